What follows belongs to an exercise in optimizing a design on an open flow for a short achievable clock period; a production flow would make more cautious choices. Where RTL was checked, it was by simulation tests only, not by an equivalence proof against the original. Runs are listed by start time; runs that overlapped did not see each other's results, and the first one shown may already differ from the original design. Some runs may be left out. An edit can pass the tests and still lose a function that they never use. No functional check of the RTL was part of runs 1 to 6, 9 to 16, 18, 19, 21, 22, 24, 25, 27 to 29 and 32 to 35.

## flow/run.sh

```bash
#!/bin/bash
# synth_recipe.tcl (not shown) runs the flow's synth.tcl, then flattens the netlist and writes it again
# the make line also repeats each setting of config.mk as NAME=value (left out here)
make -C /OpenROAD-flow-scripts/flow DESIGN_CONFIG=/design/flow/config.mk WORK_HOME=/design/flow/orfs CLKGATE_MAP_FILE= SYNTH_SCRIPT=/design/flow/synth_recipe.tcl finish
```

## flow/config.mk

```make
export PLATFORM = sky130hd
export DESIGN_NAME = pwmcore
export DESIGN_NICKNAME = pwmcore
export VERILOG_FILES = /design/flow/design.v
export SDC_FILE = /design/flow/constraint.sdc
export NUM_CORES = 4
export LEC_CHECK = 0
export CAP_MARGIN = 20
export CORE_MARGIN = 2
export CORE_UTILIZATION = 40
export PLACE_DENSITY = 0.6
export SLEW_MARGIN = 20
```

## flow/constraint.sdc

```tcl
create_clock -name core_clock -period 7.6 [get_ports {clk}]
set_input_delay 1.5200 -clock core_clock [delete_from_list [all_inputs] [get_ports {clk}]]
set_output_delay 1.5200 -clock core_clock [all_outputs]
set_load 0.01 [all_outputs]
```

## flow/design.v

```verilog
module pwmcore (
    input  wire        clk,
    input  wire        rst,           
    input  wire        cmd_valid,
    input  wire [31:0] cmd_word,
    output reg         resp_valid,
    output reg  [31:0] resp_word,
    input  wire [7:0]  ev_in,
    output wire [3:0]  pin_h,
    output wire [3:0]  pin_l,
    output wire        irq_fault,
    output wire [3:0]  irq_match,
    output wire        irq_ovf
);
    localparam N = 4;
    reg [15:0] period;
    reg        direction;       
    reg        mode;            
    reg [9:0]  div;
    reg        enabled;
    reg [15:0] cnt;
    reg        phase;
    reg [9:0]  presc;
    reg [15:0] max_duty;
    reg [15:0] active  [0:N-1];
    reg [15:0] pending [0:N-1];
    reg [N-1:0] raw;
    reg [7:0]  dt_low  [0:N-1];
    reg [7:0]  dt_high [0:N-1];
    reg [7:0]  dt_cnt  [0:N-1];
    reg        fstate;          
    reg        forced;
    reg        restart;         
    reg        safe;            
    reg [7:0]  evmask;
    reg [N-1:0] match;
    reg        ovf;
    reg        faultif;
    reg        cfgerr;
    reg [7:0]  ev_prev;         
    wire [3:0]  op     = cmd_word[31:28];
    wire [3:0]  idx    = cmd_word[27:24];
    wire [15:0] value  = cmd_word[15:0];
    wire [15:0] c_period = cmd_word[15:0];
    wire [9:0]  c_div    = cmd_word[25:16];
    wire        c_mode   = cmd_word[26];
    wire        c_dir    = cmd_word[27];
    wire [7:0]  c_low    = cmd_word[15:8];
    wire [7:0]  c_high   = cmd_word[7:0];
    localparam OP_CFGCAR  = 4'h1, OP_CFGMAX = 4'h2, OP_CFGDT   = 4'h3,
               OP_CFGFLT  = 4'h4, OP_START  = 4'h5, OP_STOP    = 4'h6,
               OP_WRDUTY  = 4'h7, OP_RDDUTY = 4'h8, OP_FIRE    = 4'h9,
               OP_CLRFLT  = 4'hA, OP_STATUS = 4'hB, OP_RDFLAGS = 4'hC,
               OP_ACK     = 4'hD;
    reg illegal;
    always @(*) begin
        case (op)
            OP_CFGCAR:  illegal = 1'b0;
            OP_CFGMAX:  illegal = |cmd_word[27:16];
            OP_CFGDT:   illegal = (|cmd_word[23:16]) || (idx >= N);
            OP_CFGFLT:  illegal = |cmd_word[25:8];
            OP_START, OP_STOP, OP_CLRFLT, OP_STATUS, OP_RDFLAGS:
                        illegal = |cmd_word[27:0];
            OP_WRDUTY:  illegal = (|cmd_word[23:16]) || (idx >= N);
            OP_RDDUTY:  illegal = (|cmd_word[23:17]) || (|cmd_word[15:0]) || (idx >= N);
            OP_FIRE:    illegal = (|cmd_word[23:0]) || (idx >= 8);
            OP_ACK:     illegal = |cmd_word[27:10];
            default:    illegal = 1'b1;
        endcase
    end
    reg car_dt_bad;
    reg max_val_bad;
    integer k;
    always @(*) begin
        car_dt_bad  = 1'b0;
        max_val_bad = 1'b0;
        for (k = 0; k < N; k = k + 1) begin
            if ({8'd0, dt_low[k]} + {8'd0, dt_high[k]} >= {1'b0, c_period})
                car_dt_bad = 1'b1;
            if (active[k] > value || pending[k] > value)
                max_val_bad = 1'b1;
        end
    end
    reg cfg_error;
    always @(*) begin
        case (op)
            OP_CFGCAR: cfg_error = enabled || (c_period == 16'd0) || (c_div == 10'd0) ||
                                   (c_period <= max_duty) || car_dt_bad;
            OP_CFGMAX: cfg_error = enabled || (value >= period) || max_val_bad;
            OP_CFGDT:  cfg_error = enabled || ({8'd0, c_low} + {8'd0, c_high} >= {1'b0, period});
            OP_CFGFLT: cfg_error = enabled;
            OP_WRDUTY: cfg_error = (value > max_duty);
            OP_START:  cfg_error = cfgerr;
            default:   cfg_error = 1'b0;
        endcase
    end
    wire cmd_ok  = cmd_valid && !illegal && !cfg_error;
    wire cmd_cfe = cmd_valid && !illegal && cfg_error;
    wire do_cfgcar = cmd_ok && (op == OP_CFGCAR);
    wire do_cfgmax = cmd_ok && (op == OP_CFGMAX);
    wire do_cfgdt  = cmd_ok && (op == OP_CFGDT);
    wire do_cfgflt = cmd_ok && (op == OP_CFGFLT);
    wire do_start  = cmd_ok && (op == OP_START);
    wire do_stop   = cmd_ok && (op == OP_STOP);
    wire do_wrduty = cmd_ok && (op == OP_WRDUTY);
    wire do_fire   = cmd_ok && (op == OP_FIRE);
    wire do_clrflt = cmd_ok && (op == OP_CLRFLT);
    wire do_ack    = cmd_ok && (op == OP_ACK);
    wire [15:0] flags_word = {2'b00, fstate, enabled, forced, cfgerr, faultif, ovf,
                              4'b0000, match};
    reg [15:0] rd_data;
    always @(*) begin
        case (op)
            OP_RDDUTY:  rd_data = cmd_word[16] ? pending[idx[1:0]] : active[idx[1:0]];
            OP_STATUS:  rd_data = {15'd0, fstate};
            OP_RDFLAGS: rd_data = flags_word;
            default:    rd_data = 16'd0;
        endcase
    end
    wire        en1      = do_start ? 1'b1 : (do_stop ? 1'b0 : enabled);
    wire        fstate1  = do_fire && evmask[idx[2:0]] ? 1'b1 :
                           (do_clrflt ? 1'b0 : fstate);
    wire        fire_latch = do_fire && evmask[idx[2:0]] && !fstate;
    wire        forced1   = fire_latch ? 1'b1 : forced;
    wire        restart1 = do_cfgflt ? cmd_word[27] : restart;
    wire        safe1    = do_cfgflt ? cmd_word[26] : safe;
    wire [7:0]  evmask1  = do_cfgflt ? cmd_word[7:0] : evmask;
    wire [N-1:0] match1  = do_ack ? (match & ~cmd_word[N-1:0]) : match;
    wire        ovf1     = do_ack ? (ovf & ~cmd_word[8]) : ovf;
    wire        faultif1 = fire_latch ? 1'b1 :
                           (do_ack ? (faultif & ~cmd_word[9]) : faultif);
    wire [15:0] pending1 [0:N-1];
    genvar g;
    generate
        for (g = 0; g < N; g = g + 1) begin : g_pend
            assign pending1[g] = (do_wrduty && idx[1:0] == g) ? value : pending[g];
        end
    endgenerate
    wire tick = en1 && ({1'b0, presc} + 11'd1 >= {1'b0, div});
    reg [15:0] cnt2;
    reg        phase2;
    reg        boundary;
    always @(*) begin
        cnt2     = cnt;
        phase2   = phase;
        boundary = 1'b0;
        if (mode == 1'b0) begin
            if (direction == 1'b0) begin
                if (cnt == 16'd0) begin
                    cnt2 = period; boundary = 1'b1;
                end else begin
                    cnt2 = cnt - 16'd1;
                end
            end else begin
                if (cnt == period) begin
                    cnt2 = 16'd0; boundary = 1'b1;
                end else begin
                    cnt2 = cnt + 16'd1;
                end
            end
        end else begin
            if (direction == 1'b0) begin
                if (phase == 1'b0 && cnt > 16'd0) begin
                    cnt2 = cnt - 16'd1;
                end else begin
                    cnt2 = cnt + 16'd1;
                    if (cnt2 == period) begin
                        phase2 = 1'b0; boundary = 1'b1;
                    end else begin
                        phase2 = 1'b1;
                    end
                end
            end else begin
                if (phase == 1'b0 && cnt < period) begin
                    cnt2 = cnt + 16'd1;
                end else begin
                    cnt2 = cnt - 16'd1;
                    if (cnt2 == 16'd0) begin
                        phase2 = 1'b0; boundary = 1'b1;
                    end else begin
                        phase2 = 1'b1;
                    end
                end
            end
        end
    end
    wire tick_b = tick && boundary;
    wire fstate2 = (tick_b && fstate1 && restart1) ? 1'b0 : fstate1;
    wire forced2  = (tick_b && !fstate2) ? 1'b0 : forced1;
    wire [15:0] active2 [0:N-1];
    wire [N-1:0] r2;
    wire [N-1:0] match_hit;
    wire [7:0]  dt_cnt2 [0:N-1];
    generate
        for (g = 0; g < N; g = g + 1) begin : g_ch
            assign active2[g]   = tick_b ? pending1[g] : active[g];
            assign match_hit[g] = (cnt2 == active2[g]) && !phase2;
            assign r2[g]        = (cnt2 < active2[g]);
            assign dt_cnt2[g]   = (r2[g] != raw[g]) ? (r2[g] ? dt_high[g] : dt_low[g]) :
                                  (dt_cnt[g] != 8'd0 ? dt_cnt[g] - 8'd1 : 8'd0);
        end
    endgenerate
    wire [7:0] ev_rise = ev_in & ~ev_prev;
    wire       ev_latch = (|(ev_rise & evmask1)) && !fstate2;
    integer i;
    always @(posedge clk) begin
        if (rst) begin
            period    <= 16'hFFFF;
            direction <= 1'b0;
            mode      <= 1'b0;
            div       <= 10'd1;
            enabled   <= 1'b0;
            cnt       <= 16'hFFFF;
            phase     <= 1'b0;
            presc     <= 10'd0;
            max_duty  <= 16'd0;
            for (i = 0; i < N; i = i + 1) begin
                active[i]  <= 16'd0;
                pending[i] <= 16'd0;
                dt_low[i]  <= 8'd0;
                dt_high[i] <= 8'd0;
                dt_cnt[i]  <= 8'd0;
            end
            raw        <= {N{1'b0}};
            fstate     <= 1'b0;
            forced      <= 1'b0;
            restart    <= 1'b0;
            safe       <= 1'b0;
            evmask     <= 8'h00;
            match      <= {N{1'b0}};
            ovf        <= 1'b0;
            faultif    <= 1'b0;
            cfgerr     <= 1'b0;
            ev_prev    <= 8'h00;
            resp_valid <= 1'b0;
            resp_word  <= 32'd0;
        end else begin
            ev_prev    <= ev_in;
            resp_valid <= cmd_valid;
            if (cmd_valid) begin
                if (illegal)
                    resp_word <= 32'hA000_0000;
                else if (cfg_error)
                    resp_word <= 32'h9000_0000;
                else
                    resp_word <= {16'd0, rd_data};
            end
            if (cmd_cfe)
                cfgerr <= 1'b1;
            if (do_cfgcar) begin
                period    <= c_period;
                direction <= c_dir;
                mode      <= c_mode;
                div       <= c_div;
            end
            if (do_cfgmax)
                max_duty <= value;
            if (do_cfgdt) begin
                dt_low[idx[1:0]]  <= c_low;
                dt_high[idx[1:0]] <= c_high;
            end
            restart <= restart1;
            safe    <= safe1;
            evmask  <= evmask1;
            enabled <= en1;
            for (i = 0; i < N; i = i + 1)
                pending[i] <= pending1[i];
            if (do_cfgcar) begin
                cnt   <= c_dir ? 16'd0 : c_period;
                phase <= 1'b0;
                presc <= 10'd0;
                for (i = 0; i < N; i = i + 1) begin
                    raw[i]    <= ((c_dir ? 16'd0 : c_period) < active[i]);
                    dt_cnt[i] <= 8'd0;
                end
            end else if (en1) begin
                if (tick) begin
                    presc <= 10'd0;
                    cnt   <= cnt2;
                    phase <= phase2;
                    for (i = 0; i < N; i = i + 1) begin
                        active[i] <= active2[i];
                        raw[i]    <= r2[i];
                        dt_cnt[i] <= dt_cnt2[i];
                    end
                end else begin
                    presc <= presc + 10'd1;
                end
            end
            match <= tick ? (match1 | match_hit) : match1;
            ovf   <= tick_b ? 1'b1 : ovf1;
            if (ev_latch) begin
                fstate  <= 1'b1;
                forced   <= 1'b1;
                faultif <= 1'b1;
            end else begin
                fstate  <= fstate2;
                forced   <= forced2;
                faultif <= faultif1;
            end
        end
    end
    generate
        for (g = 0; g < N; g = g + 1) begin : g_pin
            wire dt_zero = (dt_cnt[g] == 8'd0);
            wire out_h   = enabled &&  raw[g] && dt_zero;
            wire out_l   = enabled && !raw[g] && dt_zero;
            assign pin_h[g] = forced ? safe : out_h;
            assign pin_l[g] = forced ? safe : out_l;
        end
    endgenerate
    assign irq_fault = faultif;
    assign irq_match = match;
    assign irq_ovf   = ovf;
endmodule
```

==> key figures, run 1 <==
Clock network
  – Htree depth: 2
  – Clk buf depth: 3
  – CTS Buf Count: 44
  – Clk Latency, worst-skew pair: slightly above 0.6 ns
  – Root Driver: clkbuf_16
  – CTS tree: built
  – Clock sink count: between 300 and 400
  – Cts hold-fix bufs: 0
  – Clock slew at reported path FFs: approximately 0.060 ns

Critical path
  – Critical path origin: cmd_word[10]
  – CP Class: in2reg
  – Worst-path cell with the longest stage delay: or3b_4
  – Worst Setup Start Kind: input pin
  – CP peak stage delay: roughly 0.45 ns
  – Worst Path Required: around 8.1 ns
  – Critical path peak fanout: 8
  – Worst Path Arrival: about 8 ns
  – Worst r2r src: cnt[2]
  – Cell mode on critical path: nand2_1
  – CP endpoint kind: register

Route
  – Violation count after the first detailed-route iteration: around 2200
  – Router iterations before antenna repair: 6
  – Final ANT Viol Nets: 0
  – DRC viols: 0
  – Final wirelength: between 100 and 150 mm
  – Via Count: ~25000
  – Detail-routed via count per cell: 5.87
  – Routed wire per std cell: approximately 24 um

Floorplanning
  – Die area: a little over 0.07 mm^2
  – Die height: 265 um
  – Die W: between 200 and 300 um
  – I/O pin count: 90
  – Initial Utilization: 40.5%
  – Core Region: 0.0674 mm^2
  – # rows: between 90 and 100

Synth
  – Post-synth EDFFs: between 60 and 70
  – Top cells by area, synth: dfxtp_1, ha_1, edfxtp_1
  – Mapped Avg Cell Area: slightly below 9 um^2
  – Number of synthesized register bits: 347
  – Mapped Area: around 0.027 mm^2
  – Async S/R FF share, synth: 0%
  – Synth Flop Type: dfxtp_1
  – Register area share after synthesis: roughly 28%
  – Post-synth cell types: 80
  – Area share of the largest cell type after synthesis: 20.7%
  – Yosys Warn Count: 4
  – Synthesized instance count: slightly above 3000
  – Synth area leader: dfxtp_1

STA
  – Setup violators final: 0
  – Max-slew headroom: 25.0%
  – Period utilization: between 90% and 100%
  – Measured slew at the worst slew-check pin: between 1 and 1.5 ns
  – Hold Fails Final Rpt: 0
  – Post-Route Setup TNS: 0 ns
  – Fmax: about 0.14 GHz
  – Final min period: 7.36 ns
  – Max-slew violations: 0
  – Worst clock skew: approximately 0.040 ns
  – WHS: 0.452 ns

GRT
  – Vias in the first global route: roughly 24000
  – Met2 usage: around 45%
  – Initial antenna violation count: 3
  – Overflow after GRT: 0
  – Largest net degree at the start of global routing: 85
  – Tot GR Track Use: 28.3%
  – GR met1 Demand/Resource: 38.3%
  – First-pass GRT wire length: between 150 and 200 mm
  – Most Crowded Layer GR: met2
  – Met3 Use GR: 4.28%

Finish
  – Layout Nets: 3775
  – Core Util, Final: about half
  – Diode count: 0
  – Share of cells above drive strength 1: about 16%
  – Most common cell after layout, fill and taps aside: ha_1
  – Most frequent cells in the layout: ha_1, dfxtp_1, buf_4
  – Area Growth Syn to Fin: 19.3%

Run status
  – Outcome: no timing/DRC/antenna violations

Run
  – Maxcap violations: 0

Placement
  – Count of port buffers added during placement: 76
  – Post-DP HPWL: between 70 and 80 mm
  – Final Wtd Congestion: 0.959

Hold path
  – Hold path startpoint: div[2]
  – Min-delay worst type: reg2reg
[timing repair]
item	4_1_cts	5_1_grt
hold endpoints to repair	0	0
resized for setup	7	103
setup buffers	0	12
pin swaps	1	36
cloned	1	3
endpoints found under the setup margin	32	36
[metal layers]
layer	wire length [um]	part of all wire, %
met1	43700	43
met3	8410	8.3
met4	4810	4.7
met5	13	0.013
met2	44700	44
[cell families (layout without fill, tap and decap cells)]
family | Yosys count | after routing | share of synthesized area (%)
other | 1 | 13 | 0.0137
muxes | 232 | 234 | 10.4
DFF | 347 | 347 | 27.8
adders and majority gates | 412 | 412 | 19.0
xor gates and xnor gates | 93 | 93 | 2.98
AOI/OAI and AO/OA | 700 | 700 | 16.8
buffers and inverters | 376 | 613 | 5.48
and+or+nand+nor | 943 | 943 | 17.5
[worst max-delay path, delay by kind of cell]
family	cells	cell delay [ns]
mux	1	0.14
fa+ha+maj	3	0.97
buf+inv	7	1.34
simple gates	8	1.46
xor+xnor	1	0.10
compound gates	14	2.34
[cell type report]
cell class,count,area (um^2)
flip-flops and latches,347,7590
inverters,198,743
repair buffers,334,2880
well taps,873,1090
clock buffers,64,1320
multi-input cells,2395,18800
clock inverters,17,191
fillers,6482,34800
[path summary, 6_finish.rpt]
check,endpoint,slack [ns],cells past startpoint
worst max register to register,dt_cnt[1][2],0.92,26
worst max-delay path,dt_cnt[1][2],0.24,34
worst min-delay path,div[2],0.45,2
worst min register to register,div[2],0.45,2
[synthesized netlist by cell type, drive strengths merged (30+ instances only)]
cell    instances
a21o           99
nor4           38
xor2           36
buf            44
nand3          42
nand4          58
nand2b         30
o21ai         131
mux2           83
o211ai         38
edfxtp         64
inv           198
xnor2          57
ha            407
nor2          230
nor2b          45
dfxtp         283
and2          111
nand2         234
clkbuf        134
mux4           34
mux2i         115
a21oi         187
nor3           58
[state kept, by name, summed over array words and instances, names as in the netlist, 10 cells and up]
register   cells
presc         10
active        64
cnt           16
dt_high       32
max_duty      16
dt_cnt        32
period        16
dt_low        32
resp_word     19
div           10
pending       64
[metrics by stage]
step | setup WS, ns | std cells | instance area (um^2)
2_1_floorplan | 0.0605 | 3116 | 27400
3_3_place_gp | -0.768 | 4131 | 30500
3_5_place_dp | -0.874 | 4131 | 30500
4_1_cts | 0.00632 | 4213 | 32100
5_1_grt | -0.0592 | 4228 | 32600
6_report | 0.236 | 4228 | 32600
Power of run 1 is not shown: the default activity estimate is doubtful for this run.
==> run 2: changes to the inputs <==
==> flow/design.v (replaced) <==
module pwmcore (
    input  wire        clk,
    input  wire        rst,           
    input  wire        cmd_valid,
    input  wire [31:0] cmd_word,
    output reg         resp_valid,
    output wire [31:0] resp_word,
    input  wire [7:0]  ev_in,
    output reg  [3:0]  pin_h,
    output reg  [3:0]  pin_l,
    output wire        irq_fault,
    output wire [3:0]  irq_match,
    output wire        irq_ovf
);
    localparam N = 4;
    reg [15:0] period;
    reg [15:0] period_m1;       
    reg        direction;       
    reg        mode;            
    reg [9:0]  div;
    reg        enabled;
    reg [15:0] ncnt;            
    reg        nphase;          
    reg        nbnd;            
    reg [9:0]  presc;
    reg        phit;            
    reg [15:0] max_duty;
    reg [15:0] active  [0:N-1];
    reg [15:0] pending [0:N-1];
    reg [N-1:0] raw;
    reg [7:0]  dt_low  [0:N-1];
    reg [7:0]  dt_high [0:N-1];
    reg [7:0]  dt_cnt  [0:N-1];
    reg        fstate;          
    reg        forced;
    reg        restart;         
    reg        safe;
    reg [7:0]  evmask;
    reg [N-1:0] match;
    reg        ovf;
    reg        faultif;
    reg        cfgerr;
    reg [7:0]  ev_prev;
    reg        resp_hi31, resp_hi29, resp_hi28;
    reg [15:0] resp_lo;
    wire [3:0]  op       = cmd_word[31:28];
    wire [1:0]  ix       = cmd_word[25:24];
    wire [15:0] value    = cmd_word[15:0];
    wire [15:0] c_period = cmd_word[15:0];
    wire [9:0]  c_div    = cmd_word[25:16];
    wire        c_mode   = cmd_word[26];
    wire        c_dir    = cmd_word[27];
    wire [7:0]  c_low    = cmd_word[15:8];
    wire [7:0]  c_high   = cmd_word[7:0];
    wire z_7_0   = ~|cmd_word[7:0];
    wire z_9_8   = ~|cmd_word[9:8];
    wire z_15_10 = ~|cmd_word[15:10];
    wire z_16    = ~cmd_word[16];
    wire z_23_17 = ~|cmd_word[23:17];
    wire z_25_24 = ~|cmd_word[25:24];
    wire z_27_26 = ~|cmd_word[27:26];
    wire z_15_0  = z_7_0 & z_9_8 & z_15_10;
    wire z_23_16 = z_16 & z_23_17;
    wire z_27_0  = z_15_0 & z_23_16 & z_25_24 & z_27_26;
    wire is_car = cmd_valid & (op == 4'h1);
    wire is_max = cmd_valid & (op == 4'h2);
    wire is_dt  = cmd_valid & (op == 4'h3);
    wire is_flt = cmd_valid & (op == 4'h4);
    wire is_sta = cmd_valid & (op == 4'h5);
    wire is_stp = cmd_valid & (op == 4'h6);
    wire is_wr  = cmd_valid & (op == 4'h7);
    wire is_rd  = cmd_valid & (op == 4'h8);
    wire is_fir = cmd_valid & (op == 4'h9);
    wire is_clr = cmd_valid & (op == 4'hA);
    wire is_st  = cmd_valid & (op == 4'hB);
    wire is_rf  = cmd_valid & (op == 4'hC);
    wire is_ack = cmd_valid & (op == 4'hD);
    wire lg_car = is_car;
    wire lg_max = is_max & z_23_16 & z_25_24 & z_27_26;
    wire lg_dt  = is_dt  & z_23_16 & z_27_26;
    wire lg_flt = is_flt & z_9_8 & z_15_10 & z_23_16 & z_25_24;
    wire lg_sta = is_sta & z_27_0;
    wire lg_stp = is_stp & z_27_0;
    wire lg_wr  = is_wr  & z_23_16 & z_27_26;
    wire lg_rd  = is_rd  & z_23_17 & z_15_0 & z_27_26;
    wire lg_fir = is_fir & z_15_0 & z_23_16 & ~cmd_word[27];
    wire lg_clr = is_clr & z_27_0;
    wire lg_st  = is_st  & z_27_0;
    wire lg_rf  = is_rf  & z_27_0;
    wire lg_ack = is_ack & z_15_10 & z_23_16 & z_25_24 & z_27_26;
    integer k;
    reg car_dt_bad, max_ap_bad;
    always @(*) begin
        car_dt_bad = 1'b0;
        max_ap_bad = 1'b0;
        for (k = 0; k < N; k = k + 1) begin
            if ({8'd0, dt_low[k]} + {8'd0, dt_high[k]} >= {1'b0, c_period})
                car_dt_bad = 1'b1;
            if (active[k] > value || pending[k] > value)
                max_ap_bad = 1'b1;
        end
    end
    wire er_car = enabled | ~|c_period | ~|c_div | (c_period <= max_duty) | car_dt_bad;
    wire er_max = enabled | (value >= period) | max_ap_bad;
    wire er_dt  = enabled | ({8'd0, c_low} + {8'd0, c_high} >= {1'b0, period});
    wire er_flt = enabled;
    wire er_wr  = (value > max_duty);
    wire er_sta = cfgerr;
    wire ok_car = lg_car & ~er_car;
    wire ok_max = lg_max & ~er_max;
    wire ok_dt  = lg_dt  & ~er_dt;
    wire ok_flt = lg_flt & ~er_flt;
    wire ok_sta = lg_sta & ~er_sta;
    wire ok_stp = lg_stp;
    wire ok_wr  = lg_wr  & ~er_wr;
    wire ok_fir = lg_fir;
    wire ok_clr = lg_clr;
    wire ok_ack = lg_ack;
    wire cfe = (lg_car & er_car) | (lg_max & er_max) | (lg_dt & er_dt) |
               (lg_flt & er_flt) | (lg_wr & er_wr) | (lg_sta & er_sta);
    wire legal = lg_car | lg_max | lg_dt | lg_flt | lg_sta | lg_stp | lg_wr |
                 lg_rd | lg_fir | lg_clr | lg_st | lg_rf | lg_ack;
    wire en1 = ok_sta | (enabled & ~ok_stp);
    wire fire_hit = ok_fir & evmask[cmd_word[26:24]];
    wire fstate1  = fire_hit | (fstate & ~ok_clr);
    wire fire_latch = fire_hit & ~fstate;
    wire forced1  = forced | fire_latch;
    wire restart1 = ok_flt ? cmd_word[27] : restart;
    wire safe1    = ok_flt ? cmd_word[26] : safe;
    wire [7:0] evmask1 = ok_flt ? cmd_word[7:0] : evmask;
    wire [N-1:0] wr_sel;
    genvar g;
    generate
        for (g = 0; g < N; g = g + 1) begin : g_wr
            assign wr_sel[g] = ok_wr & (ix == g);
        end
    endgenerate
    wire tick   = en1 & phit;
    wire tick_b = tick & nbnd;
    reg [15:0] s_cnt;
    reg        s_phase;
    reg        s_bnd;
    always @(*) begin
        s_cnt   = ncnt;
        s_phase = nphase;
        s_bnd   = 1'b0;
        if (mode == 1'b0) begin
            if (direction == 1'b0) begin
                if (ncnt == 16'd0) begin
                    s_cnt = period; s_bnd = 1'b1;
                end else begin
                    s_cnt = ncnt - 16'd1;
                end
            end else begin
                if (ncnt == period) begin
                    s_cnt = 16'd0; s_bnd = 1'b1;
                end else begin
                    s_cnt = ncnt + 16'd1;
                end
            end
        end else begin
            if (direction == 1'b0) begin
                if (nphase == 1'b0 && ncnt != 16'd0) begin
                    s_cnt = ncnt - 16'd1;
                end else begin
                    s_cnt = ncnt + 16'd1;
                    if (ncnt == period_m1) begin
                        s_phase = 1'b0; s_bnd = 1'b1;
                    end else begin
                        s_phase = 1'b1;
                    end
                end
            end else begin
                if (nphase == 1'b0 && ncnt < period) begin
                    s_cnt = ncnt + 16'd1;
                end else begin
                    s_cnt = ncnt - 16'd1;
                    if (ncnt == 16'd1) begin
                        s_phase = 1'b0; s_bnd = 1'b1;
                    end else begin
                        s_phase = 1'b1;
                    end
                end
            end
        end
    end
    wire [15:0] c_period_m1 = c_period - 16'd1;
    wire fstate2 = fstate1 & ~(tick_b & restart1);
    wire forced2 = forced1 & ~(tick_b & ~fstate2);
    wire ev_any   = |(ev_in & ~ev_prev & evmask1);
    wire ev_latch = ev_any & ~fstate2;
    wire fstate_n  = fstate2 | ev_any;
    wire forced_n  = forced2 | ev_latch;
    wire faultif_n = ev_latch | fire_latch | (faultif & ~(ok_ack & cmd_word[9]));
    wire        lt_v = ncnt < value;
    wire        eq_v = ncnt == value;
    reg [15:0]  pending_n [0:N-1];
    reg [15:0]  active_n  [0:N-1];
    reg [N-1:0] raw_n;
    reg [7:0]   dt_n      [0:N-1];
    reg [N-1:0] match_n;
    reg [N-1:0] h_n, l_n;
    reg [7:0] dec, a1, a0, t1, t0;
    reg       dz, z1, z0, r2, hit, init_lt;
    integer i;
    always @(*) begin
        for (i = 0; i < N; i = i + 1) begin
            pending_n[i] = wr_sel[i] ? value : pending[i];
            active_n[i]  = tick_b ? pending_n[i] : active[i];
            r2  = tick_b ? (wr_sel[i] ? lt_v : (ncnt < pending[i])) : (ncnt < active[i]);
            hit = ~nphase & (tick_b ? (wr_sel[i] ? eq_v : (ncnt == pending[i]))
                                    : (ncnt == active[i]));
            dz  = (dt_cnt[i] == 8'd0);
            dec = dz ? 8'd0 : dt_cnt[i] - 8'd1;
            a1  = raw[i] ? dec : dt_high[i];
            a0  = raw[i] ? dt_low[i] : dec;
            z1  = raw[i] ? (dt_cnt[i] <= 8'd1) : (dt_high[i] == 8'd0);
            z0  = raw[i] ? (dt_low[i] == 8'd0) : (dt_cnt[i] <= 8'd1);
            t1  = ok_car ? 8'd0 : (tick ? a1 : dt_cnt[i]);
            t0  = ok_car ? 8'd0 : (tick ? a0 : dt_cnt[i]);
            dt_n[i] = r2 ? t1 : t0;
            init_lt  = (c_dir ? 16'd0 : c_period) < active[i];
            raw_n[i] = ok_car ? init_lt : (tick ? r2 : raw[i]);
            match_n[i] = (match[i] & ~(ok_ack & cmd_word[i])) | (tick & hit);
            h_n[i] = en1 & (tick ? ( r2 & z1) : ( raw[i] & dz));
            l_n[i] = en1 & (tick ? (~r2 & z0) : (~raw[i] & dz));
        end
    end
    wire ovf_n = tick_b | (ovf & ~(ok_ack & cmd_word[8]));
    wire [15:0] flags_word = {2'b00, fstate, enabled, forced, cfgerr, faultif, ovf,
                              4'b0000, match};
    wire [15:0] rd_duty = cmd_word[16] ? pending[ix] : active[ix];
    wire [15:0] rd_data = ({16{lg_rd}} & rd_duty) |
                          ({16{lg_st}} & {15'd0, fstate}) |
                          ({16{lg_rf}} & flags_word);
    always @(posedge clk) begin
        resp_hi31 <= ~legal | cfe;
        resp_hi29 <= ~legal;
        resp_hi28 <= legal & cfe;
        resp_lo   <= rd_data;
        if (rst) begin
            period    <= 16'hFFFF;
            period_m1 <= 16'hFFFE;
            direction <= 1'b0;
            mode      <= 1'b0;
            div       <= 10'd1;
            enabled   <= 1'b0;
            ncnt      <= 16'hFFFE;
            nphase    <= 1'b0;
            nbnd      <= 1'b0;
            presc     <= 10'd0;
            phit      <= 1'b1;
            max_duty  <= 16'd0;
            for (i = 0; i < N; i = i + 1) begin
                active[i]  <= 16'd0;
                pending[i] <= 16'd0;
                dt_low[i]  <= 8'd0;
                dt_high[i] <= 8'd0;
                dt_cnt[i]  <= 8'd0;
            end
            raw        <= {N{1'b0}};
            fstate     <= 1'b0;
            forced     <= 1'b0;
            restart    <= 1'b0;
            safe       <= 1'b0;
            evmask     <= 8'h00;
            match      <= {N{1'b0}};
            ovf        <= 1'b0;
            faultif    <= 1'b0;
            cfgerr     <= 1'b0;
            ev_prev    <= 8'h00;
            resp_valid <= 1'b0;
            pin_h      <= {N{1'b0}};
            pin_l      <= {N{1'b0}};
        end else begin
            ev_prev    <= ev_in;
            resp_valid <= cmd_valid;
            if (cfe)
                cfgerr <= 1'b1;
            if (ok_car) begin
                period    <= c_period;
                period_m1 <= c_period_m1;
                direction <= c_dir;
                mode      <= c_mode;
                div       <= c_div;
            end
            if (ok_max)
                max_duty <= value;
            for (i = 0; i < N; i = i + 1)
                if (ok_dt && ix == i) begin
                    dt_low[i]  <= c_low;
                    dt_high[i] <= c_high;
                end
            restart <= restart1;
            safe    <= safe1;
            evmask  <= evmask1;
            enabled <= en1;
            if (ok_car || tick)
                presc <= 10'd0;
            else if (en1)
                presc <= presc + 10'd1;
            if (ok_car)
                phit <= (c_div == 10'd1);
            else if (tick)
                phit <= (div <= 10'd1);
            else if (en1)
                phit <= ({1'b0, presc} + 11'd2 >= {1'b0, div});
            if (ok_car) begin
                ncnt   <= c_dir ? 16'd1 : c_period_m1;
                nphase <= 1'b0;
                nbnd   <= 1'b0;
            end else if (tick) begin
                ncnt   <= s_cnt;
                nphase <= s_phase;
                nbnd   <= s_bnd;
            end
            for (i = 0; i < N; i = i + 1) begin
                pending[i] <= pending_n[i];
                active[i]  <= active_n[i];
                dt_cnt[i]  <= dt_n[i];
            end
            raw   <= raw_n;
            match <= match_n;
            ovf   <= ovf_n;
            fstate  <= fstate_n;
            forced  <= forced_n;
            faultif <= faultif_n;
            for (i = 0; i < N; i = i + 1) begin
                pin_h[i] <= forced_n ? safe1 : h_n[i];
                pin_l[i] <= forced_n ? safe1 : l_n[i];
            end
        end
    end
    assign resp_word = {resp_hi31, 1'b0, resp_hi29, resp_hi28, 12'd0, resp_lo};
    assign irq_fault = faultif;
    assign irq_match = match;
    assign irq_ovf   = ovf;
endmodule
--- a/flow/config.mk
+++ b/flow/config.mk
@@ -5,8 +5,10 @@
 export SDC_FILE = /design/flow/constraint.sdc
 export NUM_CORES = 4
 export LEC_CHECK = 0
+export ABC_CLOCK_PERIOD_IN_PS = 2500
 export CAP_MARGIN = 20
 export CORE_MARGIN = 2
 export CORE_UTILIZATION = 40
 export PLACE_DENSITY = 0.6
+export SETUP_SLACK_MARGIN = 4.8
 export SLEW_MARGIN = 20
==> run 2 against run 1 <==
Register-to-register slack improved by 2.4 ns. Critical path depth down 13. Flip-flop and latch count is 26 higher. Final area is 26% higher. Utilization grew 7.6 points. Global-route usage rose by 3.5 points. Fmax up 65%. First-iteration DRC count increased by 55%. Critical path type unchanged. Non-clock buffer count rose by 132. Sequential share of layout area fell by 4.9 points. Cell count is 15% higher. Worst setup slack gained 2.9 ns. Largest cell class unchanged.
==> key figures, run 2 <==
Synth
  – Area share of the largest cell type after synthesis: 25.2% (+4.4 points)
  – Mapped Avg Cell Area: 8.40 um^2 (-4.5%)
  – Post-synth cell types: 75 (-6.3%)
  – Synthesized instance count: 3531 (+14%)
  – Top cells by area, synth: dfxtp_1, ha_1, mux2i_1
  – Synth Flop Type: dfxtp_1
  – Most frequent cell after synthesis: ha_1
  – Synth area leader: dfxtp_1
  – Number of synthesized register bits: 373 (+7.5%)
  – Post-synth EDFFs: 0 (-100%)
  – Mapped Area: 0.0297 mm^2 (+8.6%)
  – Register area share after synthesis: 25.2% (-2.6 points)
  – Async S/R FF share, synth: 0% (unchanged)
  – Most frequent cells after synthesis: ha_1, nor2_1, dfxtp_1
  – Yosys Warn Count: 9 (+5)

Run status
  – Outcome: no timing/DRC/antenna violations

Finish
  – Most common cell after layout, fill and taps aside: ha_1
  – FILL cells: 6226 (-3.9%)
  – Share of cells above drive strength 1: 27.1% (+11 points)
  – Most frequent cells in the layout: ha_1, nor2_1, dfxtp_1
  – Area Growth Syn to Fin: 37.9%
  – Core Util, Final: 55.9% (+7.6 points)
  – Diode count: 0 (unchanged)
  – Regs by FF count: active (64), pending (64)
  – Layout Nets: 4422 (+17%)

Critical path
  – Worst Setup Start Kind: input pin
  – RR Endpoint: resp_hi31
  – Worst-path cell with the longest stage delay: or3_4
  – Critical path peak fanout: 8 (unchanged)
  – Worst r2r src: dt_low[2][1]
  – Crit-path cells: buf_6 > buf_12 > ha_4 > fa_2 > a21oi_2 > nor2_1 > nor2_1 > o21bai_1 > a21oi_2 > nor2b_1 > o21ai_1 > nand2b_1 > ha_4 > or3_4 > o31a_1 > nor3_4 > buf_6 > buf_12 > nand2_8 > mux2i_1 > nor2_1
  – CP endpoint kind: register
  – Worst Path Required: 8.09 ns (-0.05 ns)
  – Worst reg2reg path depth: 18 (-31%)
  – Reg2reg setup slack: 3.29 ns (+2.37 ns)
  – Cell mode on critical path: nor2_1
  – CP Class: in2reg
  – Worst Path Arrival: 4.95 ns (-2.95 ns)
  – CP peak stage delay: 0.40 ns (-0.05 ns)

Clock network
  – Clk Latency, worst-skew pair: 0.63 ns (about the same)
  – Htree depth: 2 (unchanged)
  – CTS tree: built
  – Clock sink count: 373 (+7.5%)
  – Clk buf depth: 3 (unchanged)
  – Cts hold-fix bufs: 0 (unchanged)
  – Root Driver: clkbuf_16
  – Clock slew at reported path FFs: 0.06 ns (about the same)
  – CTS Buf Count: 45 (+2.3%)

Floorplanning
  – Die area: 0.0764 mm^2 (+8.5%)
  – Die W: 276 um (+4.2%)
  – I/O pin count: 90 (unchanged)
  – Initial Utilization: 40.5% (about the same)
  – # rows: 99 (+4.2%)
  – Core Region: 0.0732 mm^2 (+8.6%)
  – Die height: 276 um (+4.2%)

Route
  – Violation count after the first detailed-route iteration: 3335 (+55%)
  – DRC viols: 0 (unchanged)
  – Final wirelength: 130 mm (+28%)
  – Via Count: 30300 (+22%)
  – Routed wire per std cell: 26.8 um (+11%)
  – Detail-routed via count per cell: 6.23 (+6.2%)
  – Final ANT Viol Nets: 0 (unchanged)
  – Router iterations before antenna repair: 6 (unchanged)

GRT
  – First-pass GRT wire length: 185 mm (+23%)
  – Largest net degree at the start of global routing: 85 (unchanged)
  – Vias in the first global route: 28600 (+21%)
  – Initial antenna violation count: 1 (-2)
  – Tot GR Track Use: 31.7% (+3.5 points)
  – Overflow after GRT: 0 (unchanged)

Hold path
  – Worst hold endpoint: div[4]
  – Min-delay worst type: reg2reg
  – Hold Crit Depth: 2 (unchanged)
  – Hold path startpoint: div[4]

STA
  – Final min period: 4.46 ns (-2.90 ns)
  – Measured slew at the worst slew-check pin: 1.20 ns (+0.0778 ns)
  – Setup violators final: 0 (unchanged)
  – Max-slew headroom: 19.9% (-5.1 points)
  – Max-slew violations: 0 (unchanged)
  – RSZ-0062 raised after global routing: true
  – Hold Fails Final Rpt: 0 (unchanged)
  – Period utilization: 58.7% (-38 points)
  – Worst clock skew: 0.0355 ns (-0.00434 ns)
  – Post-Route Setup TNS: 0 ns (unchanged)
  – Fmax: 0.224 GHz (+65%)

Placement
  – Post-DP HPWL: 80.2 mm (+5.9%)
  – Final Wtd Congestion: 0.940 (-2.0%)
  – Count of port buffers added during placement: 76 (unchanged)

Run
  – Maxcap violations: 0 (unchanged)
[run 2: cell types whose count changed in the layout (fill, tap and decap cells not counted), sizes merged, moves of 59 or more]
cell,delta
dfxtp,+90
inv,+61
clkdlybuf4s50,-59
and2,-98
a211oi,+69
ha,+87
mux2,-69
mux2i,+102
nor2,+180
buf,+135
edfxtp,-64
[run 2: per-layer routing]
layer  vias to the layer above  routed length, um  GRT usage, %
met3                       563              14700          7.99
met5                         -                  0         0.313
li1                      13500                  -             -
met1                     14400              50900          40.8
met2                      1803              55400          48.4
met4                         0               9510          17.8
[run 2: logic make-up after synthesis]
logic type      synth area share [%]
compound gates                  16.9
xor+xnor                        3.60
fa+ha+maj                       21.2
buf+inv                         5.98
flops                           25.2
mux                             10.5
other cells                   0.0126
simple gates                    16.6
[run 2: stage by stage]
step / hold slack (ns) / instance area, um^2 / setup slack, ns / instances
6_report: 0.473 / 40900 / 3.14 / 4873
5_1_grt: 0.500 / 40900 / 3.02 / 4873
4_1_cts: 0.460 / 38500 / 3.28 / 4790
3_5_place_dp: 0.452 / 32200 / 1.08 / 4467
3_3_place_gp: 0.443 / 32100 / 1.09 / 4466
2_1_floorplan: 0.435 / 30800 / 2.88 / 3543
[run 2: layout make-up]
class                   instances  area [um^2]  area share [%]
repair buffers                466         5650            13.8
inverters                     263         1030            2.52
flip-flops and latches        373         7510            18.4
clock inverters                27          290           0.709
multi-input cells            2731        24000            58.8
well taps                     959         1200            2.93
clock buffers                  54         1190            2.91
[run 2: critical path: cells and delay by family]
kind	cells	cell delay, ns
adders and majority gates	3	0.67
buffers and inverters	4	0.54
muxes	1	0.25
AOI/OAI and AO/OA	5	0.86
and+or+nand+nor	8	1.11
[run 2: how the worst max path moves through the flow]
stage	startpoint	to
after global routing	cmd_word[8]	dt_low[0][6]
after floorplan	cmd_word[0]	dt_high[1][6]
after CTS	cmd_word[8]	dt_low[2][3]
after global placement	cmd_word[12]	dt_cnt[2][3]
after detailed placement	cmd_word[12]	dt_cnt[2][2]
final	cmd_word[8]	dt_low[0][6]
[run 2: what timing repair did]
| action | 4_1_cts | 5_1_grt |
|---|---|---|
| gates resized for setup | 670 | 346 |
| pin swaps | 132 | 150 |
| endpoints found under the setup margin | 398 | 368 |
| setup buffers | 209 | 71 |
| gates cloned | 33 | 12 |
Power of run 2 is not shown: the default activity estimate is doubtful for this run.
==> run 3: changes to the inputs <==
==> flow/config.mk (replaced) <==
export PLATFORM = sky130hd
export DESIGN_NAME = pwmcore
export DESIGN_NICKNAME = pwmcore
export VERILOG_FILES = /design/flow/design.v
export SDC_FILE = /design/flow/constraint.sdc
export NUM_CORES = 4
export LEC_CHECK = 0
export CAP_MARGIN = 20
export CORE_MARGIN = 2
export CORE_UTILIZATION = 40
export PLACE_DENSITY = 0.6
export SLEW_MARGIN = 20
==> run 3 against run 2 <==
Final area fell by 19%. Utilization fell by 11 points. Die area did not move. Global-route usage fell by 3.8 points. Worst setup slack got worse by 1.6 ns. Clock-buffer cell count rose by 5. Highest routed layer unchanged. Clock skew rose by 0.0032 ns. First-iteration DRC count fell by 18%. Flip-flop and latch count did not move. Synthesized area did not move. Critical path depth fell by 8. Fmax fell by 26%.
==> key figures, run 3 <==
Run status
  – Outcome: no timing/DRC/antenna violations

GRT
  – Vias in the first global route: 25200 (-12%)
  – Initial antenna violation count: 3 (+2)
  – Tot GR Track Use: 28.0% (-3.8 points)
  – Largest net degree at the start of global routing: 167 (+96%)
  – Overflow after GRT: 0 (unchanged)
  – First-pass GRT wire length: 164 mm (-11%)

Critical path
  – Reg2reg setup slack: 2.71 ns (-0.58 ns)
  – Worst Path Required: 8.03 ns (-0.06 ns)
  – Critical path peak fanout: 30 (+22)
  – RR Endpoint: dt_cnt[1][4]
  – CP Class: in2reg
  – CP endpoint kind: register
  – Worst Setup Start Kind: input pin
  – Worst r2r src: dt_low[1][0]
  – Worst reg2reg path depth: 20 (+2)
  – Worst Path Arrival: 6.48 ns (+1.53 ns)

Finish
  – Regs by FF count: active (64), pending (64)
  – Layout Nets: 4098 (-7.3%)
  – Share of cells above drive strength 1: 6.88% (-20 points)
  – Area Growth Syn to Fin: 11.4%
  – Most frequent cells in the layout: ha_1, nor2_1, dfxtp_1
  – Most common cell after layout, fill and taps aside: ha_1
  – Final cell count without fillers: 4551 (-6.6%)

Clock network
  – Root Driver: clkbuf_16
  – Post-CTS Resized: 0 (-100%)
  – Clk Latency, worst-skew pair: 0.61 ns (-0.02 ns)
  – Number of setup buffers added after CTS: 0 (-100%)
  – Clock sink count: 373 (unchanged)
  – Clock slew at reported path FFs: 0.06 ns (about the same)
  – Clk buf depth: 3 (unchanged)
  – CTS tree: built
  – Cts hold-fix bufs: 0 (unchanged)
  – CTS Buf Count: 44 (-2.2%)
  – Htree depth: 2 (unchanged)

Floorplanning
  – Die W: 276 um (unchanged)
  – Initial Utilization: 40.5% (unchanged)
  – # rows: 99 (unchanged)
  – Die area: 0.0764 mm^2 (unchanged)
  – Die height: 276 um (unchanged)
  – Core Region: 0.0732 mm^2 (unchanged)
  – I/O pin count: 90 (unchanged)

Synth
  – Synth Flop Type: dfxtp_1
  – Most frequent cell after synthesis: ha_1
  – Post-synth cell types: 75 (unchanged)
  – Post-synth EDFFs: 0 (unchanged)
  – Mapped Avg Cell Area: 8.40 um^2 (unchanged)
  – Top cells by area, synth: dfxtp_1, ha_1, mux2i_1
  – Synthesized instance count: 3531 (unchanged)
  – Yosys Warn Count: 9 (unchanged)
  – Area share of the largest cell type after synthesis: 25.2% (unchanged)
  – Async S/R FF share, synth: 0% (unchanged)
  – Number of synthesized register bits: 373 (unchanged)
  – Mapped Area: 0.0297 mm^2 (unchanged)
  – Most frequent cells after synthesis: ha_1, nor2_1, dfxtp_1
  – Synth area leader: dfxtp_1
  – Register area share after synthesis: 25.2% (unchanged)

Placement
  – Final Wtd Congestion: 0.984 (+4.7%)
  – DP Cell Count: 4469 (+0.045%)
  – Post-DP HPWL: 81.7 mm (+1.8%)
  – Count of port buffers added during placement: 76 (unchanged)

STA
  – Fmax: 0.165 GHz (-26%)
  – Post-Route Setup TNS: 0 ns (unchanged)
  – Hold Fails Final Rpt: 0 (unchanged)
  – Max-slew violations: 0 (unchanged)
  – Setup violators final: 0 (unchanged)
  – Period utilization: 79.7% (+21 points)
  – Max-slew headroom: 20.4% (+0.57 points)
  – Worst clock skew: 0.0387 ns (+0.00319 ns)
  – RSZ-0062 raised after global routing: false
  – Measured slew at the worst slew-check pin: 1.18 ns (-0.0195 ns)
  – Final min period: 6.06 ns (+1.60 ns)

Hold path
  – Hold Crit Depth: 2 (unchanged)
  – Min-delay worst type: reg2reg
  – Worst hold endpoint: div[4]
  – Hold path startpoint: div[4]

Route
  – Final wirelength: 110 mm (-16%)
  – Violation count after the first detailed-route iteration: 2727 (-18%)
  – Routed wire per std cell: 24.1 um (-9.8%)
  – Via Count: 27100 (-11%)
  – DRC viols: 0 (unchanged)
  – Router iterations before antenna repair: 6 (unchanged)
  – Detail-routed via count per cell: 5.97 (-4.2%)
  – Final ANT Viol Nets: 0 (unchanged)

Run
  – Maxcap violations: 0 (unchanged)
-- run 3: critical path, stage by stage --
cell,delay [ns]
clkdlybuf4s50_1,0.82
ha_1,0.51
nand2_1,0.06
nor4_1,0.51
a21boi_0,0.28
and3b_1,0.25
a2111oi_1,0.85
and4_2,0.62
buf_4,0.32
buf_4,0.38
o21ai_0,0.15
o31ai_1,0.08
o21ai_0,0.11
-- run 3: worst max path at each step --
stage / to / start / slack [ns] / cells past startpoint
after floorplan: max_duty[15] / cmd_word[14] / 2.48 / 14
after CTS: ncnt[4] / cmd_word[8] / 1.62 / 13
final: ncnt[4] / cmd_word[8] / 1.54 / 13
after detailed placement: ncnt[4] / cmd_word[8] / 1.02 / 13
after global placement: ncnt[4] / cmd_word[8] / 0.79 / 13
after global routing: dt_high[3][1] / cmd_word[8] / 1.33 / 21
-- run 3: cells by family after synthesis --
kind of cell    after synthesis  synth area share [%]
simple gates               1037                  16.6
compound gates              782                  16.9
fa+ha+maj                   499                  21.2
buf+inv                     450                  5.98
flops                       373                  25.2
mux                         267                  10.5
xor+xnor                    122                  3.60
other cells                   1                0.0126
-- run 3: final cells by class --
cell class / count / area [um^2]
antenna: 2 / 5.00
fill: 7230 / 40100
timing repair buffer: 154 / 1340
clock buffer: 59 / 1240
inverter: 263 / 987
sequential: 373 / 7470
multi-input combinational: 2720 / 20600
clock inverter: 21 / 279
tap: 959 / 1200
-- run 3: per-layer routing --
layer / GRT usage, % / up-vias / wire length (um) / part of all wire, %
li1: - / 12800 / - / -
met5: 0 / - / 0 / 0
met3: 4.26 / 215 / 9600 / 8.7
met4: 10.4 / 0 / 4320 / 3.9
met2: 42.9 / 1122 / 46800 / 43
met1: 39.4 / 13000 / 49200 / 45
-- run 3: stage by stage --
stage / instance area (um^2) / hold WS, ns / worst slack (ns) / util [%]
floorplan: 29700 / 0.426 / 2.48 / -
global placement: 31500 / 0.447 / 0.793 / 43.1
detailed placement: 31500 / 0.453 / 1.02 / 43.1
CTS: 33100 / 0.461 / 1.62 / 45.2
global route: 33100 / 0.479 / 1.33 / 45.2
finish: 33100 / 0.457 / 1.54 / 45.2
Power of run 3 is not shown: the default activity estimate is doubtful for this run.
==> run 4: changes to the inputs <==
--- a/flow/design.v
+++ b/flow/design.v
@@ -13,16 +13,76 @@
     output wire        irq_ovf
 );
     localparam N = 4;
+    function automatic pfx16(input [15:0] g_in, input [15:0] p_in);
+        reg [15:0] g, p;
+        integer s, j;
+        begin
+            g = g_in;
+            p = p_in;
+            for (s = 1; s < 16; s = s * 2)
+                for (j = 0; j < 16; j = j + 2 * s) begin
+                    g[j+2*s-1] = g[j+2*s-1] | (p[j+2*s-1] & g[j+s-1]);
+                    p[j+2*s-1] = p[j+2*s-1] & p[j+s-1];
+                end
+            pfx16 = g[15];
+        end
+    endfunction
+    function automatic lt16(input [15:0] a, input [15:0] b);
+        lt16 = pfx16(~a & b, ~(a ^ b));
+    endfunction
+    function automatic sum_ge(input [7:0] lo, input [7:0] hi, input [15:0] p);
+        reg [8:0]  nq, s, b;
+        reg [9:0]  c;
+        integer j;
+        begin
+            nq = ~p[8:0];
+            c[0] = 1'b0;
+            for (j = 0; j < 9; j = j + 1) begin
+                s[j]   = (j < 8 ? lo[j] ^ hi[j] : 1'b0) ^ nq[j];
+                c[j+1] = (j < 8) ? ((lo[j] & hi[j]) | (lo[j] & nq[j]) | (hi[j] & nq[j])) : 1'b0;
+            end
+            b = {c[8:1], 1'b1};
+            sum_ge = ~|p[15:9] & pfx16({7'd0, s & b}, {7'h7F, s | b});
+        end
+    endfunction
+    function automatic [15:0] inc16(input [15:0] a);
+        integer j;
+        begin
+            for (j = 0; j < 16; j = j + 1)
+                inc16[j] = a[j] ^ (&(a | ~((16'd1 << j) - 16'd1)));
+        end
+    endfunction
+    function automatic [15:0] dec16(input [15:0] a);
+        integer j;
+        begin
+            for (j = 0; j < 16; j = j + 1)
+                dec16[j] = a[j] ^ ~(|(a & ((16'd1 << j) - 16'd1)));
+        end
+    endfunction
+    function automatic [9:0] dec10(input [9:0] a);
+        integer j;
+        begin
+            for (j = 0; j < 10; j = j + 1)
+                dec10[j] = a[j] ^ ~(|(a & ((10'd1 << j) - 10'd1)));
+        end
+    endfunction
+    function automatic [7:0] dec8(input [7:0] a);
+        integer j;
+        begin
+            for (j = 0; j < 8; j = j + 1)
+                dec8[j] = a[j] ^ ~(|(a & ((8'd1 << j) - 8'd1)));
+        end
+    endfunction
     reg [15:0] period;
     reg [15:0] period_m1;       
     reg        direction;       
     reg        mode;            
-    reg [9:0]  div;
+    reg [9:0]  div_m1;          
     reg        enabled;
     reg [15:0] ncnt;            
     reg        nphase;          
     reg        nbnd;            
-    reg [9:0]  presc;
+    reg [9:0]  prem;            
     reg        phit;            
     reg [15:0] max_duty;
     reg [15:0] active  [0:N-1];
@@ -41,14 +101,40 @@
     reg        faultif;
     reg        cfgerr;
     reg [7:0]  ev_prev;
+    reg        pend_car, pend_max, pend_dt;
+    reg [31:0] cw;              
+    reg [15:0] cw_pm1;          
+    reg [N-1:0] cw_raw;         
     reg        resp_hi31, resp_hi29, resp_hi28;
     reg [15:0] resp_lo;
+    wire [15:0] period_e    = pend_car ? cw[15:0] : period;
+    wire [15:0] period_m1_e = pend_car ? cw_pm1 : period_m1;
+    wire        direction_e = pend_car ? cw[27] : direction;
+    wire        mode_e      = pend_car ? cw[26] : mode;
+    wire [9:0]  div_m1_e    = pend_car ? dec10(cw[25:16]) : div_m1;
+    wire [15:0] ncnt_e      = pend_car ? (cw[27] ? 16'd1 : cw_pm1) : ncnt;
+    wire        nphase_e    = pend_car ? 1'b0 : nphase;
+    wire        nbnd_e      = pend_car ? 1'b0 : nbnd;
+    wire [9:0]  prem_e      = pend_car ? dec10(cw[25:16]) : prem;
+    wire        phit_e      = pend_car ? (cw[25:16] == 10'd1) : phit;
+    wire [N-1:0] raw_e      = pend_car ? cw_raw : raw;
+    wire [15:0] max_duty_e  = pend_max ? cw[15:0] : max_duty;
+    reg [7:0] dt_low_e [0:N-1];
+    reg [7:0] dt_high_e [0:N-1];
+    reg [7:0] dt_cnt_e [0:N-1];
+    integer i;
+    always @(*) begin
+        for (i = 0; i < N; i = i + 1) begin
+            dt_low_e[i]  = (pend_dt && cw[25:24] == i) ? cw[15:8] : dt_low[i];
+            dt_high_e[i] = (pend_dt && cw[25:24] == i) ? cw[7:0]  : dt_high[i];
+            dt_cnt_e[i]  = pend_car ? 8'd0 : dt_cnt[i];
+        end
+    end
     wire [3:0]  op       = cmd_word[31:28];
     wire [1:0]  ix       = cmd_word[25:24];
     wire [15:0] value    = cmd_word[15:0];
     wire [15:0] c_period = cmd_word[15:0];
     wire [9:0]  c_div    = cmd_word[25:16];
-    wire        c_mode   = cmd_word[26];
     wire        c_dir    = cmd_word[27];
     wire [7:0]  c_low    = cmd_word[15:8];
     wire [7:0]  c_high   = cmd_word[7:0];
@@ -88,23 +174,22 @@
     wire lg_st  = is_st  & z_27_0;
     wire lg_rf  = is_rf  & z_27_0;
     wire lg_ack = is_ack & z_15_10 & z_23_16 & z_25_24 & z_27_26;
-    integer k;
     reg car_dt_bad, max_ap_bad;
     always @(*) begin
         car_dt_bad = 1'b0;
         max_ap_bad = 1'b0;
-        for (k = 0; k < N; k = k + 1) begin
-            if ({8'd0, dt_low[k]} + {8'd0, dt_high[k]} >= {1'b0, c_period})
+        for (i = 0; i < N; i = i + 1) begin
+            if (sum_ge(dt_low_e[i], dt_high_e[i], c_period))
                 car_dt_bad = 1'b1;
-            if (active[k] > value || pending[k] > value)
+            if (lt16(value, active[i]) || lt16(value, pending[i]))
                 max_ap_bad = 1'b1;
         end
     end
-    wire er_car = enabled | ~|c_period | ~|c_div | (c_period <= max_duty) | car_dt_bad;
-    wire er_max = enabled | (value >= period) | max_ap_bad;
-    wire er_dt  = enabled | ({8'd0, c_low} + {8'd0, c_high} >= {1'b0, period});
+    wire er_car = enabled | ~|c_period | ~|c_div | ~lt16(max_duty_e, c_period) | car_dt_bad;
+    wire er_max = enabled | ~lt16(value, period_e) | max_ap_bad;
+    wire er_dt  = enabled | sum_ge(c_low, c_high, period_e);
     wire er_flt = enabled;
-    wire er_wr  = (value > max_duty);
+    wire er_wr  = lt16(max_duty_e, value);
     wire er_sta = cfgerr;
     wire ok_car = lg_car & ~er_car;
     wire ok_max = lg_max & ~er_max;
@@ -135,47 +220,50 @@
             assign wr_sel[g] = ok_wr & (ix == g);
         end
     endgenerate
-    wire tick   = en1 & phit;
-    wire tick_b = tick & nbnd;
+    wire tick   = en1 & phit_e;
+    wire tick_b = tick & nbnd_e;
+    wire [15:0] ncnt_inc = inc16(ncnt_e);
+    wire [15:0] ncnt_dec = dec16(ncnt_e);
+    wire        ncnt_z   = (ncnt_e == 16'd0);
     reg [15:0] s_cnt;
     reg        s_phase;
     reg        s_bnd;
     always @(*) begin
-        s_cnt   = ncnt;
-        s_phase = nphase;
+        s_cnt   = ncnt_e;
+        s_phase = nphase_e;
         s_bnd   = 1'b0;
-        if (mode == 1'b0) begin
-            if (direction == 1'b0) begin
-                if (ncnt == 16'd0) begin
-                    s_cnt = period; s_bnd = 1'b1;
+        if (mode_e == 1'b0) begin
+            if (direction_e == 1'b0) begin
+                if (ncnt_z) begin
+                    s_cnt = period_e; s_bnd = 1'b1;
                 end else begin
-                    s_cnt = ncnt - 16'd1;
+                    s_cnt = ncnt_dec;
                 end
             end else begin
-                if (ncnt == period) begin
+                if (ncnt_e == period_e) begin
                     s_cnt = 16'd0; s_bnd = 1'b1;
                 end else begin
-                    s_cnt = ncnt + 16'd1;
+                    s_cnt = ncnt_inc;
                 end
             end
         end else begin
-            if (direction == 1'b0) begin
-                if (nphase == 1'b0 && ncnt != 16'd0) begin
-                    s_cnt = ncnt - 16'd1;
+            if (direction_e == 1'b0) begin
+                if (nphase_e == 1'b0 && !ncnt_z) begin
+                    s_cnt = ncnt_dec;
                 end else begin
-                    s_cnt = ncnt + 16'd1;
-                    if (ncnt == period_m1) begin
+                    s_cnt = ncnt_inc;
+                    if (ncnt_e == period_m1_e) begin
                         s_phase = 1'b0; s_bnd = 1'b1;
                     end else begin
                         s_phase = 1'b1;
                     end
                 end
             end else begin
-                if (nphase == 1'b0 && ncnt < period) begin
-                    s_cnt = ncnt + 16'd1;
+                if (nphase_e == 1'b0 && lt16(ncnt_e, period_e)) begin
+                    s_cnt = ncnt_inc;
                 end else begin
-                    s_cnt = ncnt - 16'd1;
-                    if (ncnt == 16'd1) begin
+                    s_cnt = ncnt_dec;
+                    if (ncnt_e == 16'd1) begin
                         s_phase = 1'b0; s_bnd = 1'b1;
                     end else begin
                         s_phase = 1'b1;
@@ -184,7 +272,6 @@
             end
         end
     end
-    wire [15:0] c_period_m1 = c_period - 16'd1;
     wire fstate2 = fstate1 & ~(tick_b & restart1);
     wire forced2 = forced1 & ~(tick_b & ~fstate2);
     wire ev_any   = |(ev_in & ~ev_prev & evmask1);
@@ -192,38 +279,37 @@
     wire fstate_n  = fstate2 | ev_any;
     wire forced_n  = forced2 | ev_latch;
     wire faultif_n = ev_latch | fire_latch | (faultif & ~(ok_ack & cmd_word[9]));
-    wire        lt_v = ncnt < value;
-    wire        eq_v = ncnt == value;
+    wire        lt_v = lt16(ncnt_e, value);
+    wire        eq_v = ncnt_e == value;
     reg [15:0]  pending_n [0:N-1];
     reg [15:0]  active_n  [0:N-1];
     reg [N-1:0] raw_n;
     reg [7:0]   dt_n      [0:N-1];
     reg [N-1:0] match_n;
     reg [N-1:0] h_n, l_n;
-    reg [7:0] dec, a1, a0, t1, t0;
-    reg       dz, z1, z0, r2, hit, init_lt;
-    integer i;
+    reg [N-1:0] car_raw;
+    reg [7:0] dec, a1, a0;
+    reg       dz, z1, z0, r2, hit;
     always @(*) begin
         for (i = 0; i < N; i = i + 1) begin
             pending_n[i] = wr_sel[i] ? value : pending[i];
             active_n[i]  = tick_b ? pending_n[i] : active[i];
-            r2  = tick_b ? (wr_sel[i] ? lt_v : (ncnt < pending[i])) : (ncnt < active[i]);
-            hit = ~nphase & (tick_b ? (wr_sel[i] ? eq_v : (ncnt == pending[i]))
-                                    : (ncnt == active[i]));
-            dz  = (dt_cnt[i] == 8'd0);
-            dec = dz ? 8'd0 : dt_cnt[i] - 8'd1;
-            a1  = raw[i] ? dec : dt_high[i];
-            a0  = raw[i] ? dt_low[i] : dec;
-            z1  = raw[i] ? (dt_cnt[i] <= 8'd1) : (dt_high[i] == 8'd0);
-            z0  = raw[i] ? (dt_low[i] == 8'd0) : (dt_cnt[i] <= 8'd1);
-            t1  = ok_car ? 8'd0 : (tick ? a1 : dt_cnt[i]);
-            t0  = ok_car ? 8'd0 : (tick ? a0 : dt_cnt[i]);
-            dt_n[i] = r2 ? t1 : t0;
-            init_lt  = (c_dir ? 16'd0 : c_period) < active[i];
-            raw_n[i] = ok_car ? init_lt : (tick ? r2 : raw[i]);
+            r2  = tick_b ? (wr_sel[i] ? lt_v : lt16(ncnt_e, pending[i]))
+                         : lt16(ncnt_e, active[i]);
+            hit = ~nphase_e & (tick_b ? (wr_sel[i] ? eq_v : (ncnt_e == pending[i]))
+                                      : (ncnt_e == active[i]));
+            dz  = (dt_cnt_e[i] == 8'd0);
+            dec = dz ? 8'd0 : dec8(dt_cnt_e[i]);
+            a1  = raw_e[i] ? dec : dt_high_e[i];
+            a0  = raw_e[i] ? dt_low_e[i] : dec;
+            z1  = raw_e[i] ? (dt_cnt_e[i][7:1] == 7'd0) : (dt_high_e[i] == 8'd0);
+            z0  = raw_e[i] ? (dt_low_e[i] == 8'd0) : (dt_cnt_e[i][7:1] == 7'd0);
+            dt_n[i] = tick ? (r2 ? a1 : a0) : dt_cnt_e[i];
+            raw_n[i] = tick ? r2 : raw_e[i];
             match_n[i] = (match[i] & ~(ok_ack & cmd_word[i])) | (tick & hit);
-            h_n[i] = en1 & (tick ? ( r2 & z1) : ( raw[i] & dz));
-            l_n[i] = en1 & (tick ? (~r2 & z0) : (~raw[i] & dz));
+            h_n[i] = en1 & (tick ? ( r2 & z1) : ( raw_e[i] & dz));
+            l_n[i] = en1 & (tick ? (~r2 & z0) : (~raw_e[i] & dz));
+            car_raw[i] = ~c_dir & lt16(c_period, active[i]) | c_dir & (|active[i]);
         end
     end
     wire ovf_n = tick_b | (ovf & ~(ok_ack & cmd_word[8]));
@@ -238,17 +324,20 @@
         resp_hi29 <= ~legal;
         resp_hi28 <= legal & cfe;
         resp_lo   <= rd_data;
+        cw     <= cmd_word;
+        cw_pm1 <= dec16(c_period);
+        cw_raw <= car_raw;
         if (rst) begin
             period    <= 16'hFFFF;
             period_m1 <= 16'hFFFE;
             direction <= 1'b0;
             mode      <= 1'b0;
-            div       <= 10'd1;
+            div_m1    <= 10'd0;
             enabled   <= 1'b0;
             ncnt      <= 16'hFFFE;
             nphase    <= 1'b0;
             nbnd      <= 1'b0;
-            presc     <= 10'd0;
+            prem      <= 10'd0;
             phit      <= 1'b1;
             max_duty  <= 16'd0;
             for (i = 0; i < N; i = i + 1) begin
@@ -272,47 +361,49 @@
             resp_valid <= 1'b0;
             pin_h      <= {N{1'b0}};
             pin_l      <= {N{1'b0}};
+            pend_car   <= 1'b0;
+            pend_max   <= 1'b0;
+            pend_dt    <= 1'b0;
         end else begin
             ev_prev    <= ev_in;
             resp_valid <= cmd_valid;
             if (cfe)
                 cfgerr <= 1'b1;
-            if (ok_car) begin
-                period    <= c_period;
-                period_m1 <= c_period_m1;
-                direction <= c_dir;
-                mode      <= c_mode;
-                div       <= c_div;
+            pend_car <= ok_car;
+            pend_max <= ok_max;
+            pend_dt  <= ok_dt;
+            period    <= period_e;
+            period_m1 <= period_m1_e;
+            direction <= direction_e;
+            mode      <= mode_e;
+            div_m1    <= div_m1_e;
+            max_duty  <= max_duty_e;
+            for (i = 0; i < N; i = i + 1) begin
+                dt_low[i]  <= dt_low_e[i];
+                dt_high[i] <= dt_high_e[i];
             end
-            if (ok_max)
-                max_duty <= value;
-            for (i = 0; i < N; i = i + 1)
-                if (ok_dt && ix == i) begin
-                    dt_low[i]  <= c_low;
-                    dt_high[i] <= c_high;
-                end
             restart <= restart1;
             safe    <= safe1;
             evmask  <= evmask1;
             enabled <= en1;
-            if (ok_car || tick)
-                presc <= 10'd0;
-            else if (en1)
-                presc <= presc + 10'd1;
-            if (ok_car)
-                phit <= (c_div == 10'd1);
-            else if (tick)
-                phit <= (div <= 10'd1);
-            else if (en1)
-                phit <= ({1'b0, presc} + 11'd2 >= {1'b0, div});
-            if (ok_car) begin
-                ncnt   <= c_dir ? 16'd1 : c_period_m1;
-                nphase <= 1'b0;
-                nbnd   <= 1'b0;
-            end else if (tick) begin
+            if (tick) begin
+                prem <= div_m1_e;
+                phit <= (div_m1_e == 10'd0);
+            end else if (en1) begin
+                prem <= dec10(prem_e);
+                phit <= (prem_e == 10'd1);
+            end else begin
+                prem <= prem_e;
+                phit <= phit_e;
+            end
+            if (tick) begin
                 ncnt   <= s_cnt;
                 nphase <= s_phase;
                 nbnd   <= s_bnd;
+            end else begin
+                ncnt   <= ncnt_e;
+                nphase <= nphase_e;
+                nbnd   <= nbnd_e;
             end
             for (i = 0; i < N; i = i + 1) begin
                 pending[i] <= pending_n[i];
--- a/flow/config.mk
+++ b/flow/config.mk
@@ -5,8 +5,10 @@
 export SDC_FILE = /design/flow/constraint.sdc
 export NUM_CORES = 4
 export LEC_CHECK = 0
+export ABC_CLOCK_PERIOD_IN_PS = 2500
 export CAP_MARGIN = 20
 export CORE_MARGIN = 2
 export CORE_UTILIZATION = 40
 export PLACE_DENSITY = 0.6
+export SETUP_SLACK_MARGIN = 4.8
 export SLEW_MARGIN = 20
==> run 4 against run 3 <==
Still clean on timing, DRC and antenna. Fmax increased by 56%. Clock skew decreased by 0.011 ns. First-iteration DRC count increased by 17%. Global-route usage increased by 4.7 points. Critical path type unchanged. Largest cell class unchanged.
==> key figures, run 4 <==
Run status
  – Outcome: no timing/DRC/antenna violations

Placement
  – Count of port buffers added during placement: 76 (unchanged)
  – DP Cell Count: 4146 (-7.2%)
  – Final Wtd Congestion: 0.996 (+1.2%)
  – Post-DP HPWL: 78.3 mm (-4.1%)

Route
  – Router iterations before antenna repair: 7 (+1)
  – Final wirelength: 127 mm (+16%)
  – Final ANT Viol Nets: 0 (unchanged)
  – Detail-routed via count per cell: 6.35 (+6.4%)
  – Violation count after the first detailed-route iteration: 3200 (+17%)
  – Routed wire per std cell: 27.5 um (+14%)
  – DRC viols: 0 (unchanged)
  – Via Count: 29300 (+7.9%)

Floorplanning
  – # rows: 97 (-2.0%)
  – Die W: 269 um (-2.5%)
  – Die area: 0.0726 mm^2 (-4.9%)
  – Die height: 269 um (-2.5%)
  – Core Region: 0.0699 mm^2 (-4.5%)
  – I/O pin count: 90 (unchanged)
  – Initial Utilization: 40.3% (-0.21 points)

Critical path
  – Worst Path Arrival: 4.40 ns (-2.08 ns)
  – CP endpoint kind: register
  – Worst Setup Start Kind: input pin
  – Crit-path cells: buf_2 > buf_6 > inv_1 > mux2i_1 > or4_4 > and2_4 > a21o_1 > o31a_1 > or4_4 > o31ai_1
  – Reg2reg setup slack: 3.75 ns (+1.04 ns)
  – Cell mode on critical path: or4_4
  – CP peak stage delay: 0.55 ns (-0.30 ns)
  – CP Class: in2reg
  – Worst-path cell with the longest stage delay: or4_4
  – Worst Path Required: 8.13 ns (+0.10 ns)
  – Critical path peak fanout: 39 (+30%)

STA
  – Measured slew at the worst slew-check pin: 1.01 ns (-0.170 ns)
  – Setup violators final: 0 (unchanged)
  – Hold Fails Final Rpt: 0 (unchanged)
  – Fmax: 0.258 GHz (+56%)
  – Period utilization: 51.0% (-29 points)
  – Worst clock skew: 0.0275 ns (-0.0112 ns)
  – Max-slew violations: 0 (unchanged)
  – Max-slew headroom: 30.6% (+10 points)
  – Post-Route Setup TNS: 0 ns (unchanged)
  – RSZ-0062 raised after global routing: true
  – Final min period: 3.88 ns (-2.18 ns)

GRT
  – Tot GR Track Use: 32.7% (+4.7 points)
  – Overflow after GRT: 0 (unchanged)
  – Vias in the first global route: 27600 (+9.4%)
  – First-pass GRT wire length: 180 mm (+10%)
  – Initial antenna violation count: 6 (+3)
  – Largest net degree at the start of global routing: 89 (-47%)

Synth
  – Number of synthesized register bits: 424 (+14%)
  – Mapped Area: 0.0282 mm^2 (-5.0%)
  – Most frequent cell after synthesis: nor2_1
  – Compound-Gate Fraction of Synth Area: 18.1% (+1.1 points)
  – Most frequent cells after synthesis: nor2_1, dfxtp_1, ha_1
  – Largest family of logic cells by synthesized area: simple AND/OR/NAND/NOR gates
  – Mapped Avg Cell Area: 8.76 um^2 (+4.2%)
  – Xor/xnor share of the synthesized area: 1.37% (-2.2 points)
  – Synth Flop Type: dfxtp_1
  – Post-synth EDFFs: 0 (unchanged)
  – Area share of the largest cell type after synthesis: 30.1% (+4.9 points)
  – Top cells by area, synth: dfxtp_1, ha_1, mux2i_1
  – Yosys Warn Count: 12 (+3)
  – Post-synthesis mux area share: 9.31% (-1.2 points)
  – Post-synthesis simple-gate area fraction: 19.0% (+2.4 points)
  – Register area share after synthesis: 30.1% (+4.9 points)
  – Async S/R FF share, synth: 0% (unchanged)
  – Adder-Cell Fraction of Synth Area: 18.2% (-2.9 points)
  – Synth area leader: dfxtp_1
  – Post-synth cell types: 88 (+17%)
  – Synthesized instance count: 3220 (-8.8%)

Clock network
  – Cts hold-fix bufs: 0 (unchanged)
  – CTS tree: built
  – Clock sink count: 424 (+14%)
  – Htree depth: 2 (unchanged)
  – Clk buf depth: 3 (unchanged)
  – Root Driver: clkbuf_16
  – Clk Latency, worst-skew pair: 0.62 ns (about the same)
  – Clock slew at reported path FFs: 0.06 ns (about the same)
  – CTS Buf Count: 49 (+11%)

Finish
  – Final cell count without fillers: 4616 (+1.4%)
  – Layout Nets: 4064 (-0.83%)
  – Regs by FF count: active (64), pending (64)
  – Most common cell after layout, fill and taps aside: dfxtp_1
  – Most frequent cells in the layout: dfxtp_1, nor2_1, ha_1
  – Area Growth Syn to Fin: 42.0%
  – Share of cells above drive strength 1: 31.1% (+24 points)

Run
  – Maxcap violations: 0 (unchanged)

Hold path
  – Min-delay worst type: reg2reg
==> run 4: cell count changes in the layout (fill, tap and decap cells not counted), sizes merged, moves of 48 or more <==
cell           before  now
buf                82  454
dfxtp             373  424
clkdlybuf4s50      71    8
inv               264   90
ha                494  345
o21ai             171  123
mux2i             219  162
==> run 4: repair_timing <==
| item | CTS | global route |
|---|---|---|
| setup endpoints to repair | 295 | 243 |
| setup buffers | 281 | 58 |
| gates resized for setup | 885 | 262 |
| cloned | 31 | 11 |
| pin swaps | 176 | 88 |
==> run 4: final cells by class <==
type | instances | area (um^2)
clock inverters | 19 | 234
diodes | 1 | 2.50
flip-flops and latches | 424 | 8530
clock buffers | 69 | 1440
multi-input cells | 2540 | 22400
repair buffers | 516 | 5720
fillers | 5944 | 29900
inverters | 106 | 547
repair inverters | 1 | 7.51
well taps | 940 | 1180
==> run 4: worst max-delay path: cells and delay by family <==
family	cells	cell delay, ns
simple gates	3	1.15
compound gates	3	0.57
buf+inv	3	0.89
mux	1	0.19
==> run 4: path summary, 6_finish.rpt <==
kind,to,from,cells after the start
setup / recovery,pin_l[2],cmd_word[25],10
hold / removal,match[2],match[2],2
setup reg to reg,dt_cnt[2][0],pend_car,16
hold reg to reg,match[2],match[2],2
==> run 4: metrics by stage <==
| step | utilization, % | setup slack (ns) | area, um^2 | hold slack [ns] |
|---|---|---|---|---|
| 2_1_floorplan | - | 3.28 | 29000 | 0.426 |
| 4_1_cts | 54.5 | 3.82 | 38100 | 0.478 |
| 5_1_grt | 57.3 | 3.67 | 40000 | 0.504 |
| 3_3_place_gp | 43.6 | 1.63 | 30500 | 0.455 |
| 3_5_place_dp | 43.6 | 1.48 | 30500 | 0.466 |
| 6_report | 57.3 | 3.72 | 40000 | 0.486 |
==> run 4: kinds of logic after synthesis <==
| family | Yosys count |
|---|---|
| multiplexers | 217 |
| flip-flops | 424 |
| AO/OA/AOI/OAI | 769 |
| XOR/XNOR | 44 |
| buffers and inverters | 272 |
| other | 1 |
| AND/OR/NAND/NOR | 1104 |
| adder cells (fa/ha/maj) | 389 |
==> run 4: per-layer routing <==
layer	vias to the layer above	share of wire, %	GRT usage (%)
met1	14100	38	41.6
li1	12900	-	-
met2	1799	42	48.9
met5	-	0.031	0
met3	537	11	6.98
met4	6	8.9	24.1
Power of run 4 is not shown: the default activity estimate is doubtful for this run.
==> run 5: changes to the inputs <==
==> flow/config.mk (replaced) <==
export PLATFORM = sky130hd
export DESIGN_NAME = pwmcore
export DESIGN_NICKNAME = pwmcore
export VERILOG_FILES = /design/flow/design.v
export SDC_FILE = /design/flow/constraint.sdc
export NUM_CORES = 4
export LEC_CHECK = 0
export ABC_CLOCK_PERIOD_IN_PS = 1000
export CAP_MARGIN = 20
export CORE_MARGIN = 2
export CORE_UTILIZATION = 40
export PLACE_DENSITY = 0.6
export SETUP_SLACK_MARGIN = 5
export SLEW_MARGIN = 20
==> run 5 against run 4 <==
Worst setup slack lost 0.058 ns. Flip-flop and latch count did not move. Cell count grew 0.43%. Clock-buffer cell count shrank 7. First-iteration DRC count rose by 8.6%. Register-to-register slack worse by 0.07 ns. Critical endpoint is now resp_hi31. Highest routed layer unchanged. Die area did not move. Non-clock buffer count rose by 19.
==> key figures, run 5 <==
Synth
  – Post-synth cell types: 88 (unchanged)
  – Adder-Cell Fraction of Synth Area: 18.2% (unchanged)
  – Compound-Gate Fraction of Synth Area: 18.1% (unchanged)
  – Synthesized instance count: 3220 (unchanged)
  – Yosys Warn Count: 12 (unchanged)
  – Xor/xnor share of the synthesized area: 1.37% (unchanged)
  – Register area share after synthesis: 30.1% (unchanged)
  – Post-synthesis simple-gate area fraction: 19.0% (unchanged)
  – Most frequent cell after synthesis: nor2_1
  – Post-synthesis mux area share: 9.31% (unchanged)
  – Synth area leader: dfxtp_1
  – Post-synth EDFFs: 0 (unchanged)
  – Mapped Avg Cell Area: 8.76 um^2 (unchanged)
  – Area share of the largest cell type after synthesis: 30.1% (unchanged)
  – Top cells by area, synth: dfxtp_1, ha_1, mux2i_1
  – Number of synthesized register bits: 424 (unchanged)
  – Synth Flop Type: dfxtp_1
  – Async S/R FF share, synth: 0% (unchanged)
  – Most frequent cells after synthesis: nor2_1, dfxtp_1, ha_1
  – Mapped Area: 0.0282 mm^2 (unchanged)
  – Largest family of logic cells by synthesized area: simple AND/OR/NAND/NOR gates

Critical path
  – Worst path top cell family by delay: simple AND/OR/NAND/NOR gates
  – Critical path peak fanout: 6 (-85%)
  – CP Class: in2reg
  – Worst Path Required: 8.10 ns (-0.03 ns)
  – WP buf/inv: 3 (unchanged)
  – Crit-path cells: buf_6 > buf_12 > buf_4 > fa_1 > a222oi_1 > a22oi_2 > nor2_2 > nor4_4 > nand4_1 > nor4b_4 > a211o_1 > nand4b_1
  – CP peak stage delay: 0.53 ns (-0.02 ns)
  – Worst Path Arrival: 4.44 ns (+0.04 ns)
  – Worst-path cell with the longest stage delay: fa_1
  – Worst Setup Start Kind: input pin
  – CP endpoint kind: register

Route
  – Detail-routed via count per cell: 6.41 (+0.90%)
  – Via Count: 29700 (+1.3%)
  – Router iterations before antenna repair: 10 (+3)
  – Violation count after the first detailed-route iteration: 3474 (+8.6%)
  – Routed wire per std cell: 27.7 um (+0.60%)
  – DRC viols: 0 (unchanged)
  – Final wirelength: 128 mm (+1.0%)
  – Final ANT Viol Nets: 0 (unchanged)

Floorplanning
  – Die W: 269 um (unchanged)
  – I/O pin count: 90 (unchanged)
  – Initial Utilization: 40.3% (unchanged)
  – Core Region: 0.0699 mm^2 (unchanged)
  – Die height: 269 um (unchanged)
  – # rows: 97 (unchanged)
  – Die area: 0.0726 mm^2 (unchanged)

Clock network
  – CTS tree: built
  – Clock slew at reported path FFs: 0.06 ns (about the same)
  – Htree depth: 2 (unchanged)
  – Root Driver: clkbuf_16
  – Clk buf depth: 3 (unchanged)
  – Clock sink count: 424 (unchanged)
  – Clk Latency, worst-skew pair: 0.64 ns (+0.02 ns)
  – CTS Buf Count: 49 (unchanged)

Run
  – Maxcap violations: 0 (unchanged)

STA
  – Measured slew at the worst slew-check pin: 1.13 ns (+0.117 ns)
  – Hold Fails Final Rpt: 0 (unchanged)
  – Fmax: 0.254 GHz (-1.5%)
  – Setup violators final: 0 (unchanged)
  – Period utilization: 51.8% (+0.76 points)
  – Post-Route Setup TNS: 0 ns (unchanged)
  – Max-slew violations: 0 (unchanged)
  – Worst clock skew: 0.0350 ns (+0.00755 ns)
  – Max-slew headroom: 23.2% (-7.4 points)
  – Final min period: 3.93 ns (+0.0580 ns)
  – RSZ-0062 raised after global routing: true

Placement
  – Count of port buffers added during placement: 76 (unchanged)
  – Final Wtd Congestion: 0.988 (-0.81%)
  – Post-DP HPWL: 78.1 mm (-0.33%)

Finish
  – Layout Nets: 4083 (+0.47%)
  – Share of cells above drive strength 1: 34.0% (+2.9 points)
  – Regs by FF count: active (64), pending (64)
  – FILL cells: 5757 (-3.1%)
  – Most frequent cells in the layout: dfxtp_1, nor2_1, ha_1
  – Area Growth Syn to Fin: 45.6%
  – Most common cell after layout, fill and taps aside: dfxtp_1
  – Diode count: 0 (-1)

GRT
  – Overflow after GRT: 0 (unchanged)
  – First-pass GRT wire length: 182 mm (+1.2%)
  – Tot GR Track Use: 33.0% (+0.29 points)
  – Largest net degree at the start of global routing: 88 (-1.1%)
  – Initial antenna violation count: 4 (-2)
  – Vias in the first global route: 27700 (+0.24%)

Run status
  – Outcome: no timing/DRC/antenna violations

Hold path
  – Min-delay worst type: reg2reg
[run 5: cell count changes in the layout (fill, tap and decap cells not counted), moves of 23 or more]
cell | previous run | this run
nor2_1 | 357 | 334
nor2_4 | 56 | 81
buf_6 | 107 | 130
a211oi_1 | 49 | 25
a211oi_2 | 46 | 70
[run 5: layer usage]
layer  share of wire [%]  up-vias  track usage [%]
li1                    -    12900                -
met1                  39    14300             42.8
met2                  42     1884             50.4
met3                  11      568             7.13
met4                 7.9        6             19.5
met5               0.034        -                0
[run 5: kinds of logic (layout without fill, tap and decap cells)]
kind of cell	count (synthesis)	count (layout)
AOI/OAI and AO/OA	769	772
muxes	217	217
other	1	13
adders and majority gates	389	389
and+or+nand+nor	1104	1106
DFF	424	424
xor gates and xnor gates	44	44
buffers and inverters	272	731
[run 5: final cells by class]
class	instances	area, um^2	area share (%)
Clock buffer	62	1370	3.33
Clock inverter	28	390	0.951
Inverter	106	541	1.32
Multi-Input combinational cell	2541	22900	55.7
Sequential cell	424	8550	20.8
Tap cell	940	1180	2.86
Timing Repair Buffer	535	6140	15.0
[run 5: final timing paths]
kind,startpoint,to,slack (ns),depth (start not counted)
worst min-delay path,period_m1[4],period_m1[4],0.49,2
worst max-delay path,cmd_word[5],resp_hi31,3.67,12
worst max register to register,cw[24],resp_hi31,3.68,11
worst min register to register,period_m1[4],period_m1[4],0.49,2
[run 5: worst min-delay path, cell delays in order, from the launching register on]
cell and delay, ns:
dfxtp_1 0.30, mux2i_1 0.09, nand2_1 0.07
[run 5: metrics by stage]
step                      worst slack, ns  hold WS (ns)  cell area (um^2)  util (%)  instances
after floorplan                      3.28         0.426             29000         -       3232
after global placement               1.61         0.450             30500      43.6       4147
after detailed placement             1.50         0.472             30500      43.6       4147
after CTS                            3.88         0.483             38700      55.4       4539
after global routing                 3.56         0.514             41100      58.7       4636
final                                3.67         0.489             41100      58.7       4636
[run 5: what timing repair did]
action / CTS / global route
gates cloned: 39 / 9
hold buffers: 0 / 0
setup endpoints to repair: 311 / 280
pin swaps: 205 / 168
gates resized for setup: 1060 / 302
setup buffers: 263 / 88
Power of run 5 is not shown: the default activity estimate is doubtful for this run.
==> run 6: changes to the inputs <==
==> flow/design.v (replaced) <==
module pwmcore (
    input  wire        clk,
    input  wire        rst,           
    input  wire        cmd_valid,
    input  wire [31:0] cmd_word,
    output reg         resp_valid,
    output wire [31:0] resp_word,
    input  wire [7:0]  ev_in,
    output reg  [3:0]  pin_h,
    output reg  [3:0]  pin_l,
    output wire        irq_fault,
    output wire [3:0]  irq_match,
    output wire        irq_ovf
);
    localparam N = 4;
    function automatic pfx16(input [15:0] g_in, input [15:0] p_in);
        reg [15:0] g, p;
        integer s, j;
        begin
            g = g_in;
            p = p_in;
            for (s = 1; s < 16; s = s * 2)
                for (j = 0; j < 16; j = j + 2 * s) begin
                    g[j+2*s-1] = g[j+2*s-1] | (p[j+2*s-1] & g[j+s-1]);
                    p[j+2*s-1] = p[j+2*s-1] & p[j+s-1];
                end
            pfx16 = g[15];
        end
    endfunction
    function automatic lt16(input [15:0] a, input [15:0] b);
        lt16 = pfx16(~a & b, ~(a ^ b));
    endfunction
    function automatic sum_ge(input [7:0] lo, input [7:0] hi, input [15:0] p);
        reg [8:0]  nq, s, b;
        reg [9:0]  c;
        integer j;
        begin
            nq = ~p[8:0];
            c[0] = 1'b0;
            for (j = 0; j < 9; j = j + 1) begin
                s[j]   = (j < 8 ? lo[j] ^ hi[j] : 1'b0) ^ nq[j];
                c[j+1] = (j < 8) ? ((lo[j] & hi[j]) | (lo[j] & nq[j]) | (hi[j] & nq[j])) : 1'b0;
            end
            b = {c[8:1], 1'b1};
            sum_ge = ~|p[15:9] & pfx16({7'd0, s & b}, {7'h7F, s | b});
        end
    endfunction
    function automatic [15:0] inc16(input [15:0] a);
        integer j;
        begin
            for (j = 0; j < 16; j = j + 1)
                inc16[j] = a[j] ^ (&(a | ~((16'd1 << j) - 16'd1)));
        end
    endfunction
    function automatic [15:0] dec16(input [15:0] a);
        integer j;
        begin
            for (j = 0; j < 16; j = j + 1)
                dec16[j] = a[j] ^ ~(|(a & ((16'd1 << j) - 16'd1)));
        end
    endfunction
    function automatic [9:0] dec10(input [9:0] a);
        integer j;
        begin
            for (j = 0; j < 10; j = j + 1)
                dec10[j] = a[j] ^ ~(|(a & ((10'd1 << j) - 10'd1)));
        end
    endfunction
    function automatic [7:0] dec8(input [7:0] a);
        integer j;
        begin
            for (j = 0; j < 8; j = j + 1)
                dec8[j] = a[j] ^ ~(|(a & ((8'd1 << j) - 8'd1)));
        end
    endfunction
    reg        enabled;
    reg        fstate;          
    reg        forced;
    reg        restart;         
    reg        safe;
    reg [7:0]  evmask;
    reg [N-1:0] match;
    reg        ovf;
    reg        faultif;
    reg        cfgerr;
    reg [7:0]  ev_prev;
    reg        resp_hi31, resp_hi29, resp_hi28;
    reg [15:0] resp_lo;
    reg        pend_car, pend_max, pend_dt;
    reg [N-1:0] wr_r;           
    reg [31:0] cw;              
    reg [15:0] cw_pm1;          
    reg [N-1:0] cw_raw;         
    reg [N-1:0] r2_r;           
    reg [15:0] period;
    reg [15:0] period_m1;       
    reg        direction;       
    reg        mode;            
    reg [9:0]  div_m1;          
    reg [15:0] max_duty;
    reg [7:0]  dt_low  [0:N-1];
    reg [7:0]  dt_high [0:N-1];
    reg [15:0] ncnt_p;          
    reg        nphase_p;        
    reg        nbnd_p;          
    reg [15:0] ncnt_s;          
    reg        nphase_s;
    reg        nbnd_s;
    reg [9:0]  prem_p;          
    reg [9:0]  prem_d;          
    reg        phit_p;          
    reg        phit_d;          
    reg [15:0] pending_p [0:N-1];
    reg [15:0] active_p  [0:N-1];
    reg [N-1:0] raw_p;
    reg [7:0]  dt_p  [0:N-1];
    reg [7:0]  dt_a1 [0:N-1];   
    reg [7:0]  dt_a0 [0:N-1];   
    wire        tk  = enabled & phit_p;       
    wire        tkb = tk & nbnd_p;            
    wire [15:0] period_e    = pend_car ? cw[15:0] : period;
    wire [15:0] period_m1_e = pend_car ? cw_pm1 : period_m1;
    wire        direction_e = pend_car ? cw[27] : direction;
    wire        mode_e      = pend_car ? cw[26] : mode;
    wire [9:0]  div_m1_e    = pend_car ? dec10(cw[25:16]) : div_m1;
    wire [15:0] max_duty_e  = pend_max ? cw[15:0] : max_duty;
    wire [15:0] ncnt_e   = pend_car ? (cw[27] ? 16'd1 : cw_pm1) : (tk ? ncnt_s : ncnt_p);
    wire        nphase_e = ~pend_car & (tk ? nphase_s : nphase_p);
    wire        nbnd_e   = ~pend_car & (tk ? nbnd_s : nbnd_p);
    wire [9:0]  prem_e   = pend_car ? dec10(cw[25:16]) :
                           tk ? div_m1 : (enabled ? prem_d : prem_p);
    wire        phit_e   = pend_car ? (cw[25:16] == 10'd1) :
                           tk ? (div_m1 == 10'd0) : (enabled ? phit_d : phit_p);
    reg [7:0]  dt_low_e  [0:N-1];
    reg [7:0]  dt_high_e [0:N-1];
    reg [7:0]  dt_e      [0:N-1];
    reg [15:0] pending_e [0:N-1];
    reg [15:0] active_e  [0:N-1];
    reg [N-1:0] raw_e;
    integer i;
    always @(*) begin
        for (i = 0; i < N; i = i + 1) begin
            dt_low_e[i]  = (pend_dt && cw[25:24] == i) ? cw[15:8] : dt_low[i];
            dt_high_e[i] = (pend_dt && cw[25:24] == i) ? cw[7:0]  : dt_high[i];
            pending_e[i] = wr_r[i] ? cw[15:0] : pending_p[i];
            active_e[i]  = tkb ? pending_e[i] : active_p[i];
            raw_e[i]     = pend_car ? cw_raw[i] : (tk ? r2_r[i] : raw_p[i]);
            dt_e[i]      = pend_car ? 8'd0 : (tk ? (r2_r[i] ? dt_a1[i] : dt_a0[i]) : dt_p[i]);
        end
    end
    wire [15:0] ncnt_inc = inc16(ncnt_e);
    wire [15:0] ncnt_dec = dec16(ncnt_e);
    wire        ncnt_z   = (ncnt_e == 16'd0);
    reg [15:0] s_cnt;
    reg        s_phase;
    reg        s_bnd;
    always @(*) begin
        s_cnt   = ncnt_e;
        s_phase = nphase_e;
        s_bnd   = 1'b0;
        if (mode_e == 1'b0) begin
            if (direction_e == 1'b0) begin
                if (ncnt_z) begin
                    s_cnt = period_e; s_bnd = 1'b1;
                end else begin
                    s_cnt = ncnt_dec;
                end
            end else begin
                if (ncnt_e == period_e) begin
                    s_cnt = 16'd0; s_bnd = 1'b1;
                end else begin
                    s_cnt = ncnt_inc;
                end
            end
        end else begin
            if (direction_e == 1'b0) begin
                if (nphase_e == 1'b0 && !ncnt_z) begin
                    s_cnt = ncnt_dec;
                end else begin
                    s_cnt = ncnt_inc;
                    if (ncnt_e == period_m1_e) begin
                        s_phase = 1'b0; s_bnd = 1'b1;
                    end else begin
                        s_phase = 1'b1;
                    end
                end
            end else begin
                if (nphase_e == 1'b0 && lt16(ncnt_e, period_e)) begin
                    s_cnt = ncnt_inc;
                end else begin
                    s_cnt = ncnt_dec;
                    if (ncnt_e == 16'd1) begin
                        s_phase = 1'b0; s_bnd = 1'b1;
                    end else begin
                        s_phase = 1'b1;
                    end
                end
            end
        end
    end
    reg [7:0] a1 [0:N-1];
    reg [7:0] a0 [0:N-1];
    reg [N-1:0] dz, z1, z0;
    reg [7:0] dec;
    always @(*) begin
        for (i = 0; i < N; i = i + 1) begin
            dz[i] = (dt_e[i] == 8'd0);
            dec   = dz[i] ? 8'd0 : dec8(dt_e[i]);
            a1[i] = raw_e[i] ? dec : dt_high_e[i];
            a0[i] = raw_e[i] ? dt_low_e[i] : dec;
            z1[i] = raw_e[i] ? (dt_e[i][7:1] == 7'd0) : (dt_high_e[i] == 8'd0);
            z0[i] = raw_e[i] ? (dt_low_e[i] == 8'd0) : (dt_e[i][7:1] == 7'd0);
        end
    end
    wire [3:0]  op       = cmd_word[31:28];
    wire [1:0]  ix       = cmd_word[25:24];
    wire [15:0] value    = cmd_word[15:0];
    wire [15:0] c_period = cmd_word[15:0];
    wire [9:0]  c_div    = cmd_word[25:16];
    wire        c_dir    = cmd_word[27];
    wire [7:0]  c_low    = cmd_word[15:8];
    wire [7:0]  c_high   = cmd_word[7:0];
    wire z_7_0   = ~|cmd_word[7:0];
    wire z_9_8   = ~|cmd_word[9:8];
    wire z_15_10 = ~|cmd_word[15:10];
    wire z_16    = ~cmd_word[16];
    wire z_23_17 = ~|cmd_word[23:17];
    wire z_25_24 = ~|cmd_word[25:24];
    wire z_27_26 = ~|cmd_word[27:26];
    wire z_15_0  = z_7_0 & z_9_8 & z_15_10;
    wire z_23_16 = z_16 & z_23_17;
    wire z_27_0  = z_15_0 & z_23_16 & z_25_24 & z_27_26;
    wire is_car = cmd_valid & (op == 4'h1);
    wire is_max = cmd_valid & (op == 4'h2);
    wire is_dt  = cmd_valid & (op == 4'h3);
    wire is_flt = cmd_valid & (op == 4'h4);
    wire is_sta = cmd_valid & (op == 4'h5);
    wire is_stp = cmd_valid & (op == 4'h6);
    wire is_wr  = cmd_valid & (op == 4'h7);
    wire is_rd  = cmd_valid & (op == 4'h8);
    wire is_fir = cmd_valid & (op == 4'h9);
    wire is_clr = cmd_valid & (op == 4'hA);
    wire is_st  = cmd_valid & (op == 4'hB);
    wire is_rf  = cmd_valid & (op == 4'hC);
    wire is_ack = cmd_valid & (op == 4'hD);
    wire lg_car = is_car;
    wire lg_max = is_max & z_23_16 & z_25_24 & z_27_26;
    wire lg_dt  = is_dt  & z_23_16 & z_27_26;
    wire lg_flt = is_flt & z_9_8 & z_15_10 & z_23_16 & z_25_24;
    wire lg_sta = is_sta & z_27_0;
    wire lg_stp = is_stp & z_27_0;
    wire lg_wr  = is_wr  & z_23_16 & z_27_26;
    wire lg_rd  = is_rd  & z_23_17 & z_15_0 & z_27_26;
    wire lg_fir = is_fir & z_15_0 & z_23_16 & ~cmd_word[27];
    wire lg_clr = is_clr & z_27_0;
    wire lg_st  = is_st  & z_27_0;
    wire lg_rf  = is_rf  & z_27_0;
    wire lg_ack = is_ack & z_15_10 & z_23_16 & z_25_24 & z_27_26;
    reg car_dt_bad, max_ap_bad;
    reg [N-1:0] car_raw;
    always @(*) begin
        car_dt_bad = 1'b0;
        max_ap_bad = 1'b0;
        for (i = 0; i < N; i = i + 1) begin
            if (sum_ge(dt_low_e[i], dt_high_e[i], c_period))
                car_dt_bad = 1'b1;
            if (lt16(value, active_e[i]) || lt16(value, pending_e[i]))
                max_ap_bad = 1'b1;
            car_raw[i] = ~c_dir & lt16(c_period, active_e[i]) | c_dir & (|active_e[i]);
        end
    end
    wire er_car = enabled | ~|c_period | ~|c_div | ~lt16(max_duty_e, c_period) | car_dt_bad;
    wire er_max = enabled | ~lt16(value, period_e) | max_ap_bad;
    wire er_dt  = enabled | sum_ge(c_low, c_high, period_e);
    wire er_flt = enabled;
    wire er_wr  = lt16(max_duty_e, value);
    wire er_sta = cfgerr;
    wire ok_car = lg_car & ~er_car;
    wire ok_max = lg_max & ~er_max;
    wire ok_dt  = lg_dt  & ~er_dt;
    wire ok_flt = lg_flt & ~er_flt;
    wire ok_sta = lg_sta & ~er_sta;
    wire ok_stp = lg_stp;
    wire ok_wr  = lg_wr  & ~er_wr;
    wire ok_fir = lg_fir;
    wire ok_clr = lg_clr;
    wire ok_ack = lg_ack;
    wire cfe = (lg_car & er_car) | (lg_max & er_max) | (lg_dt & er_dt) |
               (lg_flt & er_flt) | (lg_wr & er_wr) | (lg_sta & er_sta);
    wire legal = lg_car | lg_max | lg_dt | lg_flt | lg_sta | lg_stp | lg_wr |
                 lg_rd | lg_fir | lg_clr | lg_st | lg_rf | lg_ack;
    wire [N-1:0] wr_sel;
    genvar g;
    generate
        for (g = 0; g < N; g = g + 1) begin : g_wr
            assign wr_sel[g] = ok_wr & (ix == g);
        end
    endgenerate
    wire en1 = ok_sta | (enabled & ~ok_stp);
    wire tick   = en1 & phit_e;
    wire tick_b = tick & nbnd_e;
    wire fire_hit   = ok_fir & evmask[cmd_word[26:24]];
    wire fire_latch = fire_hit & ~fstate;
    wire fstate1    = fire_hit | (fstate & ~ok_clr);
    wire forced1    = forced | fire_latch;
    wire restart1   = ok_flt ? cmd_word[27] : restart;
    wire safe1      = ok_flt ? cmd_word[26] : safe;
    wire [7:0] evmask1 = ok_flt ? cmd_word[7:0] : evmask;
    wire fstate2 = fstate1 & ~(tick_b & restart1);
    wire forced2 = forced1 & ~(tick_b & ~fstate2);
    wire ev_any   = |(ev_in & ~ev_prev & evmask1);
    wire ev_latch = ev_any & ~fstate2;
    wire fstate_n  = fstate2 | ev_any;
    wire forced_n  = forced2 | ev_latch;
    wire faultif_n = ev_latch | fire_latch | (faultif & ~(ok_ack & cmd_word[9]));
    wire ovf_n     = tick_b | (ovf & ~(ok_ack & cmd_word[8]));
    wire lt_v = lt16(ncnt_e, value);
    wire eq_v = ncnt_e == value;
    reg [N-1:0] r2, hit, match_n, h_n, l_n;
    always @(*) begin
        for (i = 0; i < N; i = i + 1) begin
            r2[i]  = tick_b ? (wr_sel[i] ? lt_v : lt16(ncnt_e, pending_e[i]))
                            : lt16(ncnt_e, active_e[i]);
            hit[i] = ~nphase_e & (tick_b ? (wr_sel[i] ? eq_v : (ncnt_e == pending_e[i]))
                                         : (ncnt_e == active_e[i]));
            match_n[i] = (match[i] & ~(ok_ack & cmd_word[i])) | (tick & hit[i]);
            h_n[i] = en1 & (tick ? ( r2[i] & z1[i]) : ( raw_e[i] & dz[i]));
            l_n[i] = en1 & (tick ? (~r2[i] & z0[i]) : (~raw_e[i] & dz[i]));
        end
    end
    wire [15:0] flags_word = {2'b00, fstate, enabled, forced, cfgerr, faultif, ovf,
                              4'b0000, match};
    wire [15:0] rd_duty = cmd_word[16] ? pending_e[ix] : active_e[ix];
    wire [15:0] rd_data = ({16{lg_rd}} & rd_duty) |
                          ({16{lg_st}} & {15'd0, fstate}) |
                          ({16{lg_rf}} & flags_word);
    always @(posedge clk) begin
        resp_hi31 <= ~legal | cfe;
        resp_hi29 <= ~legal;
        resp_hi28 <= legal & cfe;
        resp_lo   <= rd_data;
        cw     <= cmd_word;
        cw_pm1 <= dec16(c_period);
        cw_raw <= car_raw;
        r2_r   <= r2;
        ncnt_s   <= s_cnt;
        nphase_s <= s_phase;
        nbnd_s   <= s_bnd;
        prem_d   <= dec10(prem_e);
        phit_d   <= (prem_e == 10'd1);
        for (i = 0; i < N; i = i + 1) begin
            dt_a1[i] <= a1[i];
            dt_a0[i] <= a0[i];
        end
        if (rst) begin
            enabled    <= 1'b0;
            fstate     <= 1'b0;
            forced     <= 1'b0;
            restart    <= 1'b0;
            safe       <= 1'b0;
            evmask     <= 8'h00;
            match      <= {N{1'b0}};
            ovf        <= 1'b0;
            faultif    <= 1'b0;
            cfgerr     <= 1'b0;
            ev_prev    <= 8'h00;
            resp_valid <= 1'b0;
            pin_h      <= {N{1'b0}};
            pin_l      <= {N{1'b0}};
            pend_car   <= 1'b0;
            pend_max   <= 1'b0;
            pend_dt    <= 1'b0;
            wr_r       <= {N{1'b0}};
            period    <= 16'hFFFF;
            period_m1 <= 16'hFFFE;
            direction <= 1'b0;
            mode      <= 1'b0;
            div_m1    <= 10'd0;
            max_duty  <= 16'd0;
            ncnt_p    <= 16'hFFFE;
            nphase_p  <= 1'b0;
            nbnd_p    <= 1'b0;
            prem_p    <= 10'd0;
            phit_p    <= 1'b1;
            raw_p     <= {N{1'b0}};
            for (i = 0; i < N; i = i + 1) begin
                dt_low[i]    <= 8'd0;
                dt_high[i]   <= 8'd0;
                pending_p[i] <= 16'd0;
                active_p[i]  <= 16'd0;
                dt_p[i]      <= 8'd0;
            end
        end else begin
            enabled    <= en1;
            fstate     <= fstate_n;
            forced     <= forced_n;
            restart    <= restart1;
            safe       <= safe1;
            evmask     <= evmask1;
            match      <= match_n;
            ovf        <= ovf_n;
            faultif    <= faultif_n;
            if (cfe)
                cfgerr <= 1'b1;
            ev_prev    <= ev_in;
            resp_valid <= cmd_valid;
            for (i = 0; i < N; i = i + 1) begin
                pin_h[i] <= forced_n ? safe1 : h_n[i];
                pin_l[i] <= forced_n ? safe1 : l_n[i];
            end
            pend_car   <= ok_car;
            pend_max   <= ok_max;
            pend_dt    <= ok_dt;
            wr_r       <= wr_sel;
            period    <= period_e;
            period_m1 <= period_m1_e;
            direction <= direction_e;
            mode      <= mode_e;
            div_m1    <= div_m1_e;
            max_duty  <= max_duty_e;
            ncnt_p    <= ncnt_e;
            nphase_p  <= nphase_e;
            nbnd_p    <= nbnd_e;
            prem_p    <= prem_e;
            phit_p    <= phit_e;
            raw_p     <= raw_e;
            for (i = 0; i < N; i = i + 1) begin
                dt_low[i]    <= dt_low_e[i];
                dt_high[i]   <= dt_high_e[i];
                pending_p[i] <= pending_e[i];
                active_p[i]  <= active_e[i];
                dt_p[i]      <= dt_e[i];
            end
        end
    end
    assign resp_word = {resp_hi31, 1'b0, resp_hi29, resp_hi28, 12'd0, resp_lo};
    assign irq_fault = faultif;
    assign irq_match = match;
    assign irq_ovf   = ovf;
endmodule
==> flow/config.mk (replaced) <==
export PLATFORM = sky130hd
export DESIGN_NAME = pwmcore
export DESIGN_NICKNAME = pwmcore
export VERILOG_FILES = /design/flow/design.v
export SDC_FILE = /design/flow/constraint.sdc
export NUM_CORES = 4
export LEC_CHECK = 0
export ABC_CLOCK_PERIOD_IN_PS = 2500
export CAP_MARGIN = 20
export CORE_MARGIN = 2
export CORE_UTILIZATION = 40
export PLACE_DENSITY = 0.6
export SETUP_SLACK_MARGIN = 4.8
export SLEW_MARGIN = 20
==> run 6 against run 5 <==
Flip-flop and latch count increased by 101. Synthesized cell count rose by 9.5%. Wire length increased by 3.7%. Clock-buffer cell count is 21 higher. Non-clock buffer count is 51 higher. Cell count increased by 10%. Critical path type unchanged. Critical endpoint unchanged.
==> key figures, run 6 <==
Run status
  – Outcome: no timing/DRC/antenna violations

Synth
  – Synth Flop Type: dfxtp_1
  – Most frequent cells after synthesis: dfxtp_1, nor2_1, ha_1
  – Most frequent cell after synthesis: dfxtp_1
  – Post-synth cell types: 104 (+18%)
  – Compound-Gate Fraction of Synth Area: 15.7% (-2.4 points)
  – Post-synthesis mux area share: 11.2% (+1.9 points)
  – Register area share after synthesis: 33.2% (+3.1 points)
  – Post-synthesis simple-gate area fraction: 17.1% (-1.9 points)
  – Synth area leader: dfxtp_1
  – Mapped Area: 0.0316 mm^2 (+12%)
  – Largest family of logic cells by synthesized area: simple AND/OR/NAND/NOR gates
  – Top cells by area, synth: dfxtp_1, ha_1, mux2i_1
  – Async S/R FF share, synth: 0% (unchanged)
  – Area share of the largest cell type after synthesis: 33.2% (+3.1 points)
  – Number of synthesized register bits: 525 (+24%)
  – Xor/xnor share of the synthesized area: 1.43% (+0.060 points)
  – Synthesized instance count: 3525 (+9.5%)
  – Mapped Avg Cell Area: 8.98 um^2 (+2.5%)
  – Yosys Warn Count: 15 (+3)
  – Adder-Cell Fraction of Synth Area: 16.1% (-2.1 points)
  – Post-synth EDFFs: 0 (unchanged)

STA
  – Fmax: 0.248 GHz (-2.3%)
  – WHS: 0.471 ns (-0.0184 ns)
  – Post-Route Setup TNS: 0 ns (unchanged)
  – Period utilization: 53.0% (+1.2 points)
  – Worst clock skew: 0.0505 ns (+0.0154 ns)
  – Max-slew violations: 0 (unchanged)
  – Setup violators final: 0 (unchanged)
  – Measured slew at the worst slew-check pin: 1.07 ns (-0.0563 ns)
  – RSZ-0062 raised after global routing: true
  – Hold Fails Final Rpt: 0 (unchanged)
  – Final min period: 4.02 ns (+0.0914 ns)
  – Max-slew headroom: 27.7% (+4.5 points)

Finish
  – Share of cells above drive strength 1: 32.7% (-1.3 points)
  – Regs by FF count: active_p (64), pending_p (64)
  – Area Growth Syn to Fin: 38.0%
  – Most frequent cells in the layout: dfxtp_1, nor2_1, buf_4
  – Layout Nets: 4436 (+8.6%)
  – Most common cell after layout, fill and taps aside: dfxtp_1

Route
  – Via Count: 30600 (+2.9%)
  – Final ANT Viol Nets: 0 (unchanged)
  – Detail-routed via count per cell: 5.98 (-6.6%)
  – Final wirelength: 133 mm (+3.7%)
  – Routed wire per std cell: 26.1 um (-5.9%)
  – Violation count after the first detailed-route iteration: 3822 (+10%)
  – DRC viols: 0 (unchanged)
  – Router iterations before antenna repair: 8 (-2)

Clock network
  – Htree depth: 2 (unchanged)
  – Root Driver: clkbuf_16
  – Clk buf depth: 3 (unchanged)
  – Clock slew at reported path FFs: 0.06 ns (about the same)
  – Clk Latency, worst-skew pair: 0.68 ns (+0.04 ns)
  – Clock sink count: 525 (+24%)
  – CTS Buf Count: 59 (+20%)
  – CTS tree: built
  – Cts hold-fix bufs: 0 (unchanged)

GRT
  – Initial antenna violation count: 12 (+8)
  – Tot GR Track Use: 31.3% (-1.7 points)
  – First-pass GRT wire length: 190 mm (+4.5%)
  – Overflow after GRT: 0 (unchanged)
  – Largest net degree at the start of global routing: 148 (+68%)
  – Vias in the first global route: 28500 (+2.9%)

Floorplanning
  – Die W: 285 um (+5.9%)
  – I/O pin count: 90 (unchanged)
  – Die area: 0.0814 mm^2 (+12%)
  – # rows: 103 (+6.2%)
  – Die height: 285 um (+5.9%)
  – Initial Utilization: 40.3% (-0.075 points)
  – Core Region: 0.0786 mm^2 (+12%)

Run
  – Maxcap violations: 0 (unchanged)

Placement
  – Post-DP HPWL: 84.6 mm (+8.4%)
  – Count of port buffers added during placement: 76 (unchanged)
  – Final Wtd Congestion: 1.00 (+1.7%)

Critical path
  – Critical path peak fanout: 6 (unchanged)
  – Worst Path Required: 8.14 ns (+0.04 ns)
  – Worst Path Arrival: 4.56 ns (+0.12 ns)
  – CP Class: in2reg
  – Worst Setup Start Kind: input pin
  – CP endpoint kind: register

Hold path
  – Min-delay worst type: reg2reg
run 6: metrics by stage:
| stage | cells | instance area, um^2 | setup WS, ns | utilization (%) |
|---|---|---|---|---|
| global route | 5106 | 43700 | 3.55 | 55.6 |
| detailed placement | 4550 | 33900 | 1.83 | 43.1 |
| finish | 5109 | 43700 | 3.58 | 55.6 |
| floorplan | 3537 | 32300 | 3.38 | - |
| global placement | 4550 | 33900 | 1.85 | 43.1 |
| CTS | 4974 | 41400 | 3.65 | 52.7 |
run 6: repair_timing:
item                                    4_1_cts  5_1_grt
endpoints found under the setup margin      201      164
setup buffers                               297      131
gates cloned                                 21        0
resized for setup                           833      325
pin swaps                                   156      128
run 6: cell families (layout without fill, tap and decap cells):
kind of cell / after synthesis / after routing
XOR/XNOR: 50 / 50
flip-flops: 525 / 525
adder cells (fa/ha/maj): 385 / 385
AO/OA/AOI/OAI: 748 / 749
other: 1 / 17
multiplexers: 306 / 306
buffers and inverters: 401 / 913
AND/OR/NAND/NOR: 1109 / 1114
run 6: layer usage:
metal / GRT usage (%) / share of wire, % / up-vias
li1: - / - / 13600
met2: 46.0 / 42 / 1736
met5: 0 / 0.053 / -
met1: 42.9 / 40 / 14800
met4: 16.6 / 6.4 / 10
met3: 6.47 / 12 / 442
run 6: worst paths after layout:
kind,to,cells past startpoint,start,slack [ns]
hold reg to reg,div_m1[0],1,cw[16],0.47
setup reg to reg,resp_hi31,17,phit_p,3.58
setup / recovery,resp_hi31,13,cmd_word[11],3.58
hold / removal,div_m1[0],1,cw[16],0.47
run 6: worst max-delay path, cell delays in order:
cell        delay, ns
clkbuf_4         0.24
clkinvlp_4       0.22
buf_4            0.21
ha_1             0.32
nand4_1          0.13
nor2_2           0.05
a21boi_2         0.15
a311o_1          0.33
or4_4            0.44
nor4_4           0.43
o221ai_2         0.18
a311oi_2         0.24
nand3b_1         0.10
run 6: cell type report:
cell class                 instances  area (um^2)
tap                             1050         1310
clock buffer                      83         1670
inverter                         221          931
timing repair buffer             586         5980
antenna                            4         10.0
clock inverter                    23          260
fill                            6776        34900
multi-input combinational       2617        22900
sequential                       525        10600
Power of run 6 is not shown: the default activity estimate is doubtful for this run.
==> run 7: changes to the inputs <==
--- a/flow/design.v
+++ b/flow/design.v
@@ -73,6 +73,43 @@
                 dec8[j] = a[j] ^ ~(|(a & ((8'd1 << j) - 8'd1)));
         end
     endfunction
+    function automatic [17:0] step(input [15:0] c, input ph, input [15:0] per,
+                                   input [15:0] per_m1, input md, input dir);
+        reg [15:0] ci, cd, sc;
+        reg        cz, sp, sb;
+        begin
+            ci = inc16(c);
+            cd = dec16(c);
+            cz = (c == 16'd0);
+            sc = c; sp = ph; sb = 1'b0;
+            if (md == 1'b0) begin
+                if (dir == 1'b0) begin
+                    if (cz) begin sc = per; sb = 1'b1; end
+                    else sc = cd;
+                end else begin
+                    if (c == per) begin sc = 16'd0; sb = 1'b1; end
+                    else sc = ci;
+                end
+            end else begin
+                if (dir == 1'b0) begin
+                    if (ph == 1'b0 && !cz) sc = cd;
+                    else begin
+                        sc = ci;
+                        if (c == per_m1) begin sp = 1'b0; sb = 1'b1; end
+                        else sp = 1'b1;
+                    end
+                end else begin
+                    if (ph == 1'b0 && lt16(c, per)) sc = ci;
+                    else begin
+                        sc = cd;
+                        if (c == 16'd1) begin sp = 1'b0; sb = 1'b1; end
+                        else sp = 1'b1;
+                    end
+                end
+            end
+            step = {sc, sp, sb};
+        end
+    endfunction
     reg        enabled;
     reg        fstate;          
     reg        forced;
@@ -148,56 +185,12 @@
             dt_e[i]      = pend_car ? 8'd0 : (tk ? (r2_r[i] ? dt_a1[i] : dt_a0[i]) : dt_p[i]);
         end
     end
-    wire [15:0] ncnt_inc = inc16(ncnt_e);
-    wire [15:0] ncnt_dec = dec16(ncnt_e);
-    wire        ncnt_z   = (ncnt_e == 16'd0);
-    reg [15:0] s_cnt;
-    reg        s_phase;
-    reg        s_bnd;
-    always @(*) begin
-        s_cnt   = ncnt_e;
-        s_phase = nphase_e;
-        s_bnd   = 1'b0;
-        if (mode_e == 1'b0) begin
-            if (direction_e == 1'b0) begin
-                if (ncnt_z) begin
-                    s_cnt = period_e; s_bnd = 1'b1;
-                end else begin
-                    s_cnt = ncnt_dec;
-                end
-            end else begin
-                if (ncnt_e == period_e) begin
-                    s_cnt = 16'd0; s_bnd = 1'b1;
-                end else begin
-                    s_cnt = ncnt_inc;
-                end
-            end
-        end else begin
-            if (direction_e == 1'b0) begin
-                if (nphase_e == 1'b0 && !ncnt_z) begin
-                    s_cnt = ncnt_dec;
-                end else begin
-                    s_cnt = ncnt_inc;
-                    if (ncnt_e == period_m1_e) begin
-                        s_phase = 1'b0; s_bnd = 1'b1;
-                    end else begin
-                        s_phase = 1'b1;
-                    end
-                end
-            end else begin
-                if (nphase_e == 1'b0 && lt16(ncnt_e, period_e)) begin
-                    s_cnt = ncnt_inc;
-                end else begin
-                    s_cnt = ncnt_dec;
-                    if (ncnt_e == 16'd1) begin
-                        s_phase = 1'b0; s_bnd = 1'b1;
-                    end else begin
-                        s_phase = 1'b1;
-                    end
-                end
-            end
-        end
-    end
+    wire [15:0] cw_init = cw[27] ? 16'd1 : cw_pm1;
+    wire [17:0] st_s    = step(ncnt_s, nphase_s, period, period_m1, mode, direction);
+    wire [17:0] st_c    = step(cw_init, 1'b0, cw[15:0], cw_pm1, cw[26], cw[27]);
+    wire [15:0] s_cnt   = pend_car ? st_c[17:2] : (tk ? st_s[17:2] : ncnt_s);
+    wire        s_phase = pend_car ? st_c[1]    : (tk ? st_s[1]    : nphase_s);
+    wire        s_bnd   = pend_car ? st_c[0]    : (tk ? st_s[0]    : nbnd_s);
     reg [7:0] a1 [0:N-1];
     reg [7:0] a0 [0:N-1];
     reg [N-1:0] dz, z1, z0;
@@ -314,18 +307,23 @@
     wire forced_n  = forced2 | ev_latch;
     wire faultif_n = ev_latch | fire_latch | (faultif & ~(ok_ack & cmd_word[9]));
     wire ovf_n     = tick_b | (ovf & ~(ok_ack & cmd_word[8]));
-    wire lt_v = lt16(ncnt_e, value);
-    wire eq_v = ncnt_e == value;
-    reg [N-1:0] r2, hit, match_n, h_n, l_n;
+    wire vnz  = |value;
+    wire bnd  = phit_e & nbnd_e;              
+    wire ncz  = (ncnt_e == 16'd0);
+    reg [N-1:0] la, lp, ea, ep, r2, hit, match_n, h_n, l_n;
     always @(*) begin
         for (i = 0; i < N; i = i + 1) begin
-            r2[i]  = tick_b ? (wr_sel[i] ? lt_v : lt16(ncnt_e, pending_e[i]))
-                            : lt16(ncnt_e, active_e[i]);
-            hit[i] = ~nphase_e & (tick_b ? (wr_sel[i] ? eq_v : (ncnt_e == pending_e[i]))
-                                         : (ncnt_e == active_e[i]));
+            la[i] = lt16(ncnt_e, active_e[i]);
+            lp[i] = lt16(ncnt_e, pending_e[i]);
+            ea[i] = (ncnt_e == active_e[i]);
+            ep[i] = (ncnt_e == pending_e[i]);
+            r2[i]  = bnd ? (wr_sel[i] ? (ncz & vnz) : lp[i]) : la[i];
+            hit[i] = ~nphase_e & (bnd ? (wr_sel[i] ? (ncz & ~vnz) : ep[i]) : ea[i]);
             match_n[i] = (match[i] & ~(ok_ack & cmd_word[i])) | (tick & hit[i]);
-            h_n[i] = en1 & (tick ? ( r2[i] & z1[i]) : ( raw_e[i] & dz[i]));
-            l_n[i] = en1 & (tick ? (~r2[i] & z0[i]) : (~raw_e[i] & dz[i]));
+            h_n[i] = en1 & (bnd ? (wr_sel[i] ? (ncz & z1[i] & vnz) : (lp[i] & z1[i]))
+                                : (phit_e ? (la[i] & z1[i]) : (raw_e[i] & dz[i])));
+            l_n[i] = en1 & (bnd ? (wr_sel[i] ? (~(ncz & vnz) & z0[i]) : (~lp[i] & z0[i]))
+                                : (phit_e ? (~la[i] & z0[i]) : (~raw_e[i] & dz[i])));
         end
     end
     wire [15:0] flags_word = {2'b00, fstate, enabled, forced, cfgerr, faultif, ovf,
@@ -343,9 +341,6 @@
         cw_pm1 <= dec16(c_period);
         cw_raw <= car_raw;
         r2_r   <= r2;
-        ncnt_s   <= s_cnt;
-        nphase_s <= s_phase;
-        nbnd_s   <= s_bnd;
         prem_d   <= dec10(prem_e);
         phit_d   <= (prem_e == 10'd1);
         for (i = 0; i < N; i = i + 1) begin
@@ -380,6 +375,9 @@
             ncnt_p    <= 16'hFFFE;
             nphase_p  <= 1'b0;
             nbnd_p    <= 1'b0;
+            ncnt_s    <= 16'hFFFD;
+            nphase_s  <= 1'b0;
+            nbnd_s    <= 1'b0;
             prem_p    <= 10'd0;
             phit_p    <= 1'b1;
             raw_p     <= {N{1'b0}};
@@ -421,6 +419,9 @@
             ncnt_p    <= ncnt_e;
             nphase_p  <= nphase_e;
             nbnd_p    <= nbnd_e;
+            ncnt_s    <= s_cnt;
+            nphase_s  <= s_phase;
+            nbnd_s    <= s_bnd;
             prem_p    <= prem_e;
             phit_p    <= phit_e;
             raw_p     <= raw_e;
==> flow/config.mk (replaced) <==
export PLATFORM = sky130hd
export DESIGN_NAME = pwmcore
export DESIGN_NICKNAME = pwmcore
export VERILOG_FILES = /design/flow/design.v
export SDC_FILE = /design/flow/constraint.sdc
export NUM_CORES = 4
export LEC_CHECK = 0
export CAP_MARGIN = 20
export CORE_MARGIN = 2
export CORE_UTILIZATION = 40
export PLACE_DENSITY = 0.6
export SETUP_SLACK_MARGIN = 4.2
export SLEW_MARGIN = 20
==> run 7 against run 6 <==
Cell count is 1.5% higher. Clock skew is 0.0093 ns lower. Hold slack better by 0.030 ns.
==> key figures, run 7 <==
Floorplanning
  – Die height: 292 um (+2.4%)
  – I/O pin count: 90 (unchanged)
  – Initial Utilization: 40.4% (+0.15 points)
  – # rows: 105 (+1.9%)
  – Core Region: 0.0821 mm^2 (+4.4%)
  – Die W: 292 um (+2.4%)
  – Die area: 0.0853 mm^2 (+4.8%)

Synth
  – Compound-Gate Fraction of Synth Area: 16.8% (+1.1 points)
  – Register area share after synthesis: 31.7% (-1.5 points)
  – Post-synthesis mux area share: 10.5% (-0.69 points)
  – Most frequent cell after synthesis: dfxtp_1
  – Post-synth cell types: 91 (-13%)
  – Post-synthesis simple-gate area fraction: 17.8% (+0.72 points)
  – Adder-Cell Fraction of Synth Area: 15.9% (-0.16 points)
  – Area share of the largest cell type after synthesis: 31.7% (-1.5 points)
  – Synth area leader: dfxtp_1
  – Number of synthesized register bits: 525 (unchanged)
  – Async S/R FF share, synth: 0% (unchanged)
  – Largest family of logic cells by synthesized area: simple AND/OR/NAND/NOR gates
  – Most frequent cells after synthesis: dfxtp_1, nor2_1, ha_1
  – Mapped Area: 0.0332 mm^2 (+4.8%)
  – Yosys Warn Count: 15 (unchanged)
  – Mapped Avg Cell Area: 8.61 um^2 (-4.1%)
  – Synthesized instance count: 3852 (+9.3%)
  – Synth Flop Type: dfxtp_1
  – Top cells by area, synth: dfxtp_1, ha_1, mux2i_1
  – Post-synth EDFFs: 0 (unchanged)
  – Xor/xnor share of the synthesized area: 1.53% (+0.10 points)

GRT
  – Tot GR Track Use: 30.5% (-0.74 points)
  – Vias in the first global route: 29500 (+3.7%)
  – Largest net degree at the start of global routing: 122 (-18%)
  – Initial antenna violation count: 5 (-7)
  – Overflow after GRT: 0 (unchanged)
  – First-pass GRT wire length: 196 mm (+2.9%)

Placement
  – Placed inst area: 0.0353 mm^2 (+4.1%)
  – DP Cell Count: 4889 (+7.5%)
  – Post-DP HPWL: 92.5 mm (+9.3%)
  – Final Wtd Congestion: 1.02 (+1.2%)
  – Count of port buffers added during placement: 76 (unchanged)

STA
  – Worst clock skew: 0.0412 ns (-0.00929 ns)
  – Fmax: 0.268 GHz (+8.0%)
  – Final min period: 3.73 ns (-0.299 ns)
  – Hold Fails Final Rpt: 0 (unchanged)
  – Post-Route Setup TNS: 0 ns (unchanged)
  – Max-slew violations: 0 (unchanged)
  – Period utilization: 49.0% (-3.9 points)
  – Max-slew headroom: 22.5% (-5.2 points)
  – Measured slew at the worst slew-check pin: 1.15 ns (+0.0809 ns)
  – RSZ-0062 raised after global routing: true
  – Setup violators final: 0 (unchanged)

Clock network
  – Clk buf depth: 3 (unchanged)
  – CTS Buf Count: 57 (-3.4%)
  – CTS tree: built
  – Root Driver: clkbuf_16
  – Clock sink count: 525 (unchanged)
  – Htree depth: 2 (unchanged)
  – Clk Latency, worst-skew pair: 0.66 ns (-0.02 ns)
  – Cts hold-fix bufs: 0 (unchanged)
  – Clock slew at reported path FFs: 0.06 ns (about the same)

Route
  – Via Count: 31600 (+3.4%)
  – Router iterations before antenna repair: 6 (-2)
  – Routed wire per std cell: 25.9 um (-0.74%)
  – DRC viols: 0 (unchanged)
  – Met2 wire length: 56.7 mm (+2.3%)
  – Violation count after the first detailed-route iteration: 3500 (-8.4%)
  – Top sig layer: met5
  – Final ANT Viol Nets: 0 (unchanged)
  – Detail-routed via count per cell: 6.10 (+1.9%)
  – Met3 wire len: 13.4 mm (-13%)
  – Final wirelength: 134 mm (+0.75%)
  – WL met1: 57.9 mm (+7.9%)

Critical path
  – Worst Path Arrival: 4.19 ns (-0.37 ns)
  – RR Endpoint: cfgerr
  – Critical path peak fanout: 4 (-2)
  – Worst r2r src: wr_r[1]
  – Reg2reg setup slack: 3.90 ns (+0.32 ns)
  – CP peak stage delay: 0.36 ns (-0.08 ns)
  – CP endpoint kind: register
  – CP Class: in2reg
  – Worst Setup Start Kind: input pin
  – Crit-path cells: buf_2 > buf_8 > clkinvlp_4 > buf_6 > ha_1 > a21o_1 > a21o_1 > a221oi_2 > o21ai_2 > nor4_4 > o2111ai_2 > a32oi_2 > a41oi_1
  – Worst reg2reg path depth: 14 (-3)
  – Worst Path Required: 8.06 ns (-0.08 ns)
  – Worst-path cell with the longest stage delay: nor4_4
  – Cell mode on critical path: a21o_1

Finish
  – Design area: 0.0411 mm^2 (-6.0%)
  – Area Growth Syn to Fin: 23.8%
  – Layout Nets: 4500 (+1.4%)
  – Share of cells above drive strength 1: 20.3% (-12 points)
  – Core Util, Final: 50.0% (-5.5 points)
  – Regs by FF count: active_p (64), pending_p (64)
  – Most common cell after layout, fill and taps aside: dfxtp_1
  – Most frequent cells in the layout: dfxtp_1, nor2_1, ha_1
  – Final cell count without fillers: 5186 (+1.5%)

Run status
  – Outcome: no timing/DRC/antenna violations

Hold path
  – Hold path startpoint: div_m1[8]
  – Worst hold endpoint: div_m1[8]
  – Min-delay worst type: reg2reg
  – Hold Crit Depth: 2 (+1)

Run
  – Maxcap violations: 0 (unchanged)
==> run 7: kinds of logic after synthesis <==
logic type | Yosys count
adders and majority gates | 402
muxes | 304
DFF | 525
and+or+nand+nor | 1230
buffers and inverters | 468
AOI/OAI and AO/OA | 864
other | 1
xor gates and xnor gates | 58
==> run 7: through the flow <==
step           hold WS (ns)  setup WS [ns]
6_report              0.500           3.87
4_1_cts               0.500           3.96
2_1_floorplan         0.445           3.72
5_1_grt               0.524           3.74
3_5_place_dp          0.486           2.00
3_3_place_gp          0.475           2.18
==> run 7: worst max-delay path by stage <==
stage,startpoint,endpoint,depth (start not counted)
6_report,cmd_word[13],cfgerr,13
5_1_grt,cw[14],cfgerr,14
4_1_cts,wr_r[2],cfgerr,16
3_5_place_dp,cmd_word[9],cfgerr,11
3_3_place_gp,cmd_word[5],cfgerr,12
2_1_floorplan,cmd_word[1],cfgerr,9
==> run 7: final cells by class <==
type,count,area [um^2]
diodes,4,10.0
clock buffers,72,1570
clock inverters,34,384
fillers,7633,41000
inverters,247,998
multi-input cells,2876,22700
flip-flops and latches,525,10600
well taps,1070,1340
repair buffers,358,3500
==> run 7: timing repair <==
| item | 4_1_cts | 5_1_grt |
|---|---|---|
| cloned | 8 | 3 |
| setup buffers | 144 | 32 |
| pin swaps | 64 | 64 |
| hold endpoints to repair | 0 | 0 |
| resized for setup | 435 | 193 |
| endpoints found under the setup margin | 149 | 74 |
==> run 7: worst max-delay path, delay by kind of cell <==
kind                       cells  cell delay (ns)
AOI/OAI and AO/OA              7             1.38
buffers and inverters          4             0.61
and+or+nand+nor                1             0.36
adders and majority gates      1             0.30
==> run 7: layer usage <==
layer / vias up / global-route usage (%)
met5: - / 0
met4: 4 / 12.5
met3: 335 / 5.59
met2: 1652 / 45.7
met1: 15300 / 43.1
li1: 14300 / -
Power of run 7 is not shown: the default activity estimate is doubtful for this run.
==> run 8: changes to the inputs <==
--- a/flow/config.mk
+++ b/flow/config.mk
@@ -5,9 +5,10 @@
 export SDC_FILE = /design/flow/constraint.sdc
 export NUM_CORES = 4
 export LEC_CHECK = 0
+export ABC_CLOCK_PERIOD_IN_PS = 2500
 export CAP_MARGIN = 20
 export CORE_MARGIN = 2
 export CORE_UTILIZATION = 40
 export PLACE_DENSITY = 0.6
-export SETUP_SLACK_MARGIN = 4.2
+export SETUP_SLACK_MARGIN = 4.8
 export SLEW_MARGIN = 20
==> run 8 against run 7 <==
Fmax up 1.2%. Die area unchanged. Worst setup slack better by 0.045 ns. Clock skew down 0.017 ns. Flip-flop and latch count unchanged. Via count up 4.6%. Hold slack worse by 0.025 ns. Synthesized area unchanged. Sequential share of layout area down 2.3 points. First-iteration DRC count up 15%. Final area up 11%. Highest routed layer unchanged.
==> key figures, run 8 <==
Synth
  – Synth area leader: dfxtp_1
  – Post-synthesis simple-gate area fraction: 17.8% (unchanged)
  – Post-synth EDFFs: 0 (unchanged)
  – Mapped Area: 0.0332 mm^2 (unchanged)
  – Area share of the largest cell type after synthesis: 31.7% (unchanged)
  – Most frequent cell after synthesis: dfxtp_1
  – Adder-Cell Fraction of Synth Area: 15.9% (unchanged)
  – Post-synthesis mux area share: 10.5% (unchanged)
  – Async S/R FF share, synth: 0% (unchanged)
  – Register area share after synthesis: 31.7% (unchanged)
  – Mapped Avg Cell Area: 8.61 um^2 (unchanged)
  – Post-synth cell types: 91 (unchanged)
  – Most frequent cells after synthesis: dfxtp_1, nor2_1, ha_1
  – Number of synthesized register bits: 525 (unchanged)
  – Synthesized instance count: 3852 (unchanged)
  – Xor/xnor share of the synthesized area: 1.53% (unchanged)
  – Compound-Gate Fraction of Synth Area: 16.8% (unchanged)
  – Yosys Warn Count: 15 (unchanged)
  – Largest family of logic cells by synthesized area: simple AND/OR/NAND/NOR gates
  – Synth Flop Type: dfxtp_1
  – Top cells by area, synth: dfxtp_1, ha_1, mux2i_1

GRT
  – Overflow after GRT: 0 (unchanged)
  – Tot GR Track Use: 32.0% (+1.5 points)
  – First-pass GRT wire length: 205 mm (+4.5%)
  – Largest net degree at the start of global routing: 171 (+40%)
  – Vias in the first global route: 30500 (+3.2%)
  – Initial antenna violation count: 5 (unchanged)

Placement
  – Post-Place Setup Slack: 1.90 ns (-0.103 ns)
  – Final Wtd Congestion: 1.01 (-1.1%)
  – Placed inst area: 0.0359 mm^2 (+1.8%)
  – Post-DP HPWL: 94.9 mm (+2.6%)
  – Count of port buffers added during placement: 76 (unchanged)
  – DP Cell Count: 4901 (+0.25%)

Floorplanning
  – Core Region: 0.0821 mm^2 (unchanged)
  – Die W: 292 um (unchanged)
  – Initial Utilization: 40.4% (unchanged)
  – Die area: 0.0853 mm^2 (unchanged)
  – # rows: 105 (unchanged)
  – Die height: 292 um (unchanged)
  – I/O pin count: 90 (unchanged)

Run status
  – Outcome: no timing/DRC/antenna violations

Hold path
  – Min-delay worst type: reg2reg

STA
  – Final min period: 3.68 ns (-0.0446 ns)
  – Max-slew headroom: 31.4% (+9.0 points)
  – Worst clock skew: 0.0241 ns (-0.0171 ns)
  – RSZ-0062 raised after global routing: true
  – Period utilization: 48.4% (-0.59 points)
  – Worst setup margin: 3.92 ns (+0.0446 ns)
  – Measured slew at the worst slew-check pin: 1.02 ns (-0.135 ns)
  – Fmax: 0.272 GHz (+1.2%)
  – Max-slew violations: 0 (unchanged)
  – Post-Route Setup TNS: 0 ns (unchanged)
  – Hold Fails Final Rpt: 0 (unchanged)
  – Setup violators final: 0 (unchanged)

Route
  – Routed wire per std cell: 26.8 um (+3.7%)
  – DRC viols: 0 (unchanged)
  – Via Count: 33100 (+4.6%)
  – Final wirelength: 145 mm (+7.8%)
  – Final ANT Viol Nets: 0 (unchanged)
  – Detail-routed via count per cell: 6.13 (+0.53%)
  – Router iterations before antenna repair: 5 (-1)
  – Violation count after the first detailed-route iteration: 4035 (+15%)

Critical path
  – Critical path peak fanout: 9 (+5)
  – Worst path top cell family by delay: simple AND/OR/NAND/NOR gates
  – Worst Setup Start Kind: register
  – CP endpoint kind: register
  – Crit-path cells: buf_8 > buf_6 > and2_4 > nand2_1 > a21oi_2 > a31oi_4 > ha_1 > nand4_1 > nor3_4 > nand2_2 > nor2_4 > a211oi_4 > buf_4 > or4_1 > o211a_1 > o21ai_1
  – Worst-path cell with the longest stage delay: dfxtp_4
  – WP buf/inv: 3 (-1)
  – Worst Path Arrival: 4.25 ns (+0.06 ns)
  – CP Class: reg2reg
  – Worst Path Required: 8.17 ns (+0.11 ns)
  – CP peak stage delay: 0.49 ns (+0.13 ns)

Finish
  – Layout Nets: 4711 (+4.7%)
  – Design area: 0.0455 mm^2 (+11%)
  – FILL cells: 7112 (-6.8%)
  – Area Growth Syn to Fin: 37.2%
  – Share of cells above drive strength 1: 30.8% (+11 points)
  – Most frequent cells in the layout: dfxtp_1, nor2_1, buf_4
  – Final cell count without fillers: 5395 (+4.0%)
  – Most common cell after layout, fill and taps aside: dfxtp_1
  – Regs by FF count: active_p (64), pending_p (64)

Clock network
  – Clock slew at reported path FFs: 0.06 ns (about the same)
  – Htree depth: 2 (unchanged)
  – Clk buf depth: 3 (unchanged)
  – CTS tree: built
  – Clk Latency, worst-skew pair: 0.65 ns (about the same)
  – Root Driver: clkbuf_16
  – Clock sink count: 525 (unchanged)
  – CTS Buf Count: 58 (+1.8%)

Run
  – Maxcap violations: 0 (unchanged)
-- run 8: cell types whose count changed in the layout (fill, tap and decap cells not counted), moves of 26 or more --
cell,previous run,this run
buf_6,31,77
dfxtp_4,8,34
mux2i_1,185,159
o21ai_0,147,117
ha_1,332,293
a211oi_1,67,37
ha_4,20,55
buf_4,211,324
nor2_1,452,423
buf_12,35,61
clkdlybuf4s50_1,42,8
-- run 8: path summary, 6_finish.rpt --
path / depth (start not counted) / end / from / slack, ns
worst max-delay path: 16 / pin_h[3] / enabled / 3.92
worst min-delay path: 1 / div_m1[0] / cw[16] / 0.48
worst max register to register: 16 / pin_h[3] / enabled / 3.92
worst min register to register: 1 / div_m1[0] / cw[16] / 0.48
-- run 8: what timing repair did --
action                     in CTS  in global routing
gates resized for setup       786                412
hold buffers                    0                  0
gates cloned                   17                 10
pin swaps                     118                164
setup buffers                 222                136
setup endpoints to repair     213                133
-- run 8: layer usage --
| metal | wire length (um) | GRT usage [%] | up-vias |
|---|---|---|---|
| met5 | 12 | 0 | - |
| met4 | 7800 | 13.2 | 2 |
| met3 | 16200 | 6.86 | 432 |
| met2 | 61400 | 48.8 | 1885 |
| met1 | 59400 | 43.8 | 16000 |
| li1 | - | - | 14800 |
-- run 8: area by class of cell --
| type | count | area (um^2) | share of cell area (%) |
|---|---|---|---|
| Multi-Input combinational cell | 2883 | 24600 | 54.1 |
| Clock inverter | 27 | 394 | 0.866 |
| Clock buffer | 81 | 1720 | 3.78 |
| Tap cell | 1070 | 1340 | 2.94 |
| Antenna cell | 1 | 2.50 | 0.00550 |
| Timing Repair Buffer | 560 | 5730 | 12.6 |
| Timing Repair inverter | 1 | 11.3 | 0.0247 |
| Sequential cell | 525 | 10700 | 23.4 |
| Inverter | 247 | 1030 | 2.26 |
-- run 8: logic make-up (layout without fill, tap and decap cells) --
kind of cell	count (synthesis)	in the layout
adders and majority gates	402	402
xor gates and xnor gates	58	58
muxes	304	304
DFF	525	525
buffers and inverters	468	916
and+or+nand+nor	1230	1239
other	1	14
AOI/OAI and AO/OA	864	867
-- run 8: metrics by stage --
step / util [%] / hold slack (ns)
2_1_floorplan: - / 0.445
3_3_place_gp: 43.7 / 0.471
3_5_place_dp: 43.7 / 0.469
4_1_cts: 51.8 / 0.475
5_1_grt: 55.5 / 0.512
6_report: 55.5 / 0.476
Power of run 8 is not shown: the default activity estimate is doubtful for this run.
==> run 9: changes to the inputs <==
--- a/flow/design.v
+++ b/flow/design.v
@@ -153,6 +153,8 @@
     reg [7:0]  dt_p  [0:N-1];
     reg [7:0]  dt_a1 [0:N-1];   
     reg [7:0]  dt_a0 [0:N-1];   
+    reg [N-1:0] a1z_r, a1o_r;   
+    reg [N-1:0] a0z_r, a0o_r;   
     wire        tk  = enabled & phit_p;       
     wire        tkb = tk & nbnd_p;            
     wire [15:0] period_e    = pend_car ? cw[15:0] : period;
@@ -161,7 +163,8 @@
     wire        mode_e      = pend_car ? cw[26] : mode;
     wire [9:0]  div_m1_e    = pend_car ? dec10(cw[25:16]) : div_m1;
     wire [15:0] max_duty_e  = pend_max ? cw[15:0] : max_duty;
-    wire [15:0] ncnt_e   = pend_car ? (cw[27] ? 16'd1 : cw_pm1) : (tk ? ncnt_s : ncnt_p);
+    wire [15:0] cw_init  = cw[27] ? 16'd1 : cw_pm1;
+    wire [15:0] ncnt_e   = pend_car ? cw_init : (tk ? ncnt_s : ncnt_p);
     wire        nphase_e = ~pend_car & (tk ? nphase_s : nphase_p);
     wire        nbnd_e   = ~pend_car & (tk ? nbnd_s : nbnd_p);
     wire [9:0]  prem_e   = pend_car ? dec10(cw[25:16]) :
@@ -185,7 +188,6 @@
             dt_e[i]      = pend_car ? 8'd0 : (tk ? (r2_r[i] ? dt_a1[i] : dt_a0[i]) : dt_p[i]);
         end
     end
-    wire [15:0] cw_init = cw[27] ? 16'd1 : cw_pm1;
     wire [17:0] st_s    = step(ncnt_s, nphase_s, period, period_m1, mode, direction);
     wire [17:0] st_c    = step(cw_init, 1'b0, cw[15:0], cw_pm1, cw[26], cw[27]);
     wire [15:0] s_cnt   = pend_car ? st_c[17:2] : (tk ? st_s[17:2] : ncnt_s);
@@ -195,14 +197,16 @@
     reg [7:0] a0 [0:N-1];
     reg [N-1:0] dz, z1, z0;
     reg [7:0] dec;
+    reg       d1;
     always @(*) begin
         for (i = 0; i < N; i = i + 1) begin
-            dz[i] = (dt_e[i] == 8'd0);
-            dec   = dz[i] ? 8'd0 : dec8(dt_e[i]);
+            dz[i] = pend_car | (tk ? (r2_r[i] ? a1z_r[i] : a0z_r[i]) : (dt_p[i] == 8'd0));
+            d1    = pend_car | (tk ? (r2_r[i] ? a1o_r[i] : a0o_r[i]) : (dt_p[i][7:1] == 7'd0));
+            dec   = (dt_e[i] == 8'd0) ? 8'd0 : dec8(dt_e[i]);
             a1[i] = raw_e[i] ? dec : dt_high_e[i];
             a0[i] = raw_e[i] ? dt_low_e[i] : dec;
-            z1[i] = raw_e[i] ? (dt_e[i][7:1] == 7'd0) : (dt_high_e[i] == 8'd0);
-            z0[i] = raw_e[i] ? (dt_low_e[i] == 8'd0) : (dt_e[i][7:1] == 7'd0);
+            z1[i] = raw_e[i] ? d1 : (dt_high_e[i] == 8'd0);
+            z0[i] = raw_e[i] ? (dt_low_e[i] == 8'd0) : d1;
         end
     end
     wire [3:0]  op       = cmd_word[31:28];
@@ -257,9 +261,9 @@
         for (i = 0; i < N; i = i + 1) begin
             if (sum_ge(dt_low_e[i], dt_high_e[i], c_period))
                 car_dt_bad = 1'b1;
-            if (lt16(value, active_e[i]) || lt16(value, pending_e[i]))
+            if (lt16(value, active_p[i]) || lt16(value, pending_e[i]))
                 max_ap_bad = 1'b1;
-            car_raw[i] = ~c_dir & lt16(c_period, active_e[i]) | c_dir & (|active_e[i]);
+            car_raw[i] = ~c_dir & lt16(c_period, active_p[i]) | c_dir & (|active_p[i]);
         end
     end
     wire er_car = enabled | ~|c_period | ~|c_div | ~lt16(max_duty_e, c_period) | car_dt_bad;
@@ -309,14 +313,20 @@
     wire ovf_n     = tick_b | (ovf & ~(ok_ack & cmd_word[8]));
     wire vnz  = |value;
     wire bnd  = phit_e & nbnd_e;              
-    wire ncz  = (ncnt_e == 16'd0);
+    wire ncz  = pend_car ? (cw_init == 16'd0) : (tk ? (ncnt_s == 16'd0) : (ncnt_p == 16'd0));
     reg [N-1:0] la, lp, ea, ep, r2, hit, match_n, h_n, l_n;
     always @(*) begin
         for (i = 0; i < N; i = i + 1) begin
-            la[i] = lt16(ncnt_e, active_e[i]);
-            lp[i] = lt16(ncnt_e, pending_e[i]);
-            ea[i] = (ncnt_e == active_e[i]);
-            ep[i] = (ncnt_e == pending_e[i]);
+            lp[i] = pend_car ? lt16(cw_init, pending_e[i]) :
+                    (tk ? lt16(ncnt_s, pending_e[i]) : lt16(ncnt_p, pending_e[i]));
+            ep[i] = pend_car ? (cw_init == pending_e[i]) :
+                    (tk ? (ncnt_s == pending_e[i]) : (ncnt_p == pending_e[i]));
+            la[i] = pend_car ? lt16(cw_init, active_p[i]) :
+                    (tk ? (nbnd_p ? lt16(ncnt_s, pending_e[i]) : lt16(ncnt_s, active_p[i]))
+                        : lt16(ncnt_p, active_p[i]));
+            ea[i] = pend_car ? (cw_init == active_p[i]) :
+                    (tk ? (nbnd_p ? (ncnt_s == pending_e[i]) : (ncnt_s == active_p[i]))
+                        : (ncnt_p == active_p[i]));
             r2[i]  = bnd ? (wr_sel[i] ? (ncz & vnz) : lp[i]) : la[i];
             hit[i] = ~nphase_e & (bnd ? (wr_sel[i] ? (ncz & ~vnz) : ep[i]) : ea[i]);
             match_n[i] = (match[i] & ~(ok_ack & cmd_word[i])) | (tick & hit[i]);
@@ -346,6 +356,10 @@
         for (i = 0; i < N; i = i + 1) begin
             dt_a1[i] <= a1[i];
             dt_a0[i] <= a0[i];
+            a1z_r[i] <= (a1[i] == 8'd0);
+            a1o_r[i] <= (a1[i][7:1] == 7'd0);
+            a0z_r[i] <= (a0[i] == 8'd0);
+            a0o_r[i] <= (a0[i][7:1] == 7'd0);
         end
         if (rst) begin
             enabled    <= 1'b0;
==> run 9 against run 8 <==
Sequential share of layout area decreased by 2.6 points. Utilization down 1.1 points. Synthesized area rose by 18%. Critical path type unchanged. Via count increased by 22%. Clock-buffer cell count increased by 4. Worst setup slack improved by 0.032 ns. Cell count increased by 17%. Hold slack better by 0.018 ns. First-iteration DRC count is 22% higher. Final area increased by 16%. Flip-flop and latch count up 16. Die area increased by 18%. Critical endpoint is now pin_h[2].
==> key figures, run 9 <==
Run status
  – Outcome: no timing/DRC/antenna violations

Synth
  – Synthesized instance count: 4548 (+18%)
  – Post-synth cell types: 104 (+14%)
  – Mapped Area: 0.0392 mm^2 (+18%)
  – Mapped Avg Cell Area: 8.62 um^2 (about the same)
  – Most frequent cells after synthesis: nor2_1, ha_1, dfxtp_1
  – Yosys Warn Count: 15 (unchanged)
  – Xor/xnor share of the synthesized area: 1.50% (-0.034 points)
  – Compound-Gate Fraction of Synth Area: 17.3% (+0.50 points)
  – Synth area leader: dfxtp_1
  – Register area share after synthesis: 27.6% (-4.0 points)
  – Number of synthesized register bits: 541 (+3.0%)
  – Largest family of logic cells by synthesized area: adder cells
  – Synth Flop Type: dfxtp_1
  – Adder-Cell Fraction of Synth Area: 21.5% (+5.6 points)
  – Most frequent cell after synthesis: nor2_1
  – Post-synth EDFFs: 0 (unchanged)
  – Post-synthesis simple-gate area fraction: 18.1% (+0.32 points)
  – Top cells by area, synth: dfxtp_1, ha_1, mux2i_1
  – Post-synthesis mux area share: 9.45% (-1.1 points)
  – Async S/R FF share, synth: 0% (unchanged)
  – Area share of the largest cell type after synthesis: 27.6% (-4.0 points)

Clock network
  – Clk Latency, worst-skew pair: 0.70 ns (+0.05 ns)
  – Cts hold-fix bufs: 0 (unchanged)
  – Clk buf depth: 3 (unchanged)
  – Clock slew at reported path FFs: 0.07 ns (about the same)
  – CTS tree: built
  – Clock sink count: 541 (+3.0%)
  – CTS Buf Count: 60 (+3.4%)
  – Root Driver: clkbuf_16
  – Htree depth: 2 (unchanged)

Route
  – Via Count: 40500 (+22%)
  – Router iterations before antenna repair: 6 (+1)
  – Violation count after the first detailed-route iteration: 4903 (+22%)
  – DRC viols: 0 (unchanged)
  – Final ANT Viol Nets: 0 (unchanged)
  – Detail-routed via count per cell: 6.39 (+4.2%)
  – Final wirelength: 189 mm (+31%)
  – Routed wire per std cell: 29.9 um (+11%)

Finish
  – Layout Nets: 5698 (+21%)
  – Final cell count without fillers: 6336 (+17%)
  – Most common cell after layout, fill and taps aside: nor2_1
  – Design area: 0.0527 mm^2 (+16%)
  – Share of cells above drive strength 1: 29.0% (-1.8 points)
  – Most frequent cells in the layout: nor2_1, ha_1, dfxtp_1
  – Regs by FF count: active_p (64), pending_p (64)
  – Area Growth Syn to Fin: 34.4%

Hold path
  – Hold Crit Depth: 2 (+1)
  – Min-delay worst type: reg2reg
  – Hold path startpoint: match[1]
  – Worst hold endpoint: match[1]

GRT
  – Overflow after GRT: 0 (unchanged)
  – Vias in the first global route: 37900 (+24%)
  – First-pass GRT wire length: 264 mm (+29%)
  – Tot GR Track Use: 36.0% (+4.0 points)
  – Initial antenna violation count: 6 (+1)
  – Largest net degree at the start of global routing: 96 (-44%)

Placement
  – Post-DP HPWL: 127 mm (+33%)
  – DP Cell Count: 5753 (+17%)
  – Placed inst area: 0.0417 mm^2 (+16%)
  – Final Wtd Congestion: 1.06 (+5.1%)
  – Count of port buffers added during placement: 76 (unchanged)

Floorplanning
  – Die area: 0.101 mm^2 (+18%)
  – I/O pin count: 90 (unchanged)
  – Core Region: 0.0969 mm^2 (+18%)
  – # rows: 114 (+8.6%)
  – Die height: 317 um (+8.6%)
  – Initial Utilization: 40.5% (+0.068 points)
  – Die W: 317 um (+8.6%)

STA
  – Max-slew violations: 0 (unchanged)
  – Max-slew headroom: 31.9% (+0.51 points)
  – Final min period: 3.65 ns (-0.0322 ns)
  – Post-Route Setup TNS: 0 ns (unchanged)
  – Measured slew at the worst slew-check pin: 1.02 ns (+0.00179 ns)
  – RSZ-0062 raised after global routing: true
  – Period utilization: 48.0% (-0.42 points)
  – Fmax: 0.274 GHz (+0.88%)
  – Worst clock skew: 0.0344 ns (+0.0104 ns)
  – Setup violators final: 0 (unchanged)
  – Hold Fails Final Rpt: 0 (unchanged)

Critical path
  – Critical path peak fanout: 8 (-1)
  – CP endpoint kind: register
  – CP Class: reg2reg
  – Worst reg2reg path depth: 14 (-2)
  – Reg2reg setup slack: 3.95 ns (+0.03 ns)
  – Worst r2r src: wr_r[2]
  – Worst Path Required: 8.24 ns (+0.07 ns)
  – Worst Path Arrival: 4.29 ns (+0.04 ns)
  – Worst Setup Start Kind: register
  – RR Endpoint: pin_h[2]

Run
  – Maxcap violations: 0 (unchanged)
## run 9: changes by cell type after synthesis, sizes merged, moves of 14 or more
cell / change
a2111oi: +17
a21o: +45
a21oi: +110
dfxtp: +16
ha: +256
inv: -48
mux2: +25
nand2: -18
nand3: +40
nand4: +29
nor2: +171
nor3: +14
o211ai: +24
o21a: +15
## run 9: cell type report
cell class	count	area [um^2]
diodes	6	15.0
clock buffers	85	1740
clock inverters	24	407
fillers	8437	44200
inverters	200	1030
multi-input cells	3605	30800
flip-flops and latches	541	11000
well taps	1276	1600
repair buffers	597	6030
repair inverters	2	32.5
## run 9: logic make-up after synthesis
group,Yosys count
xor+xnor,67
other cells,1
simple gates,1491
compound gates,1053
fa+ha+maj,653
flops,541
buf+inv,420
mux,322
## run 9: repair_timing
| action | in CTS | in global routing |
|---|---|---|
| setup buffers | 309 | 138 |
| gates resized for setup | 929 | 351 |
| setup endpoints to repair | 288 | 192 |
| cloned | 15 | 6 |
| pin swaps | 143 | 142 |
## run 9: worst max-delay path by stage
stage,start,end,slack (ns),cells past startpoint
finish,wr_r[2],pin_h[2],3.95,14
global route,cw[24],pend_car,3.92,14
CTS,wr_r[2],pin_h[2],4.07,13
detailed placement,cmd_word[1],resp_hi31,1.91,12
global placement,cmd_word[1],resp_hi31,1.87,12
floorplan,cmd_word[1],cfgerr,3.61,12
## run 9: critical path: stages, from the launching register on
cell	delay [ns]
dfxtp_4	0.38
buf_12	0.19
mux2i_4	0.37
clkinvlp_4	0.26
buf_6	0.18
ha_4	0.26
nand4_1	0.12
nor2_2	0.16
nand4_1	0.16
o221ai_2	0.24
o211ai_1	0.31
mux2i_2	0.34
mux2i_1	0.14
o32a_1	0.36
o21ai_2	0.11
## run 9: stage by stage
step                      hold WS (ns)  setup slack, ns  util [%]
after global placement           0.475             1.87      43.1
after detailed placement         0.480             1.91      43.1
after CTS                        0.496             4.07      51.3
after global routing             0.520             3.92      54.4
after floorplan                  0.432             3.61         -
final                            0.494             3.95      54.4
## run 9: per-layer routing
layer / share of wire (%) / track usage (%) / up-vias
met3: 12 / 9.44 / 778
met5: 0.020 / 0 / -
met4: 8.7 / 26.3 / 6
met2: 40 / 51.6 / 2655
li1: - / - / 17600
met1: 39 / 46.6 / 19400
Power of run 9 is not shown: the default activity estimate is doubtful for this run.
==> run 10: changes to the inputs <==
--- a/flow/design.v
+++ b/flow/design.v
@@ -121,7 +121,8 @@
     reg        faultif;
     reg        cfgerr;
     reg [7:0]  ev_prev;
-    reg        resp_hi31, resp_hi29, resp_hi28;
+    reg        resp_hi29;
+    reg        ra31, ra28, rb, rc;
     reg [15:0] resp_lo;
     reg        pend_car, pend_max, pend_dt;
     reg [N-1:0] wr_r;           
@@ -271,7 +272,8 @@
     wire er_dt  = enabled | sum_ge(c_low, c_high, period_e);
     wire er_flt = enabled;
     wire er_wr  = lt16(max_duty_e, value);
-    wire er_sta = cfgerr;
+    wire cfgerr_e = cfgerr | ra28 | rb | rc;    
+    wire er_sta = cfgerr_e;
     wire ok_car = lg_car & ~er_car;
     wire ok_max = lg_max & ~er_max;
     wire ok_dt  = lg_dt  & ~er_dt;
@@ -282,8 +284,11 @@
     wire ok_fir = lg_fir;
     wire ok_clr = lg_clr;
     wire ok_ack = lg_ack;
-    wire cfe = (lg_car & er_car) | (lg_max & er_max) | (lg_dt & er_dt) |
-               (lg_flt & er_flt) | (lg_wr & er_wr) | (lg_sta & er_sta);
+    wire cfe_a = (lg_car & (enabled | ~|c_period | ~|c_div)) | (lg_max & enabled) |
+                 (lg_dt & enabled) | (lg_flt & er_flt) | (lg_wr & er_wr) | (lg_sta & er_sta);
+    wire cfe_b = lg_car & (~lt16(max_duty_e, c_period) | car_dt_bad) |
+                 lg_dt & sum_ge(c_low, c_high, period_e);
+    wire cfe_c = lg_max & (~lt16(value, period_e) | max_ap_bad);
     wire legal = lg_car | lg_max | lg_dt | lg_flt | lg_sta | lg_stp | lg_wr |
                  lg_rd | lg_fir | lg_clr | lg_st | lg_rf | lg_ack;
     wire [N-1:0] wr_sel;
@@ -336,16 +341,14 @@
                                 : (phit_e ? (~la[i] & z0[i]) : (~raw_e[i] & dz[i])));
         end
     end
-    wire [15:0] flags_word = {2'b00, fstate, enabled, forced, cfgerr, faultif, ovf,
+    wire [15:0] flags_word = {2'b00, fstate, enabled, forced, cfgerr_e, faultif, ovf,
                               4'b0000, match};
     wire [15:0] rd_duty = cmd_word[16] ? pending_e[ix] : active_e[ix];
     wire [15:0] rd_data = ({16{lg_rd}} & rd_duty) |
                           ({16{lg_st}} & {15'd0, fstate}) |
                           ({16{lg_rf}} & flags_word);
     always @(posedge clk) begin
-        resp_hi31 <= ~legal | cfe;
         resp_hi29 <= ~legal;
-        resp_hi28 <= legal & cfe;
         resp_lo   <= rd_data;
         cw     <= cmd_word;
         cw_pm1 <= dec16(c_period);
@@ -372,6 +375,10 @@
             ovf        <= 1'b0;
             faultif    <= 1'b0;
             cfgerr     <= 1'b0;
+            ra31       <= 1'b0;
+            ra28       <= 1'b0;
+            rb         <= 1'b0;
+            rc         <= 1'b0;
             ev_prev    <= 8'h00;
             resp_valid <= 1'b0;
             pin_h      <= {N{1'b0}};
@@ -412,8 +419,11 @@
             match      <= match_n;
             ovf        <= ovf_n;
             faultif    <= faultif_n;
-            if (cfe)
-                cfgerr <= 1'b1;
+            cfgerr     <= cfgerr_e;
+            ra31       <= ~legal | cfe_a;
+            ra28       <= legal & cfe_a;
+            rb         <= cfe_b;
+            rc         <= cfe_c;
             ev_prev    <= ev_in;
             resp_valid <= cmd_valid;
             for (i = 0; i < N; i = i + 1) begin
@@ -448,7 +458,7 @@
             end
         end
     end
-    assign resp_word = {resp_hi31, 1'b0, resp_hi29, resp_hi28, 12'd0, resp_lo};
+    assign resp_word = {ra31 | rb | rc, 1'b0, resp_hi29, ra28 | rb | rc, 12'd0, resp_lo};
     assign irq_fault = faultif;
     assign irq_match = match;
     assign irq_ovf   = ovf;
==> run 10 against run 9 <==
Utilization fell by 0.71 points. Flip-flop and latch count up 2. Synthesized area shrank 2.0%. Critical path depth grew 2. Cell count down 1.9%. Non-clock buffer count down 24. Fmax fell by 2.8%. Final area shrank 3.0%. Global-route usage is 2.5 points lower. Clock-buffer cell count fell by 4. First-iteration DRC count is 10% lower.
==> key figures, run 10 <==
Hold path
  – Min-delay worst type: reg2reg

STA
  – Period utilization: 49.4% (+1.4 points)
  – Fmax: 0.266 GHz (-2.8%)
  – Final min period: 3.75 ns (+0.105 ns)
  – Post-Route Setup TNS: 0 ns (unchanged)
  – Max-slew headroom: 30.3% (-1.6 points)
  – Hold Fails Final Rpt: 0 (unchanged)
  – Measured slew at the worst slew-check pin: 1.04 ns (+0.0166 ns)
  – RSZ-0062 raised after global routing: true
  – Worst setup margin: 3.85 ns (-0.105 ns)
  – Max-slew violations: 0 (unchanged)
  – Setup violators final: 0 (unchanged)
  – Worst clock skew: 0.0341 ns (-0.000323 ns)

Clock network
  – Clock sink count: 543 (+0.37%)
  – Cts hold-fix bufs: 0 (unchanged)
  – CTS tree: built
  – Clk Latency, worst-skew pair: 0.69 ns (about the same)
  – CTS Buf Count: 61 (+1.7%)
  – Clk buf depth: 3 (unchanged)
  – Root Driver: clkbuf_16
  – Htree depth: 2 (unchanged)
  – Clock slew at reported path FFs: 0.06 ns (about the same)

Synth
  – Post-synth cell types: 88 (-15%)
  – Async S/R FF share, synth: 0% (unchanged)
  – Top cells by area, synth: dfxtp_1, ha_1, mux2i_1
  – Mapped Area: 0.0384 mm^2 (-2.0%)
  – Synth Flop Type: dfxtp_1
  – Area share of the largest cell type after synthesis: 28.3% (+0.66 points)
  – Register area share after synthesis: 28.3% (+0.66 points)
  – Number of synthesized register bits: 543 (+0.37%)
  – Most frequent cell after synthesis: ha_1
  – Synthesized instance count: 4456 (-2.0%)
  – Synth area leader: dfxtp_1
  – Mapped Avg Cell Area: 8.62 um^2 (about the same)
  – Most frequent cells after synthesis: ha_1, nor2_1, dfxtp_1
  – Post-synth EDFFs: 0 (unchanged)
  – Yosys Warn Count: 15 (unchanged)

Route
  – WL met1: 69.9 mm (-5.1%)
  – Final ANT Viol Nets: 0 (unchanged)
  – Router iterations before antenna repair: 8 (+2)
  – Violation count after the first detailed-route iteration: 4406 (-10%)
  – Detail-routed via count per cell: 6.24 (-2.3%)
  – Met2 wire length: 71.2 mm (-6.7%)
  – DRC viols: 0 (unchanged)
  – Met3 wire len: 20.1 mm (-11%)
  – Top sig layer: met4
  – Via Count: 38800 (-4.1%)
  – Final wirelength: 174 mm (-8.0%)
  – Routed wire per std cell: 28.0 um (-6.3%)

Placement
  – Count of port buffers added during placement: 76 (unchanged)
  – Post-Place Setup Slack: 1.93 ns (+0.0266 ns)
  – Post-DP HPWL: 118 mm (-7.1%)
  – Placed inst area: 0.0410 mm^2 (-1.7%)
  – Final Wtd Congestion: 0.999 (-5.4%)

Critical path
  – Worst Path Required: 8.18 ns (-0.06 ns)
  – Worst Setup Start Kind: input pin
  – CP Class: in2reg
  – CP endpoint kind: register
  – Critical path peak fanout: 4 (-4)
  – Worst Path Arrival: 4.34 ns (+0.05 ns)

Floorplanning
  – Die height: 314 um (-0.98%)
  – # rows: 113 (-0.88%)
  – Die W: 314 um (-0.98%)
  – Initial Utilization: 40.4% (-0.093 points)
  – I/O pin count: 90 (unchanged)
  – Die area: 0.0986 mm^2 (-2.0%)
  – Core Region: 0.0952 mm^2 (-1.8%)

GRT
  – First-pass GRT wire length: 244 mm (-7.4%)
  – Largest net degree at the start of global routing: 82 (-15%)
  – Initial antenna violation count: 4 (-2)
  – Overflow after GRT: 0 (unchanged)
  – Tot GR Track Use: 33.5% (-2.5 points)
  – Vias in the first global route: 36000 (-4.9%)

Finish
  – Most frequent cells in the layout: ha_1, nor2_1, dfxtp_1
  – Core Util, Final: 53.7% (-0.71 points)
  – Design area: 0.0511 mm^2 (-3.0%)
  – Area Growth Syn to Fin: 32.9%
  – Most common cell after layout, fill and taps aside: ha_1
  – Regs by FF count: active_p (64), pending_p (64)
  – Share of cells above drive strength 1: 26.8% (-2.2 points)
  – FILL cells: 8327 (-1.3%)
  – Layout Nets: 5592 (-1.9%)

Run status
  – Outcome: no timing/DRC/antenna violations

Run
  – Maxcap violations: 0 (unchanged)
## run 10: cell types whose count changed after synthesis, moves of 17 or more
| cell | previous run | this run |
|---|---|---|
| nor2_1 | 627 | 590 |
| nand2_1 | 260 | 290 |
| a21oi_1 | 342 | 325 |
| mux2i_1 | 244 | 269 |
| nor2b_1 | 69 | 45 |
| buf_2 | 40 | 7 |
| a21o_1 | 95 | 68 |
| clkbuf_1 | 129 | 159 |
## run 10: kinds of logic (layout without fill, tap and decap cells)
| family | after synthesis | in the layout | share of synthesized area [%] |
|---|---|---|---|
| and+or+nand+nor | 1439 | 1443 | 17.4 |
| DFF | 543 | 543 | 28.3 |
| buffers and inverters | 419 | 897 | 4.29 |
| muxes | 337 | 337 | 10.0 |
| xor gates and xnor gates | 65 | 65 | 1.48 |
| AOI/OAI and AO/OA | 995 | 995 | 16.4 |
| adders and majority gates | 657 | 657 | 22.1 |
| other | 1 | 16 | 0.00976 |
## run 10: final cells by class
cell class / count / area (um^2) / share of cell area (%)
Antenna cell: 3 / 7.51 / 0.0147
Clock buffer: 81 / 1730 / 3.39
Clock inverter: 31 / 440 / 0.862
Inverter: 211 / 1010 / 1.97
Multi-Input combinational cell: 3510 / 29400 / 57.6
Sequential cell: 543 / 11000 / 21.6
Tap cell: 1265 / 1580 / 3.10
Timing Repair Buffer: 573 / 5830 / 11.4
Timing Repair inverter: 1 / 30.0 / 0.0588
## run 10: repair_timing
item / in CTS / in global routing
setup endpoints to repair: 349 / 232
setup buffers: 285 / 116
gates resized for setup: 878 / 289
gates cloned: 10 / 8
pin swaps: 131 / 128
endpoints found under the hold margin: 0 / 0
## run 10: worst paths after layout
path              slack [ns]  cells after the start         start           end
setup reg to reg        3.98                     15       wr_r[0]      pin_h[0]
hold reg to reg         0.49                      2  period_m1[4]  period_m1[4]
hold / removal          0.49                      2  period_m1[4]  period_m1[4]
setup / recovery        3.85                     16   cmd_word[1]      pin_h[0]
## run 10: metal layers
layer	GRT usage [%]	up-vias
met2	49.2	2416
met5	0	-
met1	44.4	18500
met4	19.8	0
met3	8.33	614
li1	-	17200
## run 10: worst max-delay path, stage by stage
cell,delay [ns]
buf_6,0.09
buf_6,0.13
clkinvlp_4,0.10
buf_6,0.10
ha_4,0.13
nand3_4,0.08
inv_2,0.06
nand4_1,0.15
buf_4,0.20
or4_4,0.49
a21oi_4,0.22
o31ai_4,0.09
o2bb2ai_2,0.14
or3_4,0.40
or3_4,0.35
o311ai_2,0.08
## run 10: through the flow
step                hold WS, ns  cells
global placement          0.476   5684
floorplan                 0.445   4468
global route              0.509   6216
CTS                       0.495   6091
detailed placement        0.480   5684
finish                    0.492   6218
Power of run 10 is not shown: the default activity estimate is doubtful for this run.
==> run 11: changes to the inputs <==
--- a/flow/design.v
+++ b/flow/design.v
@@ -124,7 +124,10 @@
     reg        resp_hi29;
     reg        ra31, ra28, rb, rc;
     reg [15:0] resp_lo;
-    reg        pend_car, pend_max, pend_dt;
+    reg        pc_a, pc_e, pm_a, pm_e, pd_a, pd_e;
+    wire       pend_car = pc_a & ~pc_e;
+    wire       pend_max = pm_a & ~pm_e;
+    wire       pend_dt  = pd_a & ~pd_e;
     reg [N-1:0] wr_r;           
     reg [31:0] cw;              
     reg [15:0] cw_pm1;          
@@ -156,6 +159,7 @@
     reg [7:0]  dt_a0 [0:N-1];   
     reg [N-1:0] a1z_r, a1o_r;   
     reg [N-1:0] a0z_r, a0o_r;   
+    reg [N-1:0] lpp_r, lap_r, epp_r, eap_r;
     wire        tk  = enabled & phit_p;       
     wire        tkb = tk & nbnd_p;            
     wire [15:0] period_e    = pend_car ? cw[15:0] : period;
@@ -267,16 +271,10 @@
             car_raw[i] = ~c_dir & lt16(c_period, active_p[i]) | c_dir & (|active_p[i]);
         end
     end
-    wire er_car = enabled | ~|c_period | ~|c_div | ~lt16(max_duty_e, c_period) | car_dt_bad;
-    wire er_max = enabled | ~lt16(value, period_e) | max_ap_bad;
-    wire er_dt  = enabled | sum_ge(c_low, c_high, period_e);
     wire er_flt = enabled;
     wire er_wr  = lt16(max_duty_e, value);
     wire cfgerr_e = cfgerr | ra28 | rb | rc;    
     wire er_sta = cfgerr_e;
-    wire ok_car = lg_car & ~er_car;
-    wire ok_max = lg_max & ~er_max;
-    wire ok_dt  = lg_dt  & ~er_dt;
     wire ok_flt = lg_flt & ~er_flt;
     wire ok_sta = lg_sta & ~er_sta;
     wire ok_stp = lg_stp;
@@ -318,20 +316,28 @@
     wire ovf_n     = tick_b | (ovf & ~(ok_ack & cmd_word[8]));
     wire vnz  = |value;
     wire bnd  = phit_e & nbnd_e;              
+    wire lt_s_cw = lt16(ncnt_s, cw[15:0]);
+    wire lt_p_cw = lt16(ncnt_p, cw[15:0]);
+    wire eq_s_cw = (ncnt_s == cw[15:0]);
+    wire eq_p_cw = (ncnt_p == cw[15:0]);
     wire ncz  = pend_car ? (cw_init == 16'd0) : (tk ? (ncnt_s == 16'd0) : (ncnt_p == 16'd0));
     reg [N-1:0] la, lp, ea, ep, r2, hit, match_n, h_n, l_n;
     always @(*) begin
         for (i = 0; i < N; i = i + 1) begin
-            lp[i] = pend_car ? lt16(cw_init, pending_e[i]) :
-                    (tk ? lt16(ncnt_s, pending_e[i]) : lt16(ncnt_p, pending_e[i]));
-            ep[i] = pend_car ? (cw_init == pending_e[i]) :
-                    (tk ? (ncnt_s == pending_e[i]) : (ncnt_p == pending_e[i]));
-            la[i] = pend_car ? lt16(cw_init, active_p[i]) :
-                    (tk ? (nbnd_p ? lt16(ncnt_s, pending_e[i]) : lt16(ncnt_s, active_p[i]))
-                        : lt16(ncnt_p, active_p[i]));
-            ea[i] = pend_car ? (cw_init == active_p[i]) :
-                    (tk ? (nbnd_p ? (ncnt_s == pending_e[i]) : (ncnt_s == active_p[i]))
-                        : (ncnt_p == active_p[i]));
+            lp[i] = pend_car ? (cw[27] ? (|pending_p[i][15:1]) : lt16(cw_pm1, pending_p[i])) :
+                    tk ? (wr_r[i] ? lt_s_cw : lt16(ncnt_s, pending_p[i])) :
+                         (wr_r[i] ? lt_p_cw : lpp_r[i]);
+            ep[i] = pend_car ? (cw[27] ? (pending_p[i] == 16'd1) : (cw_pm1 == pending_p[i])) :
+                    tk ? (wr_r[i] ? eq_s_cw : (ncnt_s == pending_p[i])) :
+                         (wr_r[i] ? eq_p_cw : epp_r[i]);
+            la[i] = pend_car ? (cw[27] ? (|active_p[i][15:1]) : lt16(cw_pm1, active_p[i])) :
+                    tk ? (nbnd_p ? (wr_r[i] ? lt_s_cw : lt16(ncnt_s, pending_p[i]))
+                                 : lt16(ncnt_s, active_p[i])) :
+                         lap_r[i];
+            ea[i] = pend_car ? (cw[27] ? (active_p[i] == 16'd1) : (cw_pm1 == active_p[i])) :
+                    tk ? (nbnd_p ? (wr_r[i] ? eq_s_cw : (ncnt_s == pending_p[i]))
+                                 : (ncnt_s == active_p[i])) :
+                         eap_r[i];
             r2[i]  = bnd ? (wr_sel[i] ? (ncz & vnz) : lp[i]) : la[i];
             hit[i] = ~nphase_e & (bnd ? (wr_sel[i] ? (ncz & ~vnz) : ep[i]) : ea[i]);
             match_n[i] = (match[i] & ~(ok_ack & cmd_word[i])) | (tick & hit[i]);
@@ -383,9 +389,13 @@
             resp_valid <= 1'b0;
             pin_h      <= {N{1'b0}};
             pin_l      <= {N{1'b0}};
-            pend_car   <= 1'b0;
-            pend_max   <= 1'b0;
-            pend_dt    <= 1'b0;
+            pc_a       <= 1'b0;
+            pm_a       <= 1'b0;
+            pd_a       <= 1'b0;
+            lpp_r      <= {N{1'b0}};
+            lap_r      <= {N{1'b0}};
+            epp_r      <= {N{1'b0}};
+            eap_r      <= {N{1'b0}};
             wr_r       <= {N{1'b0}};
             period    <= 16'hFFFF;
             period_m1 <= 16'hFFFE;
@@ -430,9 +440,16 @@
                 pin_h[i] <= forced_n ? safe1 : h_n[i];
                 pin_l[i] <= forced_n ? safe1 : l_n[i];
             end
-            pend_car   <= ok_car;
-            pend_max   <= ok_max;
-            pend_dt    <= ok_dt;
+            pc_a       <= lg_car & ~(enabled | ~|c_period | ~|c_div);
+            pc_e       <= ~lt16(max_duty_e, c_period) | car_dt_bad;
+            pm_a       <= lg_max & ~enabled;
+            pm_e       <= ~lt16(value, period_e) | max_ap_bad;
+            pd_a       <= lg_dt & ~enabled;
+            pd_e       <= sum_ge(c_low, c_high, period_e);
+            lpp_r      <= lp;
+            lap_r      <= la;
+            epp_r      <= ep;
+            eap_r      <= ea;
             wr_r       <= wr_sel;
             period    <= period_e;
             period_m1 <= period_m1_e;
==> run 11 against run 10 <==
Still clean on timing, DRC and antenna. Fmax shrank 0.60%. Die area is 3.6% higher. Global-route usage grew 2.5 points. Sequential share of layout area increased by 0.089 points. Wire length is 11% higher. Cell count rose by 4.6%. Synthesized area up 3.7%. Final area rose by 3.6%. Clock-buffer cell count up 13. Critical path type is now reg2reg. Largest cell class unchanged.
==> key figures, run 11 <==
GRT
  – Largest net degree at the start of global routing: 76 (-7.3%)
  – First-pass GRT wire length: 269 mm (+10%)
  – Overflow after GRT: 0 (unchanged)
  – Vias in the first global route: 38300 (+6.2%)
  – Initial antenna violation count: 9 (+5)
  – Tot GR Track Use: 36.0% (+2.5 points)

Synth
  – Synth area leader: dfxtp_1
  – Mapped Area: 0.0398 mm^2 (+3.7%)
  – Most frequent cells after synthesis: nor2_1, dfxtp_1, ha_1
  – Synth Flop Type: dfxtp_1
  – Post-synth cell types: 111 (+26%)
  – Async S/R FF share, synth: 0% (unchanged)
  – Yosys Warn Count: 15 (unchanged)
  – Post-synthesis mux area share: 8.56% (-1.4 points)
  – Mapped Avg Cell Area: 8.49 um^2 (-1.6%)
  – Post-synthesis simple-gate area fraction: 19.1% (+1.7 points)
  – Adder-Cell Fraction of Synth Area: 18.0% (-4.1 points)
  – Largest family of logic cells by synthesized area: simple AND/OR/NAND/NOR gates
  – Number of synthesized register bits: 562 (+3.5%)
  – Compound-Gate Fraction of Synth Area: 16.8% (+0.41 points)
  – Register area share after synthesis: 28.3% (about the same)
  – Xor/xnor share of the synthesized area: 4.07% (+2.6 points)
  – Area share of the largest cell type after synthesis: 28.1% (-0.20 points)
  – Most frequent cell after synthesis: nor2_1
  – Post-synth EDFFs: 3 (+3)
  – Top cells by area, synth: dfxtp_1, ha_1, mux2i_1
  – Synthesized instance count: 4695 (+5.4%)

Run status
  – Outcome: no timing/DRC/antenna violations

Hold path
  – Min-delay worst type: reg2reg
  – Hold path startpoint: period_m1[0]
  – Worst hold endpoint: period_m1[0]
  – Hold Crit Depth: 2 (unchanged)

Critical path
  – CP Class: reg2reg
  – RR Endpoint: pc_e
  – CP endpoint kind: register
  – Critical path peak fanout: 5 (+1)
  – Worst Path Required: 8.09 ns (-0.09 ns)
  – Worst Path Arrival: 4.27 ns (-0.07 ns)
  – Worst Setup Start Kind: register
  – Worst reg2reg path depth: 15 (unchanged)
  – Worst r2r src: pd_e
  – Reg2reg setup slack: 3.82 ns (-0.16 ns)

Run
  – Maxcap violations: 0 (unchanged)

Route
  – Final ANT Viol Nets: 0 (unchanged)
  – Violation count after the first detailed-route iteration: 5605 (+27%)
  – Via Count: 41500 (+7.1%)
  – Final wirelength: 193 mm (+11%)
  – DRC viols: 0 (unchanged)
  – Detail-routed via count per cell: 6.39 (+2.4%)
  – Router iterations before antenna repair: 6 (-2)
  – Routed wire per std cell: 29.7 um (+6.1%)

STA
  – Hold Fails Final Rpt: 0 (unchanged)
  – Measured slew at the worst slew-check pin: 1.18 ns (+0.142 ns)
  – Worst clock skew: 0.0455 ns (+0.0114 ns)
  – Final min period: 3.78 ns (+0.0225 ns)
  – RSZ-0062 raised after global routing: true
  – Fmax: 0.265 GHz (-0.60%)
  – Worst setup margin: 3.82 ns (-0.0225 ns)
  – Setup violators final: 0 (unchanged)
  – Max-slew violations: 0 (unchanged)
  – Period utilization: 49.7% (+0.30 points)
  – Post-Route Setup TNS: 0 ns (unchanged)
  – Max-slew headroom: 21.3% (-9.0 points)

Floorplanning
  – I/O pin count: 90 (unchanged)
  – Die height: 320 um (+1.8%)
  – # rows: 115 (+1.8%)
  – Core Region: 0.0986 mm^2 (+3.6%)
  – Die W: 320 um (+1.8%)
  – Die area: 0.102 mm^2 (+3.6%)
  – Initial Utilization: 40.4% (about the same)

Finish
  – Regs by FF count: active_p (64), pending_p (64)
  – Area Growth Syn to Fin: 32.8%
  – Most common cell after layout, fill and taps aside: nor2_1
  – Share of cells above drive strength 1: 26.8% (about the same)
  – Layout Nets: 5744 (+2.7%)
  – Most frequent cells in the layout: nor2_1, dfxtp_1, ha_1

Clock network
  – CTS tree: built
  – Clock slew at reported path FFs: 0.06 ns (about the same)
  – Clk Latency, worst-skew pair: 0.66 ns (-0.03 ns)
  – Root Driver: clkbuf_16
  – CTS Buf Count: 68 (+11%)
  – Clock sink count: 562 (+3.5%)
  – Clk buf depth: 3 (unchanged)
  – Htree depth: 3 (+1)

Placement
  – Post-Place Setup Slack: 2.01 ns (+0.0709 ns)
  – Count of port buffers added during placement: 76 (unchanged)
  – Final Wtd Congestion: 1.04 (+4.1%)
  – Post-DP HPWL: 126 mm (+6.7%)
run 11: routing by layer:
metal	track usage (%)	up-vias	wire [um]
met5	0	-	304
met4	21.5	12	15100
met3	12.7	827	26700
met2	51.4	2943	77300
met1	46.3	19700	73700
li1	-	18000	-
run 11: layout make-up:
class	instances	area [um^2]
Inverter	226	1040
Timing Repair Buffer	627	6420
Fill cell	8715	45700
Sequential cell	562	11500
Multi-Input combinational cell	3672	30000
Clock inverter	24	327
Clock buffer	94	1960
Antenna cell	9	22.5
Tap cell	1287	1610
run 11: worst max-delay path: stages, from the launching register on:
cell,delay (ns)
edfxtp_1,0.47
nor2b_4,0.18
and3_4,0.22
buf_12,0.14
mux2i_4,0.23
inv_2,0.08
fa_1,0.52
inv_1,0.05
maj3_2,0.31
maj3_2,0.31
maj3_2,0.31
maj3_2,0.31
a21oi_2,0.11
o21a_1,0.15
nor4bb_2,0.06
nor2_1,0.14
run 11: worst max path at each step:
stage	startpoint	endpoint	slack (ns)
finish	pd_e	pc_e	3.82
global route	cw[25]	rb	3.70
floorplan	cmd_word[1]	rb	3.64
detailed placement	cmd_word[3]	pc_e	2.01
global placement	cmd_word[3]	pc_e	2.06
CTS	pd_e	pc_e	3.89
run 11: per-stage QoR:
| step | utilization (%) | hold slack (ns) | instance area (um^2) | std cells |
|---|---|---|---|---|
| global route | 53.7 | 0.526 | 52900 | 6494 |
| floorplan | - | 0.448 | 40600 | 4707 |
| detailed placement | 43.0 | 0.461 | 42400 | 5919 |
| CTS | 50.9 | 0.468 | 50100 | 6353 |
| finish | 53.7 | 0.475 | 52900 | 6501 |
| global placement | 43.0 | 0.454 | 42400 | 5919 |
run 11: what timing repair did:
action / in CTS / in global routing
pin swaps: 188 / 174
gates cloned: 18 / 2
hold buffers: 0 / 0
setup buffers: 298 / 137
gates resized for setup: 848 / 348
endpoints found under the setup margin: 318 / 129
run 11: cells by family after synthesis:
kind of cell,after synthesis
fa+ha+maj,552
mux,296
xor+xnor,185
flops,562
other cells,1
buf+inv,476
simple gates,1581
compound gates,1042
Power of run 11 is not shown: the default activity estimate is doubtful for this run.
==> run 12: changes to the inputs <==
--- a/flow/design.v
+++ b/flow/design.v
@@ -27,8 +27,28 @@
             pfx16 = g[15];
         end
     endfunction
+    function automatic [1:0] cmp16(input [15:0] a, input [15:0] b);
+        reg [15:0] l, m;
+        reg        lh, mh;
+        integer s, j;
+        begin
+            l = ~a & b;
+            m = a & ~b;
+            for (s = 1; s < 16; s = s * 2)
+                for (j = 0; j < 16; j = j + 2 * s) begin
+                    lh = l[j+2*s-1];
+                    mh = m[j+2*s-1];
+                    l[j+2*s-1] = lh | (~mh & l[j+s-1]);
+                    m[j+2*s-1] = mh | (~lh & m[j+s-1]);
+                end
+            cmp16 = {l[15], m[15]};
+        end
+    endfunction
     function automatic lt16(input [15:0] a, input [15:0] b);
-        lt16 = pfx16(~a & b, ~(a ^ b));
+        lt16 = cmp16(a, b) >> 1;
+    endfunction
+    function automatic eq16(input [15:0] a, input [15:0] b);
+        eq16 = ~|cmp16(a, b);
     endfunction
     function automatic sum_ge(input [7:0] lo, input [7:0] hi, input [15:0] p);
         reg [8:0]  nq, s, b;
@@ -87,7 +107,7 @@
                     if (cz) begin sc = per; sb = 1'b1; end
                     else sc = cd;
                 end else begin
-                    if (c == per) begin sc = 16'd0; sb = 1'b1; end
+                    if (eq16(c, per)) begin sc = 16'd0; sb = 1'b1; end
                     else sc = ci;
                 end
             end else begin
@@ -95,7 +115,7 @@
                     if (ph == 1'b0 && !cz) sc = cd;
                     else begin
                         sc = ci;
-                        if (c == per_m1) begin sp = 1'b0; sb = 1'b1; end
+                        if (eq16(c, per_m1)) begin sp = 1'b0; sb = 1'b1; end
                         else sp = 1'b1;
                     end
                 end else begin
@@ -318,8 +338,8 @@
     wire bnd  = phit_e & nbnd_e;              
     wire lt_s_cw = lt16(ncnt_s, cw[15:0]);
     wire lt_p_cw = lt16(ncnt_p, cw[15:0]);
-    wire eq_s_cw = (ncnt_s == cw[15:0]);
-    wire eq_p_cw = (ncnt_p == cw[15:0]);
+    wire eq_s_cw = eq16(ncnt_s, cw[15:0]);
+    wire eq_p_cw = eq16(ncnt_p, cw[15:0]);
     wire ncz  = pend_car ? (cw_init == 16'd0) : (tk ? (ncnt_s == 16'd0) : (ncnt_p == 16'd0));
     reg [N-1:0] la, lp, ea, ep, r2, hit, match_n, h_n, l_n;
     always @(*) begin
@@ -327,16 +347,16 @@
             lp[i] = pend_car ? (cw[27] ? (|pending_p[i][15:1]) : lt16(cw_pm1, pending_p[i])) :
                     tk ? (wr_r[i] ? lt_s_cw : lt16(ncnt_s, pending_p[i])) :
                          (wr_r[i] ? lt_p_cw : lpp_r[i]);
-            ep[i] = pend_car ? (cw[27] ? (pending_p[i] == 16'd1) : (cw_pm1 == pending_p[i])) :
-                    tk ? (wr_r[i] ? eq_s_cw : (ncnt_s == pending_p[i])) :
+            ep[i] = pend_car ? (cw[27] ? (pending_p[i] == 16'd1) : eq16(cw_pm1, pending_p[i])) :
+                    tk ? (wr_r[i] ? eq_s_cw : eq16(ncnt_s, pending_p[i])) :
                          (wr_r[i] ? eq_p_cw : epp_r[i]);
             la[i] = pend_car ? (cw[27] ? (|active_p[i][15:1]) : lt16(cw_pm1, active_p[i])) :
                     tk ? (nbnd_p ? (wr_r[i] ? lt_s_cw : lt16(ncnt_s, pending_p[i]))
                                  : lt16(ncnt_s, active_p[i])) :
                          lap_r[i];
-            ea[i] = pend_car ? (cw[27] ? (active_p[i] == 16'd1) : (cw_pm1 == active_p[i])) :
-                    tk ? (nbnd_p ? (wr_r[i] ? eq_s_cw : (ncnt_s == pending_p[i]))
-                                 : (ncnt_s == active_p[i])) :
+            ea[i] = pend_car ? (cw[27] ? (active_p[i] == 16'd1) : eq16(cw_pm1, active_p[i])) :
+                    tk ? (nbnd_p ? (wr_r[i] ? eq_s_cw : eq16(ncnt_s, pending_p[i]))
+                                 : eq16(ncnt_s, active_p[i])) :
                          eap_r[i];
             r2[i]  = bnd ? (wr_sel[i] ? (ncz & vnz) : lp[i]) : la[i];
             hit[i] = ~nphase_e & (bnd ? (wr_sel[i] ? (ncz & ~vnz) : ep[i]) : ea[i]);
==> run 12 against run 11 <==
Still clean. Sequential share of layout area rose by 0.84 points. Flip-flop and latch count is the same. Clock-buffer cell count increased by 3. Synthesized area is 4.6% lower. Die area decreased by 4.5%. Non-clock buffer count fell by 11. Cell count is 0.26% higher. Synthesized cell count up 3.4%. First-iteration DRC count increased by 19%.
==> key figures, run 12 <==
STA
  – WHS: 0.485 ns (+0.0103 ns)
  – Hold Fails Final Rpt: 0 (unchanged)
  – RSZ-0062 raised after global routing: true
  – Post-Route Setup TNS: 0 ns (unchanged)
  – Fmax: 0.233 GHz (-12%)
  – Period utilization: 56.4% (+6.7 points)
  – Max-slew violations: 0 (unchanged)
  – Setup violators final: 0 (unchanged)
  – Worst clock skew: 0.0511 ns (+0.00560 ns)
  – Measured slew at the worst slew-check pin: 1.29 ns (+0.114 ns)
  – Max-slew headroom: 13.0% (-8.3 points)
  – Final min period: 4.28 ns (+0.508 ns)

Clock network
  – Clock sink count: 562 (unchanged)
  – Cts hold-fix bufs: 0 (unchanged)
  – Htree depth: 3 (unchanged)
  – CTS Buf Count: 69 (+1.5%)
  – Clk buf depth: 3 (unchanged)
  – CTS tree: built
  – Clk Latency, worst-skew pair: 0.69 ns (+0.03 ns)
  – Clock slew at reported path FFs: 0.06 ns (about the same)
  – Root Driver: clkbuf_16

Critical path
  – Critical path peak fanout: 5 (unchanged)
  – CP Class: reg2reg
  – CP endpoint kind: register
  – Worst Setup Start Kind: register
  – Worst Path Arrival: 4.82 ns (+0.55 ns)
  – Worst reg2reg path depth: 15 (unchanged)
  – Worst r2r src: pc_e
  – Reg2reg setup slack: 3.32 ns (-0.51 ns)
  – Worst Path Required: 8.14 ns (+0.05 ns)
  – RR Endpoint: pd_e

Finish
  – Regs by FF count: active_p (64), pending_p (64)
  – Layout Nets: 5324 (-7.3%)
  – Design area: 0.0507 mm^2 (-4.1%)
  – Share of cells above drive strength 1: 26.3% (-0.52 points)
  – Most frequent cells in the layout: nor2_1, dfxtp_1, buf_4
  – Final cell count without fillers: 6518 (+0.26%)
  – Most common cell after layout, fill and taps aside: nor2_1
  – Area Growth Syn to Fin: 33.4%

Hold path
  – Worst hold endpoint: period_m1[0]
  – Hold path startpoint: period_m1[0]
  – Min-delay worst type: reg2reg
  – Hold Crit Depth: 2 (unchanged)

Route
  – Final wirelength: 196 mm (+1.8%)
  – Violation count after the first detailed-route iteration: 6662 (+19%)
  – Detail-routed via count per cell: 6.62 (+3.6%)
  – Router iterations before antenna repair: 18 (+12)
  – DRC viols: 0 (unchanged)
  – Via Count: 43200 (+3.9%)
  – Routed wire per std cell: 30.1 um (+1.5%)
  – Final ANT Viol Nets: 0 (unchanged)

Placement
  – Final Wtd Congestion: 1.05 (+1.3%)
  – Post-DP HPWL: 128 mm (+1.9%)
  – Placed inst area: 0.0405 mm^2 (-4.4%)
  – Count of port buffers added during placement: 76 (unchanged)
  – DP Cell Count: 5982 (+1.1%)

GRT
  – First-pass GRT wire length: 272 mm (+1.3%)
  – Initial antenna violation count: 10 (+1)
  – Overflow after GRT: 0 (unchanged)
  – Vias in the first global route: 38900 (+1.8%)
  – Tot GR Track Use: 37.9% (+1.9 points)
  – Largest net degree at the start of global routing: 142 (+87%)

Synth
  – Mapped Avg Cell Area: 7.83 um^2 (-7.7%)
  – Synth area leader: dfxtp_1
  – Synth Flop Type: dfxtp_1
  – Post-synth EDFFs: 3 (unchanged)
  – Register area share after synthesis: 29.7% (+1.4 points)
  – Most frequent cells after synthesis: nor2_1, dfxtp_1, nand2_1
  – Number of synthesized register bits: 562 (unchanged)
  – Async S/R FF share, synth: 0% (unchanged)
  – Most frequent cell after synthesis: nor2_1
  – Area share of the largest cell type after synthesis: 29.4% (+1.4 points)
  – Post-synth cell types: 104 (-6.3%)
  – Mapped Area: 0.0380 mm^2 (-4.6%)
  – Top cells by area, synth: dfxtp_1, nor2_1, mux2i_1
  – Yosys Warn Count: 15 (unchanged)
  – Synthesized instance count: 4853 (+3.4%)

Run
  – Maxcap violations: 0 (unchanged)

Run status
  – Outcome: no timing/DRC/antenna violations

Floorplanning
  – Die area: 0.0975 mm^2 (-4.5%)
  – Die W: 312 um (-2.3%)
  – Core Region: 0.0946 mm^2 (-4.0%)
  – Die height: 312 um (-2.3%)
  – Initial Utilization: 40.2% (-0.23 points)
  – # rows: 113 (-1.7%)
  – I/O pin count: 90 (unchanged)
==> run 12: cell types whose count changed in the layout (fill, tap and decap cells not counted), moves of 35 or more <==
cell,previous run,this run
a31oi_1,33,82
ha_1,442,34
ha_4,53,4
maj3_1,2,143
maj3_2,6,52
nand2b_1,14,118
nand4_1,120,37
nor2_1,579,625
nor2b_1,47,141
o31ai_1,17,52
xnor2_1,119,55
==> run 12: cells by family after synthesis <==
logic type | count (synthesis) | share of synthesized area, %
AOI/OAI and AO/OA | 1311 | 22.8
xor gates and xnor gates | 91 | 2.13
adders and majority gates | 277 | 8.60
buffers and inverters | 599 | 6.18
DFF | 562 | 29.7
muxes | 292 | 8.85
other | 1 | 0.00987
and+or+nand+nor | 1720 | 21.8
==> run 12: worst max-delay path by stage <==
stage                  from        to  slack, ns  depth (start not counted)
3_3_place_gp   cmd_word[10]  pin_h[3]       1.64                         11
6_report               pc_e      pd_e       3.32                         15
3_5_place_dp   cmd_word[10]  pin_h[3]       1.58                         11
5_1_grt                pc_e        rb       3.28                         16
4_1_cts         cmd_word[0]        rb       3.44                         14
2_1_floorplan   cmd_word[1]        rb       3.17                         13
==> run 12: cell type report <==
cell class	count	area (um^2)
Multi-Input combinational cell	3710	27700
Clock buffer	97	2020
Timing Repair Buffer	616	6540
Sequential cell	562	11400
Timing Repair inverter	1	5.00
Tap cell	1265	1580
Clock inverter	25	310
Inverter	239	1120
Fill cell	8519	43900
Antenna cell	3	7.51
==> run 12: metrics by stage <==
stage / utilization (%) / worst slack, ns
after global placement: 42.8 / 1.64
after detailed placement: 42.8 / 1.58
after floorplan: - / 3.17
after CTS: 50.9 / 3.44
after global routing: 53.6 / 3.28
final: 53.6 / 3.32
==> run 12: metal layers <==
metal	global-route usage, %	up-vias	part of all wire, %
met5	0	-	0.035
met4	24.8	12	8.5
met3	13.1	970	15
met2	52.5	3439	39
met1	49.6	20500	38
li1	-	18200	-
==> run 12: worst max-delay path, stage by stage (launching register included) <==
cell,delay (ns)
edfxtp_1,0.42
nand2b_4,0.24
buf_12,0.18
mux2i_1,0.14
buf_4,0.24
inv_4,0.05
fa_1,0.48
or2_4,0.30
a2111oi_4,0.38
nor3_2,0.07
maj3_2,0.30
maj3_2,0.29
maj3_2,0.29
maj3_2,0.33
nor3_4,0.25
buf_4,0.16
==> run 12: repair_timing <==
item | in CTS | in global routing
setup buffers | 261 | 119
pin swaps | 167 | 184
resized for setup | 851 | 369
gates cloned | 24 | 7
endpoints found under the setup margin | 273 | 138
hold endpoints to repair | 0 | 0
Power of run 12 is not shown: the default activity estimate is doubtful for this run.
==> run 13: changes to the inputs <==
--- a/flow/design.v
+++ b/flow/design.v
@@ -161,6 +161,7 @@
     reg [15:0] max_duty;
     reg [7:0]  dt_low  [0:N-1];
     reg [7:0]  dt_high [0:N-1];
+    reg [8:0]  dt_sum  [0:N-1];     
     reg [15:0] ncnt_p;          
     reg        nphase_p;        
     reg        nbnd_p;          
@@ -198,6 +199,8 @@
                            tk ? (div_m1 == 10'd0) : (enabled ? phit_d : phit_p);
     reg [7:0]  dt_low_e  [0:N-1];
     reg [7:0]  dt_high_e [0:N-1];
+    reg [8:0]  dt_sum_e  [0:N-1];
+    wire [8:0] cw_sum = {1'b0, cw[15:8]} + {1'b0, cw[7:0]};    
     reg [7:0]  dt_e      [0:N-1];
     reg [15:0] pending_e [0:N-1];
     reg [15:0] active_e  [0:N-1];
@@ -207,6 +210,7 @@
         for (i = 0; i < N; i = i + 1) begin
             dt_low_e[i]  = (pend_dt && cw[25:24] == i) ? cw[15:8] : dt_low[i];
             dt_high_e[i] = (pend_dt && cw[25:24] == i) ? cw[7:0]  : dt_high[i];
+            dt_sum_e[i]  = (pend_dt && cw[25:24] == i) ? cw_sum   : dt_sum[i];
             pending_e[i] = wr_r[i] ? cw[15:0] : pending_p[i];
             active_e[i]  = tkb ? pending_e[i] : active_p[i];
             raw_e[i]     = pend_car ? cw_raw[i] : (tk ? r2_r[i] : raw_p[i]);
@@ -220,13 +224,14 @@
     wire        s_bnd   = pend_car ? st_c[0]    : (tk ? st_s[0]    : nbnd_s);
     reg [7:0] a1 [0:N-1];
     reg [7:0] a0 [0:N-1];
-    reg [N-1:0] dz, z1, z0;
+    reg [N-1:0] dz, z1, z0, d2;
     reg [7:0] dec;
     reg       d1;
     always @(*) begin
         for (i = 0; i < N; i = i + 1) begin
             dz[i] = pend_car | (tk ? (r2_r[i] ? a1z_r[i] : a0z_r[i]) : (dt_p[i] == 8'd0));
             d1    = pend_car | (tk ? (r2_r[i] ? a1o_r[i] : a0o_r[i]) : (dt_p[i][7:1] == 7'd0));
+            d2[i] = (dt_e[i][7:2] == 6'd0) & ~(dt_e[i][1] & dt_e[i][0]);    
             dec   = (dt_e[i] == 8'd0) ? 8'd0 : dec8(dt_e[i]);
             a1[i] = raw_e[i] ? dec : dt_high_e[i];
             a0[i] = raw_e[i] ? dt_low_e[i] : dec;
@@ -284,7 +289,7 @@
         car_dt_bad = 1'b0;
         max_ap_bad = 1'b0;
         for (i = 0; i < N; i = i + 1) begin
-            if (sum_ge(dt_low_e[i], dt_high_e[i], c_period))
+            if (~lt16({7'd0, dt_sum_e[i]}, c_period))
                 car_dt_bad = 1'b1;
             if (lt16(value, active_p[i]) || lt16(value, pending_e[i]))
                 max_ap_bad = 1'b1;
@@ -385,10 +390,10 @@
         for (i = 0; i < N; i = i + 1) begin
             dt_a1[i] <= a1[i];
             dt_a0[i] <= a0[i];
-            a1z_r[i] <= (a1[i] == 8'd0);
-            a1o_r[i] <= (a1[i][7:1] == 7'd0);
-            a0z_r[i] <= (a0[i] == 8'd0);
-            a0o_r[i] <= (a0[i][7:1] == 7'd0);
+            a1z_r[i] <= z1[i];
+            a1o_r[i] <= raw_e[i] ? d2[i] : (dt_high_e[i][7:1] == 7'd0);
+            a0z_r[i] <= z0[i];
+            a0o_r[i] <= raw_e[i] ? (dt_low_e[i][7:1] == 7'd0) : d2[i];
         end
         if (rst) begin
             enabled    <= 1'b0;
@@ -435,6 +440,7 @@
             for (i = 0; i < N; i = i + 1) begin
                 dt_low[i]    <= 8'd0;
                 dt_high[i]   <= 8'd0;
+                dt_sum[i]    <= 9'd0;
                 pending_p[i] <= 16'd0;
                 active_p[i]  <= 16'd0;
                 dt_p[i]      <= 8'd0;
@@ -489,6 +495,7 @@
             for (i = 0; i < N; i = i + 1) begin
                 dt_low[i]    <= dt_low_e[i];
                 dt_high[i]   <= dt_high_e[i];
+                dt_sum[i]    <= dt_sum_e[i];
                 pending_p[i] <= pending_e[i];
                 active_p[i]  <= active_e[i];
                 dt_p[i]      <= dt_e[i];
==> run 13 against run 12 <==
Critical path type unchanged. Worst setup slack improved by 0.063 ns. Non-clock buffer count decreased by 99. Via count decreased by 2.5%. Still clean. Highest routed layer unchanged. Synthesized area grew 0.98%.
==> key figures, run 13 <==
Synth
  – Most frequent cells after synthesis: nor2_1, dfxtp_1, nand2_1
  – Post-synth EDFFs: 3 (unchanged)
  – Yosys Warn Count: 17 (+2)
  – Area share of the largest cell type after synthesis: 31.0% (+1.6 points)
  – Number of synthesized register bits: 598 (+6.4%)
  – Mapped Area: 0.0384 mm^2 (+0.98%)
  – Mapped Avg Cell Area: 7.66 um^2 (-2.1%)
  – Synthesized instance count: 5008 (+3.2%)
  – Async S/R FF share, synth: 0% (unchanged)
  – Most frequent cell after synthesis: nor2_1
  – Top cells by area, synth: dfxtp_1, nor2_1, mux2i_1
  – Register area share after synthesis: 31.3% (+1.6 points)
  – Post-synth cell types: 100 (-3.8%)
  – Synth area leader: dfxtp_1
  – Synth Flop Type: dfxtp_1

GRT
  – Vias in the first global route: 38200 (-2.0%)
  – First-pass GRT wire length: 266 mm (-2.2%)
  – Tot GR Track Use: 36.8% (-1.1 points)
  – Initial antenna violation count: 8 (-2)
  – Largest net degree at the start of global routing: 87 (-39%)
  – Overflow after GRT: 0 (unchanged)

STA
  – Worst clock skew: 0.0356 ns (-0.0155 ns)
  – Measured slew at the worst slew-check pin: 1.13 ns (-0.167 ns)
  – Setup violators final: 0 (unchanged)
  – Post-Route Setup TNS: 0 ns (unchanged)
  – Max-slew violations: 0 (unchanged)
  – Final min period: 4.22 ns (-0.0633 ns)
  – Max-slew headroom: 22.8% (+9.8 points)
  – RSZ-0062 raised after global routing: true
  – Fmax: 0.237 GHz (+1.5%)
  – Period utilization: 55.5% (-0.83 points)
  – Hold Fails Final Rpt: 0 (unchanged)

Finish
  – Most frequent cells in the layout: nor2_1, dfxtp_1, nand2_1
  – Design area: 0.0495 mm^2 (-2.4%)
  – Layout Nets: 5323 (-0.019%)
  – Area Growth Syn to Fin: 29.0%
  – Regs by FF count: active_p (64), pending_p (64), dt_sum (36)
  – Share of cells above drive strength 1: 23.0% (-3.2 points)
  – Most common cell after layout, fill and taps aside: nor2_1

Clock network
  – CTS tree: built
  – Clock sink count: 598 (+6.4%)
  – CTS Buf Count: 70 (+1.4%)
  – Clk Latency, worst-skew pair: 0.66 ns (-0.03 ns)
  – Clk buf depth: 3 (unchanged)
  – Htree depth: 3 (unchanged)
  – Clock slew at reported path FFs: 0.06 ns (about the same)
  – Root Driver: clkbuf_16

Placement
  – Post-DP HPWL: 128 mm (+0.12%)
  – Final Wtd Congestion: 1.06 (+0.85%)
  – Placed inst area: 0.0407 mm^2 (+0.36%)
  – Count of port buffers added during placement: 76 (unchanged)

Critical path
  – Reg2reg setup slack: 3.38 ns (+0.06 ns)
  – Worst r2r src: pc_e
  – Setup crit end: rb
  – Worst Path Arrival: 4.79 ns (-0.03 ns)
  – CP endpoint kind: register
  – RR Endpoint: rb
  – Worst Setup Start Kind: register
  – Worst Path Required: 8.17 ns (+0.03 ns)
  – CP Class: reg2reg
  – Worst reg2reg path depth: 16 (+1)
  – Critical path origin: pc_e
  – Critical path peak fanout: 5 (unchanged)

Route
  – Final wirelength: 190 mm (-3.3%)
  – Via Count: 42100 (-2.5%)
  – DRC viols: 0 (unchanged)
  – Violation count after the first detailed-route iteration: 6156 (-7.6%)
  – Detail-routed via count per cell: 6.44 (-2.7%)
  – Final ANT Viol Nets: 0 (unchanged)
  – Router iterations before antenna repair: 9 (-9)
  – Routed wire per std cell: 29.1 um (-3.6%)

Run
  – Maxcap violations: 0 (unchanged)

Floorplanning
  – Die area: 0.0984 mm^2 (+0.97%)
  – Die W: 314 um (+0.48%)
  – Die height: 314 um (+0.48%)
  – # rows: 113 (unchanged)
  – Initial Utilization: 40.4% (+0.21 points)
  – I/O pin count: 90 (unchanged)
  – Core Region: 0.0950 mm^2 (+0.45%)

Hold path
  – Min-delay worst type: reg2reg

Run status
  – Outcome: no timing/DRC/antenna violations
-- run 13: worst max-delay path: stages (launching register included) --
cell	delay, ns
edfxtp_1	0.45
nand2b_4	0.27
mux2i_1	0.19
buf_4	0.20
inv_2	0.05
fa_1	0.45
maj3_2	0.31
maj3_2	0.30
maj3_2	0.30
maj3_2	0.31
a21oi_2	0.10
o21ai_1	0.07
maj3_2	0.29
maj3_2	0.32
nor3_4	0.30
nand2_1	0.10
a21oi_1	0.12
-- run 13: worst min path at each step --
stage	start	endpoint	slack, ns	cells past startpoint
global route	dt_sum[2][0]	dt_sum[2][0]	0.49	2
detailed placement	dt_sum[2][0]	dt_sum[2][0]	0.45	2
CTS	dt_sum[2][0]	dt_sum[2][0]	0.46	2
floorplan	dt_sum[0][0]	dt_sum[0][0]	0.43	2
global placement	dt_sum[0][0]	dt_sum[0][0]	0.44	2
finish	dt_sum[2][1]	dt_sum[2][1]	0.46	2
-- run 13: per-layer routing --
layer,track usage (%),up-vias,routed length (um)
li1,-,18400,-
met1,48.5,20000,73800
met2,51.7,2936,75800
met3,10.6,741,24800
met4,24.7,4,15600
met5,0,-,24
-- run 13: area by class of cell --
| type | instances | area, um^2 |
|---|---|---|
| antenna | 1 | 2.50 |
| clock buffer | 95 | 1990 |
| clock inverter | 31 | 460 |
| fill | 9052 | 45500 |
| inverter | 199 | 948 |
| multi-input combinational | 3829 | 26700 |
| sequential | 598 | 12100 |
| tap | 1265 | 1580 |
| timing repair buffer | 517 | 5700 |
-- run 13: metrics by stage --
stage / setup slack [ns] / hold WS, ns / instances / utilization [%]
after floorplan: 3.01 / 0.431 / 5020 / -
after global placement: 2.02 / 0.438 / 6099 / 42.8
after detailed placement: 1.98 / 0.447 / 6099 / 42.8
after CTS: 3.46 / 0.457 / 6424 / 49.7
after global routing: 3.30 / 0.493 / 6534 / 52.1
final: 3.38 / 0.462 / 6535 / 52.1
-- run 13: logic make-up after synthesis --
| group | count (synthesis) | share of synthesized area [%] |
|---|---|---|
| compound gates | 1370 | 23.0 |
| xor+xnor | 71 | 1.62 |
| fa+ha+maj | 264 | 7.50 |
| buf+inv | 594 | 6.01 |
| flops | 598 | 31.3 |
| mux | 265 | 8.01 |
| other cells | 1 | 0.00977 |
| simple gates | 1845 | 22.6 |
-- run 13: timing repair --
item                       4_1_cts  5_1_grt
setup buffers                  182      102
setup endpoints to repair      279      166
resized for setup              776      321
pin swaps                      140      183
cloned                          17        8
hold buffers                     0        0
Power of run 13 is not shown: the default activity estimate is doubtful for this run.
==> run 14: changes to the inputs <==
--- a/flow/design.v
+++ b/flow/design.v
@@ -161,7 +161,6 @@
     reg [15:0] max_duty;
     reg [7:0]  dt_low  [0:N-1];
     reg [7:0]  dt_high [0:N-1];
-    reg [8:0]  dt_sum  [0:N-1];     
     reg [15:0] ncnt_p;          
     reg        nphase_p;        
     reg        nbnd_p;          
@@ -199,8 +198,6 @@
                            tk ? (div_m1 == 10'd0) : (enabled ? phit_d : phit_p);
     reg [7:0]  dt_low_e  [0:N-1];
     reg [7:0]  dt_high_e [0:N-1];
-    reg [8:0]  dt_sum_e  [0:N-1];
-    wire [8:0] cw_sum = {1'b0, cw[15:8]} + {1'b0, cw[7:0]};    
     reg [7:0]  dt_e      [0:N-1];
     reg [15:0] pending_e [0:N-1];
     reg [15:0] active_e  [0:N-1];
@@ -210,15 +207,17 @@
         for (i = 0; i < N; i = i + 1) begin
             dt_low_e[i]  = (pend_dt && cw[25:24] == i) ? cw[15:8] : dt_low[i];
             dt_high_e[i] = (pend_dt && cw[25:24] == i) ? cw[7:0]  : dt_high[i];
-            dt_sum_e[i]  = (pend_dt && cw[25:24] == i) ? cw_sum   : dt_sum[i];
             pending_e[i] = wr_r[i] ? cw[15:0] : pending_p[i];
             active_e[i]  = tkb ? pending_e[i] : active_p[i];
             raw_e[i]     = pend_car ? cw_raw[i] : (tk ? r2_r[i] : raw_p[i]);
             dt_e[i]      = pend_car ? 8'd0 : (tk ? (r2_r[i] ? dt_a1[i] : dt_a0[i]) : dt_p[i]);
         end
     end
-    wire [17:0] st_s    = step(ncnt_s, nphase_s, period, period_m1, mode, direction);
-    wire [17:0] st_c    = step(cw_init, 1'b0, cw[15:0], cw_pm1, cw[26], cw[27]);
+    wire [17:0] st_s, st_c;
+    pwmcore_step u_st_s (.c(ncnt_s), .ph(nphase_s), .per(period), .per_m1(period_m1),
+                         .md(mode), .dir(direction), .st(st_s));
+    pwmcore_step u_st_c (.c(cw_init), .ph(1'b0), .per(cw[15:0]), .per_m1(cw_pm1),
+                         .md(cw[26]), .dir(cw[27]), .st(st_c));
     wire [15:0] s_cnt   = pend_car ? st_c[17:2] : (tk ? st_s[17:2] : ncnt_s);
     wire        s_phase = pend_car ? st_c[1]    : (tk ? st_s[1]    : nphase_s);
     wire        s_bnd   = pend_car ? st_c[0]    : (tk ? st_s[0]    : nbnd_s);
@@ -283,21 +282,45 @@
     wire lg_st  = is_st  & z_27_0;
     wire lg_rf  = is_rf  & z_27_0;
     wire lg_ack = is_ack & z_15_10 & z_23_16 & z_25_24 & z_27_26;
+    wire [N-1:0] cdt_ge, v_lt_act, v_lt_pend, c_lt_act;
+    wire [N-1:0] m_lt_pp, m_eq_pp, m_lt_ap, m_eq_ap;
+    wire [N-1:0] s_lt_pp, s_eq_pp, s_lt_ap, s_eq_ap;
+    wire md_lt_v, md_lt_c, v_lt_per, dt_ge;
+    wire lt_s_cw, eq_s_cw, lt_p_cw, eq_p_cw;
+    genvar gc;
+    generate
+        for (gc = 0; gc < N; gc = gc + 1) begin : g_cmp
+            pwmcore_sumge u_cdt  (.lo(dt_low_e[gc]), .hi(dt_high_e[gc]), .p(c_period), .ge(cdt_ge[gc]));
+            pwmcore_cmp16 u_vact (.a(value), .b(active_p[gc]), .lt(v_lt_act[gc]), .eq());
+            pwmcore_cmp16 u_vpnd (.a(value), .b(pending_e[gc]), .lt(v_lt_pend[gc]), .eq());
+            pwmcore_cmp16 u_cact (.a(c_period), .b(active_p[gc]), .lt(c_lt_act[gc]), .eq());
+            pwmcore_cmp16 u_mpp  (.a(cw_pm1), .b(pending_p[gc]), .lt(m_lt_pp[gc]), .eq(m_eq_pp[gc]));
+            pwmcore_cmp16 u_map  (.a(cw_pm1), .b(active_p[gc]), .lt(m_lt_ap[gc]), .eq(m_eq_ap[gc]));
+            pwmcore_cmp16 u_spp  (.a(ncnt_s), .b(pending_p[gc]), .lt(s_lt_pp[gc]), .eq(s_eq_pp[gc]));
+            pwmcore_cmp16 u_sap  (.a(ncnt_s), .b(active_p[gc]), .lt(s_lt_ap[gc]), .eq(s_eq_ap[gc]));
+        end
+    endgenerate
+    pwmcore_cmp16 u_mdv  (.a(max_duty_e), .b(value), .lt(md_lt_v), .eq());
+    pwmcore_cmp16 u_mdc  (.a(max_duty_e), .b(c_period), .lt(md_lt_c), .eq());
+    pwmcore_cmp16 u_vper (.a(value), .b(period_e), .lt(v_lt_per), .eq());
+    pwmcore_sumge u_dt   (.lo(c_low), .hi(c_high), .p(period_e), .ge(dt_ge));
+    pwmcore_cmp16 u_scw  (.a(ncnt_s), .b(cw[15:0]), .lt(lt_s_cw), .eq(eq_s_cw));
+    pwmcore_cmp16 u_pcw  (.a(ncnt_p), .b(cw[15:0]), .lt(lt_p_cw), .eq(eq_p_cw));
     reg car_dt_bad, max_ap_bad;
     reg [N-1:0] car_raw;
     always @(*) begin
         car_dt_bad = 1'b0;
         max_ap_bad = 1'b0;
         for (i = 0; i < N; i = i + 1) begin
-            if (~lt16({7'd0, dt_sum_e[i]}, c_period))
+            if (cdt_ge[i])
                 car_dt_bad = 1'b1;
-            if (lt16(value, active_p[i]) || lt16(value, pending_e[i]))
+            if (v_lt_act[i] || v_lt_pend[i])
                 max_ap_bad = 1'b1;
-            car_raw[i] = ~c_dir & lt16(c_period, active_p[i]) | c_dir & (|active_p[i]);
+            car_raw[i] = ~c_dir & c_lt_act[i] | c_dir & (|active_p[i]);
         end
     end
     wire er_flt = enabled;
-    wire er_wr  = lt16(max_duty_e, value);
+    wire er_wr  = md_lt_v;
     wire cfgerr_e = cfgerr | ra28 | rb | rc;    
     wire er_sta = cfgerr_e;
     wire ok_flt = lg_flt & ~er_flt;
@@ -309,9 +332,8 @@
     wire ok_ack = lg_ack;
     wire cfe_a = (lg_car & (enabled | ~|c_period | ~|c_div)) | (lg_max & enabled) |
                  (lg_dt & enabled) | (lg_flt & er_flt) | (lg_wr & er_wr) | (lg_sta & er_sta);
-    wire cfe_b = lg_car & (~lt16(max_duty_e, c_period) | car_dt_bad) |
-                 lg_dt & sum_ge(c_low, c_high, period_e);
-    wire cfe_c = lg_max & (~lt16(value, period_e) | max_ap_bad);
+    wire cfe_b = lg_car & (~md_lt_c | car_dt_bad) | lg_dt & dt_ge;
+    wire cfe_c = lg_max & (~v_lt_per | max_ap_bad);
     wire legal = lg_car | lg_max | lg_dt | lg_flt | lg_sta | lg_stp | lg_wr |
                  lg_rd | lg_fir | lg_clr | lg_st | lg_rf | lg_ack;
     wire [N-1:0] wr_sel;
@@ -341,27 +363,23 @@
     wire ovf_n     = tick_b | (ovf & ~(ok_ack & cmd_word[8]));
     wire vnz  = |value;
     wire bnd  = phit_e & nbnd_e;              
-    wire lt_s_cw = lt16(ncnt_s, cw[15:0]);
-    wire lt_p_cw = lt16(ncnt_p, cw[15:0]);
-    wire eq_s_cw = eq16(ncnt_s, cw[15:0]);
-    wire eq_p_cw = eq16(ncnt_p, cw[15:0]);
     wire ncz  = pend_car ? (cw_init == 16'd0) : (tk ? (ncnt_s == 16'd0) : (ncnt_p == 16'd0));
     reg [N-1:0] la, lp, ea, ep, r2, hit, match_n, h_n, l_n;
     always @(*) begin
         for (i = 0; i < N; i = i + 1) begin
-            lp[i] = pend_car ? (cw[27] ? (|pending_p[i][15:1]) : lt16(cw_pm1, pending_p[i])) :
-                    tk ? (wr_r[i] ? lt_s_cw : lt16(ncnt_s, pending_p[i])) :
+            lp[i] = pend_car ? (cw[27] ? (|pending_p[i][15:1]) : m_lt_pp[i]) :
+                    tk ? (wr_r[i] ? lt_s_cw : s_lt_pp[i]) :
                          (wr_r[i] ? lt_p_cw : lpp_r[i]);
-            ep[i] = pend_car ? (cw[27] ? (pending_p[i] == 16'd1) : eq16(cw_pm1, pending_p[i])) :
-                    tk ? (wr_r[i] ? eq_s_cw : eq16(ncnt_s, pending_p[i])) :
+            ep[i] = pend_car ? (cw[27] ? (pending_p[i] == 16'd1) : m_eq_pp[i]) :
+                    tk ? (wr_r[i] ? eq_s_cw : s_eq_pp[i]) :
                          (wr_r[i] ? eq_p_cw : epp_r[i]);
-            la[i] = pend_car ? (cw[27] ? (|active_p[i][15:1]) : lt16(cw_pm1, active_p[i])) :
-                    tk ? (nbnd_p ? (wr_r[i] ? lt_s_cw : lt16(ncnt_s, pending_p[i]))
-                                 : lt16(ncnt_s, active_p[i])) :
+            la[i] = pend_car ? (cw[27] ? (|active_p[i][15:1]) : m_lt_ap[i]) :
+                    tk ? (nbnd_p ? (wr_r[i] ? lt_s_cw : s_lt_pp[i])
+                                 : s_lt_ap[i]) :
                          lap_r[i];
-            ea[i] = pend_car ? (cw[27] ? (active_p[i] == 16'd1) : eq16(cw_pm1, active_p[i])) :
-                    tk ? (nbnd_p ? (wr_r[i] ? eq_s_cw : eq16(ncnt_s, pending_p[i]))
-                                 : eq16(ncnt_s, active_p[i])) :
+            ea[i] = pend_car ? (cw[27] ? (active_p[i] == 16'd1) : m_eq_ap[i]) :
+                    tk ? (nbnd_p ? (wr_r[i] ? eq_s_cw : s_eq_pp[i])
+                                 : s_eq_ap[i]) :
                          eap_r[i];
             r2[i]  = bnd ? (wr_sel[i] ? (ncz & vnz) : lp[i]) : la[i];
             hit[i] = ~nphase_e & (bnd ? (wr_sel[i] ? (ncz & ~vnz) : ep[i]) : ea[i]);
@@ -440,7 +458,6 @@
             for (i = 0; i < N; i = i + 1) begin
                 dt_low[i]    <= 8'd0;
                 dt_high[i]   <= 8'd0;
-                dt_sum[i]    <= 9'd0;
                 pending_p[i] <= 16'd0;
                 active_p[i]  <= 16'd0;
                 dt_p[i]      <= 8'd0;
@@ -467,11 +484,11 @@
                 pin_l[i] <= forced_n ? safe1 : l_n[i];
             end
             pc_a       <= lg_car & ~(enabled | ~|c_period | ~|c_div);
-            pc_e       <= ~lt16(max_duty_e, c_period) | car_dt_bad;
+            pc_e       <= ~md_lt_c | car_dt_bad;
             pm_a       <= lg_max & ~enabled;
-            pm_e       <= ~lt16(value, period_e) | max_ap_bad;
+            pm_e       <= ~v_lt_per | max_ap_bad;
             pd_a       <= lg_dt & ~enabled;
-            pd_e       <= sum_ge(c_low, c_high, period_e);
+            pd_e       <= dt_ge;
             lpp_r      <= lp;
             lap_r      <= la;
             epp_r      <= ep;
@@ -495,7 +512,6 @@
             for (i = 0; i < N; i = i + 1) begin
                 dt_low[i]    <= dt_low_e[i];
                 dt_high[i]   <= dt_high_e[i];
-                dt_sum[i]    <= dt_sum_e[i];
                 pending_p[i] <= pending_e[i];
                 active_p[i]  <= active_e[i];
                 dt_p[i]      <= dt_e[i];
@@ -507,3 +523,104 @@
     assign irq_match = match;
     assign irq_ovf   = ovf;
 endmodule
+module pwmcore_cmp16 (
+    input  wire [15:0] a,
+    input  wire [15:0] b,
+    output wire        lt,
+    output wire        eq
+);
+    reg [15:0] l, m;
+    reg        lh, mh;
+    integer s, j;
+    always @(*) begin
+        l = ~a & b;
+        m = a & ~b;
+        for (s = 1; s < 16; s = s * 2)
+            for (j = 0; j < 16; j = j + 2 * s) begin
+                lh = l[j+2*s-1];
+                mh = m[j+2*s-1];
+                l[j+2*s-1] = lh | (~mh & l[j+s-1]);
+                m[j+2*s-1] = mh | (~lh & m[j+s-1]);
+            end
+    end
+    assign lt = l[15];
+    assign eq = ~l[15] & ~m[15];
+endmodule
+module pwmcore_sumge (
+    input  wire [7:0]  lo,
+    input  wire [7:0]  hi,
+    input  wire [15:0] p,
+    output wire        ge
+);
+    reg [8:0]  nq, s, b;
+    reg [9:0]  c;
+    reg [15:0] g, pp;
+    integer j, k;
+    always @(*) begin
+        nq = ~p[8:0];
+        c[0] = 1'b0;
+        for (j = 0; j < 9; j = j + 1) begin
+            s[j]   = (j < 8 ? lo[j] ^ hi[j] : 1'b0) ^ nq[j];
+            c[j+1] = (j < 8) ? ((lo[j] & hi[j]) | (lo[j] & nq[j]) | (hi[j] & nq[j])) : 1'b0;
+        end
+        b  = {c[8:1], 1'b1};
+        g  = {7'd0, s & b};
+        pp = {7'h7F, s | b};
+        for (k = 1; k < 16; k = k * 2)
+            for (j = 0; j < 16; j = j + 2 * k) begin
+                g[j+2*k-1]  = g[j+2*k-1] | (pp[j+2*k-1] & g[j+k-1]);
+                pp[j+2*k-1] = pp[j+2*k-1] & pp[j+k-1];
+            end
+    end
+    assign ge = ~|p[15:9] & g[15];
+endmodule
+module pwmcore_step (
+    input  wire [15:0] c,
+    input  wire        ph,
+    input  wire [15:0] per,
+    input  wire [15:0] per_m1,
+    input  wire        md,
+    input  wire        dir,
+    output reg  [17:0] st
+);
+    wire lt_cp, eq_cp, eq_cm;
+    pwmcore_cmp16 u_cp (.a(c), .b(per), .lt(lt_cp), .eq(eq_cp));
+    pwmcore_cmp16 u_cm (.a(c), .b(per_m1), .lt(), .eq(eq_cm));
+    reg [15:0] ci, cd, sc;
+    reg        cz, sp, sb;
+    integer j;
+    always @(*) begin
+        for (j = 0; j < 16; j = j + 1) begin
+            ci[j] = c[j] ^ (&(c | ~((16'd1 << j) - 16'd1)));
+            cd[j] = c[j] ^ ~(|(c & ((16'd1 << j) - 16'd1)));
+        end
+        cz = (c == 16'd0);
+        sc = c; sp = ph; sb = 1'b0;
+        if (md == 1'b0) begin
+            if (dir == 1'b0) begin
+                if (cz) begin sc = per; sb = 1'b1; end
+                else sc = cd;
+            end else begin
+                if (eq_cp) begin sc = 16'd0; sb = 1'b1; end
+                else sc = ci;
+            end
+        end else begin
+            if (dir == 1'b0) begin
+                if (ph == 1'b0 && !cz) sc = cd;
+                else begin
+                    sc = ci;
+                    if (eq_cm) begin sp = 1'b0; sb = 1'b1; end
+                    else sp = 1'b1;
+                end
+            end else begin
+                if (ph == 1'b0 && lt_cp) sc = ci;
+                else begin
+                    sc = cd;
+                    if (c == 16'd1) begin sp = 1'b0; sb = 1'b1; end
+                    else sp = 1'b1;
+                end
+            end
+        end
+        st = {sc, sp, sb};
+    end
+endmodule
--- a/flow/config.mk
+++ b/flow/config.mk
@@ -12,3 +12,5 @@
 export PLACE_DENSITY = 0.6
 export SETUP_SLACK_MARGIN = 4.8
 export SLEW_MARGIN = 20
+export SYNTH_HIERARCHICAL = 1
+export SYNTH_MINIMUM_KEEP_SIZE = 0
==> run 14 against run 13 <==
Sequential share of layout area fell by 4.3 points. Final area rose by 14%. Global-route usage shrank 3.8 points. Non-clock buffer count up 14. Still clean. Clock skew fell by 0.0016 ns. Largest cell class unchanged. Die area rose by 16%. Register-to-register slack improved by 0.52 ns. Fmax rose by 14%. Synthesized area up 16%. Critical endpoint is now match[3]. Flip-flop and latch count shrank 36.
==> key figures, run 14 <==
Synth
  – Mapped Avg Cell Area: 7.80 um^2 (+1.8%)
  – Mapped Area: 0.0446 mm^2 (+16%)
  – Yosys Warn Count: 38 (+21)
  – Synthesized instance count: 5724 (+14%)

STA
  – Worst setup margin: 3.89 ns (+0.512 ns)
  – Final min period: 3.71 ns (-0.512 ns)
  – Max-slew headroom: 31.9% (+9.1 points)
  – Post-Route Setup TNS: 0 ns (unchanged)
  – Worst clock skew: 0.0340 ns (-0.00158 ns)
  – Measured slew at the worst slew-check pin: 0.993 ns (-0.133 ns)
  – Period utilization: 48.8% (-6.7 points)
  – RSZ-0062 raised after global routing: true
  – Hold Fails Final Rpt: 0 (unchanged)
  – Setup violators final: 0 (unchanged)
  – Max-slew violations: 0 (unchanged)
  – Fmax: 0.270 GHz (+14%)

GRT
  – Met2 usage: 47.7% (-4.0 points)
  – Tot GR Track Use: 33.0% (-3.8 points)
  – Initial antenna violation count: 9 (+1)
  – Most Crowded Layer GR: met2
  – First-pass GRT wire length: 280 mm (+5.3%)
  – Overflow after GRT: 0 (unchanged)
  – Vias in the first global route: 42000 (+10%)
  – GR met1 Demand/Resource: 43.7% (-4.8 points)
  – Largest net degree at the start of global routing: 162 (+86%)
  – Met3 Use GR: 9.92% (-0.71 points)

Route
  – DRC viols: 0 (unchanged)
  – Final wirelength: 198 mm (+4.3%)
  – Routed wire per std cell: 25.9 um (-11%)
  – Final ANT Viol Nets: 0 (unchanged)
  – Router iterations before antenna repair: 8 (-1)
  – Violation count after the first detailed-route iteration: 5852 (-4.9%)
  – Detail-routed via count per cell: 6.08 (-5.6%)
  – Via Count: 46500 (+10%)

Floorplanning
  – Die height: 338 um (+7.8%)
  – Die area: 0.114 mm^2 (+16%)
  – Initial Utilization: 40.3% (-0.054 points)
  – # rows: 122 (+8.0%)
  – I/O pin count: 90 (unchanged)
  – Die W: 338 um (+7.8%)
  – Core Region: 0.111 mm^2 (+16%)

Critical path
  – CP endpoint kind: register
  – CP Class: in2reg
  – Worst Path Required: 8.15 ns (-0.02 ns)
  – Worst Path Arrival: 4.26 ns (-0.53 ns)
  – Critical path peak fanout: 4 (-1)
  – Worst Setup Start Kind: input pin

Placement
  – Final Wtd Congestion: 1.00 (-5.4%)
  – Count of port buffers added during placement: 76 (unchanged)
  – Post-Place Setup Slack: 2.48 ns (+0.500 ns)
  – DP Cell Count: 7196 (+18%)
  – Post-DP HPWL: 124 mm (-3.4%)

Run status
  – Outcome: no timing/DRC/antenna violations

Clock network
  – Clk buf depth: 3 (unchanged)
  – CTS Buf Count: 67 (-4.3%)
  – Clock slew at reported path FFs: 0.06 ns (about the same)
  – Clk Latency, worst-skew pair: 0.66 ns (about the same)
  – Htree depth: 3 (unchanged)
  – CTS tree: built
  – Root Driver: clkbuf_16
  – Clock sink count: 562 (-6.0%)

Finish
  – Regs by FF count: active_p (64), pending_p (64)
  – Most common cell after layout, fill and taps aside: nor2_1
  – Most frequent cells in the layout: nor2_1, inv_1, dfxtp_1
  – Share of cells above drive strength 1: 24.9% (+1.9 points)
  – Final cell count without fillers: 7649 (+17%)
  – Area Growth Syn to Fin: 26.2%
  – FILL cells: 10300 (+14%)
  – Layout Nets: 6236 (+17%)

Run
  – Maxcap violations: 0 (unchanged)

Hold path
  – Min-delay worst type: reg2reg
## run 14: worst max-delay path, cell delays in order
cell	delay, ns
buf_16	0.12
nor2b_4	0.12
maj3_2	0.29
maj3_2	0.29
maj3_2	0.33
a21oi_4	0.14
o221ai_4	0.16
nor4_4	0.43
and3_4	0.30
nor2_1	0.07
a211oi_2	0.19
a21oi_1	0.08
a32o_1	0.21
## run 14: routing by layer
layer | part of all wire (%) | up-vias
li1 | - | 20700
met1 | 39 | 22300
met2 | 41 | 2743
met3 | 13 | 674
met4 | 6.6 | 10
met5 | 0.028 | -
## run 14: metrics by stage
stage / hold WS [ns] / instance area (um^2) / utilization [%]
floorplan: 0.440 / 45200 / -
global placement: 0.451 / 47500 / 42.9
detailed placement: 0.458 / 47500 / 42.9
CTS: 0.471 / 53800 / 48.6
global route: 0.496 / 56300 / 50.9
finish: 0.466 / 56400 / 50.9
## run 14: repair_timing
item,4_1_cts,5_1_grt
setup buffers,170,118
gates resized for setup,593,357
gates cloned,30,10
setup endpoints to repair,278,193
pin swaps,124,130
hold buffers,0,0
## run 14: area by class of cell
cell class	instances	area, um^2	area share, %
clock buffers	95	1940	3.45
diodes	6	15.0	0.0266
well taps	1488	1860	3.30
repair buffers	531	6120	10.9
flip-flops and latches	562	11400	20.3
clock inverters	24	288	0.511
inverters	660	2510	4.45
multi-input cells	4283	32200	57.1
## run 14: path summary, 6_finish.rpt
kind,start,to,slack (ns),depth (start not counted)
worst max-delay path,cmd_word[8],match[3],3.89,13
worst min register to register,period_m1[6],period_m1[6],0.47,2
worst min-delay path,period_m1[6],period_m1[6],0.47,2
worst max register to register,pd_e,rb,3.90,17
Power of run 14 is not shown: the default activity estimate is doubtful for this run.
==> run 15: changes to the inputs <==
--- a/flow/design.v
+++ b/flow/design.v
@@ -213,11 +213,8 @@
             dt_e[i]      = pend_car ? 8'd0 : (tk ? (r2_r[i] ? dt_a1[i] : dt_a0[i]) : dt_p[i]);
         end
     end
-    wire [17:0] st_s, st_c;
-    pwmcore_step u_st_s (.c(ncnt_s), .ph(nphase_s), .per(period), .per_m1(period_m1),
-                         .md(mode), .dir(direction), .st(st_s));
-    pwmcore_step u_st_c (.c(cw_init), .ph(1'b0), .per(cw[15:0]), .per_m1(cw_pm1),
-                         .md(cw[26]), .dir(cw[27]), .st(st_c));
+    wire [17:0] st_s    = step(ncnt_s, nphase_s, period, period_m1, mode, direction);
+    wire [17:0] st_c    = step(cw_init, 1'b0, cw[15:0], cw_pm1, cw[26], cw[27]);
     wire [15:0] s_cnt   = pend_car ? st_c[17:2] : (tk ? st_s[17:2] : ncnt_s);
     wire        s_phase = pend_car ? st_c[1]    : (tk ? st_s[1]    : nphase_s);
     wire        s_bnd   = pend_car ? st_c[0]    : (tk ? st_s[0]    : nbnd_s);
@@ -290,9 +287,11 @@
     genvar gc;
     generate
         for (gc = 0; gc < N; gc = gc + 1) begin : g_cmp
-            pwmcore_sumge u_cdt  (.lo(dt_low_e[gc]), .hi(dt_high_e[gc]), .p(c_period), .ge(cdt_ge[gc]));
+            pwmcore_sumge u_cdt  (.lo(dt_low[gc]), .hi(dt_high[gc]), .p(c_period), .ge(cdt_r[gc]));
+            assign cdt_ge[gc] = (pend_dt && cw[25:24] == gc) ? cdt_cw : cdt_r[gc];
             pwmcore_cmp16 u_vact (.a(value), .b(active_p[gc]), .lt(v_lt_act[gc]), .eq());
-            pwmcore_cmp16 u_vpnd (.a(value), .b(pending_e[gc]), .lt(v_lt_pend[gc]), .eq());
+            pwmcore_cmp16 u_vpnd (.a(value), .b(pending_p[gc]), .lt(v_lt_pr[gc]), .eq());
+            assign v_lt_pend[gc] = wr_r[gc] ? v_lt_cw : v_lt_pr[gc];
             pwmcore_cmp16 u_cact (.a(c_period), .b(active_p[gc]), .lt(c_lt_act[gc]), .eq());
             pwmcore_cmp16 u_mpp  (.a(cw_pm1), .b(pending_p[gc]), .lt(m_lt_pp[gc]), .eq(m_eq_pp[gc]));
             pwmcore_cmp16 u_map  (.a(cw_pm1), .b(active_p[gc]), .lt(m_lt_ap[gc]), .eq(m_eq_ap[gc]));
@@ -300,10 +299,22 @@
             pwmcore_cmp16 u_sap  (.a(ncnt_s), .b(active_p[gc]), .lt(s_lt_ap[gc]), .eq(s_eq_ap[gc]));
         end
     endgenerate
-    pwmcore_cmp16 u_mdv  (.a(max_duty_e), .b(value), .lt(md_lt_v), .eq());
-    pwmcore_cmp16 u_mdc  (.a(max_duty_e), .b(c_period), .lt(md_lt_c), .eq());
-    pwmcore_cmp16 u_vper (.a(value), .b(period_e), .lt(v_lt_per), .eq());
-    pwmcore_sumge u_dt   (.lo(c_low), .hi(c_high), .p(period_e), .ge(dt_ge));
+    wire [N-1:0] cdt_r, v_lt_pr;
+    wire cdt_cw, v_lt_cw, cw_lt_v, md_lt_vr, cw_lt_c, md_lt_cr, v_lt_cwp, v_lt_pr1;
+    wire dt_ge_cw, dt_ge_r;
+    pwmcore_sumge u_cdtc (.lo(cw[15:8]), .hi(cw[7:0]), .p(c_period), .ge(cdt_cw));
+    pwmcore_cmp16 u_vcw  (.a(value), .b(cw[15:0]), .lt(v_lt_cw), .eq());
+    pwmcore_cmp16 u_cwv  (.a(cw[15:0]), .b(value), .lt(cw_lt_v), .eq());
+    pwmcore_cmp16 u_mdv  (.a(max_duty), .b(value), .lt(md_lt_vr), .eq());
+    pwmcore_cmp16 u_cwc  (.a(cw[15:0]), .b(c_period), .lt(cw_lt_c), .eq());
+    pwmcore_cmp16 u_mdc  (.a(max_duty), .b(c_period), .lt(md_lt_cr), .eq());
+    pwmcore_cmp16 u_vper (.a(value), .b(period), .lt(v_lt_pr1), .eq());
+    pwmcore_sumge u_dtc  (.lo(c_low), .hi(c_high), .p(cw[15:0]), .ge(dt_ge_cw));
+    pwmcore_sumge u_dt   (.lo(c_low), .hi(c_high), .p(period), .ge(dt_ge_r));
+    assign md_lt_v  = pend_max ? cw_lt_v : md_lt_vr;
+    assign md_lt_c  = pend_max ? cw_lt_c : md_lt_cr;
+    assign v_lt_per = pend_car ? v_lt_cw : v_lt_pr1;
+    assign dt_ge    = pend_car ? dt_ge_cw : dt_ge_r;
     pwmcore_cmp16 u_scw  (.a(ncnt_s), .b(cw[15:0]), .lt(lt_s_cw), .eq(eq_s_cw));
     pwmcore_cmp16 u_pcw  (.a(ncnt_p), .b(cw[15:0]), .lt(lt_p_cw), .eq(eq_p_cw));
     reg car_dt_bad, max_ap_bad;
@@ -574,53 +585,3 @@
     end
     assign ge = ~|p[15:9] & g[15];
 endmodule
-module pwmcore_step (
-    input  wire [15:0] c,
-    input  wire        ph,
-    input  wire [15:0] per,
-    input  wire [15:0] per_m1,
-    input  wire        md,
-    input  wire        dir,
-    output reg  [17:0] st
-);
-    wire lt_cp, eq_cp, eq_cm;
-    pwmcore_cmp16 u_cp (.a(c), .b(per), .lt(lt_cp), .eq(eq_cp));
-    pwmcore_cmp16 u_cm (.a(c), .b(per_m1), .lt(), .eq(eq_cm));
-    reg [15:0] ci, cd, sc;
-    reg        cz, sp, sb;
-    integer j;
-    always @(*) begin
-        for (j = 0; j < 16; j = j + 1) begin
-            ci[j] = c[j] ^ (&(c | ~((16'd1 << j) - 16'd1)));
-            cd[j] = c[j] ^ ~(|(c & ((16'd1 << j) - 16'd1)));
-        end
-        cz = (c == 16'd0);
-        sc = c; sp = ph; sb = 1'b0;
-        if (md == 1'b0) begin
-            if (dir == 1'b0) begin
-                if (cz) begin sc = per; sb = 1'b1; end
-                else sc = cd;
-            end else begin
-                if (eq_cp) begin sc = 16'd0; sb = 1'b1; end
-                else sc = ci;
-            end
-        end else begin
-            if (dir == 1'b0) begin
-                if (ph == 1'b0 && !cz) sc = cd;
-                else begin
-                    sc = ci;
-                    if (eq_cm) begin sp = 1'b0; sb = 1'b1; end
-                    else sp = 1'b1;
-                end
-            end else begin
-                if (ph == 1'b0 && lt_cp) sc = ci;
-                else begin
-                    sc = cd;
-                    if (c == 16'd1) begin sp = 1'b0; sb = 1'b1; end
-                    else sp = 1'b1;
-                end
-            end
-        end
-        st = {sc, sp, sb};
-    end
-endmodule
==> run 15 against run 14 <==
Final area fell by 2.4%. Still clean on timing, DRC and antenna. Wire length rose by 7.9%. Clock-buffer cell count rose by 3. Flip-flop and latch count did not move. Synthesized cell count rose by 0.54%. Highest routed layer unchanged. Worst setup slack got worse by 0.16 ns. Non-clock buffer count fell by 85. Die area fell by 1.1%. Hold slack improved by 0.00051 ns. Register-to-register slack got worse by 0.10 ns. Critical endpoint is now pin_h[1].
==> key figures, run 15 <==
Run status
  – Outcome: no timing/DRC/antenna violations

STA
  – Fmax: 0.259 GHz (-4.1%)
  – RSZ-0062 raised after global routing: true
  – Period utilization: 50.9% (+2.1 points)
  – Worst clock skew: 0.0470 ns (+0.0130 ns)
  – Final min period: 3.87 ns (+0.158 ns)
  – WHS: 0.467 ns (+0.000506 ns)
  – Post-Route Setup TNS: 0 ns (unchanged)
  – Setup violators final: 0 (unchanged)
  – Measured slew at the worst slew-check pin: 1.13 ns (+0.133 ns)
  – Hold Fails Final Rpt: 0 (unchanged)
  – Max-slew violations: 0 (unchanged)
  – Max-slew headroom: 24.9% (-7.0 points)

Critical path
  – CP Class: in2reg
  – Worst reg2reg path depth: 8 (-9)
  – Worst Path Required: 8.18 ns (+0.03 ns)
  – Worst Setup Start Kind: input pin
  – Worst Path Arrival: 4.44 ns (+0.18 ns)
  – RR Endpoint: pin_l[2]
  – Critical path peak fanout: 4 (unchanged)
  – Reg2reg setup slack: 3.80 ns (-0.10 ns)
  – Worst r2r src: div_m1[5]
  – CP endpoint kind: register

Clock network
  – CTS tree: built
  – Clk Latency, worst-skew pair: 0.69 ns (+0.03 ns)
  – Cts hold-fix bufs: 0 (unchanged)
  – Root Driver: clkbuf_16
  – Htree depth: 3 (unchanged)
  – Clock sink count: 562 (unchanged)
  – Clock slew at reported path FFs: 0.07 ns (about the same)
  – CTS Buf Count: 70 (+4.5%)
  – Clk buf depth: 3 (unchanged)

Finish
  – Multi-input gate area: 0.0316 mm^2 (-1.9%)
  – Area Growth Syn to Fin: 24.5%
  – Share of cells above drive strength 1: 22.5% (-2.5 points)
  – Most common cell after layout, fill and taps aside: nor2_1
  – Most frequent cells in the layout: nor2_1, inv_1, nand2_1
  – Layout Nets: 6178 (-0.93%)
  – Regs by FF count: active_p (64), pending_p (64)
  – FILL cells: 10300 (+0.0097%)
  – Sequential Area: 0.0115 mm^2 (+0.75%)

Synth
  – Synthesized instance count: 5755 (+0.54%)
  – Yosys Warn Count: 37 (-2.6%)
  – Mapped Area: 0.0442 mm^2 (-1.1%)
  – Mapped Avg Cell Area: 7.67 um^2 (-1.6%)

GRT
  – Tot GR Track Use: 36.1% (+3.1 points)
  – First-pass GRT wire length: 299 mm (+6.7%)
  – Vias in the first global route: 42900 (+2.1%)
  – Largest net degree at the start of global routing: 97 (-40%)
  – Initial antenna violation count: 12 (+3)
  – Overflow after GRT: 0 (unchanged)

Floorplanning
  – I/O pin count: 90 (unchanged)
  – # rows: 121 (-0.82%)
  – Die area: 0.113 mm^2 (-1.1%)
  – Die W: 336 um (-0.54%)
  – Core Region: 0.109 mm^2 (-1.4%)
  – Initial Utilization: 40.5% (+0.12 points)
  – Die height: 336 um (-0.54%)

Route
  – Detail-routed via count per cell: 6.26 (+3.0%)
  – Routed wire per std cell: 28.2 um (+9.0%)
  – Final wirelength: 214 mm (+7.9%)
  – WL met1: 80.5 mm (+3.9%)
  – Final ANT Viol Nets: 0 (unchanged)
  – DRC viols: 0 (unchanged)
  – Violation count after the first detailed-route iteration: 6278 (+7.3%)
  – Router iterations before antenna repair: 8 (unchanged)
  – Met3 wire len: 30.6 mm (+16%)
  – Via Count: 47400 (+1.9%)
  – Top sig layer: met5
  – Met2 wire length: 85.1 mm (+5.1%)

Hold path
  – Worst hold endpoint: period_m1[0]
  – Hold path startpoint: period_m1[0]
  – Hold Crit Depth: 2 (unchanged)
  – Min-delay worst type: reg2reg

Placement
  – Count of port buffers added during placement: 76 (unchanged)
  – Post-DP HPWL: 134 mm (+8.4%)
  – Final Wtd Congestion: 1.03 (+2.7%)

Run
  – Maxcap violations: 0 (unchanged)
run 15: worst max-delay path by stage:
stage	start	cells past startpoint	to
after floorplan	cmd_word[8]	14	pin_h[1]
after global placement	cmd_word[8]	12	rc
after detailed placement	cmd_word[8]	12	rc
after CTS	cmd_word[8]	15	pin_h[1]
after global routing	cmd_word[1]	13	pin_l[2]
final	cmd_word[8]	15	pin_h[1]
run 15: critical path: stages:
cell      delay (ns)
buf_16          0.11
nor2b_4         0.11
maj3_2          0.30
maj3_2          0.29
maj3_2          0.30
a21oi_2         0.12
o221ai_2        0.09
mux2_4          0.34
nor4_4          0.21
nand2_1         0.15
nor2_2          0.18
mux2_4          0.33
a21o_1          0.18
a21oi_2         0.13
o21ai_1         0.07
run 15: final cells by class:
class / count / area share, %
repair buffers: 446 / 9.47
diodes: 8 / 0.0364
inverters: 590 / 4.17
well taps: 1476 / 3.36
multi-input cells: 4361 / 57.4
clock inverters: 30 / 0.942
flip-flops and latches: 562 / 20.9
clock buffers: 98 / 3.69
run 15: timing repair:
item | CTS | global route
setup buffers | 136 | 85
hold endpoints to repair | 0 | 0
pin swaps | 82 | 101
setup endpoints to repair | 348 | 168
gates cloned | 21 | 6
gates resized for setup | 565 | 267
run 15: metrics by stage:
step,util (%),setup slack [ns],cell area [um^2],instances
floorplan,-,3.29,44700,5767
global placement,43.1,2.51,47100,7186
detailed placement,43.1,2.46,47100,7187
CTS,48.7,3.78,53100,7472
global route,50.4,3.67,55000,7564
finish,50.4,3.73,55000,7571
run 15: per-layer routing:
layer / vias up / global-route usage [%]
li1: 20800 / -
met1: 22500 / 46.6
met2: 3308 / 51.7
met3: 836 / 11.2
met4: 4 / 23.5
met5: - / 0
Power of run 15 is not shown: the default activity estimate is doubtful for this run.
==> run 16: changes to the inputs <==
--- a/flow/design.v
+++ b/flow/design.v
@@ -243,42 +243,11 @@
     wire        c_dir    = cmd_word[27];
     wire [7:0]  c_low    = cmd_word[15:8];
     wire [7:0]  c_high   = cmd_word[7:0];
-    wire z_7_0   = ~|cmd_word[7:0];
-    wire z_9_8   = ~|cmd_word[9:8];
-    wire z_15_10 = ~|cmd_word[15:10];
-    wire z_16    = ~cmd_word[16];
-    wire z_23_17 = ~|cmd_word[23:17];
-    wire z_25_24 = ~|cmd_word[25:24];
-    wire z_27_26 = ~|cmd_word[27:26];
-    wire z_15_0  = z_7_0 & z_9_8 & z_15_10;
-    wire z_23_16 = z_16 & z_23_17;
-    wire z_27_0  = z_15_0 & z_23_16 & z_25_24 & z_27_26;
-    wire is_car = cmd_valid & (op == 4'h1);
-    wire is_max = cmd_valid & (op == 4'h2);
-    wire is_dt  = cmd_valid & (op == 4'h3);
-    wire is_flt = cmd_valid & (op == 4'h4);
-    wire is_sta = cmd_valid & (op == 4'h5);
-    wire is_stp = cmd_valid & (op == 4'h6);
-    wire is_wr  = cmd_valid & (op == 4'h7);
-    wire is_rd  = cmd_valid & (op == 4'h8);
-    wire is_fir = cmd_valid & (op == 4'h9);
-    wire is_clr = cmd_valid & (op == 4'hA);
-    wire is_st  = cmd_valid & (op == 4'hB);
-    wire is_rf  = cmd_valid & (op == 4'hC);
-    wire is_ack = cmd_valid & (op == 4'hD);
-    wire lg_car = is_car;
-    wire lg_max = is_max & z_23_16 & z_25_24 & z_27_26;
-    wire lg_dt  = is_dt  & z_23_16 & z_27_26;
-    wire lg_flt = is_flt & z_9_8 & z_15_10 & z_23_16 & z_25_24;
-    wire lg_sta = is_sta & z_27_0;
-    wire lg_stp = is_stp & z_27_0;
-    wire lg_wr  = is_wr  & z_23_16 & z_27_26;
-    wire lg_rd  = is_rd  & z_23_17 & z_15_0 & z_27_26;
-    wire lg_fir = is_fir & z_15_0 & z_23_16 & ~cmd_word[27];
-    wire lg_clr = is_clr & z_27_0;
-    wire lg_st  = is_st  & z_27_0;
-    wire lg_rf  = is_rf  & z_27_0;
-    wire lg_ack = is_ack & z_15_10 & z_23_16 & z_25_24 & z_27_26;
+    wire lg_car, lg_max, lg_dt, lg_flt, lg_sta, lg_stp, lg_wr, lg_rd, lg_fir,
+         lg_clr, lg_st, lg_rf, lg_ack;
+    pwmcore_dec u_dec (.cmd_valid(cmd_valid), .cmd_word(cmd_word),
+                       .lg({lg_ack, lg_rf, lg_st, lg_clr, lg_fir, lg_rd, lg_wr,
+                            lg_stp, lg_sta, lg_flt, lg_dt, lg_max, lg_car}));
     wire [N-1:0] cdt_ge, v_lt_act, v_lt_pend, c_lt_act;
     wire [N-1:0] m_lt_pp, m_eq_pp, m_lt_ap, m_eq_ap;
     wire [N-1:0] s_lt_pp, s_eq_pp, s_lt_ap, s_eq_ap;
@@ -375,7 +344,21 @@
     wire vnz  = |value;
     wire bnd  = phit_e & nbnd_e;              
     wire ncz  = pend_car ? (cw_init == 16'd0) : (tk ? (ncnt_s == 16'd0) : (ncnt_p == 16'd0));
-    reg [N-1:0] la, lp, ea, ep, r2, hit, match_n, h_n, l_n;
+    reg [N-1:0] la, lp, ea, ep;
+    wire [N-1:0] r2, match_n, ph_n, pl_n;
+    genvar gh;
+    generate
+        for (gh = 0; gh < N; gh = gh + 1) begin : g_ch
+            pwmcore_chan u_ch (
+                .en1(en1), .tick(tick), .bnd(bnd), .phit(phit_e), .nphase(nphase_e),
+                .wr(wr_sel[gh]), .ncz(ncz), .vnz(vnz),
+                .lp(lp[gh]), .la(la[gh]), .ep(ep[gh]), .ea(ea[gh]),
+                .z1(z1[gh]), .z0(z0[gh]), .dz(dz[gh]), .raw(raw_e[gh]),
+                .match(match[gh]), .ack(ok_ack & cmd_word[gh]),
+                .forced_n(forced_n), .safe(safe1),
+                .r2(r2[gh]), .match_n(match_n[gh]), .pin_h_n(ph_n[gh]), .pin_l_n(pl_n[gh]));
+        end
+    endgenerate
     always @(*) begin
         for (i = 0; i < N; i = i + 1) begin
             lp[i] = pend_car ? (cw[27] ? (|pending_p[i][15:1]) : m_lt_pp[i]) :
@@ -392,13 +375,6 @@
                     tk ? (nbnd_p ? (wr_r[i] ? eq_s_cw : s_eq_pp[i])
                                  : s_eq_ap[i]) :
                          eap_r[i];
-            r2[i]  = bnd ? (wr_sel[i] ? (ncz & vnz) : lp[i]) : la[i];
-            hit[i] = ~nphase_e & (bnd ? (wr_sel[i] ? (ncz & ~vnz) : ep[i]) : ea[i]);
-            match_n[i] = (match[i] & ~(ok_ack & cmd_word[i])) | (tick & hit[i]);
-            h_n[i] = en1 & (bnd ? (wr_sel[i] ? (ncz & z1[i] & vnz) : (lp[i] & z1[i]))
-                                : (phit_e ? (la[i] & z1[i]) : (raw_e[i] & dz[i])));
-            l_n[i] = en1 & (bnd ? (wr_sel[i] ? (~(ncz & vnz) & z0[i]) : (~lp[i] & z0[i]))
-                                : (phit_e ? (~la[i] & z0[i]) : (~raw_e[i] & dz[i])));
         end
     end
     wire [15:0] flags_word = {2'b00, fstate, enabled, forced, cfgerr_e, faultif, ovf,
@@ -491,8 +467,8 @@
             ev_prev    <= ev_in;
             resp_valid <= cmd_valid;
             for (i = 0; i < N; i = i + 1) begin
-                pin_h[i] <= forced_n ? safe1 : h_n[i];
-                pin_l[i] <= forced_n ? safe1 : l_n[i];
+                pin_h[i] <= ph_n[i];
+                pin_l[i] <= pl_n[i];
             end
             pc_a       <= lg_car & ~(enabled | ~|c_period | ~|c_div);
             pc_e       <= ~md_lt_c | car_dt_bad;
@@ -585,3 +561,67 @@
     end
     assign ge = ~|p[15:9] & g[15];
 endmodule
+module pwmcore_dec (
+    input  wire        cmd_valid,
+    input  wire [31:0] cmd_word,
+    output wire [12:0] lg
+);
+    wire [3:0] op = cmd_word[31:28];
+    wire z_7_0   = ~|cmd_word[7:0];
+    wire z_9_8   = ~|cmd_word[9:8];
+    wire z_15_10 = ~|cmd_word[15:10];
+    wire z_16    = ~cmd_word[16];
+    wire z_23_17 = ~|cmd_word[23:17];
+    wire z_25_24 = ~|cmd_word[25:24];
+    wire z_27_26 = ~|cmd_word[27:26];
+    wire z_15_0  = z_7_0 & z_9_8 & z_15_10;
+    wire z_23_16 = z_16 & z_23_17;
+    wire z_27_0  = z_15_0 & z_23_16 & z_25_24 & z_27_26;
+    wire is_car = cmd_valid & (op == 4'h1);
+    wire is_max = cmd_valid & (op == 4'h2);
+    wire is_dt  = cmd_valid & (op == 4'h3);
+    wire is_flt = cmd_valid & (op == 4'h4);
+    wire is_sta = cmd_valid & (op == 4'h5);
+    wire is_stp = cmd_valid & (op == 4'h6);
+    wire is_wr  = cmd_valid & (op == 4'h7);
+    wire is_rd  = cmd_valid & (op == 4'h8);
+    wire is_fir = cmd_valid & (op == 4'h9);
+    wire is_clr = cmd_valid & (op == 4'hA);
+    wire is_st  = cmd_valid & (op == 4'hB);
+    wire is_rf  = cmd_valid & (op == 4'hC);
+    wire is_ack = cmd_valid & (op == 4'hD);
+    wire lg_car = is_car;
+    wire lg_max = is_max & z_23_16 & z_25_24 & z_27_26;
+    wire lg_dt  = is_dt  & z_23_16 & z_27_26;
+    wire lg_flt = is_flt & z_9_8 & z_15_10 & z_23_16 & z_25_24;
+    wire lg_sta = is_sta & z_27_0;
+    wire lg_stp = is_stp & z_27_0;
+    wire lg_wr  = is_wr  & z_23_16 & z_27_26;
+    wire lg_rd  = is_rd  & z_23_17 & z_15_0 & z_27_26;
+    wire lg_fir = is_fir & z_15_0 & z_23_16 & ~cmd_word[27];
+    wire lg_clr = is_clr & z_27_0;
+    wire lg_st  = is_st  & z_27_0;
+    wire lg_rf  = is_rf  & z_27_0;
+    wire lg_ack = is_ack & z_15_10 & z_23_16 & z_25_24 & z_27_26;
+    assign lg = {lg_ack, lg_rf, lg_st, lg_clr, lg_fir, lg_rd, lg_wr,
+                 lg_stp, lg_sta, lg_flt, lg_dt, lg_max, lg_car};
+endmodule
+module pwmcore_chan (
+    input  wire en1, tick, bnd, phit, nphase,
+    input  wire wr, ncz, vnz,
+    input  wire lp, la, ep, ea,
+    input  wire z1, z0, dz, raw,
+    input  wire match, ack,
+    input  wire forced_n, safe,
+    output wire r2, match_n, pin_h_n, pin_l_n
+);
+    wire hit = ~nphase & (bnd ? (wr ? (ncz & ~vnz) : ep) : ea);
+    wire h_n = en1 & (bnd ? (wr ? (ncz & z1 & vnz) : (lp & z1))
+                          : (phit ? (la & z1) : (raw & dz)));
+    wire l_n = en1 & (bnd ? (wr ? (~(ncz & vnz) & z0) : (~lp & z0))
+                          : (phit ? (~la & z0) : (~raw & dz)));
+    assign r2      = bnd ? (wr ? (ncz & vnz) : lp) : la;
+    assign match_n = (match & ~ack) | (tick & hit);
+    assign pin_h_n = forced_n ? safe : h_n;
+    assign pin_l_n = forced_n ? safe : l_n;
+endmodule
==> run 16 against run 15 <==
Still clean. Cell count up 0.37%. Die area up 0.85%. Utilization down 1.1 points. Final area down 0.95%. First-iteration DRC count down 4.2%. Global-route usage down 1.9 points. Clock-buffer cell count down 8. Critical path type unchanged.
==> key figures, run 16 <==
Clock network
  – CTS tree: built
  – Htree depth: 3 (unchanged)
  – Cts hold-fix bufs: 0 (unchanged)
  – Root Driver: clkbuf_16
  – Clk buf depth: 3 (unchanged)
  – Clock sink count: 562 (unchanged)
  – Clk Latency, worst-skew pair: 0.68 ns (about the same)
  – CTS Buf Count: 68 (-2.9%)
  – Clock slew at reported path FFs: 0.06 ns (about the same)

GRT
  – Largest net degree at the start of global routing: 205 (+110%)
  – First-pass GRT wire length: 289 mm (-3.1%)
  – Overflow after GRT: 0 (unchanged)
  – Tot GR Track Use: 34.3% (-1.9 points)
  – Initial antenna violation count: 13 (+1)
  – Vias in the first global route: 43000 (+0.31%)

Run status
  – Outcome: no timing/DRC/antenna violations

Placement
  – Final Wtd Congestion: 0.978 (-5.2%)
  – Post-DP HPWL: 125 mm (-6.9%)
  – Count of port buffers added during placement: 76 (unchanged)

Finish
  – Area Growth Syn to Fin: 22.3%
  – Regs by FF count: active_p (64), pending_p (64)
  – Most frequent cells in the layout: nor2_1, nand2_1, dfxtp_1
  – Most common cell after layout, fill and taps aside: nor2_1
  – Layout Nets: 6189 (+0.18%)
  – Share of cells above drive strength 1: 20.0% (-2.4 points)
  – FILL cells: 10600 (+2.8%)

Route
  – DRC viols: 0 (unchanged)
  – Final wirelength: 203 mm (-5.1%)
  – Via Count: 46900 (-1.0%)
  – Final ANT Viol Nets: 0 (unchanged)
  – Routed wire per std cell: 26.7 um (-5.4%)
  – Router iterations before antenna repair: 6 (-2)
  – Detail-routed via count per cell: 6.17 (-1.4%)
  – Violation count after the first detailed-route iteration: 6017 (-4.2%)

STA
  – Hold Fails Final Rpt: 0 (unchanged)
  – Period utilization: 56.5% (+5.7 points)
  – Setup violators final: 0 (unchanged)
  – Max-slew headroom: 3.48% (-21 points)
  – Max-slew violations: 0 (unchanged)
  – Measured slew at the worst slew-check pin: 1.45 ns (+0.322 ns)
  – Final min period: 4.30 ns (+0.430 ns)
  – Post-Route Setup TNS: 0 ns (unchanged)
  – Worst clock skew: 0.0468 ns (-0.000168 ns)
  – RSZ-0062 raised after global routing: true
  – Fmax: 0.233 GHz (-10%)

Floorplanning
  – Core Region: 0.111 mm^2 (+1.2%)
  – # rows: 122 (+0.83%)
  – Die area: 0.114 mm^2 (+0.85%)
  – Die height: 338 um (+0.43%)
  – Die W: 338 um (+0.43%)
  – I/O pin count: 90 (unchanged)
  – Initial Utilization: 40.3% (-0.15 points)

Run
  – Maxcap violations: 0 (unchanged)

Critical path
  – Critical path peak fanout: 5 (+1)
  – CP Class: in2reg
  – Worst Path Required: 8.19 ns (about the same)
  – Worst Setup Start Kind: input pin
  – Worst Path Arrival: 4.88 ns (+0.44 ns)
  – CP endpoint kind: register

Hold path
  – Min-delay worst type: reg2reg

Synth
  – Mapped Area: 0.0445 mm^2 (+0.86%)
  – Yosys Warn Count: 37 (unchanged)
  – Mapped Avg Cell Area: 7.68 um^2 (about the same)
  – Synthesized instance count: 5801 (+0.80%)
==> run 16: worst max-delay path, stage by stage <==
cell and delay, ns:
buf_8 0.11, or4_4 0.55, nor4_4 0.26, nor2b_4 0.31, mux2i_1 0.30, nor3b_1 0.08, or4_4 0.56, nor4_4 0.24
o21ai_4 0.13, nand2b_4 0.17, or3b_1 0.39, o311ai_1 0.09, nor2b_1 0.17
==> run 16: repair_timing <==
action,4_1_cts,5_1_grt
pin swaps,78,66
endpoints found under the setup margin,250,162
hold endpoints to repair,0,0
gates cloned,27,6
resized for setup,556,172
setup buffers,153,50
==> run 16: path summary, 6_finish.rpt <==
path	slack (ns)	end	startpoint	cells past startpoint
min	0.47	period_m1[0]	period_m1[0]	2
max	3.30	pin_h[1]	cmd_word[25]	13
max reg2reg	3.80	pin_h[1]	cw[5]	15
min reg2reg	0.47	period_m1[0]	period_m1[0]	2
==> run 16: per-stage QoR <==
step | instance area [um^2] | utilization, % | hold WS, ns | setup slack (ns) | instances
after floorplan | 45000 | - | 0.437 | 2.89 | 5813
after global placement | 47200 | 42.7 | 0.458 | 1.74 | 7224
after detailed placement | 47200 | 42.7 | 0.465 | 1.72 | 7224
after CTS | 53300 | 48.2 | 0.476 | 3.41 | 7527
after global routing | 54400 | 49.3 | 0.498 | 3.24 | 7586
final | 54500 | 49.3 | 0.474 | 3.30 | 7599
==> run 16: layout make-up <==
type,count,area (um^2),area share (%)
antenna,16,40.0,0.0735
sequential,562,11400,21.0
clock buffer,90,1910,3.51
clock inverter,33,487,0.893
multi-input combinational,4387,31400,57.7
timing repair buffer,409,4960,9.10
tap,1488,1860,3.42
inverter,614,2360,4.34
==> run 16: per-layer routing <==
metal  track usage [%]  up-vias  wire, um  share of wire (%)
met4              21.1        2     14700                7.3
met5                 0        -        11             0.0054
met3              9.48      796     25200                 12
met2              51.0     2879     84200                 42
met1              43.8    22400     78600                 39
li1                  -    20800         -                  -
Power of run 16 is not shown: the default activity estimate is doubtful for this run.
==> run 17: changes to the inputs <==
--- a/flow/design.v
+++ b/flow/design.v
@@ -243,11 +243,42 @@
     wire        c_dir    = cmd_word[27];
     wire [7:0]  c_low    = cmd_word[15:8];
     wire [7:0]  c_high   = cmd_word[7:0];
-    wire lg_car, lg_max, lg_dt, lg_flt, lg_sta, lg_stp, lg_wr, lg_rd, lg_fir,
-         lg_clr, lg_st, lg_rf, lg_ack;
-    pwmcore_dec u_dec (.cmd_valid(cmd_valid), .cmd_word(cmd_word),
-                       .lg({lg_ack, lg_rf, lg_st, lg_clr, lg_fir, lg_rd, lg_wr,
-                            lg_stp, lg_sta, lg_flt, lg_dt, lg_max, lg_car}));
+    wire z_7_0   = ~|cmd_word[7:0];
+    wire z_9_8   = ~|cmd_word[9:8];
+    wire z_15_10 = ~|cmd_word[15:10];
+    wire z_16    = ~cmd_word[16];
+    wire z_23_17 = ~|cmd_word[23:17];
+    wire z_25_24 = ~|cmd_word[25:24];
+    wire z_27_26 = ~|cmd_word[27:26];
+    wire z_15_0  = z_7_0 & z_9_8 & z_15_10;
+    wire z_23_16 = z_16 & z_23_17;
+    wire z_27_0  = z_15_0 & z_23_16 & z_25_24 & z_27_26;
+    wire is_car = cmd_valid & (op == 4'h1);
+    wire is_max = cmd_valid & (op == 4'h2);
+    wire is_dt  = cmd_valid & (op == 4'h3);
+    wire is_flt = cmd_valid & (op == 4'h4);
+    wire is_sta = cmd_valid & (op == 4'h5);
+    wire is_stp = cmd_valid & (op == 4'h6);
+    wire is_wr  = cmd_valid & (op == 4'h7);
+    wire is_rd  = cmd_valid & (op == 4'h8);
+    wire is_fir = cmd_valid & (op == 4'h9);
+    wire is_clr = cmd_valid & (op == 4'hA);
+    wire is_st  = cmd_valid & (op == 4'hB);
+    wire is_rf  = cmd_valid & (op == 4'hC);
+    wire is_ack = cmd_valid & (op == 4'hD);
+    wire lg_car = is_car;
+    wire lg_max = is_max & z_23_16 & z_25_24 & z_27_26;
+    wire lg_dt  = is_dt  & z_23_16 & z_27_26;
+    wire lg_flt = is_flt & z_9_8 & z_15_10 & z_23_16 & z_25_24;
+    wire lg_sta = is_sta & z_27_0;
+    wire lg_stp = is_stp & z_27_0;
+    wire lg_wr  = is_wr  & z_23_16 & z_27_26;
+    wire lg_rd  = is_rd  & z_23_17 & z_15_0 & z_27_26;
+    wire lg_fir = is_fir & z_15_0 & z_23_16 & ~cmd_word[27];
+    wire lg_clr = is_clr & z_27_0;
+    wire lg_st  = is_st  & z_27_0;
+    wire lg_rf  = is_rf  & z_27_0;
+    wire lg_ack = is_ack & z_15_10 & z_23_16 & z_25_24 & z_27_26;
     wire [N-1:0] cdt_ge, v_lt_act, v_lt_pend, c_lt_act;
     wire [N-1:0] m_lt_pp, m_eq_pp, m_lt_ap, m_eq_ap;
     wire [N-1:0] s_lt_pp, s_eq_pp, s_lt_ap, s_eq_ap;
@@ -256,11 +287,9 @@
     genvar gc;
     generate
         for (gc = 0; gc < N; gc = gc + 1) begin : g_cmp
-            pwmcore_sumge u_cdt  (.lo(dt_low[gc]), .hi(dt_high[gc]), .p(c_period), .ge(cdt_r[gc]));
-            assign cdt_ge[gc] = (pend_dt && cw[25:24] == gc) ? cdt_cw : cdt_r[gc];
+            pwmcore_sumge u_cdt  (.lo(dt_low_e[gc]), .hi(dt_high_e[gc]), .p(c_period), .ge(cdt_ge[gc]));
             pwmcore_cmp16 u_vact (.a(value), .b(active_p[gc]), .lt(v_lt_act[gc]), .eq());
-            pwmcore_cmp16 u_vpnd (.a(value), .b(pending_p[gc]), .lt(v_lt_pr[gc]), .eq());
-            assign v_lt_pend[gc] = wr_r[gc] ? v_lt_cw : v_lt_pr[gc];
+            pwmcore_cmp16 u_vpnd (.a(value), .b(pending_e[gc]), .lt(v_lt_pend[gc]), .eq());
             pwmcore_cmp16 u_cact (.a(c_period), .b(active_p[gc]), .lt(c_lt_act[gc]), .eq());
             pwmcore_cmp16 u_mpp  (.a(cw_pm1), .b(pending_p[gc]), .lt(m_lt_pp[gc]), .eq(m_eq_pp[gc]));
             pwmcore_cmp16 u_map  (.a(cw_pm1), .b(active_p[gc]), .lt(m_lt_ap[gc]), .eq(m_eq_ap[gc]));
@@ -268,22 +297,10 @@
             pwmcore_cmp16 u_sap  (.a(ncnt_s), .b(active_p[gc]), .lt(s_lt_ap[gc]), .eq(s_eq_ap[gc]));
         end
     endgenerate
-    wire [N-1:0] cdt_r, v_lt_pr;
-    wire cdt_cw, v_lt_cw, cw_lt_v, md_lt_vr, cw_lt_c, md_lt_cr, v_lt_cwp, v_lt_pr1;
-    wire dt_ge_cw, dt_ge_r;
-    pwmcore_sumge u_cdtc (.lo(cw[15:8]), .hi(cw[7:0]), .p(c_period), .ge(cdt_cw));
-    pwmcore_cmp16 u_vcw  (.a(value), .b(cw[15:0]), .lt(v_lt_cw), .eq());
-    pwmcore_cmp16 u_cwv  (.a(cw[15:0]), .b(value), .lt(cw_lt_v), .eq());
-    pwmcore_cmp16 u_mdv  (.a(max_duty), .b(value), .lt(md_lt_vr), .eq());
-    pwmcore_cmp16 u_cwc  (.a(cw[15:0]), .b(c_period), .lt(cw_lt_c), .eq());
-    pwmcore_cmp16 u_mdc  (.a(max_duty), .b(c_period), .lt(md_lt_cr), .eq());
-    pwmcore_cmp16 u_vper (.a(value), .b(period), .lt(v_lt_pr1), .eq());
-    pwmcore_sumge u_dtc  (.lo(c_low), .hi(c_high), .p(cw[15:0]), .ge(dt_ge_cw));
-    pwmcore_sumge u_dt   (.lo(c_low), .hi(c_high), .p(period), .ge(dt_ge_r));
-    assign md_lt_v  = pend_max ? cw_lt_v : md_lt_vr;
-    assign md_lt_c  = pend_max ? cw_lt_c : md_lt_cr;
-    assign v_lt_per = pend_car ? v_lt_cw : v_lt_pr1;
-    assign dt_ge    = pend_car ? dt_ge_cw : dt_ge_r;
+    pwmcore_cmp16 u_mdv  (.a(max_duty_e), .b(value), .lt(md_lt_v), .eq());
+    pwmcore_cmp16 u_mdc  (.a(max_duty_e), .b(c_period), .lt(md_lt_c), .eq());
+    pwmcore_cmp16 u_vper (.a(value), .b(period_e), .lt(v_lt_per), .eq());
+    pwmcore_sumge u_dt   (.lo(c_low), .hi(c_high), .p(period_e), .ge(dt_ge));
     pwmcore_cmp16 u_scw  (.a(ncnt_s), .b(cw[15:0]), .lt(lt_s_cw), .eq(eq_s_cw));
     pwmcore_cmp16 u_pcw  (.a(ncnt_p), .b(cw[15:0]), .lt(lt_p_cw), .eq(eq_p_cw));
     reg car_dt_bad, max_ap_bad;
@@ -344,21 +361,7 @@
     wire vnz  = |value;
     wire bnd  = phit_e & nbnd_e;              
     wire ncz  = pend_car ? (cw_init == 16'd0) : (tk ? (ncnt_s == 16'd0) : (ncnt_p == 16'd0));
-    reg [N-1:0] la, lp, ea, ep;
-    wire [N-1:0] r2, match_n, ph_n, pl_n;
-    genvar gh;
-    generate
-        for (gh = 0; gh < N; gh = gh + 1) begin : g_ch
-            pwmcore_chan u_ch (
-                .en1(en1), .tick(tick), .bnd(bnd), .phit(phit_e), .nphase(nphase_e),
-                .wr(wr_sel[gh]), .ncz(ncz), .vnz(vnz),
-                .lp(lp[gh]), .la(la[gh]), .ep(ep[gh]), .ea(ea[gh]),
-                .z1(z1[gh]), .z0(z0[gh]), .dz(dz[gh]), .raw(raw_e[gh]),
-                .match(match[gh]), .ack(ok_ack & cmd_word[gh]),
-                .forced_n(forced_n), .safe(safe1),
-                .r2(r2[gh]), .match_n(match_n[gh]), .pin_h_n(ph_n[gh]), .pin_l_n(pl_n[gh]));
-        end
-    endgenerate
+    reg [N-1:0] la, lp, ea, ep, r2, hit, match_n, h_n, l_n;
     always @(*) begin
         for (i = 0; i < N; i = i + 1) begin
             lp[i] = pend_car ? (cw[27] ? (|pending_p[i][15:1]) : m_lt_pp[i]) :
@@ -375,6 +378,13 @@
                     tk ? (nbnd_p ? (wr_r[i] ? eq_s_cw : s_eq_pp[i])
                                  : s_eq_ap[i]) :
                          eap_r[i];
+            r2[i]  = bnd ? (wr_sel[i] ? (ncz & vnz) : lp[i]) : la[i];
+            hit[i] = ~nphase_e & (bnd ? (wr_sel[i] ? (ncz & ~vnz) : ep[i]) : ea[i]);
+            match_n[i] = (match[i] & ~(ok_ack & cmd_word[i])) | (tick & hit[i]);
+            h_n[i] = en1 & (bnd ? (wr_sel[i] ? (ncz & z1[i] & vnz) : (lp[i] & z1[i]))
+                                : (phit_e ? (la[i] & z1[i]) : (raw_e[i] & dz[i])));
+            l_n[i] = en1 & (bnd ? (wr_sel[i] ? (~(ncz & vnz) & z0[i]) : (~lp[i] & z0[i]))
+                                : (phit_e ? (~la[i] & z0[i]) : (~raw_e[i] & dz[i])));
         end
     end
     wire [15:0] flags_word = {2'b00, fstate, enabled, forced, cfgerr_e, faultif, ovf,
@@ -467,8 +477,8 @@
             ev_prev    <= ev_in;
             resp_valid <= cmd_valid;
             for (i = 0; i < N; i = i + 1) begin
-                pin_h[i] <= ph_n[i];
-                pin_l[i] <= pl_n[i];
+                pin_h[i] <= forced_n ? safe1 : h_n[i];
+                pin_l[i] <= forced_n ? safe1 : l_n[i];
             end
             pc_a       <= lg_car & ~(enabled | ~|c_period | ~|c_div);
             pc_e       <= ~md_lt_c | car_dt_bad;
@@ -561,67 +571,3 @@
     end
     assign ge = ~|p[15:9] & g[15];
 endmodule
-module pwmcore_dec (
-    input  wire        cmd_valid,
-    input  wire [31:0] cmd_word,
-    output wire [12:0] lg
-);
-    wire [3:0] op = cmd_word[31:28];
-    wire z_7_0   = ~|cmd_word[7:0];
-    wire z_9_8   = ~|cmd_word[9:8];
-    wire z_15_10 = ~|cmd_word[15:10];
-    wire z_16    = ~cmd_word[16];
-    wire z_23_17 = ~|cmd_word[23:17];
-    wire z_25_24 = ~|cmd_word[25:24];
-    wire z_27_26 = ~|cmd_word[27:26];
-    wire z_15_0  = z_7_0 & z_9_8 & z_15_10;
-    wire z_23_16 = z_16 & z_23_17;
-    wire z_27_0  = z_15_0 & z_23_16 & z_25_24 & z_27_26;
-    wire is_car = cmd_valid & (op == 4'h1);
-    wire is_max = cmd_valid & (op == 4'h2);
-    wire is_dt  = cmd_valid & (op == 4'h3);
-    wire is_flt = cmd_valid & (op == 4'h4);
-    wire is_sta = cmd_valid & (op == 4'h5);
-    wire is_stp = cmd_valid & (op == 4'h6);
-    wire is_wr  = cmd_valid & (op == 4'h7);
-    wire is_rd  = cmd_valid & (op == 4'h8);
-    wire is_fir = cmd_valid & (op == 4'h9);
-    wire is_clr = cmd_valid & (op == 4'hA);
-    wire is_st  = cmd_valid & (op == 4'hB);
-    wire is_rf  = cmd_valid & (op == 4'hC);
-    wire is_ack = cmd_valid & (op == 4'hD);
-    wire lg_car = is_car;
-    wire lg_max = is_max & z_23_16 & z_25_24 & z_27_26;
-    wire lg_dt  = is_dt  & z_23_16 & z_27_26;
-    wire lg_flt = is_flt & z_9_8 & z_15_10 & z_23_16 & z_25_24;
-    wire lg_sta = is_sta & z_27_0;
-    wire lg_stp = is_stp & z_27_0;
-    wire lg_wr  = is_wr  & z_23_16 & z_27_26;
-    wire lg_rd  = is_rd  & z_23_17 & z_15_0 & z_27_26;
-    wire lg_fir = is_fir & z_15_0 & z_23_16 & ~cmd_word[27];
-    wire lg_clr = is_clr & z_27_0;
-    wire lg_st  = is_st  & z_27_0;
-    wire lg_rf  = is_rf  & z_27_0;
-    wire lg_ack = is_ack & z_15_10 & z_23_16 & z_25_24 & z_27_26;
-    assign lg = {lg_ack, lg_rf, lg_st, lg_clr, lg_fir, lg_rd, lg_wr,
-                 lg_stp, lg_sta, lg_flt, lg_dt, lg_max, lg_car};
-endmodule
-module pwmcore_chan (
-    input  wire en1, tick, bnd, phit, nphase,
-    input  wire wr, ncz, vnz,
-    input  wire lp, la, ep, ea,
-    input  wire z1, z0, dz, raw,
-    input  wire match, ack,
-    input  wire forced_n, safe,
-    output wire r2, match_n, pin_h_n, pin_l_n
-);
-    wire hit = ~nphase & (bnd ? (wr ? (ncz & ~vnz) : ep) : ea);
-    wire h_n = en1 & (bnd ? (wr ? (ncz & z1 & vnz) : (lp & z1))
-                          : (phit ? (la & z1) : (raw & dz)));
-    wire l_n = en1 & (bnd ? (wr ? (~(ncz & vnz) & z0) : (~lp & z0))
-                          : (phit ? (~la & z0) : (~raw & dz)));
-    assign r2      = bnd ? (wr ? (ncz & vnz) : lp) : la;
-    assign match_n = (match & ~ack) | (tick & hit);
-    assign pin_h_n = forced_n ? safe : h_n;
-    assign pin_l_n = forced_n ? safe : l_n;
-endmodule
==> run 17 against run 16 <==
Wire length down 3.9%. Hold slack improved by 0.0079 ns. Sequential share of layout area increased by 0.057 points. Critical path depth rose by 1. Highest routed layer unchanged. Synthesized area fell by 3.5%. Critical endpoint is now rb. Global-route usage fell by 0.94 points.
==> key figures, run 17 <==
Critical path
  – CP endpoint kind: register
  – Worst Setup Start Kind: register
  – Worst Path Required: 8.12 ns (-0.07 ns)
  – Critical path peak fanout: 5 (unchanged)
  – CP Class: reg2reg
  – Worst Path Arrival: 4.08 ns (-0.80 ns)

STA
  – Final min period: 3.57 ns (-0.728 ns)
  – WHS: 0.482 ns (+0.00792 ns)
  – Setup violators final: 0 (unchanged)
  – Fmax: 0.280 GHz (+20%)
  – Worst clock skew: 0.0216 ns (-0.0252 ns)
  – Measured slew at the worst slew-check pin: 1.05 ns (-0.396 ns)
  – RSZ-0062 raised after global routing: true
  – Max-slew violations: 0 (unchanged)
  – Post-Route Setup TNS: 0 ns (unchanged)
  – Period utilization: 47.0% (-9.6 points)
  – Max-slew headroom: 27.9% (+24 points)
  – Hold Fails Final Rpt: 0 (unchanged)

Hold path
  – Min-delay worst type: reg2reg

GRT
  – Vias in the first global route: 40400 (-6.1%)
  – Largest net degree at the start of global routing: 96 (-53%)
  – Tot GR Track Use: 33.3% (-0.94 points)
  – Initial antenna violation count: 12 (-1)
  – First-pass GRT wire length: 274 mm (-5.2%)
  – Overflow after GRT: 0 (unchanged)

Run status
  – Outcome: no timing/DRC/antenna violations

Clock network
  – CTS Buf Count: 68 (unchanged)
  – Clk buf depth: 3 (unchanged)
  – Clk Latency, worst-skew pair: 0.67 ns (about the same)
  – Root Driver: clkbuf_16
  – CTS tree: built
  – Cts hold-fix bufs: 0 (unchanged)
  – Clock slew at reported path FFs: 0.07 ns (about the same)
  – Htree depth: 3 (unchanged)
  – Clock sink count: 562 (unchanged)

Route
  – Final wirelength: 195 mm (-3.9%)
  – Final ANT Viol Nets: 0 (unchanged)
  – Violation count after the first detailed-route iteration: 5745 (-4.5%)
  – DRC viols: 0 (unchanged)
  – Via Count: 44400 (-5.2%)
  – Detail-routed via count per cell: 6.08 (-1.5%)
  – Router iterations before antenna repair: 6 (unchanged)
  – Routed wire per std cell: 26.7 um (-0.11%)

Floorplanning
  – I/O pin count: 90 (unchanged)
  – Initial Utilization: 40.2% (-0.090 points)
  – Die height: 332 um (-1.7%)
  – Die W: 332 um (-1.7%)
  – Die area: 0.110 mm^2 (-3.4%)
  – Core Region: 0.107 mm^2 (-3.3%)
  – # rows: 120 (-1.6%)

Synth
  – Mapped Area: 0.0430 mm^2 (-3.5%)
  – Mapped Avg Cell Area: 7.81 um^2 (+1.7%)
  – Yosys Warn Count: 37 (unchanged)
  – Synthesized instance count: 5505 (-5.1%)

Finish
  – Most frequent cells in the layout: nor2_1, inv_1, dfxtp_1
  – Most common cell after layout, fill and taps aside: nor2_1
  – Design area: 0.0543 mm^2 (-0.24%)
  – Share of cells above drive strength 1: 23.9% (+3.9 points)
  – Regs by FF count: active_p (64), pending_p (64)
  – Layout Nets: 5988 (-3.2%)
  – Area Growth Syn to Fin: 26.4%

Placement
  – Count of port buffers added during placement: 76 (unchanged)
  – Final Wtd Congestion: 1.00 (+2.5%)
  – Placed inst area: 0.0458 mm^2 (-3.0%)
  – Post-DP HPWL: 123 mm (-1.8%)

Run
  – Maxcap violations: 0 (unchanged)
[run 17: layer usage]
layer	GRT usage [%]	part of all wire, %	vias to the layer above	wire length (um)
met4	17.3	6.1	6	11800
met2	49.7	42	2742	81500
met1	43.5	39	21200	75800
met5	0	0.019	-	37
li1	-	-	19900	-
met3	9.70	13	576	25700
[run 17: final cells by class]
cell class / count / area [um^2]
Fill cell: 10100 / 52600
Inverter: 633 / 2440
Multi-Input combinational cell: 4087 / 30600
Clock buffer: 93 / 1930
Tap cell: 1403 / 1760
Sequential cell: 562 / 11400
Clock inverter: 26 / 389
Antenna cell: 5 / 12.5
Timing Repair Buffer: 505 / 5830
[run 17: final timing paths]
check,startpoint,slack [ns],endpoint,depth (start not counted)
setup reg to reg,pd_a,4.03,rb,14
hold / removal,period_m1[9],0.48,period_m1[9],2
setup / recovery,pd_a,4.03,rb,14
hold reg to reg,period_m1[9],0.48,period_m1[9],2
[run 17: critical path: stages, from the launching register on]
cell and delay, ns:
dfxtp_1 0.46, nor4b_4 0.26, buf_6 0.19, buf_8 0.16
mux2i_4 0.29, inv_1 0.09, fa_1 0.47, nand2b_1 0.12
o2111ai_2 0.13, a222oi_1 0.47, o21ai_2 0.17, nor4_2 0.27
nand2_1 0.10, a22oi_1 0.16, nor2_1 0.07
[run 17: repair_timing]
| action | in CTS | in global routing |
|---|---|---|
| gates cloned | 28 | 11 |
| gates resized for setup | 666 | 255 |
| setup buffers | 151 | 109 |
| pin swaps | 111 | 98 |
| endpoints found under the hold margin | 0 | 0 |
| setup endpoints to repair | 363 | 320 |
[run 17: stage by stage]
stage | cells | util, % | setup slack, ns
finish | 7314 | 50.8 | 4.03
global placement | 6891 | 42.8 | 2.55
CTS | 7189 | 48.8 | 4.08
detailed placement | 6891 | 42.8 | 2.52
floorplan | 5517 | - | 3.69
global route | 7309 | 50.8 | 3.93
Power of run 17 is not shown: the default activity estimate is doubtful for this run.
==> run 18: changes to the inputs <==
--- a/flow/design.v
+++ b/flow/design.v
@@ -6,8 +6,8 @@
     output reg         resp_valid,
     output wire [31:0] resp_word,
     input  wire [7:0]  ev_in,
-    output reg  [3:0]  pin_h,
-    output reg  [3:0]  pin_l,
+    output wire [3:0]  pin_h,
+    output wire [3:0]  pin_l,
     output wire        irq_fault,
     output wire [3:0]  irq_match,
     output wire        irq_ovf
@@ -136,9 +136,13 @@
     reg        restart;         
     reg        safe;
     reg [7:0]  evmask;
-    reg [N-1:0] match;
-    reg        ovf;
-    reg        faultif;
+    reg [N-1:0] match_k, match_s;
+    reg        ovf_k, ovf_s;
+    reg        faultif_k, faultif_s;
+    wire [N-1:0] match = match_k | match_s;
+    wire       ovf     = ovf_k | ovf_s;
+    wire       faultif = faultif_k | faultif_s;
+    reg [N-1:0] ph_r, pl_r;
     reg        cfgerr;
     reg [7:0]  ev_prev;
     reg        resp_hi29;
@@ -356,12 +360,14 @@
     wire ev_latch = ev_any & ~fstate2;
     wire fstate_n  = fstate2 | ev_any;
     wire forced_n  = forced2 | ev_latch;
-    wire faultif_n = ev_latch | fire_latch | (faultif & ~(ok_ack & cmd_word[9]));
-    wire ovf_n     = tick_b | (ovf & ~(ok_ack & cmd_word[8]));
+    wire faultif_kn = fire_latch | (faultif & ~(ok_ack & cmd_word[9]));
+    wire faultif_sn = ev_latch;
+    wire ovf_kn     = ovf & ~(ok_ack & cmd_word[8]);
+    wire ovf_sn     = tick_b;
     wire vnz  = |value;
     wire bnd  = phit_e & nbnd_e;              
     wire ncz  = pend_car ? (cw_init == 16'd0) : (tk ? (ncnt_s == 16'd0) : (ncnt_p == 16'd0));
-    reg [N-1:0] la, lp, ea, ep, r2, hit, match_n, h_n, l_n;
+    reg [N-1:0] la, lp, ea, ep, r2, hit, match_kn, match_sn, h_n, l_n;
     always @(*) begin
         for (i = 0; i < N; i = i + 1) begin
             lp[i] = pend_car ? (cw[27] ? (|pending_p[i][15:1]) : m_lt_pp[i]) :
@@ -380,7 +386,8 @@
                          eap_r[i];
             r2[i]  = bnd ? (wr_sel[i] ? (ncz & vnz) : lp[i]) : la[i];
             hit[i] = ~nphase_e & (bnd ? (wr_sel[i] ? (ncz & ~vnz) : ep[i]) : ea[i]);
-            match_n[i] = (match[i] & ~(ok_ack & cmd_word[i])) | (tick & hit[i]);
+            match_kn[i] = match[i] & ~(ok_ack & cmd_word[i]);
+            match_sn[i] = tick & hit[i];
             h_n[i] = en1 & (bnd ? (wr_sel[i] ? (ncz & z1[i] & vnz) : (lp[i] & z1[i]))
                                 : (phit_e ? (la[i] & z1[i]) : (raw_e[i] & dz[i])));
             l_n[i] = en1 & (bnd ? (wr_sel[i] ? (~(ncz & vnz) & z0[i]) : (~lp[i] & z0[i]))
@@ -417,9 +424,12 @@
             restart    <= 1'b0;
             safe       <= 1'b0;
             evmask     <= 8'h00;
-            match      <= {N{1'b0}};
-            ovf        <= 1'b0;
-            faultif    <= 1'b0;
+            match_k    <= {N{1'b0}};
+            match_s    <= {N{1'b0}};
+            ovf_k      <= 1'b0;
+            ovf_s      <= 1'b0;
+            faultif_k  <= 1'b0;
+            faultif_s  <= 1'b0;
             cfgerr     <= 1'b0;
             ra31       <= 1'b0;
             ra28       <= 1'b0;
@@ -427,8 +437,8 @@
             rc         <= 1'b0;
             ev_prev    <= 8'h00;
             resp_valid <= 1'b0;
-            pin_h      <= {N{1'b0}};
-            pin_l      <= {N{1'b0}};
+            ph_r       <= {N{1'b0}};
+            pl_r       <= {N{1'b0}};
             pc_a       <= 1'b0;
             pm_a       <= 1'b0;
             pd_a       <= 1'b0;
@@ -466,9 +476,12 @@
             restart    <= restart1;
             safe       <= safe1;
             evmask     <= evmask1;
-            match      <= match_n;
-            ovf        <= ovf_n;
-            faultif    <= faultif_n;
+            match_k    <= match_kn;
+            match_s    <= match_sn;
+            ovf_k      <= ovf_kn;
+            ovf_s      <= ovf_sn;
+            faultif_k  <= faultif_kn;
+            faultif_s  <= faultif_sn;
             cfgerr     <= cfgerr_e;
             ra31       <= ~legal | cfe_a;
             ra28       <= legal & cfe_a;
@@ -477,8 +490,8 @@
             ev_prev    <= ev_in;
             resp_valid <= cmd_valid;
             for (i = 0; i < N; i = i + 1) begin
-                pin_h[i] <= forced_n ? safe1 : h_n[i];
-                pin_l[i] <= forced_n ? safe1 : l_n[i];
+                ph_r[i] <= h_n[i];
+                pl_r[i] <= l_n[i];
             end
             pc_a       <= lg_car & ~(enabled | ~|c_period | ~|c_div);
             pc_e       <= ~md_lt_c | car_dt_bad;
@@ -516,6 +529,8 @@
         end
     end
     assign resp_word = {ra31 | rb | rc, 1'b0, resp_hi29, ra28 | rb | rc, 12'd0, resp_lo};
+    assign pin_h     = forced ? {N{safe}} : ph_r;
+    assign pin_l     = forced ? {N{safe}} : pl_r;
     assign irq_fault = faultif;
     assign irq_match = match;
     assign irq_ovf   = ovf;
==> run 18 against run 17 <==
Hold slack got worse by 0.020 ns. Still clean on timing, DRC and antenna. Highest routed layer unchanged. Utilization increased by 0.40 points. Synthesized area decreased by 0.73%. Via count increased by 1.4%. Non-clock buffer count decreased by 10.
==> key figures, run 18 <==
Run status
  – Outcome: no timing/DRC/antenna violations

Floorplanning
  – Die W: 331 um (-0.36%)
  – Die area: 0.109 mm^2 (-0.72%)
  – Core Region: 0.106 mm^2 (-1.3%)
  – Die height: 331 um (-0.36%)
  – I/O pin count: 90 (unchanged)
  – # rows: 119 (-0.83%)
  – Initial Utilization: 40.4% (+0.21 points)

Finish
  – FILL cells: 9707 (-3.8%)
  – Area Growth Syn to Fin: 26.7%
  – Most frequent cells in the layout: nor2_1, inv_1, dfxtp_1
  – Layout Nets: 5996 (+0.13%)
  – Most common cell after layout, fill and taps aside: nor2_1
  – Share of cells above drive strength 1: 23.9% (-0.057 points)
  – Regs by FF count: active_p (64), pending_p (64)

Clock network
  – Clk buf depth: 3 (unchanged)
  – Clock slew at reported path FFs: 0.07 ns (about the same)
  – Htree depth: 3 (unchanged)
  – Clock sink count: 568 (+1.1%)
  – Cts hold-fix bufs: 0 (unchanged)
  – CTS Buf Count: 68 (unchanged)
  – CTS tree: built
  – Clk Latency, worst-skew pair: 0.66 ns (about the same)
  – Root Driver: clkbuf_16

Route
  – Routed wire per std cell: 26.7 um (about the same)
  – Final wirelength: 195 mm (about the same)
  – Final ANT Viol Nets: 0 (unchanged)
  – DRC viols: 0 (unchanged)
  – Router iterations before antenna repair: 7 (+1)
  – Violation count after the first detailed-route iteration: 6183 (+7.6%)
  – Detail-routed via count per cell: 6.16 (+1.4%)
  – Via Count: 45000 (+1.4%)

Critical path
  – Worst Setup Start Kind: input pin
  – Critical path peak fanout: 6 (+1)
  – RR Endpoint: rb
  – Worst Path Required: 8.17 ns (+0.05 ns)
  – Reg2reg setup slack: 4.07 ns (+0.04 ns)
  – CP Class: in2reg
  – Worst reg2reg path depth: 15 (+1)
  – CP endpoint kind: register
  – Worst Path Arrival: 4.29 ns (+0.21 ns)
  – Worst r2r src: pd_e

GRT
  – First-pass GRT wire length: 276 mm (+0.48%)
  – Largest net degree at the start of global routing: 76 (-21%)
  – Initial antenna violation count: 13 (+1)
  – Tot GR Track Use: 34.0% (+0.65 points)
  – Overflow after GRT: 0 (unchanged)
  – Vias in the first global route: 40700 (+0.84%)

STA
  – Fmax: 0.269 GHz (-3.9%)
  – Post-Route Setup TNS: 0 ns (unchanged)
  – Hold Fails Final Rpt: 0 (unchanged)
  – Period utilization: 48.9% (+1.9 points)
  – Max-slew headroom: 14.3% (-14 points)
  – Final min period: 3.72 ns (+0.146 ns)
  – Measured slew at the worst slew-check pin: 1.27 ns (+0.219 ns)
  – Worst clock skew: 0.0354 ns (+0.0138 ns)
  – RSZ-0062 raised after global routing: true
  – Setup violators final: 0 (unchanged)
  – Max-slew violations: 0 (unchanged)

Synth
  – Mapped Avg Cell Area: 7.73 um^2 (-0.96%)
  – Mapped Area: 0.0427 mm^2 (-0.73%)
  – Yosys Warn Count: 37 (unchanged)
  – Synthesized instance count: 5518 (+0.24%)

Placement
  – Final Wtd Congestion: 0.977 (-2.6%)
  – Count of port buffers added during placement: 76 (unchanged)
  – Post-DP HPWL: 120 mm (-2.4%)

Hold path
  – Hold path startpoint: period_m1[0]
  – Worst hold endpoint: period_m1[0]
  – Hold Crit Depth: 2 (unchanged)
  – Min-delay worst type: reg2reg

Run
  – Maxcap violations: 0 (unchanged)
[run 18: timing repair]
item / 4_1_cts / 5_1_grt
setup endpoints to repair: 328 / 154
cloned: 26 / 6
gates resized for setup: 657 / 260
pin swaps: 116 / 112
setup buffers: 193 / 85
[run 18: critical path, cell delays in order]
cell and delay, ns:
buf_6 0.09, or4_4 0.63, or4b_4 0.59, nor3_4 0.16, and3_4 0.24, a31o_4 0.14
a22oi_2 0.10, or2_4 0.36, inv_8 0.11, o211ai_4 0.12, nor3_2 0.21
[run 18: worst max path at each step]
| stage | to | startpoint |
|---|---|---|
| after floorplan | match_s[0] | cmd_word[20] |
| after global placement | resp_lo[0] | cmd_word[0] |
| after detailed placement | resp_lo[0] | cmd_word[0] |
| after CTS | faultif_s | cmd_word[23] |
| after global routing | faultif_s | cmd_word[23] |
| final | match_s[2] | cmd_word[23] |
[run 18: metal layers]
metal	part of all wire, %	GRT usage, %	wire length, um	up-vias
met1	39	45.1	75900	21400
met5	0.15	0.609	289	-
met4	7.1	20.5	13800	12
met2	41	48.8	79000	2994
met3	13	9.29	26000	757
li1	-	-	-	19900
[run 18: cell type report]
cell class                 count  area [um^2]  area share, %
multi-input combinational   4067        30100           55.6
sequential                   568        11600           21.4
timing repair buffer         495         5830           10.8
inverter                     665         2570           4.75
clock buffer                  96         1960           3.62
tap                         1391         1740           3.22
clock inverter                25          309          0.571
antenna                        7         17.5         0.0324
[run 18: per-stage QoR]
stage | cells | setup WS, ns | cell area (um^2) | util (%) | hold slack (ns)
after CTS | 7216 | 3.86 | 52200 | 49.5 | 0.456
after global placement | 6876 | 2.27 | 45400 | 43.0 | 0.444
after detailed placement | 6876 | 2.14 | 45400 | 43.0 | 0.449
after global routing | 7308 | 3.82 | 54100 | 51.2 | 0.498
after floorplan | 5530 | 3.66 | 43200 | - | 0.436
final | 7314 | 3.88 | 54100 | 51.2 | 0.462
Power of run 18 is not shown: the default activity estimate is doubtful for this run.
==> run 19: changes to the inputs <==
--- a/flow/design.v
+++ b/flow/design.v
@@ -142,11 +142,13 @@
     wire [N-1:0] match = match_k | match_s;
     wire       ovf     = ovf_k | ovf_s;
     wire       faultif = faultif_k | faultif_s;
-    reg [N-1:0] ph_r, pl_r;
+    reg [N-1:0] ha_r, hb_r, la_r, lb_r;
     reg        cfgerr;
     reg [7:0]  ev_prev;
     reg        resp_hi29;
-    reg        ra31, ra28, rb, rc;
+    reg        ra31, ra28;
+    reg [5:0]  rx;              
+    wire       rbc = |rx;
     reg [15:0] resp_lo;
     reg        pc_a, pc_e, pm_a, pm_e, pd_a, pd_e;
     wire       pend_car = pc_a & ~pc_e;
@@ -322,7 +324,7 @@
     end
     wire er_flt = enabled;
     wire er_wr  = md_lt_v;
-    wire cfgerr_e = cfgerr | ra28 | rb | rc;    
+    wire cfgerr_e = cfgerr | ra28 | rbc;    
     wire er_sta = cfgerr_e;
     wire ok_flt = lg_flt & ~er_flt;
     wire ok_sta = lg_sta & ~er_sta;
@@ -333,8 +335,6 @@
     wire ok_ack = lg_ack;
     wire cfe_a = (lg_car & (enabled | ~|c_period | ~|c_div)) | (lg_max & enabled) |
                  (lg_dt & enabled) | (lg_flt & er_flt) | (lg_wr & er_wr) | (lg_sta & er_sta);
-    wire cfe_b = lg_car & (~md_lt_c | car_dt_bad) | lg_dt & dt_ge;
-    wire cfe_c = lg_max & (~v_lt_per | max_ap_bad);
     wire legal = lg_car | lg_max | lg_dt | lg_flt | lg_sta | lg_stp | lg_wr |
                  lg_rd | lg_fir | lg_clr | lg_st | lg_rf | lg_ack;
     wire [N-1:0] wr_sel;
@@ -367,7 +367,7 @@
     wire vnz  = |value;
     wire bnd  = phit_e & nbnd_e;              
     wire ncz  = pend_car ? (cw_init == 16'd0) : (tk ? (ncnt_s == 16'd0) : (ncnt_p == 16'd0));
-    reg [N-1:0] la, lp, ea, ep, r2, hit, match_kn, match_sn, h_n, l_n;
+    reg [N-1:0] la, lp, ea, ep, r2, hit, match_kn, match_sn, ha_n, hb_n, la_n, lb_n;
     always @(*) begin
         for (i = 0; i < N; i = i + 1) begin
             lp[i] = pend_car ? (cw[27] ? (|pending_p[i][15:1]) : m_lt_pp[i]) :
@@ -388,10 +388,10 @@
             hit[i] = ~nphase_e & (bnd ? (wr_sel[i] ? (ncz & ~vnz) : ep[i]) : ea[i]);
             match_kn[i] = match[i] & ~(ok_ack & cmd_word[i]);
             match_sn[i] = tick & hit[i];
-            h_n[i] = en1 & (bnd ? (wr_sel[i] ? (ncz & z1[i] & vnz) : (lp[i] & z1[i]))
-                                : (phit_e ? (la[i] & z1[i]) : (raw_e[i] & dz[i])));
-            l_n[i] = en1 & (bnd ? (wr_sel[i] ? (~(ncz & vnz) & z0[i]) : (~lp[i] & z0[i]))
-                                : (phit_e ? (~la[i] & z0[i]) : (~raw_e[i] & dz[i])));
+            ha_n[i] = bnd ? (ncz & z1[i] & vnz) : (phit_e ? (la[i] & z1[i]) : (raw_e[i] & dz[i]));
+            hb_n[i] = bnd ? (lp[i] & z1[i])     : (phit_e ? (la[i] & z1[i]) : (raw_e[i] & dz[i]));
+            la_n[i] = bnd ? (~(ncz & vnz) & z0[i]) : (phit_e ? (~la[i] & z0[i]) : (~raw_e[i] & dz[i]));
+            lb_n[i] = bnd ? (~lp[i] & z0[i])       : (phit_e ? (~la[i] & z0[i]) : (~raw_e[i] & dz[i]));
         end
     end
     wire [15:0] flags_word = {2'b00, fstate, enabled, forced, cfgerr_e, faultif, ovf,
@@ -433,12 +433,13 @@
             cfgerr     <= 1'b0;
             ra31       <= 1'b0;
             ra28       <= 1'b0;
-            rb         <= 1'b0;
-            rc         <= 1'b0;
+            rx         <= 6'd0;
             ev_prev    <= 8'h00;
             resp_valid <= 1'b0;
-            ph_r       <= {N{1'b0}};
-            pl_r       <= {N{1'b0}};
+            ha_r       <= {N{1'b0}};
+            hb_r       <= {N{1'b0}};
+            la_r       <= {N{1'b0}};
+            lb_r       <= {N{1'b0}};
             pc_a       <= 1'b0;
             pm_a       <= 1'b0;
             pd_a       <= 1'b0;
@@ -485,13 +486,19 @@
             cfgerr     <= cfgerr_e;
             ra31       <= ~legal | cfe_a;
             ra28       <= legal & cfe_a;
-            rb         <= cfe_b;
-            rc         <= cfe_c;
+            rx[0]      <= lg_car & (~md_lt_c | cdt_ge[0]);
+            rx[1]      <= lg_car & (cdt_ge[1] | cdt_ge[2] | cdt_ge[3]);
+            rx[2]      <= lg_dt & dt_ge;
+            rx[3]      <= lg_max & (~v_lt_per | v_lt_act[0] | v_lt_act[1]);
+            rx[4]      <= lg_max & (v_lt_act[2] | v_lt_act[3] | v_lt_pend[0]);
+            rx[5]      <= lg_max & (v_lt_pend[1] | v_lt_pend[2] | v_lt_pend[3]);
             ev_prev    <= ev_in;
             resp_valid <= cmd_valid;
             for (i = 0; i < N; i = i + 1) begin
-                ph_r[i] <= h_n[i];
-                pl_r[i] <= l_n[i];
+                ha_r[i] <= ha_n[i];
+                hb_r[i] <= hb_n[i];
+                la_r[i] <= la_n[i];
+                lb_r[i] <= lb_n[i];
             end
             pc_a       <= lg_car & ~(enabled | ~|c_period | ~|c_div);
             pc_e       <= ~md_lt_c | car_dt_bad;
@@ -528,9 +535,9 @@
             end
         end
     end
-    assign resp_word = {ra31 | rb | rc, 1'b0, resp_hi29, ra28 | rb | rc, 12'd0, resp_lo};
-    assign pin_h     = forced ? {N{safe}} : ph_r;
-    assign pin_l     = forced ? {N{safe}} : pl_r;
+    assign resp_word = {ra31 | rbc, 1'b0, resp_hi29, ra28 | rbc, 12'd0, resp_lo};
+    assign pin_h     = forced ? {N{safe}} : ({N{enabled}} & ((wr_r & ha_r) | (~wr_r & hb_r)));
+    assign pin_l     = forced ? {N{safe}} : ({N{enabled}} & ((wr_r & la_r) | (~wr_r & lb_r)));
     assign irq_fault = faultif;
     assign irq_match = match;
     assign irq_ovf   = ovf;
==> run 19 against run 18 <==
Still clean. Non-clock buffer count up 36. Critical path depth increased by 1. Die area up 0.95%. Via count rose by 0.32%. Flip-flop and latch count grew 12. First-iteration DRC count is 1.3% higher. Synthesized cell count down 0.38%. Synthesized area grew 0.97%. Wire length grew 3.2%. Sequential share of layout area up 0.22 points. Worst setup slack improved by 0.14 ns.
==> key figures, run 19 <==
Critical path
  – Worst-path cell with the longest stage delay: or4_4
  – Critical path peak fanout: 8 (+2)
  – Worst Setup Start Kind: input pin
  – Worst path top cell family by delay: simple AND/OR/NAND/NOR gates
  – WP buf/inv: 3 (+1)
  – Worst r2r src: ncnt_s[8]
  – Critical path origin: cmd_word[11]
  – CP endpoint kind: register
  – Cell mode on critical path: nor3_4
  – Worst Path Arrival: 4.10 ns (-0.19 ns)
  – Worst Path Required: 8.13 ns (-0.04 ns)
  – CP Class: in2reg
  – Crit-path cells: buf_6 > or4_4 > nor3_4 > nand4_1 > nor3_4 > buf_12 > buf_8 > mux2i_1 > nor3b_1 > nor4_1 > a21oi_2 > o21bai_1
  – CP peak stage delay: 0.60 ns (-0.03 ns)

STA
  – Period utilization: 47.0% (-1.9 points)
  – Post-Route Setup TNS: 0 ns (unchanged)
  – Final min period: 3.57 ns (-0.143 ns)
  – Max-slew violations: 0 (unchanged)
  – Measured slew at the worst slew-check pin: 1.12 ns (-0.153 ns)
  – Fmax: 0.280 GHz (+4.0%)
  – Worst setup margin: 4.03 ns (+0.143 ns)
  – Max-slew headroom: 24.8% (+10 points)
  – RSZ-0062 raised after global routing: true
  – Setup violators final: 0 (unchanged)
  – Hold Fails Final Rpt: 0 (unchanged)
  – Worst clock skew: 0.0559 ns (+0.0205 ns)

GRT
  – First-pass GRT wire length: 283 mm (+2.7%)
  – Initial antenna violation count: 11 (-2)
  – Largest net degree at the start of global routing: 111 (+46%)
  – Vias in the first global route: 40700 (+0.052%)
  – Overflow after GRT: 0 (unchanged)
  – Tot GR Track Use: 34.7% (+0.74 points)

Run
  – Maxcap violations: 0 (unchanged)

Clock network
  – CTS Buf Count: 71 (+4.4%)
  – Clock sink count: 580 (+2.1%)
  – Root Driver: clkbuf_16
  – CTS tree: built
  – Clock slew at reported path FFs: 0.06 ns (about the same)
  – Clk buf depth: 3 (unchanged)
  – Clk Latency, worst-skew pair: 0.66 ns (about the same)
  – Htree depth: 3 (unchanged)

Floorplanning
  – Initial Utilization: 40.3% (-0.12 points)
  – I/O pin count: 90 (unchanged)
  – Core Region: 0.107 mm^2 (+1.3%)
  – # rows: 120 (+0.84%)
  – Die height: 332 um (+0.48%)
  – Die W: 332 um (+0.48%)
  – Die area: 0.110 mm^2 (+0.95%)

Finish
  – Layout Nets: 6010 (+0.23%)
  – FILL cells: 9922 (+2.2%)
  – Final cell count without fillers: 7345 (+0.42%)
  – Most frequent cells in the layout: nor2_1, inv_1, dfxtp_1
  – Core Util, Final: 51.3% (+0.065 points)
  – Regs by FF count: active_p (64), pending_p (64)
  – Area Growth Syn to Fin: 27.3%
  – Share of cells above drive strength 1: 24.9% (+0.98 points)
  – Most common cell after layout, fill and taps aside: nor2_1

Placement
  – Count of port buffers added during placement: 76 (unchanged)
  – Post-DP HPWL: 125 mm (+4.4%)
  – DP Cell Count: 6869 (-0.10%)
  – Final Wtd Congestion: 0.976 (-0.10%)
  – Post-Place Setup Slack: 2.70 ns (+0.556 ns)

Hold path
  – Min-delay worst type: reg2reg
  – Hold path startpoint: period_m1[0]

Route
  – Router iterations before antenna repair: 8 (+1)
  – Final ANT Viol Nets: 0 (unchanged)
  – Via Count: 45200 (+0.32%)
  – Violation count after the first detailed-route iteration: 6266 (+1.3%)
  – Detail-routed via count per cell: 6.15 (-0.10%)
  – DRC viols: 0 (unchanged)
  – Final wirelength: 201 mm (+3.2%)
  – Routed wire per std cell: 27.4 um (+2.8%)

Synth
  – Yosys Warn Count: 37 (unchanged)
  – Synthesized instance count: 5497 (-0.38%)
  – Mapped Avg Cell Area: 7.84 um^2 (+1.4%)
  – Mapped Area: 0.0431 mm^2 (+0.97%)

Run status
  – Outcome: no timing/DRC/antenna violations
[run 19: routing by layer]
metal  part of all wire [%]  global-route usage, %  vias to the layer above
li1                       -                      -                    20000
met1                     39                   45.6                    21600
met2                     41                   49.8                     2955
met3                     14                   10.1                      667
met4                    6.9                   21.4                        4
met5                 0.0099                      0                        -
[run 19: worst paths after layout]
check            endpoint  slack (ns)  depth (start not counted)
max                fstate        4.03                         12
min          period_m1[0]        0.47                          2
max reg2reg       hb_r[2]        4.05                         16
min reg2reg  period_m1[0]        0.47                          2
[run 19: worst min-delay path: cells and delay by family (launching register included)]
kind	cells	cell delay [ns]
AND/OR/NAND/NOR	1	0.05
AO/OA/AOI/OAI	1	0.05
flip-flops	1	0.31
[run 19: per-stage QoR]
| step | cell area [um^2] | hold WS (ns) |
|---|---|---|
| 2_1_floorplan | 43600 | 0.444 |
| 3_3_place_gp | 45800 | 0.458 |
| 3_5_place_dp | 45800 | 0.460 |
| 4_1_cts | 52700 | 0.467 |
| 5_1_grt | 54800 | 0.501 |
| 6_report | 54800 | 0.470 |
[run 19: layout make-up]
| type | instances | area (um^2) | share of cell area [%] |
|---|---|---|---|
| multi-input cells | 4045 | 30200 | 55.2 |
| flip-flops and latches | 580 | 11800 | 21.6 |
| repair buffers | 531 | 6060 | 11.1 |
| inverters | 650 | 2500 | 4.55 |
| clock buffers | 104 | 2140 | 3.90 |
| well taps | 1403 | 1760 | 3.20 |
| clock inverters | 26 | 283 | 0.516 |
| diodes | 6 | 15.0 | 0.0274 |
[run 19: repair_timing]
item,4_1_cts,5_1_grt
setup buffers,222,95
setup endpoints to repair,345,223
gates cloned,18,5
resized for setup,634,282
pin swaps,106,121
hold buffers,0,0
Power of run 19 is not shown: the default activity estimate is doubtful for this run.
==> run 20: changes to the inputs <==
==> flow/design.v: back to that of run 17 <==
--- a/flow/config.mk
+++ b/flow/config.mk
@@ -5,7 +5,7 @@
 export SDC_FILE = /design/flow/constraint.sdc
 export NUM_CORES = 4
 export LEC_CHECK = 0
-export ABC_CLOCK_PERIOD_IN_PS = 2500
+export ABC_AREA = 1
 export CAP_MARGIN = 20
 export CORE_MARGIN = 2
 export CORE_UTILIZATION = 40
==> run 20 against run 19 <==
Clock skew is 0.018 ns lower. Flip-flop and latch count is 18 lower. Hold slack better by 0.011 ns. Global-route usage is 0.99 points lower. Fmax is 16% higher. Critical path depth is 5 higher. Sequential share of layout area is 0.55 points lower. Worst setup slack better by 0.49 ns. Die area is 1.1% higher. Largest cell class unchanged.
==> key figures, run 20 <==
Synth
  – Yosys Warn Count: 37 (unchanged)
  – Synthesized instance count: 7646 (+39%)
  – Mapped Area: 0.0436 mm^2 (+1.1%)
  – Mapped Avg Cell Area: 5.70 um^2 (-27%)

Clock network
  – Clock sink count: 562 (-3.1%)
  – CTS Buf Count: 70 (-1.4%)
  – Root Driver: clkbuf_16
  – CTS tree: built
  – Htree depth: 3 (unchanged)
  – Clk buf depth: 3 (unchanged)
  – Clk Latency, worst-skew pair: 0.66 ns (about the same)
  – Clock slew at reported path FFs: 0.06 ns (about the same)

STA
  – Measured slew at the worst slew-check pin: 1.21 ns (+0.0868 ns)
  – Max-slew violations: 0 (unchanged)
  – Setup violators final: 0 (unchanged)
  – Period utilization: 40.6% (-6.4 points)
  – Hold Fails Final Rpt: 0 (unchanged)
  – Worst clock skew: 0.0379 ns (-0.0180 ns)
  – Post-Route Setup TNS: 0 ns (unchanged)
  – Fmax: 0.324 GHz (+16%)
  – RSZ-0062 raised after global routing: true
  – Max-slew headroom: 18.9% (-5.9 points)
  – WHS: 0.481 ns (+0.0109 ns)
  – Final min period: 3.08 ns (-0.489 ns)

Critical path
  – Reg2reg setup slack: 4.57 ns (+0.52 ns)
  – CP Class: in2reg
  – Critical path peak fanout: 7 (-1)
  – Worst path top cell family by delay: simple AND/OR/NAND/NOR gates
  – CP peak stage delay: 0.27 ns (-0.33 ns)
  – Worst Path Required: 8.13 ns (about the same)
  – Crit-path cells: dlygate4sd2_1 > nor2_4 > nand4_4 > nor2_4 > buf_6 > buf_6 > nand3_4 > nand2_2 > nand3_2 > nand2_2 > nor2_4 > nand2_2 > nand2_4 > nand2_8 > clkinv_8 > nand2_2 > a21oi_2
  – RR Endpoint: pm_e
  – Worst-path cell with the longest stage delay: dlygate4sd2_1
  – Setup crit end: pin_h[1]
  – Worst path depth: 17 (+5)
  – Worst reg2reg path depth: 15 (-1)
  – Worst r2r src: wr_r[3]
  – WP buf/inv: 4 (+1)
  – Critical path origin: cmd_word[19]
  – CP endpoint kind: register
  – Worst Setup Start Kind: input pin
  – Worst Path Arrival: 3.61 ns (-0.49 ns)
  – Cell mode on critical path: nand2_2

Finish
  – Most common cell after layout, fill and taps aside: nand2_1
  – Layout Nets: 8151 (+36%)
  – Area Growth Syn to Fin: 24.5%
  – Multi-input gate area: 0.0279 mm^2 (-7.7%)
  – FILL cells: 11100 (+12%)
  – Share of cells above drive strength 1: 16.9% (-8.0 points)
  – Regs by FF count: active_p (64), pending_p (64)
  – Most frequent cells in the layout: nand2_1, inv_1, nor2_1
  – Design area: 0.0543 mm^2 (-1.0%)
  – Sequential Area: 0.0114 mm^2 (-3.5%)

GRT
  – Overflow after GRT: 0 (unchanged)
  – Tot GR Track Use: 33.7% (-0.99 points)
  – Initial antenna violation count: 8 (-3)
  – Vias in the first global route: 44800 (+9.8%)
  – Largest net degree at the start of global routing: 128 (+15%)
  – First-pass GRT wire length: 282 mm (-0.46%)

Route
  – DRC viols: 0 (unchanged)
  – Final wirelength: 198 mm (-1.5%)
  – Via Count: 50800 (+12%)
  – Routed wire per std cell: 20.9 um (-24%)
  – Violation count after the first detailed-route iteration: 5970 (-4.7%)
  – Detail-routed via count per cell: 5.35 (-13%)
  – Router iterations before antenna repair: 6 (-2)
  – Final ANT Viol Nets: 0 (unchanged)

Placement
  – Post-DP HPWL: 132 mm (+5.3%)
  – Placed inst area: 0.0463 mm^2 (+1.1%)
  – Count of port buffers added during placement: 76 (unchanged)
  – Final Wtd Congestion: 0.986 (+1.0%)

Floorplanning
  – I/O pin count: 90 (unchanged)
  – Core Region: 0.108 mm^2 (+1.4%)
  – Initial Utilization: 40.2% (-0.10 points)
  – Die W: 334 um (+0.56%)
  – # rows: 121 (+0.83%)
  – Die height: 334 um (+0.56%)
  – Die area: 0.112 mm^2 (+1.1%)

Run
  – Maxcap violations: 0 (unchanged)

Run status
  – Outcome: no timing/DRC/antenna violations

Hold path
  – Min-delay worst type: reg2reg
run 20: final cells by class:
type / instances / area share (%)
antenna: 7 / 0.0323
timing repair buffer: 475 / 9.85
tap: 1414 / 3.26
clock buffer: 99 / 3.71
inverter: 1397 / 10.2
clock inverter: 24 / 0.463
sequential: 562 / 21.1
timing repair inverter: 2 / 0.0254
multi-input combinational: 5512 / 51.5
run 20: through the flow:
stage / util (%) / std cells / worst slack (ns)
after floorplan: - / 7658 / 4.38
after global placement: 42.8 / 9084 / 2.66
after detailed placement: 42.8 / 9084 / 2.71
after CTS: 47.8 / 9371 / 4.54
after global routing: 50.1 / 9487 / 4.40
final: 50.1 / 9492 / 4.52
run 20: what timing repair did:
action	4_1_cts	5_1_grt
endpoints found under the setup margin	348	199
setup buffers	133	103
cloned	31	11
hold buffers	0	0
resized for setup	596	439
pin swaps	68	139
run 20: how the worst min path moves through the flow:
stage,startpoint,end,slack [ns],cells past startpoint
floorplan,period_m1[8],period_m1[8],0.45,2
global placement,period_m1[9],period_m1[9],0.47,2
detailed placement,cfgerr,cfgerr,0.47,2
CTS,cfgerr,cfgerr,0.48,2
global route,cfgerr,cfgerr,0.52,2
finish,div_m1[8],div_m1[8],0.48,2
run 20: worst min-delay path, cell delays in order, from the launching register on:
cell and delay, ns:
dfxtp_1 0.30, nand2_1 0.07, a21oi_1 0.06
run 20: per-layer routing:
| layer | wire length (um) | share of wire (%) | track usage [%] | vias to the layer above |
|---|---|---|---|---|
| met1 | 80600 | 41 | 44.7 | 23300 |
| met5 | 13 | 0.0066 | 0 | - |
| met2 | 82800 | 42 | 51.0 | 2581 |
| li1 | - | - | - | 24300 |
| met4 | 12500 | 6.3 | 17.9 | 2 |
| met3 | 22300 | 11 | 7.29 | 552 |
Power of run 20 is not shown: the default activity estimate is doubtful for this run.
==> run 21: changes to the inputs <==
==> flow/design.v: back to that of run 19 <==
==> run 21 against run 20 <==
Wire length rose by 2.1%. Cell count is 0.73% lower. First-iteration DRC count is 4.4% higher. Global-route usage up 0.25 points. Utilization decreased by 0.27 points. Critical endpoint is now pin_l[1]. Largest cell class unchanged.
==> key figures, run 21 <==
Placement
  – Count of port buffers added during placement: 76 (unchanged)
  – Placed inst area: 0.0466 mm^2 (+0.50%)
  – Post-Place Setup Slack: 2.87 ns (+0.164 ns)
  – Post-DP HPWL: 138 mm (+5.2%)
  – Final Wtd Congestion: 0.976 (-1.0%)

Route
  – Routed wire per std cell: 21.5 um (+2.9%)
  – Detail-routed via count per cell: 5.41 (+1.1%)
  – DRC viols: 0 (unchanged)
  – Router iterations before antenna repair: 6 (unchanged)
  – Final ANT Viol Nets: 0 (unchanged)
  – Violation count after the first detailed-route iteration: 6234 (+4.4%)
  – Via Count: 50900 (+0.35%)
  – Final wirelength: 202 mm (+2.1%)

Floorplanning
  – I/O pin count: 90 (unchanged)
  – # rows: 121 (unchanged)
  – Die area: 0.112 mm^2 (+0.55%)
  – Core Region: 0.109 mm^2 (+0.28%)
  – Die height: 335 um (+0.27%)
  – Initial Utilization: 40.3% (+0.11 points)
  – Die W: 335 um (+0.27%)

STA
  – Max-slew headroom: 27.7% (+8.8 points)
  – Worst clock skew: 0.0260 ns (-0.0119 ns)
  – Worst setup margin: 4.16 ns (-0.357 ns)
  – Setup violators final: 0 (unchanged)
  – Measured slew at the worst slew-check pin: 1.07 ns (-0.132 ns)
  – Max-slew violations: 0 (unchanged)
  – Period utilization: 45.3% (+4.7 points)
  – Hold Fails Final Rpt: 0 (unchanged)
  – RSZ-0062 raised after global routing: true
  – Final min period: 3.44 ns (+0.357 ns)
  – Post-Route Setup TNS: 0 ns (unchanged)
  – WHS: 0.489 ns (+0.00865 ns)
  – Fmax: 0.291 GHz (-10%)

Critical path
  – Worst Setup Start Kind: register
  – Worst path top cell family by delay: buffers and inverters
  – Crit-path cells: clkinvlp_4 > buf_12 > nor2_4 > buf_6 > o21ai_2 > o21ai_1 > buf_2
  – Worst Path Required: 6.08 ns (-2.05 ns)
  – CP Class: reg2out
  – Worst-path cell with the longest stage delay: dfxtp_4
  – CP peak stage delay: 0.36 ns (+0.09 ns)
  – WP buf/inv: 4 (unchanged)
  – CP endpoint kind: primary output
  – Worst Path Arrival: 1.92 ns (-1.69 ns)
  – Critical path peak fanout: 5 (-2)

Clock network
  – Clock slew at reported path FFs: 0.06 ns (about the same)
  – CTS tree: built
  – CTS Buf Count: 70 (unchanged)
  – Htree depth: 3 (unchanged)
  – Cts hold-fix bufs: 0 (unchanged)
  – Clk buf depth: 3 (unchanged)
  – Root Driver: clkbuf_16
  – Clk Latency, worst-skew pair: 0.65 ns (about the same)
  – Clock sink count: 580 (+3.2%)

Finish
  – Area Growth Syn to Fin: 23.5%
  – Layout Nets: 8089 (-0.76%)
  – Design area: 0.0541 mm^2 (-0.26%)
  – Diode count: 0 (-7)
  – Most common cell after layout, fill and taps aside: nand2_1
  – Sequential Area: 0.0118 mm^2 (+2.9%)
  – Multi-input gate area: 0.0280 mm^2 (+0.17%)
  – Regs by FF count: active_p (64), pending_p (64)
  – FILL cells: 11000 (-0.88%)
  – Most frequent cells in the layout: nand2_1, inv_1, nor2_1
  – Share of cells above drive strength 1: 16.2% (-0.68 points)

Synth
  – Mapped Area: 0.0438 mm^2 (+0.55%)
  – Mapped Avg Cell Area: 5.74 um^2 (+0.75%)
  – Yosys Warn Count: 37 (unchanged)
  – Synthesized instance count: 7631 (-0.20%)

Run status
  – Outcome: no timing/DRC/antenna violations

GRT
  – Tot GR Track Use: 34.0% (+0.25 points)
  – First-pass GRT wire length: 285 mm (+0.94%)
  – Initial antenna violation count: 11 (+3)
  – Largest net degree at the start of global routing: 97 (-24%)
  – Vias in the first global route: 44700 (-0.15%)
  – Overflow after GRT: 0 (unchanged)

Run
  – Maxcap violations: 0 (unchanged)

Hold path
  – Min-delay worst type: reg2reg
[run 21: through the flow]
stage,utilization [%],std cells
after CTS,47.7,9319
after floorplan,-,7643
after global routing,49.8,9423
final,49.8,9423
after global placement,42.8,9059
after detailed placement,42.9,9059
[run 21: layer usage]
| layer | up-vias | share of wire (%) | global-route usage [%] | wire (um) |
|---|---|---|---|---|
| met4 | 8 | 7.0 | 18.9 | 14200 |
| met2 | 2698 | 42 | 52.2 | 85000 |
| met5 | - | 0.028 | 0 | 56 |
| met1 | 23500 | 40 | 45.3 | 81600 |
| met3 | 533 | 11 | 5.44 | 21600 |
| li1 | 24200 | - | - | - |
[run 21: what timing repair did]
| item | 4_1_cts | 5_1_grt |
|---|---|---|
| hold endpoints to repair | 0 | 0 |
| cloned | 21 | 14 |
| gates resized for setup | 636 | 374 |
| setup buffers | 116 | 90 |
| pin swaps | 67 | 80 |
| setup endpoints to repair | 298 | 182 |
[run 21: area by class of cell]
type / instances / share of cell area [%]
repair buffers: 443 / 9.05
flip-flops and latches: 580 / 21.7
repair inverters: 5 / 0.0555
multi-input cells: 5490 / 51.7
clock buffers: 97 / 3.70
well taps: 1414 / 3.27
inverters: 1368 / 9.87
clock inverters: 26 / 0.647
[run 21: path summary, 6_finish.rpt]
| path | slack, ns | end | start | depth (start not counted) |
|---|---|---|---|---|
| worst max register to register | 4.43 | pm_e | wr_r[3] | 15 |
| worst min register to register | 0.49 | period_m1[6] | period_m1[6] | 2 |
| worst min-delay path | 0.49 | period_m1[6] | period_m1[6] | 2 |
| worst max-delay path | 4.16 | pin_l[1] | enabled | 7 |
[run 21: tightest hold or removal path, cell delays in order (launching register included)]
cell and delay, ns:
dfxtp_1 0.32, nand2_1 0.06, nand3_1 0.05
Power of run 21 is not shown: the default activity estimate is doubtful for this run.
==> run 22: changes to the inputs <==
==> flow/design.v: back to that of run 15 <==
==> run 22 against run 21 <==
Still clean. Worst setup slack improved by 0.19 ns. Clock-buffer cell count increased by 6. Sequential share of layout area decreased by 0.55 points. Synthesized cell count increased by 2.4%. Via count increased by 0.90%. Die area increased by 2.3%. Non-clock buffer count decreased by 114. Largest cell class unchanged.
==> key figures, run 22 <==
Critical path
  – CP peak stage delay: 0.46 ns (+0.10 ns)
  – Critical path peak fanout: 6 (+1)
  – Worst Setup Start Kind: input pin
  – CP endpoint kind: register
  – Worst path top cell family by delay: simple AND/OR/NAND/NOR gates
  – Crit-path cells: buf_16 > buf_12 > buf_16 > buf_4 > nand2_1 > nand2_1 > nand2_2 > a21oi_4 > a21boi_2 > nand2_2 > or4_4 > a211oi_4 > buf_6 > nand3_2
  – Worst Path Required: 8.01 ns (+1.93 ns)
  – Worst-path cell with the longest stage delay: or4_4
  – Worst Path Arrival: 3.66 ns (+1.74 ns)
  – CP Class: in2reg
  – WP buf/inv: 5 (+1)

STA
  – Setup violators final: 0 (unchanged)
  – Max-slew headroom: 31.5% (+3.8 points)
  – Final min period: 3.25 ns (-0.192 ns)
  – RSZ-0062 raised after global routing: true
  – Period utilization: 42.7% (-2.5 points)
  – Max-slew violations: 0 (unchanged)
  – Fmax: 0.308 GHz (+5.9%)
  – Hold Fails Final Rpt: 0 (unchanged)
  – Measured slew at the worst slew-check pin: 1.03 ns (-0.0458 ns)
  – Worst clock skew: 0.0414 ns (+0.0154 ns)
  – Post-Route Setup TNS: 0 ns (unchanged)

Floorplanning
  – Die W: 339 um (+1.2%)
  – Core Region: 0.111 mm^2 (+2.1%)
  – # rows: 122 (+0.83%)
  – Die height: 339 um (+1.2%)
  – Die area: 0.115 mm^2 (+2.3%)
  – I/O pin count: 90 (unchanged)
  – Initial Utilization: 40.4% (+0.11 points)

Route
  – Detail-routed via count per cell: 5.36 (-0.80%)
  – Violation count after the first detailed-route iteration: 6322 (+1.4%)
  – Final ANT Viol Nets: 0 (unchanged)
  – Routed wire per std cell: 20.9 um (-2.8%)
  – Via Count: 51400 (+0.90%)
  – DRC viols: 0 (unchanged)
  – Router iterations before antenna repair: 8 (+2)
  – Final wirelength: 200 mm (-1.1%)

GRT
  – Tot GR Track Use: 33.1% (-0.86 points)
  – Met3 Use GR: 7.05% (+1.6 points)
  – Overflow after GRT: 0 (unchanged)
  – Most Crowded Layer GR: met2
  – GR met1 Demand/Resource: 44.3% (-1.0 points)
  – Met2 usage: 48.8% (-3.4 points)
  – Largest net degree at the start of global routing: 95 (-2.1%)
  – First-pass GRT wire length: 288 mm (+1.1%)
  – Vias in the first global route: 45100 (+0.82%)
  – Initial antenna violation count: 13 (+2)

Clock network
  – Htree depth: 3 (unchanged)
  – Clock slew at reported path FFs: 0.07 ns (about the same)
  – CTS Buf Count: 71 (+1.4%)
  – CTS tree: built
  – Root Driver: clkbuf_16
  – Clk buf depth: 3 (unchanged)
  – Clock sink count: 562 (-3.1%)
  – Clk Latency, worst-skew pair: 0.68 ns (+0.03 ns)

Finish
  – Area Growth Syn to Fin: 19.7%
  – Most common cell after layout, fill and taps aside: nand2_1
  – Layout Nets: 8178 (+1.1%)
  – Regs by FF count: active_p (64), pending_p (64)
  – Share of cells above drive strength 1: 13.7% (-2.5 points)
  – Most frequent cells in the layout: nand2_1, inv_1, nor2_1

Synth
  – Mapped Area: 0.0449 mm^2 (+2.4%)
  – Synthesized instance count: 7816 (+2.4%)
  – Mapped Avg Cell Area: 5.74 um^2 (about the same)
  – Yosys Warn Count: 37 (unchanged)

Placement
  – Final Wtd Congestion: 0.998 (+2.2%)
  – Post-DP HPWL: 138 mm (-0.48%)
  – Count of port buffers added during placement: 76 (unchanged)

Hold path
  – Min-delay worst type: reg2reg

Run status
  – Outcome: no timing/DRC/antenna violations

Run
  – Maxcap violations: 0 (unchanged)
## run 22: worst paths after layout
kind                 from       end  slack, ns  cells after the start
max          cmd_word[15]      pm_e       4.35                     14
min               restart   restart       0.48                      2
max reg2reg          pc_e  pin_l[2]       4.48                     16
min reg2reg       restart   restart       0.48                      2
## run 22: final cells by class
| type | instances | area [um^2] |
|---|---|---|
| Fill cell | 11500 | 57300 |
| Inverter | 1274 | 5010 |
| Antenna cell | 7 | 17.5 |
| Timing Repair inverter | 3 | 26.3 |
| Clock inverter | 28 | 294 |
| Tap cell | 1488 | 1860 |
| Sequential cell | 562 | 11400 |
| Timing Repair Buffer | 329 | 4020 |
| Clock buffer | 103 | 2100 |
| Multi-Input combinational cell | 5790 | 29000 |
## run 22: stage by stage
step	hold slack, ns	area, um^2	worst slack (ns)	instances	util, %
6_report	0.480	53700	4.35	9584	48.4
3_3_place_gp	0.460	47400	2.52	9279	42.7
2_1_floorplan	0.446	45000	4.47	7828	-
4_1_cts	0.478	52200	4.48	9513	47.0
5_1_grt	0.508	53700	4.30	9577	48.4
3_5_place_dp	0.470	47400	2.52	9279	42.7
## run 22: timing repair
item	4_1_cts	5_1_grt
hold buffers	0	0
setup buffers	87	55
gates resized for setup	472	232
gates cloned	16	9
endpoints found under the setup margin	261	138
pin swaps	60	70
## run 22: worst reg2reg max path, cell delays in order, from the launching register on
cell      delay [ns]
edfxtp_1        0.38
inv_2           0.15
nand2_8         0.26
nand2_8         0.17
inv_12          0.24
buf_8           0.30
nand2_1         0.14
o221ai_2        0.08
buf_6           0.26
nand2_1         0.14
o21ai_2         0.34
nand2_1         0.09
nand3_1         0.12
nand3_1         0.09
nor2_1          0.13
nor2_2          0.04
nor2_1          0.08
## run 22: per-layer routing
layer  vias to the layer above  wire, um  part of all wire, %
li1                      24700         -                    -
met1                     23400     81100                   41
met2                      2684     81700                   41
met3                       566     23700                   12
met4                        10     13600                  6.8
met5                         -        73                0.036
Power of run 22 is not shown: the default activity estimate is doubtful for this run.
==> run 23: changes to the inputs <==
==> flow/design.v: back to that of run 17 <==
--- a/flow/config.mk
+++ b/flow/config.mk
@@ -8,9 +8,9 @@
 export ABC_AREA = 1
 export CAP_MARGIN = 20
 export CORE_MARGIN = 2
-export CORE_UTILIZATION = 40
-export PLACE_DENSITY = 0.6
-export SETUP_SLACK_MARGIN = 4.8
+export CORE_UTILIZATION = 50
+export PLACE_DENSITY = 0.7
+export SETUP_SLACK_MARGIN = 5
 export SLEW_MARGIN = 20
 export SYNTH_HIERARCHICAL = 1
 export SYNTH_MINIMUM_KEEP_SIZE = 0
==> run 23 against run 22 <==
Flip-flop and latch count unchanged. Still clean on timing, DRC and antenna. Register-to-register slack improved by 0.05 ns. Wire length decreased by 3.5%. Non-clock buffer count increased by 167. Via count increased by 0.11%. Clock-buffer cell count decreased by 10. Highest routed layer unchanged.
==> key figures, run 23 <==
Critical path
  – Worst Path Arrival: 3.68 ns (+0.02 ns)
  – WP buf/inv: 5 (unchanged)
  – Worst path top cell family by delay: simple AND/OR/NAND/NOR gates
  – Critical path peak fanout: 6 (unchanged)
  – Worst path depth: 18 (+4)
  – RR Endpoint: pm_e
  – CP peak stage delay: 0.30 ns (-0.16 ns)
  – CP endpoint kind: register
  – Cell mode on critical path: nand2_4
  – Worst r2r src: cw[4]
  – Worst-path cell with the longest stage delay: nor3_4
  – Reg2reg setup slack: 4.53 ns (+0.05 ns)
  – CP Class: in2reg
  – Worst reg2reg path depth: 14 (-2)
  – Worst Setup Start Kind: input pin
  – Crit-path cells: buf_12 > buf_12 > clkinv_4 > nand2_4 > nor3_4 > nand3_4 > inv_4 > nand2_4 > nor2_4 > nand3_4 > nand2_4 > nand3_2 > nand2_2 > nand2_4 > nand2_8 > nand2_8 > buf_4 > a21oi_2
  – Worst Path Required: 8.17 ns (+0.16 ns)
  – Setup crit end: pin_l[3]
  – Critical path origin: cmd_word[12]

Floorplanning
  – Die W: 299 um (-12%)
  – Die area: 0.0895 mm^2 (-22%)
  – # rows: 108 (-11%)
  – I/O pin count: 90 (unchanged)
  – Die height: 299 um (-12%)
  – Core Region: 0.0866 mm^2 (-22%)
  – Initial Utilization: 50.3% (+9.9 points)

STA
  – Max-slew headroom: 23.7% (-7.8 points)
  – Setup violators final: 0 (unchanged)
  – Worst clock skew: 0.0405 ns (-0.000904 ns)
  – Measured slew at the worst slew-check pin: 1.13 ns (+0.106 ns)
  – RSZ-0062 raised after global routing: true
  – Post-Route Setup TNS: 0 ns (unchanged)
  – Fmax: 0.322 GHz (+4.6%)
  – Max-slew violations: 0 (unchanged)
  – Period utilization: 40.9% (-1.9 points)
  – Hold Fails Final Rpt: 0 (unchanged)
  – Final min period: 3.11 ns (-0.143 ns)

Finish
  – Most frequent cells in the layout: nand2_1, inv_1, nor2_1
  – Multi-input gate area: 0.0281 mm^2 (-3.1%)
  – Final cell count without fillers: 9245 (-3.5%)
  – Area Growth Syn to Fin: 25.4%
  – Regs by FF count: active_p (64), pending_p (64)
  – FILL cells: 7877 (-31%)
  – Design area: 0.0547 mm^2 (+1.8%)
  – Layout Nets: 8164 (-0.17%)
  – Share of cells above drive strength 1: 17.9% (+4.1 points)
  – Core Util, Final: 63.1% (+15 points)
  – Most common cell after layout, fill and taps aside: nand2_1
  – Sequential Area: 0.0114 mm^2 (+0.59%)

Run status
  – Outcome: no timing/DRC/antenna violations

Placement
  – Placed inst area: 0.0460 mm^2 (-3.0%)
  – Count of port buffers added during placement: 76 (unchanged)
  – Post-DP HPWL: 125 mm (-8.9%)
  – Final Wtd Congestion: 1.01 (+1.6%)
  – DP Cell Count: 8812 (-5.0%)

Clock network
  – Clk buf depth: 3 (unchanged)
  – Clk Latency, worst-skew pair: 0.66 ns (-0.02 ns)
  – Clock slew at reported path FFs: 0.06 ns (about the same)
  – CTS Buf Count: 69 (-2.8%)
  – Root Driver: clkbuf_16
  – Clock sink count: 562 (unchanged)
  – Htree depth: 3 (unchanged)
  – CTS tree: built

Route
  – DRC viols: 0 (unchanged)
  – Routed wire per std cell: 20.9 um (about the same)
  – Violation count after the first detailed-route iteration: 6320 (-0.032%)
  – Detail-routed via count per cell: 5.57 (+3.8%)
  – Final ANT Viol Nets: 0 (unchanged)
  – Router iterations before antenna repair: 6 (-2)
  – Via Count: 51400 (+0.11%)
  – Final wirelength: 193 mm (-3.5%)

Synth
  – Yosys Warn Count: 37 (unchanged)
  – Mapped Avg Cell Area: 5.70 um^2 (-0.68%)
  – Synthesized instance count: 7646 (-2.2%)
  – Mapped Area: 0.0436 mm^2 (-2.8%)

Run
  – Maxcap violations: 0 (unchanged)

GRT
  – Initial antenna violation count: 7 (-6)
  – Vias in the first global route: 45800 (+1.6%)
  – Largest net degree at the start of global routing: 116 (+22%)
  – First-pass GRT wire length: 277 mm (-3.8%)
  – Overflow after GRT: 0 (unchanged)
  – Tot GR Track Use: 40.9% (+7.8 points)

Hold path
  – Min-delay worst type: reg2reg
[run 23: layout make-up]
type | count | share of cell area, %
repair buffers | 496 | 10.4
clock inverters | 33 | 0.840
clock buffers | 93 | 3.56
diodes | 2 | 0.00915
repair inverters | 3 | 0.0481
well taps | 1155 | 2.64
flip-flops and latches | 562 | 20.9
multi-input cells | 5504 | 51.4
inverters | 1397 | 10.1
[run 23: metrics by stage]
step | setup slack [ns] | hold slack, ns
2_1_floorplan | 4.38 | 0.446
3_3_place_gp | 2.67 | 0.459
3_5_place_dp | 2.58 | 0.463
4_1_cts | 4.60 | 0.478
5_1_grt | 4.38 | 0.507
6_report | 4.49 | 0.474
[run 23: how the worst min path moves through the flow]
stage / from / end / slack, ns / depth (start not counted)
floorplan: period_m1[8] / period_m1[8] / 0.45 / 2
global placement: period_m1[9] / period_m1[9] / 0.46 / 2
detailed placement: period_m1[9] / period_m1[9] / 0.46 / 2
CTS: period_m1[8] / period_m1[8] / 0.48 / 2
global route: div_m1[1] / div_m1[1] / 0.51 / 2
finish: period_m1[8] / period_m1[8] / 0.47 / 2
[run 23: per-layer routing]
layer  track usage [%]  share of wire [%]
met3              11.4                 13
met1              52.1                 38
met5                 0              0.034
met2              60.8                 41
met4              26.4                8.0
[run 23: timing repair]
action,in CTS,in global routing
resized for setup,823,401
pin swaps,120,110
setup buffers,166,102
setup endpoints to repair,412,199
cloned,30,7
hold buffers,0,0
[run 23: worst min-delay path: cells and delay by family, from the launching register on]
family / cells / cell delay (ns)
AO/OA/AOI/OAI: 1 / 0.06
flip-flops: 1 / 0.32
AND/OR/NAND/NOR: 1 / 0.05
Power of run 23 is not shown: the default activity estimate is doubtful for this run.
==> run 24: changes to the inputs <==
==> flow/design.v: back to that of run 9 <==
--- a/flow/config.mk
+++ b/flow/config.mk
@@ -8,9 +8,7 @@
 export ABC_AREA = 1
 export CAP_MARGIN = 20
 export CORE_MARGIN = 2
-export CORE_UTILIZATION = 50
-export PLACE_DENSITY = 0.7
-export SETUP_SLACK_MARGIN = 5
+export CORE_UTILIZATION = 40
+export PLACE_DENSITY = 0.6
+export SETUP_SLACK_MARGIN = 4.8
 export SLEW_MARGIN = 20
-export SYNTH_HIERARCHICAL = 1
-export SYNTH_MINIMUM_KEEP_SIZE = 0
==> run 24 against run 23 <==
Still clean on timing, DRC and antenna. Hold slack worse by 0.0040 ns. Non-clock buffer count decreased by 10. Via count decreased by 15%. Flip-flop and latch count fell by 21. Clock-buffer cell count decreased by 1. Final area shrank 7.5%.
==> key figures, run 24 <==
Synth
  – Mapped Area: 0.0399 mm^2 (-8.4%)
  – Async S/R FF share, synth: 0%
  – Mapped Avg Cell Area: 6.93 um^2 (+22%)
  – Post-synth EDFFs: 0
  – Largest family of logic cells by synthesized area: simple AND/OR/NAND/NOR gates
  – Synth Flop Type: dfxtp_1
  – Synth area leader: dfxtp_1
  – Post-synthesis simple-gate area fraction: a little over a quarter
  – Top cells by area, synth: dfxtp_1, ha_1, nand2_1
  – Yosys Warn Count: 15 (-59%)
  – Xor/xnor share of the synthesized area: 0.636%
  – Synthesized instance count: 5762 (-25%)
  – Most frequent cells after synthesis: nand2_1, nor2_1, ha_1
  – Post-synth cell types: 69
  – Post-synthesis mux area share: less than 1%
  – Most frequent cell after synthesis: nand2_1
  – Register area share after synthesis: between 20 and 30%
  – Area share of the largest cell type after synthesis: a little over a quarter
  – Compound-Gate Fraction of Synth Area: 15.6%
  – Number of synthesized register bits: between 500 and 600
  – Adder-Cell Fraction of Synth Area: 21.0%

Critical path
  – Worst r2r src: cw[0]
  – Worst Setup Start Kind: input pin
  – Worst Path Arrival: 3.79 ns (+0.11 ns)
  – Reg2reg setup slack: 4.45 ns (-0.08 ns)
  – Worst Path Required: 8.13 ns (-0.04 ns)
  – Worst reg2reg path depth: 20 (+6)
  – RR Endpoint: resp_hi31
  – CP Class: in2reg
  – CP endpoint kind: register
  – Critical path peak fanout: 7 (+1)

Finish
  – FILL cells: 9568 (+21%)
  – Area Growth Syn to Fin: 26.6%
  – Share of cells above drive strength 1: 19.8% (+1.9 points)
  – Sequential Area: 0.0110 mm^2 (-3.9%)
  – Final cell count without fillers: 7463 (-19%)
  – Regs by FF count: active_p (64), pending_p (64)
  – Core Util, Final: 51.2% (-12 points)
  – Layout Nets: 6815 (-17%)
  – Most frequent cells in the layout: nand2_1, ha_1, nor2_1
  – Most common cell after layout, fill and taps aside: nand2_1
  – Multi-input gate area: 0.0282 mm^2 (+0.44%)

Placement
  – Count of port buffers added during placement: 76 (unchanged)
  – DP Cell Count: 7005 (-21%)
  – Post-DP HPWL: 129 mm (+3.1%)
  – Final Wtd Congestion: 1.07 (+5.1%)

Floorplanning
  – Core Region: 0.0987 mm^2 (+14%)
  – Die area: 0.102 mm^2 (+14%)
  – I/O pin count: 90 (unchanged)
  – Die W: 320 um (+6.9%)
  – Initial Utilization: 40.5% (-9.9 points)
  – # rows: 115 (+6.5%)
  – Die height: 320 um (+6.9%)

Route
  – Detail-routed via count per cell: 5.88 (+5.7%)
  – Routed wire per std cell: 25.1 um (+20%)
  – Via Count: 43900 (-15%)
  – DRC viols: 0 (unchanged)
  – Final ANT Viol Nets: 0 (unchanged)
  – Router iterations before antenna repair: 8 (+2)
  – Final wirelength: 187 mm (-3.2%)
  – Violation count after the first detailed-route iteration: 5525 (-13%)

STA
  – Hold Fails Final Rpt: 0 (unchanged)
  – Period utilization: 42.8% (+2.0 points)
  – Final min period: 3.25 ns (+0.148 ns)
  – Setup violators final: 0 (unchanged)
  – Fmax: 0.307 GHz (-4.6%)
  – Post-Route Setup TNS: 0 ns (unchanged)
  – RSZ-0062 raised after global routing: true
  – Max-slew headroom: 38.2% (+15 points)
  – Measured slew at the worst slew-check pin: 0.925 ns (-0.208 ns)
  – Max-slew violations: 0 (unchanged)
  – WHS: 0.470 ns (-0.00396 ns)
  – Worst clock skew: 0.0411 ns (+0.000589 ns)

Hold path
  – Worst hold endpoint: period_m1[9]
  – Hold path startpoint: cw_pm1[9]
  – Min-delay worst type: reg2reg
  – Hold Crit Depth: 2 (unchanged)

Run
  – Maxcap violations: 0 (unchanged)

GRT
  – Initial antenna violation count: 5 (-2)
  – Overflow after GRT: 0 (unchanged)
  – First-pass GRT wire length: 265 mm (-4.3%)
  – Vias in the first global route: 39700 (-13%)
  – Largest net degree at the start of global routing: 85 (-27%)
  – Tot GR Track Use: 35.0% (-5.9 points)

Clock network
  – CTS Buf Count: 60 (-13%)
  – Root Driver: clkbuf_16
  – Clock sink count: 541 (-3.7%)
  – Cts hold-fix bufs: 0 (unchanged)
  – Clock slew at reported path FFs: 0.06 ns (about the same)
  – Htree depth: 2 (-1)
  – Clk buf depth: 3 (unchanged)
  – Clk Latency, worst-skew pair: 0.69 ns (+0.03 ns)
  – CTS tree: built

Run status
  – Outcome: no timing/DRC/antenna violations
==> run 24: worst max-delay path by stage <==
stage	from	endpoint	slack, ns	cells past startpoint
2_1_floorplan	cmd_word[5]	resp_hi31	4.37	13
5_1_grt	cmd_word[5]	cfgerr	4.30	18
3_5_place_dp	cmd_word[3]	resp_hi31	2.57	11
6_report	cmd_word[5]	resp_hi31	4.35	16
4_1_cts	cmd_word[5]	pin_h[2]	4.51	19
3_3_place_gp	cmd_word[16]	pin_h[1]	2.60	18
==> run 24: worst max-delay path: stages <==
cell	delay, ns
buf_6	0.07
buf_12	0.12
clkinvlp_4	0.14
buf_12	0.17
fa_2	0.56
nor2_2	0.05
o21ai_2	0.12
o221ai_1	0.14
a21oi_1	0.19
nand2_1	0.10
nand2_2	0.10
nand2_2	0.08
nand2_2	0.11
nand2_4	0.07
a21oi_4	0.12
nand4_1	0.10
==> run 24: layout make-up <==
class                           count  area share (%)
Antenna cell                        3          0.0148
Clock buffer                       92            3.54
Clock inverter                     19           0.613
Inverter                          623            5.39
Multi-Input combinational cell   4410            55.8
Sequential cell                   541            21.7
Tap cell                         1287            3.18
Timing Repair Buffer              486            9.67
Timing Repair inverter              2          0.0346
==> run 24: cell families after synthesis <==
group / Yosys count
simple gates: 2598
compound gates: 1109
buf+inv: 825
fa+ha+maj: 648
flops: 541
xor+xnor: 29
mux: 11
other cells: 1
==> run 24: what timing repair did <==
item / 4_1_cts / 5_1_grt
endpoints found under the setup margin: 294 / 166
pin swaps: 132 / 126
setup buffers: 238 / 90
endpoints found under the hold margin: 0 / 0
gates cloned: 13 / 3
resized for setup: 878 / 341
==> run 24: metrics by stage <==
stage	area, um^2	setup slack, ns
floorplan	40200	4.37
finish	50600	4.35
CTS	48600	4.51
detailed placement	42100	2.57
global route	50600	4.30
global placement	42100	2.60
==> run 24: layer usage <==
metal	global-route usage, %	part of all wire (%)	vias to the layer above
li1	-	-	20000
met1	46.6	39	20500
met2	49.5	39	2716
met3	9.38	13	675
met4	22.8	7.8	4
met5	0	0.013	-
Power of run 24 is not shown: the default activity estimate is doubtful for this run.
==> run 25: changes to the inputs <==
==> flow/design.v: back to that of run 18 <==
--- a/flow/config.mk
+++ b/flow/config.mk
@@ -12,3 +12,5 @@
 export PLACE_DENSITY = 0.6
 export SETUP_SLACK_MARGIN = 4.8
 export SLEW_MARGIN = 20
+export SYNTH_HIERARCHICAL = 1
+export SYNTH_MINIMUM_KEEP_SIZE = 0
==> run 25 against run 24 <==
Hold slack better by 0.010 ns. Die area is 9.1% higher. Still clean. Critical endpoint is now rb. Utilization fell by 2.3 points. Final area grew 5.1%.
==> key figures, run 25 <==
STA
  – Post-Route Setup TNS: 0 ns (unchanged)
  – Max-slew headroom: 29.7% (-8.6 points)
  – Final min period: 3.12 ns (-0.137 ns)
  – RSZ-0062 raised after global routing: true
  – Measured slew at the worst slew-check pin: 1.06 ns (+0.130 ns)
  – Period utilization: 41.0% (-1.8 points)
  – Hold Fails Final Rpt: 0 (unchanged)
  – Max-slew violations: 0 (unchanged)
  – Worst clock skew: 0.0348 ns (-0.00627 ns)
  – Setup violators final: 0 (unchanged)
  – Fmax: 0.321 GHz (+4.4%)
  – WHS: 0.481 ns (+0.0103 ns)

GRT
  – Met3 Use GR: 6.37% (-3.0 points)
  – Initial antenna violation count: 12 (+7)
  – First-pass GRT wire length: 283 mm (+6.9%)
  – Largest net degree at the start of global routing: 150 (+76%)
  – Most Crowded Layer GR: met2
  – Met2 usage: 51.4% (+1.9 points)
  – Tot GR Track Use: 33.8% (-1.2 points)
  – Vias in the first global route: 44400 (+12%)
  – GR met1 Demand/Resource: 44.8% (-1.8 points)
  – Overflow after GRT: 0 (unchanged)

Route
  – Detail-routed via count per cell: 5.36 (-9.0%)
  – Final wirelength: 197 mm (+5.3%)
  – Violation count after the first detailed-route iteration: 5798 (+4.9%)
  – DRC viols: 0 (unchanged)
  – Routed wire per std cell: 21.1 um (-16%)
  – Router iterations before antenna repair: 6 (-2)
  – Final ANT Viol Nets: 0 (unchanged)
  – Via Count: 50100 (+14%)

Critical path
  – Critical path peak fanout: 13 (+6)
  – Worst Path Arrival: 3.63 ns (-0.16 ns)
  – Worst Setup Start Kind: input pin
  – Worst Path Required: 8.11 ns (-0.02 ns)
  – CP Class: in2reg
  – CP endpoint kind: register

Clock network
  – CTS Buf Count: 70 (+17%)
  – Clk Latency, worst-skew pair: 0.65 ns (-0.04 ns)
  – Htree depth: 3 (+1)
  – Cts hold-fix bufs: 0 (unchanged)
  – Clk buf depth: 3 (unchanged)
  – CTS tree: built
  – Clock slew at reported path FFs: 0.06 ns (about the same)
  – Root Driver: clkbuf_16
  – Clock sink count: 568 (+5.0%)

Floorplanning
  – I/O pin count: 90 (unchanged)
  – Die W: 334 um (+4.4%)
  – Core Region: 0.109 mm^2 (+10%)
  – Initial Utilization: 40.2% (-0.29 points)
  – # rows: 121 (+5.2%)
  – Die area: 0.112 mm^2 (+9.1%)
  – Die height: 334 um (+4.4%)

Placement
  – Count of port buffers added during placement: 76 (unchanged)
  – Final Wtd Congestion: 0.978 (-8.3%)
  – Post-DP HPWL: 135 mm (+4.3%)

Finish
  – Core Util, Final: 49.0% (-2.3 points)
  – Regs by FF count: active_p (64), pending_p (64)
  – Layout Nets: 8005 (+17%)
  – Share of cells above drive strength 1: 15.0% (-4.8 points)
  – Area Growth Syn to Fin: 21.9%
  – Most common cell after layout, fill and taps aside: nand2_1
  – Most frequent cells in the layout: nand2_1, inv_1, nor2_1

Synth
  – Yosys Warn Count: 37 (+22)
  – Mapped Area: 0.0436 mm^2 (+9.2%)
  – Mapped Avg Cell Area: 5.73 um^2 (-17%)
  – Synthesized instance count: 7617 (+32%)

Run status
  – Outcome: no timing/DRC/antenna violations

Run
  – Maxcap violations: 0 (unchanged)

Hold path
  – Min-delay worst type: reg2reg
-- run 25: layer usage --
metal  vias to the layer above  share of wire, %  wire length, um
met5                         -             0.037               72
met4                        12               6.5            12800
met2                      2371                42            82500
li1                      24000                 -                -
met1                     23100                41            81000
met3                       527                10            20500
-- run 25: final cells by class --
cell class / instances / area, um^2
Inverter: 1402 / 5460
Clock inverter: 21 / 334
Antenna cell: 3 / 7.51
Sequential cell: 568 / 11500
Clock buffer: 107 / 2100
Fill cell: 11100 / 55400
Tap cell: 1414 / 1770
Multi-Input combinational cell: 5449 / 27500
Timing Repair Buffer: 378 / 4420
Timing Repair inverter: 5 / 37.5
-- run 25: worst max-delay path: stages --
cell and delay [ns]:
buf_6 0.13, buf_12 0.15, buf_4 0.17, fa_1 0.56, inv_1 0.08, nand2_1 0.05
o21ai_0 0.09, nand2_1 0.08, nand2_1 0.05, nand2_1 0.08, a21oi_2 0.09, nor4_2 0.25
nand2_1 0.14, nand2_2 0.11, a21oi_1 0.06
-- run 25: final timing paths --
| kind | slack, ns | cells after the start | endpoint | from |
|---|---|---|---|---|
| max | 4.48 | 15 | rb | cmd_word[3] |
| min | 0.48 | 2 | period_m1[8] | period_m1[8] |
| max reg2reg | 4.50 | 17 | rb | pd_e |
| min reg2reg | 0.48 | 2 | period_m1[8] | period_m1[8] |
-- run 25: what timing repair did --
action                     in CTS  in global routing
gates resized for setup       655                310
setup buffers                 103                 66
setup endpoints to repair     344                231
cloned                         23                  7
pin swaps                      74                 84
-- run 25: per-stage QoR --
stage	cells	area [um^2]	worst slack [ns]
floorplan	7629	43800	4.44
global placement	9017	46100	2.89
detailed placement	9017	46100	2.74
CTS	9271	51400	4.52
global route	9345	53100	4.38
finish	9347	53100	4.48
Power of run 25 is not shown: the default activity estimate is doubtful for this run.
==> run 26: changes to the inputs <==
==> flow/design.v: back to that of run 17 <==
--- a/flow/config.mk
+++ b/flow/config.mk
@@ -6,11 +6,12 @@
 export NUM_CORES = 4
 export LEC_CHECK = 0
 export ABC_AREA = 1
-export CAP_MARGIN = 20
+export CAP_MARGIN = 40
 export CORE_MARGIN = 2
 export CORE_UTILIZATION = 40
+export GPL_ROUTABILITY_DRIVEN = 0
 export PLACE_DENSITY = 0.6
 export SETUP_SLACK_MARGIN = 4.8
-export SLEW_MARGIN = 20
+export SLEW_MARGIN = 40
 export SYNTH_HIERARCHICAL = 1
 export SYNTH_MINIMUM_KEEP_SIZE = 0
==> run 26 against run 25 <==
Largest cell class unchanged. Utilization grew 1.0 points. Sequential share of layout area decreased by 0.62 points. Die area is essentially flat. Flip-flop and latch count decreased by 6. Wire length is 1.3% higher. Critical path type unchanged. Clock-buffer cell count shrank 9. Still clean. Global-route usage increased by 0.17 points. Synthesized area hardly changed.
==> key figures, run 26 <==
Clock network
  – CTS Buf Count: 71 (+1.4%)
  – Clock slew at reported path FFs: 0.06 ns (about the same)
  – Clock sink count: 562 (-1.1%)
  – Htree depth: 3 (unchanged)
  – Clk Latency, worst-skew pair: 0.66 ns (about the same)
  – CTS tree: built
  – Clk buf depth: 3 (unchanged)
  – Root Driver: clkbuf_16

Route
  – Routed wire per std cell: 21.0 um (about the same)
  – Final wirelength: 199 mm (+1.3%)
  – Router iterations before antenna repair: 6 (unchanged)
  – Violation count after the first detailed-route iteration: 6101 (+5.2%)
  – DRC viols: 0 (unchanged)
  – Detail-routed via count per cell: 5.40 (+0.79%)
  – Final ANT Viol Nets: 0 (unchanged)
  – Via Count: 51100 (+2.1%)

Finish
  – Layout Nets: 8132 (+1.6%)
  – Share of cells above drive strength 1: 16.2% (+1.2 points)
  – FILL cells: 11000 (-0.95%)
  – Most frequent cells in the layout: nand2_1, inv_1, nor2_1
  – Area Growth Syn to Fin: 24.3%
  – Most common cell after layout, fill and taps aside: nand2_1
  – Regs by FF count: active_p (64), pending_p (64)

STA
  – Measured slew at the worst slew-check pin: 0.978 ns (-0.0771 ns)
  – Worst clock skew: 0.0512 ns (+0.0165 ns)
  – Hold Fails Final Rpt: 0 (unchanged)
  – Setup violators final: 0 (unchanged)
  – Period utilization: 41.1% (+0.10 points)
  – Final min period: 3.12 ns (+0.00758 ns)
  – Fmax: 0.320 GHz (-0.24%)
  – Max-slew headroom: 34.2% (+4.5 points)
  – RSZ-0062 raised after global routing: true
  – Max-slew violations: 0 (unchanged)
  – Post-Route Setup TNS: 0 ns (unchanged)

Critical path
  – Worst-path cell with the longest stage delay: or4_4
  – Reg2reg setup slack: 4.52 ns (+0.02 ns)
  – Worst Setup Start Kind: input pin
  – CP endpoint kind: register
  – Crit-path cells: buf_6 > buf_12 > inv_1 > nand2_1 > nand2_1 > nand2_1 > o21a_1 > nand2_2 > nand2_2 > nand2_2 > or4_4 > nor3_4 > nand2_1
  – CP peak stage delay: 0.57 ns (about the same)
  – Critical path peak fanout: 7 (-6)
  – Worst Path Arrival: 3.52 ns (-0.11 ns)
  – Worst r2r src: pd_e
  – Worst Path Required: 7.99 ns (-0.12 ns)
  – Cell mode on critical path: nand2_1
  – CP Class: in2reg
  – Critical path origin: cmd_word[7]

Run
  – Maxcap violations: 0 (unchanged)

Floorplanning
  – Die W: 334 um (about the same)
  – Die height: 334 um (about the same)
  – Initial Utilization: 40.2% (about the same)
  – # rows: 121 (unchanged)
  – Core Region: 0.108 mm^2 (-0.14%)
  – I/O pin count: 90 (unchanged)
  – Die area: 0.112 mm^2 (about the same)

Synth
  – Yosys Warn Count: 37 (unchanged)
  – Synthesized instance count: 7646 (+0.38%)
  – Mapped Avg Cell Area: 5.70 um^2 (-0.44%)
  – Mapped Area: 0.0436 mm^2 (about the same)

GRT
  – Overflow after GRT: 0 (unchanged)
  – Largest net degree at the start of global routing: 114 (-24%)
  – First-pass GRT wire length: 284 mm (+0.28%)
  – Initial antenna violation count: 8 (-4)
  – Vias in the first global route: 45400 (+2.1%)
  – Tot GR Track Use: 34.0% (+0.17 points)

Run status
  – Outcome: no timing/DRC/antenna violations

Placement
  – Count of port buffers added during placement: 76 (unchanged)
  – Post-DP HPWL: 130 mm (-3.5%)

Hold path
  – Min-delay worst type: reg2reg
  – Hold path startpoint: period_m1[9]
run 26: final cells by class:
| class | count | area (um^2) | area share, % |
|---|---|---|---|
| timing repair buffer | 461 | 5290 | 9.77 |
| sequential | 562 | 11400 | 21.1 |
| inverter | 1397 | 5490 | 10.1 |
| antenna | 1 | 2.50 | 0.00462 |
| multi-input combinational | 5507 | 27600 | 51.0 |
| tap | 1414 | 1770 | 3.27 |
| clock buffer | 98 | 2040 | 3.76 |
| timing repair inverter | 1 | 8.76 | 0.0162 |
| clock inverter | 32 | 539 | 0.996 |
run 26: worst paths after layout:
check,endpoint,cells past startpoint
min,period_m1[9],2
max reg2reg,pc_e,15
min reg2reg,period_m1[9],2
max,pm_e,13
run 26: critical path, delay by kind of cell:
family	cells	cell delay, ns
simple gates	9	1.48
compound gates	1	0.15
buf+inv	3	0.35
run 26: routing by layer:
layer  wire [um]  track usage (%)
met1       79500             44.8
met2       81600             50.7
met3       24100             7.98
met4       14200             19.5
met5          48                0
run 26: repair_timing:
item / 4_1_cts / 5_1_grt
gates cloned: 31 / 10
pin swaps: 80 / 135
resized for setup: 583 / 376
hold buffers: 0 / 0
setup buffers: 133 / 88
endpoints found under the setup margin: 287 / 131
run 26: metrics by stage:
step / cell area (um^2) / cells / setup slack [ns] / hold WS (ns) / utilization [%]
floorplan: 43700 / 7658 / 4.38 / 0.446 / -
global placement: 46300 / 9079 / 2.68 / 0.458 / 42.7
detailed placement: 46400 / 9080 / 3.03 / 0.462 / 42.8
CTS: 52200 / 9374 / 4.58 / 0.476 / 48.1
global route: 54200 / 9473 / 4.41 / 0.498 / 50.0
finish: 54200 / 9473 / 4.48 / 0.479 / 50.0
Power of run 26 is not shown: the default activity estimate is doubtful for this run.
==> run 27: changes to the inputs <==
--- a/flow/design.v
+++ b/flow/design.v
@@ -6,8 +6,8 @@
     output reg         resp_valid,
     output wire [31:0] resp_word,
     input  wire [7:0]  ev_in,
-    output reg  [3:0]  pin_h,
-    output reg  [3:0]  pin_l,
+    output wire [3:0]  pin_h,
+    output wire [3:0]  pin_l,
     output wire        irq_fault,
     output wire [3:0]  irq_match,
     output wire        irq_ovf
@@ -136,13 +136,19 @@
     reg        restart;         
     reg        safe;
     reg [7:0]  evmask;
-    reg [N-1:0] match;
-    reg        ovf;
-    reg        faultif;
+    reg [N-1:0] match_k, match_s;
+    reg        ovf_k, ovf_s;
+    reg        faultif_k, faultif_s;
+    wire [N-1:0] match = match_k | match_s;
+    wire       ovf     = ovf_k | ovf_s;
+    wire       faultif = faultif_k | faultif_s;
+    reg [N-1:0] ph_r, pl_r;
     reg        cfgerr;
     reg [7:0]  ev_prev;
     reg        resp_hi29;
-    reg        ra31, ra28, rb, rc;
+    reg        ra31, ra28;
+    reg [5:0]  rx;              
+    wire       rbc = |rx;
     reg [15:0] resp_lo;
     reg        pc_a, pc_e, pm_a, pm_e, pd_a, pd_e;
     wire       pend_car = pc_a & ~pc_e;
@@ -161,6 +167,8 @@
     reg [15:0] max_duty;
     reg [7:0]  dt_low  [0:N-1];
     reg [7:0]  dt_high [0:N-1];
+    reg [8:0]  dt_sum  [0:N-1];     
+    reg [8:0]  cw_sum;              
     reg [15:0] ncnt_p;          
     reg        nphase_p;        
     reg        nbnd_p;          
@@ -279,7 +287,9 @@
     wire lg_st  = is_st  & z_27_0;
     wire lg_rf  = is_rf  & z_27_0;
     wire lg_ack = is_ack & z_15_10 & z_23_16 & z_25_24 & z_27_26;
-    wire [N-1:0] cdt_ge, v_lt_act, v_lt_pend, c_lt_act;
+    wire [N-1:0] cdt_ge, cdt_lt, v_lt_act, v_lt_pend, c_lt_act;
+    wire cdt_cw_lt;
+    pwmcore_cmp16 u_cdtc (.a({7'd0, cw_sum}), .b(c_period), .lt(cdt_cw_lt), .eq());
     wire [N-1:0] m_lt_pp, m_eq_pp, m_lt_ap, m_eq_ap;
     wire [N-1:0] s_lt_pp, s_eq_pp, s_lt_ap, s_eq_ap;
     wire md_lt_v, md_lt_c, v_lt_per, dt_ge;
@@ -287,7 +297,8 @@
     genvar gc;
     generate
         for (gc = 0; gc < N; gc = gc + 1) begin : g_cmp
-            pwmcore_sumge u_cdt  (.lo(dt_low_e[gc]), .hi(dt_high_e[gc]), .p(c_period), .ge(cdt_ge[gc]));
+            pwmcore_cmp16 u_cdt  (.a({7'd0, dt_sum[gc]}), .b(c_period), .lt(cdt_lt[gc]), .eq());
+            assign cdt_ge[gc] = (pend_dt && cw[25:24] == gc) ? ~cdt_cw_lt : ~cdt_lt[gc];
             pwmcore_cmp16 u_vact (.a(value), .b(active_p[gc]), .lt(v_lt_act[gc]), .eq());
             pwmcore_cmp16 u_vpnd (.a(value), .b(pending_e[gc]), .lt(v_lt_pend[gc]), .eq());
             pwmcore_cmp16 u_cact (.a(c_period), .b(active_p[gc]), .lt(c_lt_act[gc]), .eq());
@@ -318,7 +329,7 @@
     end
     wire er_flt = enabled;
     wire er_wr  = md_lt_v;
-    wire cfgerr_e = cfgerr | ra28 | rb | rc;    
+    wire cfgerr_e = cfgerr | ra28 | rbc;    
     wire er_sta = cfgerr_e;
     wire ok_flt = lg_flt & ~er_flt;
     wire ok_sta = lg_sta & ~er_sta;
@@ -329,8 +340,6 @@
     wire ok_ack = lg_ack;
     wire cfe_a = (lg_car & (enabled | ~|c_period | ~|c_div)) | (lg_max & enabled) |
                  (lg_dt & enabled) | (lg_flt & er_flt) | (lg_wr & er_wr) | (lg_sta & er_sta);
-    wire cfe_b = lg_car & (~md_lt_c | car_dt_bad) | lg_dt & dt_ge;
-    wire cfe_c = lg_max & (~v_lt_per | max_ap_bad);
     wire legal = lg_car | lg_max | lg_dt | lg_flt | lg_sta | lg_stp | lg_wr |
                  lg_rd | lg_fir | lg_clr | lg_st | lg_rf | lg_ack;
     wire [N-1:0] wr_sel;
@@ -356,12 +365,14 @@
     wire ev_latch = ev_any & ~fstate2;
     wire fstate_n  = fstate2 | ev_any;
     wire forced_n  = forced2 | ev_latch;
-    wire faultif_n = ev_latch | fire_latch | (faultif & ~(ok_ack & cmd_word[9]));
-    wire ovf_n     = tick_b | (ovf & ~(ok_ack & cmd_word[8]));
+    wire faultif_kn = fire_latch | (faultif & ~(ok_ack & cmd_word[9]));
+    wire faultif_sn = ev_latch;
+    wire ovf_kn     = ovf & ~(ok_ack & cmd_word[8]);
+    wire ovf_sn     = tick_b;
     wire vnz  = |value;
     wire bnd  = phit_e & nbnd_e;              
     wire ncz  = pend_car ? (cw_init == 16'd0) : (tk ? (ncnt_s == 16'd0) : (ncnt_p == 16'd0));
-    reg [N-1:0] la, lp, ea, ep, r2, hit, match_n, h_n, l_n;
+    reg [N-1:0] la, lp, ea, ep, r2, hit, match_kn, match_sn, h_n, l_n;
     always @(*) begin
         for (i = 0; i < N; i = i + 1) begin
             lp[i] = pend_car ? (cw[27] ? (|pending_p[i][15:1]) : m_lt_pp[i]) :
@@ -380,7 +391,8 @@
                          eap_r[i];
             r2[i]  = bnd ? (wr_sel[i] ? (ncz & vnz) : lp[i]) : la[i];
             hit[i] = ~nphase_e & (bnd ? (wr_sel[i] ? (ncz & ~vnz) : ep[i]) : ea[i]);
-            match_n[i] = (match[i] & ~(ok_ack & cmd_word[i])) | (tick & hit[i]);
+            match_kn[i] = match[i] & ~(ok_ack & cmd_word[i]);
+            match_sn[i] = tick & hit[i];
             h_n[i] = en1 & (bnd ? (wr_sel[i] ? (ncz & z1[i] & vnz) : (lp[i] & z1[i]))
                                 : (phit_e ? (la[i] & z1[i]) : (raw_e[i] & dz[i])));
             l_n[i] = en1 & (bnd ? (wr_sel[i] ? (~(ncz & vnz) & z0[i]) : (~lp[i] & z0[i]))
@@ -398,6 +410,7 @@
         resp_lo   <= rd_data;
         cw     <= cmd_word;
         cw_pm1 <= dec16(c_period);
+        cw_sum <= {1'b0, c_low} + {1'b0, c_high};
         cw_raw <= car_raw;
         r2_r   <= r2;
         prem_d   <= dec10(prem_e);
@@ -417,18 +430,20 @@
             restart    <= 1'b0;
             safe       <= 1'b0;
             evmask     <= 8'h00;
-            match      <= {N{1'b0}};
-            ovf        <= 1'b0;
-            faultif    <= 1'b0;
+            match_k    <= {N{1'b0}};
+            match_s    <= {N{1'b0}};
+            ovf_k      <= 1'b0;
+            ovf_s      <= 1'b0;
+            faultif_k  <= 1'b0;
+            faultif_s  <= 1'b0;
             cfgerr     <= 1'b0;
             ra31       <= 1'b0;
             ra28       <= 1'b0;
-            rb         <= 1'b0;
-            rc         <= 1'b0;
+            rx         <= 6'd0;
             ev_prev    <= 8'h00;
             resp_valid <= 1'b0;
-            pin_h      <= {N{1'b0}};
-            pin_l      <= {N{1'b0}};
+            ph_r       <= {N{1'b0}};
+            pl_r       <= {N{1'b0}};
             pc_a       <= 1'b0;
             pm_a       <= 1'b0;
             pd_a       <= 1'b0;
@@ -455,6 +470,7 @@
             for (i = 0; i < N; i = i + 1) begin
                 dt_low[i]    <= 8'd0;
                 dt_high[i]   <= 8'd0;
+                dt_sum[i]    <= 9'd0;
                 pending_p[i] <= 16'd0;
                 active_p[i]  <= 16'd0;
                 dt_p[i]      <= 8'd0;
@@ -466,19 +482,26 @@
             restart    <= restart1;
             safe       <= safe1;
             evmask     <= evmask1;
-            match      <= match_n;
-            ovf        <= ovf_n;
-            faultif    <= faultif_n;
+            match_k    <= match_kn;
+            match_s    <= match_sn;
+            ovf_k      <= ovf_kn;
+            ovf_s      <= ovf_sn;
+            faultif_k  <= faultif_kn;
+            faultif_s  <= faultif_sn;
             cfgerr     <= cfgerr_e;
             ra31       <= ~legal | cfe_a;
             ra28       <= legal & cfe_a;
-            rb         <= cfe_b;
-            rc         <= cfe_c;
+            rx[0]      <= lg_car & (~md_lt_c | cdt_ge[0]);
+            rx[1]      <= lg_car & (cdt_ge[1] | cdt_ge[2] | cdt_ge[3]);
+            rx[2]      <= lg_dt & dt_ge;
+            rx[3]      <= lg_max & (~v_lt_per | v_lt_act[0] | v_lt_act[1]);
+            rx[4]      <= lg_max & (v_lt_act[2] | v_lt_act[3] | v_lt_pend[0]);
+            rx[5]      <= lg_max & (v_lt_pend[1] | v_lt_pend[2] | v_lt_pend[3]);
             ev_prev    <= ev_in;
             resp_valid <= cmd_valid;
             for (i = 0; i < N; i = i + 1) begin
-                pin_h[i] <= forced_n ? safe1 : h_n[i];
-                pin_l[i] <= forced_n ? safe1 : l_n[i];
+                ph_r[i] <= h_n[i];
+                pl_r[i] <= l_n[i];
             end
             pc_a       <= lg_car & ~(enabled | ~|c_period | ~|c_div);
             pc_e       <= ~md_lt_c | car_dt_bad;
@@ -509,13 +532,16 @@
             for (i = 0; i < N; i = i + 1) begin
                 dt_low[i]    <= dt_low_e[i];
                 dt_high[i]   <= dt_high_e[i];
+                dt_sum[i]    <= (pend_dt && cw[25:24] == i) ? cw_sum : dt_sum[i];
                 pending_p[i] <= pending_e[i];
                 active_p[i]  <= active_e[i];
                 dt_p[i]      <= dt_e[i];
             end
         end
     end
-    assign resp_word = {ra31 | rb | rc, 1'b0, resp_hi29, ra28 | rb | rc, 12'd0, resp_lo};
+    assign resp_word = {ra31 | rbc, 1'b0, resp_hi29, ra28 | rbc, 12'd0, resp_lo};
+    assign pin_h     = forced ? {N{safe}} : ph_r;
+    assign pin_l     = forced ? {N{safe}} : pl_r;
     assign irq_fault = faultif;
     assign irq_match = match;
     assign irq_ovf   = ovf;
--- a/flow/config.mk
+++ b/flow/config.mk
@@ -6,12 +6,11 @@
 export NUM_CORES = 4
 export LEC_CHECK = 0
 export ABC_AREA = 1
-export CAP_MARGIN = 40
+export CAP_MARGIN = 20
 export CORE_MARGIN = 2
 export CORE_UTILIZATION = 40
-export GPL_ROUTABILITY_DRIVEN = 0
 export PLACE_DENSITY = 0.6
 export SETUP_SLACK_MARGIN = 4.8
-export SLEW_MARGIN = 40
+export SLEW_MARGIN = 20
 export SYNTH_HIERARCHICAL = 1
 export SYNTH_MINIMUM_KEEP_SIZE = 0
==> run 27 against run 26 <==
Still clean. Fmax shrank 12%. Cell count up 3.3%. Wire length up 2.9%. Global-route usage decreased by 0.57 points. Via count up 2.6%. Hold slack better by 0.0046 ns. Sequential share of layout area up 1.8 points. Clock-buffer cell count is the same. Final area increased by 0.82%. Utilization down 1.4 points. Non-clock buffer count shrank 82.
==> key figures, run 27 <==
Hold path
  – Min-delay worst type: reg2reg

Route
  – Routed wire per std cell: 21.0 um (-0.38%)
  – Final ANT Viol Nets: 0 (unchanged)
  – Detail-routed via count per cell: 5.36 (-0.67%)
  – Via Count: 52500 (+2.6%)
  – DRC viols: 0 (unchanged)
  – Router iterations before antenna repair: 8 (+2)
  – Violation count after the first detailed-route iteration: 6525 (+6.9%)
  – Final wirelength: 205 mm (+2.9%)

STA
  – Setup violators final: 0 (unchanged)
  – Max-slew violations: 0 (unchanged)
  – Worst clock skew: 0.0348 ns (-0.0164 ns)
  – Post-Route Setup TNS: 0 ns (unchanged)
  – Max-slew headroom: 30.7% (-3.5 points)
  – Final min period: 3.54 ns (+0.418 ns)
  – Fmax: 0.282 GHz (-12%)
  – Measured slew at the worst slew-check pin: 1.03 ns (+0.0527 ns)
  – WHS: 0.483 ns (+0.00458 ns)
  – Hold Fails Final Rpt: 0 (unchanged)
  – RSZ-0062 raised after global routing: true
  – Period utilization: 46.6% (+5.5 points)

Finish
  – Area Growth Syn to Fin: 20.8%
  – Final cell count without fillers: 9784 (+3.3%)
  – Share of cells above drive strength 1: 14.3% (-1.9 points)
  – FILL cells: 11700 (+6.8%)
  – Layout Nets: 8337 (+2.5%)
  – Most common cell after layout, fill and taps aside: nand2_1
  – Design area: 0.0546 mm^2 (+0.82%)
  – Regs by FF count: active_p (64), pending_p (64), dt_sum (36)
  – Most frequent cells in the layout: nand2_1, inv_1, nor2_1

Clock network
  – Clock slew at reported path FFs: 0.06 ns (about the same)
  – Cts hold-fix bufs: 0 (unchanged)
  – CTS tree: built
  – Htree depth: 3 (unchanged)
  – Root Driver: clkbuf_16
  – Clk buf depth: 3 (unchanged)
  – Clock sink count: 617 (+9.8%)
  – CTS Buf Count: 74 (+4.2%)
  – Clk Latency, worst-skew pair: 0.67 ns (about the same)

Run
  – Maxcap violations: 0 (unchanged)

Floorplanning
  – # rows: 123 (+1.7%)
  – I/O pin count: 90 (unchanged)
  – Die W: 340 um (+1.8%)
  – Die area: 0.116 mm^2 (+3.6%)
  – Core Region: 0.112 mm^2 (+3.6%)
  – Die height: 340 um (+1.8%)
  – Initial Utilization: 40.2% (about the same)

GRT
  – Largest net degree at the start of global routing: 95 (-17%)
  – Tot GR Track Use: 33.4% (-0.57 points)
  – Initial antenna violation count: 17 (+9)
  – Overflow after GRT: 0 (unchanged)
  – Vias in the first global route: 45500 (+0.26%)
  – First-pass GRT wire length: 291 mm (+2.3%)

Critical path
  – Worst-path cell with the longest stage delay: nor4_4
  – Crit-path cells: nor4_4 > nor3b_2 > nand2_1 > buf_2
  – Critical path peak fanout: 2 (-5)
  – Worst Setup Start Kind: register
  – Worst Path Arrival: 2.02 ns (-1.50 ns)
  – Worst Path Required: 6.08 ns (-1.91 ns)
  – CP peak stage delay: 0.49 ns (-0.08 ns)
  – CP Class: reg2out
  – CP endpoint kind: primary output

Synth
  – Mapped Area: 0.0452 mm^2 (+3.7%)
  – Mapped Avg Cell Area: 5.70 um^2 (about the same)
  – Yosys Warn Count: 39 (+5.4%)
  – Synthesized instance count: 7922 (+3.6%)

Run status
  – Outcome: no timing/DRC/antenna violations

Placement
  – Count of port buffers added during placement: 76 (unchanged)
  – Post-DP HPWL: 143 mm (+10%)
  – DP Cell Count: 9468 (+4.3%)
  – Final Wtd Congestion: about 1
  – Placed inst area: 0.0481 mm^2 (+3.8%)
==> run 27: worst paths after layout <==
path	start	to	slack, ns	cells past startpoint
max	rx[3]	resp_word[28]	4.06	4
min reg2reg	dt_sum[2][5]	dt_sum[2][5]	0.48	2
max reg2reg	cw[11]	match_s[3]	4.71	13
min	dt_sum[2][5]	dt_sum[2][5]	0.48	2
==> run 27: stage by stage <==
step	setup slack (ns)	util, %
5_1_grt	4.03	48.6
3_3_place_gp	2.26	42.9
3_5_place_dp	2.16	42.9
2_1_floorplan	4.46	-
6_report	4.06	48.6
4_1_cts	4.08	46.9
==> run 27: final cells by class <==
type	count	area, um^2	share of cell area (%)
Multi-Input combinational cell	5826	28400	52.0
Sequential cell	617	12500	22.9
Inverter	1324	5210	9.54
Timing Repair Buffer	379	4050	7.41
Clock buffer	98	2090	3.83
Tap cell	1500	1880	3.44
Clock inverter	31	409	0.749
Timing Repair inverter	7	56.3	0.103
Antenna cell	2	5.00	0.00917
==> run 27: timing repair <==
| item | CTS | global route |
|---|---|---|
| setup buffers | 85 | 73 |
| gates resized for setup | 557 | 307 |
| gates cloned | 10 | 17 |
| pin swaps | 61 | 70 |
| setup endpoints to repair | 345 | 164 |
==> run 27: metal layers <==
| metal | GRT usage, % | wire (um) | vias up | part of all wire [%] |
|---|---|---|---|---|
| li1 | - | - | 25100 | - |
| met1 | 46.2 | 84600 | 23900 | 41 |
| met2 | 50.4 | 84500 | 2869 | 41 |
| met3 | 6.90 | 25100 | 543 | 12 |
| met4 | 14.0 | 11000 | 8 | 5.4 |
| met5 | 0 | 56 | - | 0.027 |
==> run 27: worst max-delay path, delay by kind of cell (launching register included) <==
kind          cells  cell delay (ns)
simple gates      3             0.89
buf+inv           1             0.16
flops             1             0.33
Power of run 27 is not shown: the default activity estimate is doubtful for this run.
==> run 28: changes to the inputs <==
--- a/flow/design.v
+++ b/flow/design.v
@@ -147,13 +147,14 @@
     reg [7:0]  ev_prev;
     reg        resp_hi29;
     reg        ra31, ra28;
-    reg [5:0]  rx;              
-    wire       rbc = |rx;
+    reg        rb, rc;          
+    wire       rbc = rb | rc;
     reg [15:0] resp_lo;
-    reg        pc_a, pc_e, pm_a, pm_e, pd_a, pd_e;
-    wire       pend_car = pc_a & ~pc_e;
-    wire       pend_max = pm_a & ~pm_e;
-    wire       pend_dt  = pd_a & ~pd_e;
+    reg [5:0]  rx;              
+    reg        pc_a, pm_a, pd_a;
+    wire       pend_car = pc_a & ~(rx[0] | rx[1]);
+    wire       pend_max = pm_a & ~(rx[3] | rx[4] | rx[5]);
+    wire       pend_dt  = pd_a & ~rx[2];
     reg [N-1:0] wr_r;           
     reg [31:0] cw;              
     reg [15:0] cw_pm1;          
@@ -329,7 +330,7 @@
     end
     wire er_flt = enabled;
     wire er_wr  = md_lt_v;
-    wire cfgerr_e = cfgerr | ra28 | rbc;    
+    wire cfgerr_e = cfgerr | ra28 | (|rx);    
     wire er_sta = cfgerr_e;
     wire ok_flt = lg_flt & ~er_flt;
     wire ok_sta = lg_sta & ~er_sta;
@@ -340,6 +341,13 @@
     wire ok_ack = lg_ack;
     wire cfe_a = (lg_car & (enabled | ~|c_period | ~|c_div)) | (lg_max & enabled) |
                  (lg_dt & enabled) | (lg_flt & er_flt) | (lg_wr & er_wr) | (lg_sta & er_sta);
+    wire [5:0] rx_n;
+    assign rx_n[0] = lg_car & (~md_lt_c | cdt_ge[0]);
+    assign rx_n[1] = lg_car & (cdt_ge[1] | cdt_ge[2] | cdt_ge[3]);
+    assign rx_n[2] = lg_dt & dt_ge;
+    assign rx_n[3] = lg_max & (~v_lt_per | v_lt_act[0] | v_lt_act[1]);
+    assign rx_n[4] = lg_max & (v_lt_act[2] | v_lt_act[3] | v_lt_pend[0]);
+    assign rx_n[5] = lg_max & (v_lt_pend[1] | v_lt_pend[2] | v_lt_pend[3]);
     wire legal = lg_car | lg_max | lg_dt | lg_flt | lg_sta | lg_stp | lg_wr |
                  lg_rd | lg_fir | lg_clr | lg_st | lg_rf | lg_ack;
     wire [N-1:0] wr_sel;
@@ -440,6 +448,8 @@
             ra31       <= 1'b0;
             ra28       <= 1'b0;
             rx         <= 6'd0;
+            rb         <= 1'b0;
+            rc         <= 1'b0;
             ev_prev    <= 8'h00;
             resp_valid <= 1'b0;
             ph_r       <= {N{1'b0}};
@@ -491,12 +501,9 @@
             cfgerr     <= cfgerr_e;
             ra31       <= ~legal | cfe_a;
             ra28       <= legal & cfe_a;
-            rx[0]      <= lg_car & (~md_lt_c | cdt_ge[0]);
-            rx[1]      <= lg_car & (cdt_ge[1] | cdt_ge[2] | cdt_ge[3]);
-            rx[2]      <= lg_dt & dt_ge;
-            rx[3]      <= lg_max & (~v_lt_per | v_lt_act[0] | v_lt_act[1]);
-            rx[4]      <= lg_max & (v_lt_act[2] | v_lt_act[3] | v_lt_pend[0]);
-            rx[5]      <= lg_max & (v_lt_pend[1] | v_lt_pend[2] | v_lt_pend[3]);
+            rx         <= rx_n;
+            rb         <= |rx_n[2:0];
+            rc         <= |rx_n[5:3];
             ev_prev    <= ev_in;
             resp_valid <= cmd_valid;
             for (i = 0; i < N; i = i + 1) begin
@@ -504,11 +511,8 @@
                 pl_r[i] <= l_n[i];
             end
             pc_a       <= lg_car & ~(enabled | ~|c_period | ~|c_div);
-            pc_e       <= ~md_lt_c | car_dt_bad;
             pm_a       <= lg_max & ~enabled;
-            pm_e       <= ~v_lt_per | max_ap_bad;
             pd_a       <= lg_dt & ~enabled;
-            pd_e       <= dt_ge;
             lpp_r      <= lp;
             lap_r      <= la;
             epp_r      <= ep;
==> run 28 against run 27 <==
Critical path depth grew 19. Critical path type is now reg2reg. First-iteration DRC count shrank 6.0%. Non-clock buffer count grew 68. Sequential share of layout area shrank 0.40 points. Cell count shrank 0.15%. Worst setup slack gained 0.32 ns. Register-to-register slack lost 0.33 ns. Largest cell class unchanged. Flip-flop and latch count shrank 1. Via count shrank 0.35%. Clock skew grew 0.031 ns. Final area grew 1.8%. Wire length grew 1.6%.
==> key figures, run 28 <==
Run status
  – Outcome: no timing/DRC/antenna violations

Placement
  – DP Cell Count: 9355 (-1.2%)
  – Count of port buffers added during placement: 76 (unchanged)
  – Post-DP HPWL: 140 mm (-2.5%)
  – Final Wtd Congestion: 0.975 (-1.5%)
  – Placed inst area: 0.0480 mm^2 (-0.37%)

Clock network
  – Clk Latency, worst-skew pair: 0.68 ns (about the same)
  – Clock slew at reported path FFs: 0.06 ns (about the same)
  – Clock sink count: 616 (-0.16%)
  – Clk buf depth: 3 (unchanged)
  – CTS Buf Count: 72 (-2.7%)
  – CTS tree: built
  – Htree depth: 3 (unchanged)
  – Root Driver: clkbuf_16

GRT
  – First-pass GRT wire length: 292 mm (+0.50%)
  – Overflow after GRT: 0 (unchanged)
  – Tot GR Track Use: 33.6% (+0.18 points)
  – Largest net degree at the start of global routing: 90 (-5.3%)
  – Initial antenna violation count: 10 (-7)
  – Vias in the first global route: 46100 (+1.3%)

Route
  – Detail-routed via count per cell: 5.35 (-0.20%)
  – Final ANT Viol Nets: 0 (unchanged)
  – Via Count: 52300 (-0.35%)
  – DRC viols: 0 (unchanged)
  – Routed wire per std cell: 21.3 um (+1.8%)
  – Final wirelength: 208 mm (+1.6%)
  – Router iterations before antenna repair: 8 (unchanged)
  – Violation count after the first detailed-route iteration: 6131 (-6.0%)

Critical path
  – Worst r2r src: rx[5]
  – RR Endpoint: max_duty[14]
  – Worst-path cell with the longest stage delay: or3_1
  – Reg2reg setup slack: 4.38 ns (-0.33 ns)
  – Crit-path cells: or3_1 > inv_2 > nand2_2 > inv_4 > buf_12 > buf_16 > or2_4 > inv_4 > buf_4 > buf_4 > buf_4 > buf_4 > buf_4 > buf_4 > buf_6 > buf_6 > buf_6 > buf_6 > buf_6 > buf_6 > buf_6 > buf_6 > a211oi_2
  – Worst reg2reg path depth: 23 (+10)
  – Worst Path Arrival: 3.79 ns (+1.77 ns)
  – WP buf/inv: 19 (+18)
  – Worst path depth: 23 (+19)
  – Setup crit end: max_duty[14]
  – CP peak stage delay: 0.39 ns (-0.10 ns)
  – CP Class: reg2reg
  – Critical path peak fanout: 5 (+3)
  – Worst path top cell family by delay: buffers and inverters
  – Worst Path Required: 8.17 ns (+2.09 ns)
  – CP endpoint kind: register
  – Cell mode on critical path: buf_6
  – Critical path origin: rx[5]
  – Worst Setup Start Kind: register

STA
  – Max-slew headroom: 23.7% (-7.0 points)
  – Fmax: 0.310 GHz (+9.9%)
  – Setup violators final: 0 (unchanged)
  – Final min period: 3.22 ns (-0.319 ns)
  – Max-slew violations: 0 (unchanged)
  – Worst clock skew: 0.0661 ns (+0.0312 ns)
  – Post-Route Setup TNS: 0 ns (unchanged)
  – Hold Fails Final Rpt: 0 (unchanged)
  – WHS: 0.479 ns (-0.00450 ns)
  – Measured slew at the worst slew-check pin: 1.14 ns (+0.114 ns)
  – Period utilization: 42.4% (-4.2 points)
  – RSZ-0062 raised after global routing: true

Finish
  – Layout Nets: 8317 (-0.24%)
  – Area Growth Syn to Fin: 22.7%
  – Most frequent cells in the layout: nand2_1, inv_1, nor2_1
  – Design area: 0.0556 mm^2 (+1.8%)
  – Regs by FF count: active_p (64), pending_p (64), dt_sum (36)
  – Share of cells above drive strength 1: 15.5% (+1.2 points)
  – Final cell count without fillers: 9769 (-0.15%)
  – FILL cells: 11600 (-0.68%)
  – Most common cell after layout, fill and taps aside: nand2_1

Floorplanning
  – Initial Utilization: 40.3% (+0.10 points)
  – # rows: 123 (unchanged)
  – Die height: 341 um (+0.13%)
  – Die area: 0.116 mm^2 (+0.26%)
  – Core Region: 0.112 mm^2 (unchanged)
  – I/O pin count: 90 (unchanged)
  – Die W: 341 um (+0.13%)

Hold path
  – Min-delay worst type: reg2reg

Synth
  – Mapped Avg Cell Area: 5.78 um^2 (+1.3%)
  – Mapped Area: 0.0453 mm^2 (+0.26%)
  – Synthesized instance count: 7841 (-1.0%)
  – Yosys Warn Count: 39 (unchanged)

Run
  – Maxcap violations: 0 (unchanged)
run 28: worst min path at each step:
stage / start / end / slack, ns / cells past startpoint
floorplan: period_m1[12] / period_m1[12] / 0.45 / 2
global placement: period_m1[15] / period_m1[15] / 0.46 / 2
detailed placement: restart / restart / 0.47 / 2
CTS: restart / restart / 0.48 / 2
global route: dt_sum[1][5] / dt_sum[1][5] / 0.50 / 2
finish: dt_sum[1][6] / dt_sum[1][6] / 0.48 / 2
run 28: timing repair:
action                     4_1_cts  5_1_grt
cloned                          20       13
hold buffers                     0        0
setup buffers                  110      137
gates resized for setup        569      299
pin swaps                       76      100
setup endpoints to repair      375      227
run 28: area by class of cell:
class	count	area (um^2)	share of cell area, %
Inverter	1297	5100	9.18
Timing Repair inverter	3	23.8	0.0428
Multi-Input combinational cell	5772	28600	51.4
Tap cell	1500	1880	3.38
Clock inverter	28	372	0.668
Timing Repair Buffer	447	5030	9.04
Clock buffer	102	2110	3.79
Sequential cell	616	12500	22.5
Antenna cell	4	10.0	0.0180
run 28: metal layers:
layer	up-vias	part of all wire, %	routed length (um)	track usage, %
met5	-	0.015	31	0.0408
met3	671	11	22800	6.78
li1	25100	-	-	-
met1	23900	40	83200	43.4
met2	2649	41	85900	50.8
met4	8	7.9	16500	21.9
run 28: worst register-to-register path, delay by kind of cell, from the launching register on:
family | cells | cell delay, ns
buffers and inverters | 19 | 2.03
AO/OA/AOI/OAI | 1 | 0.20
AND/OR/NAND/NOR | 3 | 0.58
flip-flops | 1 | 0.30
run 28: through the flow:
step	util [%]	worst slack, ns
floorplan	-	4.35
global placement	42.7	3.12
detailed placement	42.7	3.07
CTS	47.2	4.51
global route	49.5	4.27
finish	49.5	4.38
Power of run 28 is not shown: the default activity estimate is doubtful for this run.
==> run 29: changes to the inputs <==
--- a/flow/design.v
+++ b/flow/design.v
@@ -357,30 +357,11 @@
             assign wr_sel[g] = ok_wr & (ix == g);
         end
     endgenerate
-    wire en1 = ok_sta | (enabled & ~ok_stp);
-    wire tick   = en1 & phit_e;
-    wire tick_b = tick & nbnd_e;
-    wire fire_hit   = ok_fir & evmask[cmd_word[26:24]];
-    wire fire_latch = fire_hit & ~fstate;
-    wire fstate1    = fire_hit | (fstate & ~ok_clr);
-    wire forced1    = forced | fire_latch;
-    wire restart1   = ok_flt ? cmd_word[27] : restart;
-    wire safe1      = ok_flt ? cmd_word[26] : safe;
-    wire [7:0] evmask1 = ok_flt ? cmd_word[7:0] : evmask;
-    wire fstate2 = fstate1 & ~(tick_b & restart1);
-    wire forced2 = forced1 & ~(tick_b & ~fstate2);
-    wire ev_any   = |(ev_in & ~ev_prev & evmask1);
-    wire ev_latch = ev_any & ~fstate2;
-    wire fstate_n  = fstate2 | ev_any;
-    wire forced_n  = forced2 | ev_latch;
-    wire faultif_kn = fire_latch | (faultif & ~(ok_ack & cmd_word[9]));
-    wire faultif_sn = ev_latch;
-    wire ovf_kn     = ovf & ~(ok_ack & cmd_word[8]);
-    wire ovf_sn     = tick_b;
     wire vnz  = |value;
     wire bnd  = phit_e & nbnd_e;              
     wire ncz  = pend_car ? (cw_init == 16'd0) : (tk ? (ncnt_s == 16'd0) : (ncnt_p == 16'd0));
-    reg [N-1:0] la, lp, ea, ep, r2, hit, match_kn, match_sn, h_n, l_n;
+    wire tick_e = enabled & phit_e;           
+    reg [N-1:0] la, lp, ea, ep;
     always @(*) begin
         for (i = 0; i < N; i = i + 1) begin
             lp[i] = pend_car ? (cw[27] ? (|pending_p[i][15:1]) : m_lt_pp[i]) :
@@ -397,16 +378,33 @@
                     tk ? (nbnd_p ? (wr_r[i] ? eq_s_cw : s_eq_pp[i])
                                  : s_eq_ap[i]) :
                          eap_r[i];
-            r2[i]  = bnd ? (wr_sel[i] ? (ncz & vnz) : lp[i]) : la[i];
-            hit[i] = ~nphase_e & (bnd ? (wr_sel[i] ? (ncz & ~vnz) : ep[i]) : ea[i]);
-            match_kn[i] = match[i] & ~(ok_ack & cmd_word[i]);
-            match_sn[i] = tick & hit[i];
-            h_n[i] = en1 & (bnd ? (wr_sel[i] ? (ncz & z1[i] & vnz) : (lp[i] & z1[i]))
-                                : (phit_e ? (la[i] & z1[i]) : (raw_e[i] & dz[i])));
-            l_n[i] = en1 & (bnd ? (wr_sel[i] ? (~(ncz & vnz) & z0[i]) : (~lp[i] & z0[i]))
-                                : (phit_e ? (~la[i] & z0[i]) : (~raw_e[i] & dz[i])));
         end
     end
+    wire illegal = cmd_valid & ~legal;
+    localparam SW = 1 + 6 + 1 + 1 + 8 + 5 * N;
+    wire [SW-1:0] cs_s, cs_n;
+    pwmcore_cstep u_cs (
+        .d_sta(is_sta), .d_stp(is_stp), .d_fir(is_fir), .d_clr(is_clr), .d_flt(is_flt),
+        .d_ack(is_ack), .d_wr(is_wr), .cmd_word(cmd_word), .wr_ok(~md_lt_v),
+        .ev_in(ev_in), .ev_prev(ev_prev), .enabled(enabled), .cfgerr(cfgerr_e),
+        .fstate(fstate), .forced(forced), .faultif(faultif), .restart(restart), .safe(safe),
+        .evmask(evmask), .match(match), .ovf(ovf), .phit(phit_e), .nbnd(nbnd_e),
+        .nphase(nphase_e), .ncz(ncz), .vnz(vnz), .la(la), .lp(lp), .ea(ea), .ep(ep),
+        .z1(z1), .z0(z0), .dz(dz), .raw(raw_e), .st(cs_s));
+    pwmcore_cstep u_cn (
+        .d_sta(1'b0), .d_stp(1'b0), .d_fir(1'b0), .d_clr(1'b0), .d_flt(1'b0),
+        .d_ack(1'b0), .d_wr(1'b0), .cmd_word(cmd_word), .wr_ok(~md_lt_v),
+        .ev_in(ev_in), .ev_prev(ev_prev), .enabled(enabled), .cfgerr(cfgerr_e),
+        .fstate(fstate), .forced(forced), .faultif(faultif), .restart(restart), .safe(safe),
+        .evmask(evmask), .match(match), .ovf(ovf), .phit(phit_e), .nbnd(nbnd_e),
+        .nphase(nphase_e), .ncz(ncz), .vnz(vnz), .la(la), .lp(lp), .ea(ea), .ep(ep),
+        .z1(z1), .z0(z0), .dz(dz), .raw(raw_e), .st(cs_n));
+    wire [SW-1:0] cs = illegal ? cs_n : cs_s;
+    wire         en1, fstate_n, forced_n, faultif_kn, faultif_sn, ovf_kn, ovf_sn, restart1, safe1;
+    wire [7:0]   evmask1;
+    wire [N-1:0] match_kn, match_sn, h_n, l_n, r2;
+    assign {en1, fstate_n, forced_n, faultif_kn, faultif_sn, ovf_kn, ovf_sn, restart1, safe1,
+            evmask1, match_kn, match_sn, h_n, l_n, r2} = cs;
     wire [15:0] flags_word = {2'b00, fstate, enabled, forced, cfgerr_e, faultif, ovf,
                               4'b0000, match};
     wire [15:0] rd_duty = cmd_word[16] ? pending_e[ix] : active_e[ix];
@@ -601,3 +599,55 @@
     end
     assign ge = ~|p[15:9] & g[15];
 endmodule
+module pwmcore_cstep (
+    input  wire        d_sta, d_stp, d_fir, d_clr, d_flt, d_ack, d_wr,
+    input  wire [31:0] cmd_word,
+    input  wire        wr_ok,
+    input  wire [7:0]  ev_in, ev_prev,
+    input  wire        enabled, cfgerr, fstate, forced, faultif, restart, safe,
+    input  wire [7:0]  evmask,
+    input  wire [3:0]  match,
+    input  wire        ovf, phit, nbnd, nphase, ncz, vnz,
+    input  wire [3:0]  la, lp, ea, ep, z1, z0, dz, raw,
+    output wire [36:0] st
+);
+    wire en1    = (d_sta & ~cfgerr) | (enabled & ~d_stp);
+    wire tick   = en1 & phit;
+    wire bnd    = phit & nbnd;
+    wire tick_b = tick & nbnd;
+    wire ok_flt = d_flt & ~enabled;
+    wire fire_hit   = d_fir & evmask[cmd_word[26:24]];
+    wire fire_latch = fire_hit & ~fstate;
+    wire fstate1    = fire_hit | (fstate & ~d_clr);
+    wire forced1    = forced | fire_latch;
+    wire restart1   = ok_flt ? cmd_word[27] : restart;
+    wire safe1      = ok_flt ? cmd_word[26] : safe;
+    wire [7:0] evmask1 = ok_flt ? cmd_word[7:0] : evmask;
+    wire fstate2 = fstate1 & ~(tick_b & restart1);
+    wire forced2 = forced1 & ~(tick_b & ~fstate2);
+    wire ev_any   = |(ev_in & ~ev_prev & evmask1);
+    wire ev_latch = ev_any & ~fstate2;
+    wire fstate_n   = fstate2 | ev_any;
+    wire forced_n   = forced2 | ev_latch;
+    wire faultif_kn = fire_latch | (faultif & ~(d_ack & cmd_word[9]));
+    wire faultif_sn = ev_latch;
+    wire ovf_kn     = ovf & ~(d_ack & cmd_word[8]);
+    wire ovf_sn     = tick_b;
+    reg [3:0] wr, r2, hit, match_kn, match_sn, h_n, l_n;
+    integer i;
+    always @(*) begin
+        for (i = 0; i < 4; i = i + 1) begin
+            wr[i]  = d_wr & wr_ok & (cmd_word[25:24] == i);
+            r2[i]  = bnd ? (wr[i] ? (ncz & vnz) : lp[i]) : la[i];
+            hit[i] = ~nphase & (bnd ? (wr[i] ? (ncz & ~vnz) : ep[i]) : ea[i]);
+            match_kn[i] = match[i] & ~(d_ack & cmd_word[i]);
+            match_sn[i] = tick & hit[i];
+            h_n[i] = en1 & (bnd ? (wr[i] ? (ncz & z1[i] & vnz) : (lp[i] & z1[i]))
+                                : (phit ? (la[i] & z1[i]) : (raw[i] & dz[i])));
+            l_n[i] = en1 & (bnd ? (wr[i] ? (~(ncz & vnz) & z0[i]) : (~lp[i] & z0[i]))
+                                : (phit ? (~la[i] & z0[i]) : (~raw[i] & dz[i])));
+        end
+    end
+    assign st = {en1, fstate_n, forced_n, faultif_kn, faultif_sn, ovf_kn, ovf_sn,
+                 restart1, safe1, evmask1, match_kn, match_sn, h_n, l_n, r2};
+endmodule
==> run 29 against run 28 <==
Still clean. Wire length rose by 2.3%. Global-route usage fell by 0.077 points. Die area rose by 4.6%. Synthesized cell count rose by 5.1%. Worst setup slack got worse by 0.041 ns. Critical path depth rose by 4. Fmax fell by 1.3%. Critical path type unchanged.
==> key figures, run 29 <==
GRT
  – Vias in the first global route: 48700 (+5.8%)
  – Tot GR Track Use: 33.5% (-0.077 points)
  – First-pass GRT wire length: 306 mm (+4.9%)
  – Overflow after GRT: 0 (unchanged)
  – Largest net degree at the start of global routing: 96 (+6.7%)
  – Initial antenna violation count: 4 (-6)

Route
  – Final ANT Viol Nets: 0 (unchanged)
  – Via Count: 54800 (+4.9%)
  – Final wirelength: 213 mm (+2.3%)
  – Detail-routed via count per cell: 5.38 (+0.49%)
  – Routed wire per std cell: 20.9 um (-2.0%)
  – DRC viols: 0 (unchanged)
  – Router iterations before antenna repair: 10 (+2)
  – Violation count after the first detailed-route iteration: 6651 (+8.5%)

STA
  – RSZ-0062 raised after global routing: true
  – Setup violators final: 0 (unchanged)
  – Final min period: 3.27 ns (+0.0410 ns)
  – Max-slew violations: 0 (unchanged)
  – Post-Route Setup TNS: 0 ns (unchanged)
  – Max-slew headroom: 33.8% (+10 points)
  – Worst clock skew: 0.0263 ns (-0.0398 ns)
  – Hold Fails Final Rpt: 0 (unchanged)
  – Fmax: 0.306 GHz (-1.3%)
  – Measured slew at the worst slew-check pin: 0.993 ns (-0.152 ns)
  – Period utilization: 43.0% (+0.54 points)

Clock network
  – Clk buf depth: 3 (unchanged)
  – Root Driver: clkbuf_16
  – Clk Latency, worst-skew pair: 0.67 ns (about the same)
  – Htree depth: 3 (unchanged)
  – Clock slew at reported path FFs: 0.06 ns (about the same)
  – Clock sink count: 616 (unchanged)
  – CTS Buf Count: 77 (+6.9%)
  – CTS tree: built

Critical path
  – CP endpoint kind: register
  – Worst Path Required: 8.16 ns (about the same)
  – CP peak stage delay: 0.37 ns (-0.02 ns)
  – Worst path top cell family by delay: simple AND/OR/NAND/NOR gates
  – Worst-path cell with the longest stage delay: or3_1
  – WP buf/inv: 11 (-8)
  – CP Class: reg2reg
  – Worst Setup Start Kind: register
  – Critical path peak fanout: 6 (+1)
  – Worst Path Arrival: 3.82 ns (+0.03 ns)

Placement
  – Post-DP HPWL: 145 mm (+3.6%)
  – Final Wtd Congestion: 0.982 (+0.72%)
  – Count of port buffers added during placement: 76 (unchanged)

Hold path
  – Min-delay worst type: reg2reg

Synth
  – Mapped Avg Cell Area: 5.75 um^2 (-0.43%)
  – Mapped Area: 0.0474 mm^2 (+4.6%)
  – Yosys Warn Count: 40 (+2.6%)
  – Synthesized instance count: 8240 (+5.1%)

Floorplanning
  – # rows: 126 (+2.4%)
  – I/O pin count: 90 (unchanged)
  – Initial Utilization: 40.3% (-0.073 points)
  – Die height: 348 um (+2.3%)
  – Die W: 348 um (+2.3%)
  – Die area: 0.121 mm^2 (+4.6%)
  – Core Region: 0.118 mm^2 (+4.8%)

Finish
  – Area Growth Syn to Fin: 23.1%
  – Most common cell after layout, fill and taps aside: nand2_1
  – FILL cells: 11900 (+2.7%)
  – Most frequent cells in the layout: nand2_1, inv_1, nor2_1
  – Layout Nets: 8705 (+4.7%)
  – Regs by FF count: active_p (64), pending_p (64), dt_sum (36)
  – Share of cells above drive strength 1: 15.9% (+0.45 points)

Run
  – Maxcap violations: 0 (unchanged)

Run status
  – Outcome: no timing/DRC/antenna violations
run 29: cell types whose count changed in the layout (fill, tap and decap cells not counted), sizes merged, moves of 26 or more:
cell    delta
o21ai    +127
nand2     +76
inv       +29
nand3     +35
nor3      +43
nand3b    +26
nor2      +28
run 29: layout make-up:
class / count / area (um^2) / share of cell area (%)
sequential: 616 / 12400 / 21.3
inverter: 1316 / 5190 / 8.89
multi-input combinational: 6113 / 30600 / 52.4
tap: 1536 / 1920 / 3.29
clock inverter: 39 / 586 / 1.00
timing repair buffer: 467 / 5450 / 9.34
antenna: 2 / 5.00 / 0.00858
timing repair inverter: 6 / 47.5 / 0.0815
clock buffer: 102 / 2120 / 3.64
run 29: worst paths after layout:
| path | startpoint | to | slack [ns] | cells past startpoint |
|---|---|---|---|---|
| setup reg to reg | rx[3] | match_s[0] | 4.33 | 27 |
| setup / recovery | rx[3] | match_s[0] | 4.33 | 27 |
| hold / removal | div_m1[1] | div_m1[1] | 0.46 | 2 |
| hold reg to reg | div_m1[1] | div_m1[1] | 0.46 | 2 |
run 29: tightest hold or removal path: stages, from the launching register on:
cell     delay [ns]
dfxtp_1        0.31
nand2_1        0.06
a21oi_1        0.05
run 29: metal layers:
layer	up-vias	routed length, um	GRT usage, %
li1	26400	-	-
met1	25200	87900	45.3
met2	2713	88200	50.1
met3	584	23100	5.89
met4	2	13900	19.1
met5	-	13	0
run 29: what timing repair did:
item                                    CTS  global route
setup buffers                           128           102
endpoints found under the hold margin     0             0
gates cloned                             35             7
hold buffers                              0             0
endpoints found under the setup margin  313           230
pin swaps                               101            94
resized for setup                       669           290
run 29: per-stage QoR:
step | hold WS, ns | worst slack, ns | cell area [um^2] | utilization, % | std cells
floorplan | 0.441 | 4.37 | 47800 | - | 8319
global placement | 0.450 | 2.37 | 50100 | 42.5 | 9782
detailed placement | 0.456 | 2.38 | 50100 | 42.5 | 9782
CTS | 0.464 | 4.35 | 56400 | 47.9 | 10100
global route | 0.493 | 4.18 | 58300 | 49.5 | 10200
finish | 0.465 | 4.33 | 58400 | 49.6 | 10200
Power of run 29 is not shown: the default activity estimate is doubtful for this run.
==> run 30: changes to the inputs <==
==> flow/design.v: back to that of run 17 <==
--- a/flow/config.mk
+++ b/flow/config.mk
@@ -10,7 +10,7 @@
 export CORE_MARGIN = 2
 export CORE_UTILIZATION = 40
 export PLACE_DENSITY = 0.6
-export SETUP_SLACK_MARGIN = 4.8
+export SETUP_SLACK_MARGIN = 4.0
 export SLEW_MARGIN = 20
 export SYNTH_HIERARCHICAL = 1
 export SYNTH_MINIMUM_KEEP_SIZE = 0
==> run 30 against run 29 <==
Worst setup slack got worse by 0.42 ns. Sequential share of layout area increased by 1.7 points. Die area decreased by 8.0%. Flip-flop and latch count decreased by 54. Critical path depth decreased by 20. Synthesized cell count decreased by 7.2%. Register-to-register slack got worse by 0.20 ns. First-iteration DRC count decreased by 28%. Global-route usage decreased by 2.3 points. Largest cell class unchanged.
==> key figures, run 30 <==
Critical path
  – Worst Setup Start Kind: input pin
  – Worst Path Arrival: 4.26 ns (+0.44 ns)
  – Worst-path cell with the longest stage delay: nor3_1
  – Critical path peak fanout: 11 (+5)
  – Reg2reg setup slack: 4.13 ns (-0.20 ns)
  – Worst reg2reg path depth: 17 (-37%)
  – CP endpoint kind: register
  – Worst path top cell family by delay: simple AND/OR/NAND/NOR gates
  – WP buf/inv: 3 (-8)
  – Worst Path Required: 8.17 ns (about the same)
  – Crit-path cells: clkdlybuf4s50_1 > nor3_1 > nand3_1 > nor4_2 > buf_4 > inv_1 > a211oi_1
  – Worst r2r src: ncnt_s[10]
  – CP peak stage delay: 0.72 ns (+0.35 ns)
  – CP Class: in2reg
  – Critical path origin: cmd_word[21]
  – RR Endpoint: pin_l[1]

Hold path
  – Min-delay worst type: reg2reg
  – Worst hold endpoint: div_m1[6]
  – Hold Crit Depth: 2 (unchanged)
  – Hold path startpoint: div_m1[6]

STA
  – Period utilization: 48.5% (+5.6 points)
  – Max-slew headroom: 23.5% (-10 points)
  – Measured slew at the worst slew-check pin: 1.15 ns (+0.153 ns)
  – Fmax: 0.271 GHz (-11%)
  – RSZ-0062 raised after global routing: false
  – Hold Fails Final Rpt: 0 (unchanged)
  – Max-slew violations: 0 (unchanged)
  – Setup violators final: 0 (unchanged)
  – Final min period: 3.69 ns (+0.423 ns)
  – Worst clock skew: 0.0446 ns (+0.0184 ns)
  – Post-Route Setup TNS: 0 ns (unchanged)

Floorplanning
  – I/O pin count: 90 (unchanged)
  – Die W: 334 um (-4.1%)
  – Die height: 334 um (-4.1%)
  – Initial Utilization: 40.2% (-0.047 points)
  – Die area: 0.112 mm^2 (-8.0%)
  – # rows: 121 (-4.0%)
  – Core Region: 0.108 mm^2 (-8.0%)

Route
  – Routed wire per std cell: 19.5 um (-6.5%)
  – Router iterations before antenna repair: 9 (-1)
  – Final wirelength: 180 mm (-15%)
  – Detail-routed via count per cell: 5.23 (-2.8%)
  – Final ANT Viol Nets: 0 (unchanged)
  – Violation count after the first detailed-route iteration: 4778 (-28%)
  – Via Count: 48200 (-12%)
  – DRC viols: 0 (unchanged)

Clock network
  – Clk Latency, worst-skew pair: 0.67 ns (about the same)
  – Clk buf depth: 3 (unchanged)
  – CTS Buf Count: 72 (-6.5%)
  – CTS tree: built
  – Cts hold-fix bufs: 0 (unchanged)
  – Htree depth: 3 (unchanged)
  – Clock sink count: 562 (-8.8%)
  – Clock slew at reported path FFs: 0.05 ns (about the same)
  – Root Driver: clkbuf_16

Finish
  – Share of cells above drive strength 1: 8.83% (-7.1 points)
  – Multi-input gate area: 0.0263 mm^2 (-14%)
  – Layout Nets: 7879 (-9.5%)
  – Most common cell after layout, fill and taps aside: nand2_1
  – Core Util, Final: 45.2% (-4.3 points)
  – Sequential Area: 0.0113 mm^2 (-9.2%)
  – Area Growth Syn to Fin: 12.5%
  – Most frequent cells in the layout: nand2_1, inv_1, nor2_1
  – FILL cells: 11600 (-2.6%)
  – Regs by FF count: active_p (64), pending_p (64)

GRT
  – Tot GR Track Use: 31.2% (-2.3 points)
  – Overflow after GRT: 0 (unchanged)
  – Vias in the first global route: 42500 (-13%)
  – First-pass GRT wire length: 263 mm (-14%)
  – Initial antenna violation count: 4 (unchanged)
  – Largest net degree at the start of global routing: 172 (+79%)

Placement
  – Final Wtd Congestion: 0.966 (-1.6%)
  – Count of port buffers added during placement: 76 (unchanged)
  – Post-DP HPWL: 133 mm (-8.3%)

Synth
  – Mapped Avg Cell Area: 5.70 um^2 (-0.92%)
  – Mapped Area: 0.0436 mm^2 (-8.1%)
  – Synthesized instance count: 7646 (-7.2%)
  – Yosys Warn Count: 37 (-7.5%)

Run
  – Maxcap violations: 0 (unchanged)

Run status
  – Outcome: no timing/DRC/antenna violations
==> run 30: cell types whose count changed in the layout (fill, tap and decap cells not counted), sizes merged, moves of 57 or more <==
cell   previous run  this run
buf             420       151
inv            1259      1355
o21ai           661       516
conb             80        13
nor2           1047       943
dfxtp           616       559
nand3           350       263
==> run 30: area by class of cell <==
type | instances | area share (%)
Timing Repair Buffer | 218 | 3.86
Sequential cell | 562 | 23.0
Multi-Input combinational cell | 5497 | 53.7
Antenna cell | 1 | 0.00510
Inverter | 1397 | 10.8
Tap cell | 1414 | 3.61
Clock buffer | 103 | 4.28
Clock inverter | 28 | 0.714
==> run 30: through the flow <==
| step | area, um^2 | instances | hold slack, ns | setup WS, ns |
|---|---|---|---|---|
| 2_1_floorplan | 43600 | 7658 | 0.446 | 4.26 |
| 3_3_place_gp | 46100 | 9068 | 0.459 | 2.70 |
| 3_5_place_dp | 46100 | 9068 | 0.465 | 2.65 |
| 4_1_cts | 48700 | 9202 | 0.480 | 3.98 |
| 5_1_grt | 49000 | 9219 | 0.501 | 3.99 |
| 6_report | 49000 | 9220 | 0.479 | 3.91 |
==> run 30: how the worst max path moves through the flow <==
| stage | slack, ns | depth (start not counted) | to |
|---|---|---|---|
| finish | 3.91 | 7 | resp_lo[7] |
| detailed placement | 2.65 | 20 | pin_h[0] |
| floorplan | 4.26 | 19 | pin_h[0] |
| global placement | 2.70 | 20 | pin_h[0] |
| CTS | 3.98 | 21 | pin_l[1] |
| global route | 3.99 | 23 | pin_h[2] |
==> run 30: layer usage <==
layer,part of all wire (%),vias to the layer above,GRT usage (%),wire length (um)
li1,-,23700,-,-
met1,43,22100,42.9,77800
met2,42,2078,48.3,76400
met3,9.8,347,5.56,17700
met4,4.6,4,12.4,8250
met5,0.017,-,0,30
==> run 30: tightest hold or removal path: cells and delay by family (launching register included) <==
family,cells,cell delay [ns]
AND/OR/NAND/NOR,1,0.06
AO/OA/AOI/OAI,1,0.05
flip-flops,1,0.32
==> run 30: what timing repair did <==
action                                  in CTS  in global routing
setup buffers                                3                 15
endpoints found under the setup margin      48                 42
gates resized for setup                     31                 69
endpoints found under the hold margin        0                  0
gates cloned                                 0                  2
pin swaps                                    2                  5
Power of run 30 is not shown: the default activity estimate is doubtful for this run.
==> run 31: changes to the inputs <==
--- a/flow/config.mk
+++ b/flow/config.mk
@@ -8,9 +8,9 @@
 export ABC_AREA = 1
 export CAP_MARGIN = 20
 export CORE_MARGIN = 2
-export CORE_UTILIZATION = 40
-export PLACE_DENSITY = 0.6
-export SETUP_SLACK_MARGIN = 4.0
+export CORE_UTILIZATION = 30
+export PLACE_DENSITY = 0.5
+export SETUP_SLACK_MARGIN = 4.8
 export SLEW_MARGIN = 20
 export SYNTH_HIERARCHICAL = 1
 export SYNTH_MINIMUM_KEEP_SIZE = 0
==> run 31 against run 30 <==
Flip-flop and latch count unchanged. Wire length grew 20%. Sequential share of layout area fell by 2.1 points. Clock skew up 0.0074 ns. First-iteration DRC count is 12% higher. Non-clock buffer count is 240 higher. Critical path depth rose by 11. Fmax grew 17%. Die area grew 33%. Register-to-register slack improved by 0.41 ns. Synthesized cell count unchanged. Critical endpoint is now match[0].
==> key figures, run 31 <==
Run status
  – Outcome: no timing/DRC/antenna violations

Clock network
  – Clk buf depth: 3 (unchanged)
  – CTS tree: built
  – Root Driver: clkbuf_16
  – Clk Latency, worst-skew pair: 0.68 ns (about the same)
  – Clock slew at reported path FFs: 0.07 ns (+0.02 ns)
  – Htree depth: 3 (unchanged)
  – Clock sink count: 562 (unchanged)
  – CTS Buf Count: 74 (+2.8%)

Finish
  – Most common cell after layout, fill and taps aside: nand2_1
  – FILL cells: 15500 (+34%)
  – Most frequent cells in the layout: nand2_1, inv_1, nor2_1
  – Final cell count without fillers: 9977 (+8.2%)
  – Area Growth Syn to Fin: 26.1%
  – Design area: 0.0550 mm^2 (+12%)
  – Layout Nets: 8139 (+3.3%)
  – Regs by FF count: active_p (64), pending_p (64)
  – Share of cells above drive strength 1: 16.4% (+7.6 points)

Route
  – Routed wire per std cell: 21.7 um (+11%)
  – Via Count: 50500 (+4.7%)
  – DRC viols: 0 (unchanged)
  – Router iterations before antenna repair: 6 (-3)
  – Detail-routed via count per cell: 5.06 (-3.2%)
  – Final wirelength: 216 mm (+20%)
  – Violation count after the first detailed-route iteration: 5350 (+12%)
  – Final ANT Viol Nets: 0 (unchanged)

Critical path
  – Cell mode on critical path: buf_6
  – Worst path top cell family by delay: buffers and inverters
  – Worst r2r src: ncnt_s[3]
  – Worst Path Arrival: 3.74 ns (-0.52 ns)
  – CP Class: in2reg
  – CP peak stage delay: 0.30 ns (-0.42 ns)
  – CP endpoint kind: register
  – Worst reg2reg path depth: 23 (+6)
  – Crit-path cells: buf_16 > buf_16 > inv_12 > nand2_8 > nor3_4 > buf_6 > nand3_4 > inv_4 > buf_6 > buf_6 > buf_6 > buf_6 > buf_6 > buf_6 > nand4_1 > o211ai_1 > nand2_1 > a21oi_1
  – Critical path peak fanout: 7 (-4)
  – Reg2reg setup slack: 4.54 ns (+0.41 ns)
  – WP buf/inv: 11 (+8)
  – RR Endpoint: pin_h[0]
  – Worst-path cell with the longest stage delay: nor3_4
  – Worst Setup Start Kind: input pin
  – Worst Path Required: 8.19 ns (+0.02 ns)

Synth
  – Synthesized instance count: 7646 (unchanged)
  – Mapped Avg Cell Area: 5.70 um^2 (unchanged)
  – Mapped Area: 0.0436 mm^2 (unchanged)
  – Yosys Warn Count: 37 (unchanged)

Placement
  – DP Cell Count: 9542 (+5.2%)
  – Placed inst area: 0.0467 mm^2 (+1.3%)
  – Final Wtd Congestion: 0.943 (-2.3%)
  – Count of port buffers added during placement: 76 (unchanged)
  – Post-DP HPWL: 148 mm (+12%)

GRT
  – Initial antenna violation count: 14 (+10)
  – Tot GR Track Use: 28.2% (-3.1 points)
  – Largest net degree at the start of global routing: 155 (-9.9%)
  – Vias in the first global route: 45500 (+7.1%)
  – Overflow after GRT: 0 (unchanged)
  – First-pass GRT wire length: 307 mm (+17%)

STA
  – Hold Fails Final Rpt: 0 (unchanged)
  – Final min period: 3.16 ns (-0.530 ns)
  – WHS: 0.481 ns (+0.00270 ns)
  – RSZ-0062 raised after global routing: true
  – Fmax: 0.317 GHz (+17%)
  – Max-slew violations: 0 (unchanged)
  – Worst clock skew: 0.0520 ns (+0.00740 ns)
  – Setup violators final: 0 (unchanged)
  – Measured slew at the worst slew-check pin: 1.10 ns (-0.0425 ns)
  – Post-Route Setup TNS: 0 ns (unchanged)
  – Max-slew headroom: 25.6% (+2.2 points)
  – Period utilization: 41.6% (-7.0 points)

Hold path
  – Hold path startpoint: cfgerr
  – Worst hold endpoint: cfgerr
  – Hold Crit Depth: 2 (unchanged)
  – Min-delay worst type: reg2reg

Floorplanning
  – Die W: 385 um (+15%)
  – Die height: 385 um (+15%)
  – Initial Utilization: 30.3% (-9.9 points)
  – I/O pin count: 90 (unchanged)
  – # rows: 139 (+15%)
  – Die area: 0.148 mm^2 (+33%)
  – Core Region: 0.144 mm^2 (+33%)

Run
  – Maxcap violations: 0 (unchanged)
-- run 31: tightest hold or removal path, delay by kind of cell, from the launching register on --
family / cells / cell delay (ns)
flip-flops: 1 / 0.32
buffers and inverters: 1 / 0.05
AO/OA/AOI/OAI: 1 / 0.08
-- run 31: per-stage QoR --
stage	util, %	worst slack (ns)
after floorplan	-	4.38
after global placement	32.5	2.65
after detailed placement	32.5	2.59
after CTS	37.2	4.55
after global routing	38.2	4.38
final	38.2	4.44
-- run 31: metal layers --
metal / global-route usage [%] / vias to the layer above / part of all wire (%)
li1: - / 24300 / -
met1: 38.6 / 23600 / 43
met2: 43.5 / 2120 / 43
met3: 3.87 / 411 / 8.5
met4: 13.3 / 10 / 5.4
met5: 0 / - / 0.030
-- run 31: timing repair --
| action | CTS | global route |
|---|---|---|
| cloned | 27 | 9 |
| endpoints found under the setup margin | 425 | 207 |
| hold buffers | 0 | 0 |
| gates resized for setup | 792 | 263 |
| pin swaps | 101 | 102 |
| setup buffers | 199 | 58 |
-- run 31: how the worst max path moves through the flow --
| stage | start | endpoint | cells past startpoint |
|---|---|---|---|
| 4_1_cts | cmd_word[10] | pin_h[2] | 18 |
| 5_1_grt | cmd_word[13] | pin_h[2] | 19 |
| 3_5_place_dp | cmd_word[0] | resp_lo[0] | 13 |
| 2_1_floorplan | cmd_word[11] | pin_h[0] | 17 |
| 6_report | cmd_word[13] | match[0] | 18 |
| 3_3_place_gp | cmd_word[0] | resp_lo[0] | 13 |
-- run 31: area by class of cell --
cell class / count / area, um^2 / share of cell area [%]
timing repair inverter: 4 / 35.0 / 0.0637
clock inverter: 31 / 512 / 0.931
inverter: 1397 / 5510 / 10.0
clock buffer: 105 / 2080 / 3.78
antenna: 6 / 15.0 / 0.0273
sequential: 562 / 11500 / 20.9
timing repair buffer: 458 / 5130 / 9.34
multi-input combinational: 5511 / 27800 / 50.6
tap: 1903 / 2380 / 4.33
Power of run 31 is not shown: the default activity estimate is doubtful for this run.
==> run 32: changes to the inputs <==
--- a/flow/design.v
+++ b/flow/design.v
@@ -398,6 +398,9 @@
         resp_lo   <= rd_data;
         cw     <= cmd_word;
         cw_pm1 <= dec16(c_period);
+        pc_e   <= ~md_lt_c | car_dt_bad;
+        pm_e   <= ~v_lt_per | max_ap_bad;
+        pd_e   <= dt_ge;
         cw_raw <= car_raw;
         r2_r   <= r2;
         prem_d   <= dec10(prem_e);
@@ -481,11 +484,8 @@
                 pin_l[i] <= forced_n ? safe1 : l_n[i];
             end
             pc_a       <= lg_car & ~(enabled | ~|c_period | ~|c_div);
-            pc_e       <= ~md_lt_c | car_dt_bad;
             pm_a       <= lg_max & ~enabled;
-            pm_e       <= ~v_lt_per | max_ap_bad;
             pd_a       <= lg_dt & ~enabled;
-            pd_e       <= dt_ge;
             lpp_r      <= lp;
             lap_r      <= la;
             epp_r      <= ep;
--- a/flow/config.mk
+++ b/flow/config.mk
@@ -8,9 +8,9 @@
 export ABC_AREA = 1
 export CAP_MARGIN = 20
 export CORE_MARGIN = 2
-export CORE_UTILIZATION = 30
-export PLACE_DENSITY = 0.5
-export SETUP_SLACK_MARGIN = 4.8
+export CORE_UTILIZATION = 40
+export PLACE_DENSITY = 0.6
+export SETUP_SLACK_MARGIN = 5
 export SLEW_MARGIN = 20
 export SYNTH_HIERARCHICAL = 1
 export SYNTH_MINIMUM_KEEP_SIZE = 0
==> run 32 against run 31 <==
Critical path type unchanged. Still clean on timing, DRC and antenna. Largest cell class unchanged. Wire length shrank 4.4%. Register-to-register slack is essentially flat. Cell count shrank 4.3%. Global-route usage grew 6.7 points. Synthesized area shrank 0.36%. Highest routed layer unchanged. Utilization grew 14 points. Synthesized cell count grew 0.25%.
==> key figures, run 32 <==
GRT
  – Initial antenna violation count: 6 (-8)
  – Tot GR Track Use: 34.9% (+6.7 points)
  – Vias in the first global route: 45500 (-0.092%)
  – Largest net degree at the start of global routing: 105 (-32%)
  – First-pass GRT wire length: 289 mm (-6.0%)
  – Overflow after GRT: 0 (unchanged)

Critical path
  – Worst Path Required: 8.15 ns (-0.04 ns)
  – Worst Path Arrival: 3.79 ns (+0.05 ns)
  – Worst r2r src: ncnt_s[15]
  – Reg2reg setup slack: 4.53 ns (about the same)
  – RR Endpoint: pin_l[2]
  – CP Class: in2reg
  – Setup crit end: pin_l[2]
  – Critical path peak fanout: 8 (+1)
  – Worst reg2reg path depth: 21 (-8.7%)
  – Worst Setup Start Kind: input pin
  – Critical path origin: cmd_word[1]
  – CP endpoint kind: register

Finish
  – Multi-input gate area: 0.0285 mm^2 (+2.7%)
  – Regs by FF count: active_p (64), pending_p (64)
  – Share of cells above drive strength 1: 18.4% (+2.0 points)
  – Area Growth Syn to Fin: 29.1%
  – Design area: 0.0561 mm^2 (+2.0%)
  – Layout Nets: 8221 (+1.0%)
  – FILL cells: 10700 (-31%)
  – Sequential Area: 0.0114 mm^2 (-0.34%)
  – Most frequent cells in the layout: nand2_1, inv_1, nor2_1
  – Core Util, Final: 52.2% (+14 points)
  – Most common cell after layout, fill and taps aside: nand2_1

Clock network
  – Clk Latency, worst-skew pair: 0.64 ns (-0.04 ns)
  – CTS Buf Count: 70 (-5.4%)
  – Clock slew at reported path FFs: 0.06 ns (about the same)
  – Root Driver: clkbuf_16
  – Clock sink count: 562 (unchanged)
  – Clk buf depth: 3 (unchanged)
  – CTS tree: built
  – Cts hold-fix bufs: 0 (unchanged)
  – Htree depth: 3 (unchanged)

Synth
  – Mapped Avg Cell Area: 5.67 um^2 (-0.60%)
  – Yosys Warn Count: 37 (unchanged)
  – Synthesized instance count: 7665 (+0.25%)
  – Mapped Area: 0.0434 mm^2 (-0.36%)

Placement
  – Post-DP HPWL: 134 mm (-9.2%)
  – Final Wtd Congestion: 0.986 (+4.5%)
  – Count of port buffers added during placement: 76 (unchanged)
  – Post-Place Setup Slack: 2.39 ns (-0.197 ns)
  – Placed inst area: 0.0460 mm^2 (-1.6%)

Run
  – Maxcap violations: 0 (unchanged)

STA
  – Setup violators final: 0 (unchanged)
  – RSZ-0062 raised after global routing: true
  – Hold Fails Final Rpt: 0 (unchanged)
  – Post-Route Setup TNS: 0 ns (unchanged)
  – Final min period: 3.24 ns (+0.0773 ns)
  – Max-slew headroom: 37.7% (+12 points)
  – Period utilization: 42.6% (+1.0 points)
  – Measured slew at the worst slew-check pin: 0.927 ns (-0.176 ns)
  – Worst clock skew: 0.0453 ns (-0.00670 ns)
  – Worst setup margin: 4.36 ns (-0.0773 ns)
  – Max-slew violations: 0 (unchanged)
  – Fmax: 0.309 GHz (-2.4%)

Floorplanning
  – Die height: 334 um (-13%)
  – Die W: 334 um (-13%)
  – Initial Utilization: 40.5% (+10 points)
  – Core Region: 0.107 mm^2 (-25%)
  – # rows: 120 (-14%)
  – Die area: 0.111 mm^2 (-25%)
  – I/O pin count: 90 (unchanged)

Run status
  – Outcome: no timing/DRC/antenna violations

Route
  – Violation count after the first detailed-route iteration: 6039 (+13%)
  – Router iterations before antenna repair: 6 (unchanged)
  – DRC viols: 0 (unchanged)
  – Final ANT Viol Nets: 0 (unchanged)
  – Via Count: 51600 (+2.2%)
  – Final wirelength: 207 mm (-4.4%)
  – Routed wire per std cell: 21.7 um (-0.15%)
  – Detail-routed via count per cell: 5.40 (+6.8%)

Hold path
  – Min-delay worst type: reg2reg
run 32: area by class of cell:
cell class              count  area share, %
multi-input cells        5522           50.9
clock buffers             103           3.71
repair buffers            538           11.6
flip-flops and latches    562           20.4
repair inverters            2         0.0223
clock inverters            22          0.491
diodes                      5         0.0223
well taps                1403           3.13
inverters                1394           9.73
run 32: repair_timing:
item,CTS,global route
endpoints found under the hold margin,0,0
setup buffers,151,157
resized for setup,846,526
setup endpoints to repair,399,235
pin swaps,98,162
gates cloned,38,10
run 32: worst min-delay path by stage:
stage | from | end | cells past startpoint
2_1_floorplan | period_m1[12] | period_m1[12] | 2
3_3_place_gp | period_m1[12] | period_m1[12] | 2
3_5_place_dp | period_m1[13] | period_m1[13] | 2
4_1_cts | period_m1[13] | period_m1[13] | 2
5_1_grt | period_m1[5] | period_m1[5] | 2
6_report | period_m1[12] | period_m1[12] | 2
run 32: layer usage:
layer	vias to the layer above	global-route usage, %	wire (um)
met5	-	0	19
met4	4	25.9	18500
met3	767	6.70	23000
met2	2737	53.5	86600
met1	23600	43.5	78800
li1	24400	-	-
run 32: per-stage QoR:
step                std cells  hold WS, ns
floorplan                7677        0.446
global placement         9064        0.459
detailed placement       9065        0.466
CTS                      9379        0.481
global route             9546        0.524
finish                   9551        0.480
run 32: worst max-delay path: stages:
cell,delay [ns]
buf_16,0.12
buf_12,0.13
inv_12,0.04
ha_4,0.13
nand2_4,0.05
nor2_4,0.12
nand3_4,0.09
nor2_4,0.13
nand3b_4,0.16
nor2_4,0.18
nand4_1,0.23
nand2_4,0.21
nand3_4,0.09
o21ai_4,0.09
nand2_4,0.11
nand2_4,0.11
nand2_8,0.09
a21oi_2,0.15
Power of run 32 is not shown: the default activity estimate is doubtful for this run.
==> run 33: changes to the inputs <==
--- a/flow/config.mk
+++ b/flow/config.mk
@@ -10,7 +10,7 @@
 export CORE_MARGIN = 2
 export CORE_UTILIZATION = 40
 export PLACE_DENSITY = 0.6
-export SETUP_SLACK_MARGIN = 5
+export SETUP_SLACK_MARGIN = 4.8
 export SLEW_MARGIN = 20
 export SYNTH_HIERARCHICAL = 1
 export SYNTH_MINIMUM_KEEP_SIZE = 0
==> run 33 against run 32 <==
Still clean on timing, DRC and antenna. Fmax rose by 3.7%. Synthesized cell count did not move. Utilization fell by 3.0 points. Largest cell class unchanged. Highest routed layer unchanged.
==> key figures, run 33 <==
STA
  – RSZ-0062 raised after global routing: true
  – Hold Fails Final Rpt: 0 (unchanged)
  – Fmax: 0.321 GHz (+3.7%)
  – Worst clock skew: 0.0523 ns (+0.00696 ns)
  – Final min period: 3.12 ns (-0.115 ns)
  – Max-slew headroom: 28.1% (-9.6 points)
  – Post-Route Setup TNS: 0 ns (unchanged)
  – Max-slew violations: 0 (unchanged)
  – Measured slew at the worst slew-check pin: 1.07 ns (+0.140 ns)
  – Period utilization: 41.1% (-1.5 points)
  – Setup violators final: 0 (unchanged)

Placement
  – Final Wtd Congestion: 0.961 (-2.5%)
  – Count of port buffers added during placement: 76 (unchanged)
  – DP Cell Count: 9052 (-0.14%)
  – Post-DP HPWL: 131 mm (-2.6%)

Critical path
  – CP Class: in2reg
  – RR Endpoint: pin_l[1]
  – Crit-path cells: buf_12 > buf_16 > nor2_4 > nand2_4 > nor3_4 > nand4_1 > buf_6 > o211ai_1 > o21ai_1 > nor2_1 > nand2_2 > nand2_4 > nand2_2 > nand2_4 > a21oi_1
  – Worst Path Arrival: 3.62 ns (-0.17 ns)
  – Worst Path Required: 8.10 ns (-0.05 ns)
  – Worst r2r src: ncnt_s[15]
  – WP buf/inv: 3 (unchanged)
  – Critical path origin: cmd_word[15]
  – Worst Setup Start Kind: input pin
  – Critical path peak fanout: 8 (unchanged)
  – Worst reg2reg path depth: 22 (+4.8%)
  – Worst path depth: 15 (-3)
  – Worst path top cell family by delay: simple AND/OR/NAND/NOR gates
  – CP peak stage delay: 0.21 ns (-0.02 ns)
  – Cell mode on critical path: nand2_4
  – Reg2reg setup slack: 4.53 ns (about the same)
  – CP endpoint kind: register
  – Worst-path cell with the longest stage delay: nand4_1

Synth
  – Mapped Area: 0.0434 mm^2 (unchanged)
  – Yosys Warn Count: 37 (unchanged)
  – Mapped Avg Cell Area: 5.67 um^2 (unchanged)
  – Synthesized instance count: 7665 (unchanged)

Floorplanning
  – Die height: 334 um (unchanged)
  – Die W: 334 um (unchanged)
  – # rows: 120 (unchanged)
  – I/O pin count: 90 (unchanged)
  – Initial Utilization: 40.5% (unchanged)
  – Core Region: 0.107 mm^2 (unchanged)
  – Die area: 0.111 mm^2 (unchanged)

Finish
  – Layout Nets: 8077 (-1.8%)
  – Final cell count without fillers: 9405 (-1.5%)
  – Most frequent cells in the layout: nand2_1, inv_1, nor2_1
  – Share of cells above drive strength 1: 14.8% (-3.6 points)
  – Most common cell after layout, fill and taps aside: nand2_1
  – Area Growth Syn to Fin: 21.7%
  – Regs by FF count: active_p (64), pending_p (64)

Clock network
  – Root Driver: clkbuf_16
  – Cts hold-fix bufs: 0 (unchanged)
  – CTS tree: built
  – CTS Buf Count: 69 (-1.4%)
  – Clk Latency, worst-skew pair: 0.66 ns (+0.02 ns)
  – Htree depth: 3 (unchanged)
  – Clk buf depth: 3 (unchanged)
  – Clock sink count: 562 (unchanged)
  – Clock slew at reported path FFs: 0.06 ns (about the same)

Route
  – Final ANT Viol Nets: 0 (unchanged)
  – Via Count: 49700 (-3.8%)
  – DRC viols: 0 (unchanged)
  – Routed wire per std cell: 20.1 um (-7.2%)
  – Violation count after the first detailed-route iteration: 5050 (-16%)
  – Detail-routed via count per cell: 5.28 (-2.3%)
  – Final wirelength: 189 mm (-8.6%)
  – Router iterations before antenna repair: 9 (+3)

GRT
  – Overflow after GRT: 0 (unchanged)
  – First-pass GRT wire length: 273 mm (-5.5%)
  – Tot GR Track Use: 32.6% (-2.3 points)
  – Largest net degree at the start of global routing: 186 (+77%)
  – Vias in the first global route: 44200 (-2.9%)
  – Initial antenna violation count: 13 (+7)

Run status
  – Outcome: no timing/DRC/antenna violations

Hold path
  – Hold Crit Depth: 2 (unchanged)
  – Worst hold endpoint: period_m1[13]
  – Hold path startpoint: period_m1[13]
  – Min-delay worst type: reg2reg

Run
  – Maxcap violations: 0 (unchanged)
==> run 33: timing repair <==
action                                  in CTS  in global routing
setup buffers                              122                 75
endpoints found under the setup margin     222                134
pin swaps                                   61                 84
resized for setup                          692                266
gates cloned                                24                  5
==> run 33: stage by stage <==
step	instance area [um^2]	setup WS, ns	util [%]	hold WS (ns)
3_3_place_gp	45900	2.40	42.7	0.458
6_report	52900	4.48	49.2	0.479
4_1_cts	51300	4.57	47.8	0.480
2_1_floorplan	43600	4.29	-	0.446
5_1_grt	52900	4.37	49.2	0.493
3_5_place_dp	45900	2.40	42.7	0.464
==> run 33: worst max-delay path by stage <==
stage	end	slack (ns)
after floorplan	pin_h[3]	4.29
after global placement	pin_l[0]	2.40
after detailed placement	pin_l[0]	2.40
after CTS	pin_l[2]	4.57
after global routing	pin_l[1]	4.37
final	pin_h[0]	4.48
==> run 33: cell type report <==
type / count / area [um^2]
fillers: 11100 / 54500
multi-input cells: 5517 / 27400
flip-flops and latches: 562 / 11400
inverters: 1394 / 5440
repair buffers: 400 / 4470
clock buffers: 89 / 1900
well taps: 1403 / 1760
clock inverters: 35 / 452
repair inverters: 2 / 10.0
diodes: 3 / 7.51
==> run 33: worst min-delay path: stages (launching register included) <==
cell	delay [ns]
dfxtp_1	0.32
nand2_1	0.06
o211ai_1	0.06
==> run 33: routing by layer <==
metal  part of all wire (%)  wire [um]  GRT usage, %  vias to the layer above
li1                       -          -             -                    24100
met1                     42      79100          43.7                    22800
met2                     42      79600          49.6                     2257
met3                    9.7      18400          5.41                      468
met4                    6.3      12000          18.3                        4
met5                  0.014         27             0                        -
Power of run 33 is not shown: the default activity estimate is doubtful for this run.
==> run 34: changes to the inputs <==
==> flow/design.v: back to that of run 14 <==
==> run 34 against run 33 <==
Non-clock buffer count is 125 higher. Synthesized cell count grew 7.1%. Utilization up 1.5 points. Worst setup slack lost 0.062 ns. Die area rose by 5.8%. Wire length increased by 10%. Still clean on timing, DRC and antenna. Synthesized area is 5.9% higher. Flip-flop and latch count did not move. Clock skew about the same. Clock-buffer cell count is 16 higher. Via count rose by 9.2%.
==> key figures, run 34 <==
Run status
  – Outcome: no timing/DRC/antenna violations

Finish
  – Share of cells above drive strength 1: 17.7% (+2.9 points)
  – Most common cell after layout, fill and taps aside: nand2_1
  – Design area: 0.0580 mm^2 (+9.7%)
  – Most frequent cells in the layout: nand2_1, inv_1, nor2_1
  – Area Growth Syn to Fin: 26.1%
  – Regs by FF count: active_p (64), pending_p (64)
  – Layout Nets: 8757 (+8.4%)
  – Core Util, Final: 50.8% (+1.5 points)

Route
  – Routed wire per std cell: 20.5 um (+1.8%)
  – Detail-routed via count per cell: 5.31 (+0.64%)
  – Via Count: 54200 (+9.2%)
  – DRC viols: 0 (unchanged)
  – Router iterations before antenna repair: 6 (-3)
  – Final wirelength: 209 mm (+10%)
  – Final ANT Viol Nets: 0 (unchanged)
  – Violation count after the first detailed-route iteration: 6125 (+21%)

Clock network
  – Clock sink count: 562 (unchanged)
  – CTS tree: built
  – Htree depth: 3 (unchanged)
  – Cts hold-fix bufs: 0 (unchanged)
  – Clk Latency, worst-skew pair: 0.68 ns (+0.02 ns)
  – Root Driver: clkbuf_16
  – CTS Buf Count: 72 (+4.3%)
  – Clock slew at reported path FFs: 0.07 ns (about the same)
  – Clk buf depth: 3 (unchanged)

Hold path
  – Hold path startpoint: period_m1[1]
  – Hold Crit Depth: 2 (unchanged)
  – Worst hold endpoint: period_m1[1]
  – Min-delay worst type: reg2reg

STA
  – Fmax: 0.314 GHz (-2.0%)
  – Max-slew headroom: 16.0% (-12 points)
  – Hold Fails Final Rpt: 0 (unchanged)
  – Period utilization: 41.9% (+0.82 points)
  – Measured slew at the worst slew-check pin: 1.26 ns (+0.191 ns)
  – Worst clock skew: 0.0519 ns (-0.000435 ns)
  – Setup violators final: 0 (unchanged)
  – Max-slew violations: 0 (unchanged)
  – Post-Route Setup TNS: 0 ns (unchanged)
  – Final min period: 3.18 ns (+0.0621 ns)
  – RSZ-0062 raised after global routing: true
  – Worst setup margin: 4.42 ns (-0.0621 ns)

GRT
  – Tot GR Track Use: 33.3% (+0.72 points)
  – Vias in the first global route: 47200 (+6.8%)
  – Initial antenna violation count: 10 (-3)
  – Overflow after GRT: 0 (unchanged)
  – First-pass GRT wire length: 295 mm (+7.9%)
  – Largest net degree at the start of global routing: 176 (-5.4%)

Critical path
  – Critical path peak fanout: 8 (unchanged)
  – CP endpoint kind: register
  – Reg2reg setup slack: 4.42 ns (-0.11 ns)
  – RR Endpoint: rb
  – Worst Path Arrival: 3.74 ns (+0.12 ns)
  – Worst reg2reg path depth: 19 (-14%)
  – CP Class: reg2reg
  – Worst Path Required: 8.16 ns (+0.06 ns)
  – Worst Setup Start Kind: register
  – Worst r2r src: pd_e

Placement
  – Count of port buffers added during placement: 76 (unchanged)
  – Post-DP HPWL: 136 mm (+3.7%)
  – Final Wtd Congestion: 0.971 (+1.0%)
  – Placed inst area: 0.0486 mm^2 (+5.9%)
  – Post-Place Setup Slack: 2.75 ns (+0.354 ns)

Floorplanning
  – Core Region: 0.114 mm^2 (+6.4%)
  – Die height: 343 um (+2.9%)
  – I/O pin count: 90 (unchanged)
  – Initial Utilization: 40.3% (-0.18 points)
  – Die area: 0.118 mm^2 (+5.8%)
  – # rows: 124 (+3.3%)
  – Die W: 343 um (+2.9%)

Synth
  – Mapped Avg Cell Area: 5.60 um^2 (-1.2%)
  – Synthesized instance count: 8211 (+7.1%)
  – Mapped Area: 0.0460 mm^2 (+5.9%)
  – Yosys Warn Count: 38 (+2.7%)

Run
  – Maxcap violations: 0 (unchanged)
run 34: repair_timing:
action | in CTS | in global routing
setup endpoints to repair | 240 | 137
gates resized for setup | 699 | 478
pin swaps | 140 | 207
setup buffers | 141 | 157
gates cloned | 33 | 13
run 34: worst max-delay path by stage:
stage	from	to	slack, ns	cells past startpoint
final	pd_e	rb	4.42	19
after global routing	pd_e	rb	4.25	19
after CTS	pd_e	rb	4.53	19
after detailed placement	cmd_word[11]	ra31	2.75	14
after global placement	cmd_word[11]	pin_h[1]	2.74	16
after floorplan	cmd_word[1]	pin_h[1]	4.50	15
run 34: critical path, stage by stage, from the launching register on:
cell	delay (ns)
edfxtp_1	0.51
nor2_4	0.17
buf_12	0.15
buf_12	0.15
nand2_8	0.11
nand2_2	0.09
o21a_4	0.13
inv_1	0.05
fa_1	0.60
inv_1	0.06
nand2_1	0.06
o21ai_0	0.07
nand2_1	0.06
nand2_1	0.08
nand2_2	0.07
a21oi_2	0.07
nor4_2	0.34
nand2_1	0.12
nand3_1	0.08
o21ai_1	0.07
run 34: area by class of cell:
type / count / area [um^2]
Clock inverter: 27 / 342
Antenna cell: 5 / 12.5
Sequential cell: 562 / 11500
Fill cell: 11700 / 56200
Tap cell: 1512 / 1890
Multi-Input combinational cell: 5953 / 30300
Inverter: 1507 / 5870
Clock buffer: 105 / 2160
Timing Repair inverter: 5 / 33.8
Timing Repair Buffer: 525 / 5940
run 34: layer usage:
| layer | wire length [um] | track usage [%] | vias to the layer above | part of all wire, % |
|---|---|---|---|---|
| li1 | - | - | 26000 | - |
| met1 | 84600 | 45.0 | 25000 | 41 |
| met2 | 87200 | 50.4 | 2678 | 42 |
| met3 | 24900 | 7.11 | 502 | 12 |
| met4 | 12100 | 16.1 | 6 | 5.8 |
| met5 | 39 | 0 | - | 0.019 |
run 34: metrics by stage:
step           hold WS (ns)  cells
3_5_place_dp          0.463   9720
5_1_grt               0.488  10200
3_3_place_gp          0.459   9720
6_report              0.475  10200
4_1_cts               0.478  10000
2_1_floorplan         0.446   8224
Power of run 34 is not shown: the default activity estimate is doubtful for this run.
==> run 35: changes to the inputs <==
==> flow/design.v: back to that of run 16 <==
==> run 35 against run 34 <==
Still clean on timing, DRC and antenna. Synthesized cell count shrank 4.6%. Non-clock buffer count shrank 228. Clock-buffer cell count decreased by 4. Critical path depth grew 4. Final area down 9.1%. Critical endpoint is now match[3]. Highest routed layer unchanged.
==> key figures, run 35 <==
Run status
  – Outcome: no timing/DRC/antenna violations

STA
  – Max-slew violations: 0 (unchanged)
  – RSZ-0062 raised after global routing: true
  – Final min period: 3.42 ns (+0.237 ns)
  – Hold Fails Final Rpt: 0 (unchanged)
  – Measured slew at the worst slew-check pin: 1.24 ns (-0.0140 ns)
  – Post-Route Setup TNS: 0 ns (unchanged)
  – Fmax: 0.293 GHz (-6.9%)
  – Worst clock skew: 0.0250 ns (-0.0269 ns)
  – Max-slew headroom: 16.3% (+0.28 points)
  – Period utilization: 45.0% (+3.1 points)
  – Setup violators final: 0 (unchanged)

Run
  – Maxcap violations: 0 (unchanged)

Placement
  – Count of port buffers added during placement: 76 (unchanged)
  – Final Wtd Congestion: 0.981 (+1.0%)
  – Post-DP HPWL: 136 mm (+0.44%)

Floorplanning
  – Die W: 339 um (-1.3%)
  – I/O pin count: 90 (unchanged)
  – Die height: 339 um (-1.3%)
  – Initial Utilization: 40.4% (+0.15 points)
  – Die area: 0.115 mm^2 (-2.6%)
  – # rows: 122 (-1.6%)
  – Core Region: 0.111 mm^2 (-3.0%)

Route
  – Final wirelength: 192 mm (-8.0%)
  – DRC viols: 0 (unchanged)
  – Detail-routed via count per cell: 5.33 (+0.35%)
  – Router iterations before antenna repair: 8 (+2)
  – Via Count: 50900 (-6.2%)
  – Violation count after the first detailed-route iteration: 5481 (-11%)
  – Final ANT Viol Nets: 0 (unchanged)
  – Routed wire per std cell: 20.1 um (-1.6%)

Clock network
  – Clock sink count: 562 (unchanged)
  – Clk buf depth: 3 (unchanged)
  – Clk Latency, worst-skew pair: 0.66 ns (-0.02 ns)
  – Clock slew at reported path FFs: 0.06 ns (about the same)
  – CTS tree: built
  – Root Driver: clkbuf_16
  – Cts hold-fix bufs: 0 (unchanged)
  – CTS Buf Count: 72 (unchanged)
  – Htree depth: 3 (unchanged)

GRT
  – Tot GR Track Use: 32.2% (-1.2 points)
  – Largest net degree at the start of global routing: 106 (-40%)
  – Vias in the first global route: 45900 (-2.7%)
  – First-pass GRT wire length: 282 mm (-4.3%)
  – Initial antenna violation count: 6 (-4)
  – Overflow after GRT: 0 (unchanged)

Critical path
  – Cell mode on critical path: nor2_4
  – WP buf/inv: 7 (+3)
  – Worst Setup Start Kind: input pin
  – CP endpoint kind: register
  – CP Class: in2reg
  – Critical path peak fanout: 5 (-3)
  – Crit-path cells: buf_12 > buf_12 > inv_12 > ha_4 > nand2_4 > nor2_4 > nand2_4 > nor2_4 > nand2_2 > nor2_1 > inv_1 > or2_4 > nor2_4 > nand2_2 > nor2_4 > buf_12 > nand2_8 > buf_4 > o21ai_4 > nand2_1 > o21ai_2 > inv_1 > nor2_1
  – Worst Path Arrival: 3.99 ns (+0.25 ns)
  – Worst Path Required: 8.17 ns (about the same)
  – Worst path top cell family by delay: simple AND/OR/NAND/NOR gates
  – Worst-path cell with the longest stage delay: or2_4
  – CP peak stage delay: 0.24 ns (-0.36 ns)

Synth
  – Yosys Warn Count: 37 (-2.6%)
  – Mapped Avg Cell Area: 5.72 um^2 (+2.1%)
  – Mapped Area: 0.0448 mm^2 (-2.6%)
  – Synthesized instance count: 7830 (-4.6%)

Finish
  – Share of cells above drive strength 1: 12.8% (-4.9 points)
  – FILL cells: 11600 (-0.78%)
  – Most frequent cells in the layout: nand2_1, inv_1, nor2_1
  – Layout Nets: 8143 (-7.0%)
  – Most common cell after layout, fill and taps aside: nand2_1
  – Area Growth Syn to Fin: 17.7%
  – Regs by FF count: active_p (64), pending_p (64)

Hold path
  – Min-delay worst type: reg2reg
==> run 35: stage by stage <==
step                util [%]  cells  hold WS [ns]  cell area [um^2]  setup slack [ns]
detailed placement      42.6   9273         0.475             47300              2.83
global placement        42.6   9272         0.467             47200              2.30
CTS                     46.5   9483         0.482             51500              4.15
floorplan                  -   7842         0.443             45000              4.07
global route            47.6   9536         0.508             52700              4.08
finish                  47.6   9538         0.483             52700              4.18
==> run 35: final timing paths <==
check | startpoint | to | slack [ns] | cells past startpoint
min | div_m1[7] | div_m1[7] | 0.48 | 2
max reg2reg | active_p[0][11] | match[0] | 4.29 | 13
min reg2reg | div_m1[7] | div_m1[7] | 0.48 | 2
max | cmd_word[0] | match[3] | 4.18 | 23
==> run 35: final cells by class <==
type | count | area (um^2) | share of cell area, %
Tap cell | 1488 | 1860 | 3.53
Timing Repair inverter | 2 | 15.0 | 0.0285
Inverter | 1287 | 4990 | 9.47
Clock buffer | 101 | 2050 | 3.89
Clock inverter | 25 | 400 | 0.760
Timing Repair Buffer | 297 | 3190 | 6.05
Sequential cell | 562 | 11400 | 21.6
Antenna cell | 2 | 5.00 | 0.00950
Multi-Input combinational cell | 5774 | 28800 | 54.6
==> run 35: per-layer routing <==
metal | global-route usage [%] | up-vias | wire length (um)
met5 | 0 | - | 30
met4 | 16.4 | 4 | 10600
met3 | 5.01 | 503 | 18200
met2 | 51.0 | 2380 | 83600
met1 | 42.2 | 23300 | 79600
li1 | - | 24700 | -
==> run 35: repair_timing <==
action | 4_1_cts | 5_1_grt
cloned | 11 | 1
endpoints found under the setup margin | 332 | 211
hold endpoints to repair | 0 | 0
setup buffers | 73 | 52
gates resized for setup | 401 | 222
pin swaps | 47 | 54
==> run 35: worst register-to-register path, cell delays in order, from the launching register on <==
cell and delay (ns):
dfxtp_1 0.51, nor4_1 0.36, nand2_1 0.08, nor4_1 0.95, nand3_1 0.21, o21ai_0 0.39, nand2_1 0.13, nand2_1 0.12
nor2_1 0.06, nor3b_2 0.19, nand2_1 0.08, o21ai_2 0.05, inv_1 0.04, nor2_1 0.06
Power of run 35 is not shown: the default activity estimate is doubtful for this run.

-- static timing again, ports no longer ideal --
The results above use ideal ports. As a check the final layouts listed here were re-extracted and re-timed, cells and wires unchanged. Step 1: set_driving_cell puts a clkbuf_16 on clk and a buf_2 on each other input, an assumption about the parent block. Step 2 times the ports against the registers' clock, not the clock port: input delays grow and output delays shrink by t, the midpoint of the rising clock arrivals with the driver on. a / b / c = ideal / step 1 / step 2; a / b = the first two.
run	t, ns	setup WS [ns]	hold slack, ns
run 1	0.662	0.236 / 0.276 / -0.386	0.452 / 0.452 / 0.452
run 2	0.673	3.137 / 3.167 / 2.494	0.473 / 0.473 / 0.473
run 3	0.663	1.542 / 1.581 / 0.918	0.457 / 0.457 / 0.457
run 4	0.676	3.725 / 3.747 / 3.083	0.486 / 0.486 / 0.486
run 5	0.684	3.667 / 3.684 / 3.012	0.489 / 0.489 / 0.489
run 6	0.725	3.575 / 3.580 / 2.879	0.471 / 0.471 / 0.471
run 7	0.707	3.874 / 3.901 / 3.210	0.500 / 0.500 / 0.500
run 8	0.702	3.919 / 3.919 / 3.307	0.476 / 0.476 / 0.476
run 9	0.752	3.951 / 3.951 / 3.217	0.494 / 0.494 / 0.494
run 10	0.746	3.846 / 3.886 / 3.141	0.492 / 0.492 / 0.492
run 11	0.719	3.823 / 3.823 / 3.236	0.475 / 0.475 / 0.475
run 12	0.728	3.315 / 3.303 / 2.575	0.485 / 0.485 / 0.485
run 13	0.718	3.379 / 3.379 / 2.711	0.462 / 0.462 / 0.462
run 14	0.722	3.891 / 3.840 / 3.118	0.466 / 0.466 / 0.466
run 15	0.736	3.733 / 3.655 / 2.918	0.467 / 0.467 / 0.467
run 16	0.726	3.303 / 3.314 / 2.589	0.474 / 0.474 / 0.474
run 17	0.732	4.031 / 4.031 / 3.365	0.482 / 0.482 / 0.482
run 18	0.703	3.885 / 3.918 / 3.215	0.462 / 0.462 / 0.462
run 19	0.710	4.028 / 4.055 / 3.359	0.470 / 0.470 / 0.470
run 20	0.704	4.517 / 4.445 / 3.742	0.481 / 0.481 / 0.481
run 21	0.708	4.160 / 4.090 / 3.908	0.489 / 0.489 / 0.489
run 22	0.732	4.352 / 4.267 / 3.536	0.480 / 0.480 / 0.480
run 23	0.713	4.495 / 4.478 / 3.765	0.474 / 0.474 / 0.474
run 24	0.749	4.346 / 4.387 / 3.638	0.470 / 0.470 / 0.470
run 25	0.703	4.483 / 4.499 / 3.806	0.481 / 0.481 / 0.481
run 26	0.711	4.475 / 4.475 / 3.764	0.479 / 0.479 / 0.479
run 27	0.732	4.057 / 3.979 / 3.782	0.483 / 0.483 / 0.483
run 28	0.736	4.376 / 4.376 / 3.829	0.479 / 0.479 / 0.479
run 29	0.718	4.335 / 4.335 / 3.666	0.465 / 0.465 / 0.465
run 30	0.710	3.912 / 3.953 / 3.244	0.479 / 0.479 / 0.479
run 31	0.726	4.442 / 4.445 / 3.719	0.481 / 0.481 / 0.481
run 32	0.691	4.365 / 4.337 / 3.646	0.480 / 0.480 / 0.480
run 33	0.700	4.480 / 4.486 / 3.786	0.479 / 0.479 / 0.479
run 34	0.735	4.418 / 4.418 / 3.832	0.475 / 0.475 / 0.475
run 35	0.720	4.181 / 4.165 / 3.445	0.483 / 0.483 / 0.483
Met with ideal ports but missed after step 2: setup timing in run 1. For run 22, which loses most, drivers alone change the setup slack by -0.085 ns; drivers and shift together by -0.816 ns.
